Background: an optimization exercise with open tools, aiming at small area, a short achievable clock period and few clock cycles per item. Do not read the settings as production practice. Where RTL was checked, it was by simulation tests only, not by an equivalence proof against the original. The runs stand in the order in which they began. Some may have run side by side, so a run need not build on the results above it, and the first need not be the original design. The series may have gaps, and a smaller design here may also do less where the tests do not look. Only the layout flow was run in runs 2 to 5 and 8 to 12; the RTL was not checked for function there. Power figures rest on the tool's default switching activity, not on a simulated workload.

==> flow/design.v <==
module pxm_xlate (
    input  wire        clk,
    input  wire        rst,
    input  wire        cfg_load,
    input  wire [14:0] cfg_width,
    input  wire [14:0] cfg_height,
    input  wire [2:0]  cfg_muxbits,
    input  wire [3:0]  cfg_colordepth,
    input  wire [7:0]  cfg_panels,
    input  wire        cfg_rotate,
    input  wire        cfg_flip,
    input  wire [2:0]  cfg_colororder,
    input  wire [3:0]  cfg_scanpattern,
    input  wire        cfg_blockpattern,
    input  wire [23:0] cfg_coloroffset,
    input  wire        in_valid,
    output wire        in_ready,
    input  wire [15:0] in_x,
    input  wire [15:0] in_y,
    input  wire [7:0]  in_r,
    input  wire [7:0]  in_g,
    input  wire [7:0]  in_b,
    output reg         out_valid,
    output reg  [1:0]  out_status,
    output reg  [28:0] out_red_off,
    output reg  [28:0] out_green_off,
    output reg  [28:0] out_blue_off,
    output reg  [2:0]  out_bit,
    output reg  [7:0]  out_qr,
    output reg  [7:0]  out_qg,
    output reg  [7:0]  out_qb
);
    localparam SP_LINE     = 4'd0;
    localparam SP_ZIGZAG   = 4'd1;
    localparam SP_ZZAGG    = 4'd2;
    localparam SP_ZAGGIZ   = 4'd3;
    localparam SP_WZAGZIG  = 4'd4;
    localparam SP_VZAG     = 4'd5;
    localparam SP_ZAGZIG   = 4'd6;
    localparam SP_WZAGZIG2 = 4'd7;
    localparam SP_ZZIAGG   = 4'd8;
    localparam ST_IDLE     = 3'd0;
    localparam ST_CFG_DIV  = 3'd1;
    localparam ST_CFG_FIN  = 3'd2;
    localparam ST_PIX_DIV  = 3'd3;
    localparam ST_PIX_GEO  = 3'd4;
    localparam ST_PIX_ADDR = 3'd5;
    localparam STATUS_OK      = 2'd0;
    localparam STATUS_DROP    = 2'd1;
    localparam STATUS_PRECOND = 2'd2;
    reg [2:0] state;
    reg [4:0] cnt;
    reg [14:0] width;
    reg [14:0] height;
    reg [2:0]  muxbits;
    reg [3:0]  colordepth;
    reg [7:0]  panels;
    reg        rotate;
    reg        flip;
    reg [2:0]  colororder;
    reg [3:0]  scanpattern;
    reg        blockpattern;
    reg [23:0] coloroffset;
    wire [11:0] w8    = width[14:3];
    wire [11:0] nrows = height >> muxbits;
    wire [4:0]  rpmask = (5'd1 << muxbits) - 5'd1;    
    wire [12:0] dy    = height[14:2];                 
    wire [14:0] hb    = {1'b0, height[14:1]};         
    reg  [14:0] pw;           
    reg  [23:0] pcb;          
    reg  [25:0] sbs;          
    reg         precond_fail;
    wire [13:0] dx = pw[14:1];                        
    wire is_byte_pat  = (scanpattern == SP_ZIGZAG) || (scanpattern == SP_ZAGZIG) ||
                        (scanpattern == SP_ZAGGIZ) || (scanpattern == SP_ZZAGG) ||
                        (scanpattern == SP_ZZIAGG);
    wire is_block_pat = (scanpattern == SP_WZAGZIG) || (scanpattern == SP_VZAG) ||
                        (scanpattern == SP_WZAGZIG2);
    reg [14:0] cdiv_dvd;
    reg [14:0] cdiv_quo;
    reg [15:0] cdiv_rem;
    wire [15:0] cdiv_try = {cdiv_rem[14:0], cdiv_dvd[14]};
    wire        cdiv_ge  = cdiv_try >= {8'd0, panels};
    reg signed [15:0] px;
    reg signed [15:0] py;
    reg [7:0]  qr, qg, qb;
    wire [7:0] r1 = (in_r > coloroffset[23:16]) ? in_r - coloroffset[23:16] : 8'd0;
    wire [7:0] g1 = (in_g > coloroffset[15:8])  ? in_g - coloroffset[15:8]  : 8'd0;
    wire [7:0] b1 = (in_b > coloroffset[7:0])   ? in_b - coloroffset[7:0]   : 8'd0;
    reg [7:0] wr, wg, wb;
    always @(*) begin
        case (colororder)
            3'd1:    begin wr = r1; wg = b1; wb = g1; end
            3'd2:    begin wr = g1; wg = r1; wb = b1; end
            3'd3:    begin wr = g1; wg = b1; wb = r1; end
            3'd4:    begin wr = b1; wg = r1; wb = g1; end
            3'd5:    begin wr = b1; wg = g1; wb = r1; end
            default: begin wr = r1; wg = g1; wb = b1; end
        endcase
    end
    wire [3:0] qshift = 4'd8 - colordepth;
    reg [15:0] xd_dvd, yd_dvd;
    reg [15:0] xd_quo, yd_quo;
    reg [15:0] xd_rem, yd_rem;
    wire [16:0] xd_try = {xd_rem, xd_dvd[15]};
    wire [16:0] yd_try = {yd_rem, yd_dvd[15]};
    wire        xd_ge  = xd_try >= {3'd0, dx};
    wire        yd_ge  = yd_try >= {4'd0, dy};
    wire xb_odd = xd_quo[0] ^ (px[15] & (xd_rem != 16'd0));
    wire yb_odd = yd_quo[0] ^ (py[15] & (yd_rem != 16'd0));
    reg signed [19:0] x2, y2, x3, y3, x4, y5;
    reg               inb;
    reg               swap_half;
    always @(*) begin
        x2 = {{4{px[15]}}, px};
        y2 = {{4{py[15]}}, py};
        if (blockpattern) begin
            if (!xb_odd && !yb_odd) begin
                x2 = x2 + $signed({6'd0, dx});
                y2 = y2 + $signed({7'd0, dy});
            end else if (xb_odd && yb_odd) begin
                x2 = x2 - $signed({6'd0, dx});
                y2 = y2 - $signed({7'd0, dy});
            end
        end
        if (rotate) begin
            x3 = y2;
            y3 = $signed({5'd0, height}) - 20'sd1 - x2;
        end else begin
            x3 = x2;
            y3 = y2;
        end
        if (!flip)
            x4 = $signed({5'd0, width}) - 20'sd1 - x3;
        else
            x4 = x3;
        inb = (x4 >= 20'sd0) && (x4 < $signed({5'd0, width})) &&
              (y3 >= 20'sd0) && (y3 < $signed({5'd0, height}));
        case (scanpattern)
            SP_WZAGZIG:  swap_half = x4[4];
            SP_VZAG:     swap_half = 1'b1;
            SP_WZAGZIG2: swap_half = ~x4[4];
            default:     swap_half = 1'b0;
        endcase
        if (swap_half) begin
            if (y3 < $signed({5'd0, hb}))
                y5 = y3 + $signed({5'd0, hb});
            else
                y5 = y3 - $signed({5'd0, hb});
        end else begin
            y5 = y3;
        end
    end
    reg [14:0] gx, gy;
    reg        gdrop;
    wire [4:0]  grp   = gy[4:0] & rpmask;
    wire [11:0] krow  = gy >> muxbits;
    wire [11:0] xbyte = gx[14:3];
    wire [11:0] xrev  = w8 - 12'd1 - xbyte;           
    wire [28:0] rowoff   = grp * sbs + sbs - 29'd1;
    wire [28:0] line_off = rowoff - (krow * w8 + xrev);
    wire [11:0] krow_ev  = {krow[11:1], 1'b0};        
    wire [28:0] base_off = rowoff - {xrev, 1'b0} - krow_ev * w8;
    wire        upper    = ~krow[0];
    reg [28:0] red;
    reg [2:0]  bitidx;
    always @(*) begin
        red    = line_off;
        bitidx = gx[2:0];
        case (scanpattern)
            SP_ZIGZAG: begin
                red = upper ? base_off : base_off - 29'd1;
            end
            SP_ZAGZIG: begin
                red = upper ? base_off - 29'd1 : base_off;
            end
            SP_ZAGGIZ: begin
                if (upper) begin
                    red    = base_off - 29'd1;
                    bitidx = 3'd7 - gx[2:0];
                end else begin
                    red = base_off;
                end
            end
            SP_ZZAGG: begin
                if (upper) begin
                    if (!gx[2]) red = base_off;
                    else begin red = base_off - 29'd1; bitidx = gx[2:0] - 3'd4; end
                end else begin
                    if (!gx[2]) begin red = base_off; bitidx = gx[2:0] + 3'd4; end
                    else red = base_off - 29'd1;
                end
            end
            SP_ZZIAGG: begin
                if (upper) begin
                    if (!gx[2]) begin red = base_off; bitidx = gx[2:0] + 3'd4; end
                    else red = base_off - 29'd1;
                end else begin
                    if (!gx[2]) red = base_off;
                    else begin red = base_off - 29'd1; bitidx = gx[2:0] - 3'd4; end
                end
            end
            default: ;
        endcase
    end
    assign in_ready = (state == ST_IDLE);
    always @(posedge clk) begin
        if (rst) begin
            state     <= ST_IDLE;
            out_valid <= 1'b0;
        end else begin
            out_valid <= 1'b0;
            case (state)
                ST_IDLE: begin
                    if (cfg_load) begin
                        width        <= cfg_width;
                        height       <= cfg_height;
                        muxbits      <= cfg_muxbits;
                        colordepth   <= cfg_colordepth;
                        panels       <= cfg_panels;
                        rotate       <= cfg_rotate;
                        flip         <= cfg_flip;
                        colororder   <= cfg_colororder;
                        scanpattern  <= cfg_scanpattern;
                        blockpattern <= cfg_blockpattern;
                        coloroffset  <= cfg_coloroffset;
                        cdiv_dvd     <= cfg_width;
                        cdiv_rem     <= 16'd0;
                        cnt          <= 5'd0;
                        state        <= ST_CFG_DIV;
                    end else if (in_valid) begin
                        px    <= in_x;
                        py    <= in_y;
                        qr    <= wr >> qshift;
                        qg    <= wg >> qshift;
                        qb    <= wb >> qshift;
                        state <= (blockpattern && !precond_fail) ? ST_PIX_DIV : ST_PIX_GEO;
                        xd_rem <= 16'd0;
                        yd_rem <= 16'd0;
                        cnt    <= 5'd0;
                        xd_dvd <= in_x[15] ? -in_x : in_x;
                        yd_dvd <= in_y[15] ? -in_y : in_y;
                    end
                end
                ST_CFG_DIV: begin
                    cdiv_rem <= cdiv_ge ? cdiv_try - {8'd0, panels} : cdiv_try;
                    cdiv_quo <= {cdiv_quo[13:0], cdiv_ge};
                    cdiv_dvd <= {cdiv_dvd[13:0], 1'b0};
                    cnt      <= cnt + 5'd1;
                    if (cnt == 5'd14)
                        state <= ST_CFG_FIN;
                end
                ST_CFG_FIN: begin
                    pw  <= cdiv_quo;
                    pcb <= nrows * w8;
                    sbs <= 3 * (nrows * w8);
                    precond_fail <=
                        (blockpattern && !((cdiv_rem == 16'd0) && !cdiv_quo[0] &&
                                           (height[1:0] == 2'b00))) ||
                        (is_byte_pat && nrows[0]) ||
                        (is_block_pat && !((nrows == 12'd4) && (cdiv_rem == 16'd0) &&
                                           ((cdiv_quo == 15'd16) || (cdiv_quo == 15'd32))));
                    state <= ST_IDLE;
                end
                ST_PIX_DIV: begin
                    xd_rem <= xd_ge ? xd_try - {3'd0, dx} : xd_try;
                    yd_rem <= yd_ge ? yd_try - {4'd0, dy} : yd_try;
                    xd_quo <= {xd_quo[14:0], xd_ge};
                    yd_quo <= {yd_quo[14:0], yd_ge};
                    xd_dvd <= {xd_dvd[14:0], 1'b0};
                    yd_dvd <= {yd_dvd[14:0], 1'b0};
                    cnt    <= cnt + 5'd1;
                    if (cnt == 5'd15)
                        state <= ST_PIX_GEO;
                end
                ST_PIX_GEO: begin
                    gx    <= x4[14:0];
                    gy    <= y5[14:0];
                    gdrop <= ~inb;
                    state <= ST_PIX_ADDR;
                end
                ST_PIX_ADDR: begin
                    out_valid     <= 1'b1;
                    out_status    <= precond_fail ? STATUS_PRECOND :
                                     gdrop        ? STATUS_DROP    : STATUS_OK;
                    out_red_off   <= red;
                    out_green_off <= red - {5'd0, pcb};
                    out_blue_off  <= red - {4'd0, pcb, 1'b0};
                    out_bit       <= bitidx;
                    out_qr        <= qr;
                    out_qg        <= qg;
                    out_qb        <= qb;
                    state         <= ST_IDLE;
                end
                default: state <= ST_IDLE;
            endcase
        end
    end
endmodule
==> flow/run.sh <==
#!/bin/bash
# synth_recipe.tcl (not shown) runs the flow's synth.tcl, then flattens the netlist and writes it again
# the make line also repeats each setting of config.mk as NAME=value (left out here)
make -C /OpenROAD-flow-scripts/flow DESIGN_CONFIG=/design/flow/config.mk WORK_HOME=/design/flow/orfs CLKGATE_MAP_FILE= SYNTH_SCRIPT=/design/flow/synth_recipe.tcl finish
==> flow/config.mk <==
export PLATFORM = sky130hd
export DESIGN_NAME = pxm_xlate
export DESIGN_NICKNAME = pxm_xlate
export VERILOG_FILES = /design/flow/design.v
export SDC_FILE = /design/flow/constraint.sdc
export NUM_CORES = 4
export LEC_CHECK = 0
export CAP_MARGIN = 20
export CORE_MARGIN = 2
export CORE_UTILIZATION = 40
export PLACE_DENSITY = 0.6
export SLEW_MARGIN = 20
==> flow/constraint.sdc <==
create_clock -name core_clock -period 13.0 [get_ports {clk}]
set_input_delay 2.6000 -clock core_clock [delete_from_list [all_inputs] [get_ports {clk}]]
set_output_delay 2.6000 -clock core_clock [all_outputs]
set_load 0.01 [all_outputs]
==> run notes, run 1 <==
----------------------------------------------------
[Final layout]
  Area Growth Syn to Fin ... 12.3%
  Nets@finish ... 7213
  Count of filler cells inserted in the layout ... roughly 13k
  Count of inserted antenna diode cells ... 0
  Number of standard cells in the layout, taps in and fillers out ... 7837
  Fraction of layout instances using a drive strength above 1 ... 0.0425

[Placement]
  Cell total after placement ... 7733
  Port Buf Inserts ... 256
  Routability congestion estimate ... 0.945
  HPWL after detailed placement ... 127000 µm

[STA]
  Final critical delay including setup and external delays ... 11970 ps
  Setup skew after layout ... 49.4 ps
  Final Cycle Share ... 0.920
  Setup violation total in the final timing report ... 0
  Worst slew pin tran ... 1130 ps
  Setup tns final ... 0 ps
  Count of endpoints failing hold in the final timing report ... 0
  Final max-slew violation count ... 0
  Maximum clock rate ... 83.6 MHz
  Unrepaired setup endpoints after global routing ... no
  Worst rel slew slack ... 0.247

[Clock network]
  Clock tree from TritonCTS ... built
  CTS Buffer Depth ... 3
  Number of buffers added by the clock tree synthesis step ... 56
  CTS root buffer ... clkbuf_16
  # clock sinks ... 466
  Clock transition at the register clock pins on the worst setup and hold paths after CTS ... about 60 ps
  Post-CTS repair timing setup buffer count ... 0
  Number of levels in the clock H-tree ... 2
  Clock latency reported for the late side of the worst-skew pair ... 690 ps

[Logic synthesis]
  Area share of the largest cell type after synthesis ... 0.257
  Synthesized-area fraction occupied by adder cells ... 0.307
  Largest family of logic cells by synthesized area ... adder cells
  Xor-xnor portion of the synthesized cell area ... 0.0569
  Share of cell area taken by muxes after synthesis ... 0.0221
  Mean cell area of the mapped netlist ... ~9.3 µm²
  Sequential cell area fraction in the yosys report ... 0.259
  Async S/R FF share, synth ... 0
  Cell taking the most area after synthesis ... edfxtp_1
  Synthesized netlist cell count ... ~5.8k
  Number of flops mapped to enable cells by yosys ... 462
  Top FF cell, synth ... edfxtp_1
  Number of distinct standard cells referenced by the synthesized netlist ... 97
  Top cells by area in the synthesized netlist ... edfxtp_1 26%, fa_1 17%, ha_1 14%
  Synthesized-area fraction occupied by and/or/nand/nor cells ... 0.140
  Post-Synthesis Cell Area ... between 50000 and 60000 µm²
  Most common library cells after synthesis ... 858 x inv_1, 601 x ha_1, 541 x nand2_1
  Post-synthesis register bit count ... 466
  Compound-gate portion of the synthesized area ... 0.143
  Cell with the most instances after synthesis ... inv_1
  Warnings from Yosys ... 1

[Detailed routing]
  Routed wl met3 ... 9110 µm
  Post-detailed-route via-to-cell ratio ... roughly 5.4
  Routed wire length per instance ... 19.8 µm
  Highest metal layer with signal wires ... met5
  DRC errors left ... 0
  ANT nets after route ... 0
  Initial DRC count ... ~3.3k
  Post-Route WL ... 155000 µm
  Drt first pass iters ... 6
  Vias after detailed routing ... between 40k and 50k
  Wire length on met2 ... between 70000 and 80000 µm
  Met1 routed wirelength after detailed routing ... approximately 70000 µm

[Critical path]
  Kind of critical path ... flip-flop to flip-flop
  Worst EP required ... between 10000 and 15000 ps
  Worst Reg2Reg Path Length in Cells ... 39
  Type of origin of the critical path ... flip-flop
  R2R Path Start ... muxbits[0]
  Worst r2r dst ... out_blue_off[27]
  Number of buffer and inverter instances along the worst setup path ... 4
  Arrival time of data at the critical path endpoint ... 12410 ps
  Critical path's top delay family ... compound AO/OA/AOI/OAI gates
  Slowest cell on crit path ... o311ai_1
  Capturing element type of the critical path ... flip-flop
  Register-to-register setup slack ... 1030 ps
  Biggest cell delay along the critical path ... between 800 and 900 ps
  Max FO, Critical Path ... 17

[Hold path]
  Start point of the worst hold path ... qg[6]
  Hold path endpoint ... out_qg[6]
  Worst hold-check path type ... flip-flop to flip-flop
  Number of stages on the worst hold path ... 0

[Die]
  Die area ... around 140000 µm²
  Number of core rows ... 134
  Floorplan Core Area ... 134000 µm²
  Vert. Die Dim ... 371 µm
  Io pins ... 257
  Die span in x ... 371 µm
  Effective utilization at floorplan ... 0.404

[Global route]
  Total GRT Usage ... 0.225
  Overflow left after global routing ... 0
  Antenna violations before repair ... 6
  Largest net degree at the start of global routing ... 79
  Global-route wire length before repair ... 242000 µm
  Via count of the first global-routing pass ... around 42k

[Flow run]
  Reported max-cap violation count ... 0

[Status]
  Run status ... complete, no violations

----------------------------------------------------
==> cell type report <==
cell class,instances,area (µm²),area share
clock inverter,37,378,0.00624
multi-input combinational,4301,36100,0.597
timing repair buffer,328,3100,0.0513
inverter,870,3270,0.0540
tap,1768,2210,0.0365
clock buffer,67,1460,0.0242
sequential,466,14000,0.231
==> worst reg2reg max path: cells and delay by family, from the launching register on <==
family          cells  cell delay [ps]
buf+inv             4              450
xor+xnor            3              360
mux                 1              560
simple gates        7             1840
compound gates     15             4430
flops               1              460
fa+ha+maj           9             3620
==> how the worst max path moves through the flow <==
stage,depth (start not counted),end,startpoint
2_1_floorplan,47,out_green_off[26],muxbits[1]
3_3_place_gp,44,out_green_off[26],muxbits[1]
3_5_place_dp,44,out_green_off[26],muxbits[1]
4_1_cts,44,out_green_off[26],muxbits[1]
5_1_grt,47,out_green_off[26],muxbits[1]
6_report,39,out_blue_off[27],muxbits[0]
==> layout by cell type (no fill, tap or decap), drive strengths merged, types with 48 or more instances in the layout <==
master and instances:
and2 93, or3 48, o21ai 248, inv 867
clkbuf 67, and3 54, o21a 51, buf 72
clkdlybuf4s50 256, nand3 51, fa 450, nand2 541
xnor2 221, edfxtp 462, ha 601, o21bai 51
a21o 101, nor2 453, nor2b 58, xor2 129
a21oi 327, mux2i 74, nand2b 72, nor3 109
==> stage by stage <==
stage                     setup slack [ps]  hold slack, ps  area [µm²]  utilization
after global routing                   182             430       60500        0.453
final                                 1030             422       60500        0.453
after CTS                              746             424       60500        0.453
after detailed placement               800             405       58600        0.439
after global placement                 883             401       58600        0.439
after floorplan                       1670             400       53900            -
==> sequential cells by signal, indices dropped and copies added (netlist names), 14 cells and up <==
| signal | cells |
|---|---|
| out_green_off | 29 |
| out_red_off | 29 |
| out_blue_off | 28 |
| sbs | 25 |
| coloroffset | 24 |
| pcb | 24 |
| cdiv_rem | 16 |
| px | 16 |
| py | 16 |
| xd_dvd | 16 |
| xd_rem | 16 |
| yd_dvd | 16 |
| yd_rem | 16 |
| cdiv_dvd | 15 |
| cdiv_quo | 15 |
| gx | 15 |
| gy | 15 |
| height | 15 |
| width | 15 |
| pw | 14 |
==> repair_timing <==
item / 4_1_cts / 5_1_grt
hold buffers: 0 / 0
resized for setup: 0 / 6
setup endpoints to repair: 0 / 3
==> cells by family after synthesis <==
group	after synthesis
AO/OA/AOI/OAI	1185
XOR/XNOR	350
adder cells (fa/ha/maj)	1051
buffers and inverters	1041
flip-flops	466
multiplexers	108
AND/OR/NAND/NOR	1607
==> layer usage <==
layer  GRT usage  up-vias
met2       0.371     1375
met4      0.0723        2
met1       0.307    20500
met3      0.0287      238
li1            -    20300
met5           0        -
Testbench counts, summed over its fixed seeds: cycles 41,752, pixels 4,608.
Power of run 1 is left out: the tool's default activity adds up to more than one toggle a clock period on the data nets, which glitch-free logic cannot reach.
==> inputs of run 2 (changes only) <==
==> flow/design.v (replaced) <==
module pxm_xlate (
    input  wire        clk,
    input  wire        rst,
    input  wire        cfg_load,
    input  wire [14:0] cfg_width,
    input  wire [14:0] cfg_height,
    input  wire [2:0]  cfg_muxbits,
    input  wire [3:0]  cfg_colordepth,
    input  wire [7:0]  cfg_panels,
    input  wire        cfg_rotate,
    input  wire        cfg_flip,
    input  wire [2:0]  cfg_colororder,
    input  wire [3:0]  cfg_scanpattern,
    input  wire        cfg_blockpattern,
    input  wire [23:0] cfg_coloroffset,
    input  wire        in_valid,
    output wire        in_ready,
    input  wire [15:0] in_x,
    input  wire [15:0] in_y,
    input  wire [7:0]  in_r,
    input  wire [7:0]  in_g,
    input  wire [7:0]  in_b,
    output wire        out_valid,
    output wire [1:0]  out_status,
    output wire [28:0] out_red_off,
    output wire [28:0] out_green_off,
    output wire [28:0] out_blue_off,
    output wire [2:0]  out_bit,
    output wire [7:0]  out_qr,
    output wire [7:0]  out_qg,
    output wire [7:0]  out_qb
);
    reg [11:0] w8;            
    reg [14:0] height;
    reg [2:0]  muxbits;
    reg [7:0]  panels;
    reg        rotate;
    reg        flip;
    reg [3:0]  sp;
    reg        bp;
    reg [2:0]  corder;
    reg [2:0]  qsh;           
    reg [7:0]  offr, offg, offb;    
    reg [23:0] pcb;
    reg [25:0] sbs;
    reg [13:0] dx;            
    reg        pfail;         
    reg        fast;          
    reg        slow;          
    reg [7:0] lr, lg, lb;
    always @(*) begin
        case (cfg_colororder)
            3'd1:    begin lr = cfg_coloroffset[23:16]; lg = cfg_coloroffset[7:0];   lb = cfg_coloroffset[15:8];  end
            3'd2:    begin lr = cfg_coloroffset[15:8];  lg = cfg_coloroffset[23:16]; lb = cfg_coloroffset[7:0];   end
            3'd3:    begin lr = cfg_coloroffset[15:8];  lg = cfg_coloroffset[7:0];   lb = cfg_coloroffset[23:16]; end
            3'd4:    begin lr = cfg_coloroffset[7:0];   lg = cfg_coloroffset[23:16]; lb = cfg_coloroffset[15:8];  end
            3'd5:    begin lr = cfg_coloroffset[7:0];   lg = cfg_coloroffset[15:8];  lb = cfg_coloroffset[23:16]; end
            default: begin lr = cfg_coloroffset[23:16]; lg = cfg_coloroffset[15:8];  lb = cfg_coloroffset[7:0];   end
        endcase
    end
    wire is_byte = (sp == 4'd1) || (sp == 4'd2) || (sp == 4'd3) || (sp == 4'd6) || (sp == 4'd8);
    wire is_blk  = (sp == 4'd4) || (sp == 4'd5) || (sp == 4'd7);
    wire [4:0]  rpmask = (muxbits == 3'd3) ? 5'd7 : (muxbits == 3'd4) ? 5'd15 : 5'd31;
    wire [12:0] dy     = height[14:2];
    function [15:0] oddpart12;       
        input [11:0] v;
        reg [11:0] t;
        reg [3:0]  z;
        begin
            t = v; z = 4'd0;
            if (t[7:0] == 8'd0) begin t = t >> 8; z = z + 4'd8; end
            if (t[3:0] == 4'd0) begin t = t >> 4; z = z + 4'd4; end
            if (t[1:0] == 2'd0) begin t = t >> 2; z = z + 4'd2; end
            if (t[0]   == 1'b0) begin t = t >> 1; z = z + 4'd1; end
            oddpart12 = {z, t};
        end
    endfunction
    wire [15:0] wn = oddpart12(w8);
    wire [15:0] pn = oddpart12({4'd0, panels});
    wire [4:0]  jx = {1'b0, wn[15:12]} + 5'd2 - {1'b0, pn[15:12]};    
    wire        fast_w = (wn[11:0] == pn[11:0]) && !jx[4];
    wire [13:0] dx_fast = 14'd1 << jx[3:0];
    wire        h_pow2 = (height & (height - 15'd1)) == 15'd0;
    wire [11:0] nrows   = height >> muxbits;
    wire        pf_byte = is_byte && nrows[0];
    wire        pf_blk  = is_blk && !((nrows == 12'd4) &&
                                      ((w8 == {3'd0, panels, 1'b0}) || (w8 == {2'd0, panels, 2'b0})));
    reg        rdy;
    reg        cp1, cp2;      
    reg        chk;           
    reg [2:0]  sst;           
    reg [3:0]  cnt;
    reg [15:0] rem;
    reg        xodd, yodd;
    localparam S_IDLE = 3'd0, S_CDIV = 3'd1, S_WAIT = 3'd2, S_DY = 3'd3,
               S_DX = 3'd4, S_AX = 3'd5, S_AY = 3'd6;
    assign in_ready = rdy;
    wire take = in_valid && rdy;
    reg        v1;
    reg [15:0] x1, y1;
    reg [7:0]  r1, g1, b1;
    wire       hold = slow && (sst != S_WAIT);
    wire        div_any = (sst == S_CDIV) || (sst == S_DY) || (sst == S_DX);
    wire        negy = y1[15], negx = x1[15];
    wire [15:0] wfull = {1'b0, w8, 3'b000};
    wire        dbit = (sst == S_CDIV) ? wfull[cnt] :
                       (sst == S_DY)   ? (y1[cnt] ^ negy) : (x1[cnt] ^ negx);
    wire [13:0] dsor = (sst == S_CDIV) ? {5'd0, panels, 1'b0} :
                       (sst == S_DY || sst == S_AY) ? {1'b0, dy} : dx;
    wire        swp  = (xodd == yodd);
    wire [16:0] aop  = div_any ? {rem[15:0], dbit} :
                       (sst == S_AX) ? {x1[15], x1} : {y1[15], y1};
    wire        sub  = div_any ? 1'b1 : (sst == S_AX) ? xodd : yodd;
    wire [16:0] bop  = (div_any || swp) ? {3'd0, dsor} : 17'd0;
    wire [16:0] asum = sub ? aop - bop : aop + bop;
    wire        qbit = !asum[16];                
    wire [15:0] rnext = qbit ? asum[15:0] : {rem[14:0], dbit};
    wire [15:0] a16  = (asum[16] && !asum[15]) ? 16'hffff : asum[15:0];
    always @(posedge clk) begin
        if (rst) begin
            rdy  <= 1'b1;
            cp1  <= 1'b0;
            cp2  <= 1'b0;
            chk  <= 1'b0;
            sst  <= S_IDLE;
            slow <= 1'b0;
            v1   <= 1'b0;
        end else begin
            cp1 <= 1'b0;
            cp2 <= cp1;
            chk <= 1'b0;
            v1  <= take && !slow;
            if (cfg_load) begin
                w8      <= cfg_width[14:3];
                height  <= cfg_height;
                muxbits <= cfg_muxbits;
                panels  <= cfg_panels;
                rotate  <= cfg_rotate;
                flip    <= cfg_flip;
                sp      <= cfg_scanpattern;
                bp      <= cfg_blockpattern;
                corder  <= cfg_colororder;
                qsh     <= 3'd0 - cfg_colordepth[2:0];
                offr    <= lr;
                offg    <= lg;
                offb    <= lb;
                rdy     <= 1'b0;
                cp1     <= 1'b1;
                chk     <= 1'b1;
                slow    <= 1'b0;
                sst     <= S_IDLE;
            end
            if (chk) begin
                fast  <= fast_w && h_pow2;
                dx    <= dx_fast;
                pfail <= pf_byte || pf_blk || (bp && !fast_w);
                if (bp && !(fast_w && h_pow2)) begin
                    sst <= S_CDIV;
                    cnt <= 4'd15;
                    rem <= 16'd0;
                    dx  <= 14'd0;
                end else begin
                    rdy <= 1'b1;
                end
            end
            case (sst)
                S_CDIV: begin
                    rem <= rnext;
                    dx  <= {dx[12:0], qbit};
                    cnt <= cnt - 4'd1;
                    if (cnt == 4'd0) begin
                        if (rnext == 16'd0 && !pf_byte && !pf_blk) begin
                            pfail <= 1'b0;
                            slow  <= 1'b1;
                            sst   <= S_WAIT;
                        end else begin
                            pfail <= 1'b1;
                            sst   <= S_IDLE;
                        end
                        rdy <= 1'b1;
                    end
                end
                S_WAIT: begin
                    if (take) begin
                        rdy <= 1'b0;
                        sst <= S_DY;
                        cnt <= 4'd15;
                        rem <= 16'd0;
                    end
                end
                S_DY, S_DX: begin
                    rem <= rnext;
                    cnt <= cnt - 4'd1;
                    if (cnt == 4'd0) begin
                        rem <= 16'd0;
                        cnt <= 4'd15;
                        if (sst == S_DY) begin
                            yodd <= qbit ^ negy;
                            sst  <= S_DX;
                        end else begin
                            xodd <= qbit ^ negx;
                            sst  <= S_AX;
                        end
                    end
                end
                S_AX: begin
                    sst <= S_AY;
                end
                S_AY: begin
                    v1  <= 1'b1;
                    rdy <= 1'b1;
                    sst <= S_WAIT;
                end
                default: ;
            endcase
        end
    end
    always @(posedge clk) begin
        if (!hold) begin
            x1 <= in_x;
            y1 <= in_y;
            r1 <= in_r;
            g1 <= in_g;
            b1 <= in_b;
        end else if (sst == S_AX) begin
            x1 <= a16;
        end else if (sst == S_AY) begin
            y1 <= a16;
        end
    end
    wire cpass = cp1 || cp2;
    reg [7:0] wr, wg, wb;
    always @(*) begin
        case (corder)
            3'd1:    begin wr = r1; wg = b1; wb = g1; end
            3'd2:    begin wr = g1; wg = r1; wb = b1; end
            3'd3:    begin wr = g1; wg = b1; wb = r1; end
            3'd4:    begin wr = b1; wg = r1; wb = g1; end
            3'd5:    begin wr = b1; wg = g1; wb = r1; end
            default: begin wr = r1; wg = g1; wb = b1; end
        endcase
    end
    wire [7:0] sr = (wr > offr) ? wr - offr : 8'd0;
    wire [7:0] sg = (wg > offg) ? wg - offg : 8'd0;
    wire [7:0] sb = (wb > offb) ? wb - offb : 8'd0;
    wire xa = |(x1[13:0] & dx);
    wire ya = |(y1[12:0] & dy);
    wire sw = bp && fast && (xa == ya);
    wire [15:0] x2 = x1 ^ ({2'b0, dx} & {16{sw}});
    wire [15:0] y2 = y1 ^ ({3'b0, dy} & {16{sw}});
    wire [15:0] uu = rotate ? y2 : x2;
    wire [15:0] vv = cp1 ? {1'b0, height} : cp2 ? 16'd3 : rotate ? x2 : y2;
    wire inb = !uu[15] && (uu[14:3] < w8) && !vv[15] && (vv[14:0] < height);
    wire [11:0] q3 = uu[14:3];
    wire [2:0]  r3 = uu[2:0];
    wire [4:0]  gg = vv[4:0] & rpmask;
    wire [11:0] kk = vv[14:0] >> muxbits;
    wire u4  = uu[4] ^ (!flip && !w8[1]);
    wire sel = (sp == 4'd5) || ((sp == 4'd4) && u4) || ((sp == 4'd7) && !u4);
    wire [11:0] kb = kk ^ {10'd0, sel, 1'b0};
    wire [11:0] ke = is_byte ? {kk[11:1], 1'b0} : kb;
    wire upper = !(kk[0] ^ rotate);
    wire [11:0] kop = cpass ? kk : (ke ^ {12{!rotate}});
    wire [4:0]  gop = cpass ? gg : (gg ^ ({5{rotate}} & rpmask));
    wire [2:0]  b4  = flip ? r3 : ~r3;
    wire [11:0] xop = q3 ^ {12{!flip}};
    reg        cb;
    reg [2:0]  bitx;
    always @(*) begin
        cb   = 1'b0;
        bitx = b4;
        case (sp)
            4'd1: cb = upper;
            4'd6: cb = !upper;
            4'd3: if (upper) bitx = ~b4; else cb = 1'b1;
            4'd2: begin cb = !b4[2]; bitx = {!upper, b4[1:0]}; end
            4'd8: begin cb = !b4[2]; bitx = {upper, b4[1:0]}; end
            default: ;
        endcase
    end
    wire [12:0] xrow = cpass ? 13'd0 : is_byte ? {xop, cb} : {1'b0, xop};
    wire [1:0]  dl   = is_byte ? 2'd2 : 2'd1;
    wire [28:0] arow = cpass ? 29'd0 : rotate ? {4'd0, pcb, 1'b0} : {3'd0, sbs};
    wire [28:0] w8z  = {17'd0, w8};
    wire [28:0] wrow_hi = (cpass || rotate) ? 29'd0 : (29'd0 - {5'd0, w8, 12'd0});
    reg  [28:0] wrow_lo;
    always @(*) begin
        wrow_lo = 29'd0;
        if (!cpass) begin
            if (!rotate) begin
                if (!flip)            wrow_lo = w8z;
                else if (is_byte)     wrow_lo = 29'd0 - w8z;
            end else if (!flip) begin
                wrow_lo = is_byte ? {w8z[27:0], 1'b0} : w8z;
            end
        end
    end
    wire [28:0] kc = (cpass || flip) ? 29'd0 : is_byte ? -29'd8192 : -29'd4096;
    wire [28:0] red_c = gop * sbs + kop * w8 + {16'd0, xrow} + arow + wrow_hi + wrow_lo + kc;
    reg        v2;
    reg [1:0]  st2;
    reg [28:0] red2;
    reg [2:0]  bit2;
    reg [7:0]  qr2, qg2, qb2;
    always @(posedge clk) begin
        if (rst) v2 <= 1'b0;
        else     v2 <= v1;
        st2  <= pfail ? 2'd2 : inb ? 2'd0 : 2'd1;
        red2 <= red_c;
        bit2 <= bitx;
        qr2  <= sr >> qsh;
        qg2  <= sg >> qsh;
        qb2  <= sb >> qsh;
        if (cp1) begin
            pcb <= red_c[23:0];
            sbs <= {2'd0, red_c[23:0]};
        end
        if (cp2)
            sbs <= red_c[25:0];
        if (cfg_load) begin
            pcb <= 24'd0;
            sbs <= 26'd0;
        end
    end
    assign out_valid     = v2;
    assign out_status    = st2;
    assign out_red_off   = red2;
    assign out_green_off = red2 - {5'd0, pcb};
    assign out_blue_off  = red2 - {4'd0, pcb, 1'b0};
    assign out_bit       = bit2;
    assign out_qr        = qr2;
    assign out_qg        = qg2;
    assign out_qb        = qb2;
endmodule
==> run 2 against run 1 <==
  * Still clean on timing, DRC and antenna
  * Wire length is 30% lower
  * Critical path depth decreased by 3
  * Via count fell by 31%
  * Fmax grew 6.9%
  * Synthesized cell count shrank 31%
  * Global-route usage increased by 1.6 points
==> run notes, run 2 <==
----------------------------------------------------
[Logic synthesis]
  Post-synthesis register bit count ... 286 (-39%)
  Top FF cell, synth ... edfxtp_1
  Most common library cells after synthesis ... 584 x inv_1, 469 x nand2_1, 331 x nor2_1
  Area share of the largest cell type after synthesis ... 0.183 (-0.0743)
  Async S/R FF share, synth ... 0 (unchanged)
  Cell taking the most area after synthesis ... fa_1
  Cell with the most instances after synthesis ... inv_1
  Top cells by area in the synthesized netlist ... fa_1 18%, edfxtp_1 15%, ha_1 9.0%
  Sequential cell area fraction in the yosys report ... 0.214 (-0.0449)
  Warnings from Yosys ... 1 (unchanged)
  Post-Synthesis Cell Area ... 34700 µm² (-36%)
  Number of distinct standard cells referenced by the synthesized netlist ... 108 (+11%)
  Number of flops mapped to enable cells by yosys ... 169 (-63%)
  Mean cell area of the mapped netlist ... 8.60 µm² (-7.4%)
  Synthesized netlist cell count ... 4032 (-31%)

[Global route]
  Global-route wire length before repair ... 168000 µm (-30%)
  Total GRT Usage ... 0.241 (+0.0162)
  Antenna violations before repair ... 5 (-1)
  Met3 layer usage reported by global route ... 0.0233 (-0.00540)
  Busiest layer in global routing ... met2
  Met2 routing resource usage after global routing ... 0.410 (+0.0397)
  Largest net degree at the start of global routing ... 75 (-5.1%)
  Via count of the first global-routing pass ... 28.5k (-33%)
  Fraction of met1 tracks used by global routing ... 0.324 (+0.0170)
  Overflow left after global routing ... 0 (unchanged)

[Detailed routing]
  Initial DRC count ... 2317 (-29%)
  Vias after detailed routing ... 29.1k (-31%)
  Post-detailed-route via-to-cell ratio ... 5.44 (+0.55%)
  Post-Route WL ... 109000 µm (-30%)
  DRC errors left ... 0 (unchanged)
  Drt first pass iters ... 6 (unchanged)
  ANT nets after route ... 0 (unchanged)
  Routed wire length per instance ... 20.4 µm (+2.8%)

[Clock network]
  Clock tree from TritonCTS ... built
  CTS Buffer Depth ... 3 (unchanged)
  Post-CTS repair timing setup buffer count ... 0 (unchanged)
  Clock latency reported for the late side of the worst-skew pair ... 590 ps (-100 ps)
  Number of buffers added by the clock tree synthesis step ... 37 (-34%)
  Clock transition at the register clock pins on the worst setup and hold paths after CTS ... 60 ps (about the same)
  Post-cts gate resize count ... 0 (unchanged)
  Count of hold-fix buffers inserted at cts ... 0 (unchanged)
  # clock sinks ... 286 (-39%)
  CTS root buffer ... clkbuf_16
  Number of levels in the clock H-tree ... 2 (unchanged)

[Critical path]
  Capturing element type of the critical path ... flip-flop
  Max FO, Critical Path ... 13 (-4)
  Biggest cell delay along the critical path ... 960 ps (+150 ps)
  Slowest cell on crit path ... xnor2_1
  Worst EP required ... 13480 ps (+40 ps)
  Most prevalent standard cell on the critical path ... fa_1
  Kind of critical path ... flip-flop to flip-flop
  Arrival time of data at the critical path endpoint ... 11680 ps (-730 ps)
  Type of origin of the critical path ... flip-flop

[Final layout]
  Area Growth Syn to Fin ... 13.7%
  Nets@finish ... 4881 (-32%)
  Top reg by flops ... red2
  Commonest non-fill, non-tap cells in the layout ... 583 x inv_1, 469 x nand2_1, 327 x nor2_1
  Registers with the highest flip-flop counts ... red2: 29 flops, sbs: 26 flops, pcb: 24 flops
  Most common cell after layout, fill and taps aside ... inv_1
  Fraction of layout instances using a drive strength above 1 ... 0.0507 (+0.00818)
  Max reg flops ... 29

[Flow run]
  Reported max-cap violation count ... 0 (unchanged)

[Die]
  Die area ... 89000 µm² (-35%)
  Io pins ... 257 (unchanged)
  Die span in x ... 298 µm (-20%)
  Number of core rows ... 107 (-20%)
  Effective utilization at floorplan ... 0.405 (+0.00177)
  Floorplan Core Area ... 85500 µm² (-36%)
  Vert. Die Dim ... 298 µm (-20%)

[STA]
  Worst Hold Slack ... 458 ps (+36.6 ps)
  Maximum clock rate ... 89.3 MHz (+6.9%)
  Min setup slack post-route ... 1800 ps (+768 ps)
  Worst slew pin tran ... 1160 ps (+34.2 ps)
  Unrepaired setup endpoints after global routing ... no
  Setup tns final ... 0 ps (unchanged)
  Setup violation total in the final timing report ... 0 (unchanged)
  Setup skew after layout ... 49.1 ps (-0.319 ps)
  Worst rel slew slack ... 0.219 (-0.0284)
  Count of endpoints failing hold in the final timing report ... 0 (unchanged)
  Final Cycle Share ... 0.861 (-0.0591)
  Final max-slew violation count ... 0 (unchanged)
  Final critical delay including setup and external delays ... 11200 ps (-768 ps)

[Placement]
  Routability congestion estimate ... 0.942 (-0.35%)
  Pre-CTS WS ... 1920 ps (+1120 ps)
  HPWL after detailed placement ... 87000 µm (-31%)
  Port Buf Inserts ... 252 (-1.6%)

[Hold path]
  Worst hold-check path type ... flip-flop to flip-flop

[Status]
  Run status ... complete, no violations

----------------------------------------------------
## run 2: layout make-up
class,count,area (µm²)
Fill cell,8323,46100
Multi-Input combinational cell,2954,24200
Sequential cell,286,7420
Timing Repair Buffer,304,2900
Inverter,592,2220
Tap cell,1144,1430
Clock buffer,48,998
Clock inverter,18,188
Antenna cell,4,10.0
## run 2: critical path, delay by kind of cell (launching register included)
family                   cells  cell delay, ps
multiplexers                 2             620
adder cells (fa/ha/maj)      8            3300
AND/OR/NAND/NOR              9            1420
AO/OA/AOI/OAI               10            2810
XOR/XNOR                     5            2300
buffers and inverters        2             100
flip-flops                   1             570
## run 2: metal layers
layer,routed length (µm),share of wire
met5,0,0
met2,53100,0.49
met1,47100,0.43
met4,3330,0.031
met3,5660,0.052
## run 2: cell families after synthesis
family / count (synthesis) / share of synthesized area
fa+ha+maj: 570 / 0.274
xor+xnor: 220 / 0.0574
buf+inv: 792 / 0.0881
mux: 189 / 0.0607
compound gates: 751 / 0.143
flops: 286 / 0.214
simple gates: 1224 / 0.163
## run 2: worst paths after layout
check	start	depth (start not counted)	end	slack, ps
worst max register to register	height[9]	36	sbs[25]	1800
worst max-delay path	height[9]	36	sbs[25]	1800
worst min register to register	v1	1	v2	460
worst min-delay path	v1	1	v2	460
## run 2: per-stage QoR
stage | instance area [µm²] | util | instances
after floorplan | 34700 | - | 4032
after global placement | 38200 | 0.447 | 5280
after detailed placement | 38200 | 0.447 | 5280
after CTS | 39400 | 0.461 | 5346
after global routing | 39400 | 0.461 | 5350
final | 39400 | 0.461 | 5350
Power of run 2 is left out for the same reason.
==> inputs of run 3 (changes only) <==
--- a/flow/design.v
+++ b/flow/design.v
@@ -42,7 +42,6 @@
     reg [2:0]  qsh;           
     reg [7:0]  offr, offg, offb;    
     reg [23:0] pcb;
-    reg [25:0] sbs;
     reg [13:0] dx;            
     reg        pfail;         
     reg        fast;          
@@ -86,30 +85,28 @@
     wire        pf_blk  = is_blk && !((nrows == 12'd4) &&
                                       ((w8 == {3'd0, panels, 1'b0}) || (w8 == {2'd0, panels, 2'b0})));
     reg        rdy;
-    reg        cp1, cp2;      
     reg        chk;           
     reg [2:0]  sst;           
     reg [3:0]  cnt;
     reg [15:0] rem;
+    reg [15:0] xs, ys;        
     reg        xodd, yodd;
     localparam S_IDLE = 3'd0, S_CDIV = 3'd1, S_WAIT = 3'd2, S_DY = 3'd3,
-               S_DX = 3'd4, S_AX = 3'd5, S_AY = 3'd6;
+               S_DX = 3'd4, S_AX = 3'd5, S_AY = 3'd6, S_REL = 3'd7;
     assign in_ready = rdy;
     wire take = in_valid && rdy;
-    reg        v1;
-    reg [15:0] x1, y1;
-    reg [7:0]  r1, g1, b1;
-    wire       hold = slow && (sst != S_WAIT);
+    wire rel  = (sst == S_REL);
+    wire qhold = slow && (sst != S_WAIT);
     wire        div_any = (sst == S_CDIV) || (sst == S_DY) || (sst == S_DX);
-    wire        negy = y1[15], negx = x1[15];
+    wire        negy = ys[15], negx = xs[15];
     wire [15:0] wfull = {1'b0, w8, 3'b000};
     wire        dbit = (sst == S_CDIV) ? wfull[cnt] :
-                       (sst == S_DY)   ? (y1[cnt] ^ negy) : (x1[cnt] ^ negx);
+                       (sst == S_DY)   ? (ys[cnt] ^ negy) : (xs[cnt] ^ negx);
     wire [13:0] dsor = (sst == S_CDIV) ? {5'd0, panels, 1'b0} :
                        (sst == S_DY || sst == S_AY) ? {1'b0, dy} : dx;
     wire        swp  = (xodd == yodd);
     wire [16:0] aop  = div_any ? {rem[15:0], dbit} :
-                       (sst == S_AX) ? {x1[15], x1} : {y1[15], y1};
+                       (sst == S_AX) ? {xs[15], xs} : {ys[15], ys};
     wire        sub  = div_any ? 1'b1 : (sst == S_AX) ? xodd : yodd;
     wire [16:0] bop  = (div_any || swp) ? {3'd0, dsor} : 17'd0;
     wire [16:0] asum = sub ? aop - bop : aop + bop;
@@ -119,17 +116,11 @@
     always @(posedge clk) begin
         if (rst) begin
             rdy  <= 1'b1;
-            cp1  <= 1'b0;
-            cp2  <= 1'b0;
             chk  <= 1'b0;
             sst  <= S_IDLE;
             slow <= 1'b0;
-            v1   <= 1'b0;
         end else begin
-            cp1 <= 1'b0;
-            cp2 <= cp1;
             chk <= 1'b0;
-            v1  <= take && !slow;
             if (cfg_load) begin
                 w8      <= cfg_width[14:3];
                 height  <= cfg_height;
@@ -145,13 +136,12 @@
                 offg    <= lg;
                 offb    <= lb;
                 rdy     <= 1'b0;
-                cp1     <= 1'b1;
                 chk     <= 1'b1;
                 slow    <= 1'b0;
                 sst     <= S_IDLE;
             end
             if (chk) begin
-                fast  <= fast_w && h_pow2;
+                fast  <= bp && fast_w && h_pow2;
                 dx    <= dx_fast;
                 pfail <= pf_byte || pf_blk || (bp && !fast_w);
                 if (bp && !(fast_w && h_pow2)) begin
@@ -203,11 +193,9 @@
                         end
                     end
                 end
-                S_AX: begin
-                    sst <= S_AY;
-                end
-                S_AY: begin
-                    v1  <= 1'b1;
+                S_AX: sst <= S_AY;
+                S_AY: sst <= S_REL;
+                S_REL: begin
                     rdy <= 1'b1;
                     sst <= S_WAIT;
                 end
@@ -216,40 +204,41 @@
         end
     end
     always @(posedge clk) begin
-        if (!hold) begin
-            x1 <= in_x;
-            y1 <= in_y;
-            r1 <= in_r;
-            g1 <= in_g;
-            b1 <= in_b;
+        if (take) begin
+            xs <= in_x;
+            ys <= in_y;
         end else if (sst == S_AX) begin
-            x1 <= a16;
+            xs <= a16;
         end else if (sst == S_AY) begin
-            y1 <= a16;
+            ys <= a16;
         end
     end
-    wire cpass = cp1 || cp2;
+    wire [15:0] x1 = rel ? xs : in_x;
+    wire [15:0] y1 = rel ? ys : in_y;
     reg [7:0] wr, wg, wb;
     always @(*) begin
         case (corder)
-            3'd1:    begin wr = r1; wg = b1; wb = g1; end
-            3'd2:    begin wr = g1; wg = r1; wb = b1; end
-            3'd3:    begin wr = g1; wg = b1; wb = r1; end
-            3'd4:    begin wr = b1; wg = r1; wb = g1; end
-            3'd5:    begin wr = b1; wg = g1; wb = r1; end
-            default: begin wr = r1; wg = g1; wb = b1; end
+            3'd1:    begin wr = in_r; wg = in_b; wb = in_g; end
+            3'd2:    begin wr = in_g; wg = in_r; wb = in_b; end
+            3'd3:    begin wr = in_g; wg = in_b; wb = in_r; end
+            3'd4:    begin wr = in_b; wg = in_r; wb = in_g; end
+            3'd5:    begin wr = in_b; wg = in_g; wb = in_r; end
+            default: begin wr = in_r; wg = in_g; wb = in_b; end
         endcase
     end
-    wire [7:0] sr = (wr > offr) ? wr - offr : 8'd0;
-    wire [7:0] sg = (wg > offg) ? wg - offg : 8'd0;
-    wire [7:0] sb = (wb > offb) ? wb - offb : 8'd0;
+    wire [8:0] dr = {1'b0, wr} - {1'b0, offr};
+    wire [8:0] dg = {1'b0, wg} - {1'b0, offg};
+    wire [8:0] db = {1'b0, wb} - {1'b0, offb};
+    wire [7:0] sr = dr[8] ? 8'd0 : dr[7:0];
+    wire [7:0] sg = dg[8] ? 8'd0 : dg[7:0];
+    wire [7:0] sb = db[8] ? 8'd0 : db[7:0];
     wire xa = |(x1[13:0] & dx);
     wire ya = |(y1[12:0] & dy);
-    wire sw = bp && fast && (xa == ya);
+    wire sw = fast && (xa == ya);
     wire [15:0] x2 = x1 ^ ({2'b0, dx} & {16{sw}});
     wire [15:0] y2 = y1 ^ ({3'b0, dy} & {16{sw}});
     wire [15:0] uu = rotate ? y2 : x2;
-    wire [15:0] vv = cp1 ? {1'b0, height} : cp2 ? 16'd3 : rotate ? x2 : y2;
+    wire [15:0] vv = rotate ? x2 : y2;
     wire inb = !uu[15] && (uu[14:3] < w8) && !vv[15] && (vv[14:0] < height);
     wire [11:0] q3 = uu[14:3];
     wire [2:0]  r3 = uu[2:0];
@@ -260,8 +249,9 @@
     wire [11:0] kb = kk ^ {10'd0, sel, 1'b0};
     wire [11:0] ke = is_byte ? {kk[11:1], 1'b0} : kb;
     wire upper = !(kk[0] ^ rotate);
-    wire [11:0] kop = cpass ? kk : (ke ^ {12{!rotate}});
-    wire [4:0]  gop = cpass ? gg : (gg ^ ({5{rotate}} & rpmask));
+    wire [11:0] kop = ke ^ {12{!rotate}};
+    wire [4:0]  gop = gg ^ ({5{rotate}} & rpmask);
+    wire [6:0]  gmv = {gop, 1'b0} + {2'b0, gop} + {5'd0, 1'b1, !rotate};
     wire [2:0]  b4  = flip ? r3 : ~r3;
     wire [11:0] xop = q3 ^ {12{!flip}};
     reg        cb;
@@ -278,57 +268,781 @@
             default: ;
         endcase
     end
-    wire [12:0] xrow = cpass ? 13'd0 : is_byte ? {xop, cb} : {1'b0, xop};
-    wire [1:0]  dl   = is_byte ? 2'd2 : 2'd1;
-    wire [28:0] arow = cpass ? 29'd0 : rotate ? {4'd0, pcb, 1'b0} : {3'd0, sbs};
-    wire [28:0] w8z  = {17'd0, w8};
-    wire [28:0] wrow_hi = (cpass || rotate) ? 29'd0 : (29'd0 - {5'd0, w8, 12'd0});
-    reg  [28:0] wrow_lo;
-    always @(*) begin
-        wrow_lo = 29'd0;
-        if (!cpass) begin
-            if (!rotate) begin
-                if (!flip)            wrow_lo = w8z;
-                else if (is_byte)     wrow_lo = 29'd0 - w8z;
-            end else if (!flip) begin
-                wrow_lo = is_byte ? {w8z[27:0], 1'b0} : w8z;
-            end
-        end
-    end
-    wire [28:0] kc = (cpass || flip) ? 29'd0 : is_byte ? -29'd8192 : -29'd4096;
-    wire [28:0] red_c = gop * sbs + kop * w8 + {16'd0, xrow} + arow + wrow_hi + wrow_lo + kc;
-    reg        v2;
+    wire [12:0] xrow = is_byte ? {xop, cb} : {1'b0, xop};
+    reg        v2, p2;
+    reg [6:0]  gm2;
+    reg [11:0] km2;
+    reg [12:0] xr2;
     reg [1:0]  st2;
-    reg [28:0] red2;
     reg [2:0]  bit2;
     reg [7:0]  qr2, qg2, qb2;
     always @(posedge clk) begin
-        if (rst) v2 <= 1'b0;
-        else     v2 <= v1;
+        if (rst) begin
+            v2 <= 1'b0;
+            p2 <= 1'b0;
+        end else begin
+            v2 <= (take && !slow) || rel;
+            p2 <= cfg_load;
+        end
+        if (cfg_load) begin
+            gm2 <= 7'd0;
+            km2 <= cfg_height[14:3] >> (cfg_muxbits - 3'd3);
+            xr2 <= 13'd0;
+        end else begin
+            gm2 <= gmv;
+            km2 <= kop;
+            xr2 <= xrow;
+        end
         st2  <= pfail ? 2'd2 : inb ? 2'd0 : 2'd1;
-        red2 <= red_c;
         bit2 <= bitx;
-        qr2  <= sr >> qsh;
-        qg2  <= sg >> qsh;
-        qb2  <= sb >> qsh;
-        if (cp1) begin
-            pcb <= red_c[23:0];
-            sbs <= {2'd0, red_c[23:0]};
+        if (!qhold) begin
+            qr2 <= sr >> qsh;
+            qg2 <= sg >> qsh;
+            qb2 <= sb >> qsh;
         end
-        if (cp2)
-            sbs <= red_c[25:0];
-        if (cfg_load) begin
-            pcb <= 24'd0;
-            sbs <= 26'd0;
+    end
+    wire en   = !p2;
+    wire nr   = !rotate;
+    wire pos1 = en && !flip && (nr || !is_byte);
+    wire pos2 = en && rotate && !flip && is_byte;
+    wire neg1 = en && nr && flip && is_byte;
+    wire [11:0] whi = {12{en && nr}} & ~w8;                  
+    wire [12:0] wlo = ({13{pos1}} & {1'b0, w8}) | ({13{pos2}} & {w8, 1'b0}) |
+                      ({13{neg1}} & {1'b0, ~w8});
+    wire [28:0] cv = ((en && nr) ? (29'd4096 - 29'd16777216) : 29'd0) +
+                     (neg1 ? (29'd1 - 29'd4096) : 29'd0) +
+                     ((en && !flip) ? (is_byte ? -29'd8192 : -29'd4096) : 29'd0);
+    wire t_1 = (gm2[0] & pcb[9]) ^ (gm2[1] & pcb[8]);
+    wire t_2 = (gm2[0] & pcb[9]) & (gm2[1] & pcb[8]);
+    wire t_3 = (gm2[0] & pcb[10]) ^ (gm2[1] & pcb[9]) ^ (gm2[2] & pcb[8]);
+    wire t_4 = ((gm2[0] & pcb[10]) & (gm2[1] & pcb[9])) | ((gm2[0] & pcb[10]) & (gm2[2] & pcb[8])) | ((gm2[1] & pcb[9]) & (gm2[2] & pcb[8]));
+    wire t_5 = (gm2[3] & pcb[7]) ^ (gm2[4] & pcb[6]);
+    wire t_6 = (gm2[3] & pcb[7]) & (gm2[4] & pcb[6]);
+    wire t_7 = (gm2[0] & pcb[11]) ^ (gm2[1] & pcb[10]) ^ (gm2[2] & pcb[9]);
+    wire t_8 = ((gm2[0] & pcb[11]) & (gm2[1] & pcb[10])) | ((gm2[0] & pcb[11]) & (gm2[2] & pcb[9])) | ((gm2[1] & pcb[10]) & (gm2[2] & pcb[9]));
+    wire t_9 = (gm2[3] & pcb[8]) ^ (gm2[4] & pcb[7]) ^ (gm2[5] & pcb[6]);
+    wire t_10 = ((gm2[3] & pcb[8]) & (gm2[4] & pcb[7])) | ((gm2[3] & pcb[8]) & (gm2[5] & pcb[6])) | ((gm2[4] & pcb[7]) & (gm2[5] & pcb[6]));
+    wire t_11 = (gm2[6] & pcb[5]) ^ (km2[0] & w8[11]);
+    wire t_12 = (gm2[6] & pcb[5]) & (km2[0] & w8[11]);
+    wire t_13 = (gm2[0] & pcb[12]) ^ (gm2[1] & pcb[11]) ^ (gm2[2] & pcb[10]);
+    wire t_14 = ((gm2[0] & pcb[12]) & (gm2[1] & pcb[11])) | ((gm2[0] & pcb[12]) & (gm2[2] & pcb[10])) | ((gm2[1] & pcb[11]) & (gm2[2] & pcb[10]));
+    wire t_15 = (gm2[3] & pcb[9]) ^ (gm2[4] & pcb[8]) ^ (gm2[5] & pcb[7]);
+    wire t_16 = ((gm2[3] & pcb[9]) & (gm2[4] & pcb[8])) | ((gm2[3] & pcb[9]) & (gm2[5] & pcb[7])) | ((gm2[4] & pcb[8]) & (gm2[5] & pcb[7]));
+    wire t_17 = (gm2[6] & pcb[6]) ^ (km2[1] & w8[11]) ^ (km2[2] & w8[10]);
+    wire t_18 = ((gm2[6] & pcb[6]) & (km2[1] & w8[11])) | ((gm2[6] & pcb[6]) & (km2[2] & w8[10])) | ((km2[1] & w8[11]) & (km2[2] & w8[10]));
+    wire t_19 = (gm2[0] & pcb[13]) ^ (gm2[1] & pcb[12]) ^ (gm2[2] & pcb[11]);
+    wire t_20 = ((gm2[0] & pcb[13]) & (gm2[1] & pcb[12])) | ((gm2[0] & pcb[13]) & (gm2[2] & pcb[11])) | ((gm2[1] & pcb[12]) & (gm2[2] & pcb[11]));
+    wire t_21 = (gm2[3] & pcb[10]) ^ (gm2[4] & pcb[9]);
+    wire t_22 = (gm2[3] & pcb[10]) & (gm2[4] & pcb[9]);
+    wire t_23 = (gm2[0] & pcb[14]) ^ (gm2[1] & pcb[13]);
+    wire t_24 = (gm2[0] & pcb[14]) & (gm2[1] & pcb[13]);
+    wire t_25 = (gm2[0] & pcb[5]) ^ (gm2[1] & pcb[4]) ^ (gm2[2] & pcb[3]);
+    wire t_26 = ((gm2[0] & pcb[5]) & (gm2[1] & pcb[4])) | ((gm2[0] & pcb[5]) & (gm2[2] & pcb[3])) | ((gm2[1] & pcb[4]) & (gm2[2] & pcb[3]));
+    wire t_27 = (gm2[0] & pcb[6]) ^ (gm2[1] & pcb[5]) ^ (gm2[2] & pcb[4]);
+    wire t_28 = ((gm2[0] & pcb[6]) & (gm2[1] & pcb[5])) | ((gm2[0] & pcb[6]) & (gm2[2] & pcb[4])) | ((gm2[1] & pcb[5]) & (gm2[2] & pcb[4]));
+    wire t_29 = (gm2[3] & pcb[3]) ^ (gm2[4] & pcb[2]) ^ (gm2[5] & pcb[1]);
+    wire t_30 = ((gm2[3] & pcb[3]) & (gm2[4] & pcb[2])) | ((gm2[3] & pcb[3]) & (gm2[5] & pcb[1])) | ((gm2[4] & pcb[2]) & (gm2[5] & pcb[1]));
+    wire t_31 = (gm2[6] & pcb[0]) ^ (km2[0] & w8[6]);
+    wire t_32 = (gm2[6] & pcb[0]) & (km2[0] & w8[6]);
+    wire t_33 = (gm2[0] & pcb[7]) ^ (gm2[1] & pcb[6]) ^ (gm2[2] & pcb[5]);
+    wire t_34 = ((gm2[0] & pcb[7]) & (gm2[1] & pcb[6])) | ((gm2[0] & pcb[7]) & (gm2[2] & pcb[5])) | ((gm2[1] & pcb[6]) & (gm2[2] & pcb[5]));
+    wire t_35 = (gm2[3] & pcb[4]) ^ (gm2[4] & pcb[3]) ^ (gm2[5] & pcb[2]);
+    wire t_36 = ((gm2[3] & pcb[4]) & (gm2[4] & pcb[3])) | ((gm2[3] & pcb[4]) & (gm2[5] & pcb[2])) | ((gm2[4] & pcb[3]) & (gm2[5] & pcb[2]));
+    wire t_37 = (gm2[6] & pcb[1]) ^ (km2[0] & w8[7]) ^ (km2[1] & w8[6]);
+    wire t_38 = ((gm2[6] & pcb[1]) & (km2[0] & w8[7])) | ((gm2[6] & pcb[1]) & (km2[1] & w8[6])) | ((km2[0] & w8[7]) & (km2[1] & w8[6]));
+    wire t_39 = (km2[2] & w8[5]) ^ (km2[3] & w8[4]) ^ (km2[4] & w8[3]);
+    wire t_40 = ((km2[2] & w8[5]) & (km2[3] & w8[4])) | ((km2[2] & w8[5]) & (km2[4] & w8[3])) | ((km2[3] & w8[4]) & (km2[4] & w8[3]));
+    wire t_41 = (gm2[0] & pcb[8]) ^ (gm2[1] & pcb[7]) ^ (gm2[2] & pcb[6]);
+    wire t_42 = ((gm2[0] & pcb[8]) & (gm2[1] & pcb[7])) | ((gm2[0] & pcb[8]) & (gm2[2] & pcb[6])) | ((gm2[1] & pcb[7]) & (gm2[2] & pcb[6]));
+    wire t_43 = (gm2[3] & pcb[5]) ^ (gm2[4] & pcb[4]) ^ (gm2[5] & pcb[3]);
+    wire t_44 = ((gm2[3] & pcb[5]) & (gm2[4] & pcb[4])) | ((gm2[3] & pcb[5]) & (gm2[5] & pcb[3])) | ((gm2[4] & pcb[4]) & (gm2[5] & pcb[3]));
+    wire t_45 = (gm2[6] & pcb[2]) ^ (km2[0] & w8[8]) ^ (km2[1] & w8[7]);
+    wire t_46 = ((gm2[6] & pcb[2]) & (km2[0] & w8[8])) | ((gm2[6] & pcb[2]) & (km2[1] & w8[7])) | ((km2[0] & w8[8]) & (km2[1] & w8[7]));
+    wire t_47 = (km2[2] & w8[6]) ^ (km2[3] & w8[5]) ^ (km2[4] & w8[4]);
+    wire t_48 = ((km2[2] & w8[6]) & (km2[3] & w8[5])) | ((km2[2] & w8[6]) & (km2[4] & w8[4])) | ((km2[3] & w8[5]) & (km2[4] & w8[4]));
+    wire t_49 = (km2[5] & w8[3]) ^ (km2[6] & w8[2]) ^ (km2[7] & w8[1]);
+    wire t_50 = ((km2[5] & w8[3]) & (km2[6] & w8[2])) | ((km2[5] & w8[3]) & (km2[7] & w8[1])) | ((km2[6] & w8[2]) & (km2[7] & w8[1]));
+    wire t_51 = t_1 ^ (gm2[2] & pcb[7]) ^ (gm2[3] & pcb[6]);
+    wire t_52 = (t_1 & (gm2[2] & pcb[7])) | (t_1 & (gm2[3] & pcb[6])) | ((gm2[2] & pcb[7]) & (gm2[3] & pcb[6]));
+    wire t_53 = (gm2[4] & pcb[5]) ^ (gm2[5] & pcb[4]) ^ (gm2[6] & pcb[3]);
+    wire t_54 = ((gm2[4] & pcb[5]) & (gm2[5] & pcb[4])) | ((gm2[4] & pcb[5]) & (gm2[6] & pcb[3])) | ((gm2[5] & pcb[4]) & (gm2[6] & pcb[3]));
+    wire t_55 = (km2[0] & w8[9]) ^ (km2[1] & w8[8]) ^ (km2[2] & w8[7]);
+    wire t_56 = ((km2[0] & w8[9]) & (km2[1] & w8[8])) | ((km2[0] & w8[9]) & (km2[2] & w8[7])) | ((km2[1] & w8[8]) & (km2[2] & w8[7]));
+    wire t_57 = (km2[3] & w8[6]) ^ (km2[4] & w8[5]) ^ (km2[5] & w8[4]);
+    wire t_58 = ((km2[3] & w8[6]) & (km2[4] & w8[5])) | ((km2[3] & w8[6]) & (km2[5] & w8[4])) | ((km2[4] & w8[5]) & (km2[5] & w8[4]));
+    wire t_59 = (km2[6] & w8[3]) ^ (km2[7] & w8[2]) ^ (km2[8] & w8[1]);
+    wire t_60 = ((km2[6] & w8[3]) & (km2[7] & w8[2])) | ((km2[6] & w8[3]) & (km2[8] & w8[1])) | ((km2[7] & w8[2]) & (km2[8] & w8[1]));
+    wire t_61 = (km2[9] & w8[0]) ^ xr2[9];
+    wire t_62 = (km2[9] & w8[0]) & xr2[9];
+    wire t_63 = t_2 ^ t_3 ^ t_5;
+    wire t_64 = (t_2 & t_3) | (t_2 & t_5) | (t_3 & t_5);
+    wire t_65 = (gm2[5] & pcb[5]) ^ (gm2[6] & pcb[4]) ^ (km2[0] & w8[10]);
+    wire t_66 = ((gm2[5] & pcb[5]) & (gm2[6] & pcb[4])) | ((gm2[5] & pcb[5]) & (km2[0] & w8[10])) | ((gm2[6] & pcb[4]) & (km2[0] & w8[10]));
+    wire t_67 = (km2[1] & w8[9]) ^ (km2[2] & w8[8]) ^ (km2[3] & w8[7]);
+    wire t_68 = ((km2[1] & w8[9]) & (km2[2] & w8[8])) | ((km2[1] & w8[9]) & (km2[3] & w8[7])) | ((km2[2] & w8[8]) & (km2[3] & w8[7]));
+    wire t_69 = (km2[4] & w8[6]) ^ (km2[5] & w8[5]) ^ (km2[6] & w8[4]);
+    wire t_70 = ((km2[4] & w8[6]) & (km2[5] & w8[5])) | ((km2[4] & w8[6]) & (km2[6] & w8[4])) | ((km2[5] & w8[5]) & (km2[6] & w8[4]));
+    wire t_71 = (km2[7] & w8[3]) ^ (km2[8] & w8[2]) ^ (km2[9] & w8[1]);
+    wire t_72 = ((km2[7] & w8[3]) & (km2[8] & w8[2])) | ((km2[7] & w8[3]) & (km2[9] & w8[1])) | ((km2[8] & w8[2]) & (km2[9] & w8[1]));
+    wire t_73 = (km2[10] & w8[0]) ^ xr2[10] ^ wlo[10];
+    wire t_74 = ((km2[10] & w8[0]) & xr2[10]) | ((km2[10] & w8[0]) & wlo[10]) | (xr2[10] & wlo[10]);
+    wire t_75 = t_4 ^ t_6 ^ t_7;
+    wire t_76 = (t_4 & t_6) | (t_4 & t_7) | (t_6 & t_7);
+    wire t_77 = t_9 ^ t_11 ^ (km2[1] & w8[10]);
+    wire t_78 = (t_9 & t_11) | (t_9 & (km2[1] & w8[10])) | (t_11 & (km2[1] & w8[10]));
+    wire t_79 = (km2[2] & w8[9]) ^ (km2[3] & w8[8]) ^ (km2[4] & w8[7]);
+    wire t_80 = ((km2[2] & w8[9]) & (km2[3] & w8[8])) | ((km2[2] & w8[9]) & (km2[4] & w8[7])) | ((km2[3] & w8[8]) & (km2[4] & w8[7]));
+    wire t_81 = (km2[5] & w8[6]) ^ (km2[6] & w8[5]) ^ (km2[7] & w8[4]);
+    wire t_82 = ((km2[5] & w8[6]) & (km2[6] & w8[5])) | ((km2[5] & w8[6]) & (km2[7] & w8[4])) | ((km2[6] & w8[5]) & (km2[7] & w8[4]));
+    wire t_83 = (km2[8] & w8[3]) ^ (km2[9] & w8[2]) ^ (km2[10] & w8[1]);
+    wire t_84 = ((km2[8] & w8[3]) & (km2[9] & w8[2])) | ((km2[8] & w8[3]) & (km2[10] & w8[1])) | ((km2[9] & w8[2]) & (km2[10] & w8[1]));
+    wire t_85 = (km2[11] & w8[0]) ^ xr2[11] ^ wlo[11];
+    wire t_86 = ((km2[11] & w8[0]) & xr2[11]) | ((km2[11] & w8[0]) & wlo[11]) | (xr2[11] & wlo[11]);
+    wire t_87 = t_8 ^ t_10 ^ t_12;
+    wire t_88 = (t_8 & t_10) | (t_8 & t_12) | (t_10 & t_12);
+    wire t_89 = t_13 ^ t_15 ^ t_17;
+    wire t_90 = (t_13 & t_15) | (t_13 & t_17) | (t_15 & t_17);
+    wire t_91 = (km2[3] & w8[9]) ^ (km2[4] & w8[8]) ^ (km2[5] & w8[7]);
+    wire t_92 = ((km2[3] & w8[9]) & (km2[4] & w8[8])) | ((km2[3] & w8[9]) & (km2[5] & w8[7])) | ((km2[4] & w8[8]) & (km2[5] & w8[7]));
+    wire t_93 = (km2[6] & w8[6]) ^ (km2[7] & w8[5]) ^ (km2[8] & w8[4]);
+    wire t_94 = ((km2[6] & w8[6]) & (km2[7] & w8[5])) | ((km2[6] & w8[6]) & (km2[8] & w8[4])) | ((km2[7] & w8[5]) & (km2[8] & w8[4]));
+    wire t_95 = (km2[9] & w8[3]) ^ (km2[10] & w8[2]) ^ (km2[11] & w8[1]);
+    wire t_96 = ((km2[9] & w8[3]) & (km2[10] & w8[2])) | ((km2[9] & w8[3]) & (km2[11] & w8[1])) | ((km2[10] & w8[2]) & (km2[11] & w8[1]));
+    wire t_97 = xr2[12] ^ whi[0] ^ wlo[12];
+    wire t_98 = (xr2[12] & whi[0]) | (xr2[12] & wlo[12]) | (whi[0] & wlo[12]);
+    wire t_99 = t_14 ^ t_16 ^ t_18;
+    wire t_100 = (t_14 & t_16) | (t_14 & t_18) | (t_16 & t_18);
+    wire t_101 = t_19 ^ t_21 ^ (gm2[5] & pcb[8]);
+    wire t_102 = (t_19 & t_21) | (t_19 & (gm2[5] & pcb[8])) | (t_21 & (gm2[5] & pcb[8]));
+    wire t_103 = (gm2[6] & pcb[7]) ^ (km2[2] & w8[11]) ^ (km2[3] & w8[10]);
+    wire t_104 = ((gm2[6] & pcb[7]) & (km2[2] & w8[11])) | ((gm2[6] & pcb[7]) & (km2[3] & w8[10])) | ((km2[2] & w8[11]) & (km2[3] & w8[10]));
+    wire t_105 = (km2[4] & w8[9]) ^ (km2[5] & w8[8]) ^ (km2[6] & w8[7]);
+    wire t_106 = ((km2[4] & w8[9]) & (km2[5] & w8[8])) | ((km2[4] & w8[9]) & (km2[6] & w8[7])) | ((km2[5] & w8[8]) & (km2[6] & w8[7]));
+    wire t_107 = (km2[7] & w8[6]) ^ (km2[8] & w8[5]) ^ (km2[9] & w8[4]);
+    wire t_108 = ((km2[7] & w8[6]) & (km2[8] & w8[5])) | ((km2[7] & w8[6]) & (km2[9] & w8[4])) | ((km2[8] & w8[5]) & (km2[9] & w8[4]));
+    wire t_109 = (km2[10] & w8[3]) ^ (km2[11] & w8[2]) ^ whi[1];
+    wire t_110 = ((km2[10] & w8[3]) & (km2[11] & w8[2])) | ((km2[10] & w8[3]) & whi[1]) | ((km2[11] & w8[2]) & whi[1]);
+    wire t_111 = t_20 ^ t_22 ^ t_23;
+    wire t_112 = (t_20 & t_22) | (t_20 & t_23) | (t_22 & t_23);
+    wire t_113 = (gm2[2] & pcb[12]) ^ (gm2[3] & pcb[11]) ^ (gm2[4] & pcb[10]);
+    wire t_114 = ((gm2[2] & pcb[12]) & (gm2[3] & pcb[11])) | ((gm2[2] & pcb[12]) & (gm2[4] & pcb[10])) | ((gm2[3] & pcb[11]) & (gm2[4] & pcb[10]));
+    wire t_115 = (gm2[5] & pcb[9]) ^ (gm2[6] & pcb[8]) ^ (km2[3] & w8[11]);
+    wire t_116 = ((gm2[5] & pcb[9]) & (gm2[6] & pcb[8])) | ((gm2[5] & pcb[9]) & (km2[3] & w8[11])) | ((gm2[6] & pcb[8]) & (km2[3] & w8[11]));
+    wire t_117 = (km2[4] & w8[10]) ^ (km2[5] & w8[9]) ^ (km2[6] & w8[8]);
+    wire t_118 = ((km2[4] & w8[10]) & (km2[5] & w8[9])) | ((km2[4] & w8[10]) & (km2[6] & w8[8])) | ((km2[5] & w8[9]) & (km2[6] & w8[8]));
+    wire t_119 = (km2[7] & w8[7]) ^ (km2[8] & w8[6]) ^ (km2[9] & w8[5]);
+    wire t_120 = ((km2[7] & w8[7]) & (km2[8] & w8[6])) | ((km2[7] & w8[7]) & (km2[9] & w8[5])) | ((km2[8] & w8[6]) & (km2[9] & w8[5]));
+    wire t_121 = (km2[10] & w8[4]) ^ (km2[11] & w8[3]) ^ whi[2];
+    wire t_122 = ((km2[10] & w8[4]) & (km2[11] & w8[3])) | ((km2[10] & w8[4]) & whi[2]) | ((km2[11] & w8[3]) & whi[2]);
+    wire t_123 = t_24 ^ (gm2[0] & pcb[15]) ^ (gm2[1] & pcb[14]);
+    wire t_124 = (t_24 & (gm2[0] & pcb[15])) | (t_24 & (gm2[1] & pcb[14])) | ((gm2[0] & pcb[15]) & (gm2[1] & pcb[14]));
+    wire t_125 = (gm2[2] & pcb[13]) ^ (gm2[3] & pcb[12]) ^ (gm2[4] & pcb[11]);
+    wire t_126 = ((gm2[2] & pcb[13]) & (gm2[3] & pcb[12])) | ((gm2[2] & pcb[13]) & (gm2[4] & pcb[11])) | ((gm2[3] & pcb[12]) & (gm2[4] & pcb[11]));
+    wire t_127 = (gm2[5] & pcb[10]) ^ (gm2[6] & pcb[9]) ^ (km2[4] & w8[11]);
+    wire t_128 = ((gm2[5] & pcb[10]) & (gm2[6] & pcb[9])) | ((gm2[5] & pcb[10]) & (km2[4] & w8[11])) | ((gm2[6] & pcb[9]) & (km2[4] & w8[11]));
+    wire t_129 = (km2[5] & w8[10]) ^ (km2[6] & w8[9]) ^ (km2[7] & w8[8]);
+    wire t_130 = ((km2[5] & w8[10]) & (km2[6] & w8[9])) | ((km2[5] & w8[10]) & (km2[7] & w8[8])) | ((km2[6] & w8[9]) & (km2[7] & w8[8]));
+    wire t_131 = (km2[8] & w8[7]) ^ (km2[9] & w8[6]) ^ (km2[10] & w8[5]);
+    wire t_132 = ((km2[8] & w8[7]) & (km2[9] & w8[6])) | ((km2[8] & w8[7]) & (km2[10] & w8[5])) | ((km2[9] & w8[6]) & (km2[10] & w8[5]));
+    wire t_133 = (km2[11] & w8[4]) ^ whi[3];
+    wire t_134 = (km2[11] & w8[4]) & whi[3];
+    wire t_135 = (gm2[0] & pcb[16]) ^ (gm2[1] & pcb[15]) ^ (gm2[2] & pcb[14]);
+    wire t_136 = ((gm2[0] & pcb[16]) & (gm2[1] & pcb[15])) | ((gm2[0] & pcb[16]) & (gm2[2] & pcb[14])) | ((gm2[1] & pcb[15]) & (gm2[2] & pcb[14]));
+    wire t_137 = (gm2[3] & pcb[13]) ^ (gm2[4] & pcb[12]) ^ (gm2[5] & pcb[11]);
+    wire t_138 = ((gm2[3] & pcb[13]) & (gm2[4] & pcb[12])) | ((gm2[3] & pcb[13]) & (gm2[5] & pcb[11])) | ((gm2[4] & pcb[12]) & (gm2[5] & pcb[11]));
+    wire t_139 = (gm2[6] & pcb[10]) ^ (km2[5] & w8[11]) ^ (km2[6] & w8[10]);
+    wire t_140 = ((gm2[6] & pcb[10]) & (km2[5] & w8[11])) | ((gm2[6] & pcb[10]) & (km2[6] & w8[10])) | ((km2[5] & w8[11]) & (km2[6] & w8[10]));
+    wire t_141 = (km2[7] & w8[9]) ^ (km2[8] & w8[8]) ^ (km2[9] & w8[7]);
+    wire t_142 = ((km2[7] & w8[9]) & (km2[8] & w8[8])) | ((km2[7] & w8[9]) & (km2[9] & w8[7])) | ((km2[8] & w8[8]) & (km2[9] & w8[7]));
+    wire t_143 = (km2[10] & w8[6]) ^ (km2[11] & w8[5]);
+    wire t_144 = (km2[10] & w8[6]) & (km2[11] & w8[5]);
+    wire t_145 = (gm2[0] & pcb[17]) ^ (gm2[1] & pcb[16]) ^ (gm2[2] & pcb[15]);
+    wire t_146 = ((gm2[0] & pcb[17]) & (gm2[1] & pcb[16])) | ((gm2[0] & pcb[17]) & (gm2[2] & pcb[15])) | ((gm2[1] & pcb[16]) & (gm2[2] & pcb[15]));
+    wire t_147 = (gm2[3] & pcb[14]) ^ (gm2[4] & pcb[13]) ^ (gm2[5] & pcb[12]);
+    wire t_148 = ((gm2[3] & pcb[14]) & (gm2[4] & pcb[13])) | ((gm2[3] & pcb[14]) & (gm2[5] & pcb[12])) | ((gm2[4] & pcb[13]) & (gm2[5] & pcb[12]));
+    wire t_149 = (gm2[6] & pcb[11]) ^ (km2[6] & w8[11]) ^ (km2[7] & w8[10]);
+    wire t_150 = ((gm2[6] & pcb[11]) & (km2[6] & w8[11])) | ((gm2[6] & pcb[11]) & (km2[7] & w8[10])) | ((km2[6] & w8[11]) & (km2[7] & w8[10]));
+    wire t_151 = (km2[8] & w8[9]) ^ (km2[9] & w8[8]);
+    wire t_152 = (km2[8] & w8[9]) & (km2[9] & w8[8]);
+    wire t_153 = (gm2[0] & pcb[18]) ^ (gm2[1] & pcb[17]) ^ (gm2[2] & pcb[16]);
+    wire t_154 = ((gm2[0] & pcb[18]) & (gm2[1] & pcb[17])) | ((gm2[0] & pcb[18]) & (gm2[2] & pcb[16])) | ((gm2[1] & pcb[17]) & (gm2[2] & pcb[16]));
+    wire t_155 = (gm2[3] & pcb[15]) ^ (gm2[4] & pcb[14]) ^ (gm2[5] & pcb[13]);
+    wire t_156 = ((gm2[3] & pcb[15]) & (gm2[4] & pcb[14])) | ((gm2[3] & pcb[15]) & (gm2[5] & pcb[13])) | ((gm2[4] & pcb[14]) & (gm2[5] & pcb[13]));
+    wire t_157 = (gm2[6] & pcb[12]) ^ (km2[7] & w8[11]);
+    wire t_158 = (gm2[6] & pcb[12]) & (km2[7] & w8[11]);
+    wire t_159 = (gm2[0] & pcb[19]) ^ (gm2[1] & pcb[18]) ^ (gm2[2] & pcb[17]);
+    wire t_160 = ((gm2[0] & pcb[19]) & (gm2[1] & pcb[18])) | ((gm2[0] & pcb[19]) & (gm2[2] & pcb[17])) | ((gm2[1] & pcb[18]) & (gm2[2] & pcb[17]));
+    wire t_161 = (gm2[3] & pcb[16]) ^ (gm2[4] & pcb[15]);
+    wire t_162 = (gm2[3] & pcb[16]) & (gm2[4] & pcb[15]);
+    wire t_163 = (gm2[0] & pcb[20]) ^ (gm2[1] & pcb[19]);
+    wire t_164 = (gm2[0] & pcb[20]) & (gm2[1] & pcb[19]);
+    wire t_165 = (gm2[0] & pcb[3]) ^ (gm2[1] & pcb[2]) ^ (gm2[2] & pcb[1]);
+    wire t_166 = ((gm2[0] & pcb[3]) & (gm2[1] & pcb[2])) | ((gm2[0] & pcb[3]) & (gm2[2] & pcb[1])) | ((gm2[1] & pcb[2]) & (gm2[2] & pcb[1]));
+    wire t_167 = (gm2[0] & pcb[4]) ^ (gm2[1] & pcb[3]) ^ (gm2[2] & pcb[2]);
+    wire t_168 = ((gm2[0] & pcb[4]) & (gm2[1] & pcb[3])) | ((gm2[0] & pcb[4]) & (gm2[2] & pcb[2])) | ((gm2[1] & pcb[3]) & (gm2[2] & pcb[2]));
+    wire t_169 = (gm2[3] & pcb[1]) ^ (gm2[4] & pcb[0]) ^ (km2[0] & w8[4]);
+    wire t_170 = ((gm2[3] & pcb[1]) & (gm2[4] & pcb[0])) | ((gm2[3] & pcb[1]) & (km2[0] & w8[4])) | ((gm2[4] & pcb[0]) & (km2[0] & w8[4]));
+    wire t_171 = (km2[1] & w8[3]) ^ (km2[2] & w8[2]);
+    wire t_172 = (km2[1] & w8[3]) & (km2[2] & w8[2]);
+    wire t_173 = t_25 ^ (gm2[3] & pcb[2]) ^ (gm2[4] & pcb[1]);
+    wire t_174 = (t_25 & (gm2[3] & pcb[2])) | (t_25 & (gm2[4] & pcb[1])) | ((gm2[3] & pcb[2]) & (gm2[4] & pcb[1]));
+    wire t_175 = (gm2[5] & pcb[0]) ^ (km2[0] & w8[5]) ^ (km2[1] & w8[4]);
+    wire t_176 = ((gm2[5] & pcb[0]) & (km2[0] & w8[5])) | ((gm2[5] & pcb[0]) & (km2[1] & w8[4])) | ((km2[0] & w8[5]) & (km2[1] & w8[4]));
+    wire t_177 = (km2[2] & w8[3]) ^ (km2[3] & w8[2]) ^ (km2[4] & w8[1]);
+    wire t_178 = ((km2[2] & w8[3]) & (km2[3] & w8[2])) | ((km2[2] & w8[3]) & (km2[4] & w8[1])) | ((km2[3] & w8[2]) & (km2[4] & w8[1]));
+    wire t_179 = (km2[5] & w8[0]) ^ xr2[5];
+    wire t_180 = (km2[5] & w8[0]) & xr2[5];
+    wire t_181 = t_26 ^ t_27 ^ t_29;
+    wire t_182 = (t_26 & t_27) | (t_26 & t_29) | (t_27 & t_29);
+    wire t_183 = t_31 ^ (km2[1] & w8[5]) ^ (km2[2] & w8[4]);
+    wire t_184 = (t_31 & (km2[1] & w8[5])) | (t_31 & (km2[2] & w8[4])) | ((km2[1] & w8[5]) & (km2[2] & w8[4]));
+    wire t_185 = (km2[3] & w8[3]) ^ (km2[4] & w8[2]) ^ (km2[5] & w8[1]);
+    wire t_186 = ((km2[3] & w8[3]) & (km2[4] & w8[2])) | ((km2[3] & w8[3]) & (km2[5] & w8[1])) | ((km2[4] & w8[2]) & (km2[5] & w8[1]));
+    wire t_187 = (km2[6] & w8[0]) ^ xr2[6] ^ wlo[6];
+    wire t_188 = ((km2[6] & w8[0]) & xr2[6]) | ((km2[6] & w8[0]) & wlo[6]) | (xr2[6] & wlo[6]);
+    wire t_189 = t_28 ^ t_30 ^ t_32;
+    wire t_190 = (t_28 & t_30) | (t_28 & t_32) | (t_30 & t_32);
+    wire t_191 = t_33 ^ t_35 ^ t_37;
+    wire t_192 = (t_33 & t_35) | (t_33 & t_37) | (t_35 & t_37);
+    wire t_193 = t_39 ^ (km2[5] & w8[2]) ^ (km2[6] & w8[1]);
+    wire t_194 = (t_39 & (km2[5] & w8[2])) | (t_39 & (km2[6] & w8[1])) | ((km2[5] & w8[2]) & (km2[6] & w8[1]));
+    wire t_195 = (km2[7] & w8[0]) ^ xr2[7] ^ wlo[7];
+    wire t_196 = ((km2[7] & w8[0]) & xr2[7]) | ((km2[7] & w8[0]) & wlo[7]) | (xr2[7] & wlo[7]);
+    wire t_197 = t_34 ^ t_36 ^ t_38;
+    wire t_198 = (t_34 & t_36) | (t_34 & t_38) | (t_36 & t_38);
+    wire t_199 = t_40 ^ t_41 ^ t_43;
+    wire t_200 = (t_40 & t_41) | (t_40 & t_43) | (t_41 & t_43);
+    wire t_201 = t_45 ^ t_47 ^ t_49;
+    wire t_202 = (t_45 & t_47) | (t_45 & t_49) | (t_47 & t_49);
+    wire t_203 = (km2[8] & w8[0]) ^ xr2[8] ^ wlo[8];
+    wire t_204 = ((km2[8] & w8[0]) & xr2[8]) | ((km2[8] & w8[0]) & wlo[8]) | (xr2[8] & wlo[8]);
+    wire t_205 = t_42 ^ t_44 ^ t_46;
+    wire t_206 = (t_42 & t_44) | (t_42 & t_46) | (t_44 & t_46);
+    wire t_207 = t_48 ^ t_50 ^ t_51;
+    wire t_208 = (t_48 & t_50) | (t_48 & t_51) | (t_50 & t_51);
+    wire t_209 = t_53 ^ t_55 ^ t_57;
+    wire t_210 = (t_53 & t_55) | (t_53 & t_57) | (t_55 & t_57);
+    wire t_211 = t_59 ^ t_61 ^ wlo[9];
+    wire t_212 = (t_59 & t_61) | (t_59 & wlo[9]) | (t_61 & wlo[9]);
+    wire t_213 = t_52 ^ t_54 ^ t_56;
+    wire t_214 = (t_52 & t_54) | (t_52 & t_56) | (t_54 & t_56);
+    wire t_215 = t_58 ^ t_60 ^ t_62;
+    wire t_216 = (t_58 & t_60) | (t_58 & t_62) | (t_60 & t_62);
+    wire t_217 = t_63 ^ t_65 ^ t_67;
+    wire t_218 = (t_63 & t_65) | (t_63 & t_67) | (t_65 & t_67);
+    wire t_219 = t_69 ^ t_71 ^ t_73;
+    wire t_220 = (t_69 & t_71) | (t_69 & t_73) | (t_71 & t_73);
+    wire t_221 = t_64 ^ t_66 ^ t_68;
+    wire t_222 = (t_64 & t_66) | (t_64 & t_68) | (t_66 & t_68);
+    wire t_223 = t_70 ^ t_72 ^ t_74;
+    wire t_224 = (t_70 & t_72) | (t_70 & t_74) | (t_72 & t_74);
+    wire t_225 = t_75 ^ t_77 ^ t_79;
+    wire t_226 = (t_75 & t_77) | (t_75 & t_79) | (t_77 & t_79);
+    wire t_227 = t_81 ^ t_83 ^ t_85;
+    wire t_228 = (t_81 & t_83) | (t_81 & t_85) | (t_83 & t_85);
+    wire t_229 = t_76 ^ t_78 ^ t_80;
+    wire t_230 = (t_76 & t_78) | (t_76 & t_80) | (t_78 & t_80);
+    wire t_231 = t_82 ^ t_84 ^ t_86;
+    wire t_232 = (t_82 & t_84) | (t_82 & t_86) | (t_84 & t_86);
+    wire t_233 = t_87 ^ t_89 ^ t_91;
+    wire t_234 = (t_87 & t_89) | (t_87 & t_91) | (t_89 & t_91);
+    wire t_235 = t_93 ^ t_95 ^ t_97;
+    wire t_236 = (t_93 & t_95) | (t_93 & t_97) | (t_95 & t_97);
+    wire t_237 = t_88 ^ t_90 ^ t_92;
+    wire t_238 = (t_88 & t_90) | (t_88 & t_92) | (t_90 & t_92);
+    wire t_239 = t_94 ^ t_96 ^ t_98;
+    wire t_240 = (t_94 & t_96) | (t_94 & t_98) | (t_96 & t_98);
+    wire t_241 = t_99 ^ t_101 ^ t_103;
+    wire t_242 = (t_99 & t_101) | (t_99 & t_103) | (t_101 & t_103);
+    wire t_243 = t_105 ^ t_107 ^ t_109;
+    wire t_244 = (t_105 & t_107) | (t_105 & t_109) | (t_107 & t_109);
+    wire t_245 = t_100 ^ t_102 ^ t_104;
+    wire t_246 = (t_100 & t_102) | (t_100 & t_104) | (t_102 & t_104);
+    wire t_247 = t_106 ^ t_108 ^ t_110;
+    wire t_248 = (t_106 & t_108) | (t_106 & t_110) | (t_108 & t_110);
+    wire t_249 = t_111 ^ t_113 ^ t_115;
+    wire t_250 = (t_111 & t_113) | (t_111 & t_115) | (t_113 & t_115);
+    wire t_251 = t_117 ^ t_119 ^ t_121;
+    wire t_252 = (t_117 & t_119) | (t_117 & t_121) | (t_119 & t_121);
+    wire t_253 = t_112 ^ t_114 ^ t_116;
+    wire t_254 = (t_112 & t_114) | (t_112 & t_116) | (t_114 & t_116);
+    wire t_255 = t_118 ^ t_120 ^ t_122;
+    wire t_256 = (t_118 & t_120) | (t_118 & t_122) | (t_120 & t_122);
+    wire t_257 = t_123 ^ t_125 ^ t_127;
+    wire t_258 = (t_123 & t_125) | (t_123 & t_127) | (t_125 & t_127);
+    wire t_259 = t_129 ^ t_131 ^ t_133;
+    wire t_260 = (t_129 & t_131) | (t_129 & t_133) | (t_131 & t_133);
+    wire t_261 = t_124 ^ t_126 ^ t_128;
+    wire t_262 = (t_124 & t_126) | (t_124 & t_128) | (t_126 & t_128);
+    wire t_263 = t_130 ^ t_132 ^ t_134;
+    wire t_264 = (t_130 & t_132) | (t_130 & t_134) | (t_132 & t_134);
+    wire t_265 = t_135 ^ t_137 ^ t_139;
+    wire t_266 = (t_135 & t_137) | (t_135 & t_139) | (t_137 & t_139);
+    wire t_267 = t_141 ^ t_143 ^ whi[4];
+    wire t_268 = (t_141 & t_143) | (t_141 & whi[4]) | (t_143 & whi[4]);
+    wire t_269 = t_136 ^ t_138 ^ t_140;
+    wire t_270 = (t_136 & t_138) | (t_136 & t_140) | (t_138 & t_140);
+    wire t_271 = t_142 ^ t_144 ^ t_145;
+    wire t_272 = (t_142 & t_144) | (t_142 & t_145) | (t_144 & t_145);
+    wire t_273 = t_147 ^ t_149 ^ t_151;
+    wire t_274 = (t_147 & t_149) | (t_147 & t_151) | (t_149 & t_151);
+    wire t_275 = (km2[10] & w8[7]) ^ (km2[11] & w8[6]) ^ whi[5];
+    wire t_276 = ((km2[10] & w8[7]) & (km2[11] & w8[6])) | ((km2[10] & w8[7]) & whi[5]) | ((km2[11] & w8[6]) & whi[5]);
+    wire t_277 = t_146 ^ t_148 ^ t_150;
+    wire t_278 = (t_146 & t_148) | (t_146 & t_150) | (t_148 & t_150);
+    wire t_279 = t_152 ^ t_153 ^ t_155;
+    wire t_280 = (t_152 & t_153) | (t_152 & t_155) | (t_153 & t_155);
+    wire t_281 = t_157 ^ (km2[8] & w8[10]) ^ (km2[9] & w8[9]);
+    wire t_282 = (t_157 & (km2[8] & w8[10])) | (t_157 & (km2[9] & w8[9])) | ((km2[8] & w8[10]) & (km2[9] & w8[9]));
+    wire t_283 = (km2[10] & w8[8]) ^ (km2[11] & w8[7]) ^ whi[6];
+    wire t_284 = ((km2[10] & w8[8]) & (km2[11] & w8[7])) | ((km2[10] & w8[8]) & whi[6]) | ((km2[11] & w8[7]) & whi[6]);
+    wire t_285 = t_154 ^ t_156 ^ t_158;
+    wire t_286 = (t_154 & t_156) | (t_154 & t_158) | (t_156 & t_158);
+    wire t_287 = t_159 ^ t_161 ^ (gm2[5] & pcb[14]);
+    wire t_288 = (t_159 & t_161) | (t_159 & (gm2[5] & pcb[14])) | (t_161 & (gm2[5] & pcb[14]));
+    wire t_289 = (gm2[6] & pcb[13]) ^ (km2[8] & w8[11]) ^ (km2[9] & w8[10]);
+    wire t_290 = ((gm2[6] & pcb[13]) & (km2[8] & w8[11])) | ((gm2[6] & pcb[13]) & (km2[9] & w8[10])) | ((km2[8] & w8[11]) & (km2[9] & w8[10]));
+    wire t_291 = (km2[10] & w8[9]) ^ (km2[11] & w8[8]) ^ whi[7];
+    wire t_292 = ((km2[10] & w8[9]) & (km2[11] & w8[8])) | ((km2[10] & w8[9]) & whi[7]) | ((km2[11] & w8[8]) & whi[7]);
+    wire t_293 = t_160 ^ t_162 ^ t_163;
+    wire t_294 = (t_160 & t_162) | (t_160 & t_163) | (t_162 & t_163);
+    wire t_295 = (gm2[2] & pcb[18]) ^ (gm2[3] & pcb[17]) ^ (gm2[4] & pcb[16]);
+    wire t_296 = ((gm2[2] & pcb[18]) & (gm2[3] & pcb[17])) | ((gm2[2] & pcb[18]) & (gm2[4] & pcb[16])) | ((gm2[3] & pcb[17]) & (gm2[4] & pcb[16]));
+    wire t_297 = (gm2[5] & pcb[15]) ^ (gm2[6] & pcb[14]) ^ (km2[9] & w8[11]);
+    wire t_298 = ((gm2[5] & pcb[15]) & (gm2[6] & pcb[14])) | ((gm2[5] & pcb[15]) & (km2[9] & w8[11])) | ((gm2[6] & pcb[14]) & (km2[9] & w8[11]));
+    wire t_299 = (km2[10] & w8[10]) ^ (km2[11] & w8[9]) ^ whi[8];
+    wire t_300 = ((km2[10] & w8[10]) & (km2[11] & w8[9])) | ((km2[10] & w8[10]) & whi[8]) | ((km2[11] & w8[9]) & whi[8]);
+    wire t_301 = t_164 ^ (gm2[0] & pcb[21]) ^ (gm2[1] & pcb[20]);
+    wire t_302 = (t_164 & (gm2[0] & pcb[21])) | (t_164 & (gm2[1] & pcb[20])) | ((gm2[0] & pcb[21]) & (gm2[1] & pcb[20]));
+    wire t_303 = (gm2[2] & pcb[19]) ^ (gm2[3] & pcb[18]) ^ (gm2[4] & pcb[17]);
+    wire t_304 = ((gm2[2] & pcb[19]) & (gm2[3] & pcb[18])) | ((gm2[2] & pcb[19]) & (gm2[4] & pcb[17])) | ((gm2[3] & pcb[18]) & (gm2[4] & pcb[17]));
+    wire t_305 = (gm2[5] & pcb[16]) ^ (gm2[6] & pcb[15]) ^ (km2[10] & w8[11]);
+    wire t_306 = ((gm2[5] & pcb[16]) & (gm2[6] & pcb[15])) | ((gm2[5] & pcb[16]) & (km2[10] & w8[11])) | ((gm2[6] & pcb[15]) & (km2[10] & w8[11]));
+    wire t_307 = (km2[11] & w8[10]) ^ whi[9];
+    wire t_308 = (km2[11] & w8[10]) & whi[9];
+    wire t_309 = (gm2[0] & pcb[22]) ^ (gm2[1] & pcb[21]) ^ (gm2[2] & pcb[20]);
+    wire t_310 = ((gm2[0] & pcb[22]) & (gm2[1] & pcb[21])) | ((gm2[0] & pcb[22]) & (gm2[2] & pcb[20])) | ((gm2[1] & pcb[21]) & (gm2[2] & pcb[20]));
+    wire t_311 = (gm2[3] & pcb[19]) ^ (gm2[4] & pcb[18]) ^ (gm2[5] & pcb[17]);
+    wire t_312 = ((gm2[3] & pcb[19]) & (gm2[4] & pcb[18])) | ((gm2[3] & pcb[19]) & (gm2[5] & pcb[17])) | ((gm2[4] & pcb[18]) & (gm2[5] & pcb[17]));
+    wire t_313 = (gm2[6] & pcb[16]) ^ (km2[11] & w8[11]);
+    wire t_314 = (gm2[6] & pcb[16]) & (km2[11] & w8[11]);
+    wire t_315 = (gm2[0] & pcb[23]) ^ (gm2[1] & pcb[22]) ^ (gm2[2] & pcb[21]);
+    wire t_316 = ((gm2[0] & pcb[23]) & (gm2[1] & pcb[22])) | ((gm2[0] & pcb[23]) & (gm2[2] & pcb[21])) | ((gm2[1] & pcb[22]) & (gm2[2] & pcb[21]));
+    wire t_317 = (gm2[3] & pcb[20]) ^ (gm2[4] & pcb[19]);
+    wire t_318 = (gm2[3] & pcb[20]) & (gm2[4] & pcb[19]);
+    wire t_319 = (gm2[0] & pcb[1]) ^ (gm2[1] & pcb[0]);
+    wire t_320 = (gm2[0] & pcb[1]) & (gm2[1] & pcb[0]);
+    wire t_321 = (gm2[0] & pcb[2]) ^ (gm2[1] & pcb[1]) ^ (gm2[2] & pcb[0]);
+    wire t_322 = ((gm2[0] & pcb[2]) & (gm2[1] & pcb[1])) | ((gm2[0] & pcb[2]) & (gm2[2] & pcb[0])) | ((gm2[1] & pcb[1]) & (gm2[2] & pcb[0]));
+    wire t_323 = (km2[0] & w8[2]) ^ (km2[1] & w8[1]) ^ (km2[2] & w8[0]);
+    wire t_324 = ((km2[0] & w8[2]) & (km2[1] & w8[1])) | ((km2[0] & w8[2]) & (km2[2] & w8[0])) | ((km2[1] & w8[1]) & (km2[2] & w8[0]));
+    wire t_325 = t_165 ^ (gm2[3] & pcb[0]) ^ (km2[0] & w8[3]);
+    wire t_326 = (t_165 & (gm2[3] & pcb[0])) | (t_165 & (km2[0] & w8[3])) | ((gm2[3] & pcb[0]) & (km2[0] & w8[3]));
+    wire t_327 = (km2[1] & w8[2]) ^ (km2[2] & w8[1]) ^ (km2[3] & w8[0]);
+    wire t_328 = ((km2[1] & w8[2]) & (km2[2] & w8[1])) | ((km2[1] & w8[2]) & (km2[3] & w8[0])) | ((km2[2] & w8[1]) & (km2[3] & w8[0]));
+    wire t_329 = xr2[3] ^ wlo[3];
+    wire t_330 = xr2[3] & wlo[3];
+    wire t_331 = t_166 ^ t_167 ^ t_169;
+    wire t_332 = (t_166 & t_167) | (t_166 & t_169) | (t_167 & t_169);
+    wire t_333 = t_171 ^ (km2[3] & w8[1]) ^ (km2[4] & w8[0]);
+    wire t_334 = (t_171 & (km2[3] & w8[1])) | (t_171 & (km2[4] & w8[0])) | ((km2[3] & w8[1]) & (km2[4] & w8[0]));
+    wire t_335 = xr2[4] ^ wlo[4] ^ cv[4];
+    wire t_336 = (xr2[4] & wlo[4]) | (xr2[4] & cv[4]) | (wlo[4] & cv[4]);
+    wire t_337 = t_168 ^ t_170 ^ t_172;
+    wire t_338 = (t_168 & t_170) | (t_168 & t_172) | (t_170 & t_172);
+    wire t_339 = t_173 ^ t_175 ^ t_177;
+    wire t_340 = (t_173 & t_175) | (t_173 & t_177) | (t_175 & t_177);
+    wire t_341 = t_179 ^ wlo[5] ^ cv[5];
+    wire t_342 = (t_179 & wlo[5]) | (t_179 & cv[5]) | (wlo[5] & cv[5]);
+    wire t_343 = t_174 ^ t_176 ^ t_178;
+    wire t_344 = (t_174 & t_176) | (t_174 & t_178) | (t_176 & t_178);
+    wire t_345 = t_180 ^ t_181 ^ t_183;
+    wire t_346 = (t_180 & t_181) | (t_180 & t_183) | (t_181 & t_183);
+    wire t_347 = t_185 ^ t_187 ^ cv[6];
+    wire t_348 = (t_185 & t_187) | (t_185 & cv[6]) | (t_187 & cv[6]);
+    wire t_349 = t_182 ^ t_184 ^ t_186;
+    wire t_350 = (t_182 & t_184) | (t_182 & t_186) | (t_184 & t_186);
+    wire t_351 = t_188 ^ t_189 ^ t_191;
+    wire t_352 = (t_188 & t_189) | (t_188 & t_191) | (t_189 & t_191);
+    wire t_353 = t_193 ^ t_195 ^ cv[7];
+    wire t_354 = (t_193 & t_195) | (t_193 & cv[7]) | (t_195 & cv[7]);
+    wire t_355 = t_190 ^ t_192 ^ t_194;
+    wire t_356 = (t_190 & t_192) | (t_190 & t_194) | (t_192 & t_194);
+    wire t_357 = t_196 ^ t_197 ^ t_199;
+    wire t_358 = (t_196 & t_197) | (t_196 & t_199) | (t_197 & t_199);
+    wire t_359 = t_201 ^ t_203 ^ cv[8];
+    wire t_360 = (t_201 & t_203) | (t_201 & cv[8]) | (t_203 & cv[8]);
+    wire t_361 = t_198 ^ t_200 ^ t_202;
+    wire t_362 = (t_198 & t_200) | (t_198 & t_202) | (t_200 & t_202);
+    wire t_363 = t_204 ^ t_205 ^ t_207;
+    wire t_364 = (t_204 & t_205) | (t_204 & t_207) | (t_205 & t_207);
+    wire t_365 = t_209 ^ t_211 ^ cv[9];
+    wire t_366 = (t_209 & t_211) | (t_209 & cv[9]) | (t_211 & cv[9]);
+    wire t_367 = t_206 ^ t_208 ^ t_210;
+    wire t_368 = (t_206 & t_208) | (t_206 & t_210) | (t_208 & t_210);
+    wire t_369 = t_212 ^ t_213 ^ t_215;
+    wire t_370 = (t_212 & t_213) | (t_212 & t_215) | (t_213 & t_215);
+    wire t_371 = t_217 ^ t_219 ^ cv[10];
+    wire t_372 = (t_217 & t_219) | (t_217 & cv[10]) | (t_219 & cv[10]);
+    wire t_373 = t_214 ^ t_216 ^ t_218;
+    wire t_374 = (t_214 & t_216) | (t_214 & t_218) | (t_216 & t_218);
+    wire t_375 = t_220 ^ t_221 ^ t_223;
+    wire t_376 = (t_220 & t_221) | (t_220 & t_223) | (t_221 & t_223);
+    wire t_377 = t_225 ^ t_227 ^ cv[11];
+    wire t_378 = (t_225 & t_227) | (t_225 & cv[11]) | (t_227 & cv[11]);
+    wire t_379 = t_222 ^ t_224 ^ t_226;
+    wire t_380 = (t_222 & t_224) | (t_222 & t_226) | (t_224 & t_226);
+    wire t_381 = t_228 ^ t_229 ^ t_231;
+    wire t_382 = (t_228 & t_229) | (t_228 & t_231) | (t_229 & t_231);
+    wire t_383 = t_233 ^ t_235 ^ cv[12];
+    wire t_384 = (t_233 & t_235) | (t_233 & cv[12]) | (t_235 & cv[12]);
+    wire t_385 = t_230 ^ t_232 ^ t_234;
+    wire t_386 = (t_230 & t_232) | (t_230 & t_234) | (t_232 & t_234);
+    wire t_387 = t_236 ^ t_237 ^ t_239;
+    wire t_388 = (t_236 & t_237) | (t_236 & t_239) | (t_237 & t_239);
+    wire t_389 = t_241 ^ t_243 ^ cv[13];
+    wire t_390 = (t_241 & t_243) | (t_241 & cv[13]) | (t_243 & cv[13]);
+    wire t_391 = t_238 ^ t_240 ^ t_242;
+    wire t_392 = (t_238 & t_240) | (t_238 & t_242) | (t_240 & t_242);
+    wire t_393 = t_244 ^ t_245 ^ t_247;
+    wire t_394 = (t_244 & t_245) | (t_244 & t_247) | (t_245 & t_247);
+    wire t_395 = t_249 ^ t_251 ^ cv[14];
+    wire t_396 = (t_249 & t_251) | (t_249 & cv[14]) | (t_251 & cv[14]);
+    wire t_397 = t_246 ^ t_248 ^ t_250;
+    wire t_398 = (t_246 & t_248) | (t_246 & t_250) | (t_248 & t_250);
+    wire t_399 = t_252 ^ t_253 ^ t_255;
+    wire t_400 = (t_252 & t_253) | (t_252 & t_255) | (t_253 & t_255);
+    wire t_401 = t_257 ^ t_259 ^ cv[15];
+    wire t_402 = (t_257 & t_259) | (t_257 & cv[15]) | (t_259 & cv[15]);
+    wire t_403 = t_254 ^ t_256 ^ t_258;
+    wire t_404 = (t_254 & t_256) | (t_254 & t_258) | (t_256 & t_258);
+    wire t_405 = t_260 ^ t_261 ^ t_263;
+    wire t_406 = (t_260 & t_261) | (t_260 & t_263) | (t_261 & t_263);
+    wire t_407 = t_265 ^ t_267 ^ cv[16];
+    wire t_408 = (t_265 & t_267) | (t_265 & cv[16]) | (t_267 & cv[16]);
+    wire t_409 = t_262 ^ t_264 ^ t_266;
+    wire t_410 = (t_262 & t_264) | (t_262 & t_266) | (t_264 & t_266);
+    wire t_411 = t_268 ^ t_269 ^ t_271;
+    wire t_412 = (t_268 & t_269) | (t_268 & t_271) | (t_269 & t_271);
+    wire t_413 = t_273 ^ t_275 ^ cv[17];
+    wire t_414 = (t_273 & t_275) | (t_273 & cv[17]) | (t_275 & cv[17]);
+    wire t_415 = t_270 ^ t_272 ^ t_274;
+    wire t_416 = (t_270 & t_272) | (t_270 & t_274) | (t_272 & t_274);
+    wire t_417 = t_276 ^ t_277 ^ t_279;
+    wire t_418 = (t_276 & t_277) | (t_276 & t_279) | (t_277 & t_279);
+    wire t_419 = t_281 ^ t_283 ^ cv[18];
+    wire t_420 = (t_281 & t_283) | (t_281 & cv[18]) | (t_283 & cv[18]);
+    wire t_421 = t_278 ^ t_280 ^ t_282;
+    wire t_422 = (t_278 & t_280) | (t_278 & t_282) | (t_280 & t_282);
+    wire t_423 = t_284 ^ t_285 ^ t_287;
+    wire t_424 = (t_284 & t_285) | (t_284 & t_287) | (t_285 & t_287);
+    wire t_425 = t_289 ^ t_291 ^ cv[19];
+    wire t_426 = (t_289 & t_291) | (t_289 & cv[19]) | (t_291 & cv[19]);
+    wire t_427 = t_286 ^ t_288 ^ t_290;
+    wire t_428 = (t_286 & t_288) | (t_286 & t_290) | (t_288 & t_290);
+    wire t_429 = t_292 ^ t_293 ^ t_295;
+    wire t_430 = (t_292 & t_293) | (t_292 & t_295) | (t_293 & t_295);
+    wire t_431 = t_297 ^ t_299 ^ cv[20];
+    wire t_432 = (t_297 & t_299) | (t_297 & cv[20]) | (t_299 & cv[20]);
+    wire t_433 = t_294 ^ t_296 ^ t_298;
+    wire t_434 = (t_294 & t_296) | (t_294 & t_298) | (t_296 & t_298);
+    wire t_435 = t_300 ^ t_301 ^ t_303;
+    wire t_436 = (t_300 & t_301) | (t_300 & t_303) | (t_301 & t_303);
+    wire t_437 = t_305 ^ t_307 ^ cv[21];
+    wire t_438 = (t_305 & t_307) | (t_305 & cv[21]) | (t_307 & cv[21]);
+    wire t_439 = t_302 ^ t_304 ^ t_306;
+    wire t_440 = (t_302 & t_304) | (t_302 & t_306) | (t_304 & t_306);
+    wire t_441 = t_308 ^ t_309 ^ t_311;
+    wire t_442 = (t_308 & t_309) | (t_308 & t_311) | (t_309 & t_311);
+    wire t_443 = t_313 ^ whi[10] ^ cv[22];
+    wire t_444 = (t_313 & whi[10]) | (t_313 & cv[22]) | (whi[10] & cv[22]);
+    wire t_445 = t_310 ^ t_312 ^ t_314;
+    wire t_446 = (t_310 & t_312) | (t_310 & t_314) | (t_312 & t_314);
+    wire t_447 = t_315 ^ t_317 ^ (gm2[5] & pcb[18]);
+    wire t_448 = (t_315 & t_317) | (t_315 & (gm2[5] & pcb[18])) | (t_317 & (gm2[5] & pcb[18]));
+    wire t_449 = (gm2[6] & pcb[17]) ^ whi[11] ^ cv[23];
+    wire t_450 = ((gm2[6] & pcb[17]) & whi[11]) | ((gm2[6] & pcb[17]) & cv[23]) | (whi[11] & cv[23]);
+    wire t_451 = t_316 ^ t_318 ^ (gm2[1] & pcb[23]);
+    wire t_452 = (t_316 & t_318) | (t_316 & (gm2[1] & pcb[23])) | (t_318 & (gm2[1] & pcb[23]));
+    wire t_453 = (gm2[2] & pcb[22]) ^ (gm2[3] & pcb[21]) ^ (gm2[4] & pcb[20]);
+    wire t_454 = ((gm2[2] & pcb[22]) & (gm2[3] & pcb[21])) | ((gm2[2] & pcb[22]) & (gm2[4] & pcb[20])) | ((gm2[3] & pcb[21]) & (gm2[4] & pcb[20]));
+    wire t_455 = (gm2[5] & pcb[19]) ^ (gm2[6] & pcb[18]) ^ cv[24];
+    wire t_456 = ((gm2[5] & pcb[19]) & (gm2[6] & pcb[18])) | ((gm2[5] & pcb[19]) & cv[24]) | ((gm2[6] & pcb[18]) & cv[24]);
+    wire t_457 = (gm2[2] & pcb[23]) ^ (gm2[3] & pcb[22]) ^ (gm2[4] & pcb[21]);
+    wire t_458 = ((gm2[2] & pcb[23]) & (gm2[3] & pcb[22])) | ((gm2[2] & pcb[23]) & (gm2[4] & pcb[21])) | ((gm2[3] & pcb[22]) & (gm2[4] & pcb[21]));
+    wire t_459 = (gm2[5] & pcb[20]) ^ (gm2[6] & pcb[19]);
+    wire t_460 = (gm2[5] & pcb[20]) & (gm2[6] & pcb[19]);
+    wire t_461 = (gm2[3] & pcb[23]) ^ (gm2[4] & pcb[22]);
+    wire t_462 = (gm2[3] & pcb[23]) & (gm2[4] & pcb[22]);
+    wire t_463 = (gm2[0] & pcb[0]) ^ (km2[0] & w8[0]);
+    wire t_464 = (gm2[0] & pcb[0]) & (km2[0] & w8[0]);
+    wire t_465 = t_319 ^ (km2[0] & w8[1]) ^ (km2[1] & w8[0]);
+    wire t_466 = (t_319 & (km2[0] & w8[1])) | (t_319 & (km2[1] & w8[0])) | ((km2[0] & w8[1]) & (km2[1] & w8[0]));
+    wire t_467 = xr2[1] ^ wlo[1];
+    wire t_468 = xr2[1] & wlo[1];
+    wire t_469 = t_320 ^ t_321 ^ t_323;
+    wire t_470 = (t_320 & t_321) | (t_320 & t_323) | (t_321 & t_323);
+    wire t_471 = xr2[2] ^ wlo[2] ^ cv[2];
+    wire t_472 = (xr2[2] & wlo[2]) | (xr2[2] & cv[2]) | (wlo[2] & cv[2]);
+    wire t_473 = t_322 ^ t_324 ^ t_325;
+    wire t_474 = (t_322 & t_324) | (t_322 & t_325) | (t_324 & t_325);
+    wire t_475 = t_327 ^ t_329 ^ cv[3];
+    wire t_476 = (t_327 & t_329) | (t_327 & cv[3]) | (t_329 & cv[3]);
+    wire t_477 = t_326 ^ t_328 ^ t_330;
+    wire t_478 = (t_326 & t_328) | (t_326 & t_330) | (t_328 & t_330);
+    wire t_479 = t_331 ^ t_333 ^ t_335;
+    wire t_480 = (t_331 & t_333) | (t_331 & t_335) | (t_333 & t_335);
+    wire t_481 = t_332 ^ t_334 ^ t_336;
+    wire t_482 = (t_332 & t_334) | (t_332 & t_336) | (t_334 & t_336);
+    wire t_483 = t_337 ^ t_339 ^ t_341;
+    wire t_484 = (t_337 & t_339) | (t_337 & t_341) | (t_339 & t_341);
+    wire t_485 = t_338 ^ t_340 ^ t_342;
+    wire t_486 = (t_338 & t_340) | (t_338 & t_342) | (t_340 & t_342);
+    wire t_487 = t_343 ^ t_345 ^ t_347;
+    wire t_488 = (t_343 & t_345) | (t_343 & t_347) | (t_345 & t_347);
+    wire t_489 = t_344 ^ t_346 ^ t_348;
+    wire t_490 = (t_344 & t_346) | (t_344 & t_348) | (t_346 & t_348);
+    wire t_491 = t_349 ^ t_351 ^ t_353;
+    wire t_492 = (t_349 & t_351) | (t_349 & t_353) | (t_351 & t_353);
+    wire t_493 = t_350 ^ t_352 ^ t_354;
+    wire t_494 = (t_350 & t_352) | (t_350 & t_354) | (t_352 & t_354);
+    wire t_495 = t_355 ^ t_357 ^ t_359;
+    wire t_496 = (t_355 & t_357) | (t_355 & t_359) | (t_357 & t_359);
+    wire t_497 = t_356 ^ t_358 ^ t_360;
+    wire t_498 = (t_356 & t_358) | (t_356 & t_360) | (t_358 & t_360);
+    wire t_499 = t_361 ^ t_363 ^ t_365;
+    wire t_500 = (t_361 & t_363) | (t_361 & t_365) | (t_363 & t_365);
+    wire t_501 = t_362 ^ t_364 ^ t_366;
+    wire t_502 = (t_362 & t_364) | (t_362 & t_366) | (t_364 & t_366);
+    wire t_503 = t_367 ^ t_369 ^ t_371;
+    wire t_504 = (t_367 & t_369) | (t_367 & t_371) | (t_369 & t_371);
+    wire t_505 = t_368 ^ t_370 ^ t_372;
+    wire t_506 = (t_368 & t_370) | (t_368 & t_372) | (t_370 & t_372);
+    wire t_507 = t_373 ^ t_375 ^ t_377;
+    wire t_508 = (t_373 & t_375) | (t_373 & t_377) | (t_375 & t_377);
+    wire t_509 = t_374 ^ t_376 ^ t_378;
+    wire t_510 = (t_374 & t_376) | (t_374 & t_378) | (t_376 & t_378);
+    wire t_511 = t_379 ^ t_381 ^ t_383;
+    wire t_512 = (t_379 & t_381) | (t_379 & t_383) | (t_381 & t_383);
+    wire t_513 = t_380 ^ t_382 ^ t_384;
+    wire t_514 = (t_380 & t_382) | (t_380 & t_384) | (t_382 & t_384);
+    wire t_515 = t_385 ^ t_387 ^ t_389;
+    wire t_516 = (t_385 & t_387) | (t_385 & t_389) | (t_387 & t_389);
+    wire t_517 = t_386 ^ t_388 ^ t_390;
+    wire t_518 = (t_386 & t_388) | (t_386 & t_390) | (t_388 & t_390);
+    wire t_519 = t_391 ^ t_393 ^ t_395;
+    wire t_520 = (t_391 & t_393) | (t_391 & t_395) | (t_393 & t_395);
+    wire t_521 = t_392 ^ t_394 ^ t_396;
+    wire t_522 = (t_392 & t_394) | (t_392 & t_396) | (t_394 & t_396);
+    wire t_523 = t_397 ^ t_399 ^ t_401;
+    wire t_524 = (t_397 & t_399) | (t_397 & t_401) | (t_399 & t_401);
+    wire t_525 = t_398 ^ t_400 ^ t_402;
+    wire t_526 = (t_398 & t_400) | (t_398 & t_402) | (t_400 & t_402);
+    wire t_527 = t_403 ^ t_405 ^ t_407;
+    wire t_528 = (t_403 & t_405) | (t_403 & t_407) | (t_405 & t_407);
+    wire t_529 = t_404 ^ t_406 ^ t_408;
+    wire t_530 = (t_404 & t_406) | (t_404 & t_408) | (t_406 & t_408);
+    wire t_531 = t_409 ^ t_411 ^ t_413;
+    wire t_532 = (t_409 & t_411) | (t_409 & t_413) | (t_411 & t_413);
+    wire t_533 = t_410 ^ t_412 ^ t_414;
+    wire t_534 = (t_410 & t_412) | (t_410 & t_414) | (t_412 & t_414);
+    wire t_535 = t_415 ^ t_417 ^ t_419;
+    wire t_536 = (t_415 & t_417) | (t_415 & t_419) | (t_417 & t_419);
+    wire t_537 = t_416 ^ t_418 ^ t_420;
+    wire t_538 = (t_416 & t_418) | (t_416 & t_420) | (t_418 & t_420);
+    wire t_539 = t_421 ^ t_423 ^ t_425;
+    wire t_540 = (t_421 & t_423) | (t_421 & t_425) | (t_423 & t_425);
+    wire t_541 = t_422 ^ t_424 ^ t_426;
+    wire t_542 = (t_422 & t_424) | (t_422 & t_426) | (t_424 & t_426);
+    wire t_543 = t_427 ^ t_429 ^ t_431;
+    wire t_544 = (t_427 & t_429) | (t_427 & t_431) | (t_429 & t_431);
+    wire t_545 = t_428 ^ t_430 ^ t_432;
+    wire t_546 = (t_428 & t_430) | (t_428 & t_432) | (t_430 & t_432);
+    wire t_547 = t_433 ^ t_435 ^ t_437;
+    wire t_548 = (t_433 & t_435) | (t_433 & t_437) | (t_435 & t_437);
+    wire t_549 = t_434 ^ t_436 ^ t_438;
+    wire t_550 = (t_434 & t_436) | (t_434 & t_438) | (t_436 & t_438);
+    wire t_551 = t_439 ^ t_441 ^ t_443;
+    wire t_552 = (t_439 & t_441) | (t_439 & t_443) | (t_441 & t_443);
+    wire t_553 = t_440 ^ t_442 ^ t_444;
+    wire t_554 = (t_440 & t_442) | (t_440 & t_444) | (t_442 & t_444);
+    wire t_555 = t_445 ^ t_447 ^ t_449;
+    wire t_556 = (t_445 & t_447) | (t_445 & t_449) | (t_447 & t_449);
+    wire t_557 = t_446 ^ t_448 ^ t_450;
+    wire t_558 = (t_446 & t_448) | (t_446 & t_450) | (t_448 & t_450);
+    wire t_559 = t_451 ^ t_453 ^ t_455;
+    wire t_560 = (t_451 & t_453) | (t_451 & t_455) | (t_453 & t_455);
+    wire t_561 = t_452 ^ t_454 ^ t_456;
+    wire t_562 = (t_452 & t_454) | (t_452 & t_456) | (t_454 & t_456);
+    wire t_563 = t_457 ^ t_459 ^ cv[25];
+    wire t_564 = (t_457 & t_459) | (t_457 & cv[25]) | (t_459 & cv[25]);
+    wire t_565 = t_458 ^ t_460 ^ t_461;
+    wire t_566 = (t_458 & t_460) | (t_458 & t_461) | (t_460 & t_461);
+    wire t_567 = (gm2[5] & pcb[21]) ^ (gm2[6] & pcb[20]) ^ cv[26];
+    wire t_568 = ((gm2[5] & pcb[21]) & (gm2[6] & pcb[20])) | ((gm2[5] & pcb[21]) & cv[26]) | ((gm2[6] & pcb[20]) & cv[26]);
+    wire t_569 = t_462 ^ (gm2[4] & pcb[23]) ^ (gm2[5] & pcb[22]);
+    wire t_570 = (t_462 & (gm2[4] & pcb[23])) | (t_462 & (gm2[5] & pcb[22])) | ((gm2[4] & pcb[23]) & (gm2[5] & pcb[22]));
+    wire t_571 = (gm2[6] & pcb[21]) ^ cv[27];
+    wire t_572 = (gm2[6] & pcb[21]) & cv[27];
+    wire t_573 = (gm2[5] & pcb[23]) ^ (gm2[6] & pcb[22]);
+    wire t_574 = (gm2[5] & pcb[23]) & (gm2[6] & pcb[22]);
+    wire t_575 = t_463 ^ xr2[0];
+    wire t_576 = t_463 & xr2[0];
+    wire t_577 = t_464 ^ t_465 ^ t_467;
+    wire t_578 = (t_464 & t_465) | (t_464 & t_467) | (t_465 & t_467);
+    wire t_579 = t_466 ^ t_468 ^ t_469;
+    wire t_580 = (t_466 & t_468) | (t_466 & t_469) | (t_468 & t_469);
+    wire t_581 = t_470 ^ t_472 ^ t_473;
+    wire t_582 = (t_470 & t_472) | (t_470 & t_473) | (t_472 & t_473);
+    wire t_583 = t_474 ^ t_476 ^ t_477;
+    wire t_584 = (t_474 & t_476) | (t_474 & t_477) | (t_476 & t_477);
+    wire t_585 = t_478 ^ t_480 ^ t_481;
+    wire t_586 = (t_478 & t_480) | (t_478 & t_481) | (t_480 & t_481);
+    wire t_587 = t_482 ^ t_484 ^ t_485;
+    wire t_588 = (t_482 & t_484) | (t_482 & t_485) | (t_484 & t_485);
+    wire t_589 = t_486 ^ t_488 ^ t_489;
+    wire t_590 = (t_486 & t_488) | (t_486 & t_489) | (t_488 & t_489);
+    wire t_591 = t_490 ^ t_492 ^ t_493;
+    wire t_592 = (t_490 & t_492) | (t_490 & t_493) | (t_492 & t_493);
+    wire t_593 = t_494 ^ t_496 ^ t_497;
+    wire t_594 = (t_494 & t_496) | (t_494 & t_497) | (t_496 & t_497);
+    wire t_595 = t_498 ^ t_500 ^ t_501;
+    wire t_596 = (t_498 & t_500) | (t_498 & t_501) | (t_500 & t_501);
+    wire t_597 = t_502 ^ t_504 ^ t_505;
+    wire t_598 = (t_502 & t_504) | (t_502 & t_505) | (t_504 & t_505);
+    wire t_599 = t_506 ^ t_508 ^ t_509;
+    wire t_600 = (t_506 & t_508) | (t_506 & t_509) | (t_508 & t_509);
+    wire t_601 = t_510 ^ t_512 ^ t_513;
+    wire t_602 = (t_510 & t_512) | (t_510 & t_513) | (t_512 & t_513);
+    wire t_603 = t_514 ^ t_516 ^ t_517;
+    wire t_604 = (t_514 & t_516) | (t_514 & t_517) | (t_516 & t_517);
+    wire t_605 = t_518 ^ t_520 ^ t_521;
+    wire t_606 = (t_518 & t_520) | (t_518 & t_521) | (t_520 & t_521);
+    wire t_607 = t_522 ^ t_524 ^ t_525;
+    wire t_608 = (t_522 & t_524) | (t_522 & t_525) | (t_524 & t_525);
+    wire t_609 = t_526 ^ t_528 ^ t_529;
+    wire t_610 = (t_526 & t_528) | (t_526 & t_529) | (t_528 & t_529);
+    wire t_611 = t_530 ^ t_532 ^ t_533;
+    wire t_612 = (t_530 & t_532) | (t_530 & t_533) | (t_532 & t_533);
+    wire t_613 = t_534 ^ t_536 ^ t_537;
+    wire t_614 = (t_534 & t_536) | (t_534 & t_537) | (t_536 & t_537);
+    wire t_615 = t_538 ^ t_540 ^ t_541;
+    wire t_616 = (t_538 & t_540) | (t_538 & t_541) | (t_540 & t_541);
+    wire t_617 = t_542 ^ t_544 ^ t_545;
+    wire t_618 = (t_542 & t_544) | (t_542 & t_545) | (t_544 & t_545);
+    wire t_619 = t_546 ^ t_548 ^ t_549;
+    wire t_620 = (t_546 & t_548) | (t_546 & t_549) | (t_548 & t_549);
+    wire t_621 = t_550 ^ t_552 ^ t_553;
+    wire t_622 = (t_550 & t_552) | (t_550 & t_553) | (t_552 & t_553);
+    wire t_623 = t_554 ^ t_556 ^ t_557;
+    wire t_624 = (t_554 & t_556) | (t_554 & t_557) | (t_556 & t_557);
+    wire t_625 = t_558 ^ t_560 ^ t_561;
+    wire t_626 = (t_558 & t_560) | (t_558 & t_561) | (t_560 & t_561);
+    wire t_627 = t_562 ^ t_564 ^ t_565;
+    wire t_628 = (t_562 & t_564) | (t_562 & t_565) | (t_564 & t_565);
+    wire t_629 = t_566 ^ t_568 ^ t_569;
+    wire t_630 = (t_566 & t_568) | (t_566 & t_569) | (t_568 & t_569);
+    wire t_631 = t_570 ^ t_572 ^ t_573;
+    wire t_632 = (t_570 & t_572) | (t_570 & t_573) | (t_572 & t_573);
+    wire t_633 = t_575 ^ wlo[0];
+    wire t_634 = t_575 & wlo[0];
+    wire t_635 = t_576 ^ t_577 ^ cv[1];
+    wire t_636 = (t_576 & t_577) | (t_576 & cv[1]) | (t_577 & cv[1]);
+    wire t_637 = t_578 ^ t_579 ^ t_471;
+    wire t_638 = (t_578 & t_579) | (t_578 & t_471) | (t_579 & t_471);
+    wire t_639 = t_580 ^ t_581 ^ t_475;
+    wire t_640 = (t_580 & t_581) | (t_580 & t_475) | (t_581 & t_475);
+    wire t_641 = t_582 ^ t_583 ^ t_479;
+    wire t_642 = (t_582 & t_583) | (t_582 & t_479) | (t_583 & t_479);
+    wire t_643 = t_584 ^ t_585 ^ t_483;
+    wire t_644 = (t_584 & t_585) | (t_584 & t_483) | (t_585 & t_483);
+    wire t_645 = t_586 ^ t_587 ^ t_487;
+    wire t_646 = (t_586 & t_587) | (t_586 & t_487) | (t_587 & t_487);
+    wire t_647 = t_588 ^ t_589 ^ t_491;
+    wire t_648 = (t_588 & t_589) | (t_588 & t_491) | (t_589 & t_491);
+    wire t_649 = t_590 ^ t_591 ^ t_495;
+    wire t_650 = (t_590 & t_591) | (t_590 & t_495) | (t_591 & t_495);
+    wire t_651 = t_592 ^ t_593 ^ t_499;
+    wire t_652 = (t_592 & t_593) | (t_592 & t_499) | (t_593 & t_499);
+    wire t_653 = t_594 ^ t_595 ^ t_503;
+    wire t_654 = (t_594 & t_595) | (t_594 & t_503) | (t_595 & t_503);
+    wire t_655 = t_596 ^ t_597 ^ t_507;
+    wire t_656 = (t_596 & t_597) | (t_596 & t_507) | (t_597 & t_507);
+    wire t_657 = t_598 ^ t_599 ^ t_511;
+    wire t_658 = (t_598 & t_599) | (t_598 & t_511) | (t_599 & t_511);
+    wire t_659 = t_600 ^ t_601 ^ t_515;
+    wire t_660 = (t_600 & t_601) | (t_600 & t_515) | (t_601 & t_515);
+    wire t_661 = t_602 ^ t_603 ^ t_519;
+    wire t_662 = (t_602 & t_603) | (t_602 & t_519) | (t_603 & t_519);
+    wire t_663 = t_604 ^ t_605 ^ t_523;
+    wire t_664 = (t_604 & t_605) | (t_604 & t_523) | (t_605 & t_523);
+    wire t_665 = t_606 ^ t_607 ^ t_527;
+    wire t_666 = (t_606 & t_607) | (t_606 & t_527) | (t_607 & t_527);
+    wire t_667 = t_608 ^ t_609 ^ t_531;
+    wire t_668 = (t_608 & t_609) | (t_608 & t_531) | (t_609 & t_531);
+    wire t_669 = t_610 ^ t_611 ^ t_535;
+    wire t_670 = (t_610 & t_611) | (t_610 & t_535) | (t_611 & t_535);
+    wire t_671 = t_612 ^ t_613 ^ t_539;
+    wire t_672 = (t_612 & t_613) | (t_612 & t_539) | (t_613 & t_539);
+    wire t_673 = t_614 ^ t_615 ^ t_543;
+    wire t_674 = (t_614 & t_615) | (t_614 & t_543) | (t_615 & t_543);
+    wire t_675 = t_616 ^ t_617 ^ t_547;
+    wire t_676 = (t_616 & t_617) | (t_616 & t_547) | (t_617 & t_547);
+    wire t_677 = t_618 ^ t_619 ^ t_551;
+    wire t_678 = (t_618 & t_619) | (t_618 & t_551) | (t_619 & t_551);
+    wire t_679 = t_620 ^ t_621 ^ t_555;
+    wire t_680 = (t_620 & t_621) | (t_620 & t_555) | (t_621 & t_555);
+    wire t_681 = t_622 ^ t_623 ^ t_559;
+    wire t_682 = (t_622 & t_623) | (t_622 & t_559) | (t_623 & t_559);
+    wire t_683 = t_624 ^ t_625 ^ t_563;
+    wire t_684 = (t_624 & t_625) | (t_624 & t_563) | (t_625 & t_563);
+    wire t_685 = t_626 ^ t_627 ^ t_567;
+    wire t_686 = (t_626 & t_627) | (t_626 & t_567) | (t_627 & t_567);
+    wire t_687 = t_628 ^ t_629 ^ t_571;
+    wire t_688 = (t_628 & t_629) | (t_628 & t_571) | (t_629 & t_571);
+    wire t_689 = t_630 ^ t_631 ^ cv[28];
+    wire t_690 = (t_630 & t_631) | (t_630 & cv[28]) | (t_631 & cv[28]);
+    wire [28:0] tsa = {t_688, t_686, t_684, t_682, t_680, t_678, t_676, t_674, t_672, t_670, t_668, t_666, t_664, t_662, t_660, t_658, t_656, t_654, t_652, t_650, t_648, t_646, t_644, t_642, t_640, t_638, t_636, t_634, t_633};
+    wire [28:0] tsb = {t_689, t_687, t_685, t_683, t_681, t_679, t_677, t_675, t_673, t_671, t_669, t_667, t_665, t_663, t_661, t_659, t_657, t_655, t_653, t_651, t_649, t_647, t_645, t_643, t_641, t_639, t_637, t_635, cv[0]};
+    reg        v3, p3;
+    reg [28:0] sa3, sb3;
+    reg [1:0]  st3;
+    reg [2:0]  bit3;
+    reg [7:0]  qr3, qg3, qb3;
+    always @(posedge clk) begin
+        if (rst) begin
+            v3 <= 1'b0;
+            p3 <= 1'b0;
+        end else begin
+            v3 <= v2;
+            p3 <= p2;
         end
+        sa3  <= tsa;
+        sb3  <= tsb;
+        st3  <= st2;
+        bit3 <= bit2;
+        qr3  <= qr2;
+        qg3  <= qg2;
+        qb3  <= qb2;
     end
-    assign out_valid     = v2;
-    assign out_status    = st2;
-    assign out_red_off   = red2;
-    assign out_green_off = red2 - {5'd0, pcb};
-    assign out_blue_off  = red2 - {4'd0, pcb, 1'b0};
-    assign out_bit       = bit2;
-    assign out_qr        = qr2;
-    assign out_qg        = qg2;
-    assign out_qb        = qb2;
+    wire [28:0] red = sa3 + sb3;
+    wire [28:0] ng  = {5'h1f, ~pcb};
+    wire [28:0] nb  = {4'hf, ~pcb, 1'b1};
+    wire [28:0] gs  = sa3 ^ sb3 ^ ng;
+    wire [28:0] gc  = (sa3 & sb3) | (sa3 & ng) | (sb3 & ng);
+    wire [28:0] bs  = sa3 ^ sb3 ^ nb;
+    wire [28:0] bc  = (sa3 & sb3) | (sa3 & nb) | (sb3 & nb);
+    wire [28:0] green = gs + {gc[27:0], 1'b1};
+    wire [28:0] blue  = bs + {bc[27:0], 1'b1};
+    always @(posedge clk)
+        if (p3) pcb <= red[23:0];
+    assign out_valid     = v3;
+    assign out_status    = st3;
+    assign out_red_off   = red;
+    assign out_green_off = green;
+    assign out_blue_off  = blue;
+    assign out_bit       = bit3;
+    assign out_qr        = qr3;
+    assign out_qg        = qg3;
+    assign out_qb        = qb3;
 endmodule
==> run 3 against run 2 <==
  * Still clean on timing, DRC and antenna
  * Area after synthesis increased by 5.8%
  * Count of clock-buffer cells in the layout is 1 higher
  * Utilization down 0.26 points
  * Register-to-register slack improved by 4000 ps
  * Wire length decreased by 3.4%
  * Critical path depth decreased by 18
  * Synthesized cell count increased by 2.9%
  * Fmax up 32%
  * First-iteration DRC count down 6.2%
  * Critical path type is now flip-flop to output port
==> run notes, run 3 <==
----------------------------------------------------
[Status]
  Run status ... complete, no violations

[Logic synthesis]
  Post-Synthesis Cell Area ... 36700 µm² (+5.8%)
  Post-synthesis register bit count ... 326 (+14%)
  Number of flops mapped to enable cells by yosys ... 193 (+14%)
  Top cells by area in the synthesized netlist ... fa_1 20%, edfxtp_1 16%, ha_1 7.4%
  Top FF cell, synth ... edfxtp_1
  Most common library cells after synthesis ... 670 x inv_1, 364 x fa_1, 334 x nand2_1
  Async S/R FF share, synth ... 0 (unchanged)
  Area share of the largest cell type after synthesis ... 0.199 (+0.0155)
  Cell taking the most area after synthesis ... fa_1
  Warnings from Yosys ... 1 (unchanged)
  Number of distinct standard cells referenced by the synthesized netlist ... 91 (-16%)
  Synthesized netlist cell count ... 4150 (+2.9%)
  Cell with the most instances after synthesis ... inv_1
  Sequential cell area fraction in the yosys report ... 0.231 (+0.0166)
  Mean cell area of the mapped netlist ... 8.84 µm² (+2.8%)

[Clock network]
  Clock latency reported for the late side of the worst-skew pair ... 590 ps (about the same)
  Clock tree from TritonCTS ... built
  Number of buffers added by the clock tree synthesis step ... 41 (+11%)
  Count of hold-fix buffers inserted at cts ... 0 (unchanged)
  Post-CTS repair timing setup buffer count ... 0 (unchanged)
  CTS root buffer ... clkbuf_16
  Clock transition at the register clock pins on the worst setup and hold paths after CTS ... 60 ps (about the same)
  Number of levels in the clock H-tree ... 2 (unchanged)
  Post-cts gate resize count ... 0 (unchanged)
  CTS Buffer Depth ... 3 (unchanged)
  # clock sinks ... 326 (+14%)

[Power and ir drop]
  Internal power summed over all cells ... ~6000 µW
  LEAKAGE ... 0.0187 µW
  Flop pwr share ... 0.151
  Share of total power consumed by net switching ... 0.456
  Ratio of total power to cell area ... around 270 nW/µm²
  Max VDD drop ... 148 µV
  Clock network fraction of design power ... 0.114
  Relative contribution of combinational cells to total power ... 0.735
  NetSw ... 5100 µW

[Final layout]
  Area Growth Syn to Fin ... 14.0%
  Most common cell after layout, fill and taps aside ... inv_1
  Registers with the highest flip-flop counts ... sa3: 29 flops, sb3: 29 flops, pcb: 24 flops
  Count of inserted antenna diode cells ... 0 (-4)
  Fraction of layout instances using a drive strength above 1 ... 0.0446 (-0.00610)
  Commonest non-fill, non-tap cells in the layout ... 670 x inv_1, 364 x fa_1, 334 x nand2_1
  Nets@finish ... 5016 (+2.8%)
  Area taken by flip-flops and latches ... 8460 µm² (+14%)
  Final cell area excluding filler cells ... 41800 µm² (+6.1%)
  Count of filler cells inserted in the layout ... 8933 (+7.3%)
  Area of combinational cells with multiple inputs ... 25000 µm² (+2.9%)
  Number of standard cells in the layout, taps in and fillers out ... 5514 (+3.1%)

[Hold path]
  Start point of the worst hold path ... st2[0]
  Worst hold-check path type ... flip-flop to flip-flop
  Hold path endpoint ... st3[0]
  Number of stages on the worst hold path ... 0 (-1)

[STA]
  Worst slew pin tran ... 1090 ps (-78.6 ps)
  Setup skew after layout ... 37.5 ps (-11.6 ps)
  Final max-slew violation count ... 0 (unchanged)
  Maximum clock rate ... 118 MHz (+32%)
  Setup tns final ... 0 ps (unchanged)
  Final Cycle Share ... 0.652 (-0.209)
  Count of endpoints failing hold in the final timing report ... 0 (unchanged)
  Unrepaired setup endpoints after global routing ... no
  Final critical delay including setup and external delays ... 8480 ps (-2720 ps)
  Worst rel slew slack ... 0.276 (+0.0570)
  Setup violation total in the final timing report ... 0 (unchanged)

[Critical path]
  Critical path's top delay family ... compound AO/OA/AOI/OAI gates
  Number of buffer and inverter instances along the worst setup path ... 2 (unchanged)
  Register-to-register setup slack ... 5800 ps (+4000 ps)
  Max FO, Critical Path ... 9 (-4)
  Critical path depth ... 18 (-50%)
  Kind of critical path ... flip-flop to output port
  R2R Path Start ... sst[0]
  Arrival time of data at the critical path endpoint ... 5880 ps (-5800 ps)
  Type of origin of the critical path ... flip-flop
  Biggest cell delay along the critical path ... 590 ps (-370 ps)
  Capturing element type of the critical path ... output port
  Slowest cell on crit path ... fa_1
  Worst EP required ... 10400 ps (-3080 ps)
  Critical-path cell list ... fa_1 > inv_1 > ha_1 > nor2b_1 > o21ai_0 > a21boi_0 > o21ai_0 > nand2_1 > a21oi_1 > o311ai_0 > a31oi_1 > o31ai_1 > o41a_1 > nand4_1 > nand4b_1 > a21oi_1 > xnor2_1 > clkdlybuf4s50_1
  Worst r2r dst ... pfail
  Worst Reg2Reg Path Length in Cells ... 25 (-31%)

[Global route]
  Antenna violations before repair ... 6 (+1)
  Via count of the first global-routing pass ... 28.9k (+1.5%)
  Overflow left after global routing ... 0 (unchanged)
  Total GRT Usage ... 0.223 (-0.0186)
  Global-route wire length before repair ... 164000 µm (-2.6%)
  Largest net degree at the start of global routing ... 68 (-9.3%)

[Placement]
  Cell total after placement ... 5439 (+3.0%)
  Placed cell areas ... 40300 µm² (+5.5%)
  Routability congestion estimate ... 0.899 (-4.5%)
  HPWL after detailed placement ... 83200 µm (-4.3%)
  Port Buf Inserts ... 252 (unchanged)

[Die]
  Vert. Die Dim ... 307 µm (+2.8%)
  Die area ... 94200 µm² (+5.8%)
  Floorplan Core Area ... 91200 µm² (+6.7%)
  Number of core rows ... 111 (+3.7%)
  Io pins ... 257 (unchanged)
  Effective utilization at floorplan ... 0.402 (-0.00314)
  Die span in x ... 307 µm (+2.8%)

[Detailed routing]
  ANT nets after route ... 0 (unchanged)
  Routed wire length per instance ... 19.1 µm (-6.3%)
  DRC errors left ... 0 (unchanged)
  Vias after detailed routing ... 29.2k (+0.27%)
  Initial DRC count ... 2173 (-6.2%)
  Post-detailed-route via-to-cell ratio ... 5.30 (-2.7%)
  Drt first pass iters ... 6 (unchanged)
  Post-Route WL ... 105000 µm (-3.4%)

[Flow run]
  Reported max-cap violation count ... 0 (unchanged)

----------------------------------------------------
[run 3: cell count changes in the layout (fill, tap and decap cells not counted), sizes merged, moves of 17 or more]
cell and change:
nor2 -30, fa +47, o2bb2ai -17, nand2 -138, a21o +21, a21oi -25, inv +83, ha -33
o21ai +37, nor2b +21, edfxtp +24, and2 +120
[run 3: cells by family (layout without fill, tap and decap cells)]
group,count (synthesis),after routing,share of synthesized area
XOR/XNOR,218,218,0.0537
AO/OA/AOI/OAI,774,774,0.136
adder cells (fa/ha/maj),584,584,0.273
multiplexers,194,194,0.0602
buffers and inverters,872,1050,0.0902
AND/OR/NAND/NOR,1182,1182,0.156
flip-flops,326,326,0.231
[run 3: layout make-up]
type | instances | share of cell area
Multi-Input combinational cell | 2952 | 0.597
Clock buffer | 49 | 0.0272
Sequential cell | 326 | 0.202
Inverter | 675 | 0.0606
Clock inverter | 26 | 0.00871
Tap cell | 1186 | 0.0355
Timing Repair Buffer | 300 | 0.0687
[run 3: through the flow]
step | power [µW] | utilization | setup slack (ps) | hold slack, ps
floorplan | 6750 | - | 5930 | 310
global placement | 9870 | 0.442 | 5000 | 313
detailed placement | 10000 | 0.442 | 4980 | 312
CTS | 11300 | 0.458 | 4360 | 326
global route | 12400 | 0.458 | 4010 | 343
finish | 11200 | 0.458 | 4520 | 326
[run 3: worst max-delay path by stage]
| stage | startpoint | to | slack, ps |
|---|---|---|---|
| detailed placement | pcb[1] | out_blue_off[26] | 4980 |
| global route | pcb[1] | out_blue_off[28] | 4010 |
| CTS | pcb[1] | out_blue_off[26] | 4360 |
| global placement | pcb[1] | out_blue_off[28] | 5000 |
| floorplan | cfg_load | bp | 5930 |
| finish | pcb[1] | out_green_off[27] | 4520 |
[run 3: routing by layer]
metal,global-route usage,part of all wire,vias up,wire length (µm)
met1,0.302,0.44,14100,46700
li1,-,-,14000,-
met4,0.0572,0.027,10,2860
met3,0.0418,0.071,160,7480
met2,0.365,0.46,947,48300
met5,0,0.00065,-,68
[run 3: power by group through the flow]
stage | Combinational, µW | Clock, µW | Sequential, µW
after CTS | 8350 | 1300 | 1680
final | 8210 | 1270 | 1680
after floorplan | 5180 | 0 | 1570
after detailed placement | 8310 | 0 | 1700
after global routing | 9330 | 1340 | 1710
after global placement | 8170 | 0 | 1700
[run 3: worst reg2reg max path, cell delays in order, from the launching register on]
cell and delay [ps]:
dfxtp_1 570, buf_4 350, xor2_1 280, nand2_1 480, nand2_1 160, a311oi_1 600
inv_1 140, ha_1 250, nor2_1 140, xnor2_1 110, ha_1 370, nor2b_1 150
o21ai_1 160, a21boi_0 130, o21ai_0 200, nand2_1 110, a21oi_1 200, o21ai_0 170
o41ai_1 520, o21a_1 260, o21ai_0 160, xnor2_2 170, buf_4 350, inv_1 200
o41a_1 540, a21boi_1 160
==> inputs of run 4 (changes only) <==
==> flow/design.v (replaced) <==
module pxm_xlate (
    input  wire        clk,
    input  wire        rst,
    input  wire        cfg_load,
    input  wire [14:0] cfg_width,
    input  wire [14:0] cfg_height,
    input  wire [2:0]  cfg_muxbits,
    input  wire [3:0]  cfg_colordepth,
    input  wire [7:0]  cfg_panels,
    input  wire        cfg_rotate,
    input  wire        cfg_flip,
    input  wire [2:0]  cfg_colororder,
    input  wire [3:0]  cfg_scanpattern,
    input  wire        cfg_blockpattern,
    input  wire [23:0] cfg_coloroffset,
    input  wire        in_valid,
    output wire        in_ready,
    input  wire [15:0] in_x,
    input  wire [15:0] in_y,
    input  wire [7:0]  in_r,
    input  wire [7:0]  in_g,
    input  wire [7:0]  in_b,
    output wire        out_valid,
    output wire [1:0]  out_status,
    output wire [28:0] out_red_off,
    output wire [28:0] out_green_off,
    output wire [28:0] out_blue_off,
    output wire [2:0]  out_bit,
    output wire [7:0]  out_qr,
    output wire [7:0]  out_qg,
    output wire [7:0]  out_qb
);
    reg [11:0] w8;            
    reg [14:0] height;
    reg [2:0]  muxbits;
    reg [7:0]  panels;
    reg        rotate;
    reg        flip;
    reg [3:0]  sp;
    reg        bp;
    reg [2:0]  corder;
    reg [2:0]  qsh;           
    reg [7:0]  offr, offg, offb;    
    reg [23:0] pcb;
    reg [13:0] dx;            
    reg        pfail;         
    reg        fast;          
    reg        slow;          
    wire is_byte = (sp == 4'd1) || (sp == 4'd2) || (sp == 4'd3) || (sp == 4'd6) || (sp == 4'd8);
    wire is_blk  = (sp == 4'd4) || (sp == 4'd5) || (sp == 4'd7);
    wire [4:0]  rpmask = (muxbits == 3'd3) ? 5'd7 : (muxbits == 3'd4) ? 5'd15 : 5'd31;
    wire [12:0] dy     = height[14:2];
    function [15:0] oddpart12;       
        input [11:0] v;
        reg [11:0] t;
        reg [3:0]  z;
        begin
            t = v; z = 4'd0;
            if (t[7:0] == 8'd0) begin t = t >> 8; z = z + 4'd8; end
            if (t[3:0] == 4'd0) begin t = t >> 4; z = z + 4'd4; end
            if (t[1:0] == 2'd0) begin t = t >> 2; z = z + 4'd2; end
            if (t[0]   == 1'b0) begin t = t >> 1; z = z + 4'd1; end
            oddpart12 = {z, t};
        end
    endfunction
    wire [15:0] wn = oddpart12(w8);
    wire [15:0] pn = oddpart12({4'd0, panels});
    wire [4:0]  jx = {1'b0, wn[15:12]} + 5'd2 - {1'b0, pn[15:12]};    
    wire        fast_w = (wn[11:0] == pn[11:0]) && !jx[4];
    wire [13:0] dx_fast = 14'd1 << jx[3:0];
    wire        h_pow2 = (height & (height - 15'd1)) == 15'd0;
    wire [11:0] nrows   = height >> muxbits;
    wire        pf_byte = is_byte && nrows[0];
    wire        pf_blk  = is_blk && !((nrows == 12'd4) &&
                                      ((w8 == {3'd0, panels, 1'b0}) || (w8 == {2'd0, panels, 2'b0})));
    reg        rdy;
    reg        chk;           
    reg [2:0]  sst;           
    reg [3:0]  cnt;
    reg [15:0] rem;
    reg [15:0] xs, ys;        
    reg        xodd, yodd;
    localparam S_IDLE = 3'd0, S_CDIV = 3'd1, S_WAIT = 3'd2, S_DY = 3'd3,
               S_DX = 3'd4, S_AX = 3'd5, S_AY = 3'd6, S_REL = 3'd7;
    assign in_ready = rdy;
    wire take = in_valid && rdy;
    wire rel  = (sst == S_REL);
    wire qhold = slow && (sst != S_WAIT);
    wire        div_any = (sst == S_CDIV) || (sst == S_DY) || (sst == S_DX);
    wire        negy = ys[15], negx = xs[15];
    wire [15:0] wfull = {1'b0, w8, 3'b000};
    wire        dbit = (sst == S_CDIV) ? wfull[cnt] :
                       (sst == S_DY)   ? (ys[cnt] ^ negy) : (xs[cnt] ^ negx);
    wire [13:0] dsor = (sst == S_CDIV) ? {5'd0, panels, 1'b0} :
                       (sst == S_DY || sst == S_AY) ? {1'b0, dy} : dx;
    wire        swp  = (xodd == yodd);
    wire [16:0] aop  = div_any ? {rem[15:0], dbit} :
                       (sst == S_AX) ? {xs[15], xs} : {ys[15], ys};
    wire        sub  = div_any ? 1'b1 : (sst == S_AX) ? xodd : yodd;
    wire [16:0] bop  = (div_any || swp) ? {3'd0, dsor} : 17'd0;
    wire [16:0] asum = sub ? aop - bop : aop + bop;
    wire        qbit = !asum[16];                
    wire [15:0] rnext = qbit ? asum[15:0] : {rem[14:0], dbit};
    wire [15:0] a16  = (asum[16] && !asum[15]) ? 16'hffff : asum[15:0];
    always @(posedge clk) begin
        if (rst) begin
            rdy  <= 1'b1;
            chk  <= 1'b0;
            sst  <= S_IDLE;
            slow <= 1'b0;
        end else begin
            chk <= 1'b0;
            if (cfg_load) begin
                w8      <= cfg_width[14:3];
                height  <= cfg_height;
                muxbits <= cfg_muxbits;
                panels  <= cfg_panels;
                rotate  <= cfg_rotate;
                flip    <= cfg_flip;
                sp      <= cfg_scanpattern;
                bp      <= cfg_blockpattern;
                corder  <= cfg_colororder;
                qsh     <= 3'd0 - cfg_colordepth[2:0];
                offr    <= cfg_coloroffset[23:16];
                offg    <= cfg_coloroffset[15:8];
                offb    <= cfg_coloroffset[7:0];
                rdy     <= 1'b0;
                chk     <= 1'b1;
                slow    <= 1'b0;
                sst     <= S_IDLE;
            end
            if (chk) begin
                fast  <= bp && fast_w && h_pow2;
                dx    <= dx_fast;
                pfail <= pf_byte || pf_blk || (bp && !fast_w);
                if (bp && !(fast_w && h_pow2)) begin
                    sst <= S_CDIV;
                    cnt <= 4'd15;
                    rem <= 16'd0;
                    dx  <= 14'd0;
                end else begin
                    rdy <= 1'b1;
                end
            end
            case (sst)
                S_CDIV: begin
                    rem <= rnext;
                    dx  <= {dx[12:0], qbit};
                    cnt <= cnt - 4'd1;
                    if (cnt == 4'd0) begin
                        if (rnext == 16'd0 && !pf_byte && !pf_blk) begin
                            pfail <= 1'b0;
                            slow  <= 1'b1;
                            sst   <= S_WAIT;
                        end else begin
                            pfail <= 1'b1;
                            sst   <= S_IDLE;
                        end
                        rdy <= 1'b1;
                    end
                end
                S_WAIT: begin
                    if (take) begin
                        rdy <= 1'b0;
                        sst <= S_DY;
                        cnt <= 4'd15;
                        rem <= 16'd0;
                    end
                end
                S_DY, S_DX: begin
                    rem <= rnext;
                    cnt <= cnt - 4'd1;
                    if (cnt == 4'd0) begin
                        rem <= 16'd0;
                        cnt <= 4'd15;
                        if (sst == S_DY) begin
                            yodd <= qbit ^ negy;
                            sst  <= S_DX;
                        end else begin
                            xodd <= qbit ^ negx;
                            sst  <= S_AX;
                        end
                    end
                end
                S_AX: sst <= S_AY;
                S_AY: sst <= S_REL;
                S_REL: begin
                    rdy <= 1'b1;
                    sst <= S_WAIT;
                end
                default: ;
            endcase
        end
    end
    always @(posedge clk) begin
        if (take) begin
            xs <= in_x;
            ys <= in_y;
        end else if (sst == S_AX) begin
            xs <= a16;
        end else if (sst == S_AY) begin
            ys <= a16;
        end
    end
    wire [15:0] x1 = rel ? xs : in_x;
    wire [15:0] y1 = rel ? ys : in_y;
    wire [8:0] dr = {1'b0, in_r} - {1'b0, offr};
    wire [8:0] dg = {1'b0, in_g} - {1'b0, offg};
    wire [8:0] db = {1'b0, in_b} - {1'b0, offb};
    wire [7:0] sr = dr[8] ? 8'd0 : dr[7:0];
    wire [7:0] sg = dg[8] ? 8'd0 : dg[7:0];
    wire [7:0] sb = db[8] ? 8'd0 : db[7:0];
    wire xa = |(x1[13:0] & dx);
    wire ya = |(y1[12:0] & dy);
    wire sw = fast && (xa == ya);
    wire [15:0] x2 = x1 ^ ({2'b0, dx} & {16{sw}});
    wire [15:0] y2 = y1 ^ ({3'b0, dy} & {16{sw}});
    wire [15:0] uu = rotate ? y2 : x2;
    wire [15:0] vv = rotate ? x2 : y2;
    wire inb = !uu[15] && (uu[14:3] < w8) && !vv[15] && (vv[14:0] < height);
    wire [11:0] q3 = uu[14:3];
    wire [2:0]  r3 = uu[2:0];
    wire [4:0]  gg = vv[4:0] & rpmask;
    wire [11:0] kk = vv[14:0] >> muxbits;
    wire u4  = uu[4] ^ (!flip && !w8[1]);
    wire sel = (sp == 4'd5) || ((sp == 4'd4) && u4) || ((sp == 4'd7) && !u4);
    wire [11:0] kb = kk ^ {10'd0, sel, 1'b0};
    wire [11:0] ke = is_byte ? {kk[11:1], 1'b0} : kb;
    wire upper = !(kk[0] ^ rotate);
    wire [11:0] kop = ke ^ {12{!rotate}};
    wire [4:0]  gop = gg ^ ({5{rotate}} & rpmask);
    wire [6:0]  gmv = {gop, 1'b0} + {2'b0, gop} + {5'd0, 1'b1, !rotate};
    wire [2:0]  b4  = flip ? r3 : ~r3;
    wire [11:0] xop = q3 ^ {12{!flip}};
    reg        cb;
    reg [2:0]  bitx;
    always @(*) begin
        cb   = 1'b0;
        bitx = b4;
        case (sp)
            4'd1: cb = upper;
            4'd6: cb = !upper;
            4'd3: if (upper) bitx = ~b4; else cb = 1'b1;
            4'd2: begin cb = !b4[2]; bitx = {!upper, b4[1:0]}; end
            4'd8: begin cb = !b4[2]; bitx = {upper, b4[1:0]}; end
            default: ;
        endcase
    end
    wire [12:0] xrow = is_byte ? {xop, cb} : {1'b0, xop};
    reg        v2, p2;
    reg [6:0]  gm2;
    reg [11:0] km2;
    reg [12:0] xr2;
    reg [1:0]  st2;
    reg [2:0]  bit2;
    reg [7:0]  qr2, qg2, qb2;
    always @(posedge clk) begin
        if (rst) begin
            v2 <= 1'b0;
            p2 <= 1'b0;
        end else begin
            v2 <= (take && !slow) || rel;
            p2 <= cfg_load;
        end
        if (cfg_load) begin
            gm2 <= 7'd0;
            km2 <= cfg_height[14:3] >> (cfg_muxbits - 3'd3);
            xr2 <= 13'd0;
        end else begin
            gm2 <= gmv;
            km2 <= kop;
            xr2 <= xrow;
        end
        st2  <= pfail ? 2'd2 : inb ? 2'd0 : 2'd1;
        bit2 <= bitx;
        if (!qhold) begin
            qr2 <= sr >> qsh;
            qg2 <= sg >> qsh;
            qb2 <= sb >> qsh;
        end
    end
    wire en   = !p2;
    wire nr   = !rotate;
    wire pos1 = en && !flip && (nr || !is_byte);
    wire pos2 = en && rotate && !flip && is_byte;
    wire neg1 = en && nr && flip && is_byte;
    wire [11:0] whi = {12{en && nr}} & ~w8;                  
    wire [12:0] wlo = ({13{pos1}} & {1'b0, w8}) | ({13{pos2}} & {w8, 1'b0}) |
                      ({13{neg1}} & {1'b0, ~w8});
    wire [28:0] cv = ((en && nr) ? (29'd4096 - 29'd16777216) : 29'd0) +
                     (neg1 ? (29'd1 - 29'd4096) : 29'd0) +
                     ((en && !flip) ? (is_byte ? -29'd8192 : -29'd4096) : 29'd0);
    wire t_1, t_2;
    pxm_ha u_t_1 ((gm2[0] & pcb[10]), (gm2[1] & pcb[9]), t_1, t_2);
    wire t_3, t_4;
    pxm_fa u_t_3 ((gm2[0] & pcb[11]), (gm2[1] & pcb[10]), (gm2[2] & pcb[9]), t_3, t_4);
    wire t_5, t_6;
    pxm_ha u_t_5 ((gm2[3] & pcb[8]), (gm2[4] & pcb[7]), t_5, t_6);
    wire t_7, t_8;
    pxm_fa u_t_7 ((gm2[0] & pcb[12]), (gm2[1] & pcb[11]), (gm2[2] & pcb[10]), t_7, t_8);
    wire t_9, t_10;
    pxm_fa u_t_9 ((gm2[3] & pcb[9]), (gm2[4] & pcb[8]), (gm2[5] & pcb[7]), t_9, t_10);
    wire t_11, t_12;
    pxm_ha u_t_11 ((gm2[6] & pcb[6]), (km2[1] & w8[11]), t_11, t_12);
    wire t_13, t_14;
    pxm_fa u_t_13 ((gm2[0] & pcb[13]), (gm2[1] & pcb[12]), (gm2[2] & pcb[11]), t_13, t_14);
    wire t_15, t_16;
    pxm_ha u_t_15 ((gm2[3] & pcb[10]), (gm2[4] & pcb[9]), t_15, t_16);
    wire t_17, t_18;
    pxm_ha u_t_17 ((gm2[0] & pcb[14]), (gm2[1] & pcb[13]), t_17, t_18);
    wire t_19, t_20;
    pxm_ha u_t_19 ((gm2[0] & pcb[5]), (gm2[1] & pcb[4]), t_19, t_20);
    wire t_21, t_22;
    pxm_fa u_t_21 ((gm2[0] & pcb[6]), (gm2[1] & pcb[5]), (gm2[2] & pcb[4]), t_21, t_22);
    wire t_23, t_24;
    pxm_fa u_t_23 ((gm2[3] & pcb[3]), (gm2[4] & pcb[2]), (gm2[5] & pcb[1]), t_23, t_24);
    wire t_25, t_26;
    pxm_fa u_t_25 ((gm2[0] & pcb[7]), (gm2[1] & pcb[6]), (gm2[2] & pcb[5]), t_25, t_26);
    wire t_27, t_28;
    pxm_fa u_t_27 ((gm2[3] & pcb[4]), (gm2[4] & pcb[3]), (gm2[5] & pcb[2]), t_27, t_28);
    wire t_29, t_30;
    pxm_fa u_t_29 ((gm2[6] & pcb[1]), (km2[0] & w8[7]), (km2[1] & w8[6]), t_29, t_30);
    wire t_31, t_32;
    pxm_fa u_t_31 ((gm2[0] & pcb[8]), (gm2[1] & pcb[7]), (gm2[2] & pcb[6]), t_31, t_32);
    wire t_33, t_34;
    pxm_fa u_t_33 ((gm2[3] & pcb[5]), (gm2[4] & pcb[4]), (gm2[5] & pcb[3]), t_33, t_34);
    wire t_35, t_36;
    pxm_fa u_t_35 ((gm2[6] & pcb[2]), (km2[0] & w8[8]), (km2[1] & w8[7]), t_35, t_36);
    wire t_37, t_38;
    pxm_fa u_t_37 ((km2[2] & w8[6]), (km2[3] & w8[5]), (km2[4] & w8[4]), t_37, t_38);
    wire t_39, t_40;
    pxm_fa u_t_39 ((gm2[0] & pcb[9]), (gm2[1] & pcb[8]), (gm2[2] & pcb[7]), t_39, t_40);
    wire t_41, t_42;
    pxm_fa u_t_41 ((gm2[3] & pcb[6]), (gm2[4] & pcb[5]), (gm2[5] & pcb[4]), t_41, t_42);
    wire t_43, t_44;
    pxm_fa u_t_43 ((gm2[6] & pcb[3]), (km2[0] & w8[9]), (km2[1] & w8[8]), t_43, t_44);
    wire t_45, t_46;
    pxm_fa u_t_45 ((km2[2] & w8[7]), (km2[3] & w8[6]), (km2[4] & w8[5]), t_45, t_46);
    wire t_47, t_48;
    pxm_fa u_t_47 ((km2[5] & w8[4]), (km2[6] & w8[3]), (km2[7] & w8[2]), t_47, t_48);
    wire t_49, t_50;
    pxm_fa u_t_49 (t_1, (gm2[2] & pcb[8]), (gm2[3] & pcb[7]), t_49, t_50);
    wire t_51, t_52;
    pxm_fa u_t_51 ((gm2[4] & pcb[6]), (gm2[5] & pcb[5]), (gm2[6] & pcb[4]), t_51, t_52);
    wire t_53, t_54;
    pxm_fa u_t_53 ((km2[0] & w8[10]), (km2[1] & w8[9]), (km2[2] & w8[8]), t_53, t_54);
    wire t_55, t_56;
    pxm_fa u_t_55 ((km2[3] & w8[7]), (km2[4] & w8[6]), (km2[5] & w8[5]), t_55, t_56);
    wire t_57, t_58;
    pxm_fa u_t_57 ((km2[6] & w8[4]), (km2[7] & w8[3]), (km2[8] & w8[2]), t_57, t_58);
    wire t_59, t_60;
    pxm_ha u_t_59 ((km2[9] & w8[1]), (km2[10] & w8[0]), t_59, t_60);
    wire t_61, t_62;
    pxm_fa u_t_61 (t_2, t_3, t_5, t_61, t_62);
    wire t_63, t_64;
    pxm_fa u_t_63 ((gm2[5] & pcb[6]), (gm2[6] & pcb[5]), (km2[0] & w8[11]), t_63, t_64);
    wire t_65, t_66;
    pxm_fa u_t_65 ((km2[1] & w8[10]), (km2[2] & w8[9]), (km2[3] & w8[8]), t_65, t_66);
    wire t_67, t_68;
    pxm_fa u_t_67 ((km2[4] & w8[7]), (km2[5] & w8[6]), (km2[6] & w8[5]), t_67, t_68);
    wire t_69, t_70;
    pxm_fa u_t_69 ((km2[7] & w8[4]), (km2[8] & w8[3]), (km2[9] & w8[2]), t_69, t_70);
    wire t_71, t_72;
    pxm_fa u_t_71 ((km2[10] & w8[1]), (km2[11] & w8[0]), xr2[11], t_71, t_72);
    wire t_73, t_74;
    pxm_fa u_t_73 (t_4, t_6, t_7, t_73, t_74);
    wire t_75, t_76;
    pxm_fa u_t_75 (t_9, t_11, (km2[2] & w8[10]), t_75, t_76);
    wire t_77, t_78;
    pxm_fa u_t_77 ((km2[3] & w8[9]), (km2[4] & w8[8]), (km2[5] & w8[7]), t_77, t_78);
    wire t_79, t_80;
    pxm_fa u_t_79 ((km2[6] & w8[6]), (km2[7] & w8[5]), (km2[8] & w8[4]), t_79, t_80);
    wire t_81, t_82;
    pxm_fa u_t_81 ((km2[9] & w8[3]), (km2[10] & w8[2]), (km2[11] & w8[1]), t_81, t_82);
    wire t_83, t_84;
    pxm_fa u_t_83 (xr2[12], whi[0], wlo[12], t_83, t_84);
    wire t_85, t_86;
    pxm_fa u_t_85 (t_8, t_10, t_12, t_85, t_86);
    wire t_87, t_88;
    pxm_fa u_t_87 (t_13, t_15, (gm2[5] & pcb[8]), t_87, t_88);
    wire t_89, t_90;
    pxm_fa u_t_89 ((gm2[6] & pcb[7]), (km2[2] & w8[11]), (km2[3] & w8[10]), t_89, t_90);
    wire t_91, t_92;
    pxm_fa u_t_91 ((km2[4] & w8[9]), (km2[5] & w8[8]), (km2[6] & w8[7]), t_91, t_92);
    wire t_93, t_94;
    pxm_fa u_t_93 ((km2[7] & w8[6]), (km2[8] & w8[5]), (km2[9] & w8[4]), t_93, t_94);
    wire t_95, t_96;
    pxm_fa u_t_95 ((km2[10] & w8[3]), (km2[11] & w8[2]), whi[1], t_95, t_96);
    wire t_97, t_98;
    pxm_fa u_t_97 (t_14, t_16, t_17, t_97, t_98);
    wire t_99, t_100;
    pxm_fa u_t_99 ((gm2[2] & pcb[12]), (gm2[3] & pcb[11]), (gm2[4] & pcb[10]), t_99, t_100);
    wire t_101, t_102;
    pxm_fa u_t_101 ((gm2[5] & pcb[9]), (gm2[6] & pcb[8]), (km2[3] & w8[11]), t_101, t_102);
    wire t_103, t_104;
    pxm_fa u_t_103 ((km2[4] & w8[10]), (km2[5] & w8[9]), (km2[6] & w8[8]), t_103, t_104);
    wire t_105, t_106;
    pxm_fa u_t_105 ((km2[7] & w8[7]), (km2[8] & w8[6]), (km2[9] & w8[5]), t_105, t_106);
    wire t_107, t_108;
    pxm_fa u_t_107 ((km2[10] & w8[4]), (km2[11] & w8[3]), whi[2], t_107, t_108);
    wire t_109, t_110;
    pxm_fa u_t_109 (t_18, (gm2[0] & pcb[15]), (gm2[1] & pcb[14]), t_109, t_110);
    wire t_111, t_112;
    pxm_fa u_t_111 ((gm2[2] & pcb[13]), (gm2[3] & pcb[12]), (gm2[4] & pcb[11]), t_111, t_112);
    wire t_113, t_114;
    pxm_fa u_t_113 ((gm2[5] & pcb[10]), (gm2[6] & pcb[9]), (km2[4] & w8[11]), t_113, t_114);
    wire t_115, t_116;
    pxm_fa u_t_115 ((km2[5] & w8[10]), (km2[6] & w8[9]), (km2[7] & w8[8]), t_115, t_116);
    wire t_117, t_118;
    pxm_fa u_t_117 ((km2[8] & w8[7]), (km2[9] & w8[6]), (km2[10] & w8[5]), t_117, t_118);
    wire t_119, t_120;
    pxm_ha u_t_119 ((km2[11] & w8[4]), whi[3], t_119, t_120);
    wire t_121, t_122;
    pxm_fa u_t_121 ((gm2[0] & pcb[16]), (gm2[1] & pcb[15]), (gm2[2] & pcb[14]), t_121, t_122);
    wire t_123, t_124;
    pxm_fa u_t_123 ((gm2[3] & pcb[13]), (gm2[4] & pcb[12]), (gm2[5] & pcb[11]), t_123, t_124);
    wire t_125, t_126;
    pxm_fa u_t_125 ((gm2[6] & pcb[10]), (km2[5] & w8[11]), (km2[6] & w8[10]), t_125, t_126);
    wire t_127, t_128;
    pxm_fa u_t_127 ((km2[7] & w8[9]), (km2[8] & w8[8]), (km2[9] & w8[7]), t_127, t_128);
    wire t_129, t_130;
    pxm_ha u_t_129 ((km2[10] & w8[6]), (km2[11] & w8[5]), t_129, t_130);
    wire t_131, t_132;
    pxm_fa u_t_131 ((gm2[0] & pcb[17]), (gm2[1] & pcb[16]), (gm2[2] & pcb[15]), t_131, t_132);
    wire t_133, t_134;
    pxm_fa u_t_133 ((gm2[3] & pcb[14]), (gm2[4] & pcb[13]), (gm2[5] & pcb[12]), t_133, t_134);
    wire t_135, t_136;
    pxm_fa u_t_135 ((gm2[6] & pcb[11]), (km2[6] & w8[11]), (km2[7] & w8[10]), t_135, t_136);
    wire t_137, t_138;
    pxm_ha u_t_137 ((km2[8] & w8[9]), (km2[9] & w8[8]), t_137, t_138);
    wire t_139, t_140;
    pxm_fa u_t_139 ((gm2[0] & pcb[18]), (gm2[1] & pcb[17]), (gm2[2] & pcb[16]), t_139, t_140);
    wire t_141, t_142;
    pxm_fa u_t_141 ((gm2[3] & pcb[15]), (gm2[4] & pcb[14]), (gm2[5] & pcb[13]), t_141, t_142);
    wire t_143, t_144;
    pxm_ha u_t_143 ((gm2[6] & pcb[12]), (km2[7] & w8[11]), t_143, t_144);
    wire t_145, t_146;
    pxm_fa u_t_145 ((gm2[0] & pcb[19]), (gm2[1] & pcb[18]), (gm2[2] & pcb[17]), t_145, t_146);
    wire t_147, t_148;
    pxm_ha u_t_147 ((gm2[3] & pcb[16]), (gm2[4] & pcb[15]), t_147, t_148);
    wire t_149, t_150;
    pxm_ha u_t_149 ((gm2[0] & pcb[20]), (gm2[1] & pcb[19]), t_149, t_150);
    wire t_151, t_152;
    pxm_ha u_t_151 ((gm2[0] & pcb[3]), (gm2[1] & pcb[2]), t_151, t_152);
    wire t_153, t_154;
    pxm_fa u_t_153 ((gm2[0] & pcb[4]), (gm2[1] & pcb[3]), (gm2[2] & pcb[2]), t_153, t_154);
    wire t_155, t_156;
    pxm_fa u_t_155 ((gm2[3] & pcb[1]), (gm2[4] & pcb[0]), (km2[0] & w8[4]), t_155, t_156);
    wire t_157, t_158;
    pxm_fa u_t_157 (t_19, (gm2[2] & pcb[3]), (gm2[3] & pcb[2]), t_157, t_158);
    wire t_159, t_160;
    pxm_fa u_t_159 ((gm2[4] & pcb[1]), (gm2[5] & pcb[0]), (km2[0] & w8[5]), t_159, t_160);
    wire t_161, t_162;
    pxm_fa u_t_161 ((km2[1] & w8[4]), (km2[2] & w8[3]), (km2[3] & w8[2]), t_161, t_162);
    wire t_163, t_164;
    pxm_fa u_t_163 (t_20, t_21, t_23, t_163, t_164);
    wire t_165, t_166;
    pxm_fa u_t_165 ((gm2[6] & pcb[0]), (km2[0] & w8[6]), (km2[1] & w8[5]), t_165, t_166);
    wire t_167, t_168;
    pxm_fa u_t_167 ((km2[2] & w8[4]), (km2[3] & w8[3]), (km2[4] & w8[2]), t_167, t_168);
    wire t_169, t_170;
    pxm_ha u_t_169 ((km2[5] & w8[1]), (km2[6] & w8[0]), t_169, t_170);
    wire t_171, t_172;
    pxm_fa u_t_171 (t_22, t_24, t_25, t_171, t_172);
    wire t_173, t_174;
    pxm_fa u_t_173 (t_27, t_29, (km2[2] & w8[5]), t_173, t_174);
    wire t_175, t_176;
    pxm_fa u_t_175 ((km2[3] & w8[4]), (km2[4] & w8[3]), (km2[5] & w8[2]), t_175, t_176);
    wire t_177, t_178;
    pxm_fa u_t_177 ((km2[6] & w8[1]), (km2[7] & w8[0]), xr2[7], t_177, t_178);
    wire t_179, t_180;
    pxm_fa u_t_179 (t_26, t_28, t_30, t_179, t_180);
    wire t_181, t_182;
    pxm_fa u_t_181 (t_31, t_33, t_35, t_181, t_182);
    wire t_183, t_184;
    pxm_fa u_t_183 (t_37, (km2[5] & w8[3]), (km2[6] & w8[2]), t_183, t_184);
    wire t_185, t_186;
    pxm_fa u_t_185 ((km2[7] & w8[1]), (km2[8] & w8[0]), xr2[8], t_185, t_186);
    wire t_187, t_188;
    pxm_fa u_t_187 (t_32, t_34, t_36, t_187, t_188);
    wire t_189, t_190;
    pxm_fa u_t_189 (t_38, t_39, t_41, t_189, t_190);
    wire t_191, t_192;
    pxm_fa u_t_191 (t_43, t_45, t_47, t_191, t_192);
    wire t_193, t_194;
    pxm_fa u_t_193 ((km2[8] & w8[1]), (km2[9] & w8[0]), xr2[9], t_193, t_194);
    wire t_195, t_196;
    pxm_fa u_t_195 (t_40, t_42, t_44, t_195, t_196);
    wire t_197, t_198;
    pxm_fa u_t_197 (t_46, t_48, t_49, t_197, t_198);
    wire t_199, t_200;
    pxm_fa u_t_199 (t_51, t_53, t_55, t_199, t_200);
    wire t_201, t_202;
    pxm_fa u_t_201 (t_57, t_59, xr2[10], t_201, t_202);
    wire t_203, t_204;
    pxm_fa u_t_203 (t_50, t_52, t_54, t_203, t_204);
    wire t_205, t_206;
    pxm_fa u_t_205 (t_56, t_58, t_60, t_205, t_206);
    wire t_207, t_208;
    pxm_fa u_t_207 (t_61, t_63, t_65, t_207, t_208);
    wire t_209, t_210;
    pxm_fa u_t_209 (t_67, t_69, t_71, t_209, t_210);
    wire t_211, t_212;
    pxm_fa u_t_211 (t_62, t_64, t_66, t_211, t_212);
    wire t_213, t_214;
    pxm_fa u_t_213 (t_68, t_70, t_72, t_213, t_214);
    wire t_215, t_216;
    pxm_fa u_t_215 (t_73, t_75, t_77, t_215, t_216);
    wire t_217, t_218;
    pxm_fa u_t_217 (t_79, t_81, t_83, t_217, t_218);
    wire t_219, t_220;
    pxm_fa u_t_219 (t_74, t_76, t_78, t_219, t_220);
    wire t_221, t_222;
    pxm_fa u_t_221 (t_80, t_82, t_84, t_221, t_222);
    wire t_223, t_224;
    pxm_fa u_t_223 (t_85, t_87, t_89, t_223, t_224);
    wire t_225, t_226;
    pxm_fa u_t_225 (t_91, t_93, t_95, t_225, t_226);
    wire t_227, t_228;
    pxm_fa u_t_227 (t_86, t_88, t_90, t_227, t_228);
    wire t_229, t_230;
    pxm_fa u_t_229 (t_92, t_94, t_96, t_229, t_230);
    wire t_231, t_232;
    pxm_fa u_t_231 (t_97, t_99, t_101, t_231, t_232);
    wire t_233, t_234;
    pxm_fa u_t_233 (t_103, t_105, t_107, t_233, t_234);
    wire t_235, t_236;
    pxm_fa u_t_235 (t_98, t_100, t_102, t_235, t_236);
    wire t_237, t_238;
    pxm_fa u_t_237 (t_104, t_106, t_108, t_237, t_238);
    wire t_239, t_240;
    pxm_fa u_t_239 (t_109, t_111, t_113, t_239, t_240);
    wire t_241, t_242;
    pxm_fa u_t_241 (t_115, t_117, t_119, t_241, t_242);
    wire t_243, t_244;
    pxm_fa u_t_243 (t_110, t_112, t_114, t_243, t_244);
    wire t_245, t_246;
    pxm_fa u_t_245 (t_116, t_118, t_120, t_245, t_246);
    wire t_247, t_248;
    pxm_fa u_t_247 (t_121, t_123, t_125, t_247, t_248);
    wire t_249, t_250;
    pxm_fa u_t_249 (t_127, t_129, whi[4], t_249, t_250);
    wire t_251, t_252;
    pxm_fa u_t_251 (t_122, t_124, t_126, t_251, t_252);
    wire t_253, t_254;
    pxm_fa u_t_253 (t_128, t_130, t_131, t_253, t_254);
    wire t_255, t_256;
    pxm_fa u_t_255 (t_133, t_135, t_137, t_255, t_256);
    wire t_257, t_258;
    pxm_fa u_t_257 ((km2[10] & w8[7]), (km2[11] & w8[6]), whi[5], t_257, t_258);
    wire t_259, t_260;
    pxm_fa u_t_259 (t_132, t_134, t_136, t_259, t_260);
    wire t_261, t_262;
    pxm_fa u_t_261 (t_138, t_139, t_141, t_261, t_262);
    wire t_263, t_264;
    pxm_fa u_t_263 (t_143, (km2[8] & w8[10]), (km2[9] & w8[9]), t_263, t_264);
    wire t_265, t_266;
    pxm_fa u_t_265 ((km2[10] & w8[8]), (km2[11] & w8[7]), whi[6], t_265, t_266);
    wire t_267, t_268;
    pxm_fa u_t_267 (t_140, t_142, t_144, t_267, t_268);
    wire t_269, t_270;
    pxm_fa u_t_269 (t_145, t_147, (gm2[5] & pcb[14]), t_269, t_270);
    wire t_271, t_272;
    pxm_fa u_t_271 ((gm2[6] & pcb[13]), (km2[8] & w8[11]), (km2[9] & w8[10]), t_271, t_272);
    wire t_273, t_274;
    pxm_fa u_t_273 ((km2[10] & w8[9]), (km2[11] & w8[8]), whi[7], t_273, t_274);
    wire t_275, t_276;
    pxm_fa u_t_275 (t_146, t_148, t_149, t_275, t_276);
    wire t_277, t_278;
    pxm_fa u_t_277 ((gm2[2] & pcb[18]), (gm2[3] & pcb[17]), (gm2[4] & pcb[16]), t_277, t_278);
    wire t_279, t_280;
    pxm_fa u_t_279 ((gm2[5] & pcb[15]), (gm2[6] & pcb[14]), (km2[9] & w8[11]), t_279, t_280);
    wire t_281, t_282;
    pxm_fa u_t_281 ((km2[10] & w8[10]), (km2[11] & w8[9]), whi[8], t_281, t_282);
    wire t_283, t_284;
    pxm_fa u_t_283 (t_150, (gm2[0] & pcb[21]), (gm2[1] & pcb[20]), t_283, t_284);
    wire t_285, t_286;
    pxm_fa u_t_285 ((gm2[2] & pcb[19]), (gm2[3] & pcb[18]), (gm2[4] & pcb[17]), t_285, t_286);
    wire t_287, t_288;
    pxm_fa u_t_287 ((gm2[5] & pcb[16]), (gm2[6] & pcb[15]), (km2[10] & w8[11]), t_287, t_288);
    wire t_289, t_290;
    pxm_ha u_t_289 ((km2[11] & w8[10]), whi[9], t_289, t_290);
    wire t_291, t_292;
    pxm_fa u_t_291 ((gm2[0] & pcb[22]), (gm2[1] & pcb[21]), (gm2[2] & pcb[20]), t_291, t_292);
    wire t_293, t_294;
    pxm_fa u_t_293 ((gm2[3] & pcb[19]), (gm2[4] & pcb[18]), (gm2[5] & pcb[17]), t_293, t_294);
    wire t_295, t_296;
    pxm_ha u_t_295 ((gm2[6] & pcb[16]), (km2[11] & w8[11]), t_295, t_296);
    wire t_297, t_298;
    pxm_fa u_t_297 ((gm2[0] & pcb[23]), (gm2[1] & pcb[22]), (gm2[2] & pcb[21]), t_297, t_298);
    wire t_299, t_300;
    pxm_ha u_t_299 ((gm2[3] & pcb[20]), (gm2[4] & pcb[19]), t_299, t_300);
    wire t_301, t_302;
    pxm_fa u_t_301 ((gm2[0] & pcb[2]), (gm2[1] & pcb[1]), (gm2[2] & pcb[0]), t_301, t_302);
    wire t_303, t_304;
    pxm_fa u_t_303 (t_151, (gm2[2] & pcb[1]), (gm2[3] & pcb[0]), t_303, t_304);
    wire t_305, t_306;
    pxm_fa u_t_305 ((km2[0] & w8[3]), (km2[1] & w8[2]), (km2[2] & w8[1]), t_305, t_306);
    wire t_307, t_308;
    pxm_fa u_t_307 (t_152, t_153, t_155, t_307, t_308);
    wire t_309, t_310;
    pxm_fa u_t_309 ((km2[1] & w8[3]), (km2[2] & w8[2]), (km2[3] & w8[1]), t_309, t_310);
    wire t_311, t_312;
    pxm_ha u_t_311 ((km2[4] & w8[0]), xr2[4], t_311, t_312);
    wire t_313, t_314;
    pxm_fa u_t_313 (t_154, t_156, t_157, t_313, t_314);
    wire t_315, t_316;
    pxm_fa u_t_315 (t_159, t_161, (km2[4] & w8[1]), t_315, t_316);
    wire t_317, t_318;
    pxm_fa u_t_317 ((km2[5] & w8[0]), xr2[5], wlo[5], t_317, t_318);
    wire t_319, t_320;
    pxm_fa u_t_319 (t_158, t_160, t_162, t_319, t_320);
    wire t_321, t_322;
    pxm_fa u_t_321 (t_163, t_165, t_167, t_321, t_322);
    wire t_323, t_324;
    pxm_fa u_t_323 (t_169, xr2[6], wlo[6], t_323, t_324);
    wire t_325, t_326;
    pxm_fa u_t_325 (t_164, t_166, t_168, t_325, t_326);
    wire t_327, t_328;
    pxm_fa u_t_327 (t_170, t_171, t_173, t_327, t_328);
    wire t_329, t_330;
    pxm_fa u_t_329 (t_175, t_177, wlo[7], t_329, t_330);
    wire t_331, t_332;
    pxm_fa u_t_331 (t_172, t_174, t_176, t_331, t_332);
    wire t_333, t_334;
    pxm_fa u_t_333 (t_178, t_179, t_181, t_333, t_334);
    wire t_335, t_336;
    pxm_fa u_t_335 (t_183, t_185, wlo[8], t_335, t_336);
    wire t_337, t_338;
    pxm_fa u_t_337 (t_180, t_182, t_184, t_337, t_338);
    wire t_339, t_340;
    pxm_fa u_t_339 (t_186, t_187, t_189, t_339, t_340);
    wire t_341, t_342;
    pxm_fa u_t_341 (t_191, t_193, wlo[9], t_341, t_342);
    wire t_343, t_344;
    pxm_fa u_t_343 (t_188, t_190, t_192, t_343, t_344);
    wire t_345, t_346;
    pxm_fa u_t_345 (t_194, t_195, t_197, t_345, t_346);
    wire t_347, t_348;
    pxm_fa u_t_347 (t_199, t_201, wlo[10], t_347, t_348);
    wire t_349, t_350;
    pxm_fa u_t_349 (t_196, t_198, t_200, t_349, t_350);
    wire t_351, t_352;
    pxm_fa u_t_351 (t_202, t_203, t_205, t_351, t_352);
    wire t_353, t_354;
    pxm_fa u_t_353 (t_207, t_209, wlo[11], t_353, t_354);
    wire t_355, t_356;
    pxm_fa u_t_355 (t_204, t_206, t_208, t_355, t_356);
    wire t_357, t_358;
    pxm_fa u_t_357 (t_210, t_211, t_213, t_357, t_358);
    wire t_359, t_360;
    pxm_fa u_t_359 (t_215, t_217, cv[12], t_359, t_360);
    wire t_361, t_362;
    pxm_fa u_t_361 (t_212, t_214, t_216, t_361, t_362);
    wire t_363, t_364;
    pxm_fa u_t_363 (t_218, t_219, t_221, t_363, t_364);
    wire t_365, t_366;
    pxm_fa u_t_365 (t_223, t_225, cv[13], t_365, t_366);
    wire t_367, t_368;
    pxm_fa u_t_367 (t_220, t_222, t_224, t_367, t_368);
    wire t_369, t_370;
    pxm_fa u_t_369 (t_226, t_227, t_229, t_369, t_370);
    wire t_371, t_372;
    pxm_fa u_t_371 (t_231, t_233, cv[14], t_371, t_372);
    wire t_373, t_374;
    pxm_fa u_t_373 (t_228, t_230, t_232, t_373, t_374);
    wire t_375, t_376;
    pxm_fa u_t_375 (t_234, t_235, t_237, t_375, t_376);
    wire t_377, t_378;
    pxm_fa u_t_377 (t_239, t_241, cv[15], t_377, t_378);
    wire t_379, t_380;
    pxm_fa u_t_379 (t_236, t_238, t_240, t_379, t_380);
    wire t_381, t_382;
    pxm_fa u_t_381 (t_242, t_243, t_245, t_381, t_382);
    wire t_383, t_384;
    pxm_fa u_t_383 (t_247, t_249, cv[16], t_383, t_384);
    wire t_385, t_386;
    pxm_fa u_t_385 (t_244, t_246, t_248, t_385, t_386);
    wire t_387, t_388;
    pxm_fa u_t_387 (t_250, t_251, t_253, t_387, t_388);
    wire t_389, t_390;
    pxm_fa u_t_389 (t_255, t_257, cv[17], t_389, t_390);
    wire t_391, t_392;
    pxm_fa u_t_391 (t_252, t_254, t_256, t_391, t_392);
    wire t_393, t_394;
    pxm_fa u_t_393 (t_258, t_259, t_261, t_393, t_394);
    wire t_395, t_396;
    pxm_fa u_t_395 (t_263, t_265, cv[18], t_395, t_396);
    wire t_397, t_398;
    pxm_fa u_t_397 (t_260, t_262, t_264, t_397, t_398);
    wire t_399, t_400;
    pxm_fa u_t_399 (t_266, t_267, t_269, t_399, t_400);
    wire t_401, t_402;
    pxm_fa u_t_401 (t_271, t_273, cv[19], t_401, t_402);
    wire t_403, t_404;
    pxm_fa u_t_403 (t_268, t_270, t_272, t_403, t_404);
    wire t_405, t_406;
    pxm_fa u_t_405 (t_274, t_275, t_277, t_405, t_406);
    wire t_407, t_408;
    pxm_fa u_t_407 (t_279, t_281, cv[20], t_407, t_408);
    wire t_409, t_410;
    pxm_fa u_t_409 (t_276, t_278, t_280, t_409, t_410);
    wire t_411, t_412;
    pxm_fa u_t_411 (t_282, t_283, t_285, t_411, t_412);
    wire t_413, t_414;
    pxm_fa u_t_413 (t_287, t_289, cv[21], t_413, t_414);
    wire t_415, t_416;
    pxm_fa u_t_415 (t_284, t_286, t_288, t_415, t_416);
    wire t_417, t_418;
    pxm_fa u_t_417 (t_290, t_291, t_293, t_417, t_418);
    wire t_419, t_420;
    pxm_fa u_t_419 (t_295, whi[10], cv[22], t_419, t_420);
    wire t_421, t_422;
    pxm_fa u_t_421 (t_292, t_294, t_296, t_421, t_422);
    wire t_423, t_424;
    pxm_fa u_t_423 (t_297, t_299, (gm2[5] & pcb[18]), t_423, t_424);
    wire t_425, t_426;
    pxm_fa u_t_425 ((gm2[6] & pcb[17]), whi[11], cv[23], t_425, t_426);
    wire t_427, t_428;
    pxm_fa u_t_427 (t_298, t_300, (gm2[1] & pcb[23]), t_427, t_428);
    wire t_429, t_430;
    pxm_fa u_t_429 ((gm2[2] & pcb[22]), (gm2[3] & pcb[21]), (gm2[4] & pcb[20]), t_429, t_430);
    wire t_431, t_432;
    pxm_fa u_t_431 ((gm2[5] & pcb[19]), (gm2[6] & pcb[18]), cv[24], t_431, t_432);
    wire t_433, t_434;
    pxm_fa u_t_433 ((gm2[2] & pcb[23]), (gm2[3] & pcb[22]), (gm2[4] & pcb[21]), t_433, t_434);
    wire t_435, t_436;
    pxm_ha u_t_435 ((gm2[5] & pcb[20]), (gm2[6] & pcb[19]), t_435, t_436);
    wire t_437, t_438;
    pxm_ha u_t_437 ((gm2[3] & pcb[23]), (gm2[4] & pcb[22]), t_437, t_438);
    wire t_439, t_440;
    pxm_ha u_t_439 ((gm2[0] & pcb[0]), (km2[0] & w8[0]), t_439, t_440);
    wire t_441, t_442;
    pxm_fa u_t_441 ((gm2[0] & pcb[1]), (gm2[1] & pcb[0]), (km2[0] & w8[1]), t_441, t_442);
    wire t_443, t_444;
    pxm_ha u_t_443 ((km2[1] & w8[0]), xr2[1], t_443, t_444);
    wire t_445, t_446;
    pxm_fa u_t_445 (t_301, (km2[0] & w8[2]), (km2[1] & w8[1]), t_445, t_446);
    wire t_447, t_448;
    pxm_fa u_t_447 ((km2[2] & w8[0]), xr2[2], wlo[2], t_447, t_448);
    wire t_449, t_450;
    pxm_fa u_t_449 (t_302, t_303, t_305, t_449, t_450);
    wire t_451, t_452;
    pxm_fa u_t_451 ((km2[3] & w8[0]), xr2[3], wlo[3], t_451, t_452);
    wire t_453, t_454;
    pxm_fa u_t_453 (t_304, t_306, t_307, t_453, t_454);
    wire t_455, t_456;
    pxm_fa u_t_455 (t_309, t_311, wlo[4], t_455, t_456);
    wire t_457, t_458;
    pxm_fa u_t_457 (t_308, t_310, t_312, t_457, t_458);
    wire t_459, t_460;
    pxm_fa u_t_459 (t_313, t_315, t_317, t_459, t_460);
    wire t_461, t_462;
    pxm_fa u_t_461 (t_314, t_316, t_318, t_461, t_462);
    wire t_463, t_464;
    pxm_fa u_t_463 (t_319, t_321, t_323, t_463, t_464);
    wire t_465, t_466;
    pxm_fa u_t_465 (t_320, t_322, t_324, t_465, t_466);
    wire t_467, t_468;
    pxm_fa u_t_467 (t_325, t_327, t_329, t_467, t_468);
    wire t_469, t_470;
    pxm_fa u_t_469 (t_326, t_328, t_330, t_469, t_470);
    wire t_471, t_472;
    pxm_fa u_t_471 (t_331, t_333, t_335, t_471, t_472);
    wire t_473, t_474;
    pxm_fa u_t_473 (t_332, t_334, t_336, t_473, t_474);
    wire t_475, t_476;
    pxm_fa u_t_475 (t_337, t_339, t_341, t_475, t_476);
    wire t_477, t_478;
    pxm_fa u_t_477 (t_338, t_340, t_342, t_477, t_478);
    wire t_479, t_480;
    pxm_fa u_t_479 (t_343, t_345, t_347, t_479, t_480);
    wire t_481, t_482;
    pxm_fa u_t_481 (t_344, t_346, t_348, t_481, t_482);
    wire t_483, t_484;
    pxm_fa u_t_483 (t_349, t_351, t_353, t_483, t_484);
    wire t_485, t_486;
    pxm_fa u_t_485 (t_350, t_352, t_354, t_485, t_486);
    wire t_487, t_488;
    pxm_fa u_t_487 (t_355, t_357, t_359, t_487, t_488);
    wire t_489, t_490;
    pxm_fa u_t_489 (t_356, t_358, t_360, t_489, t_490);
    wire t_491, t_492;
    pxm_fa u_t_491 (t_361, t_363, t_365, t_491, t_492);
    wire t_493, t_494;
    pxm_fa u_t_493 (t_362, t_364, t_366, t_493, t_494);
    wire t_495, t_496;
    pxm_fa u_t_495 (t_367, t_369, t_371, t_495, t_496);
    wire t_497, t_498;
    pxm_fa u_t_497 (t_368, t_370, t_372, t_497, t_498);
    wire t_499, t_500;
    pxm_fa u_t_499 (t_373, t_375, t_377, t_499, t_500);
    wire t_501, t_502;
    pxm_fa u_t_501 (t_374, t_376, t_378, t_501, t_502);
    wire t_503, t_504;
    pxm_fa u_t_503 (t_379, t_381, t_383, t_503, t_504);
    wire t_505, t_506;
    pxm_fa u_t_505 (t_380, t_382, t_384, t_505, t_506);
    wire t_507, t_508;
    pxm_fa u_t_507 (t_385, t_387, t_389, t_507, t_508);
    wire t_509, t_510;
    pxm_fa u_t_509 (t_386, t_388, t_390, t_509, t_510);
    wire t_511, t_512;
    pxm_fa u_t_511 (t_391, t_393, t_395, t_511, t_512);
    wire t_513, t_514;
    pxm_fa u_t_513 (t_392, t_394, t_396, t_513, t_514);
    wire t_515, t_516;
    pxm_fa u_t_515 (t_397, t_399, t_401, t_515, t_516);
    wire t_517, t_518;
    pxm_fa u_t_517 (t_398, t_400, t_402, t_517, t_518);
    wire t_519, t_520;
    pxm_fa u_t_519 (t_403, t_405, t_407, t_519, t_520);
    wire t_521, t_522;
    pxm_fa u_t_521 (t_404, t_406, t_408, t_521, t_522);
    wire t_523, t_524;
    pxm_fa u_t_523 (t_409, t_411, t_413, t_523, t_524);
    wire t_525, t_526;
    pxm_fa u_t_525 (t_410, t_412, t_414, t_525, t_526);
    wire t_527, t_528;
    pxm_fa u_t_527 (t_415, t_417, t_419, t_527, t_528);
    wire t_529, t_530;
    pxm_fa u_t_529 (t_416, t_418, t_420, t_529, t_530);
    wire t_531, t_532;
    pxm_fa u_t_531 (t_421, t_423, t_425, t_531, t_532);
    wire t_533, t_534;
    pxm_fa u_t_533 (t_422, t_424, t_426, t_533, t_534);
    wire t_535, t_536;
    pxm_fa u_t_535 (t_427, t_429, t_431, t_535, t_536);
    wire t_537, t_538;
    pxm_fa u_t_537 (t_428, t_430, t_432, t_537, t_538);
    wire t_539, t_540;
    pxm_fa u_t_539 (t_433, t_435, cv[25], t_539, t_540);
    wire t_541, t_542;
    pxm_fa u_t_541 (t_434, t_436, t_437, t_541, t_542);
    wire t_543, t_544;
    pxm_fa u_t_543 ((gm2[5] & pcb[21]), (gm2[6] & pcb[20]), cv[26], t_543, t_544);
    wire t_545, t_546;
    pxm_fa u_t_545 (t_438, (gm2[4] & pcb[23]), (gm2[5] & pcb[22]), t_545, t_546);
    wire t_547, t_548;
    pxm_ha u_t_547 ((gm2[6] & pcb[21]), cv[27], t_547, t_548);
    wire t_549, t_550;
    pxm_ha u_t_549 ((gm2[5] & pcb[23]), (gm2[6] & pcb[22]), t_549, t_550);
    wire t_551, t_552;
    pxm_ha u_t_551 (t_439, xr2[0], t_551, t_552);
    wire t_553, t_554;
    pxm_fa u_t_553 (t_440, t_441, t_443, t_553, t_554);
    wire t_555, t_556;
    pxm_fa u_t_555 (t_442, t_444, t_445, t_555, t_556);
    wire t_557, t_558;
    pxm_fa u_t_557 (t_446, t_448, t_449, t_557, t_558);
    wire t_559, t_560;
    pxm_fa u_t_559 (t_450, t_452, t_453, t_559, t_560);
    wire t_561, t_562;
    pxm_fa u_t_561 (t_454, t_456, t_457, t_561, t_562);
    wire t_563, t_564;
    pxm_fa u_t_563 (t_458, t_460, t_461, t_563, t_564);
    wire t_565, t_566;
    pxm_fa u_t_565 (t_462, t_464, t_465, t_565, t_566);
    wire t_567, t_568;
    pxm_fa u_t_567 (t_466, t_468, t_469, t_567, t_568);
    wire t_569, t_570;
    pxm_fa u_t_569 (t_470, t_472, t_473, t_569, t_570);
    wire t_571, t_572;
    pxm_fa u_t_571 (t_474, t_476, t_477, t_571, t_572);
    wire t_573, t_574;
    pxm_fa u_t_573 (t_478, t_480, t_481, t_573, t_574);
    wire t_575, t_576;
    pxm_fa u_t_575 (t_482, t_484, t_485, t_575, t_576);
    wire t_577, t_578;
    pxm_fa u_t_577 (t_486, t_488, t_489, t_577, t_578);
    wire t_579, t_580;
    pxm_fa u_t_579 (t_490, t_492, t_493, t_579, t_580);
    wire t_581, t_582;
    pxm_fa u_t_581 (t_494, t_496, t_497, t_581, t_582);
    wire t_583, t_584;
    pxm_fa u_t_583 (t_498, t_500, t_501, t_583, t_584);
    wire t_585, t_586;
    pxm_fa u_t_585 (t_502, t_504, t_505, t_585, t_586);
    wire t_587, t_588;
    pxm_fa u_t_587 (t_506, t_508, t_509, t_587, t_588);
    wire t_589, t_590;
    pxm_fa u_t_589 (t_510, t_512, t_513, t_589, t_590);
    wire t_591, t_592;
    pxm_fa u_t_591 (t_514, t_516, t_517, t_591, t_592);
    wire t_593, t_594;
    pxm_fa u_t_593 (t_518, t_520, t_521, t_593, t_594);
    wire t_595, t_596;
    pxm_fa u_t_595 (t_522, t_524, t_525, t_595, t_596);
    wire t_597, t_598;
    pxm_fa u_t_597 (t_526, t_528, t_529, t_597, t_598);
    wire t_599, t_600;
    pxm_fa u_t_599 (t_530, t_532, t_533, t_599, t_600);
    wire t_601, t_602;
    pxm_fa u_t_601 (t_534, t_536, t_537, t_601, t_602);
    wire t_603, t_604;
    pxm_fa u_t_603 (t_538, t_540, t_541, t_603, t_604);
    wire t_605, t_606;
    pxm_fa u_t_605 (t_542, t_544, t_545, t_605, t_606);
    wire t_607, t_608;
    pxm_fa u_t_607 (t_546, t_548, t_549, t_607, t_608);
    wire t_609, t_610;
    pxm_ha u_t_609 (t_551, wlo[0], t_609, t_610);
    wire t_611, t_612;
    pxm_fa u_t_611 (t_552, t_553, wlo[1], t_611, t_612);
    wire t_613, t_614;
    pxm_fa u_t_613 (t_554, t_555, t_447, t_613, t_614);
    wire t_615, t_616;
    pxm_fa u_t_615 (t_556, t_557, t_451, t_615, t_616);
    wire t_617, t_618;
    pxm_fa u_t_617 (t_558, t_559, t_455, t_617, t_618);
    wire t_619, t_620;
    pxm_fa u_t_619 (t_560, t_561, t_459, t_619, t_620);
    wire t_621, t_622;
    pxm_fa u_t_621 (t_562, t_563, t_463, t_621, t_622);
    wire t_623, t_624;
    pxm_fa u_t_623 (t_564, t_565, t_467, t_623, t_624);
    wire t_625, t_626;
    pxm_fa u_t_625 (t_566, t_567, t_471, t_625, t_626);
    wire t_627, t_628;
    pxm_fa u_t_627 (t_568, t_569, t_475, t_627, t_628);
    wire t_629, t_630;
    pxm_fa u_t_629 (t_570, t_571, t_479, t_629, t_630);
    wire t_631, t_632;
    pxm_fa u_t_631 (t_572, t_573, t_483, t_631, t_632);
    wire t_633, t_634;
    pxm_fa u_t_633 (t_574, t_575, t_487, t_633, t_634);
    wire t_635, t_636;
    pxm_fa u_t_635 (t_576, t_577, t_491, t_635, t_636);
    wire t_637, t_638;
    pxm_fa u_t_637 (t_578, t_579, t_495, t_637, t_638);
    wire t_639, t_640;
    pxm_fa u_t_639 (t_580, t_581, t_499, t_639, t_640);
    wire t_641, t_642;
    pxm_fa u_t_641 (t_582, t_583, t_503, t_641, t_642);
    wire t_643, t_644;
    pxm_fa u_t_643 (t_584, t_585, t_507, t_643, t_644);
    wire t_645, t_646;
    pxm_fa u_t_645 (t_586, t_587, t_511, t_645, t_646);
    wire t_647, t_648;
    pxm_fa u_t_647 (t_588, t_589, t_515, t_647, t_648);
    wire t_649, t_650;
    pxm_fa u_t_649 (t_590, t_591, t_519, t_649, t_650);
    wire t_651, t_652;
    pxm_fa u_t_651 (t_592, t_593, t_523, t_651, t_652);
    wire t_653, t_654;
    pxm_fa u_t_653 (t_594, t_595, t_527, t_653, t_654);
    wire t_655, t_656;
    pxm_fa u_t_655 (t_596, t_597, t_531, t_655, t_656);
    wire t_657, t_658;
    pxm_fa u_t_657 (t_598, t_599, t_535, t_657, t_658);
    wire t_659, t_660;
    pxm_fa u_t_659 (t_600, t_601, t_539, t_659, t_660);
    wire t_661, t_662;
    pxm_fa u_t_661 (t_602, t_603, t_543, t_661, t_662);
    wire t_663, t_664;
    pxm_fa u_t_663 (t_604, t_605, t_547, t_663, t_664);
    wire t_665, t_666;
    pxm_fa u_t_665 (t_606, t_607, cv[28], t_665, t_666);
    wire [28:0] tsa = {t_664, t_662, t_660, t_658, t_656, t_654, t_652, t_650, t_648, t_646, t_644, t_642, t_640, t_638, t_636, t_634, t_632, t_630, t_628, t_626, t_624, t_622, t_620, t_618, t_616, t_614, t_612, t_610, t_609};
    wire [28:0] tsb = {t_665, t_663, t_661, t_659, t_657, t_655, t_653, t_651, t_649, t_647, t_645, t_643, t_641, t_639, t_637, t_635, t_633, t_631, t_629, t_627, t_625, t_623, t_621, t_619, t_617, t_615, t_613, t_611, cv[0]};
    reg        v3, p3;
    reg [28:0] sa3, sb3;
    reg [1:0]  st3;
    reg [2:0]  bit3;
    reg [7:0]  qr3, qg3, qb3;
    always @(posedge clk) begin
        if (rst) begin
            v3 <= 1'b0;
            p3 <= 1'b0;
        end else begin
            v3 <= v2;
            p3 <= p2;
        end
        sa3  <= tsa;
        sb3  <= tsb;
        st3  <= st2;
        bit3 <= bit2;
        qr3  <= qr2;
        qg3  <= qg2;
        qb3  <= qb2;
    end
    wire [28:0] red = sa3 + sb3;
    wire [28:0] ng  = {5'h1f, ~pcb};
    wire [28:0] nb  = {4'hf, ~pcb, 1'b1};
    wire [28:0] gs  = sa3 ^ sb3 ^ ng;
    wire [28:0] gc  = (sa3 & sb3) | (sa3 & ng) | (sb3 & ng);
    wire [28:0] bs  = sa3 ^ sb3 ^ nb;
    wire [28:0] bc  = (sa3 & sb3) | (sa3 & nb) | (sb3 & nb);
    wire [28:0] green = gs + {gc[27:0], 1'b1};
    wire [28:0] blue  = bs + {bc[27:0], 1'b1};
    always @(posedge clk)
        if (p3) pcb <= red[23:0];
    assign out_valid     = v3;
    assign out_status    = st3;
    assign out_red_off   = red;
    assign out_green_off = green;
    assign out_blue_off  = blue;
    assign out_bit       = bit3;
    reg [7:0] wr, wg, wb;
    always @(*) begin
        case (corder)
            3'd1:    begin wr = qr3; wg = qb3; wb = qg3; end
            3'd2:    begin wr = qg3; wg = qr3; wb = qb3; end
            3'd3:    begin wr = qg3; wg = qb3; wb = qr3; end
            3'd4:    begin wr = qb3; wg = qr3; wb = qg3; end
            3'd5:    begin wr = qb3; wg = qg3; wb = qr3; end
            default: begin wr = qr3; wg = qg3; wb = qb3; end
        endcase
    end
    assign out_qr        = wr;
    assign out_qg        = wg;
    assign out_qb        = wb;
endmodule
module pxm_fa (input wire a, input wire b, input wire c, output wire s, output wire co);
    assign s  = a ^ b ^ c;
    assign co = (a & b) | (a & c) | (b & c);
endmodule
module pxm_ha (input wire a, input wire b, output wire s, output wire co);
    assign s  = a ^ b;
    assign co = a & b;
endmodule
==> flow/flow/run.sh (new file) <==
#!/bin/bash
# The standard layout, with repair_timing aiming MARGIN ns below the clock
# period (the SDC is unchanged).  Each run's output goes to its own log.
MARGIN=$(cat flow/margin.txt 2>/dev/null || echo 0)
cp standard.sh standard.sh.log
export SETUP_SLACK_MARGIN=$MARGIN
bash standard.sh > standard_run.log 2>&1
==> flow/flow/margin.txt (new file) <==
8
==> flow/standard.sh (new file) <==
#!/bin/bash
# synth_recipe.tcl (not shown) runs the flow's synth.tcl, then flattens the netlist and writes it again
# the make line also repeats each setting of config.mk as NAME=value (left out here)
make -C /OpenROAD-flow-scripts/flow DESIGN_CONFIG=/design/flow/config.mk WORK_HOME=/design/flow/orfs CLKGATE_MAP_FILE= SYNTH_SCRIPT=/design/flow/synth_recipe.tcl "${@:-finish}"
--- a/flow/config.mk
+++ b/flow/config.mk
@@ -10,3 +10,5 @@
 export CORE_UTILIZATION = 40
 export PLACE_DENSITY = 0.6
 export SLEW_MARGIN = 20
+export SYNTH_HIERARCHICAL = 1
+export SYNTH_MINIMUM_KEEP_SIZE = 0
removed: flow/run.sh
==> run 4 against run 3 <==
  * Still clean on timing, DRC and antenna
  * Register-to-register slack better by 1700 ps
  * Worst setup slack improved by 1100 ps
  * First-iteration DRC count is 3.4% lower
  * Utilization rose by 6.9 points
  * Count of clock-buffer cells in the layout rose by 12
  * Non-clock buffer count is 267 higher
  * Sequential power down 2%
  * Worst hold slack lost 2.8 ps
  * Critical path type unchanged
  * Critical endpoint is now out_blue_off[27]
  * Largest power group unchanged
==> run notes, run 4 <==
----------------------------------------------------
[Clock network]
  Clock transition at the register clock pins on the worst setup and hold paths after CTS ... 60 ps (about the same)
  Number of levels in the clock H-tree ... 2 (unchanged)
  Number of buffers added by the clock tree synthesis step ... 41 (unchanged)
  CTS root buffer ... clkbuf_16
  # clock sinks ... 326 (unchanged)
  CTS Buffer Depth ... 3 (unchanged)
  Clock latency reported for the late side of the worst-skew pair ... 590 ps (about the same)
  Count of hold-fix buffers inserted at cts ... 0 (unchanged)
  Clock tree from TritonCTS ... built

[Logic synthesis]
  Async S/R FF share, synth ... 0 (unchanged)
  Warnings from Yosys ... 7 (+6)
  Number of distinct standard cells referenced by the synthesized netlist ... 84 (-7.7%)
  Cell taking the most area after synthesis ... fa_1
  Cell with the most instances after synthesis ... fa_1
  Top FF cell, synth ... edfxtp_1
  Sequential cell area fraction in the yosys report ... 0.245 (+0.0147)
  Most common library cells after synthesis ... 366 x fa_1, 331 x nor2_1, 322 x and2_1
  Top cells by area in the synthesized netlist ... fa_1 21%, edfxtp_1 17%, dfxtp_1 7.7%
  Synthesized netlist cell count ... 3642 (-12%)
  Area share of the largest cell type after synthesis ... 0.212 (+0.0138)
  Number of flops mapped to enable cells by yosys ... 193 (unchanged)
  Mean cell area of the mapped netlist ... 9.47 µm² (+7.1%)
  Post-Synthesis Cell Area ... 34500 µm² (-6.0%)
  Post-synthesis register bit count ... 326 (unchanged)

[STA]
  Count of endpoints failing hold in the final timing report ... 0 (unchanged)
  Setup violation total in the final timing report ... 0 (unchanged)
  Unrepaired setup endpoints after global routing ... yes
  Maximum clock rate ... 136 MHz (+15%)
  Worst slew pin tran ... 1370 ps (+285 ps)
  Worst rel slew slack ... 0.0766 (-0.199)
  Final max-slew violation count ... 0 (unchanged)
  Setup skew after layout ... 21.6 ps (-15.9 ps)
  Setup tns final ... 0 ps (unchanged)
  Final critical delay including setup and external delays ... 7380 ps (-1100 ps)
  Final Cycle Share ... 0.568 (-0.0845)

[Detailed routing]
  ANT nets after route ... 0 (unchanged)
  Vias after detailed routing ... 28.7k (-1.7%)
  DRC errors left ... 0 (unchanged)
  Routed wire length per instance ... 21.0 µm (+9.6%)
  Initial DRC count ... 2100 (-3.4%)
  Post-Route WL ... 110000 µm (+4.6%)
  Post-detailed-route via-to-cell ratio ... 5.46 (+3.1%)
  Drt first pass iters ... 6 (unchanged)

[Power and ir drop]
  Total power consumption of the routed design ... 11900 µW (+6.3%)
  LEAKAGE ... 0.0198 µW (+5.9%)
  Ratio of total power to cell area ... 264 nW/µm² (-1.1%)
  Max VDD drop ... 289 µV (+95%)

[Placement]
  Routability congestion estimate ... 0.927 (+3.1%)
  Port Buf Inserts ... 252 (unchanged)
  Cell total after placement ... 4901 (-9.9%)
  Placed cell areas ... 38800 µm² (-3.8%)
  HPWL after detailed placement ... 80200 µm (-3.7%)

[Die]
  Die span in x ... 298 µm (-3.0%)
  Die area ... 88600 µm² (-5.9%)
  Effective utilization at floorplan ... 0.404 (+0.00232)
  Io pins ... 257 (unchanged)
  Number of core rows ... 107 (-3.6%)
  Vert. Die Dim ... 298 µm (-3.0%)
  Floorplan Core Area ... 85300 µm² (-6.5%)

[Global route]
  Largest net degree at the start of global routing ... 76 (+12%)
  Via count of the first global-routing pass ... 28.9k (+0.087%)
  Antenna violations before repair ... 3 (-3)
  Total GRT Usage ... 0.242 (+0.0196)
  Global-route wire length before repair ... 169000 µm (+2.8%)
  Overflow left after global routing ... 0 (unchanged)

[Critical path]
  Worst EP required ... 10400 ps (about the same)
  Worst Reg2Reg Path Length in Cells ... 24 (-4.0%)
  Arrival time of data at the critical path endpoint ... 4780 ps (-1100 ps)
  Max FO, Critical Path ... 3 (-6)
  Kind of critical path ... flip-flop to output port
  Type of origin of the critical path ... flip-flop
  Capturing element type of the critical path ... output port

[Final layout]
  Number of standard cells in the layout, taps in and fillers out ... 5259 (-4.6%)
  Most common cell after layout, fill and taps aside ... fa_1
  Fraction of layout instances using a drive strength above 1 ... 0.243 (+0.199)
  Count of filler cells inserted in the layout ... 7726 (-14%)
  Registers with the highest flip-flop counts ... sa3: 29 flops, sb3: 29 flops, pcb: 24 flops
  Area of combinational cells with multiple inputs ... 27500 µm² (+10%)
  Area Growth Syn to Fin ... 30.3%
  Area taken by flip-flops and latches ... 8480 µm² (+0.30%)
  Final cell area excluding filler cells ... 45000 µm² (+7.5%)
  Commonest non-fill, non-tap cells in the layout ... 358 x fa_1, 319 x and2_1, 298 x inv_1
  End-of-flow core utilization ... 0.527 (+0.0688)
  Nets@finish ... 4788 (-4.5%)

[Hold path]
  Number of stages on the worst hold path ... 0 (unchanged)
  Worst hold-check path type ... flip-flop to flip-flop

[Status]
  Run status ... complete, no violations

[Flow run]
  Reported max-cap violation count ... 0 (unchanged)

----------------------------------------------------
run 4: changes by cell type in the layout (fill, tap and decap cells not counted), sizes merged, moves of 18 or more:
cell           before  now
and2              228  322
buf                50  404
nor2b              72   41
a21o               44   62
inv               675  320
o21ai             199  175
a21oi             187  205
nand2             334  223
nor2              304  332
clkdlybuf4s50     250  126
run 4: final cells by class:
class / count / area share
Antenna cell: 4 / 0.000223
Clock buffer: 61 / 0.0264
Clock inverter: 15 / 0.00245
Inverter: 316 / 0.0265
Multi-Input combinational cell: 2826 / 0.611
Sequential cell: 326 / 0.189
Tap cell: 1144 / 0.0318
Timing Repair Buffer: 567 / 0.113
run 4: worst max-delay path, stage by stage, from the launching register on:
cell and delay [ps]:
edfxtp_1 410, buf_4 170, fa_1 550, inv_1 50, ha_1 270, nor2b_4 130, o21ai_2 180, a21boi_2 80
o21ai_1 150, nand2b_1 100, a21o_1 200, nand4_1 210, a311oi_4 160, a311o_2 460, a221o_1 390, nand4_1 90
nand4b_1 150, a21oi_2 200, xnor2_2 120, buf_2 140
run 4: final timing paths:
kind / startpoint / end / slack, ps
worst max-delay path: pcb[0] / out_blue_off[27] / 5620
worst min-delay path: bit2[0] / bit3[0] / 320
worst max register to register: sst[1] / gm2[5] / 7500
worst min register to register: bit2[0] / bit3[0] / 320
run 4: timing repair:
| action | 4_1_cts | 5_1_grt |
|---|---|---|
| setup buffers | 191 | 78 |
| setup endpoints to repair | 218 | 214 |
| pin swaps | 222 | 175 |
| gates cloned | 8 | 0 |
| resized for setup | 800 | 261 |
run 4: modules after synthesis, one instance, submodules excluded:
module,area (µm²),copies in the design,cells inside,flops+latches
pxm_xlate,28000,1,3309,326
pxm_fa,20.0,306,1,0
pxm_ha,12.5,27,1,0
run 4: layer usage:
metal  vias up  GRT usage  share of wire
met1     14300      0.318           0.42
met2       971      0.407           0.49
met5         -          0              0
met4         0     0.0833          0.034
met3       210     0.0357          0.064
li1      13300          -              -
run 4: where the power goes:
part	leakage [µW]	internal (µW)	switching, µW
Clock	0.000636	639	488
Sequential	0.00299	1430	214
Combinational	0.0162	4360	4750
Total	0.0198	6420	5450
run 4: kinds of logic (layout without fill, tap and decap cells):
kind of cell,after synthesis,count (layout),share of synthesized area
compound gates,694,695,0.127
xor+xnor,209,210,0.0543
fa+ha+maj,572,572,0.287
buf+inv,493,959,0.0547
flops,326,326,0.245
mux,188,188,0.0628
other cells,0,4,0
simple gates,1160,1161,0.169
run 4: stage by stage:
| step | hold WS [ps] | setup slack, ps |
|---|---|---|
| 3_5_place_dp | 314 | 5360 |
| 4_1_cts | 312 | 5610 |
| 3_3_place_gp | 312 | 5380 |
| 2_1_floorplan | 310 | 6610 |
| 5_1_grt | 323 | 5390 |
| 6_report | 323 | 5620 |
==> inputs of run 5 (changes only) <==
--- a/flow/design.v
+++ b/flow/design.v
@@ -78,30 +78,26 @@
     reg [2:0]  sst;           
     reg [3:0]  cnt;
     reg [15:0] rem;
-    reg [15:0] xs, ys;        
     reg        xodd, yodd;
     localparam S_IDLE = 3'd0, S_CDIV = 3'd1, S_WAIT = 3'd2, S_DY = 3'd3,
                S_DX = 3'd4, S_AX = 3'd5, S_AY = 3'd6, S_REL = 3'd7;
     assign in_ready = rdy;
     wire take = in_valid && rdy;
-    wire rel  = (sst == S_REL);
-    wire qhold = slow && (sst != S_WAIT);
+    reg        v1;
+    reg [15:0] x1r, y1r;
+    reg [7:0]  r1r, g1r, b1r;
+    wire       hold = slow && (sst != S_WAIT);
     wire        div_any = (sst == S_CDIV) || (sst == S_DY) || (sst == S_DX);
-    wire        negy = ys[15], negx = xs[15];
-    wire [15:0] wfull = {1'b0, w8, 3'b000};
-    wire        dbit = (sst == S_CDIV) ? wfull[cnt] :
-                       (sst == S_DY)   ? (ys[cnt] ^ negy) : (xs[cnt] ^ negx);
-    wire [13:0] dsor = (sst == S_CDIV) ? {5'd0, panels, 1'b0} :
-                       (sst == S_DY || sst == S_AY) ? {1'b0, dy} : dx;
-    wire        swp  = (xodd == yodd);
-    wire [16:0] aop  = div_any ? {rem[15:0], dbit} :
-                       (sst == S_AX) ? {xs[15], xs} : {ys[15], ys};
-    wire        sub  = div_any ? 1'b1 : (sst == S_AX) ? xodd : yodd;
-    wire [16:0] bop  = (div_any || swp) ? {3'd0, dsor} : 17'd0;
-    wire [16:0] asum = sub ? aop - bop : aop + bop;
-    wire        qbit = !asum[16];                
-    wire [15:0] rnext = qbit ? asum[15:0] : {rem[14:0], dbit};
-    wire [15:0] a16  = (asum[16] && !asum[15]) ? 16'hffff : asum[15:0];
+    wire        qbit;
+    wire [15:0] rnext, a16;
+    pxm_serial u_ser (
+        .cdiv(sst == S_CDIV), .divy(sst == S_DY), .div_any(div_any),
+        .addx(sst == S_AX), .addy(sst == S_AY),
+        .cnt(cnt), .rem(rem), .w8(w8), .panels(panels), .dy(dy), .dx(dx),
+        .x1r(x1r), .y1r(y1r), .xodd(xodd), .yodd(yodd),
+        .qbit(qbit), .rnext(rnext), .a16(a16)
+    );
+    wire negy = y1r[15], negx = x1r[15];
     always @(posedge clk) begin
         if (rst) begin
             rdy  <= 1'b1;
@@ -124,7 +120,7 @@
                 offr    <= cfg_coloroffset[23:16];
                 offg    <= cfg_coloroffset[15:8];
                 offb    <= cfg_coloroffset[7:0];
-                rdy     <= 1'b0;
+                rdy     <= !cfg_blockpattern;
                 chk     <= 1'b1;
                 slow    <= 1'b0;
                 sst     <= S_IDLE;
@@ -138,7 +134,7 @@
                     cnt <= 4'd15;
                     rem <= 16'd0;
                     dx  <= 14'd0;
-                end else begin
+                end else if (bp) begin
                     rdy <= 1'b1;
                 end
             end
@@ -183,8 +179,7 @@
                     end
                 end
                 S_AX: sst <= S_AY;
-                S_AY: sst <= S_REL;
-                S_REL: begin
+                S_AY: begin
                     rdy <= 1'b1;
                     sst <= S_WAIT;
                 end
@@ -193,60 +188,38 @@
         end
     end
     always @(posedge clk) begin
-        if (take) begin
-            xs <= in_x;
-            ys <= in_y;
+        if (rst)
+            v1 <= 1'b0;
+        else
+            v1 <= (take && !slow) || (sst == S_AY);
+        if (!hold) begin
+            x1r <= in_x;
+            y1r <= in_y;
+            r1r <= in_r;
+            g1r <= in_g;
+            b1r <= in_b;
         end else if (sst == S_AX) begin
-            xs <= a16;
+            x1r <= a16;
         end else if (sst == S_AY) begin
-            ys <= a16;
+            y1r <= a16;
         end
     end
-    wire [15:0] x1 = rel ? xs : in_x;
-    wire [15:0] y1 = rel ? ys : in_y;
-    wire [8:0] dr = {1'b0, in_r} - {1'b0, offr};
-    wire [8:0] dg = {1'b0, in_g} - {1'b0, offg};
-    wire [8:0] db = {1'b0, in_b} - {1'b0, offb};
-    wire [7:0] sr = dr[8] ? 8'd0 : dr[7:0];
-    wire [7:0] sg = dg[8] ? 8'd0 : dg[7:0];
-    wire [7:0] sb = db[8] ? 8'd0 : db[7:0];
-    wire xa = |(x1[13:0] & dx);
-    wire ya = |(y1[12:0] & dy);
-    wire sw = fast && (xa == ya);
-    wire [15:0] x2 = x1 ^ ({2'b0, dx} & {16{sw}});
-    wire [15:0] y2 = y1 ^ ({3'b0, dy} & {16{sw}});
-    wire [15:0] uu = rotate ? y2 : x2;
-    wire [15:0] vv = rotate ? x2 : y2;
-    wire inb = !uu[15] && (uu[14:3] < w8) && !vv[15] && (vv[14:0] < height);
-    wire [11:0] q3 = uu[14:3];
-    wire [2:0]  r3 = uu[2:0];
-    wire [4:0]  gg = vv[4:0] & rpmask;
-    wire [11:0] kk = vv[14:0] >> muxbits;
-    wire u4  = uu[4] ^ (!flip && !w8[1]);
-    wire sel = (sp == 4'd5) || ((sp == 4'd4) && u4) || ((sp == 4'd7) && !u4);
-    wire [11:0] kb = kk ^ {10'd0, sel, 1'b0};
-    wire [11:0] ke = is_byte ? {kk[11:1], 1'b0} : kb;
-    wire upper = !(kk[0] ^ rotate);
-    wire [11:0] kop = ke ^ {12{!rotate}};
-    wire [4:0]  gop = gg ^ ({5{rotate}} & rpmask);
-    wire [6:0]  gmv = {gop, 1'b0} + {2'b0, gop} + {5'd0, 1'b1, !rotate};
-    wire [2:0]  b4  = flip ? r3 : ~r3;
-    wire [11:0] xop = q3 ^ {12{!flip}};
-    reg        cb;
-    reg [2:0]  bitx;
-    always @(*) begin
-        cb   = 1'b0;
-        bitx = b4;
-        case (sp)
-            4'd1: cb = upper;
-            4'd6: cb = !upper;
-            4'd3: if (upper) bitx = ~b4; else cb = 1'b1;
-            4'd2: begin cb = !b4[2]; bitx = {!upper, b4[1:0]}; end
-            4'd8: begin cb = !b4[2]; bitx = {upper, b4[1:0]}; end
-            default: ;
-        endcase
-    end
-    wire [12:0] xrow = is_byte ? {xop, cb} : {1'b0, xop};
+    wire [6:0]  gmv;
+    wire [11:0] kop;
+    wire [12:0] xrow;
+    wire        inb;
+    wire [2:0]  bitx;
+    wire [7:0]  sr, sg, sb;
+    pxm_b1 u_b1 (
+        .x1(x1r), .y1(y1r),
+        .in_r(r1r), .in_g(g1r), .in_b(b1r),
+        .offr(offr), .offg(offg), .offb(offb),
+        .w8(w8), .height(height), .muxbits(muxbits), .rpmask(rpmask),
+        .rotate(rotate), .flip(flip), .sp(sp), .is_byte(is_byte),
+        .fast(fast), .dx(dx),
+        .gmv(gmv), .kop(kop), .xrow(xrow), .inb(inb), .bitx(bitx),
+        .sr(sr), .sg(sg), .sb(sb)
+    );
     reg        v2, p2;
     reg [6:0]  gm2;
     reg [11:0] km2;
@@ -259,7 +232,7 @@
             v2 <= 1'b0;
             p2 <= 1'b0;
         end else begin
-            v2 <= (take && !slow) || rel;
+            v2 <= v1;
             p2 <= cfg_load;
         end
         if (cfg_load) begin
@@ -273,11 +246,9 @@
         end
         st2  <= pfail ? 2'd2 : inb ? 2'd0 : 2'd1;
         bit2 <= bitx;
-        if (!qhold) begin
-            qr2 <= sr >> qsh;
-            qg2 <= sg >> qsh;
-            qb2 <= sb >> qsh;
-        end
+        qr2  <= sr >> qsh;
+        qg2  <= sg >> qsh;
+        qb2  <= sb >> qsh;
     end
     wire en   = !p2;
     wire nr   = !rotate;
@@ -290,6 +261,150 @@
     wire [28:0] cv = ((en && nr) ? (29'd4096 - 29'd16777216) : 29'd0) +
                      (neg1 ? (29'd1 - 29'd4096) : 29'd0) +
                      ((en && !flip) ? (is_byte ? -29'd8192 : -29'd4096) : 29'd0);
+    wire [28:0] tsa, tsb;
+    pxm_sum u_sum (.gm2(gm2), .km2(km2), .xr2(xr2), .pcb(pcb), .w8(w8),
+                   .whi(whi), .wlo(wlo), .cv(cv), .tsa(tsa), .tsb(tsb));
+    reg        v3, p3;
+    reg [28:0] sa3, sb3;
+    reg [1:0]  st3;
+    reg [2:0]  bit3;
+    reg [7:0]  qr3, qg3, qb3;
+    always @(posedge clk) begin
+        if (rst) begin
+            v3 <= 1'b0;
+            p3 <= 1'b0;
+        end else begin
+            v3 <= v2;
+            p3 <= p2;
+        end
+        sa3  <= tsa;
+        sb3  <= tsb;
+        st3  <= st2;
+        bit3 <= bit2;
+        qr3  <= qr2;
+        qg3  <= qg2;
+        qb3  <= qb2;
+    end
+    wire [28:0] red, green, blue;
+    pxm_outadd u_out (.sa3(sa3), .sb3(sb3), .pcb(pcb), .red(red), .green(green), .blue(blue));
+    always @(posedge clk)
+        if (p3) pcb <= red[23:0];
+    reg [7:0] wr, wg, wb;
+    always @(*) begin
+        case (corder)
+            3'd1:    begin wr = qr3; wg = qb3; wb = qg3; end
+            3'd2:    begin wr = qg3; wg = qr3; wb = qb3; end
+            3'd3:    begin wr = qg3; wg = qb3; wb = qr3; end
+            3'd4:    begin wr = qb3; wg = qr3; wb = qg3; end
+            3'd5:    begin wr = qb3; wg = qg3; wb = qr3; end
+            default: begin wr = qr3; wg = qg3; wb = qb3; end
+        endcase
+    end
+    reg        v4;
+    reg [1:0]  st4;
+    reg [28:0] red4, green4, blue4;
+    reg [2:0]  bit4;
+    reg [7:0]  qr4, qg4, qb4;
+    always @(posedge clk) begin
+        if (rst) v4 <= 1'b0;
+        else     v4 <= v3;
+        st4    <= st3;
+        red4   <= red;
+        green4 <= green;
+        blue4  <= blue;
+        bit4   <= bit3;
+        qr4    <= wr;
+        qg4    <= wg;
+        qb4    <= wb;
+    end
+    assign out_valid     = v4;
+    assign out_status    = st4;
+    assign out_red_off   = red4;
+    assign out_green_off = green4;
+    assign out_blue_off  = blue4;
+    assign out_bit       = bit4;
+    assign out_qr        = qr4;
+    assign out_qg        = qg4;
+    assign out_qb        = qb4;
+endmodule
+module pxm_b1 (
+    input  wire [15:0] x1,
+    input  wire [15:0] y1,
+    input  wire [7:0]  in_r, in_g, in_b,
+    input  wire [7:0]  offr, offg, offb,
+    input  wire [11:0] w8,
+    input  wire [14:0] height,
+    input  wire [2:0]  muxbits,
+    input  wire [4:0]  rpmask,
+    input  wire        rotate,
+    input  wire        flip,
+    input  wire [3:0]  sp,
+    input  wire        is_byte,
+    input  wire        fast,
+    input  wire [13:0] dx,
+    output wire [6:0]  gmv,
+    output wire [11:0] kop,
+    output wire [12:0] xrow,
+    output wire        inb,
+    output reg  [2:0]  bitx,
+    output wire [7:0]  sr, sg, sb
+);
+    wire [12:0] dy = height[14:2];
+    wire [8:0] dr = {1'b0, in_r} - {1'b0, offr};
+    wire [8:0] dg = {1'b0, in_g} - {1'b0, offg};
+    wire [8:0] db = {1'b0, in_b} - {1'b0, offb};
+    assign sr = dr[8] ? 8'd0 : dr[7:0];
+    assign sg = dg[8] ? 8'd0 : dg[7:0];
+    assign sb = db[8] ? 8'd0 : db[7:0];
+    wire xa = |(x1[13:0] & dx);
+    wire ya = |(y1[12:0] & dy);
+    wire sw = fast && (xa == ya);
+    wire [15:0] x2 = x1 ^ ({2'b0, dx} & {16{sw}});
+    wire [15:0] y2 = y1 ^ ({3'b0, dy} & {16{sw}});
+    wire [15:0] uu = rotate ? y2 : x2;
+    wire [15:0] vv = rotate ? x2 : y2;
+    assign inb = !uu[15] && (uu[14:3] < w8) && !vv[15] && (vv[14:0] < height);
+    wire [11:0] q3 = uu[14:3];
+    wire [2:0]  r3 = uu[2:0];
+    wire [4:0]  gg = vv[4:0] & rpmask;
+    wire [11:0] kk = vv[14:0] >> muxbits;
+    wire u4  = uu[4] ^ (!flip && !w8[1]);
+    wire sel = (sp == 4'd5) || ((sp == 4'd4) && u4) || ((sp == 4'd7) && !u4);
+    wire [11:0] kb = kk ^ {10'd0, sel, 1'b0};
+    wire [11:0] ke = is_byte ? {kk[11:1], 1'b0} : kb;
+    wire upper = !(kk[0] ^ rotate);
+    assign kop = ke ^ {12{!rotate}};
+    wire [4:0]  gop = gg ^ ({5{rotate}} & rpmask);
+    assign gmv = {gop, 1'b0} + {2'b0, gop} + {5'd0, 1'b1, !rotate};
+    wire [2:0]  b4  = flip ? r3 : ~r3;
+    wire [11:0] xop = q3 ^ {12{!flip}};
+    reg        cb;
+    always @(*) begin
+        cb   = 1'b0;
+        bitx = b4;
+        case (sp)
+            4'd1: cb = upper;
+            4'd6: cb = !upper;
+            4'd3: if (upper) bitx = ~b4; else cb = 1'b1;
+            4'd2: begin cb = !b4[2]; bitx = {!upper, b4[1:0]}; end
+            4'd8: begin cb = !b4[2]; bitx = {upper, b4[1:0]}; end
+            default: ;
+        endcase
+    end
+    assign xrow = is_byte ? {xop, cb} : {1'b0, xop};
+endmodule
+module pxm_sum (
+    input  wire [6:0]  gm2,
+    input  wire [11:0] km2,
+    input  wire [12:0] xr2,
+    input  wire [23:0] pcb,
+    input  wire [11:0] w8,
+    input  wire [11:0] whi,
+    input  wire [12:0] wlo,
+    input  wire [28:0] cv,
+    output wire [28:0] tsa,
+    output wire [28:0] tsb
+);
     wire t_1, t_2;
     pxm_ha u_t_1 ((gm2[0] & pcb[10]), (gm2[1] & pcb[9]), t_1, t_2);
     wire t_3, t_4;
@@ -956,60 +1071,61 @@
     pxm_fa u_t_663 (t_604, t_605, t_547, t_663, t_664);
     wire t_665, t_666;
     pxm_fa u_t_665 (t_606, t_607, cv[28], t_665, t_666);
-    wire [28:0] tsa = {t_664, t_662, t_660, t_658, t_656, t_654, t_652, t_650, t_648, t_646, t_644, t_642, t_640, t_638, t_636, t_634, t_632, t_630, t_628, t_626, t_624, t_622, t_620, t_618, t_616, t_614, t_612, t_610, t_609};
-    wire [28:0] tsb = {t_665, t_663, t_661, t_659, t_657, t_655, t_653, t_651, t_649, t_647, t_645, t_643, t_641, t_639, t_637, t_635, t_633, t_631, t_629, t_627, t_625, t_623, t_621, t_619, t_617, t_615, t_613, t_611, cv[0]};
-    reg        v3, p3;
-    reg [28:0] sa3, sb3;
-    reg [1:0]  st3;
-    reg [2:0]  bit3;
-    reg [7:0]  qr3, qg3, qb3;
-    always @(posedge clk) begin
-        if (rst) begin
-            v3 <= 1'b0;
-            p3 <= 1'b0;
-        end else begin
-            v3 <= v2;
-            p3 <= p2;
-        end
-        sa3  <= tsa;
-        sb3  <= tsb;
-        st3  <= st2;
-        bit3 <= bit2;
-        qr3  <= qr2;
-        qg3  <= qg2;
-        qb3  <= qb2;
-    end
-    wire [28:0] red = sa3 + sb3;
+    assign tsa = {t_664, t_662, t_660, t_658, t_656, t_654, t_652, t_650, t_648, t_646, t_644, t_642, t_640, t_638, t_636, t_634, t_632, t_630, t_628, t_626, t_624, t_622, t_620, t_618, t_616, t_614, t_612, t_610, t_609};
+    assign tsb = {t_665, t_663, t_661, t_659, t_657, t_655, t_653, t_651, t_649, t_647, t_645, t_643, t_641, t_639, t_637, t_635, t_633, t_631, t_629, t_627, t_625, t_623, t_621, t_619, t_617, t_615, t_613, t_611, cv[0]};
+endmodule
+module pxm_outadd (
+    input  wire [28:0] sa3,
+    input  wire [28:0] sb3,
+    input  wire [23:0] pcb,
+    output wire [28:0] red,
+    output wire [28:0] green,
+    output wire [28:0] blue
+);
+    assign red = sa3 + sb3;
     wire [28:0] ng  = {5'h1f, ~pcb};
     wire [28:0] nb  = {4'hf, ~pcb, 1'b1};
     wire [28:0] gs  = sa3 ^ sb3 ^ ng;
     wire [28:0] gc  = (sa3 & sb3) | (sa3 & ng) | (sb3 & ng);
     wire [28:0] bs  = sa3 ^ sb3 ^ nb;
     wire [28:0] bc  = (sa3 & sb3) | (sa3 & nb) | (sb3 & nb);
-    wire [28:0] green = gs + {gc[27:0], 1'b1};
-    wire [28:0] blue  = bs + {bc[27:0], 1'b1};
-    always @(posedge clk)
-        if (p3) pcb <= red[23:0];
-    assign out_valid     = v3;
-    assign out_status    = st3;
-    assign out_red_off   = red;
-    assign out_green_off = green;
-    assign out_blue_off  = blue;
-    assign out_bit       = bit3;
-    reg [7:0] wr, wg, wb;
-    always @(*) begin
-        case (corder)
-            3'd1:    begin wr = qr3; wg = qb3; wb = qg3; end
-            3'd2:    begin wr = qg3; wg = qr3; wb = qb3; end
-            3'd3:    begin wr = qg3; wg = qb3; wb = qr3; end
-            3'd4:    begin wr = qb3; wg = qr3; wb = qg3; end
-            3'd5:    begin wr = qb3; wg = qg3; wb = qr3; end
-            default: begin wr = qr3; wg = qg3; wb = qb3; end
-        endcase
-    end
-    assign out_qr        = wr;
-    assign out_qg        = wg;
-    assign out_qb        = wb;
+    assign green = gs + {gc[27:0], 1'b1};
+    assign blue  = bs + {bc[27:0], 1'b1};
+endmodule
+module pxm_serial (
+    input  wire        cdiv,        
+    input  wire        divy,        
+    input  wire        div_any,
+    input  wire        addx,        
+    input  wire        addy,        
+    input  wire [3:0]  cnt,
+    input  wire [15:0] rem,
+    input  wire [11:0] w8,
+    input  wire [7:0]  panels,
+    input  wire [12:0] dy,
+    input  wire [13:0] dx,
+    input  wire [15:0] x1r,
+    input  wire [15:0] y1r,
+    input  wire        xodd,
+    input  wire        yodd,
+    output wire        qbit,
+    output wire [15:0] rnext,
+    output wire [15:0] a16
+);
+    wire [15:0] wfull = {1'b0, w8, 3'b000};
+    wire        dbit = cdiv ? wfull[cnt] :
+                       divy ? (y1r[cnt] ^ y1r[15]) : (x1r[cnt] ^ x1r[15]);
+    wire [13:0] dsor = cdiv ? {5'd0, panels, 1'b0} :
+                       (divy || addy) ? {1'b0, dy} : dx;
+    wire        swp  = (xodd == yodd);
+    wire [16:0] aop  = div_any ? {rem[15:0], dbit} :
+                       addx ? {x1r[15], x1r} : {y1r[15], y1r};
+    wire        sub  = div_any ? 1'b1 : addx ? xodd : yodd;
+    wire [16:0] bop  = (div_any || swp) ? {3'd0, dsor} : 17'd0;
+    wire [16:0] asum = sub ? aop - bop : aop + bop;
+    assign qbit  = !asum[16];                
+    assign rnext = qbit ? asum[15:0] : {rem[14:0], dbit};
+    assign a16   = (asum[16] && !asum[15]) ? 16'hffff : asum[15:0];
 endmodule
 module pxm_fa (input wire a, input wire b, input wire c, output wire s, output wire co);
     assign s  = a ^ b ^ c;
==> flow/flow/run.sh (replaced) <==
#!/bin/bash
# The standard layout, with two changes made through ORFS variables:
#  - repair_timing aims MARGIN ns below the clock period (the SDC is unchanged);
#  - the port buffers are buf_2 cells.
# Each run's output goes to a log of its own in this folder.
MARGIN=$(cat flow/margin.txt 2>/dev/null || echo 0)
cp standard.sh standard.sh.log
export SETUP_SLACK_MARGIN=$MARGIN
export BUFFER_PORTS_ARGS="-buffer_cell sky130_fd_sc_hd__buf_2"
bash standard.sh > standard_run.log 2>&1
==> flow/flow/margin.txt (replaced) <==
8.5
==> run 5 against run 4 <==
  * Count of clock-buffer cells in the layout rose by 14
  * Wire length grew 0.48%
  * Utilization down 6.7 points
  * Largest cell class unchanged
  * Largest power group unchanged
==> run notes, run 5 <==
----------------------------------------------------
[Status]
  Run status ... complete, no violations

[Clock network]
  Number of levels in the clock H-tree ... 2 (unchanged)
  Clock latency reported for the late side of the worst-skew pair ... 650 ps (+60 ps)
  Clock transition at the register clock pins on the worst setup and hold paths after CTS ... 60 ps (about the same)
  Clock tree from TritonCTS ... built
  CTS Buffer Depth ... 3 (unchanged)
  CTS root buffer ... clkbuf_16
  # clock sinks ... 468 (+44%)
  Number of buffers added by the clock tree synthesis step ... 56 (+37%)

[Detailed routing]
  DRC errors left ... 0 (unchanged)
  Post-detailed-route via-to-cell ratio ... 5.39 (-1.3%)
  Vias after detailed routing ... 29.6k (+3.2%)
  Post-Route WL ... 111000 µm (+0.48%)
  Drt first pass iters ... 6 (unchanged)
  ANT nets after route ... 0 (unchanged)
  Initial DRC count ... 2264 (+7.8%)
  Routed wire length per instance ... 20.1 µm (-3.9%)

[Power and ir drop]
  Max VDD drop ... 149 µV (-48%)
  Flop pwr share ... 0.219 (+0.081)
  Clock network fraction of design power ... 0.159 (+0.064)
  NetSw ... 4580 µW (-16%)
  Share of total power consumed by net switching ... 0.436 (-0.0230)
  Relative contribution of combinational cells to total power ... 0.621 (-0.146)
  LEAKAGE ... 0.0197 µW (-0.70%)
  Internal power summed over all cells ... 5920 µW (-7.8%)
  Ratio of total power to cell area ... 235 nW/µm² (-11%)

[Logic synthesis]
  Mean cell area of the mapped netlist ... 9.91 µm² (+4.7%)
  Post-Synthesis Cell Area ... 39300 µm² (+14%)
  Warnings from Yosys ... 8 (+1)
  Synthesized netlist cell count ... 3962 (+8.8%)

[Placement]
  Port Buf Inserts ... 252 (unchanged)
  Placed cell areas ... 41200 µm² (+6.3%)
  Routability congestion estimate ... 0.936 (+0.93%)
  HPWL after detailed placement ... 82700 µm (+3.1%)

[Global route]
  Overflow left after global routing ... 0 (unchanged)
  Global-route wire length before repair ... 170000 µm (+0.81%)
  Busiest layer in global routing ... met2
  Fraction of met1 tracks used by global routing ... 0.291 (-0.0273)
  Met3 layer usage reported by global route ... 0.0275 (-0.00819)
  Total GRT Usage ... 0.218 (-0.0244)
  Antenna violations before repair ... 6 (+3)
  Met2 routing resource usage after global routing ... 0.363 (-0.0442)
  Largest net degree at the start of global routing ... 57 (-25%)
  Via count of the first global-routing pass ... 29.6k (+2.5%)

[Final layout]
  Count of filler cells inserted in the layout ... 9230 (+19%)
  Area Growth Syn to Fin ... 13.7%
  Nets@finish ... 4882 (+2.0%)
  Most common cell after layout, fill and taps aside ... fa_1
  Commonest non-fill, non-tap cells in the layout ... 343 x fa_1, 327 x and2_1, 314 x inv_1
  Final cell area excluding filler cells ... 44700 µm² (-0.65%)
  Fraction of layout instances using a drive strength above 1 ... 0.169 (-0.0745)

[Critical path]
  Worst r2r dst ... pfail
  Worst Reg2Reg Path Length in Cells ... 25 (+4.2%)
  Critical Path Source ... cnt[0]
  Capturing element of the worst setup path ... pfail
  Type of origin of the critical path ... flip-flop
  R2R Path Start ... cnt[0]
  Max FO, Critical Path ... 5 (+2)
  Arrival time of data at the critical path endpoint ... 6470 ps (+1690 ps)
  Register-to-register setup slack ... 6940 ps (-560 ps)
  Worst EP required ... 13410 ps (+3010 ps)
  Capturing element type of the critical path ... flip-flop
  Kind of critical path ... flip-flop to flip-flop

[STA]
  Unrepaired setup endpoints after global routing ... yes
  Maximum clock rate ... 165 MHz (+22%)
  Setup skew after layout ... 40.3 ps (+18.7 ps)
  Count of endpoints failing hold in the final timing report ... 0 (unchanged)
  Setup violation total in the final timing report ... 0 (unchanged)
  Worst slew pin tran ... 1040 ps (-327 ps)
  Setup tns final ... 0 ps (unchanged)
  Worst rel slew slack ... 0.301 (+0.225)
  Final Cycle Share ... 0.466 (-0.102)
  Final critical delay including setup and external delays ... 6060 ps (-1320 ps)
  Final max-slew violation count ... 0 (unchanged)

[Die]
  Die span in x ... 317 µm (+6.6%)
  Io pins ... 257 (unchanged)
  Die area ... 101000 µm² (+14%)
  Vert. Die Dim ... 317 µm (+6.6%)
  Effective utilization at floorplan ... 0.405 (+0.000526)
  Number of core rows ... 114 (+6.5%)
  Floorplan Core Area ... 97000 µm² (+14%)

[Flow run]
  Reported max-cap violation count ... 0 (unchanged)

[Hold path]
  Worst hold-check path type ... flip-flop to flip-flop
  Start point of the worst hold path ... qb2[1]

----------------------------------------------------
run 5: worst min-delay path by stage:
stage	slack, ps	end	depth (start not counted)
6_report	310	qb3[1]	0
5_1_grt	320	qb3[1]	0
4_1_cts	310	qb3[1]	0
3_5_place_dp	310	qr3[7]	0
3_3_place_gp	310	qg3[3]	0
2_1_floorplan	310	bit3[0]	0
run 5: per-stage QoR:
stage | hold slack, ps | util | cells | worst slack [ps] | total power (µW)
after floorplan | 310 | - | 3966 | 7380 | 7810
after global placement | 312 | 0.425 | 5289 | 5850 | 8560
after detailed placement | 312 | 0.425 | 5289 | 5840 | 8680
after CTS | 315 | 0.450 | 5417 | 7020 | 10400
after global routing | 318 | 0.460 | 5499 | 6760 | 11400
final | 314 | 0.460 | 5500 | 6940 | 10500
run 5: area by class of cell:
type                    count  area [µm²]  area share
flip-flops and latches    468       11300       0.253
inverters                 327        1240      0.0278
diodes                      5        12.5    0.000280
multi-input cells        2931       26000       0.582
clock inverters            29         337     0.00754
clock buffers              75        1640      0.0367
well taps                1276        1600      0.0357
repair buffers            389        2540      0.0570
run 5: what timing repair did:
action	CTS	global route
pin swaps	3	60
endpoints found under the setup margin	139	111
setup buffers	21	74
endpoints found under the hold margin	0	0
cloned	3	3
resized for setup	41	99
hold buffers	0	0
run 5: power by group through the flow:
stage	clock network, µW	logic, µW	registers (µW)
finish	1670	6530	2300
floorplan	0	5500	2310
CTS	1720	6390	2320
global route	1770	7320	2350
detailed placement	0	6320	2360
global placement	0	6210	2360
run 5: critical path, cell delays in order (launching register included):
cell and delay, ps:
edfxtp_1 450, buf_12 160, mux4_2 500, mux4_2 500, xnor2_2 150, nor2_1 70, a21oi_2 130, o21ai_2 90
a21oi_2 160, ha_2 200, inv_2 40, fa_2 340, a211oi_2 250, o21ai_1 90, o211ai_1 160, nand2_1 90
a21o_1 200, a21oi_4 200, xnor2_4 160, buf_12 150, mux2_4 300, or4_4 490, nor2_4 180, nand3_2 130
or4_4 460, o211a_1 130
run 5: per-layer routing:
layer  vias to the layer above  wire length, µm  part of all wire
li1                      14000                -                 -
met1                     14500            47700              0.43
met2                       954            52700              0.48
met3                       197             6580             0.059
met4                         0             3760             0.034
met5                         -                0                 0
==> run 6: too many edits to list; what changed since run 5 <==
flow/design.v: 1137 -> 1129 lines; modules unchanged: 4
  pxm_xlate: edited, 329 -> 388 lines
  pxm_sum: edited, 681 -> 649 lines, shown in part
  removed: pxm_serial
==> module pxm_xlate as of run 6 <==
module pxm_xlate (
    input  wire        clk,
    input  wire        rst,
    input  wire        cfg_load,
    input  wire [14:0] cfg_width,
    input  wire [14:0] cfg_height,
    input  wire [2:0]  cfg_muxbits,
    input  wire [3:0]  cfg_colordepth,
    input  wire [7:0]  cfg_panels,
    input  wire        cfg_rotate,
    input  wire        cfg_flip,
    input  wire [2:0]  cfg_colororder,
    input  wire [3:0]  cfg_scanpattern,
    input  wire        cfg_blockpattern,
    input  wire [23:0] cfg_coloroffset,
    input  wire        in_valid,
    output wire        in_ready,
    input  wire [15:0] in_x,
    input  wire [15:0] in_y,
    input  wire [7:0]  in_r,
    input  wire [7:0]  in_g,
    input  wire [7:0]  in_b,
    output wire        out_valid,
    output wire [1:0]  out_status,
    output wire [28:0] out_red_off,
    output wire [28:0] out_green_off,
    output wire [28:0] out_blue_off,
    output wire [2:0]  out_bit,
    output wire [7:0]  out_qr,
    output wire [7:0]  out_qg,
    output wire [7:0]  out_qb
);
    reg [11:0] w8;            
    reg [14:0] height;
    reg [2:0]  muxbits;
    reg [7:0]  panels;
    reg        rotate;
    reg        flip;
    reg [3:0]  sp;
    reg        bp;
    reg [2:0]  corder;
    reg [2:0]  qsh;           
    reg [7:0]  offr, offg, offb;    
    reg [23:0] pcb;
    reg [13:0] dx;            
    reg        pfail;         
    reg        fast;          
    reg        slow;          
    reg        is_byte;       
    reg        is_blk;        
    wire [4:0]  rpmask = (muxbits == 3'd3) ? 5'd7 : (muxbits == 3'd4) ? 5'd15 : 5'd31;
    wire [12:0] dy     = height[14:2];
    function [15:0] oddpart12;       
        input [11:0] v;
        reg [11:0] t;
        reg [3:0]  z;
        begin
            t = v; z = 4'd0;
            if (t[7:0] == 8'd0) begin t = t >> 8; z = z + 4'd8; end
            if (t[3:0] == 4'd0) begin t = t >> 4; z = z + 4'd4; end
            if (t[1:0] == 2'd0) begin t = t >> 2; z = z + 4'd2; end
            if (t[0]   == 1'b0) begin t = t >> 1; z = z + 4'd1; end
            oddpart12 = {z, t};
        end
    endfunction
    wire [15:0] wn = oddpart12(w8);
    wire [15:0] pn = oddpart12({4'd0, panels});
    wire [4:0]  jx = {1'b0, wn[15:12]} + 5'd2 - {1'b0, pn[15:12]};    
    wire        fast_w = (wn[11:0] == pn[11:0]) && !jx[4];
    wire [13:0] dx_fast = 14'd1 << jx[3:0];
    wire        h_pow2 = (height & (height - 15'd1)) == 15'd0;
    wire [11:0] nrows   = height >> muxbits;
    wire        pf_byte = is_byte && nrows[0];
    wire        pf_blk  = is_blk && !((nrows == 12'd4) &&
                                      ((w8 == {3'd0, panels, 1'b0}) || (w8 == {2'd0, panels, 2'b0})));
    reg        rdy;
    reg        chk;           
    reg [3:0]  sst;           
    reg [4:0]  bj;            
    reg [3:0]  st;            
    reg [16:0] rr;            
    reg        cy;            
    reg        pb;            
    reg        rsg;           
    reg        zr;            
    reg        xodd, yodd;
    reg        pp;            
    localparam S_IDLE = 4'd0, S_CDIV = 4'd1, S_CFIN = 4'd2, S_WAIT = 4'd3,
               S_DY = 4'd4, S_DX = 4'd5, S_AX = 4'd6, S_AY = 4'd7, S_WY = 4'd8;
    assign in_ready = rdy;
    wire take = in_valid && rdy;
    reg        v1;
    reg [15:0] x1r, y1r;
    reg [7:0]  r1r, g1r, b1r;
    wire s_div  = (sst == S_CDIV) || (sst == S_DY) || (sst == S_DX);
    wire s_add  = (sst == S_AX) || (sst == S_AY);
    wire s_pass = s_div || s_add || (sst == S_CFIN);
    wire first  = (bj == 5'd0);
    wire last   = (bj == 5'd16);
    wire swp    = (xodd == yodd);
    wire [15:0] wfull = {1'b0, w8, 3'b000};
    wire [3:0]  idx   = s_div ? st : (bj[4] ? 4'd15 : bj[3:0]);
    wire        usey  = (sst == S_DY) || (sst == S_AY);
    wire        srcb  = (sst == S_CDIV) ? wfull[idx] : usey ? y1r[idx] : x1r[idx];
    wire        negs  = (sst == S_CDIV) ? 1'b0 : usey ? y1r[15] : x1r[15];
    wire [13:0] dsrc  = (sst == S_CDIV || sst == S_CFIN) ? {5'd0, panels, 1'b0} :
                        usey ? {1'b0, dy} : dx;
    wire        dbj   = bj[4] ? 1'b0 : (bj[3:0] == 4'd15 || bj[3:0] == 4'd14) ? 1'b0 : dsrc[bj[3:0]];
    wire        sub   = s_div ? !rsg : s_add ? ((sst == S_AX) ? xodd : yodd) : 1'b0;
    wire        useD  = s_div ? 1'b1 : s_add ? swp : rsg;
    wire        abit  = s_div ? (first ? (srcb ^ negs) : pb) : s_add ? srcb : rr[0];
    wire        dbit  = (useD && dbj) ^ sub;
    wire        cin   = first ? sub : cy;
    wire        rbit  = abit ^ dbit ^ cin;
    wire        cout  = (abit & dbit) | (abit & cin) | (dbit & cin);
    wire [15:0] r16 = (rr[16] && !rr[15]) ? 16'hffff : rr[15:0];
    always @(posedge clk) begin
        if (rst) begin
            rdy  <= 1'b1;
            chk  <= 1'b0;
            sst  <= S_IDLE;
            slow <= 1'b0;
            pp   <= 1'b0;
        end else begin
            if (take && slow) begin
                pp  <= 1'b1;
                rdy <= 1'b0;
            end
            chk <= 1'b0;
            if (cfg_load) begin
                w8      <= cfg_width[14:3];
                height  <= cfg_height;
                muxbits <= cfg_muxbits;
                panels  <= cfg_panels;
                rotate  <= cfg_rotate;
                flip    <= cfg_flip;
                sp      <= cfg_scanpattern;
                is_byte <= (cfg_scanpattern == 4'd1) || (cfg_scanpattern == 4'd2) ||
                           (cfg_scanpattern == 4'd3) || (cfg_scanpattern == 4'd6) ||
                           (cfg_scanpattern == 4'd8);
                is_blk  <= (cfg_scanpattern == 4'd4) || (cfg_scanpattern == 4'd5) ||
                           (cfg_scanpattern == 4'd7);
                bp      <= cfg_blockpattern;
                corder  <= cfg_colororder;
                qsh     <= 3'd0 - cfg_colordepth[2:0];
                offr    <= cfg_coloroffset[23:16];
                offg    <= cfg_coloroffset[15:8];
                offb    <= cfg_coloroffset[7:0];
                rdy     <= !cfg_blockpattern;
                chk     <= 1'b1;
                slow    <= 1'b0;
                pp      <= 1'b0;
                sst     <= S_IDLE;
            end
            if (chk) begin
                fast  <= bp && fast_w && h_pow2;
                dx    <= dx_fast;
                pfail <= pf_byte || pf_blk || (bp && !fast_w);
                if (bp && !(fast_w && h_pow2)) begin
                    slow <= 1'b1;
                    rdy <= 1'b1;
                    sst <= S_CDIV;
                    st  <= 4'd15;
                    bj  <= 5'd0;
                    rr  <= 17'd0;
                    rsg <= 1'b0;
                    dx  <= 14'd0;
                end else if (bp) begin
                    rdy <= 1'b1;
                end
            end
            if (s_pass) begin
                rr <= {rbit, rr[16:1]};
                pb <= rr[0];
                cy <= cout;
                bj <= last ? 5'd0 : bj + 5'd1;
                if (first) zr <= 1'b1;
                if (rbit) zr <= 1'b0;
            end
            case (sst)
                S_CDIV, S_DY, S_DX: if (last) begin
                    rsg <= rbit;
                    st <= st - 4'd1;
                    if (sst == S_CDIV)
                        dx <= {dx[12:0], !rbit};
                    if (st == 4'd0) begin
                        if (sst == S_CDIV) begin
                            sst <= S_CFIN;
                        end else if (sst == S_DY) begin
                            yodd <= !rbit ^ y1r[15];
                            sst  <= S_DX;
                            rr   <= 17'd0;
                            rsg  <= 1'b0;
                        end else begin
                            xodd <= !rbit ^ x1r[15];
                            sst  <= S_AX;
                        end
                    end
                end
                S_CFIN: if (last) begin
                    if (zr && !rbit && !pf_byte && !pf_blk) begin
                        pfail <= 1'b0;
                        sst   <= S_WAIT;
                    end else begin
                        pfail <= 1'b1;
                        slow  <= 1'b0;
                        sst   <= S_IDLE;
                        pp    <= 1'b0;
                        if (pp) rdy <= 1'b1;
                    end
                end
                S_WAIT: if (pp) begin
                    sst <= S_DY;
                    st  <= 4'd15;
                    bj  <= 5'd0;
                    rr  <= 17'd0;
                    rsg <= 1'b0;
                end
                S_AX: if (last) sst <= S_AY;
                S_AY: if (last) sst <= S_WY;
                S_WY: begin
                    rdy <= 1'b1;
                    pp  <= 1'b0;
                    sst <= S_WAIT;
                end
                default: ;
            endcase
        end
    end
    always @(posedge clk) begin
        if (rst)
            v1 <= 1'b0;
        else
            v1 <= (take && !slow) || (sst == S_WY) || (sst == S_CFIN && last && pp && !(zr && !rbit && !pf_byte && !pf_blk));
        if (rdy) begin
            x1r <= in_x;
            y1r <= in_y;
            r1r <= in_r;
            g1r <= in_g;
            b1r <= in_b;
        end else if (sst == S_AY && first) begin
            x1r <= r16;
        end else if (sst == S_WY) begin
            y1r <= r16;
        end
    end
    wire [6:0]  gmv;
    wire [11:0] kop;
    wire [12:0] xrow;
    wire        inb;
    wire [2:0]  bitx;
    wire [7:0]  sr, sg, sb;
    pxm_b1 u_b1 (
        .x1(x1r), .y1(y1r),
        .in_r(r1r), .in_g(g1r), .in_b(b1r),
        .offr(offr), .offg(offg), .offb(offb),
        .w8(w8), .height(height), .muxbits(muxbits), .rpmask(rpmask),
        .rotate(rotate), .flip(flip), .sp(sp), .is_byte(is_byte),
        .fast(fast), .dx(dx),
        .gmv(gmv), .kop(kop), .xrow(xrow), .inb(inb), .bitx(bitx),
        .sr(sr), .sg(sg), .sb(sb)
    );
    reg        v2, p2;
    reg [6:0]  gm2;
    reg [11:0] km2;
    reg [12:0] xr2;
    reg [1:0]  st2;
    reg [2:0]  bit2;
    reg [7:0]  qr2, qg2, qb2;
    always @(posedge clk) begin
        if (rst) begin
            v2 <= 1'b0;
            p2 <= 1'b0;
        end else begin
            v2 <= v1;
            p2 <= cfg_load;
        end
        if (cfg_load) begin
            gm2 <= 7'd0;
            km2 <= cfg_height[14:3] >> (cfg_muxbits - 3'd3);
            xr2 <= 13'd0;
        end else begin
            gm2 <= gmv;
            km2 <= kop;
            xr2 <= xrow;
        end
        st2  <= pfail ? 2'd2 : inb ? 2'd0 : 2'd1;
        bit2 <= bitx;
        qr2  <= sr >> qsh;
        qg2  <= sg >> qsh;
        qb2  <= sb >> qsh;
    end
    wire en   = !p2;
    wire nr   = !rotate;
    wire pos1 = en && !flip && (nr || !is_byte);
    wire pos2 = en && rotate && !flip && is_byte;
    wire neg1 = en && nr && flip && is_byte;
    wire [11:0] whi = {12{en && nr}} & ~w8;                  
    wire [12:0] wlo = ({13{pos1}} & {1'b0, w8}) | ({13{pos2}} & {w8, 1'b0}) |
                      ({13{neg1}} & {1'b0, ~w8});
    reg [28:0] cv;
    always @(*) begin
        case ({en, rotate, flip, is_byte})
            4'b0000: cv = 29'h0000000;
            4'b0001: cv = 29'h0000000;
            4'b0010: cv = 29'h0000000;
            4'b0011: cv = 29'h0000000;
            4'b0100: cv = 29'h0000000;
            4'b0101: cv = 29'h0000000;
            4'b0110: cv = 29'h0000000;
            4'b0111: cv = 29'h0000000;
            4'b1000: cv = 29'h1f000000;
            4'b1001: cv = 29'h1efff000;
            4'b1010: cv = 29'h1f001000;
            4'b1011: cv = 29'h1f000001;
            4'b1100: cv = 29'h1ffff000;
            4'b1101: cv = 29'h1fffe000;
            4'b1110: cv = 29'h0000000;
            4'b1111: cv = 29'h0000000;
            default: cv = 29'h0;
        endcase
    end
    wire [28:0] tsa, tsb;
    pxm_sum u_sum (.gm2(gm2), .km2(km2), .xr2(xr2), .pcb(pcb), .w8(w8),
                   .whi(whi), .wlo(wlo), .cv(cv), .tsa(tsa), .tsb(tsb));
    reg        v3, p3;
    reg [28:0] sa3, sb3;
    reg [1:0]  st3;
    reg [2:0]  bit3;
    reg [7:0]  qr3, qg3, qb3;
    always @(posedge clk) begin
        if (rst) begin
            v3 <= 1'b0;
            p3 <= 1'b0;
        end else begin
            v3 <= v2;
            p3 <= p2;
        end
        sa3  <= tsa;
        sb3  <= tsb;
        st3  <= st2;
        bit3 <= bit2;
        qr3  <= qr2;
        qg3  <= qg2;
        qb3  <= qb2;
    end
    wire [28:0] red, green, blue;
    pxm_outadd u_out (.sa3(sa3), .sb3(sb3), .pcb(pcb), .red(red), .green(green), .blue(blue));
    always @(posedge clk)
        if (p3) pcb <= red[23:0];
    reg [7:0] wr, wg, wb;
    always @(*) begin
        case (corder)
            3'd1:    begin wr = qr3; wg = qb3; wb = qg3; end
            3'd2:    begin wr = qg3; wg = qr3; wb = qb3; end
            3'd3:    begin wr = qg3; wg = qb3; wb = qr3; end
            3'd4:    begin wr = qb3; wg = qr3; wb = qg3; end
            3'd5:    begin wr = qb3; wg = qg3; wb = qr3; end
            default: begin wr = qr3; wg = qg3; wb = qb3; end
        endcase
    end
    reg        v4;
    reg [1:0]  st4;
    reg [28:0] red4, green4, blue4;
    reg [2:0]  bit4;
    reg [7:0]  qr4, qg4, qb4;
    always @(posedge clk) begin
        if (rst) v4 <= 1'b0;
        else     v4 <= v3;
        st4    <= st3;
        red4   <= red;
        green4 <= green;
        blue4  <= blue;
        bit4   <= bit3;
        qr4    <= wr;
        qg4    <= wg;
        qb4    <= wb;
    end
    assign out_valid     = v4;
    assign out_status    = st4;
    assign out_red_off   = red4;
    assign out_green_off = green4;
    assign out_blue_off  = blue4;
    assign out_bit       = bit4;
    assign out_qr        = qr4;
    assign out_qg        = qg4;
    assign out_qb        = qb4;
endmodule
==> module pxm_sum, changes in run 6, first 34 of 991 lines <==
@@ -11,671 +11,639 @@
     output wire [28:0] tsb
 );
     wire t_1, t_2;
-    pxm_ha u_t_1 ((gm2[0] & pcb[10]), (gm2[1] & pcb[9]), t_1, t_2);
+    pxm_fa u_t_1 ((gm2[0] & pcb[0]), (km2[0] & w8[0]), xr2[0], t_1, t_2);
     wire t_3, t_4;
-    pxm_fa u_t_3 ((gm2[0] & pcb[11]), (gm2[1] & pcb[10]), (gm2[2] & pcb[9]), t_3, t_4);
+    pxm_ha u_t_3 (t_1, wlo[0], t_3, t_4);
     wire t_5, t_6;
-    pxm_ha u_t_5 ((gm2[3] & pcb[8]), (gm2[4] & pcb[7]), t_5, t_6);
+    pxm_fa u_t_5 ((gm2[0] & pcb[1]), (gm2[1] & pcb[0]), (km2[0] & w8[1]), t_5, t_6);
     wire t_7, t_8;
-    pxm_fa u_t_7 ((gm2[0] & pcb[12]), (gm2[1] & pcb[11]), (gm2[2] & pcb[10]), t_7, t_8);
+    pxm_fa u_t_7 ((km2[1] & w8[0]), xr2[1], t_2, t_7, t_8);
     wire t_9, t_10;
-    pxm_fa u_t_9 ((gm2[3] & pcb[9]), (gm2[4] & pcb[8]), (gm2[5] & pcb[7]), t_9, t_10);
+    pxm_fa u_t_9 (t_5, t_7, wlo[1], t_9, t_10);
     wire t_11, t_12;
-    pxm_ha u_t_11 ((gm2[6] & pcb[6]), (km2[1] & w8[11]), t_11, t_12);
+    pxm_fa u_t_11 ((gm2[0] & pcb[2]), (gm2[1] & pcb[1]), (gm2[2] & pcb[0]), t_11, t_12);
     wire t_13, t_14;
-    pxm_fa u_t_13 ((gm2[0] & pcb[13]), (gm2[1] & pcb[12]), (gm2[2] & pcb[11]), t_13, t_14);
+    pxm_fa u_t_13 ((km2[0] & w8[2]), (km2[1] & w8[1]), (km2[2] & w8[0]), t_13, t_14);
     wire t_15, t_16;
-    pxm_ha u_t_15 ((gm2[3] & pcb[10]), (gm2[4] & pcb[9]), t_15, t_16);
+    pxm_fa u_t_15 (xr2[2], t_6, t_11, t_15, t_16);
     wire t_17, t_18;
-    pxm_ha u_t_17 ((gm2[0] & pcb[14]), (gm2[1] & pcb[13]), t_17, t_18);
+    pxm_fa u_t_17 (t_13, t_8, t_15, t_17, t_18);
     wire t_19, t_20;
-    pxm_ha u_t_19 ((gm2[0] & pcb[5]), (gm2[1] & pcb[4]), t_19, t_20);
+    pxm_ha u_t_19 (wlo[2], t_17, t_19, t_20);
     wire t_21, t_22;
==> flow/flow/margin.txt (replaced) <==
7.5
==> run 6 against run 5 <==
  * Count of clock-buffer cells in the layout fell by 5
  * Die area down 1.4%
  * Critical endpoint is now sst[0]
  * Sequential cell count up 14
  * Utilization down 1.8 points
  * Sequential power rose by 8%
  * Clock power barely moved
  * Critical path type unchanged
  * Global-route usage down 0.11 points
==> run notes, run 6 <==
----------------------------------------------------
[Die]
  Floorplan Core Area ... 96300 µm² (-0.74%)
  Die span in x ... 315 µm (-0.70%)
  Die area ... 99300 µm² (-1.4%)
  Number of core rows ... 114 (unchanged)
  Effective utilization at floorplan ... 0.402 (-0.00280)
  Io pins ... 257 (unchanged)
  Vert. Die Dim ... 315 µm (-0.70%)

[Logic synthesis]
  Post-Synthesis Cell Area ... 38700 µm² (-1.4%)
  Warnings from Yosys ... 8 (unchanged)
  Mean cell area of the mapped netlist ... 9.85 µm² (-0.67%)
  Synthesized netlist cell count ... 3932 (-0.76%)

[Detailed routing]
  Highest metal layer with signal wires ... met4
  ANT nets after route ... 0 (unchanged)
  Routed wire length per instance ... 20.3 µm (+0.74%)
  Initial DRC count ... 2229 (-1.5%)
  DRC errors left ... 0 (unchanged)
  Post-Route WL ... 109000 µm (-1.9%)
  Met1 routed wirelength after detailed routing ... 48500 µm (+1.7%)
  Post-detailed-route via-to-cell ratio ... 5.44 (+0.93%)
  Wire length on met2 ... 50100 µm (-5.0%)
  Drt first pass iters ... 6 (unchanged)
  Vias after detailed routing ... 29.1k (-1.7%)
  Routed wl met3 ... 6930 µm (+5.3%)

[Critical path]
  Type of origin of the critical path ... flip-flop
  Capturing element type of the critical path ... flip-flop
  Critical path's top delay family ... compound AO/OA/AOI/OAI gates
  Biggest cell delay along the critical path ... 660 ps (+160 ps)
  Slowest cell on crit path ... dfxtp_1
  Critical-path cell list ... nor2_1 > a211oi_1 > or2_2 > nand2b_1 > or4_1 > o211a_1 > a2111o_1 > xnor2_1 > o311ai_1 > fa_1 > nand3_1 > nor2_1 > a311o_1 > a2111oi_0 > a211oi_1
  Worst EP required ... 13480 ps (+70 ps)
  Number of buffer and inverter instances along the worst setup path ... 0 (-3)
  Arrival time of data at the critical path endpoint ... 5680 ps (-790 ps)
  Kind of critical path ... flip-flop to flip-flop
  Max FO, Critical Path ... 15 (+10)

[STA]
  Final Cycle Share ... 0.400 (-0.0660)
  Final critical delay including setup and external delays ... 5200 ps (-858 ps)
  Setup skew after layout ... 49.4 ps (+9.08 ps)
  Setup violation total in the final timing report ... 0 (unchanged)
  Count of endpoints failing hold in the final timing report ... 0 (unchanged)
  Setup tns final ... 0 ps (unchanged)
  Unrepaired setup endpoints after global routing ... no
  Worst slew pin tran ... 1140 ps (+97.0 ps)
  Worst rel slew slack ... 0.239 (-0.0626)
  Final max-slew violation count ... 0 (unchanged)
  Maximum clock rate ... 192 MHz (+16%)

[Placement]
  Port Buf Inserts ... 252 (unchanged)
  HPWL after detailed placement ... 81400 µm (-1.5%)
  Placed cell areas ... 40600 µm² (-1.6%)
  Routability congestion estimate ... 0.906 (-3.2%)

[Clock network]
  Clock transition at the register clock pins on the worst setup and hold paths after CTS ... 70 ps (about the same)
  Clock tree from TritonCTS ... built
  Clock latency reported for the late side of the worst-skew pair ... 670 ps (+20 ps)
  CTS root buffer ... clkbuf_16
  Number of levels in the clock H-tree ... 2 (unchanged)
  CTS Buffer Depth ... 3 (unchanged)
  # clock sinks ... 482 (+3.0%)
  Count of hold-fix buffers inserted at cts ... 0 (unchanged)
  Post-CTS repair timing setup buffer count ... 0 (-100%)
  Number of buffers added by the clock tree synthesis step ... 55 (-1.8%)

[Status]
  Run status ... complete, no violations

[Hold path]
  Worst hold-check path type ... flip-flop to flip-flop

[Power and ir drop]
  Ratio of total power to cell area ... 264 nW/µm² (+12%)
  Flop pwr share ... 0.221 (+0.002)
  LEAKAGE ... 0.0186 µW (-5.4%)
  NetSw ... 5090 µW (+11%)
  Max VDD drop ... 182 µV (+22%)
  Relative contribution of combinational cells to total power ... 0.633 (+0.012)
  Internal power summed over all cells ... 6160 µW (+4.1%)
  Share of total power consumed by net switching ... 0.453 (+0.0163)
  Clock network fraction of design power ... 0.146 (-0.013)

[Flow run]
  Reported max-cap violation count ... 0 (unchanged)

[Final layout]
  Area Growth Syn to Fin ... 9.92%
  Commonest non-fill, non-tap cells in the layout ... 363 x fa_1, 338 x and2_1, 333 x inv_1
  Nets@finish ... 4704 (-3.6%)
  Fraction of layout instances using a drive strength above 1 ... 0.120 (-0.0490)
  Final cell area excluding filler cells ... 42600 µm² (-4.7%)
  Most common cell after layout, fill and taps aside ... fa_1

[Global route]
  Largest net degree at the start of global routing ... 74 (+30%)
  Global-route wire length before repair ... 168000 µm (-1.0%)
  Total GRT Usage ... 0.217 (-0.00112)
  Overflow left after global routing ... 0 (unchanged)
  Via count of the first global-routing pass ... 28.9k (-2.3%)
  Antenna violations before repair ... 4 (-2)

----------------------------------------------------
run 6: what timing repair did:
| item | CTS | global route |
|---|---|---|
| gates resized for setup | 1 | 5 |
| setup endpoints to repair | 1 | 1 |
| hold endpoints to repair | 0 | 0 |
run 6: power by group through the flow:
stage	clock network, µW	logic (µW)	registers, µW
2_1_floorplan	0	6370	2430
3_3_place_gp	0	6990	2510
3_5_place_dp	0	7100	2510
4_1_cts	1700	7130	2480
5_1_grt	1750	8090	2520
6_report	1650	7120	2490
run 6: per-layer routing:
layer / vias up / global-route usage
li1: 13700 / -
met2: 997 / 0.350
met1: 14300 / 0.298
met5: - / 0
met4: 0 / 0.0623
met3: 179 / 0.0369
run 6: final timing paths:
path	cells after the start	endpoint	startpoint	slack [ps]
hold reg to reg	0	qg3[3]	qg2[3]	320
setup reg to reg	15	sst[0]	sst[3]	7800
setup / recovery	15	sst[0]	sst[3]	7800
hold / removal	0	qg3[3]	qg2[3]	320
run 6: cell type report:
cell class	instances	area (µm²)
antenna	4	10.0
sequential	482	11700
clock inverter	32	374
tap	1276	1600
clock buffer	70	1580
multi-input combinational	2862	24500
inverter	336	1260
fill	9372	53700
timing repair buffer	293	1570
run 6: metrics by stage:
| stage | std cells | hold slack [ps] | utilization | setup WS, ps | total power, µW |
|---|---|---|---|---|---|
| 2_1_floorplan | 3936 | 310 | - | 7560 | 8790 |
| 3_3_place_gp | 5249 | 310 | 0.421 | 7550 | 9500 |
| 3_5_place_dp | 5249 | 312 | 0.421 | 7470 | 9620 |
| 4_1_cts | 5351 | 322 | 0.442 | 7550 | 11300 |
| 5_1_grt | 5353 | 328 | 0.442 | 7620 | 12400 |
| 6_report | 5355 | 317 | 0.442 | 7800 | 11300 |
Testbench counts for the RTL of run 6, summed over its fixed seeds: cycles 5,210, pixels 4,608.
==> inputs of run 7 (changes only) <==
==> flow/flow/margin.txt (replaced) <==
9
==> run 7 against run 6 <==
  * Power up 3.0%
  * Synthesized cell count is the same
  * Count of clock-buffer cells in the layout grew 4
  * Design area increased by 6.1%
  * Critical path depth unchanged
  * Via count is 3.1% higher
  * Sequential cell count unchanged
  * Utilization increased by 2.7 points
==> run notes, run 7 <==
----------------------------------------------------
[Status]
  Run status ... complete, no violations

[Final layout]
  Fraction of layout instances using a drive strength above 1 ... 0.202 (+0.0818)
  Count of filler cells inserted in the layout ... 9069 (-3.2%)
  Commonest non-fill, non-tap cells in the layout ... 332 x inv_1, 325 x and2_1, 290 x fa_1
  End-of-flow core utilization ... 0.469 (+0.0270)
  Area Growth Syn to Fin ... 16.6%
  Most common cell after layout, fill and taps aside ... inv_1
  Nets@finish ... 4873 (+3.6%)

[Detailed routing]
  Drt first pass iters ... 5 (-1)
  Post-detailed-route via-to-cell ratio ... 5.43 (-0.13%)
  Post-Route WL ... 114000 µm (+5.1%)
  Initial DRC count ... 2451 (+10%)
  Vias after detailed routing ... 30.0k (+3.1%)
  Routed wire length per instance ... 20.6 µm (+1.8%)
  ANT nets after route ... 0 (unchanged)
  DRC errors left ... 0 (unchanged)

[Die]
  Effective utilization at floorplan ... 0.402 (unchanged)
  Vert. Die Dim ... 315 µm (unchanged)
  Floorplan Core Area ... 96300 µm² (unchanged)
  Die area ... 99300 µm² (unchanged)
  Die span in x ... 315 µm (unchanged)
  Number of core rows ... 114 (unchanged)
  Io pins ... 257 (unchanged)

[Clock network]
  Clock transition at the register clock pins on the worst setup and hold paths after CTS ... 60 ps (about the same)
  CTS Buffer Depth ... 3 (unchanged)
  Clock tree from TritonCTS ... built
  Clock latency reported for the late side of the worst-skew pair ... 680 ps (about the same)
  # clock sinks ... 482 (unchanged)
  Number of buffers added by the clock tree synthesis step ... 56 (+1.8%)
  CTS root buffer ... clkbuf_16
  Number of levels in the clock H-tree ... 2 (unchanged)

[STA]
  Unrepaired setup endpoints after global routing ... yes
  Setup skew after layout ... 45.6 ps (-3.80 ps)
  Final max-slew violation count ... 0 (unchanged)
  Setup violation total in the final timing report ... 0 (unchanged)
  Setup tns final ... 0 ps (unchanged)
  Maximum clock rate ... 237 MHz (+23%)
  Final Cycle Share ... 0.325 (-0.0752)
  Worst rel slew slack ... 0.183 (-0.0552)
  Count of endpoints failing hold in the final timing report ... 0 (unchanged)
  Worst slew pin tran ... 1210 ps (+71.6 ps)
  Final critical delay including setup and external delays ... 4220 ps (-978 ps)

[Critical path]
  Worst r2r dst ... sst[0]
  Worst Reg2Reg Path Length in Cells ... 15 (unchanged)
  Biggest cell delay along the critical path ... 520 ps (-140 ps)
  Slowest cell on crit path ... fa_2
  Capturing element type of the critical path ... flip-flop
  Critical path depth ... 15 (unchanged)
  Critical-path cell list ... or2_4 > a211oi_4 > or2_4 > nand2b_1 > or4_1 > o211a_1 > a2111o_1 > xnor2_1 > o311ai_2 > fa_2 > nand3_4 > nor2_4 > a311o_1 > a2111oi_2 > a211oi_1
  Number of buffer and inverter instances along the worst setup path ... 0 (unchanged)
  Most prevalent standard cell on the critical path ... or2_4
  Worst EP required ... 13520 ps (+40 ps)
  Type of origin of the critical path ... flip-flop
  Max FO, Critical Path ... 7 (-8)
  Register-to-register setup slack ... 8780 ps (+980 ps)
  Critical path's top delay family ... compound AO/OA/AOI/OAI gates
  R2R Path Start ... sst[2]
  Arrival time of data at the critical path endpoint ... 4750 ps (-930 ps)
  Kind of critical path ... flip-flop to flip-flop

[Placement]
  HPWL after detailed placement ... 81100 µm (-0.37%)
  Port Buf Inserts ... 252 (unchanged)
  Routability congestion estimate ... 0.904 (-0.20%)

[Power and ir drop]
  Internal power summed over all cells ... 6380 µW (+3.6%)
  Clock network fraction of design power ... 0.144 (-0.002)
  Flop pwr share ... 0.211 (-0.010)
  Relative contribution of combinational cells to total power ... 0.644 (+0.011)
  Share of total power consumed by net switching ... 0.449 (-0.00334)
  Ratio of total power to cell area ... 257 nW/µm² (-3.0%)
  NetSw ... 5210 µW (+2.2%)
  Max VDD drop ... 157 µV (-14%)
  LEAKAGE ... 0.0197 µW (+5.5%)

[Logic synthesis]
  Mean cell area of the mapped netlist ... 9.85 µm² (unchanged)
  Warnings from Yosys ... 8 (unchanged)
  Synthesized netlist cell count ... 3932 (unchanged)
  Post-Synthesis Cell Area ... 38700 µm² (unchanged)

[Global route]
  Via count of the first global-routing pass ... 29.7k (+2.7%)
  Largest net degree at the start of global routing ... 77 (+4.1%)
  Global-route wire length before repair ... 173000 µm (+2.8%)
  Total GRT Usage ... 0.225 (+0.00853)
  Antenna violations before repair ... 6 (+2)
  Overflow left after global routing ... 0 (unchanged)

[Hold path]
  Number of stages on the worst hold path ... 0 (unchanged)
  Start point of the worst hold path ... qb2[4]
  Worst hold-check path type ... flip-flop to flip-flop
  Hold path endpoint ... qb3[4]

[Flow run]
  Reported max-cap violation count ... 0 (unchanged)

----------------------------------------------------
-- run 7: final cells by class --
type                    count  area (µm²)  share of cell area
inverters                 336        1260              0.0279
diodes                      5        12.5            0.000277
flip-flops and latches    482       11800               0.260
multi-input cells        2865       25300               0.561
repair buffers            458        3230              0.0716
clock buffers              74        1590              0.0352
well taps                1276        1600              0.0353
clock inverters            31         390             0.00864
-- run 7: worst max path at each step --
stage	start	endpoint	slack, ps
2_1_floorplan	rst	bp	8540
3_3_place_gp	sst[1]	sst[0]	7670
3_5_place_dp	sst[1]	sst[0]	7690
4_1_cts	sst[0]	sst[0]	8840
5_1_grt	sst[2]	sst[0]	8660
6_report	sst[2]	sst[0]	8780
-- run 7: power groups by stage --
stage,sequential [µW],combinational (µW),clock [µW]
floorplan,2430,6410,0
global placement,2530,7040,0
detailed placement,2530,7160,0
finish,2450,7470,1670
CTS,2450,7370,1720
global route,2480,8400,1770
-- run 7: layer usage --
layer | global-route usage | up-vias | wire length, µm
li1 | - | 14000 | -
met1 | 0.304 | 14700 | 49400
met2 | 0.370 | 1097 | 53100
met3 | 0.0325 | 198 | 7670
met4 | 0.0760 | 0 | 3820
met5 | 0 | - | 0
-- run 7: repair_timing --
| item | CTS | global route |
|---|---|---|
| gates cloned | 8 | 5 |
| setup buffers | 82 | 72 |
| setup endpoints to repair | 183 | 113 |
| hold buffers | 0 | 0 |
| pin swaps | 28 | 50 |
| resized for setup | 130 | 142 |
-- run 7: per-stage QoR --
stage	setup WS [ps]	cell area, µm²	power [µW]	hold WS (ps)	instances
global placement	7670	40700	9570	311	5250
global route	8660	45200	12700	329	5525
detailed placement	7690	40700	9690	312	5250
floorplan	8540	39000	8840	310	3936
CTS	8840	44000	11500	323	5445
finish	8780	45200	11600	321	5527
==> inputs of run 8 (changes only) <==
--- a/flow/design.v
+++ b/flow/design.v
@@ -1109,15 +1109,9 @@
     output wire [28:0] green,
     output wire [28:0] blue
 );
-    assign red = sa3 + sb3;
-    wire [28:0] ng  = {5'h1f, ~pcb};
-    wire [28:0] nb  = {4'hf, ~pcb, 1'b1};
-    wire [28:0] gs  = sa3 ^ sb3 ^ ng;
-    wire [28:0] gc  = (sa3 & sb3) | (sa3 & ng) | (sb3 & ng);
-    wire [28:0] bs  = sa3 ^ sb3 ^ nb;
-    wire [28:0] bc  = (sa3 & sb3) | (sa3 & nb) | (sb3 & nb);
-    assign green = gs + {gc[27:0], 1'b1};
-    assign blue  = bs + {bc[27:0], 1'b1};
+    assign red   = sa3 + sb3;
+    assign green = red - {5'd0, pcb};
+    assign blue  = red - {4'd0, pcb, 1'b0};
 endmodule
 module pxm_fa (input wire a, input wire b, input wire c, output wire s, output wire co);
     assign s  = a ^ b ^ c;
==> flow/flow/run.sh (replaced) <==
#!/bin/bash
# The standard layout, with two changes made through ORFS variables:
#  - repair_timing aims MARGIN ns below the clock period (the SDC is unchanged);
#  - the port buffers are buf_1 cells.
# Each run's output goes to a log of its own in this folder.
MARGIN=$(cat flow/margin.txt 2>/dev/null || echo 0)
cp standard.sh standard.sh.log
export SETUP_SLACK_MARGIN=$MARGIN
export BUFFER_PORTS_ARGS="-buffer_cell sky130_fd_sc_hd__buf_1"
bash standard.sh > standard_run.log 2>&1
--- a/flow/config.mk
+++ b/flow/config.mk
@@ -8,6 +8,7 @@
 export CAP_MARGIN = 20
 export CORE_MARGIN = 2
 export CORE_UTILIZATION = 40
+export CTS_BUF_LIST = sky130_fd_sc_hd__clkbuf_4 sky130_fd_sc_hd__clkbuf_8
 export PLACE_DENSITY = 0.6
 export SLEW_MARGIN = 20
 export SYNTH_HIERARCHICAL = 1
==> run 8 against run 7 <==
  * Still clean on timing, DRC and antenna
  * Sequential cell count did not move
  * Sequential share of layout area rose by 0.99 points
  * Combinational power rose by 1%
  * Power rose by 0.57%
  * Critical endpoint is now green4[25]
  * Largest power group unchanged
==> run notes, run 8 <==
----------------------------------------------------
[Clock network]
  # clock sinks ... 482 (unchanged)
  CTS root buffer ... clkbuf_8
  Number of levels in the clock H-tree ... 3 (+1)
  Count of hold-fix buffers inserted at cts ... 0 (unchanged)
  Number of buffers added by the clock tree synthesis step ... 88 (+57%)
  Clock latency reported for the late side of the worst-skew pair ... 740 ps (+60 ps)
  Clock tree from TritonCTS ... built
  Clock transition at the register clock pins on the worst setup and hold paths after CTS ... 80 ps (+20 ps)
  CTS Buffer Depth ... 3 (unchanged)

[STA]
  Setup violation total in the final timing report ... 0 (unchanged)
  Final max-slew violation count ... 0 (unchanged)
  Worst slew pin tran ... 1040 ps (-168 ps)
  Final critical delay including setup and external delays ... 4220 ps (-8.27 ps)
  Maximum clock rate ... 237 MHz (+0.20%)
  Setup skew after layout ... 54.0 ps (+8.34 ps)
  Count of endpoints failing hold in the final timing report ... 0 (unchanged)
  Worst rel slew slack ... 0.303 (+0.120)
  Final Cycle Share ... 0.324 (-0.000636)
  Setup tns final ... 0 ps (unchanged)
  Unrepaired setup endpoints after global routing ... yes

[Global route]
  Total GRT Usage ... 0.219 (-0.00645)
  Fraction of met1 tracks used by global routing ... 0.294 (-0.00998)
  Met2 routing resource usage after global routing ... 0.355 (-0.0151)
  Largest net degree at the start of global routing ... 74 (-3.9%)
  Busiest layer in global routing ... met2
  Met3 layer usage reported by global route ... 0.0389 (+0.00642)
  Via count of the first global-routing pass ... 27.7k (-6.9%)
  Antenna violations before repair ... 5 (-1)
  Overflow left after global routing ... 0 (unchanged)
  Global-route wire length before repair ... 159000 µm (-7.9%)

[Critical path]
  Capturing element type of the critical path ... flip-flop
  Critical-path cell list ... ha_4 > a211oi_4 > o211a_1 > buf_6 > nor4_4 > buf_4 > o41ai_4 > nand2b_1 > xnor2_2 > buf_4 > buf_6 > ha_4 > and3_4 > nor2b_2 > a221oi_4 > o21ai_1 > a21o_1 > buf_6 > a211oi_4 > xor2_1
  Max FO, Critical Path ... 5 (-2)
  Worst r2r dst ... green4[25]
  Kind of critical path ... flip-flop to flip-flop
  Register-to-register setup slack ... 8780 ps (about the same)
  Most prevalent standard cell on the critical path ... buf_6
  Arrival time of data at the critical path endpoint ... 4870 ps (+120 ps)
  Type of origin of the critical path ... flip-flop
  R2R Path Start ... sb3[1]
  Worst Reg2Reg Path Length in Cells ... 20 (+5)
  Slowest cell on crit path ... dfxtp_2
  Biggest cell delay along the critical path ... 360 ps (-160 ps)
  Worst EP required ... 13660 ps (+140 ps)

[Flow run]
  Reported max-cap violation count ... 0 (unchanged)

[Placement]
  Placed cell areas ... 38000 µm² (-6.6%)
  Cell total after placement ... 4812 (-8.3%)
  Routability congestion estimate ... 0.919 (+1.6%)
  HPWL after detailed placement ... 74400 µm (-8.3%)
  Port Buf Inserts ... 252 (unchanged)

[Final layout]
  Most common cell after layout, fill and taps aside ... and2_1
  Fraction of layout instances using a drive strength above 1 ... 0.198 (-0.00376)
  Area of combinational cells with multiple inputs ... 24300 µm² (-4.2%)
  Final cell area excluding filler cells ... 43500 µm² (-3.7%)
  Area taken by flip-flops and latches ... 11800 µm² (about the same)
  Area Growth Syn to Fin ... 19.4%
  Count of filler cells inserted in the layout ... 8310 (-8.4%)
  Number of standard cells in the layout, taps in and fillers out ... 5174 (-6.4%)
  Nets@finish ... 4537 (-6.9%)
  Commonest non-fill, non-tap cells in the layout ... 314 x and2_1, 254 x dfxtp_1, 250 x buf_1
  End-of-flow core utilization ... 0.483 (+0.0135)

[Logic synthesis]
  Post-Synthesis Cell Area ... 36400 µm² (-5.9%)
  Synthesized netlist cell count ... 3585 (-8.8%)
  Warnings from Yosys ... 8 (unchanged)
  Mean cell area of the mapped netlist ... 10.2 µm² (+3.2%)

[Detailed routing]
  ANT nets after route ... 0 (unchanged)
  DRC errors left ... 0 (unchanged)
  Post-Route WL ... 109000 µm (-4.8%)
  Routed wire length per instance ... 21.0 µm (+1.7%)
  Drt first pass iters ... 6 (+1)
  Post-detailed-route via-to-cell ratio ... 5.52 (+1.6%)
  Initial DRC count ... 2427 (-0.98%)
  Vias after detailed routing ... 28.5k (-4.9%)

[Power and ir drop]
  Max VDD drop ... 176 µV (+12%)
  Ratio of total power to cell area ... 268 nW/µm² (+4.4%)
  LEAKAGE ... 0.0180 µW (-8.4%)

[Die]
  Vert. Die Dim ... 306 µm (-3.0%)
  Number of core rows ... 110 (-3.5%)
  Die span in x ... 306 µm (-3.0%)
  Die area ... 93500 µm² (-5.8%)
  Effective utilization at floorplan ... 0.404 (+0.00205)
  Io pins ... 257 (unchanged)
  Floorplan Core Area ... 90100 µm² (-6.4%)

[Hold path]
  Number of stages on the worst hold path ... 0 (unchanged)
  Start point of the worst hold path ... qb2[4]
  Hold path endpoint ... qb3[4]
  Worst hold-check path type ... flip-flop to flip-flop

[Status]
  Run status ... complete, no violations

----------------------------------------------------
run 8: critical path: cells and delay by family, from the launching register on:
kind,cells,cell delay (ps)
flip-flops,1,360
adder cells (fa/ha/maj),2,410
AND/OR/NAND/NOR,4,550
XOR/XNOR,2,420
buffers and inverters,5,690
AO/OA/AOI/OAI,7,1710
run 8: layout make-up:
class / instances / area share
Multi-Input combinational cell: 2662 / 0.558
Sequential cell: 482 / 0.270
Timing Repair Buffer: 484 / 0.0735
Clock buffer: 124 / 0.0374
Tap cell: 1176 / 0.0338
Inverter: 202 / 0.0175
Clock inverter: 39 / 0.00975
Antenna cell: 5 / 0.000288
run 8: repair_timing:
item	in CTS	in global routing
gates cloned	2	9
pin swaps	55	155
endpoints found under the setup margin	208	100
resized for setup	147	272
setup buffers	90	91
run 8: per-stage QoR:
| step | worst slack [ps] | power, µW | hold WS (ps) |
|---|---|---|---|
| after floorplan | 8550 | 8180 | 310 |
| after detailed placement | 7810 | 8730 | 312 |
| after global placement | 7800 | 8630 | 310 |
| final | 8780 | 11700 | 320 |
| after global routing | 8610 | 12600 | 326 |
| after CTS | 8680 | 11100 | 311 |
run 8: metal layers:
metal | share of wire | vias up
li1 | - | 13200
met1 | 0.43 | 14000
met2 | 0.46 | 1190
met3 | 0.076 | 223
met4 | 0.035 | 0
met5 | 0 | -
run 8: where the power goes:
part	switching, µW	total (µW)	internal, µW
logic	4050	7580	3530
clock network	689	1660	974
registers	265	2410	2140
run 8: worst max-delay path by stage:
| stage | depth (start not counted) | start | to |
|---|---|---|---|
| finish | 20 | sb3[1] | green4[25] |
| global route | 20 | sa3[3] | blue4[24] |
| floorplan | 3 | rst | bp |
| CTS | 21 | sa3[0] | green4[27] |
| global placement | 15 | sst[0] | sst[0] |
| detailed placement | 15 | sst[0] | sst[0] |
==> inputs of run 9 (changes only) <==
--- a/flow/design.v
+++ b/flow/design.v
@@ -75,7 +75,7 @@
                                       ((w8 == {3'd0, panels, 1'b0}) || (w8 == {2'd0, panels, 2'b0})));
     reg        rdy;
     reg        chk;           
-    reg [3:0]  sst;           
+    reg [9:0]  sst;           
     reg [4:0]  bj;            
     reg [3:0]  st;            
     reg [16:0] rr;            
@@ -85,34 +85,45 @@
     reg        zr;            
     reg        xodd, yodd;
     reg        pp;            
-    localparam S_IDLE = 4'd0, S_CDIV = 4'd1, S_CFIN = 4'd2, S_WAIT = 4'd3,
-               S_DY = 4'd4, S_DX = 4'd5, S_AX = 4'd6, S_AY = 4'd7, S_WY = 4'd8;
+    localparam I_IDLE = 0, I_CDIV = 1, I_CFIN = 2, I_CDEC = 3, I_WAIT = 4,
+               I_DY = 5, I_DX = 6, I_AX = 7, I_AY = 8, I_WY = 9;
+    localparam [9:0] S_IDLE = 10'd1 << I_IDLE, S_CDIV = 10'd1 << I_CDIV,
+                     S_CFIN = 10'd1 << I_CFIN, S_CDEC = 10'd1 << I_CDEC,
+                     S_WAIT = 10'd1 << I_WAIT, S_DY = 10'd1 << I_DY,
+                     S_DX = 10'd1 << I_DX, S_AX = 10'd1 << I_AX,
+                     S_AY = 10'd1 << I_AY, S_WY = 10'd1 << I_WY;
+    wire q_cdiv = sst[I_CDIV], q_cfin = sst[I_CFIN], q_cdec = sst[I_CDEC],
+         q_wait = sst[I_WAIT], q_dy = sst[I_DY], q_dx = sst[I_DX],
+         q_ax = sst[I_AX], q_ay = sst[I_AY], q_wy = sst[I_WY];
     assign in_ready = rdy;
     wire take = in_valid && rdy;
+    wire sw_in = fast && ((|(in_x[13:0] & dx)) == (|(in_y[12:0] & dy)));
     reg        v1;
     reg [15:0] x1r, y1r;
+    reg        sw1;           
     reg [7:0]  r1r, g1r, b1r;
-    wire s_div  = (sst == S_CDIV) || (sst == S_DY) || (sst == S_DX);
-    wire s_add  = (sst == S_AX) || (sst == S_AY);
-    wire s_pass = s_div || s_add || (sst == S_CFIN);
+    wire s_div  = q_cdiv || q_dy || q_dx;
+    wire s_add  = q_ax || q_ay;
+    wire s_pass = s_div || s_add || q_cfin;
     wire first  = (bj == 5'd0);
     wire last   = (bj == 5'd16);
     wire swp    = (xodd == yodd);
     wire [15:0] wfull = {1'b0, w8, 3'b000};
     wire [3:0]  idx   = s_div ? st : (bj[4] ? 4'd15 : bj[3:0]);
-    wire        usey  = (sst == S_DY) || (sst == S_AY);
-    wire        srcb  = (sst == S_CDIV) ? wfull[idx] : usey ? y1r[idx] : x1r[idx];
-    wire        negs  = (sst == S_CDIV) ? 1'b0 : usey ? y1r[15] : x1r[15];
-    wire [13:0] dsrc  = (sst == S_CDIV || sst == S_CFIN) ? {5'd0, panels, 1'b0} :
+    wire        usey  = q_dy || q_ay;
+    wire        srcb  = q_cdiv ? wfull[idx] : usey ? y1r[idx] : x1r[idx];
+    wire        negs  = q_cdiv ? 1'b0 : usey ? y1r[15] : x1r[15];
+    wire [13:0] dsrc  = (q_cdiv || q_cfin) ? {5'd0, panels, 1'b0} :
                         usey ? {1'b0, dy} : dx;
     wire        dbj   = bj[4] ? 1'b0 : (bj[3:0] == 4'd15 || bj[3:0] == 4'd14) ? 1'b0 : dsrc[bj[3:0]];
-    wire        sub   = s_div ? !rsg : s_add ? ((sst == S_AX) ? xodd : yodd) : 1'b0;
+    wire        sub   = s_div ? !rsg : s_add ? (q_ax ? xodd : yodd) : 1'b0;
     wire        useD  = s_div ? 1'b1 : s_add ? swp : rsg;
     wire        abit  = s_div ? (first ? (srcb ^ negs) : pb) : s_add ? srcb : rr[0];
     wire        dbit  = (useD && dbj) ^ sub;
     wire        cin   = first ? sub : cy;
     wire        rbit  = abit ^ dbit ^ cin;
     wire        cout  = (abit & dbit) | (abit & cin) | (dbit & cin);
+    wire        cfg_ok = zr && !pf_byte && !pf_blk;    
     wire [15:0] r16 = (rr[16] && !rr[15]) ? 16'hffff : rr[15:0];
     always @(posedge clk) begin
         if (rst) begin
@@ -148,6 +159,7 @@
                 offb    <= cfg_coloroffset[7:0];
                 rdy     <= !cfg_blockpattern;
                 chk     <= 1'b1;
+                fast    <= 1'b0;
                 slow    <= 1'b0;
                 pp      <= 1'b0;
                 sst     <= S_IDLE;
@@ -177,70 +189,70 @@
                 if (first) zr <= 1'b1;
                 if (rbit) zr <= 1'b0;
             end
-            case (sst)
-                S_CDIV, S_DY, S_DX: if (last) begin
-                    rsg <= rbit;
-                    st <= st - 4'd1;
-                    if (sst == S_CDIV)
-                        dx <= {dx[12:0], !rbit};
-                    if (st == 4'd0) begin
-                        if (sst == S_CDIV) begin
-                            sst <= S_CFIN;
-                        end else if (sst == S_DY) begin
-                            yodd <= !rbit ^ y1r[15];
-                            sst  <= S_DX;
-                            rr   <= 17'd0;
-                            rsg  <= 1'b0;
-                        end else begin
-                            xodd <= !rbit ^ x1r[15];
-                            sst  <= S_AX;
-                        end
-                    end
-                end
-                S_CFIN: if (last) begin
-                    if (zr && !rbit && !pf_byte && !pf_blk) begin
-                        pfail <= 1'b0;
-                        sst   <= S_WAIT;
+            if ((q_cdiv || q_dy || q_dx) && last) begin
+                rsg <= rbit;
+                st  <= st - 4'd1;
+                if (q_cdiv)
+                    dx <= {dx[12:0], !rbit};
+                if (st == 4'd0) begin
+                    if (q_cdiv) begin
+                        sst <= S_CFIN;
+                    end else if (q_dy) begin
+                        yodd <= !rbit ^ y1r[15];
+                        sst  <= S_DX;
+                        rr   <= 17'd0;
+                        rsg  <= 1'b0;
                     end else begin
-                        pfail <= 1'b1;
-                        slow  <= 1'b0;
-                        sst   <= S_IDLE;
-                        pp    <= 1'b0;
-                        if (pp) rdy <= 1'b1;
+                        xodd <= !rbit ^ x1r[15];
+                        sst  <= S_AX;
                     end
                 end
-                S_WAIT: if (pp) begin
-                    sst <= S_DY;
-                    st  <= 4'd15;
-                    bj  <= 5'd0;
-                    rr  <= 17'd0;
-                    rsg <= 1'b0;
-                end
-                S_AX: if (last) sst <= S_AY;
-                S_AY: if (last) sst <= S_WY;
-                S_WY: begin
-                    rdy <= 1'b1;
-                    pp  <= 1'b0;
-                    sst <= S_WAIT;
+            end
+            if (q_cfin && last)
+                sst <= S_CDEC;
+            if (q_cdec) begin
+                if (cfg_ok) begin
+                    pfail <= 1'b0;
+                    sst   <= S_WAIT;
+                end else begin
+                    pfail <= 1'b1;
+                    slow  <= 1'b0;
+                    sst   <= S_IDLE;
+                    pp    <= 1'b0;
+                    if (pp) rdy <= 1'b1;
                 end
-                default: ;
-            endcase
+            end
+            if (q_wait && pp) begin
+                sst <= S_DY;
+                st  <= 4'd15;
+                bj  <= 5'd0;
+                rr  <= 17'd0;
+                rsg <= 1'b0;
+            end
+            if (q_ax && last) sst <= S_AY;
+            if (q_ay && last) sst <= S_WY;
+            if (q_wy) begin
+                rdy <= 1'b1;
+                pp  <= 1'b0;
+                sst <= S_WAIT;
+            end
         end
     end
     always @(posedge clk) begin
         if (rst)
             v1 <= 1'b0;
         else
-            v1 <= (take && !slow) || (sst == S_WY) || (sst == S_CFIN && last && pp && !(zr && !rbit && !pf_byte && !pf_blk));
+            v1 <= (take && !slow) || q_wy || (q_cdec && pp && !cfg_ok);
         if (rdy) begin
+            sw1 <= sw_in;
             x1r <= in_x;
             y1r <= in_y;
             r1r <= in_r;
             g1r <= in_g;
             b1r <= in_b;
-        end else if (sst == S_AY && first) begin
+        end else if (q_ay && first) begin
             x1r <= r16;
-        end else if (sst == S_WY) begin
+        end else if (q_wy) begin
             y1r <= r16;
         end
     end
@@ -256,7 +268,7 @@
         .offr(offr), .offg(offg), .offb(offb),
         .w8(w8), .height(height), .muxbits(muxbits), .rpmask(rpmask),
         .rotate(rotate), .flip(flip), .sp(sp), .is_byte(is_byte),
-        .fast(fast), .dx(dx),
+        .sw(sw1), .dx(dx),
         .gmv(gmv), .kop(kop), .xrow(xrow), .inb(inb), .bitx(bitx),
         .sr(sr), .sg(sg), .sb(sb)
     );
@@ -399,7 +411,7 @@
     input  wire        flip,
     input  wire [3:0]  sp,
     input  wire        is_byte,
-    input  wire        fast,
+    input  wire        sw,
     input  wire [13:0] dx,
     output wire [6:0]  gmv,
     output wire [11:0] kop,
@@ -415,9 +427,6 @@
     assign sr = dr[8] ? 8'd0 : dr[7:0];
     assign sg = dg[8] ? 8'd0 : dg[7:0];
     assign sb = db[8] ? 8'd0 : db[7:0];
-    wire xa = |(x1[13:0] & dx);
-    wire ya = |(y1[12:0] & dy);
-    wire sw = fast && (xa == ya);
     wire [15:0] x2 = x1 ^ ({2'b0, dx} & {16{sw}});
     wire [15:0] y2 = y1 ^ ({3'b0, dy} & {16{sw}});
     wire [15:0] uu = rotate ? y2 : x2;
==> flow/flow/run.sh (replaced) <==
#!/bin/bash
# The standard layout (standard.sh), with ORFS variables added on its make
# command line:
#  - SETUP_SLACK_MARGIN: repair_timing aims this many ns below the clock
#    period (the SDC is unchanged);
#  - BUFFER_PORTS_ARGS: the port buffers are buf_1 cells;
#  - anything listed in flow/make_vars.txt.
# Each run's output goes to a log of its own in this folder.
MARGIN=$(cat flow/margin.txt 2>/dev/null || echo 0)
EXTRA=$(cat flow/make_vars.txt 2>/dev/null)
cp standard.sh standard.sh.log
bash standard.sh SETUP_SLACK_MARGIN=$MARGIN \
    "BUFFER_PORTS_ARGS=-buffer_cell sky130_fd_sc_hd__buf_1" $EXTRA finish \
    > standard_run.log 2>&1
--- a/flow/config.mk
+++ b/flow/config.mk
@@ -7,9 +7,11 @@
 export LEC_CHECK = 0
 export CAP_MARGIN = 20
 export CORE_MARGIN = 2
-export CORE_UTILIZATION = 40
+export CORE_UTILIZATION = 55
 export CTS_BUF_LIST = sky130_fd_sc_hd__clkbuf_4 sky130_fd_sc_hd__clkbuf_8
-export PLACE_DENSITY = 0.6
+export CTS_CLUSTER_DIAMETER = 50
+export CTS_CLUSTER_SIZE = 14
+export PLACE_DENSITY = 0.7
 export SLEW_MARGIN = 20
 export SYNTH_HIERARCHICAL = 1
 export SYNTH_MINIMUM_KEEP_SIZE = 0
==> run 9 against run 8 <==
  * Design area shrank 4.0%
  * Sequential cell count grew 6
  * Clock skew grew 26 ps
  * Fmax shrank 4.4%
  * Via count shrank 0.25%
  * Sequential share of layout area grew 1.5 points
  * Global-route usage grew 7.4 points
  * Synthesized cell count shrank 0.47%
  * Cell count shrank 8.3%
  * Largest cell class unchanged
==> run notes, run 9 <==
----------------------------------------------------
[Status]
  Run status ... complete, no violations

[Critical path]
  Worst EP required ... 13570 ps (-90 ps)
  Max FO, Critical Path ... 4 (-1)
  Arrival time of data at the critical path endpoint ... 4980 ps (+110 ps)
  Biggest cell delay along the critical path ... 400 ps (+40 ps)
  Slowest cell on crit path ... a221o_1
  Number of buffer and inverter instances along the worst setup path ... 0 (-5)
  Type of origin of the critical path ... flip-flop
  Kind of critical path ... flip-flop to flip-flop
  Capturing element type of the critical path ... flip-flop
  Critical path's top delay family ... compound AO/OA/AOI/OAI gates
  Critical-path cell list ... ha_4 > a211oi_4 > o21ai_2 > o211ai_1 > a21oi_2 > nor3_2 > o21ai_2 > xor2_2 > ha_4 > a211oi_1 > o21ai_1 > a221o_1 > o41ai_4 > o21ai_1 > or2_1 > nor4_2 > xnor2_1

[Detailed routing]
  Vias after detailed routing ... 28.5k (-0.25%)
  ANT nets after route ... 0 (unchanged)
  Post-Route WL ... 103000 µm (-4.9%)
  Routed wire length per instance ... 21.7 µm (+3.6%)
  Post-detailed-route via-to-cell ratio ... 6.00 (+8.7%)
  Initial DRC count ... 2970 (+22%)
  DRC errors left ... 0 (unchanged)
  Drt first pass iters ... 6 (unchanged)

[Clock network]
  Clock tree from TritonCTS ... built
  # clock sinks ... 488 (+1.2%)
  CTS root buffer ... clkbuf_8
  Clock transition at the register clock pins on the worst setup and hold paths after CTS ... 100 ps (+20 ps)
  Clock latency reported for the late side of the worst-skew pair ... 740 ps (about the same)
  Number of buffers added by the clock tree synthesis step ... 58 (-34%)
  CTS Buffer Depth ... 3 (unchanged)
  Number of levels in the clock H-tree ... 2 (-1)

[Final layout]
  Number of standard cells in the layout, taps in and fillers out ... 4747 (-8.3%)
  Area taken by flip-flops and latches ... 11900 µm² (+1.1%)
  Nets@finish ... 4448 (-2.0%)
  Area Growth Syn to Fin ... 14.9%
  Most common cell after layout, fill and taps aside ... and2_1
  Area of combinational cells with multiple inputs ... 23900 µm² (-1.6%)
  Fraction of layout instances using a drive strength above 1 ... 0.177 (-0.0211)
  Commonest non-fill, non-tap cells in the layout ... 298 x and2_1, 256 x dfxtp_1, 249 x buf_1
  End-of-flow core utilization ... 0.637 (+0.155)
  Count of filler cells inserted in the layout ... 5204 (-37%)

[Die]
  Die span in x ... 261 µm (-15%)
  Die area ... 68100 µm² (-27%)
  Floorplan Core Area ... 65500 µm² (-27%)
  Io pins ... 257 (unchanged)
  Effective utilization at floorplan ... 0.554 (+0.150)
  Number of core rows ... 94 (-15%)
  Vert. Die Dim ... 261 µm (-15%)

[Logic synthesis]
  Mean cell area of the mapped netlist ... 10.2 µm² (+0.14%)
  Post-Synthesis Cell Area ... 36300 µm² (-0.34%)
  Synthesized netlist cell count ... 3568 (-0.47%)
  Warnings from Yosys ... 8 (unchanged)

[STA]
  Setup violation total in the final timing report ... 0 (unchanged)
  Final Cycle Share ... 0.339 (+0.0150)
  Setup tns final ... 0 ps (unchanged)
  Worst Hold Slack ... 322 ps (+2.36 ps)
  Setup skew after layout ... 80.4 ps (+26.4 ps)
  Final max-slew violation count ... 0 (unchanged)
  Unrepaired setup endpoints after global routing ... yes
  Final critical delay including setup and external delays ... 4410 ps (+195 ps)
  Count of endpoints failing hold in the final timing report ... 0 (unchanged)
  Worst slew pin tran ... 973 ps (-71.4 ps)
  Worst rel slew slack ... 0.342 (+0.0394)
  Maximum clock rate ... 227 MHz (-4.4%)

[Global route]
  Antenna violations before repair ... 3 (-2)
  Largest net degree at the start of global routing ... 96 (+30%)
  Overflow left after global routing ... 0 (unchanged)
  Total GRT Usage ... 0.293 (+0.0742)
  Via count of the first global-routing pass ... 27.2k (-1.6%)
  Global-route wire length before repair ... 154000 µm (-3.2%)

[Placement]
  Port Buf Inserts ... 252 (unchanged)
  Routability congestion estimate ... 0.931 (+1.4%)
  Cell total after placement ... 4481 (-6.9%)
  HPWL after detailed placement ... 69700 µm (-6.4%)

[Flow run]
  Reported max-cap violation count ... 0 (unchanged)

[Hold path]
  Worst hold-check path type ... flip-flop to flip-flop

----------------------------------------------------
## run 9: what timing repair did
action                     in CTS  in global routing
setup endpoints to repair     206                139
gates resized for setup       220                163
setup buffers                 100                 44
hold buffers                    0                  0
cloned                          9                  3
pin swaps                      81                108
hold endpoints to repair        0                  0
## run 9: area by class of cell
class	instances	share of cell area
multi-input cells	2659	0.572
flip-flops and latches	488	0.285
repair buffers	440	0.0683
well taps	864	0.0259
clock buffers	69	0.0212
inverters	186	0.0167
clock inverters	39	0.0112
diodes	2	0.000120
## run 9: metrics by stage
| stage | area (µm²) | setup slack [ps] |
|---|---|---|
| after floorplan | 36500 | 8570 |
| after global placement | 37400 | 7400 |
| after detailed placement | 37400 | 7300 |
| after CTS | 40700 | 8790 |
| after global routing | 41700 | 8430 |
| final | 41700 | 8590 |
## run 9: worst paths after layout
kind,from,end,slack (ps),depth (start not counted)
setup / recovery,sb3[1],blue4[28],8590,17
hold / removal,st2[0],st3[0],320,0
setup reg to reg,sb3[1],blue4[28],8590,17
hold reg to reg,st2[0],st3[0],320,0
## run 9: layer usage
metal | GRT usage | vias to the layer above | share of wire
li1 | - | 12900 | -
met1 | 0.398 | 13900 | 0.41
met2 | 0.470 | 1382 | 0.46
met3 | 0.0522 | 251 | 0.085
met4 | 0.114 | 0 | 0.042
met5 | 0 | - | 0
Power of run 9 is not shown: the default activity estimate is doubtful for this run.
==> inputs of run 10 (changes only) <==
==> flow/flow/make_vars.txt (new file) <==
MATCH_CELL_FOOTPRINT=0
==> run 10 against run 9 <==
  * Die area unchanged
  * Wire length decreased by 1.0%
  * Global-route usage decreased by 0.42 points
  * Fmax increased by 3.9%
  * Area after synthesis unchanged
  * Critical path type unchanged
  * Critical endpoint unchanged
  * Largest cell class unchanged
==> run notes, run 10 <==
----------------------------------------------------
[Critical path]
  Slowest cell on crit path ... nor3b_2
  Worst EP required ... 13570 ps (about the same)
  Kind of critical path ... flip-flop to flip-flop
  Max FO, Critical Path ... 7 (+3)
  Arrival time of data at the critical path endpoint ... 4810 ps (-170 ps)
  Type of origin of the critical path ... flip-flop
  Capturing element type of the critical path ... flip-flop
  Biggest cell delay along the critical path ... 560 ps (+160 ps)
  Critical-path cell list ... ha_1 > nand4_1 > a211oi_2 > o21ai_4 > a211oi_4 > buf_4 > nor4_2 > nor3b_2 > ha_1 > and2_1 > a31oi_1 > o21ai_2 > or2_4 > nor4_2 > xnor2_1

[Detailed routing]
  Post-Route WL ... 102000 µm (-1.0%)
  ANT nets after route ... 0 (unchanged)
  Routed wire length per instance ... 21.4 µm (-1.8%)
  Post-detailed-route via-to-cell ratio ... 5.90 (-1.6%)
  Initial DRC count ... 2479 (-17%)
  DRC errors left ... 0 (unchanged)
  Drt first pass iters ... 6 (unchanged)
  Vias after detailed routing ... 28.2k (-0.83%)

[Clock network]
  # clock sinks ... 488 (unchanged)
  Clock latency reported for the late side of the worst-skew pair ... 710 ps (-30 ps)
  CTS Buffer Depth ... 3 (unchanged)
  Clock tree from TritonCTS ... built
  Number of levels in the clock H-tree ... 2 (unchanged)
  CTS root buffer ... clkbuf_8
  Number of buffers added by the clock tree synthesis step ... 56 (-3.4%)
  Count of hold-fix buffers inserted at cts ... 0 (unchanged)
  Clock transition at the register clock pins on the worst setup and hold paths after CTS ... 90 ps (about the same)

[Global route]
  Antenna violations before repair ... 6 (+3)
  Global-route wire length before repair ... 152000 µm (-1.3%)
  Overflow left after global routing ... 0 (unchanged)
  Via count of the first global-routing pass ... 26.8k (-1.6%)
  Largest net degree at the start of global routing ... 71 (-26%)
  Total GRT Usage ... 0.289 (-0.00416)

[Placement]
  Port Buf Inserts ... 252 (unchanged)
  HPWL after detailed placement ... 69400 µm (-0.39%)
  Cell total after placement ... 4480 (-0.022%)
  Pre-CTS WS ... 7370 ps (+66.5 ps)
  Routability congestion estimate ... 0.924 (-0.83%)

[STA]
  Final Cycle Share ... 0.327 (-0.0127)
  Setup violation total in the final timing report ... 0 (unchanged)
  Worst rel slew slack ... 0.328 (-0.0140)
  Worst slew pin tran ... 1010 ps (+34.7 ps)
  Unrepaired setup endpoints after global routing ... yes
  Setup tns final ... 0 ps (unchanged)
  Count of endpoints failing hold in the final timing report ... 0 (unchanged)
  Final critical delay including setup and external delays ... 4250 ps (-165 ps)
  Maximum clock rate ... 236 MHz (+3.9%)
  Final max-slew violation count ... 0 (unchanged)
  Setup skew after layout ... 70.8 ps (-9.58 ps)
  Min setup slack post-route ... 8750 ps (+165 ps)

[Status]
  Run status ... complete, no violations

[Final layout]
  Count of filler cells inserted in the layout ... 5149 (-1.1%)
  Area of combinational cells with multiple inputs ... 24000 µm² (+0.56%)
  Commonest non-fill, non-tap cells in the layout ... 301 x and2_1, 256 x dfxtp_1, 250 x buf_1
  Nets@finish ... 4488 (+0.90%)
  Area taken by flip-flops and latches ... 11900 µm² (unchanged)
  Fraction of layout instances using a drive strength above 1 ... 0.190 (+0.0129)
  Most common cell after layout, fill and taps aside ... and2_1
  End-of-flow core utilization ... 0.642 (+0.00426)
  Area Growth Syn to Fin ... 15.7%
  Number of standard cells in the layout, taps in and fillers out ... 4785 (+0.80%)

[Hold path]
  Worst hold-check path type ... flip-flop to flip-flop

[Logic synthesis]
  Mean cell area of the mapped netlist ... 10.2 µm² (unchanged)
  Warnings from Yosys ... 8 (unchanged)
  Synthesized netlist cell count ... 3568 (unchanged)
  Post-Synthesis Cell Area ... 36300 µm² (unchanged)

[Die]
  Number of core rows ... 94 (unchanged)
  Die span in x ... 261 µm (unchanged)
  Io pins ... 257 (unchanged)
  Floorplan Core Area ... 65500 µm² (unchanged)
  Effective utilization at floorplan ... 0.554 (unchanged)
  Die area ... 68100 µm² (unchanged)
  Vert. Die Dim ... 261 µm (unchanged)

[Flow run]
  Reported max-cap violation count ... 0 (unchanged)

----------------------------------------------------
run 10: area by class of cell:
type | count | share of cell area
inverter | 186 | 0.0168
multi-input combinational | 2659 | 0.571
clock inverter | 30 | 0.00726
antenna | 3 | 0.000179
clock buffer | 73 | 0.0221
sequential | 488 | 0.283
timing repair buffer | 482 | 0.0740
tap | 864 | 0.0257
run 10: routing by layer:
| layer | vias up | global-route usage | share of wire |
|---|---|---|---|
| li1 | 13000 | - | - |
| met1 | 13700 | 0.397 | 0.42 |
| met2 | 1316 | 0.462 | 0.46 |
| met3 | 256 | 0.0532 | 0.082 |
| met4 | 2 | 0.100 | 0.043 |
| met5 | - | 0 | 0.00013 |
run 10: critical path, delay by kind of cell (launching register included):
kind	cells	cell delay, ps
buffers and inverters	1	180
adders and majority gates	2	860
AOI/OAI and AO/OA	5	1140
xor gates and xnor gates	1	100
and+or+nand+nor	6	1520
DFF	1	310
run 10: timing repair:
action / 4_1_cts / 5_1_grt
setup endpoints to repair: 206 / 152
gates resized for setup: 193 / 227
pin swaps: 83 / 124
cloned: 5 / 2
endpoints found under the hold margin: 0 / 0
setup buffers: 103 / 89
run 10: worst paths after layout:
check / startpoint / end / slack (ps) / depth (start not counted)
hold reg to reg: qb2[5] / qb3[5] / 320 / 0
hold / removal: qb2[5] / qb3[5] / 320 / 0
setup / recovery: sa3[10] / blue4[28] / 8750 / 15
setup reg to reg: sa3[10] / blue4[28] / 8750 / 15
run 10: through the flow:
stage | hold slack (ps) | area, µm²
floorplan | 310 | 36500
global placement | 311 | 37400
detailed placement | 312 | 37400
CTS | 317 | 40400
global route | 322 | 42000
finish | 322 | 42000
Power of run 10 is not shown: the default activity estimate is doubtful for this run.
==> inputs of run 11 (changes only) <==
==> flow/design.v (replaced) <==
module pxm_xlate (
    input  wire        clk,
    input  wire        rst,
    input  wire        cfg_load,
    input  wire [14:0] cfg_width,
    input  wire [14:0] cfg_height,
    input  wire [2:0]  cfg_muxbits,
    input  wire [3:0]  cfg_colordepth,
    input  wire [7:0]  cfg_panels,
    input  wire        cfg_rotate,
    input  wire        cfg_flip,
    input  wire [2:0]  cfg_colororder,
    input  wire [3:0]  cfg_scanpattern,
    input  wire        cfg_blockpattern,
    input  wire [23:0] cfg_coloroffset,
    input  wire        in_valid,
    output wire        in_ready,
    input  wire [15:0] in_x,
    input  wire [15:0] in_y,
    input  wire [7:0]  in_r,
    input  wire [7:0]  in_g,
    input  wire [7:0]  in_b,
    output wire        out_valid,
    output wire [1:0]  out_status,
    output wire [28:0] out_red_off,
    output wire [28:0] out_green_off,
    output wire [28:0] out_blue_off,
    output wire [2:0]  out_bit,
    output wire [7:0]  out_qr,
    output wire [7:0]  out_qg,
    output wire [7:0]  out_qb
);
    function [18:0] booth12;
        input [11:0] k;
        reg   [14:0] b;
        integer i;
        begin
            b = {2'b00, k, 1'b0};
            for (i = 0; i < 6; i = i + 1) begin
                booth12[3*i]   = b[2*i+1] ^ b[2*i];
                booth12[3*i+1] = (b[2*i+2] & !b[2*i+1] & !b[2*i]) | (!b[2*i+2] & b[2*i+1] & b[2*i]);
                booth12[3*i+2] = b[2*i+2] & !(b[2*i+1] & b[2*i]);
            end
            booth12[18] = b[12];
        end
    endfunction
    reg [11:0] w8;            
    reg [14:0] height;
    reg [2:0]  muxbits;
    reg [7:0]  panels;
    reg        rotate;
    reg        flip;
    reg [3:0]  sp;
    reg        bp;
    reg [2:0]  corder;
    reg [2:0]  qsh;           
    reg [7:0]  offr, offg, offb;    
    reg [23:0] pcb;
    reg [13:0] dx;            
    reg        pfail;         
    reg        fast;          
    reg        slow;          
    reg        is_byte;       
    reg        is_blk;        
    wire [4:0]  rpmask = (muxbits == 3'd3) ? 5'd7 : (muxbits == 3'd4) ? 5'd15 : 5'd31;
    wire [12:0] dy     = height[14:2];
    function [15:0] oddpart12;       
        input [11:0] v;
        reg [11:0] t;
        reg [3:0]  z;
        begin
            t = v; z = 4'd0;
            if (t[7:0] == 8'd0) begin t = t >> 8; z = z + 4'd8; end
            if (t[3:0] == 4'd0) begin t = t >> 4; z = z + 4'd4; end
            if (t[1:0] == 2'd0) begin t = t >> 2; z = z + 4'd2; end
            if (t[0]   == 1'b0) begin t = t >> 1; z = z + 4'd1; end
            oddpart12 = {z, t};
        end
    endfunction
    wire [15:0] wn = oddpart12(w8);
    wire [15:0] pn = oddpart12({4'd0, panels});
    wire [4:0]  jx = {1'b0, wn[15:12]} + 5'd2 - {1'b0, pn[15:12]};    
    wire        fast_w = (wn[11:0] == pn[11:0]) && !jx[4];
    wire [13:0] dx_fast = 14'd1 << jx[3:0];
    wire        h_pow2 = (height & (height - 15'd1)) == 15'd0;
    wire [11:0] nrows   = height >> muxbits;
    wire        pf_byte = is_byte && nrows[0];
    wire        pf_blk  = is_blk && !((nrows == 12'd4) &&
                                      ((w8 == {3'd0, panels, 1'b0}) || (w8 == {2'd0, panels, 2'b0})));
    reg        rdy;
    reg        chk;           
    reg [9:0]  sst;           
    reg [4:0]  bj;            
    reg [3:0]  st;            
    reg [16:0] rr;            
    reg        cy;            
    reg        pb;            
    reg        rsg;           
    reg        zr;            
    reg        xodd, yodd;
    reg        pp;            
    localparam I_IDLE = 0, I_CDIV = 1, I_CFIN = 2, I_CDEC = 3, I_WAIT = 4,
               I_DY = 5, I_DX = 6, I_AX = 7, I_AY = 8, I_WY = 9;
    localparam [9:0] S_IDLE = 10'd1 << I_IDLE, S_CDIV = 10'd1 << I_CDIV,
                     S_CFIN = 10'd1 << I_CFIN, S_CDEC = 10'd1 << I_CDEC,
                     S_WAIT = 10'd1 << I_WAIT, S_DY = 10'd1 << I_DY,
                     S_DX = 10'd1 << I_DX, S_AX = 10'd1 << I_AX,
                     S_AY = 10'd1 << I_AY, S_WY = 10'd1 << I_WY;
    wire q_cdiv = sst[I_CDIV], q_cfin = sst[I_CFIN], q_cdec = sst[I_CDEC],
         q_wait = sst[I_WAIT], q_dy = sst[I_DY], q_dx = sst[I_DX],
         q_ax = sst[I_AX], q_ay = sst[I_AY], q_wy = sst[I_WY];
    assign in_ready = rdy;
    wire take = in_valid && rdy;
    wire sw_in = fast && ((|(in_x[13:0] & dx)) == (|(in_y[12:0] & dy)));
    reg        v1;
    reg [15:0] x1r, y1r;
    reg        sw1;           
    reg [7:0]  r1r, g1r, b1r;
    wire s_div  = q_cdiv || q_dy || q_dx;
    wire s_add  = q_ax || q_ay;
    wire s_pass = s_div || s_add || q_cfin;
    wire first  = (bj == 5'd0);
    wire last   = (bj == 5'd16);
    wire swp    = (xodd == yodd);
    wire [15:0] wfull = {1'b0, w8, 3'b000};
    wire [3:0]  idx   = s_div ? st : (bj[4] ? 4'd15 : bj[3:0]);
    wire        usey  = q_dy || q_ay;
    wire        srcb  = q_cdiv ? wfull[idx] : usey ? y1r[idx] : x1r[idx];
    wire        negs  = q_cdiv ? 1'b0 : usey ? y1r[15] : x1r[15];
    wire [13:0] dsrc  = (q_cdiv || q_cfin) ? {5'd0, panels, 1'b0} :
                        usey ? {1'b0, dy} : dx;
    wire        dbj   = bj[4] ? 1'b0 : (bj[3:0] == 4'd15 || bj[3:0] == 4'd14) ? 1'b0 : dsrc[bj[3:0]];
    wire        sub   = s_div ? !rsg : s_add ? (q_ax ? xodd : yodd) : 1'b0;
    wire        useD  = s_div ? 1'b1 : s_add ? swp : rsg;
    wire        abit  = s_div ? (first ? (srcb ^ negs) : pb) : s_add ? srcb : rr[0];
    wire        dbit  = (useD && dbj) ^ sub;
    wire        cin   = first ? sub : cy;
    wire        rbit  = abit ^ dbit ^ cin;
    wire        cout  = (abit & dbit) | (abit & cin) | (dbit & cin);
    wire        cfg_ok = zr && !pf_byte && !pf_blk;    
    wire [15:0] r16 = (rr[16] && !rr[15]) ? 16'hffff : rr[15:0];
    always @(posedge clk) begin
        if (rst) begin
            rdy  <= 1'b1;
            chk  <= 1'b0;
            sst  <= S_IDLE;
            slow <= 1'b0;
            pp   <= 1'b0;
        end else begin
            if (take && slow) begin
                pp  <= 1'b1;
                rdy <= 1'b0;
            end
            chk <= 1'b0;
            if (cfg_load) begin
                w8      <= cfg_width[14:3];
                height  <= cfg_height;
                muxbits <= cfg_muxbits;
                panels  <= cfg_panels;
                rotate  <= cfg_rotate;
                flip    <= cfg_flip;
                sp      <= cfg_scanpattern;
                is_byte <= (cfg_scanpattern == 4'd1) || (cfg_scanpattern == 4'd2) ||
                           (cfg_scanpattern == 4'd3) || (cfg_scanpattern == 4'd6) ||
                           (cfg_scanpattern == 4'd8);
                is_blk  <= (cfg_scanpattern == 4'd4) || (cfg_scanpattern == 4'd5) ||
                           (cfg_scanpattern == 4'd7);
                bp      <= cfg_blockpattern;
                corder  <= cfg_colororder;
                qsh     <= 3'd0 - cfg_colordepth[2:0];
                offr    <= cfg_coloroffset[23:16];
                offg    <= cfg_coloroffset[15:8];
                offb    <= cfg_coloroffset[7:0];
                rdy     <= !cfg_blockpattern;
                chk     <= 1'b1;
                fast    <= 1'b0;
                slow    <= 1'b0;
                pp      <= 1'b0;
                sst     <= S_IDLE;
            end
            if (chk) begin
                fast  <= bp && fast_w && h_pow2;
                dx    <= dx_fast;
                pfail <= pf_byte || pf_blk || (bp && !fast_w);
                if (bp && !(fast_w && h_pow2)) begin
                    slow <= 1'b1;
                    rdy <= 1'b1;
                    sst <= S_CDIV;
                    st  <= 4'd15;
                    bj  <= 5'd0;
                    rr  <= 17'd0;
                    rsg <= 1'b0;
                    dx  <= 14'd0;
                end else if (bp) begin
                    rdy <= 1'b1;
                end
            end
            if (s_pass) begin
                rr <= {rbit, rr[16:1]};
                pb <= rr[0];
                cy <= cout;
                bj <= last ? 5'd0 : bj + 5'd1;
                if (first) zr <= 1'b1;
                if (rbit) zr <= 1'b0;
            end
            if ((q_cdiv || q_dy || q_dx) && last) begin
                rsg <= rbit;
                st  <= st - 4'd1;
                if (q_cdiv)
                    dx <= {dx[12:0], !rbit};
                if (st == 4'd0) begin
                    if (q_cdiv) begin
                        sst <= S_CFIN;
                    end else if (q_dy) begin
                        yodd <= !rbit ^ y1r[15];
                        sst  <= S_DX;
                        rr   <= 17'd0;
                        rsg  <= 1'b0;
                    end else begin
                        xodd <= !rbit ^ x1r[15];
                        sst  <= S_AX;
                    end
                end
            end
            if (q_cfin && last)
                sst <= S_CDEC;
            if (q_cdec) begin
                if (cfg_ok) begin
                    pfail <= 1'b0;
                    sst   <= S_WAIT;
                end else begin
                    pfail <= 1'b1;
                    slow  <= 1'b0;
                    sst   <= S_IDLE;
                    pp    <= 1'b0;
                    if (pp) rdy <= 1'b1;
                end
            end
            if (q_wait && pp) begin
                sst <= S_DY;
                st  <= 4'd15;
                bj  <= 5'd0;
                rr  <= 17'd0;
                rsg <= 1'b0;
            end
            if (q_ax && last) sst <= S_AY;
            if (q_ay && last) sst <= S_WY;
            if (q_wy) begin
                rdy <= 1'b1;
                pp  <= 1'b0;
                sst <= S_WAIT;
            end
        end
    end
    always @(posedge clk) begin
        if (rst)
            v1 <= 1'b0;
        else
            v1 <= (take && !slow) || q_wy || (q_cdec && pp && !cfg_ok);
        if (rdy) begin
            sw1 <= sw_in;
            x1r <= in_x;
            y1r <= in_y;
            r1r <= in_r;
            g1r <= in_g;
            b1r <= in_b;
        end else if (q_ay && first) begin
            x1r <= r16;
        end else if (q_wy) begin
            y1r <= r16;
        end
    end
    wire [10:0] gdv;
    wire [18:0] kdv;
    wire [12:0] xrow;
    wire        inb;
    wire [2:0]  bitx;
    wire [7:0]  sr, sg, sb;
    pxm_b1 u_b1 (
        .x1(x1r), .y1(y1r),
        .in_r(r1r), .in_g(g1r), .in_b(b1r),
        .offr(offr), .offg(offg), .offb(offb),
        .w8(w8), .height(height), .muxbits(muxbits), .rpmask(rpmask),
        .rotate(rotate), .flip(flip), .sp(sp), .is_byte(is_byte),
        .sw(sw1), .dx(dx),
        .gdv(gdv), .kdv(kdv), .xrow(xrow), .inb(inb), .bitx(bitx),
        .sr(sr), .sg(sg), .sb(sb)
    );
    reg        v2, p2;
    reg [10:0] gd2;           
    reg [18:0] kd2;           
    reg [12:0] xr2;
    reg [1:0]  st2;
    reg [2:0]  bit2;
    reg [7:0]  qr2, qg2, qb2;
    always @(posedge clk) begin
        if (rst) begin
            v2 <= 1'b0;
            p2 <= 1'b0;
        end else begin
            v2 <= v1;
            p2 <= cfg_load;
        end
        if (cfg_load) begin
            gd2 <= 11'd0;
            kd2 <= booth12(cfg_height[14:3]);
            xr2 <= 13'd0;
        end else begin
            gd2 <= gdv;
            kd2 <= kdv;
            xr2 <= xrow;
        end
        st2  <= pfail ? 2'd2 : inb ? 2'd0 : 2'd1;
        bit2 <= bitx;
        qr2  <= sr >> qsh;
        qg2  <= sg >> qsh;
        qb2  <= sb >> qsh;
    end
    wire en   = !p2;
    wire nr   = !rotate;
    wire pos1 = en && !flip && (nr || !is_byte);
    wire pos2 = en && rotate && !flip && is_byte;
    wire neg1 = en && nr && flip && is_byte;
    wire [11:0] whi = {12{en && nr}} & ~w8;                  
    wire [12:0] wlo = ({13{pos1}} & {1'b0, w8}) | ({13{pos2}} & {w8, 1'b0}) |
                      ({13{neg1}} & {1'b0, ~w8});
    reg [28:0] cv;
    always @(*) begin
        case ({en, rotate, flip, is_byte})
            4'b0000: cv = 29'h15556000;
            4'b0001: cv = 29'h15556000;
            4'b0010: cv = 29'h15556000;
            4'b0011: cv = 29'h15556000;
            4'b0100: cv = 29'h15556000;
            4'b0101: cv = 29'h15556000;
            4'b0110: cv = 29'h15556000;
            4'b0111: cv = 29'h15556000;
            4'b1000: cv = 29'h14556000;
            4'b1001: cv = 29'h14555000;
            4'b1010: cv = 29'h14557000;
            4'b1011: cv = 29'h14556001;
            4'b1100: cv = 29'h15555000;
            4'b1101: cv = 29'h15554000;
            4'b1110: cv = 29'h15556000;
            4'b1111: cv = 29'h15556000;
            default: cv = 29'h0;
        endcase
    end
    wire [28:0] tsa, tsb;
    pxm_sum u_sum (.gd2(gd2), .kd2(kd2), .xr2(xr2), .pcb(pcb), .w8(w8),
                   .whi(whi), .wlo(wlo), .cv(cv), .tsa(tsa), .tsb(tsb));
    reg        v3, p3;
    reg [28:0] sa3, sb3;
    reg [1:0]  st3;
    reg [2:0]  bit3;
    reg [7:0]  qr3, qg3, qb3;
    always @(posedge clk) begin
        if (rst) begin
            v3 <= 1'b0;
            p3 <= 1'b0;
        end else begin
            v3 <= v2;
            p3 <= p2;
        end
        sa3  <= tsa;
        sb3  <= tsb;
        st3  <= st2;
        bit3 <= bit2;
        qr3  <= qr2;
        qg3  <= qg2;
        qb3  <= qb2;
    end
    wire [28:0] red, green, blue;
    pxm_outadd u_out (.sa3(sa3), .sb3(sb3), .pcb(pcb), .red(red), .green(green), .blue(blue));
    always @(posedge clk)
        if (p3) pcb <= red[23:0] >> (muxbits - 3'd3);
    reg [7:0] wr, wg, wb;
    always @(*) begin
        case (corder)
            3'd1:    begin wr = qr3; wg = qb3; wb = qg3; end
            3'd2:    begin wr = qg3; wg = qr3; wb = qb3; end
            3'd3:    begin wr = qg3; wg = qb3; wb = qr3; end
            3'd4:    begin wr = qb3; wg = qr3; wb = qg3; end
            3'd5:    begin wr = qb3; wg = qg3; wb = qr3; end
            default: begin wr = qr3; wg = qg3; wb = qb3; end
        endcase
    end
    reg        v4;
    reg [1:0]  st4;
    reg [28:0] red4, green4, blue4;
    reg [2:0]  bit4;
    reg [7:0]  qr4, qg4, qb4;
    always @(posedge clk) begin
        if (rst) v4 <= 1'b0;
        else     v4 <= v3;
        st4    <= st3;
        red4   <= red;
        green4 <= green;
        blue4  <= blue;
        bit4   <= bit3;
        qr4    <= wr;
        qg4    <= wg;
        qb4    <= wb;
    end
    assign out_valid     = v4;
    assign out_status    = st4;
    assign out_red_off   = red4;
    assign out_green_off = green4;
    assign out_blue_off  = blue4;
    assign out_bit       = bit4;
    assign out_qr        = qr4;
    assign out_qg        = qg4;
    assign out_qb        = qb4;
endmodule
module pxm_b1 (
    input  wire [15:0] x1,
    input  wire [15:0] y1,
    input  wire [7:0]  in_r, in_g, in_b,
    input  wire [7:0]  offr, offg, offb,
    input  wire [11:0] w8,
    input  wire [14:0] height,
    input  wire [2:0]  muxbits,
    input  wire [4:0]  rpmask,
    input  wire        rotate,
    input  wire        flip,
    input  wire [3:0]  sp,
    input  wire        is_byte,
    input  wire        sw,
    input  wire [13:0] dx,
    output wire [10:0] gdv,
    output wire [18:0] kdv,
    output wire [12:0] xrow,
    output wire        inb,
    output reg  [2:0]  bitx,
    output wire [7:0]  sr, sg, sb
);
    function [18:0] booth12;
        input [11:0] k;
        reg   [14:0] b;
        integer i;
        begin
            b = {2'b00, k, 1'b0};
            for (i = 0; i < 6; i = i + 1) begin
                booth12[3*i]   = b[2*i+1] ^ b[2*i];
                booth12[3*i+1] = (b[2*i+2] & !b[2*i+1] & !b[2*i]) | (!b[2*i+2] & b[2*i+1] & b[2*i]);
                booth12[3*i+2] = b[2*i+2] & !(b[2*i+1] & b[2*i]);
            end
            booth12[18] = b[12];
        end
    endfunction
    wire [12:0] dy = height[14:2];
    wire [8:0] dr = {1'b0, in_r} - {1'b0, offr};
    wire [8:0] dg = {1'b0, in_g} - {1'b0, offg};
    wire [8:0] db = {1'b0, in_b} - {1'b0, offb};
    assign sr = dr[8] ? 8'd0 : dr[7:0];
    assign sg = dg[8] ? 8'd0 : dg[7:0];
    assign sb = db[8] ? 8'd0 : db[7:0];
    wire [15:0] x2 = x1 ^ ({2'b0, dx} & {16{sw}});
    wire [15:0] y2 = y1 ^ ({3'b0, dy} & {16{sw}});
    wire [15:0] uu = rotate ? y2 : x2;
    wire [15:0] vv = rotate ? x2 : y2;
    assign inb = !uu[15] && (uu[14:3] < w8) && !vv[15] && (vv[14:0] < height);
    wire [11:0] q3 = uu[14:3];
    wire [2:0]  r3 = uu[2:0];
    wire [4:0]  gg = vv[4:0] & rpmask;
    wire [11:0] kk = vv[14:0] >> muxbits;
    wire u4  = uu[4] ^ (!flip && !w8[1]);
    wire sel = (sp == 4'd5) || ((sp == 4'd4) && u4) || ((sp == 4'd7) && !u4);
    wire [11:0] kb = kk ^ {10'd0, sel, 1'b0};
    wire [11:0] ke = is_byte ? {kk[11:1], 1'b0} : kb;
    wire upper = !(kk[0] ^ rotate);
    wire [11:0] kop = ke ^ {12{!rotate}};
    assign kdv = booth12(kop);
    wire [4:0]  gop = gg ^ ({5{rotate}} & rpmask);
    wire [6:0]  gmv = {gop, 1'b0} + {2'b0, gop} + {5'd0, 1'b1, !rotate};
    wire [18:0] gb = booth12({5'd0, gmv});
    assign gdv = {gb[10:9], gb[8:0]};
    wire [2:0]  b4  = flip ? r3 : ~r3;
    wire [11:0] xop = q3 ^ {12{!flip}};
    reg        cb;
    always @(*) begin
        cb   = 1'b0;
        bitx = b4;
        case (sp)
            4'd1: cb = upper;
            4'd6: cb = !upper;
            4'd3: if (upper) bitx = ~b4; else cb = 1'b1;
            4'd2: begin cb = !b4[2]; bitx = {!upper, b4[1:0]}; end
            4'd8: begin cb = !b4[2]; bitx = {upper, b4[1:0]}; end
            default: ;
        endcase
    end
    assign xrow = is_byte ? {xop, cb} : {1'b0, xop};
endmodule
module pxm_sum (
    input  wire [10:0] gd2,
    input  wire [18:0] kd2,
    input  wire [12:0] xr2,
    input  wire [23:0] pcb,
    input  wire [11:0] w8,
    input  wire [11:0] whi,
    input  wire [12:0] wlo,
    input  wire [28:0] cv,
    output wire [28:0] tsa,
    output wire [28:0] tsb
);
    wire t_1, t_2;
    pxm_fa u_t_1 (kd2[2], gd2[2], xr2[0], t_1, t_2);
    wire t_3, t_4;
    pxm_fa u_t_3 ((((kd2[0] & w8[0])) ^ kd2[2]), (((gd2[0] & pcb[0])) ^ gd2[2]), t_1, t_3, t_4);
    wire t_5, t_6;
    pxm_ha u_t_5 (t_3, wlo[0], t_5, t_6);
    wire t_7, t_8;
    pxm_fa u_t_7 (xr2[1], (((kd2[0] & w8[1]) | (kd2[1] & w8[0])) ^ kd2[2]), (((gd2[0] & pcb[1]) | (gd2[1] & pcb[0])) ^ gd2[2]), t_7, t_8);
    wire t_9, t_10;
    pxm_fa u_t_9 (t_2, t_7, t_4, t_9, t_10);
    wire t_11, t_12;
    pxm_ha u_t_11 (wlo[1], t_9, t_11, t_12);
    wire t_13, t_14;
    pxm_fa u_t_13 (kd2[5], gd2[5], xr2[2], t_13, t_14);
    wire t_15, t_16;
    pxm_fa u_t_15 ((((kd2[0] & w8[2]) | (kd2[1] & w8[1])) ^ kd2[2]), (((kd2[3] & w8[0])) ^ kd2[5]), (((gd2[0] & pcb[2]) | (gd2[1] & pcb[1])) ^ gd2[2]), t_15, t_16);
    wire t_17, t_18;
    pxm_fa u_t_17 ((((gd2[3] & pcb[0])) ^ gd2[5]), t_13, t_8, t_17, t_18);
    wire t_19, t_20;
    pxm_fa u_t_19 (t_15, wlo[2], t_17, t_19, t_20);
    wire t_21, t_22;
    pxm_ha u_t_21 (t_10, t_19, t_21, t_22);
    wire t_23, t_24;
    pxm_fa u_t_23 (xr2[3], (((kd2[0] & w8[3]) | (kd2[1] & w8[2])) ^ kd2[2]), (((kd2[3] & w8[1]) | (kd2[4] & w8[0])) ^ kd2[5]), t_23, t_24);
    wire t_25, t_26;
    pxm_fa u_t_25 ((((gd2[0] & pcb[3]) | (gd2[1] & pcb[2])) ^ gd2[2]), (((gd2[3] & pcb[1]) | (gd2[4] & pcb[0])) ^ gd2[5]), t_14, t_25, t_26);
    wire t_27, t_28;
    pxm_fa u_t_27 (t_16, t_23, t_25, t_27, t_28);
    wire t_29, t_30;
    pxm_fa u_t_29 (wlo[3], t_18, t_27, t_29, t_30);
    wire t_31, t_32;
    pxm_ha u_t_31 (t_20, t_29, t_31, t_32);
    wire t_33, t_34;
    pxm_fa u_t_33 (kd2[8], gd2[8], xr2[4], t_33, t_34);
    wire t_35, t_36;
    pxm_fa u_t_35 ((((kd2[0] & w8[4]) | (kd2[1] & w8[3])) ^ kd2[2]), (((kd2[3] & w8[2]) | (kd2[4] & w8[1])) ^ kd2[5]), (((kd2[6] & w8[0])) ^ kd2[8]), t_35, t_36);
    wire t_37, t_38;
    pxm_fa u_t_37 ((((gd2[0] & pcb[4]) | (gd2[1] & pcb[3])) ^ gd2[2]), (((gd2[3] & pcb[2]) | (gd2[4] & pcb[1])) ^ gd2[5]), (((gd2[6] & pcb[0])) ^ gd2[8]), t_37, t_38);
    wire t_39, t_40;
    pxm_fa u_t_39 (t_33, t_24, t_35, t_39, t_40);
    wire t_41, t_42;
    pxm_fa u_t_41 (t_37, t_26, wlo[4], t_41, t_42);
    wire t_43, t_44;
    pxm_fa u_t_43 (t_39, t_28, t_41, t_43, t_44);
    wire t_45, t_46;
    pxm_ha u_t_45 (t_30, t_43, t_45, t_46);
    wire t_47, t_48;
    pxm_fa u_t_47 (xr2[5], (((kd2[0] & w8[5]) | (kd2[1] & w8[4])) ^ kd2[2]), (((kd2[3] & w8[3]) | (kd2[4] & w8[2])) ^ kd2[5]), t_47, t_48);
    wire t_49, t_50;
    pxm_fa u_t_49 ((((kd2[6] & w8[1]) | (kd2[7] & w8[0])) ^ kd2[8]), (((gd2[0] & pcb[5]) | (gd2[1] & pcb[4])) ^ gd2[2]), (((gd2[3] & pcb[3]) | (gd2[4] & pcb[2])) ^ gd2[5]), t_49, t_50);
    wire t_51, t_52;
    pxm_fa u_t_51 ((((gd2[6] & pcb[1]) | (gd2[7] & pcb[0])) ^ gd2[8]), t_34, t_36, t_51, t_52);
    wire t_53, t_54;
    pxm_fa u_t_53 (t_38, t_47, t_49, t_53, t_54);
    wire t_55, t_56;
    pxm_fa u_t_55 (wlo[5], t_40, t_51, t_55, t_56);
    wire t_57, t_58;
    pxm_fa u_t_57 (t_53, t_42, t_55, t_57, t_58);
    wire t_59, t_60;
    pxm_ha u_t_59 (t_44, t_57, t_59, t_60);
    wire t_61, t_62;
    pxm_fa u_t_61 (kd2[11], (gd2[9] & pcb[0]), xr2[6], t_61, t_62);
    wire t_63, t_64;
    pxm_fa u_t_63 ((((kd2[0] & w8[6]) | (kd2[1] & w8[5])) ^ kd2[2]), (((kd2[3] & w8[4]) | (kd2[4] & w8[3])) ^ kd2[5]), (((kd2[6] & w8[2]) | (kd2[7] & w8[1])) ^ kd2[8]), t_63, t_64);
    wire t_65, t_66;
    pxm_fa u_t_65 ((((kd2[9] & w8[0])) ^ kd2[11]), (((gd2[0] & pcb[6]) | (gd2[1] & pcb[5])) ^ gd2[2]), (((gd2[3] & pcb[4]) | (gd2[4] & pcb[3])) ^ gd2[5]), t_65, t_66);
    wire t_67, t_68;
    pxm_fa u_t_67 ((((gd2[6] & pcb[2]) | (gd2[7] & pcb[1])) ^ gd2[8]), t_61, t_48, t_67, t_68);
    wire t_69, t_70;
    pxm_fa u_t_69 (t_50, t_63, t_65, t_69, t_70);
    wire t_71, t_72;
    pxm_fa u_t_71 (wlo[6], t_52, t_54, t_71, t_72);
    wire t_73, t_74;
    pxm_fa u_t_73 (t_67, t_69, t_56, t_73, t_74);
    wire t_75, t_76;
    pxm_fa u_t_75 (t_71, t_58, t_73, t_75, t_76);
    wire t_77, t_78;
    pxm_fa u_t_77 (((gd2[9] & pcb[1]) | (gd2[10] & pcb[0])), xr2[7], (((kd2[0] & w8[7]) | (kd2[1] & w8[6])) ^ kd2[2]), t_77, t_78);
    wire t_79, t_80;
    pxm_fa u_t_79 ((((kd2[3] & w8[5]) | (kd2[4] & w8[4])) ^ kd2[5]), (((kd2[6] & w8[3]) | (kd2[7] & w8[2])) ^ kd2[8]), (((kd2[9] & w8[1]) | (kd2[10] & w8[0])) ^ kd2[11]), t_79, t_80);
    wire t_81, t_82;
    pxm_fa u_t_81 ((((gd2[0] & pcb[7]) | (gd2[1] & pcb[6])) ^ gd2[2]), (((gd2[3] & pcb[5]) | (gd2[4] & pcb[4])) ^ gd2[5]), (((gd2[6] & pcb[3]) | (gd2[7] & pcb[2])) ^ gd2[8]), t_81, t_82);
    wire t_83, t_84;
    pxm_fa u_t_83 (t_62, t_64, t_66, t_83, t_84);
    wire t_85, t_86;
    pxm_fa u_t_85 (t_77, t_79, t_81, t_85, t_86);
    wire t_87, t_88;
    pxm_fa u_t_87 (wlo[7], t_68, t_70, t_87, t_88);
    wire t_89, t_90;
    pxm_fa u_t_89 (t_83, t_85, t_72, t_89, t_90);
    wire t_91, t_92;
    pxm_fa u_t_91 (t_87, t_74, t_89, t_91, t_92);
    wire t_93, t_94;
    pxm_fa u_t_93 (kd2[14], ((gd2[9] & pcb[2]) | (gd2[10] & pcb[1])), xr2[8], t_93, t_94);
    wire t_95, t_96;
    pxm_fa u_t_95 ((((kd2[0] & w8[8]) | (kd2[1] & w8[7])) ^ kd2[2]), (((kd2[3] & w8[6]) | (kd2[4] & w8[5])) ^ kd2[5]), (((kd2[6] & w8[4]) | (kd2[7] & w8[3])) ^ kd2[8]), t_95, t_96);
    wire t_97, t_98;
    pxm_fa u_t_97 ((((kd2[9] & w8[2]) | (kd2[10] & w8[1])) ^ kd2[11]), (((kd2[12] & w8[0])) ^ kd2[14]), (((gd2[0] & pcb[8]) | (gd2[1] & pcb[7])) ^ gd2[2]), t_97, t_98);
    wire t_99, t_100;
    pxm_fa u_t_99 ((((gd2[3] & pcb[6]) | (gd2[4] & pcb[5])) ^ gd2[5]), (((gd2[6] & pcb[4]) | (gd2[7] & pcb[3])) ^ gd2[8]), t_93, t_99, t_100);
    wire t_101, t_102;
    pxm_fa u_t_101 (t_78, t_80, t_82, t_101, t_102);
    wire t_103, t_104;
    pxm_fa u_t_103 (t_95, t_97, t_99, t_103, t_104);
    wire t_105, t_106;
    pxm_fa u_t_105 (wlo[8], t_84, t_86, t_105, t_106);
    wire t_107, t_108;
    pxm_fa u_t_107 (t_101, t_103, t_88, t_107, t_108);
    wire t_109, t_110;
    pxm_fa u_t_109 (t_105, t_90, t_107, t_109, t_110);
    wire t_111, t_112;
    pxm_fa u_t_111 (((gd2[9] & pcb[3]) | (gd2[10] & pcb[2])), xr2[9], (((kd2[0] & w8[9]) | (kd2[1] & w8[8])) ^ kd2[2]), t_111, t_112);
    wire t_113, t_114;
    pxm_fa u_t_113 ((((kd2[3] & w8[7]) | (kd2[4] & w8[6])) ^ kd2[5]), (((kd2[6] & w8[5]) | (kd2[7] & w8[4])) ^ kd2[8]), (((kd2[9] & w8[3]) | (kd2[10] & w8[2])) ^ kd2[11]), t_113, t_114);
    wire t_115, t_116;
    pxm_fa u_t_115 ((((kd2[12] & w8[1]) | (kd2[13] & w8[0])) ^ kd2[14]), (((gd2[0] & pcb[9]) | (gd2[1] & pcb[8])) ^ gd2[2]), (((gd2[3] & pcb[7]) | (gd2[4] & pcb[6])) ^ gd2[5]), t_115, t_116);
    wire t_117, t_118;
    pxm_fa u_t_117 ((((gd2[6] & pcb[5]) | (gd2[7] & pcb[4])) ^ gd2[8]), t_94, t_96, t_117, t_118);
    wire t_119, t_120;
    pxm_fa u_t_119 (t_98, t_111, t_113, t_119, t_120);
    wire t_121, t_122;
    pxm_fa u_t_121 (t_115, t_100, wlo[9], t_121, t_122);
    wire t_123, t_124;
    pxm_fa u_t_123 (t_102, t_117, t_119, t_123, t_124);
    wire t_125, t_126;
    pxm_fa u_t_125 (t_104, t_106, t_121, t_125, t_126);
    wire t_127, t_128;
    pxm_fa u_t_127 (t_123, t_108, t_125, t_127, t_128);
    wire t_129, t_130;
    pxm_fa u_t_129 (kd2[17], ((gd2[9] & pcb[4]) | (gd2[10] & pcb[3])), xr2[10], t_129, t_130);
    wire t_131, t_132;
    pxm_fa u_t_131 ((((kd2[0] & w8[10]) | (kd2[1] & w8[9])) ^ kd2[2]), (((kd2[3] & w8[8]) | (kd2[4] & w8[7])) ^ kd2[5]), (((kd2[6] & w8[6]) | (kd2[7] & w8[5])) ^ kd2[8]), t_131, t_132);
    wire t_133, t_134;
    pxm_fa u_t_133 ((((kd2[9] & w8[4]) | (kd2[10] & w8[3])) ^ kd2[11]), (((kd2[12] & w8[2]) | (kd2[13] & w8[1])) ^ kd2[14]), (((kd2[15] & w8[0])) ^ kd2[17]), t_133, t_134);
    wire t_135, t_136;
    pxm_fa u_t_135 ((((gd2[0] & pcb[10]) | (gd2[1] & pcb[9])) ^ gd2[2]), (((gd2[3] & pcb[8]) | (gd2[4] & pcb[7])) ^ gd2[5]), (((gd2[6] & pcb[6]) | (gd2[7] & pcb[5])) ^ gd2[8]), t_135, t_136);
    wire t_137, t_138;
    pxm_fa u_t_137 (t_129, t_112, t_114, t_137, t_138);
    wire t_139, t_140;
    pxm_fa u_t_139 (t_116, t_131, t_133, t_139, t_140);
    wire t_141, t_142;
    pxm_fa u_t_141 (t_135, wlo[10], t_118, t_141, t_142);
    wire t_143, t_144;
    pxm_fa u_t_143 (t_120, t_137, t_139, t_143, t_144);
    wire t_145, t_146;
    pxm_fa u_t_145 (t_122, t_124, t_141, t_145, t_146);
    wire t_147, t_148;
    pxm_fa u_t_147 (t_143, t_126, t_145, t_147, t_148);
    wire t_149, t_150;
    pxm_fa u_t_149 (((gd2[9] & pcb[5]) | (gd2[10] & pcb[4])), xr2[11], (((kd2[0] & w8[11]) | (kd2[1] & w8[10])) ^ kd2[2]), t_149, t_150);
    wire t_151, t_152;
    pxm_fa u_t_151 ((((kd2[3] & w8[9]) | (kd2[4] & w8[8])) ^ kd2[5]), (((kd2[6] & w8[7]) | (kd2[7] & w8[6])) ^ kd2[8]), (((kd2[9] & w8[5]) | (kd2[10] & w8[4])) ^ kd2[11]), t_151, t_152);
    wire t_153, t_154;
    pxm_fa u_t_153 ((((kd2[12] & w8[3]) | (kd2[13] & w8[2])) ^ kd2[14]), (((kd2[15] & w8[1]) | (kd2[16] & w8[0])) ^ kd2[17]), (((gd2[0] & pcb[11]) | (gd2[1] & pcb[10])) ^ gd2[2]), t_153, t_154);
    wire t_155, t_156;
    pxm_fa u_t_155 ((((gd2[3] & pcb[9]) | (gd2[4] & pcb[8])) ^ gd2[5]), (((gd2[6] & pcb[7]) | (gd2[7] & pcb[6])) ^ gd2[8]), t_130, t_155, t_156);
    wire t_157, t_158;
    pxm_fa u_t_157 (t_132, t_134, t_136, t_157, t_158);
    wire t_159, t_160;
    pxm_fa u_t_159 (t_149, t_151, t_153, t_159, t_160);
    wire t_161, t_162;
    pxm_fa u_t_161 (t_155, wlo[11], t_138, t_161, t_162);
    wire t_163, t_164;
    pxm_fa u_t_163 (t_140, t_157, t_159, t_163, t_164);
    wire t_165, t_166;
    pxm_fa u_t_165 (t_142, t_144, t_161, t_165, t_166);
    wire t_167, t_168;
    pxm_fa u_t_167 (t_163, t_146, t_165, t_167, t_168);
    wire t_169, t_170;
    pxm_fa u_t_169 ((kd2[18] & w8[0]), ((gd2[9] & pcb[6]) | (gd2[10] & pcb[5])), xr2[12], t_169, t_170);
    wire t_171, t_172;
    pxm_fa u_t_171 ((((kd2[1] & w8[11])) ^ kd2[2]), (((kd2[3] & w8[10]) | (kd2[4] & w8[9])) ^ kd2[5]), (((kd2[6] & w8[8]) | (kd2[7] & w8[7])) ^ kd2[8]), t_171, t_172);
    wire t_173, t_174;
    pxm_fa u_t_173 ((((kd2[9] & w8[6]) | (kd2[10] & w8[5])) ^ kd2[11]), (((kd2[12] & w8[4]) | (kd2[13] & w8[3])) ^ kd2[14]), (((kd2[15] & w8[2]) | (kd2[16] & w8[1])) ^ kd2[17]), t_173, t_174);
    wire t_175, t_176;
    pxm_fa u_t_175 ((((gd2[0] & pcb[12]) | (gd2[1] & pcb[11])) ^ gd2[2]), (((gd2[3] & pcb[10]) | (gd2[4] & pcb[9])) ^ gd2[5]), (((gd2[6] & pcb[8]) | (gd2[7] & pcb[7])) ^ gd2[8]), t_175, t_176);
    wire t_177, t_178;
    pxm_fa u_t_177 (t_169, t_150, t_152, t_177, t_178);
    wire t_179, t_180;
    pxm_fa u_t_179 (t_154, t_171, t_173, t_179, t_180);
    wire t_181, t_182;
    pxm_fa u_t_181 (t_175, t_156, whi[0], t_181, t_182);
    wire t_183, t_184;
    pxm_fa u_t_183 (wlo[12], cv[12], t_158, t_183, t_184);
    wire t_185, t_186;
    pxm_fa u_t_185 (t_160, t_177, t_179, t_185, t_186);
    wire t_187, t_188;
    pxm_fa u_t_187 (t_162, t_164, t_181, t_187, t_188);
    wire t_189, t_190;
    pxm_fa u_t_189 (t_183, t_185, t_166, t_189, t_190);
    wire t_191, t_192;
    pxm_ha u_t_191 (t_187, t_168, t_191, t_192);
    wire t_193, t_194;
    pxm_fa u_t_193 (~kd2[2], (kd2[18] & w8[1]), ((gd2[9] & pcb[7]) | (gd2[10] & pcb[6])), t_193, t_194);
    wire t_195, t_196;
    pxm_fa u_t_195 ((((kd2[3] & w8[11]) | (kd2[4] & w8[10])) ^ kd2[5]), (((kd2[6] & w8[9]) | (kd2[7] & w8[8])) ^ kd2[8]), (((kd2[9] & w8[7]) | (kd2[10] & w8[6])) ^ kd2[11]), t_195, t_196);
    wire t_197, t_198;
    pxm_fa u_t_197 ((((kd2[12] & w8[5]) | (kd2[13] & w8[4])) ^ kd2[14]), (((kd2[15] & w8[3]) | (kd2[16] & w8[2])) ^ kd2[17]), (((gd2[0] & pcb[13]) | (gd2[1] & pcb[12])) ^ gd2[2]), t_197, t_198);
    wire t_199, t_200;
    pxm_fa u_t_199 ((((gd2[3] & pcb[11]) | (gd2[4] & pcb[10])) ^ gd2[5]), (((gd2[6] & pcb[9]) | (gd2[7] & pcb[8])) ^ gd2[8]), t_170, t_199, t_200);
    wire t_201, t_202;
    pxm_fa u_t_201 (t_193, t_172, t_174, t_201, t_202);
    wire t_203, t_204;
    pxm_fa u_t_203 (t_176, t_195, t_197, t_203, t_204);
    wire t_205, t_206;
    pxm_fa u_t_205 (t_199, whi[1], cv[13], t_205, t_206);
    wire t_207, t_208;
    pxm_fa u_t_207 (t_178, t_180, t_201, t_207, t_208);
    wire t_209, t_210;
    pxm_fa u_t_209 (t_203, t_182, t_184, t_209, t_210);
    wire t_211, t_212;
    pxm_fa u_t_211 (t_186, t_205, t_207, t_211, t_212);
    wire t_213, t_214;
    pxm_fa u_t_213 (t_188, t_209, t_211, t_213, t_214);
    wire t_215, t_216;
    pxm_ha u_t_215 (t_190, t_213, t_215, t_216);
    wire t_217, t_218;
    pxm_fa u_t_217 ((kd2[18] & w8[2]), ((gd2[9] & pcb[8]) | (gd2[10] & pcb[7])), (((kd2[4] & w8[11])) ^ kd2[5]), t_217, t_218);
    wire t_219, t_220;
    pxm_fa u_t_219 ((((kd2[6] & w8[10]) | (kd2[7] & w8[9])) ^ kd2[8]), (((kd2[9] & w8[8]) | (kd2[10] & w8[7])) ^ kd2[11]), (((kd2[12] & w8[6]) | (kd2[13] & w8[5])) ^ kd2[14]), t_219, t_220);
    wire t_221, t_222;
    pxm_fa u_t_221 ((((kd2[15] & w8[4]) | (kd2[16] & w8[3])) ^ kd2[17]), (((gd2[0] & pcb[14]) | (gd2[1] & pcb[13])) ^ gd2[2]), (((gd2[3] & pcb[12]) | (gd2[4] & pcb[11])) ^ gd2[5]), t_221, t_222);
    wire t_223, t_224;
    pxm_fa u_t_223 ((((gd2[6] & pcb[10]) | (gd2[7] & pcb[9])) ^ gd2[8]), t_194, t_196, t_223, t_224);
    wire t_225, t_226;
    pxm_fa u_t_225 (t_198, t_217, t_219, t_225, t_226);
    wire t_227, t_228;
    pxm_fa u_t_227 (t_221, t_200, whi[2], t_227, t_228);
    wire t_229, t_230;
    pxm_fa u_t_229 (cv[14], t_202, t_204, t_229, t_230);
    wire t_231, t_232;
    pxm_fa u_t_231 (t_223, t_225, t_206, t_231, t_232);
    wire t_233, t_234;
    pxm_fa u_t_233 (t_208, t_227, t_229, t_233, t_234);
    wire t_235, t_236;
    pxm_fa u_t_235 (t_210, t_212, t_231, t_235, t_236);
    wire t_237, t_238;
    pxm_fa u_t_237 (t_233, t_214, t_235, t_237, t_238);
    wire t_239, t_240;
    pxm_fa u_t_239 (~kd2[5], (kd2[18] & w8[3]), ((gd2[9] & pcb[9]) | (gd2[10] & pcb[8])), t_239, t_240);
    wire t_241, t_242;
    pxm_fa u_t_241 ((((kd2[6] & w8[11]) | (kd2[7] & w8[10])) ^ kd2[8]), (((kd2[9] & w8[9]) | (kd2[10] & w8[8])) ^ kd2[11]), (((kd2[12] & w8[7]) | (kd2[13] & w8[6])) ^ kd2[14]), t_241, t_242);
    wire t_243, t_244;
    pxm_fa u_t_243 ((((kd2[15] & w8[5]) | (kd2[16] & w8[4])) ^ kd2[17]), (((gd2[0] & pcb[15]) | (gd2[1] & pcb[14])) ^ gd2[2]), (((gd2[3] & pcb[13]) | (gd2[4] & pcb[12])) ^ gd2[5]), t_243, t_244);
    wire t_245, t_246;
    pxm_fa u_t_245 ((((gd2[6] & pcb[11]) | (gd2[7] & pcb[10])) ^ gd2[8]), t_239, t_218, t_245, t_246);
    wire t_247, t_248;
    pxm_fa u_t_247 (t_220, t_222, t_241, t_247, t_248);
    wire t_249, t_250;
    pxm_fa u_t_249 (t_243, whi[3], t_224, t_249, t_250);
    wire t_251, t_252;
    pxm_fa u_t_251 (t_226, t_245, t_247, t_251, t_252);
    wire t_253, t_254;
    pxm_fa u_t_253 (t_228, t_230, t_249, t_253, t_254);
    wire t_255, t_256;
    pxm_fa u_t_255 (t_251, t_232, t_234, t_255, t_256);
    wire t_257, t_258;
    pxm_fa u_t_257 (t_253, t_236, t_255, t_257, t_258);
    wire t_259, t_260;
    pxm_fa u_t_259 ((kd2[18] & w8[4]), ((gd2[9] & pcb[10]) | (gd2[10] & pcb[9])), (((kd2[7] & w8[11])) ^ kd2[8]), t_259, t_260);
    wire t_261, t_262;
    pxm_fa u_t_261 ((((kd2[9] & w8[10]) | (kd2[10] & w8[9])) ^ kd2[11]), (((kd2[12] & w8[8]) | (kd2[13] & w8[7])) ^ kd2[14]), (((kd2[15] & w8[6]) | (kd2[16] & w8[5])) ^ kd2[17]), t_261, t_262);
    wire t_263, t_264;
    pxm_fa u_t_263 ((((gd2[0] & pcb[16]) | (gd2[1] & pcb[15])) ^ gd2[2]), (((gd2[3] & pcb[14]) | (gd2[4] & pcb[13])) ^ gd2[5]), (((gd2[6] & pcb[12]) | (gd2[7] & pcb[11])) ^ gd2[8]), t_263, t_264);
    wire t_265, t_266;
    pxm_fa u_t_265 (t_240, t_242, t_244, t_265, t_266);
    wire t_267, t_268;
    pxm_fa u_t_267 (t_259, t_261, t_263, t_267, t_268);
    wire t_269, t_270;
    pxm_fa u_t_269 (whi[4], cv[16], t_246, t_269, t_270);
    wire t_271, t_272;
    pxm_fa u_t_271 (t_248, t_265, t_267, t_271, t_272);
    wire t_273, t_274;
    pxm_fa u_t_273 (t_250, t_252, t_269, t_273, t_274);
    wire t_275, t_276;
    pxm_fa u_t_275 (t_271, t_254, t_273, t_275, t_276);
    wire t_277, t_278;
    pxm_ha u_t_277 (t_256, t_275, t_277, t_278);
    wire t_279, t_280;
    pxm_fa u_t_279 (~kd2[8], (kd2[18] & w8[5]), ((gd2[9] & pcb[11]) | (gd2[10] & pcb[10])), t_279, t_280);
    wire t_281, t_282;
    pxm_fa u_t_281 ((((kd2[9] & w8[11]) | (kd2[10] & w8[10])) ^ kd2[11]), (((kd2[12] & w8[9]) | (kd2[13] & w8[8])) ^ kd2[14]), (((kd2[15] & w8[7]) | (kd2[16] & w8[6])) ^ kd2[17]), t_281, t_282);
    wire t_283, t_284;
    pxm_fa u_t_283 ((((gd2[0] & pcb[17]) | (gd2[1] & pcb[16])) ^ gd2[2]), (((gd2[3] & pcb[15]) | (gd2[4] & pcb[14])) ^ gd2[5]), (((gd2[6] & pcb[13]) | (gd2[7] & pcb[12])) ^ gd2[8]), t_283, t_284);
    wire t_285, t_286;
    pxm_fa u_t_285 (t_279, t_260, t_262, t_285, t_286);
    wire t_287, t_288;
    pxm_fa u_t_287 (t_264, t_281, t_283, t_287, t_288);
    wire t_289, t_290;
    pxm_fa u_t_289 (whi[5], t_266, t_268, t_289, t_290);
    wire t_291, t_292;
    pxm_fa u_t_291 (t_285, t_287, t_270, t_291, t_292);
    wire t_293, t_294;
    pxm_fa u_t_293 (t_272, t_289, t_274, t_293, t_294);
    wire t_295, t_296;
    pxm_fa u_t_295 (t_291, t_276, t_293, t_295, t_296);
    wire t_297, t_298;
    pxm_fa u_t_297 ((kd2[18] & w8[6]), ((gd2[9] & pcb[12]) | (gd2[10] & pcb[11])), (((kd2[10] & w8[11])) ^ kd2[11]), t_297, t_298);
    wire t_299, t_300;
    pxm_fa u_t_299 ((((kd2[12] & w8[10]) | (kd2[13] & w8[9])) ^ kd2[14]), (((kd2[15] & w8[8]) | (kd2[16] & w8[7])) ^ kd2[17]), (((gd2[0] & pcb[18]) | (gd2[1] & pcb[17])) ^ gd2[2]), t_299, t_300);
    wire t_301, t_302;
    pxm_fa u_t_301 ((((gd2[3] & pcb[16]) | (gd2[4] & pcb[15])) ^ gd2[5]), (((gd2[6] & pcb[14]) | (gd2[7] & pcb[13])) ^ gd2[8]), t_280, t_301, t_302);
    wire t_303, t_304;
    pxm_fa u_t_303 (t_282, t_284, t_297, t_303, t_304);
    wire t_305, t_306;
    pxm_fa u_t_305 (t_299, t_301, whi[6], t_305, t_306);
    wire t_307, t_308;
    pxm_fa u_t_307 (cv[18], t_286, t_288, t_307, t_308);
    wire t_309, t_310;
    pxm_fa u_t_309 (t_303, t_290, t_305, t_309, t_310);
    wire t_311, t_312;
    pxm_fa u_t_311 (t_307, t_292, t_309, t_311, t_312);
    wire t_313, t_314;
    pxm_ha u_t_313 (t_294, t_311, t_313, t_314);
    wire t_315, t_316;
    pxm_fa u_t_315 (~kd2[11], (kd2[18] & w8[7]), ((gd2[9] & pcb[13]) | (gd2[10] & pcb[12])), t_315, t_316);
    wire t_317, t_318;
    pxm_fa u_t_317 ((((kd2[12] & w8[11]) | (kd2[13] & w8[10])) ^ kd2[14]), (((kd2[15] & w8[9]) | (kd2[16] & w8[8])) ^ kd2[17]), (((gd2[0] & pcb[19]) | (gd2[1] & pcb[18])) ^ gd2[2]), t_317, t_318);
    wire t_319, t_320;
    pxm_fa u_t_319 ((((gd2[3] & pcb[17]) | (gd2[4] & pcb[16])) ^ gd2[5]), (((gd2[6] & pcb[15]) | (gd2[7] & pcb[14])) ^ gd2[8]), t_315, t_319, t_320);
    wire t_321, t_322;
    pxm_fa u_t_321 (t_298, t_300, t_317, t_321, t_322);
    wire t_323, t_324;
    pxm_fa u_t_323 (t_302, t_319, whi[7], t_323, t_324);
    wire t_325, t_326;
    pxm_fa u_t_325 (t_304, t_321, t_306, t_325, t_326);
    wire t_327, t_328;
    pxm_fa u_t_327 (t_308, t_323, t_310, t_327, t_328);
    wire t_329, t_330;
    pxm_fa u_t_329 (t_325, t_312, t_327, t_329, t_330);
    wire t_331, t_332;
    pxm_fa u_t_331 ((kd2[18] & w8[8]), ((gd2[9] & pcb[14]) | (gd2[10] & pcb[13])), (((kd2[13] & w8[11])) ^ kd2[14]), t_331, t_332);
    wire t_333, t_334;
    pxm_fa u_t_333 ((((kd2[15] & w8[10]) | (kd2[16] & w8[9])) ^ kd2[17]), (((gd2[0] & pcb[20]) | (gd2[1] & pcb[19])) ^ gd2[2]), (((gd2[3] & pcb[18]) | (gd2[4] & pcb[17])) ^ gd2[5]), t_333, t_334);
    wire t_335, t_336;
    pxm_fa u_t_335 ((((gd2[6] & pcb[16]) | (gd2[7] & pcb[15])) ^ gd2[8]), t_316, t_318, t_335, t_336);
    wire t_337, t_338;
    pxm_fa u_t_337 (t_331, t_333, t_320, t_337, t_338);
    wire t_339, t_340;
    pxm_fa u_t_339 (whi[8], cv[20], t_322, t_339, t_340);
    wire t_341, t_342;
    pxm_fa u_t_341 (t_335, t_337, t_324, t_341, t_342);
    wire t_343, t_344;
    pxm_fa u_t_343 (t_339, t_326, t_341, t_343, t_344);
    wire t_345, t_346;
    pxm_ha u_t_345 (t_328, t_343, t_345, t_346);
    wire t_347, t_348;
    pxm_fa u_t_347 (~kd2[14], (kd2[18] & w8[9]), ((gd2[9] & pcb[15]) | (gd2[10] & pcb[14])), t_347, t_348);
    wire t_349, t_350;
    pxm_fa u_t_349 ((((kd2[15] & w8[11]) | (kd2[16] & w8[10])) ^ kd2[17]), (((gd2[0] & pcb[21]) | (gd2[1] & pcb[20])) ^ gd2[2]), (((gd2[3] & pcb[19]) | (gd2[4] & pcb[18])) ^ gd2[5]), t_349, t_350);
    wire t_351, t_352;
    pxm_fa u_t_351 ((((gd2[6] & pcb[17]) | (gd2[7] & pcb[16])) ^ gd2[8]), t_347, t_332, t_351, t_352);
    wire t_353, t_354;
    pxm_fa u_t_353 (t_334, t_349, whi[9], t_353, t_354);
    wire t_355, t_356;
    pxm_fa u_t_355 (t_336, t_351, t_338, t_355, t_356);
    wire t_357, t_358;
    pxm_fa u_t_357 (t_340, t_353, t_355, t_357, t_358);
    wire t_359, t_360;
    pxm_fa u_t_359 (t_342, t_357, t_344, t_359, t_360);
    wire t_361, t_362;
    pxm_fa u_t_361 ((kd2[18] & w8[10]), ((gd2[9] & pcb[16]) | (gd2[10] & pcb[15])), (((kd2[16] & w8[11])) ^ kd2[17]), t_361, t_362);
    wire t_363, t_364;
    pxm_fa u_t_363 ((((gd2[0] & pcb[22]) | (gd2[1] & pcb[21])) ^ gd2[2]), (((gd2[3] & pcb[20]) | (gd2[4] & pcb[19])) ^ gd2[5]), (((gd2[6] & pcb[18]) | (gd2[7] & pcb[17])) ^ gd2[8]), t_363, t_364);
    wire t_365, t_366;
    pxm_fa u_t_365 (t_348, t_350, t_361, t_365, t_366);
    wire t_367, t_368;
    pxm_fa u_t_367 (t_363, whi[10], cv[22], t_367, t_368);
    wire t_369, t_370;
    pxm_fa u_t_369 (t_352, t_365, t_354, t_369, t_370);
    wire t_371, t_372;
    pxm_fa u_t_371 (t_367, t_356, t_369, t_371, t_372);
    wire t_373, t_374;
    pxm_ha u_t_373 (t_358, t_371, t_373, t_374);
    wire t_375, t_376;
    pxm_fa u_t_375 (~kd2[17], (kd2[18] & w8[11]), ((gd2[9] & pcb[17]) | (gd2[10] & pcb[16])), t_375, t_376);
    wire t_377, t_378;
    pxm_fa u_t_377 ((((gd2[0] & pcb[23]) | (gd2[1] & pcb[22])) ^ gd2[2]), (((gd2[3] & pcb[21]) | (gd2[4] & pcb[20])) ^ gd2[5]), (((gd2[6] & pcb[19]) | (gd2[7] & pcb[18])) ^ gd2[8]), t_377, t_378);
    wire t_379, t_380;
    pxm_fa u_t_379 (t_375, t_362, t_364, t_379, t_380);
    wire t_381, t_382;
    pxm_fa u_t_381 (t_377, whi[11], t_366, t_381, t_382);
    wire t_383, t_384;
    pxm_fa u_t_383 (t_379, t_368, t_381, t_383, t_384);
    wire t_385, t_386;
    pxm_fa u_t_385 (t_370, t_383, t_372, t_385, t_386);
    wire t_387, t_388;
    pxm_fa u_t_387 (((gd2[9] & pcb[18]) | (gd2[10] & pcb[17])), (((gd2[1] & pcb[23])) ^ gd2[2]), (((gd2[3] & pcb[22]) | (gd2[4] & pcb[21])) ^ gd2[5]), t_387, t_388);
    wire t_389, t_390;
    pxm_fa u_t_389 ((((gd2[6] & pcb[20]) | (gd2[7] & pcb[19])) ^ gd2[8]), t_376, t_378, t_389, t_390);
    wire t_391, t_392;
    pxm_fa u_t_391 (t_387, cv[24], t_380, t_391, t_392);
    wire t_393, t_394;
    pxm_fa u_t_393 (t_389, t_382, t_391, t_393, t_394);
    wire t_395, t_396;
    pxm_ha u_t_395 (t_384, t_393, t_395, t_396);
    wire t_397, t_398;
    pxm_fa u_t_397 (~gd2[2], ((gd2[9] & pcb[19]) | (gd2[10] & pcb[18])), (((gd2[3] & pcb[23]) | (gd2[4] & pcb[22])) ^ gd2[5]), t_397, t_398);
    wire t_399, t_400;
    pxm_fa u_t_399 ((((gd2[6] & pcb[21]) | (gd2[7] & pcb[20])) ^ gd2[8]), t_388, t_397, t_399, t_400);
    wire t_401, t_402;
    pxm_fa u_t_401 (t_390, t_399, t_392, t_401, t_402);
    wire t_403, t_404;
    pxm_ha u_t_403 (t_394, t_401, t_403, t_404);
    wire t_405, t_406;
    pxm_fa u_t_405 (((gd2[9] & pcb[20]) | (gd2[10] & pcb[19])), (((gd2[4] & pcb[23])) ^ gd2[5]), (((gd2[6] & pcb[22]) | (gd2[7] & pcb[21])) ^ gd2[8]), t_405, t_406);
    wire t_407, t_408;
    pxm_fa u_t_407 (t_398, t_405, cv[26], t_407, t_408);
    wire t_409, t_410;
    pxm_fa u_t_409 (t_400, t_407, t_402, t_409, t_410);
    wire t_411, t_412;
    pxm_fa u_t_411 (~gd2[5], ((gd2[9] & pcb[21]) | (gd2[10] & pcb[20])), (((gd2[6] & pcb[23]) | (gd2[7] & pcb[22])) ^ gd2[8]), t_411, t_412);
    wire t_413, t_414;
    pxm_fa u_t_413 (t_406, t_411, t_408, t_413, t_414);
    wire t_415, t_416;
    pxm_fa u_t_415 (((gd2[9] & pcb[22]) | (gd2[10] & pcb[21])), (((gd2[7] & pcb[23])) ^ gd2[8]), t_412, t_415, t_416);
    wire t_417, t_418;
    pxm_ha u_t_417 (cv[28], t_415, t_417, t_418);
    assign tsa = {t_417, t_413, t_404, t_396, t_395, t_374, t_373, t_346, t_345, t_314, t_313, t_278, t_277, t_238, t_216, t_192, t_189, t_148, t_128, t_110, t_92, t_76, t_60, t_46, t_32, t_22, t_12, t_6, cv[0]};
    assign tsb = {t_414, t_410, t_409, t_403, t_386, t_385, t_360, t_359, t_330, t_329, t_296, t_295, t_258, t_257, t_237, t_215, t_191, t_167, t_147, t_127, t_109, t_91, t_75, t_59, t_45, t_31, t_21, t_11, t_5};
endmodule
module pxm_outadd (
    input  wire [28:0] sa3,
    input  wire [28:0] sb3,
    input  wire [23:0] pcb,
    output wire [28:0] red,
    output wire [28:0] green,
    output wire [28:0] blue
);
    assign red   = sa3 + sb3;
    assign green = red - {5'd0, pcb};
    assign blue  = red - {4'd0, pcb, 1'b0};
endmodule
module pxm_fa (input wire a, input wire b, input wire c, output wire s, output wire co);
    assign s  = a ^ b ^ c;
    assign co = (a & b) | (a & c) | (b & c);
endmodule
module pxm_ha (input wire a, input wire b, output wire s, output wire co);
    assign s  = a ^ b;
    assign co = a & b;
endmodule
==> run 11 against run 10 <==
  * Still clean on timing, DRC and antenna
  * Worst hold slack lost 2.3 ps
  * Critical path depth grew 6
  * Cell count grew 1.8%
  * Sequential share of layout area grew 0.74 points
  * Die area grew 2.5%
  * Critical path type unchanged
==> run notes, run 11 <==
----------------------------------------------------
[Status]
  Run status ... complete, no violations

[Critical path]
  Worst r2r dst ... green4[27]
  Kind of critical path ... flip-flop to flip-flop
  Worst EP required ... 13600 ps (+30 ps)
  Biggest cell delay along the critical path ... 350 ps (-210 ps)
  Most prevalent standard cell on the critical path ... a21o_1
  Max FO, Critical Path ... 4 (-3)
  Type of origin of the critical path ... flip-flop
  Critical-path cell list ... ha_4 > inv_2 > fa_2 > nand2b_4 > a21oi_4 > o22a_2 > a21o_1 > a21oi_4 > o21bai_1 > a21oi_2 > xnor2_2 > ha_4 > a21o_1 > a21o_1 > a2111oi_4 > nor3_2 > a221oi_2 > o21ai_1 > a21o_1 > a2111oi_4 > xor2_1
  R2R Path Start ... sa3[0]
  Slowest cell on crit path ... dfxtp_2
  Arrival time of data at the critical path endpoint ... 4960 ps (+150 ps)
  Register-to-register setup slack ... 8630 ps (-120 ps)
  Capturing element type of the critical path ... flip-flop
  Worst Reg2Reg Path Length in Cells ... 21 (+6)

[Detailed routing]
  ANT nets after route ... 0 (unchanged)
  Post-detailed-route via-to-cell ratio ... 6.14 (+4.0%)
  Post-Route WL ... 103000 µm (+1.2%)
  Vias after detailed routing ... 29.9k (+5.9%)
  Initial DRC count ... 3019 (+22%)
  Drt first pass iters ... 7 (+1)
  Routed wire length per instance ... 21.2 µm (-0.62%)
  DRC errors left ... 0 (unchanged)

[Die]
  Floorplan Core Area ... 67000 µm² (+2.3%)
  Vert. Die Dim ... 264 µm (+1.2%)
  Io pins ... 257 (unchanged)
  Effective utilization at floorplan ... 0.555 (+0.000999)
  Number of core rows ... 95 (+1.1%)
  Die span in x ... 264 µm (+1.2%)
  Die area ... 69800 µm² (+2.5%)

[Global route]
  Global-route wire length before repair ... 157000 µm (+2.9%)
  Total GRT Usage ... 0.283 (-0.00539)
  Antenna violations before repair ... 4 (-2)
  Overflow left after global routing ... 0 (unchanged)
  Largest net degree at the start of global routing ... 71 (unchanged)
  Via count of the first global-routing pass ... 28.1k (+5.0%)

[Clock network]
  Clock latency reported for the late side of the worst-skew pair ... 690 ps (-20 ps)
  # clock sinks ... 499 (+2.3%)
  Clock tree from TritonCTS ... built
  Count of hold-fix buffers inserted at cts ... 0 (unchanged)
  CTS Buffer Depth ... 3 (unchanged)
  Number of levels in the clock H-tree ... 3 (+1)
  CTS root buffer ... clkbuf_8
  Clock transition at the register clock pins on the worst setup and hold paths after CTS ... 80 ps (about the same)
  Number of buffers added by the clock tree synthesis step ... 67 (+20%)

[Hold path]
  Hold path endpoint ... bit4[2]
  Start point of the worst hold path ... bit3[2]
  Number of stages on the worst hold path ... 0 (unchanged)
  Worst hold-check path type ... flip-flop to flip-flop

[Placement]
  Routability congestion estimate ... 0.912 (-1.3%)
  Port Buf Inserts ... 252 (unchanged)
  HPWL after detailed placement ... 71300 µm (+2.6%)
  Placed cell areas ... 38000 µm² (+1.7%)

[STA]
  Setup skew after layout ... 47.7 ps (-23.1 ps)
  Final critical delay including setup and external delays ... 4370 ps (+121 ps)
  Worst rel slew slack ... 0.328 (-0.000394)
  Setup violation total in the final timing report ... 0 (unchanged)
  Count of endpoints failing hold in the final timing report ... 0 (unchanged)
  Maximum clock rate ... 229 MHz (-2.8%)
  Worst slew pin tran ... 994 ps (-13.4 ps)
  Setup tns final ... 0 ps (unchanged)
  Final Cycle Share ... 0.336 (+0.00932)
  Unrepaired setup endpoints after global routing ... yes
  Final max-slew violation count ... 0 (unchanged)

[Logic synthesis]
  Synthesized netlist cell count ... 3761 (+5.4%)
  Mean cell area of the mapped netlist ... 9.90 µm² (-2.7%)
  Warnings from Yosys ... 8 (unchanged)
  Post-Synthesis Cell Area ... 37200 µm² (+2.5%)

[Final layout]
  Most common cell after layout, fill and taps aside ... dfxtp_1
  Nets@finish ... 4463 (-0.56%)
  Count of filler cells inserted in the layout ... 5516 (+7.1%)
  Commonest non-fill, non-tap cells in the layout ... 262 x dfxtp_1, 251 x buf_1, 250 x nor2_1
  Area Growth Syn to Fin ... 12.1%
  Final cell area excluding filler cells ... 41700 µm² (-0.70%)
  End-of-flow core utilization ... 0.623 (-0.0190)
  Fraction of layout instances using a drive strength above 1 ... 0.159 (-0.0307)

[Flow run]
  Reported max-cap violation count ... 0 (unchanged)

----------------------------------------------------
## run 11: final cells by class
class	instances	area, µm²	share of cell area
antenna	3	7.51	0.000180
clock buffer	82	1080	0.0258
clock inverter	39	429	0.0103
inverter	239	900	0.0216
multi-input combinational	2741	23800	0.570
sequential	499	12100	0.290
tap	873	1090	0.0262
timing repair buffer	396	2330	0.0559
## run 11: worst max path at each step
stage | startpoint | to | slack [ps] | cells after the start
floorplan | cfg_load | fast | 8550 | 3
global placement | cfg_load | corder[2] | 8130 | 5
detailed placement | cfg_load | corder[2] | 8080 | 5
CTS | sa3[0] | green4[27] | 8650 | 21
global route | sa3[2] | blue4[25] | 8400 | 21
finish | sa3[0] | green4[27] | 8630 | 21
## run 11: through the flow
| step | setup slack, ps | std cells | hold WS (ps) |
|---|---|---|---|
| 4_1_cts | 8650 | 4817 | 323 |
| 6_report | 8630 | 4872 | 320 |
| 5_1_grt | 8400 | 4872 | 324 |
| 3_5_place_dp | 8080 | 4640 | 312 |
| 2_1_floorplan | 8550 | 3772 | 310 |
| 3_3_place_gp | 8130 | 4640 | 311 |
## run 11: critical path: cells and delay by family, from the launching register on
kind / cells / cell delay [ps]
buffers and inverters: 1 / 30
AOI/OAI and AO/OA: 13 / 2470
and+or+nand+nor: 2 / 260
DFF: 1 / 350
xor gates and xnor gates: 2 / 470
adders and majority gates: 3 / 730
## run 11: per-layer routing
metal  share of wire  routed length, µm  up-vias  track usage
met5               0                  0        -            0
met4           0.042               4370        0        0.116
met3           0.091               9430      271       0.0557
met2            0.46              47200     1523        0.455
met1            0.41              42400    14400        0.376
li1                -                  -    13700            -
## run 11: what timing repair did
item,in CTS,in global routing
pin swaps,46,70
resized for setup,140,113
setup buffers,52,46
gates cloned,4,5
setup endpoints to repair,143,130
Power of run 11 is not shown: the default activity estimate is doubtful for this run.
==> inputs of run 12 (changes only) <==
==> flow/flow/margin.txt (replaced) <==
9.5
==> run 12 against run 11 <==
  * Still clean on timing, DRC and antenna
  * Count of clock-buffer cells in the layout is 4 lower
  * Sequential cell count did not move
  * Synthesized cell count unchanged
  * Critical path depth is the same
  * Utilization up 5.2 points
  * Worst hold slack improved by 7.8 ps
  * Die area stayed put
  * Cell count grew 2.9%
  * Non-clock buffer count is 129 higher
  * Critical endpoint unchanged
  * Largest cell class unchanged
==> run notes, run 12 <==
----------------------------------------------------
[Global route]
  Met2 routing resource usage after global routing ... 0.493 (+0.0385)
  Fraction of met1 tracks used by global routing ... 0.395 (+0.0181)
  Overflow left after global routing ... 0 (unchanged)
  Total GRT Usage ... 0.307 (+0.0235)
  Global-route wire length before repair ... 168000 µm (+7.0%)
  Busiest layer in global routing ... met2
  Antenna violations before repair ... 2 (-2)
  Largest net degree at the start of global routing ... 65 (-8.5%)
  Via count of the first global-routing pass ... 29.8k (+6.0%)
  Met3 layer usage reported by global route ... 0.0646 (+0.00886)

[Die]
  Io pins ... 257 (unchanged)
  Number of core rows ... 95 (unchanged)
  Die area ... 69800 µm² (unchanged)
  Floorplan Core Area ... 67000 µm² (unchanged)
  Effective utilization at floorplan ... 0.555 (unchanged)
  Vert. Die Dim ... 264 µm (unchanged)
  Die span in x ... 264 µm (unchanged)

[Detailed routing]
  Routed wire length per instance ... 22.6 µm (+6.5%)
  Vias after detailed routing ... 31.2k (+4.3%)
  ANT nets after route ... 0 (unchanged)
  Drt first pass iters ... 8 (+1)
  Post-Route WL ... 113000 µm (+9.5%)
  Post-detailed-route via-to-cell ratio ... 6.23 (+1.4%)
  DRC errors left ... 0 (unchanged)
  Initial DRC count ... 3598 (+19%)

[Critical path]
  Kind of critical path ... flip-flop to flip-flop
  Critical-path cell list ... ha_4 > inv_2 > fa_2 > nand2b_4 > a21oi_4 > o22a_2 > a21o_1 > a21oi_2 > o21bai_1 > a21oi_2 > xnor2_2 > ha_4 > a21o_1 > a21o_1 > a2111oi_4 > nor3_2 > a221oi_2 > o21ai_1 > a21o_1 > a2111oi_4 > xor2_1
  Worst EP required ... 13600 ps (about the same)
  Capturing element type of the critical path ... flip-flop
  Number of buffer and inverter instances along the worst setup path ... 1 (unchanged)
  Biggest cell delay along the critical path ... 370 ps (+20 ps)
  Critical path's top delay family ... compound AO/OA/AOI/OAI gates
  Arrival time of data at the critical path endpoint ... 5130 ps (+170 ps)
  Type of origin of the critical path ... flip-flop
  Slowest cell on crit path ... a2111oi_4
  Max FO, Critical Path ... 4 (unchanged)
  Most prevalent standard cell on the critical path ... a21o_1

[Logic synthesis]
  Warnings from Yosys ... 8 (unchanged)
  Synthesized netlist cell count ... 3761 (unchanged)
  Mean cell area of the mapped netlist ... 9.90 µm² (unchanged)
  Post-Synthesis Cell Area ... 37200 µm² (unchanged)

[Placement]
  Port Buf Inserts ... 252 (unchanged)
  Routability congestion estimate ... 0.923 (+1.2%)
  HPWL after detailed placement ... 71400 µm (+0.22%)

[STA]
  Count of endpoints failing hold in the final timing report ... 0 (unchanged)
  Maximum clock rate ... 221 MHz (-3.6%)
  Unrepaired setup endpoints after global routing ... yes
  Final Cycle Share ... 0.348 (+0.0125)
  Setup tns final ... 0 ps (unchanged)
  Worst rel slew slack ... 0.268 (-0.0599)
  Final critical delay including setup and external delays ... 4530 ps (+163 ps)
  Worst slew pin tran ... 1100 ps (+102 ps)
  Final max-slew violation count ... 0 (unchanged)
  Setup violation total in the final timing report ... 0 (unchanged)
  Setup skew after layout ... 82.6 ps (+34.9 ps)

[Clock network]
  Count of hold-fix buffers inserted at cts ... 0 (unchanged)
  Number of levels in the clock H-tree ... 3 (unchanged)
  Clock latency reported for the late side of the worst-skew pair ... 710 ps (+20 ps)
  Number of buffers added by the clock tree synthesis step ... 69 (+3.0%)
  # clock sinks ... 499 (unchanged)
  CTS Buffer Depth ... 3 (unchanged)
  CTS root buffer ... clkbuf_8
  Clock tree from TritonCTS ... built
  Clock transition at the register clock pins on the worst setup and hold paths after CTS ... 80 ps (about the same)

[Final layout]
  Area Growth Syn to Fin ... 21.5%
  Fraction of layout instances using a drive strength above 1 ... 0.284 (+0.125)
  Nets@finish ... 4599 (+3.0%)
  End-of-flow core utilization ... 0.675 (+0.0522)
  Most common cell after layout, fill and taps aside ... nor2_1
  Commonest non-fill, non-tap cells in the layout ... 244 x nor2_1, 229 x inv_1, 224 x xnor2_1

[Status]
  Run status ... complete, no violations

[Hold path]
  Worst hold-check path type ... flip-flop to flip-flop

[Flow run]
  Reported max-cap violation count ... 0 (unchanged)

----------------------------------------------------
run 12: layer usage:
metal,share of wire,vias up
li1,-,14000
met1,0.39,15000
met2,0.46,1823
met3,0.10,387
met4,0.053,0
met5,0,-
run 12: final timing paths:
path              startpoint    endpoint  slack [ps]  cells after the start
hold reg to reg      bit3[2]     bit4[2]         330                      0
setup reg to reg      sa3[0]  green4[27]        8470                     21
setup / recovery      sa3[0]  green4[27]        8470                     21
hold / removal       bit3[2]     bit4[2]         330                      0
run 12: area by class of cell:
class                           count  area, µm²
Multi-Input combinational cell   2745      25100
Fill cell                        4977      21800
Sequential cell                   499      12200
Timing Repair Buffer              525       4310
Tap cell                          873       1090
Clock buffer                       78       1050
Inverter                          239        916
Clock inverter                     49        552
Timing Repair inverter              1       7.51
Antenna cell                        2       5.00
run 12: repair_timing:
| action | in CTS | in global routing |
|---|---|---|
| gates cloned | 20 | 4 |
| pin swaps | 156 | 122 |
| gates resized for setup | 591 | 233 |
| setup buffers | 150 | 69 |
| setup endpoints to repair | 355 | 325 |
run 12: stage by stage:
step           std cells  worst slack [ps]  hold slack (ps)  instance area, µm²
2_1_floorplan       3772              8550              310               38000
3_3_place_gp        4638              7640              311               38500
3_5_place_dp        4638              7630              312               38500
4_1_cts             4935              8610              328               43400
5_1_grt             5011              8280              329               45200
6_report            5011              8470              328               45200
Power of run 12 is not shown: the default activity estimate is doubtful for this run.
==> inputs of run 13 (changes only) <==
--- a/flow/design.v
+++ b/flow/design.v
@@ -180,19 +180,16 @@
             end
             if (chk) begin
                 fast  <= bp && fast_w && h_pow2;
-                dx    <= dx_fast;
                 pfail <= pf_byte || pf_blk || (bp && !fast_w);
+                dx    <= dx_fast;
+                st    <= 4'd15;
+                bj    <= 5'd0;
+                rr    <= 17'd0;
+                rsg   <= 1'b0;
+                if (bp) rdy <= 1'b1;
                 if (bp && !(fast_w && h_pow2)) begin
                     slow <= 1'b1;
-                    rdy <= 1'b1;
-                    sst <= S_CDIV;
-                    st  <= 4'd15;
-                    bj  <= 5'd0;
-                    rr  <= 17'd0;
-                    rsg <= 1'b0;
-                    dx  <= 14'd0;
-                end else if (bp) begin
-                    rdy <= 1'b1;
+                    sst  <= S_CDIV;
                 end
             end
             if (s_pass) begin
@@ -346,11 +343,16 @@
             default: cv = 29'h0;
         endcase
     end
-    wire [28:0] tsa, tsb;
+    wire [7:0]  trl;
+    wire        trc;
+    wire [20:0] tha, thb;
     pxm_sum u_sum (.gd2(gd2), .kd2(kd2), .xr2(xr2), .pcb(pcb), .w8(w8),
-                   .whi(whi), .wlo(wlo), .cv(cv), .tsa(tsa), .tsb(tsb));
+                   .whi(whi), .wlo(wlo), .cv(cv),
+                   .rl(trl), .rc(trc), .ha(tha), .hb(thb));
     reg        v3, p3;
-    reg [28:0] sa3, sb3;
+    reg [7:0]  rl3;           
+    reg        rc3;           
+    reg [20:0] ha3, hb3;      
     reg [1:0]  st3;
     reg [2:0]  bit3;
     reg [7:0]  qr3, qg3, qb3;
@@ -362,8 +364,10 @@
             v3 <= v2;
             p3 <= p2;
         end
-        sa3  <= tsa;
-        sb3  <= tsb;
+        rl3  <= trl;
+        rc3  <= trc;
+        ha3  <= tha;
+        hb3  <= thb;
         st3  <= st2;
         bit3 <= bit2;
         qr3  <= qr2;
@@ -371,7 +375,8 @@
         qb3  <= qb2;
     end
     wire [28:0] red, green, blue;
-    pxm_outadd u_out (.sa3(sa3), .sb3(sb3), .pcb(pcb), .red(red), .green(green), .blue(blue));
+    pxm_outadd u_out (.rl3(rl3), .rc3(rc3), .ha3(ha3), .hb3(hb3), .pcb(pcb),
+                      .red(red), .green(green), .blue(blue));
     always @(posedge clk)
         if (p3) pcb <= red[23:0] >> (muxbits - 3'd3);
     reg [7:0] wr, wg, wb;
@@ -472,9 +477,77 @@
     wire [11:0] kop = ke ^ {12{!rotate}};
     assign kdv = booth12(kop);
     wire [4:0]  gop = gg ^ ({5{rotate}} & rpmask);
-    wire [6:0]  gmv = {gop, 1'b0} + {2'b0, gop} + {5'd0, 1'b1, !rotate};
-    wire [18:0] gb = booth12({5'd0, gmv});
-    assign gdv = {gb[10:9], gb[8:0]};
+    reg [10:0] gdv_t;
+    always @(*) begin
+        case ({rotate, gop})
+            6'b000000: gdv_t = 11'b00000001101;
+            6'b000001: gdv_t = 11'b00000010110;
+            6'b000010: gdv_t = 11'b00001110001;
+            6'b000011: gdv_t = 11'b00001101000;
+            6'b000100: gdv_t = 11'b00001000101;
+            6'b000101: gdv_t = 11'b00001001110;
+            6'b000110: gdv_t = 11'b00001001001;
+            6'b000111: gdv_t = 11'b00010110000;
+            6'b001000: gdv_t = 11'b00010101101;
+            6'b001001: gdv_t = 11'b00010000110;
+            6'b001010: gdv_t = 11'b01110000001;
+            6'b001011: gdv_t = 11'b01110001000;
+            6'b001100: gdv_t = 11'b01110010101;
+            6'b001101: gdv_t = 11'b01101101110;
+            6'b001110: gdv_t = 11'b01101101001;
+            6'b001111: gdv_t = 11'b01101000000;
+            6'b010000: gdv_t = 11'b01101001101;
+            6'b010001: gdv_t = 11'b01101010110;
+            6'b010010: gdv_t = 11'b01000110001;
+            6'b010011: gdv_t = 11'b01000101000;
+            6'b010100: gdv_t = 11'b01000000101;
+            6'b010101: gdv_t = 11'b01000001110;
+            6'b010110: gdv_t = 11'b01000001001;
+            6'b010111: gdv_t = 11'b01001110000;
+            6'b011000: gdv_t = 11'b01001101101;
+            6'b011001: gdv_t = 11'b01001000110;
+            6'b011010: gdv_t = 11'b01001000001;
+            6'b011011: gdv_t = 11'b01001001000;
+            6'b011100: gdv_t = 11'b01001010101;
+            6'b011101: gdv_t = 11'b01010101110;
+            6'b011110: gdv_t = 11'b01010101001;
+            6'b011111: gdv_t = 11'b10110000000;
+            6'b100000: gdv_t = 11'b00000001110;
+            6'b100001: gdv_t = 11'b00000001001;
+            6'b100010: gdv_t = 11'b00001110000;
+            6'b100011: gdv_t = 11'b00001101101;
+            6'b100100: gdv_t = 11'b00001000110;
+            6'b100101: gdv_t = 11'b00001000001;
+            6'b100110: gdv_t = 11'b00001001000;
+            6'b100111: gdv_t = 11'b00001010101;
+            6'b101000: gdv_t = 11'b00010101110;
+            6'b101001: gdv_t = 11'b00010101001;
+            6'b101010: gdv_t = 11'b01110000000;
+            6'b101011: gdv_t = 11'b01110001101;
+            6'b101100: gdv_t = 11'b01110010110;
+            6'b101101: gdv_t = 11'b01101110001;
+            6'b101110: gdv_t = 11'b01101101000;
+            6'b101111: gdv_t = 11'b01101000101;
+            6'b110000: gdv_t = 11'b01101001110;
+            6'b110001: gdv_t = 11'b01101001001;
+            6'b110010: gdv_t = 11'b01000110000;
+            6'b110011: gdv_t = 11'b01000101101;
+            6'b110100: gdv_t = 11'b01000000110;
+            6'b110101: gdv_t = 11'b01000000001;
+            6'b110110: gdv_t = 11'b01000001000;
+            6'b110111: gdv_t = 11'b01000010101;
+            6'b111000: gdv_t = 11'b01001101110;
+            6'b111001: gdv_t = 11'b01001101001;
+            6'b111010: gdv_t = 11'b01001000000;
+            6'b111011: gdv_t = 11'b01001001101;
+            6'b111100: gdv_t = 11'b01001010110;
+            6'b111101: gdv_t = 11'b01010110001;
+            6'b111110: gdv_t = 11'b01010101000;
+            6'b111111: gdv_t = 11'b01010000101;
+            default: gdv_t = 11'b0;
+        endcase
+    end
+    assign gdv = gdv_t;
     wire [2:0]  b4  = flip ? r3 : ~r3;
     wire [11:0] xop = q3 ^ {12{!flip}};
     reg        cb;
@@ -501,8 +574,10 @@
     input  wire [11:0] whi,
     input  wire [12:0] wlo,
     input  wire [28:0] cv,
-    output wire [28:0] tsa,
-    output wire [28:0] tsb
+    output wire [7:0]  rl,          
+    output wire        rc,
+    output wire [20:0] ha,          
+    output wire [20:0] hb
 );
     wire t_1, t_2;
     pxm_fa u_t_1 (kd2[2], gd2[2], xr2[0], t_1, t_2);
@@ -922,18 +997,23 @@
     pxm_fa u_t_415 (((gd2[9] & pcb[22]) | (gd2[10] & pcb[21])), (((gd2[7] & pcb[23])) ^ gd2[8]), t_412, t_415, t_416);
     wire t_417, t_418;
     pxm_ha u_t_417 (cv[28], t_415, t_417, t_418);
-    assign tsa = {t_417, t_413, t_404, t_396, t_395, t_374, t_373, t_346, t_345, t_314, t_313, t_278, t_277, t_238, t_216, t_192, t_189, t_148, t_128, t_110, t_92, t_76, t_60, t_46, t_32, t_22, t_12, t_6, cv[0]};
-    assign tsb = {t_414, t_410, t_409, t_403, t_386, t_385, t_360, t_359, t_330, t_329, t_296, t_295, t_258, t_257, t_237, t_215, t_191, t_167, t_147, t_127, t_109, t_91, t_75, t_59, t_45, t_31, t_21, t_11, t_5};
+    wire [28:0] tsa = {t_417, t_413, t_404, t_396, t_395, t_374, t_373, t_346, t_345, t_314, t_313, t_278, t_277, t_238, t_216, t_192, t_189, t_148, t_128, t_110, t_92, t_76, t_60, t_46, t_32, t_22, t_12, t_6, cv[0]};
+    wire [28:0] tsb = {t_414, t_410, t_409, t_403, t_386, t_385, t_360, t_359, t_330, t_329, t_296, t_295, t_258, t_257, t_237, t_215, t_191, t_167, t_147, t_127, t_109, t_91, t_75, t_59, t_45, t_31, t_21, t_11, t_5};
+    assign {rc, rl} = {1'b0, tsa[7:0]} + {1'b0, tsb[7:0]};
+    assign ha = tsa[28:8];
+    assign hb = tsb[28:8];
 endmodule
 module pxm_outadd (
-    input  wire [28:0] sa3,
-    input  wire [28:0] sb3,
+    input  wire [7:0]  rl3,
+    input  wire        rc3,
+    input  wire [20:0] ha3,
+    input  wire [20:0] hb3,
     input  wire [23:0] pcb,
     output wire [28:0] red,
     output wire [28:0] green,
     output wire [28:0] blue
 );
-    assign red   = sa3 + sb3;
+    assign red   = {ha3 + hb3 + {20'd0, rc3}, rl3};
     assign green = red - {5'd0, pcb};
     assign blue  = red - {4'd0, pcb, 1'b0};
 endmodule
==> flow/flow/margin.txt (replaced) <==
8.5
==> run 13 against run 12 <==
  * Still clean on timing, DRC and antenna
  * Register-to-register slack gained 110 ps
  * Utilization shrank 7.6 points
  * Die area shrank 3.2%
  * Wire length fell by 16%
  * First-iteration DRC count shrank 21%
  * Area after synthesis down 3.2%
  * Worst hold slack lost 1.3 ps
  * Via count down 8.8%
==> run notes, run 13 <==
----------------------------------------------------
[Status]
  Run status ... complete, no violations

[Final layout]
  Fraction of layout instances using a drive strength above 1 ... 0.0847 (-0.199)
  Nets@finish ... 4290 (-6.7%)
  Most common cell after layout, fill and taps aside ... dfxtp_1
  Area taken by flip-flops and latches ... 11900 µm² (-2.1%)
  Area Growth Syn to Fin ... 7.36%
  Count of filler cells inserted in the layout ... 5515 (+11%)
  Registers with the highest flip-flop counts ... blue4: 29 flops, green4: 29 flops, red4: 29 flops
  Area of combinational cells with multiple inputs ... 22100 µm² (-12%)
  Commonest non-fill, non-tap cells in the layout ... 276 x dfxtp_1, 265 x xnor2_1, 263 x nor2_1

[Global route]
  Overflow left after global routing ... 0 (unchanged)
  Global-route wire length before repair ... 148000 µm (-12%)
  Total GRT Usage ... 0.276 (-0.0306)
  Largest net degree at the start of global routing ... 71 (+9.2%)
  Via count of the first global-routing pass ... 26.8k (-10%)
  Antenna violations before repair ... 1 (-1)

[Die]
  Effective utilization at floorplan ... 0.558 (+0.00264)
  Vert. Die Dim ... 260 µm (-1.6%)
  Number of core rows ... 93 (-2.1%)
  Die area ... 67600 µm² (-3.2%)
  Die span in x ... 260 µm (-1.6%)
  Floorplan Core Area ... 64600 µm² (-3.7%)
  Io pins ... 257 (unchanged)

[Clock network]
  Clock latency reported for the late side of the worst-skew pair ... 720 ps (about the same)
  Clock tree from TritonCTS ... built
  Clock transition at the register clock pins on the worst setup and hold paths after CTS ... 80 ps (about the same)
  CTS Buffer Depth ... 3 (unchanged)
  Number of buffers added by the clock tree synthesis step ... 58 (-16%)
  # clock sinks ... 492 (-1.4%)
  CTS root buffer ... clkbuf_8
  Number of levels in the clock H-tree ... 2 (-1)

[STA]
  Count of endpoints failing hold in the final timing report ... 0 (unchanged)
  Maximum clock rate ... 226 MHz (+2.6%)
  Final max-slew violation count ... 0 (unchanged)
  Setup violation total in the final timing report ... 0 (unchanged)
  Final critical delay including setup and external delays ... 4420 ps (-114 ps)
  Unrepaired setup endpoints after global routing ... yes
  Setup tns final ... 0 ps (unchanged)
  Final Cycle Share ... 0.340 (-0.00880)
  Worst slew pin tran ... 1160 ps (+67.3 ps)
  Worst rel slew slack ... 0.223 (-0.0450)
  Setup skew after layout ... 39.4 ps (-43.2 ps)

[Detailed routing]
  Highest metal layer with signal wires ... met4
  ANT nets after route ... 0 (unchanged)
  Drt first pass iters ... 6 (-2)
  Routed wl met3 ... 8430 µm (-26%)
  Post-Route WL ... 95600 µm (-16%)
  Routed wire length per instance ... 20.4 µm (-9.7%)
  Post-detailed-route via-to-cell ratio ... 6.08 (-2.4%)
  Vias after detailed routing ... 28.5k (-8.8%)
  Met1 routed wirelength after detailed routing ... 40200 µm (-8.5%)
  Initial DRC count ... 2832 (-21%)
  DRC errors left ... 0 (unchanged)
  Wire length on met2 ... 43700 µm (-16%)

[Critical path]
  Worst Reg2Reg Path Length in Cells ... 7 (-67%)
  Register-to-register setup slack ... 8580 ps (+110 ps)
  Capturing element of the worst setup path ... hb3[6]
  Kind of critical path ... flip-flop to flip-flop
  Type of origin of the critical path ... flip-flop
  Arrival time of data at the critical path endpoint ... 4980 ps (-150 ps)
  Worst r2r dst ... hb3[6]
  Critical Path Source ... gd2[10]
  Capturing element type of the critical path ... flip-flop
  Worst EP required ... 13570 ps (-30 ps)
  R2R Path Start ... gd2[10]
  Max FO, Critical Path ... 22 (+18)

[Logic synthesis]
  Synthesized netlist cell count ... 3681 (-2.1%)
  Mean cell area of the mapped netlist ... 9.79 µm² (-1.1%)
  Warnings from Yosys ... 8 (unchanged)
  Post-Synthesis Cell Area ... 36000 µm² (-3.2%)

[Placement]
  Routability congestion estimate ... 0.917 (-0.57%)
  Port Buf Inserts ... 252 (unchanged)
  HPWL after detailed placement ... 69100 µm (-3.2%)

[Hold path]
  Worst hold-check path type ... flip-flop to flip-flop

[Flow run]
  Reported max-cap violation count ... 0 (unchanged)

----------------------------------------------------
-- run 13: critical path, stage by stage, from the launching register on --
cell,delay (ps)
dfxtp_1,1020
a22o_1,300
fa_1,500
fa_1,540
fa_1,570
fa_1,470
fa_1,430
fa_1,450
-- run 13: through the flow --
step	cell area, µm²	worst slack [ps]	hold WS (ps)	instances	utilization
floorplan	36100	8520	310	3694	-
global route	38700	8440	333	4680	0.599
CTS	38400	8500	329	4665	0.595
detailed placement	37000	7530	312	4554	0.573
finish	38700	8580	327	4680	0.599
global placement	37000	7570	312	4554	0.573
-- run 13: timing repair --
item / in CTS / in global routing
resized for setup: 7 / 37
endpoints found under the setup margin: 55 / 62
pin swaps: 2 / 7
gates cloned: 1 / 0
hold buffers: 0 / 0
setup buffers: 1 / 14
-- run 13: worst min-delay path by stage --
stage | from | endpoint | slack (ps) | cells past startpoint
final | qg2[2] | qg3[2] | 330 | 0
after global routing | qg2[2] | qg3[2] | 330 | 0
after CTS | qg2[2] | qg3[2] | 330 | 0
after detailed placement | qg2[2] | qg3[2] | 310 | 0
after global placement | st2[1] | st3[1] | 310 | 0
after floorplan | bit2[0] | bit3[0] | 310 | 0
-- run 13: routing by layer --
metal  up-vias  GRT usage
li1      13300          -
met1     13700      0.372
met2      1263      0.448
met3       218     0.0498
met4         0     0.0983
met5         -          0
-- run 13: final cells by class --
cell class                 count  area share
clock inverter                36      0.0115
clock buffer                  73      0.0239
sequential                   492       0.308
antenna                        1   0.0000647
timing repair buffer         312      0.0371
tap                          855      0.0276
inverter                     219      0.0216
multi-input combinational   2692       0.570
Testbench counts for the RTL of run 13, summed over its fixed seeds: cycles 5,210, pixels 4,608.
Power of run 13 is not shown: the default activity estimate is doubtful for this run.
==> inputs of run 14 (changes only) <==
==> flow/flow/margin.txt (replaced) <==
9
==> run 14 against run 13 <==
  * Critical path depth up 5
  * Fmax up 4.4%
  * Worst hold slack better by 1.2 ps
==> run notes, run 14 <==
----------------------------------------------------
[Critical path]
  Capturing element type of the critical path ... flip-flop
  Worst EP required ... 13580 ps (about the same)
  Kind of critical path ... flip-flop to flip-flop
  Worst r2r dst ... rl3[5]
  Worst Reg2Reg Path Length in Cells ... 12 (+5)
  Type of origin of the critical path ... flip-flop
  Arrival time of data at the critical path endpoint ... 4810 ps (-170 ps)
  R2R Path Start ... w8[1]
  Max FO, Critical Path ... 7 (-68%)
  Register-to-register setup slack ... 8770 ps (+190 ps)

[STA]
  Worst Hold Slack ... 328 ps (+1.24 ps)
  Count of endpoints failing hold in the final timing report ... 0 (unchanged)
  Setup tns final ... 0 ps (unchanged)
  Setup skew after layout ... 71.3 ps (+31.9 ps)
  Unrepaired setup endpoints after global routing ... yes
  Final Cycle Share ... 0.325 (-0.0144)
  Worst rel slew slack ... 0.259 (+0.0362)
  Min setup slack post-route ... 8770 ps (+187 ps)
  Final critical delay including setup and external delays ... 4230 ps (-187 ps)
  Setup violation total in the final timing report ... 0 (unchanged)
  Maximum clock rate ... 237 MHz (+4.4%)
  Worst slew pin tran ... 1110 ps (-54.2 ps)
  Final max-slew violation count ... 0 (unchanged)

[Final layout]
  Nets@finish ... 4355 (+1.5%)
  Commonest non-fill, non-tap cells in the layout ... 263 x dfxtp_1, 259 x nor2_1, 257 x xnor2_1
  Fraction of layout instances using a drive strength above 1 ... 0.126 (+0.0411)
  Registers with the highest flip-flop counts ... blue4: 29 flops, green4: 29 flops, red4: 29 flops
  Area Growth Syn to Fin ... 11.1%
  Most common cell after layout, fill and taps aside ... dfxtp_1

[Global route]
  Largest net degree at the start of global routing ... 87 (+23%)
  Overflow left after global routing ... 0 (unchanged)
  Via count of the first global-routing pass ... 27.6k (+2.9%)
  Antenna violations before repair ... 3 (+2)
  Total GRT Usage ... 0.285 (+0.00916)
  Global-route wire length before repair ... 152000 µm (+2.9%)

[Logic synthesis]
  Mean cell area of the mapped netlist ... 9.79 µm² (unchanged)
  Post-Synthesis Cell Area ... 36000 µm² (unchanged)
  Warnings from Yosys ... 8 (unchanged)
  Synthesized netlist cell count ... 3681 (unchanged)

[Hold path]
  Number of stages on the worst hold path ... 0 (unchanged)
  Worst hold-check path type ... flip-flop to flip-flop
  Hold path endpoint ... qr3[6]
  Start point of the worst hold path ... qr2[6]

[Clock network]
  Clock transition at the register clock pins on the worst setup and hold paths after CTS ... 90 ps (about the same)
  CTS root buffer ... clkbuf_8
  # clock sinks ... 492 (unchanged)
  Clock tree from TritonCTS ... built
  Number of buffers added by the clock tree synthesis step ... 61 (+5.2%)
  Number of levels in the clock H-tree ... 2 (unchanged)
  Clock latency reported for the late side of the worst-skew pair ... 740 ps (+20 ps)
  CTS Buffer Depth ... 3 (unchanged)

[Die]
  Vert. Die Dim ... 260 µm (unchanged)
  Effective utilization at floorplan ... 0.558 (unchanged)
  Number of core rows ... 93 (unchanged)
  Die area ... 67600 µm² (unchanged)
  Die span in x ... 260 µm (unchanged)
  Floorplan Core Area ... 64600 µm² (unchanged)
  Io pins ... 257 (unchanged)

[Placement]
  Pre-CTS WS ... 7630 ps (+107 ps)
  Routability congestion estimate ... 0.921 (+0.38%)
  HPWL after detailed placement ... 69000 µm (-0.18%)
  Port Buf Inserts ... 252 (unchanged)

[Status]
  Run status ... complete, no violations

[Detailed routing]
  Initial DRC count ... 3028 (+6.9%)
  Post-Route WL ... 98400 µm (+2.9%)
  Post-detailed-route via-to-cell ratio ... 6.04 (-0.67%)
  ANT nets after route ... 0 (unchanged)
  Vias after detailed routing ... 28.7k (+0.81%)
  Routed wire length per instance ... 20.7 µm (+1.4%)
  DRC errors left ... 0 (unchanged)
  Drt first pass iters ... 6 (unchanged)

[Flow run]
  Reported max-cap violation count ... 0 (unchanged)

----------------------------------------------------
==> run 14: cell types whose count changed in the layout (fill, tap and decap cells not counted), moves of 10 or more <==
cell     delta
a22oi_1    -15
dfxtp_2    +10
dfxtp_1    -13
fa_2       +29
fa_1       -29
a22oi_2    +15
buf_4      +39
==> run 14: area by class of cell <==
cell class,instances,area (µm²)
Antenna cell,2,5.00
Multi-Input combinational cell,2692,22500
Inverter,219,845
Fill cell,5425,24500
Sequential cell,492,11900
Clock buffer,72,928
Tap cell,855,1070
Timing Repair Buffer,374,2140
Clock inverter,44,591
==> run 14: worst max-delay path: stages (launching register included) <==
cell      delay [ps]
edfxtp_1         440
buf_12           180
a22oi_2          200
xnor2_2          100
fa_2             370
fa_1             550
fa_2             480
fa_2             580
ha_4             210
ha_4             310
inv_4             50
a311o_1          330
a311o_1          280
==> run 14: worst max path at each step <==
| stage | from | to | slack [ps] |
|---|---|---|---|
| 6_report | w8[1] | rl3[5] | 8770 |
| 5_1_grt | w8[4] | rl3[7] | 8710 |
| 4_1_cts | w8[4] | rl3[5] | 8840 |
| 3_5_place_dp | cfg_load | qsh[0] | 7630 |
| 3_3_place_gp | cfg_load | corder[0] | 7660 |
| 2_1_floorplan | rst | bp | 8590 |
==> run 14: metrics by stage <==
| step | utilization | area (µm²) | std cells |
|---|---|---|---|
| after detailed placement | 0.575 | 37100 | 4555 |
| after floorplan | - | 36300 | 3694 |
| after global routing | 0.620 | 40000 | 4750 |
| after global placement | 0.575 | 37100 | 4555 |
| final | 0.620 | 40000 | 4750 |
| after CTS | 0.612 | 39500 | 4719 |
==> run 14: what timing repair did <==
action	4_1_cts	5_1_grt
hold buffers	0	0
gates cloned	7	0
endpoints found under the setup margin	92	79
setup buffers	41	29
resized for setup	100	75
pin swaps	37	29
==> run 14: layer usage <==
layer,share of wire,track usage,vias up
met5,0,0,-
met2,0.46,0.467,1303
met4,0.035,0.103,0
met3,0.088,0.0530,223
li1,-,-,13400
met1,0.42,0.378,13700
Power of run 14 is not shown: the default activity estimate is doubtful for this run.
==> inputs of run 15 (changes only) <==
--- a/flow/design.v
+++ b/flow/design.v
@@ -343,16 +343,16 @@
             default: cv = 29'h0;
         endcase
     end
-    wire [7:0]  trl;
+    wire [5:0]  trl;
     wire        trc;
-    wire [20:0] tha, thb;
+    wire [22:0] tha, thb;
     pxm_sum u_sum (.gd2(gd2), .kd2(kd2), .xr2(xr2), .pcb(pcb), .w8(w8),
                    .whi(whi), .wlo(wlo), .cv(cv),
                    .rl(trl), .rc(trc), .ha(tha), .hb(thb));
     reg        v3, p3;
-    reg [7:0]  rl3;           
+    reg [5:0]  rl3;           
     reg        rc3;           
-    reg [20:0] ha3, hb3;      
+    reg [22:0] ha3, hb3;      
     reg [1:0]  st3;
     reg [2:0]  bit3;
     reg [7:0]  qr3, qg3, qb3;
@@ -574,10 +574,10 @@
     input  wire [11:0] whi,
     input  wire [12:0] wlo,
     input  wire [28:0] cv,
-    output wire [7:0]  rl,          
+    output wire [5:0]  rl,          
     output wire        rc,
-    output wire [20:0] ha,          
-    output wire [20:0] hb
+    output wire [22:0] ha,          
+    output wire [22:0] hb
 );
     wire t_1, t_2;
     pxm_fa u_t_1 (kd2[2], gd2[2], xr2[0], t_1, t_2);
@@ -999,21 +999,21 @@
     pxm_ha u_t_417 (cv[28], t_415, t_417, t_418);
     wire [28:0] tsa = {t_417, t_413, t_404, t_396, t_395, t_374, t_373, t_346, t_345, t_314, t_313, t_278, t_277, t_238, t_216, t_192, t_189, t_148, t_128, t_110, t_92, t_76, t_60, t_46, t_32, t_22, t_12, t_6, cv[0]};
     wire [28:0] tsb = {t_414, t_410, t_409, t_403, t_386, t_385, t_360, t_359, t_330, t_329, t_296, t_295, t_258, t_257, t_237, t_215, t_191, t_167, t_147, t_127, t_109, t_91, t_75, t_59, t_45, t_31, t_21, t_11, t_5};
-    assign {rc, rl} = {1'b0, tsa[7:0]} + {1'b0, tsb[7:0]};
-    assign ha = tsa[28:8];
-    assign hb = tsb[28:8];
+    assign {rc, rl} = {1'b0, tsa[5:0]} + {1'b0, tsb[5:0]};
+    assign ha = tsa[28:6];
+    assign hb = tsb[28:6];
 endmodule
 module pxm_outadd (
-    input  wire [7:0]  rl3,
+    input  wire [5:0]  rl3,
     input  wire        rc3,
-    input  wire [20:0] ha3,
-    input  wire [20:0] hb3,
+    input  wire [22:0] ha3,
+    input  wire [22:0] hb3,
     input  wire [23:0] pcb,
     output wire [28:0] red,
     output wire [28:0] green,
     output wire [28:0] blue
 );
-    assign red   = {ha3 + hb3 + {20'd0, rc3}, rl3};
+    assign red   = {ha3 + hb3 + {22'd0, rc3}, rl3};
     assign green = red - {5'd0, pcb};
     assign blue  = red - {4'd0, pcb, 1'b0};
 endmodule
--- a/flow/config.mk
+++ b/flow/config.mk
@@ -7,11 +7,11 @@
 export LEC_CHECK = 0
 export CAP_MARGIN = 20
 export CORE_MARGIN = 2
-export CORE_UTILIZATION = 55
+export CORE_UTILIZATION = 62
 export CTS_BUF_LIST = sky130_fd_sc_hd__clkbuf_4 sky130_fd_sc_hd__clkbuf_8
 export CTS_CLUSTER_DIAMETER = 50
 export CTS_CLUSTER_SIZE = 14
-export PLACE_DENSITY = 0.7
+export PLACE_DENSITY = 0.75
 export SLEW_MARGIN = 20
 export SYNTH_HIERARCHICAL = 1
 export SYNTH_MINIMUM_KEEP_SIZE = 0
==> run 15 against run 14 <==
  * Wire length decreased by 2.0%
  * Utilization increased by 6.3 points
  * First-iteration DRC count decreased by 9.4%
  * Die area decreased by 11%
  * Fmax increased by 1.2%
  * Non-clock buffer count decreased by 21
  * Largest cell class unchanged
==> run notes, run 15 <==
----------------------------------------------------
[Logic synthesis]
  Post-Synthesis Cell Area ... 36200 µm² (+0.33%)
  Mean cell area of the mapped netlist ... 9.84 µm² (+0.47%)
  Warnings from Yosys ... 8 (unchanged)
  Synthesized netlist cell count ... 3676 (-0.14%)

[STA]
  Worst rel slew slack ... 0.267 (+0.00727)
  Setup violation total in the final timing report ... 0 (unchanged)
  Min setup slack post-route ... 8820 ps (+49.8 ps)
  Maximum clock rate ... 239 MHz (+1.2%)
  Unrepaired setup endpoints after global routing ... yes
  Final critical delay including setup and external delays ... 4180 ps (-49.8 ps)
  Setup skew after layout ... 47.1 ps (-24.2 ps)
  Setup tns final ... 0 ps (unchanged)
  Worst slew pin tran ... 1100 ps (-10.9 ps)
  Count of endpoints failing hold in the final timing report ... 0 (unchanged)
  Final Cycle Share ... 0.321 (-0.00383)
  Final max-slew violation count ... 0 (unchanged)

[Clock network]
  Count of hold-fix buffers inserted at cts ... 0 (unchanged)
  Number of buffers added by the clock tree synthesis step ... 60 (-1.6%)
  Clock latency reported for the late side of the worst-skew pair ... 700 ps (-40 ps)
  CTS Buffer Depth ... 3 (unchanged)
  Clock transition at the register clock pins on the worst setup and hold paths after CTS ... 90 ps (about the same)
  CTS root buffer ... clkbuf_8
  # clock sinks ... 494 (+0.41%)
  Clock tree from TritonCTS ... built
  Number of levels in the clock H-tree ... 2 (unchanged)

[Die]
  Vert. Die Dim ... 246 µm (-5.6%)
  Floorplan Core Area ... 57700 µm² (-11%)
  Die area ... 60300 µm² (-11%)
  Effective utilization at floorplan ... 0.627 (+0.0687)
  Io pins ... 257 (unchanged)
  Die span in x ... 246 µm (-5.6%)
  Number of core rows ... 88 (-5.4%)

[Critical path]
  Register-to-register setup slack ... 8820 ps (+50 ps)
  Kind of critical path ... flip-flop to flip-flop
  Arrival time of data at the critical path endpoint ... 4760 ps (-50 ps)
  Worst EP required ... 13590 ps (about the same)
  Max FO, Critical Path ... 4 (-3)
  Capturing element type of the critical path ... flip-flop
  Type of origin of the critical path ... flip-flop

[Final layout]
  Commonest non-fill, non-tap cells in the layout ... 261 x dfxtp_1, 257 x xnor2_1, 251 x buf_1
  End-of-flow core utilization ... 0.683 (+0.0634)
  Final cell area excluding filler cells ... 39400 µm² (-1.5%)
  Area Growth Syn to Fin ... 9.03%
  Registers with the highest flip-flop counts ... blue4: 29 flops, green4: 29 flops, red4: 29 flops
  Fraction of layout instances using a drive strength above 1 ... 0.116 (-0.0103)
  Most common cell after layout, fill and taps aside ... dfxtp_1
  Nets@finish ... 4332 (-0.53%)

[Global route]
  Largest net degree at the start of global routing ... 71 (-18%)
  Total GRT Usage ... 0.312 (+0.0263)
  Overflow left after global routing ... 0 (unchanged)
  Global-route wire length before repair ... 149000 µm (-2.2%)
  Via count of the first global-routing pass ... 27.4k (-0.75%)
  Antenna violations before repair ... 1 (-2)

[Placement]
  Placed cell areas ... 36900 µm² (-0.48%)
  Pre-CTS WS ... 7660 ps (+21.9 ps)
  HPWL after detailed placement ... 68500 µm (-0.69%)
  Routability congestion estimate ... 0.941 (+2.1%)
  Port Buf Inserts ... 252 (unchanged)

[Detailed routing]
  Vias after detailed routing ... 28.9k (+0.89%)
  Drt first pass iters ... 7 (+1)
  ANT nets after route ... 0 (unchanged)
  Post-Route WL ... 96400 µm (-2.0%)
  Post-detailed-route via-to-cell ratio ... 6.25 (+3.4%)
  DRC errors left ... 0 (unchanged)
  Initial DRC count ... 2743 (-9.4%)
  Routed wire length per instance ... 20.8 µm (+0.46%)

[Flow run]
  Reported max-cap violation count ... 0 (unchanged)

[Hold path]
  Worst hold-check path type ... flip-flop to flip-flop

[Status]
  Run status ... complete, no violations

----------------------------------------------------
## run 15: changes by cell type in the layout (fill, tap and decap cells not counted), sizes merged, moves of 4 or more
cell / previous run / this run
buf: 366 / 348
clkinv: 18 / 22
bufinv: 8 / 2
a311o: 5 / 1
a211oi: 45 / 39
nor2b: 74 / 79
xor2: 33 / 37
a21o: 45 / 39
o31a: 8 / 4
o21a: 26 / 30
nor2: 265 / 255
nand2b: 28 / 32
## run 15: layout make-up
class                      instances  area, µm²
inverter                         221        837
sequential                       494      12000
timing repair buffer             353       1820
fill                            4536      18300
clock inverter                    41        423
antenna                            1       2.50
multi-input combinational       2687      22500
tap                              765        957
clock buffer                      72        928
## run 15: metal layers
metal  vias up  share of wire  GRT usage
li1      13300              -          -
met1     13800           0.40      0.414
met2      1469           0.46      0.506
met3       290          0.092     0.0533
met4         0          0.041      0.130
met5         -              0          0
## run 15: critical path: stages, from the launching register on
cell and delay [ps]:
dfxtp_2 330, fa_2 410, fa_2 400, a21oi_4 170, o211ai_1 170, inv_1 90, o21a_1 130, nand2b_4 140
nand2b_4 60, a21oi_4 190, xnor2_4 180, ha_4 270, inv_4 60, o21bai_1 80, a21oi_1 170, o21ai_2 120
o211ai_1 280, buf_4 170, a21oi_2 60, a2111oi_4 270, nand4b_1 170, xnor2_1 150
## run 15: final timing paths
check | start | endpoint | cells after the start
max | hb3[0] | blue4[28] | 21
min | qr2[3] | qr3[3] | 0
max reg2reg | hb3[0] | blue4[28] | 21
min reg2reg | qr2[3] | qr3[3] | 0
## run 15: per-stage QoR
step           std cells  hold WS (ps)
2_1_floorplan       3689           310
3_3_place_gp        4460           311
3_5_place_dp        4460           312
4_1_cts             4595           319
5_1_grt             4634           328
6_report            4634           317
## run 15: what timing repair did
| action | 4_1_cts | 5_1_grt |
|---|---|---|
| setup endpoints to repair | 94 | 59 |
| pin swaps | 28 | 40 |
| setup buffers | 21 | 37 |
| gates resized for setup | 69 | 92 |
| gates cloned | 1 | 1 |
Testbench counts for the RTL of run 15, summed over its fixed seeds: cycles 5,210, pixels 4,608.
Power of run 15 is not shown: the default activity estimate is doubtful for this run.
==> inputs of run 16 (changes only) <==
--- a/flow/design.v
+++ b/flow/design.v
@@ -1013,9 +1013,17 @@
     output wire [28:0] green,
     output wire [28:0] blue
 );
-    assign red   = {ha3 + hb3 + {22'd0, rc3}, rl3};
-    assign green = red - {5'd0, pcb};
-    assign blue  = red - {4'd0, pcb, 1'b0};
+    assign red = {ha3 + hb3 + {22'd0, rc3}, rl3};
+    wire [6:0] gl = {1'b0, rl3} - {1'b0, pcb[5:0]};
+    wire [6:0] bl = {1'b0, rl3} - {1'b0, pcb[4:0], 1'b0};
+    wire [22:0] gp = ~{5'd0, pcb[23:6]};
+    wire [22:0] bp = ~{4'd0, pcb[23:5]};
+    wire [22:0] gs = ha3 ^ hb3 ^ gp;
+    wire [22:0] gc = (ha3 & hb3) | (ha3 & gp) | (hb3 & gp);
+    wire [22:0] bs = ha3 ^ hb3 ^ bp;
+    wire [22:0] bc = (ha3 & hb3) | (ha3 & bp) | (hb3 & bp);
+    assign green = {gs + {gc[21:0], rc3} + {22'd0, !gl[6]}, gl[5:0]};
+    assign blue  = {bs + {bc[21:0], rc3} + {22'd0, !bl[6]}, bl[5:0]};
 endmodule
 module pxm_fa (input wire a, input wire b, input wire c, output wire s, output wire co);
     assign s  = a ^ b ^ c;
--- a/flow/config.mk
+++ b/flow/config.mk
@@ -7,11 +7,11 @@
 export LEC_CHECK = 0
 export CAP_MARGIN = 20
 export CORE_MARGIN = 2
-export CORE_UTILIZATION = 62
+export CORE_UTILIZATION = 55
 export CTS_BUF_LIST = sky130_fd_sc_hd__clkbuf_4 sky130_fd_sc_hd__clkbuf_8
 export CTS_CLUSTER_DIAMETER = 50
 export CTS_CLUSTER_SIZE = 14
-export PLACE_DENSITY = 0.75
+export PLACE_DENSITY = 0.7
 export SLEW_MARGIN = 20
 export SYNTH_HIERARCHICAL = 1
 export SYNTH_MINIMUM_KEEP_SIZE = 0
==> run 16 against run 15 <==
  * Worst setup slack better by 150 ps
  * Fmax is 3.8% higher
  * Global-route usage is 3.0 points lower
  * Critical endpoint is now hb3[8]
  * Highest routed layer unchanged
==> run notes, run 16 <==
----------------------------------------------------
[STA]
  Unrepaired setup endpoints after global routing ... yes
  Worst rel slew slack ... 0.303 (+0.0359)
  Final critical delay including setup and external delays ... 4030 ps (-152 ps)
  Worst slew pin tran ... 1040 ps (-53.7 ps)
  Maximum clock rate ... 248 MHz (+3.8%)
  Count of endpoints failing hold in the final timing report ... 0 (unchanged)
  Final max-slew violation count ... 0 (unchanged)
  Final Cycle Share ... 0.310 (-0.0117)
  Setup tns final ... 0 ps (unchanged)
  Setup skew after layout ... 57.5 ps (+10.4 ps)
  Setup violation total in the final timing report ... 0 (unchanged)

[Placement]
  Routability congestion estimate ... 0.934 (-0.73%)
  Port Buf Inserts ... 252 (unchanged)
  HPWL after detailed placement ... 73700 µm (+7.5%)

[Die]
  Effective utilization at floorplan ... 0.557 (-0.0693)
  Die area ... 70500 µm² (+17%)
  Die span in x ... 266 µm (+8.2%)
  Io pins ... 257 (unchanged)
  Number of core rows ... 95 (+8.0%)
  Floorplan Core Area ... 67500 µm² (+17%)
  Vert. Die Dim ... 266 µm (+8.2%)

[Final layout]
  End-of-flow core utilization ... 0.614 (-0.0697)
  Most common cell after layout, fill and taps aside ... inv_1
  Area taken by flip-flops and latches ... 12000 µm² (about the same)
  Nets@finish ... 4612 (+6.5%)
  Commonest non-fill, non-tap cells in the layout ... 324 x inv_1, 278 x nor2_1, 265 x dfxtp_1
  Count of filler cells inserted in the layout ... 5725 (+26%)
  Area Growth Syn to Fin ... 10.1%
  Registers with the highest flip-flop counts ... blue4: 29 flops, green4: 29 flops, red4: 29 flops
  Area of combinational cells with multiple inputs ... 23200 µm² (+3.5%)
  Fraction of layout instances using a drive strength above 1 ... 0.117 (+0.00121)

[Detailed routing]
  Vias after detailed routing ... 29.9k (+3.2%)
  Post-Route WL ... 104000 µm (+7.6%)
  Initial DRC count ... 3024 (+10%)
  Drt first pass iters ... 8 (+1)
  Routed wire length per instance ... 20.8 µm (+0.20%)
  ANT nets after route ... 0 (unchanged)
  DRC errors left ... 0 (unchanged)
  Post-detailed-route via-to-cell ratio ... 6.00 (-3.9%)

[Clock network]
  Number of levels in the clock H-tree ... 3 (+1)
  Clock latency reported for the late side of the worst-skew pair ... 700 ps (about the same)
  Count of hold-fix buffers inserted at cts ... 0 (unchanged)
  Number of buffers added by the clock tree synthesis step ... 66 (+10%)
  # clock sinks ... 494 (unchanged)
  Clock transition at the register clock pins on the worst setup and hold paths after CTS ... 90 ps (about the same)
  CTS Buffer Depth ... 3 (unchanged)
  CTS root buffer ... clkbuf_8
  Clock tree from TritonCTS ... built

[Critical path]
  Kind of critical path ... flip-flop to flip-flop
  Capturing element type of the critical path ... flip-flop
  Type of origin of the critical path ... flip-flop
  Arrival time of data at the critical path endpoint ... 4580 ps (-180 ps)
  Max FO, Critical Path ... 30 (+26)
  Worst EP required ... 13560 ps (-30 ps)

[Global route]
  Total GRT Usage ... 0.281 (-0.0305)
  Via count of the first global-routing pass ... 28.2k (+3.0%)
  Antenna violations before repair ... 2 (+1)
  Global-route wire length before repair ... 157000 µm (+5.3%)
  Overflow left after global routing ... 0 (unchanged)
  Largest net degree at the start of global routing ... 72 (+1.4%)

[Power and ir drop]
  Ratio of total power to cell area ... 280 nW/µm²
  Max VDD drop ... around 180 µV
  LEAKAGE ... 0.0170 µW

[Logic synthesis]
  Warnings from Yosys ... 8 (unchanged)
  Synthesized netlist cell count ... 3862 (+5.1%)
  Mean cell area of the mapped netlist ... 9.75 µm² (-0.93%)
  Post-Synthesis Cell Area ... 37600 µm² (+4.1%)

[Status]
  Run status ... complete, no violations

[Hold path]
  Worst hold-check path type ... flip-flop to flip-flop

[Flow run]
  Reported max-cap violation count ... 0 (unchanged)

----------------------------------------------------
## run 16: area by class of cell
cell class / instances / area share
multi-input combinational: 2766 / 0.561
sequential: 494 / 0.289
timing repair buffer: 390 / 0.0560
inverter: 331 / 0.0300
tap: 873 / 0.0264
clock buffer: 74 / 0.0238
clock inverter: 47 / 0.0134
antenna: 2 / 0.000121
## run 16: metal layers
layer / wire [µm] / GRT usage
met5: 0 / 0
met4: 4150 / 0.0998
met3: 8770 / 0.0501
met2: 47900 / 0.461
met1: 42900 / 0.375
## run 16: timing repair
item,4_1_cts,5_1_grt
setup buffers,10,77
endpoints found under the hold margin,0,0
gates resized for setup,57,95
endpoints found under the setup margin,110,87
pin swaps,2,38
cloned,1,8
## run 16: through the flow
stage          worst slack [ps]  power [µW]  std cells  hold slack, ps  instance area [µm²]
2_1_floorplan              8550        9650       3875             310                37700
3_5_place_dp               7860       10000       4758             312                38500
6_report                   8970       11600       4977             291                41400
4_1_cts                    8970       11400       4890             283                40300
5_1_grt                    8860       12700       4977             304                41400
3_3_place_gp               7890        9780       4758             311                38500
## run 16: critical path: stages, from the launching register on
cell,delay [ps]
edfxtp_1,420
buf_12,190
a22oi_1,220
xnor2_1,160
fa_2,620
fa_2,450
fa_2,400
fa_2,420
fa_1,540
fa_1,410
## run 16: final timing paths
kind | from | end | slack [ps] | cells past startpoint
hold / removal | qb2[6] | qb3[6] | 290 | 0
hold reg to reg | qb2[6] | qb3[6] | 290 | 0
setup / recovery | w8[7] | hb3[8] | 8970 | 9
setup reg to reg | w8[7] | hb3[8] | 8970 | 9
## run 16: where the power goes
| part | internal, µW | switching, µW |
|---|---|---|
| registers | 2200 | 322 |
| clock network | 643 | 702 |
| logic | 3470 | 4260 |
Testbench counts for the RTL of run 16, summed over its fixed seeds: cycles 5,210, pixels 4,608.
==> inputs of run 17 (changes only) <==
--- a/flow/design.v
+++ b/flow/design.v
@@ -1013,17 +1013,9 @@
     output wire [28:0] green,
     output wire [28:0] blue
 );
-    assign red = {ha3 + hb3 + {22'd0, rc3}, rl3};
-    wire [6:0] gl = {1'b0, rl3} - {1'b0, pcb[5:0]};
-    wire [6:0] bl = {1'b0, rl3} - {1'b0, pcb[4:0], 1'b0};
-    wire [22:0] gp = ~{5'd0, pcb[23:6]};
-    wire [22:0] bp = ~{4'd0, pcb[23:5]};
-    wire [22:0] gs = ha3 ^ hb3 ^ gp;
-    wire [22:0] gc = (ha3 & hb3) | (ha3 & gp) | (hb3 & gp);
-    wire [22:0] bs = ha3 ^ hb3 ^ bp;
-    wire [22:0] bc = (ha3 & hb3) | (ha3 & bp) | (hb3 & bp);
-    assign green = {gs + {gc[21:0], rc3} + {22'd0, !gl[6]}, gl[5:0]};
-    assign blue  = {bs + {bc[21:0], rc3} + {22'd0, !bl[6]}, bl[5:0]};
+    assign red   = {ha3 + hb3 + {22'd0, rc3}, rl3};
+    assign green = red - {5'd0, pcb};
+    assign blue  = red - {4'd0, pcb, 1'b0};
 endmodule
 module pxm_fa (input wire a, input wire b, input wire c, output wire s, output wire co);
     assign s  = a ^ b ^ c;
==> run 17 against run 16 <==
  * Fmax fell by 2.6%
  * Non-clock buffer count fell by 40
  * Design area decreased by 4.2%
  * Sequential share of layout area rose by 1.3 points
  * Utilization decreased by 0.64 points
  * Via count shrank 4.7%
==> run notes, run 17 <==
----------------------------------------------------
[Placement]
  HPWL after detailed placement ... 69000 µm (-6.3%)
  Port Buf Inserts ... 252 (unchanged)
  Placed cell areas ... 37100 µm² (-3.7%)
  Pre-CTS WS ... 7650 ps (-209 ps)
  Routability congestion estimate ... 0.931 (-0.27%)

[Hold path]
  Start point of the worst hold path ... qr2[5]
  Worst hold-check path type ... flip-flop to flip-flop
  Hold path endpoint ... qr3[5]
  Number of stages on the worst hold path ... 0 (unchanged)

[STA]
  Setup violation total in the final timing report ... 0 (unchanged)
  Final critical delay including setup and external delays ... 4130 ps (+106 ps)
  Setup tns final ... 0 ps (unchanged)
  Worst rel slew slack ... 0.279 (-0.0238)
  Min setup slack post-route ... 8870 ps (-106 ps)
  Final max-slew violation count ... 0 (unchanged)
  Maximum clock rate ... 242 MHz (-2.6%)
  Count of endpoints failing hold in the final timing report ... 0 (unchanged)
  Setup skew after layout ... 60.7 ps (+3.16 ps)
  Worst slew pin tran ... 1080 ps (+35.7 ps)
  Final Cycle Share ... 0.318 (+0.00819)
  Unrepaired setup endpoints after global routing ... yes

[Final layout]
  Count of filler cells inserted in the layout ... 5594 (-2.3%)
  Registers with the highest flip-flop counts ... blue4: 29 flops, green4: 29 flops, red4: 29 flops
  Area taken by flip-flops and latches ... 12000 µm² (about the same)
  Area of combinational cells with multiple inputs ... 22700 µm² (-2.5%)
  Final cell area excluding filler cells ... 39700 µm² (-4.2%)
  End-of-flow core utilization ... 0.607 (-0.00640)
  Nets@finish ... 4330 (-6.1%)
  Area Growth Syn to Fin ... 9.82%
  Commonest non-fill, non-tap cells in the layout ... 263 x dfxtp_1, 252 x xnor2_1, 251 x buf_1
  Fraction of layout instances using a drive strength above 1 ... 0.119 (+0.00182)
  Most common cell after layout, fill and taps aside ... dfxtp_1

[Flow run]
  Reported max-cap violation count ... 0 (unchanged)

[Critical path]
  Max FO, Critical Path ... 5 (-83%)
  Worst Reg2Reg Path Length in Cells ... 20 (+11)
  Type of origin of the critical path ... flip-flop
  Critical-path cell list ... fa_2 > fa_2 > a21oi_4 > o211ai_1 > inv_1 > o21a_4 > nand2b_4 > nand2b_4 > a21oi_4 > xnor2_4 > ha_4 > inv_4 > o21bai_1 > a21oi_1 > o21ai_2 > o211ai_1 > a21oi_2 > a2111oi_4 > nand4b_1 > xnor2_1
  Kind of critical path ... flip-flop to flip-flop
  Arrival time of data at the critical path endpoint ... 4730 ps (+150 ps)
  R2R Path Start ... rc3
  Critical path's top delay family ... compound AO/OA/AOI/OAI gates
  Biggest cell delay along the critical path ... 410 ps (-210 ps)
  Capturing element type of the critical path ... flip-flop
  Number of buffer and inverter instances along the worst setup path ... 2 (+1)
  Critical path depth ... 20 (+11)
  Worst EP required ... 13600 ps (+40 ps)
  Worst r2r dst ... blue4[28]
  Slowest cell on crit path ... fa_2
  Register-to-register setup slack ... 8870 ps (-110 ps)
  Critical Path Source ... rc3

[Clock network]
  Count of hold-fix buffers inserted at cts ... 0 (unchanged)
  Clock tree from TritonCTS ... built
  CTS Buffer Depth ... 3 (unchanged)
  CTS root buffer ... clkbuf_8
  Clock latency reported for the late side of the worst-skew pair ... 710 ps (about the same)
  Number of levels in the clock H-tree ... 2 (-1)
  Number of buffers added by the clock tree synthesis step ... 60 (-9.1%)
  # clock sinks ... 494 (unchanged)
  Clock transition at the register clock pins on the worst setup and hold paths after CTS ... 90 ps (about the same)

[Die]
  Die span in x ... 260 µm (-2.0%)
  Effective utilization at floorplan ... 0.553 (-0.00451)
  Die area ... 67800 µm² (-3.9%)
  Number of core rows ... 94 (-1.1%)
  Floorplan Core Area ... 65400 µm² (-3.1%)
  Vert. Die Dim ... 260 µm (-2.0%)
  Io pins ... 257 (unchanged)

[Global route]
  Largest net degree at the start of global routing ... 71 (-1.4%)
  Via count of the first global-routing pass ... 26.9k (-4.7%)
  Global-route wire length before repair ... 148000 µm (-5.5%)
  Antenna violations before repair ... 2 (unchanged)
  Overflow left after global routing ... 0 (unchanged)
  Total GRT Usage ... 0.276 (-0.00558)

[Detailed routing]
  DRC errors left ... 0 (unchanged)
  Post-Route WL ... 96500 µm (-7.0%)
  Routed wire length per instance ... 20.4 µm (-2.1%)
  Initial DRC count ... 2786 (-7.9%)
  Drt first pass iters ... 6 (-2)
  Vias after detailed routing ... 28.5k (-4.7%)
  ANT nets after route ... 0 (unchanged)
  Post-detailed-route via-to-cell ratio ... 6.02 (+0.32%)

[Logic synthesis]
  Mean cell area of the mapped netlist ... 9.84 µm² (+0.94%)
  Synthesized netlist cell count ... 3676 (-4.8%)
  Warnings from Yosys ... 8 (unchanged)
  Post-Synthesis Cell Area ... 36200 µm² (-3.9%)

[Status]
  Run status ... complete, no violations

----------------------------------------------------
## run 17: repair_timing
item	CTS	global route
gates cloned	1	1
gates resized for setup	71	117
setup buffers	12	44
endpoints found under the setup margin	105	75
pin swaps	36	39
## run 17: worst register-to-register path: stages (launching register included)
cell and delay (ps):
dfxtp_2 330, fa_2 410, fa_2 380, a21oi_4 160, o211ai_1 170, inv_1 110, o21a_4 160, nand2b_4 140
nand2b_4 70, a21oi_4 190, xnor2_4 180, ha_4 280, inv_4 70, o21bai_1 70, a21oi_1 170, o21ai_2 100
o211ai_1 280, a21oi_2 110, a2111oi_4 330, nand4b_1 170, xnor2_1 150
## run 17: how the worst max path moves through the flow
stage / endpoint
4_1_cts: blue4[28]
5_1_grt: blue4[28]
3_3_place_gp: corder[0]
3_5_place_dp: offb[7]
6_report: blue4[28]
2_1_floorplan: bp
## run 17: cell type report
class / instances / area share
antenna: 2 / 0.000126
clock buffer: 73 / 0.0240
clock inverter: 36 / 0.00942
inverter: 221 / 0.0211
multi-input combinational: 2688 / 0.570
sequential: 494 / 0.302
tap: 864 / 0.0272
timing repair buffer: 350 / 0.0455
## run 17: layer usage
metal | global-route usage | share of wire | up-vias
li1 | - | - | 13300
met2 | 0.445 | 0.46 | 1297
met4 | 0.0857 | 0.027 | 0
met5 | 0 | 0 | -
met1 | 0.376 | 0.42 | 13700
met3 | 0.0529 | 0.088 | 166
## run 17: per-stage QoR
step | cells | hold slack (ps)
2_1_floorplan | 3689 | 310
5_1_grt | 4728 | 328
6_report | 4728 | 325
3_3_place_gp | 4558 | 311
3_5_place_dp | 4558 | 313
4_1_cts | 4680 | 326
Testbench counts for the RTL of run 17, summed over its fixed seeds: cycles 5,210, pixels 4,608.
Power of run 17 is not shown: the default activity estimate is doubtful for this run.
==> inputs of run 18 (changes only) <==
--- a/flow/design.v
+++ b/flow/design.v
@@ -1013,9 +1013,17 @@
     output wire [28:0] green,
     output wire [28:0] blue
 );
-    assign red   = {ha3 + hb3 + {22'd0, rc3}, rl3};
-    assign green = red - {5'd0, pcb};
-    assign blue  = red - {4'd0, pcb, 1'b0};
+    assign red = {ha3 + hb3 + {22'd0, rc3}, rl3};
+    wire [6:0] gl = {1'b0, rl3} - {1'b0, pcb[5:0]};
+    wire [6:0] bl = {1'b0, rl3} - {1'b0, pcb[4:0], 1'b0};
+    wire [22:0] gp = ~{5'd0, pcb[23:6]};
+    wire [22:0] bp = ~{4'd0, pcb[23:5]};
+    wire [22:0] gs = ha3 ^ hb3 ^ gp;
+    wire [22:0] gc = (ha3 & hb3) | (ha3 & gp) | (hb3 & gp);
+    wire [22:0] bs = ha3 ^ hb3 ^ bp;
+    wire [22:0] bc = (ha3 & hb3) | (ha3 & bp) | (hb3 & bp);
+    assign green = {gs + {gc[21:0], rc3} + {22'd0, !gl[6]}, gl[5:0]};
+    assign blue  = {bs + {bc[21:0], rc3} + {22'd0, !bl[6]}, bl[5:0]};
 endmodule
 module pxm_fa (input wire a, input wire b, input wire c, output wire s, output wire co);
     assign s  = a ^ b ^ c;
--- a/flow/config.mk
+++ b/flow/config.mk
@@ -7,11 +7,11 @@
 export LEC_CHECK = 0
 export CAP_MARGIN = 20
 export CORE_MARGIN = 2
-export CORE_UTILIZATION = 55
+export CORE_UTILIZATION = 62
 export CTS_BUF_LIST = sky130_fd_sc_hd__clkbuf_4 sky130_fd_sc_hd__clkbuf_8
 export CTS_CLUSTER_DIAMETER = 50
 export CTS_CLUSTER_SIZE = 14
-export PLACE_DENSITY = 0.7
+export PLACE_DENSITY = 0.75
 export SLEW_MARGIN = 20
 export SYNTH_HIERARCHICAL = 1
 export SYNTH_MINIMUM_KEEP_SIZE = 0
==> run 18 against run 17 <==
  * Still clean
  * Design area rose by 1.8%
  * Count of clock-buffer cells in the layout unchanged
  * Wire length increased by 2.9%
  * Critical path type unchanged
  * Largest cell class unchanged
==> run notes, run 18 <==
----------------------------------------------------
[Detailed routing]
  Routed wire length per instance ... 20.6 µm (+0.94%)
  ANT nets after route ... 0 (unchanged)
  Vias after detailed routing ... 29.6k (+3.9%)
  Post-detailed-route via-to-cell ratio ... 6.14 (+2.0%)
  Drt first pass iters ... 6 (unchanged)
  DRC errors left ... 0 (unchanged)
  Post-Route WL ... 99300 µm (+2.9%)
  Initial DRC count ... 2894 (+3.9%)

[Clock network]
  Number of levels in the clock H-tree ... 2 (unchanged)
  Count of hold-fix buffers inserted at cts ... 0 (unchanged)
  # clock sinks ... 494 (unchanged)
  Clock transition at the register clock pins on the worst setup and hold paths after CTS ... 90 ps (about the same)
  Number of buffers added by the clock tree synthesis step ... 56 (-6.7%)
  CTS Buffer Depth ... 3 (unchanged)
  Clock latency reported for the late side of the worst-skew pair ... 700 ps (about the same)
  CTS root buffer ... clkbuf_8
  Clock tree from TritonCTS ... built

[Die]
  Number of core rows ... 90 (-4.3%)
  Io pins ... 257 (unchanged)
  Die area ... 62700 µm² (-7.5%)
  Floorplan Core Area ... 60100 µm² (-8.0%)
  Effective utilization at floorplan ... 0.626 (+0.0729)
  Die span in x ... 250 µm (-3.8%)
  Vert. Die Dim ... 250 µm (-3.8%)

[Final layout]
  Area Growth Syn to Fin ... 7.37%
  Area of combinational cells with multiple inputs ... 23100 µm² (+2.1%)
  Area taken by flip-flops and latches ... 12000 µm² (about the same)
  Fraction of layout instances using a drive strength above 1 ... 0.0984 (-0.0202)
  Registers with the highest flip-flop counts ... blue4: 29 flops, green4: 29 flops, red4: 29 flops
  Most common cell after layout, fill and taps aside ... inv_1
  Count of filler cells inserted in the layout ... 4845 (-13%)
  Commonest non-fill, non-tap cells in the layout ... 324 x inv_1, 283 x nor2_1, 263 x dfxtp_1
  Nets@finish ... 4555 (+5.2%)

[STA]
  Count of endpoints failing hold in the final timing report ... 0 (unchanged)
  Worst rel slew slack ... 0.248 (-0.0303)
  Unrepaired setup endpoints after global routing ... yes
  Maximum clock rate ... 254 MHz (+5.1%)
  Final max-slew violation count ... 0 (unchanged)
  Final critical delay including setup and external delays ... 3930 ps (-200 ps)
  Setup violation total in the final timing report ... 0 (unchanged)
  Final Cycle Share ... 0.302 (-0.0154)
  Setup tns final ... 0 ps (unchanged)
  Worst slew pin tran ... 1130 ps (+46.9 ps)
  Setup skew after layout ... 32.0 ps (-28.7 ps)

[Critical path]
  Biggest cell delay along the critical path ... 590 ps (+180 ps)
  Register-to-register setup slack ... 9070 ps (+200 ps)
  Arrival time of data at the critical path endpoint ... 4520 ps (-210 ps)
  Kind of critical path ... flip-flop to flip-flop
  Most prevalent standard cell on the critical path ... fa_1
  Capturing element type of the critical path ... flip-flop
  Critical-path cell list ... buf_8 > a22oi_2 > xnor2_1 > fa_1 > fa_1 > fa_2 > fa_1 > fa_1 > fa_1
  R2R Path Start ... w8[3]
  Max FO, Critical Path ... 32 (+27)
  Critical Path Source ... w8[3]
  Type of origin of the critical path ... flip-flop
  Slowest cell on crit path ... fa_2
  Worst Reg2Reg Path Length in Cells ... 9 (-55%)
  Capturing element of the worst setup path ... hb3[8]
  Worst EP required ... 13580 ps (-20 ps)
  Worst r2r dst ... hb3[8]

[Hold path]
  Worst hold-check path type ... flip-flop to flip-flop

[Logic synthesis]
  Warnings from Yosys ... 8 (unchanged)
  Mean cell area of the mapped netlist ... 9.75 µm² (-0.93%)
  Synthesized netlist cell count ... 3862 (+5.1%)
  Post-Synthesis Cell Area ... 37600 µm² (+4.1%)

[Placement]
  Routability congestion estimate ... 0.938 (+0.70%)
  Port Buf Inserts ... 252 (unchanged)
  HPWL after detailed placement ... 72800 µm (+5.5%)

[Global route]
  Met2 routing resource usage after global routing ... 0.503 (+0.0583)
  Global-route wire length before repair ... 154000 µm (+3.7%)
  Busiest layer in global routing ... met2
  Largest net degree at the start of global routing ... 79 (+11%)
  Total GRT Usage ... 0.308 (+0.0328)
  Antenna violations before repair ... 2 (unchanged)
  Fraction of met1 tracks used by global routing ... 0.409 (+0.0325)
  Via count of the first global-routing pass ... 28.2k (+4.8%)
  Overflow left after global routing ... 0 (unchanged)
  Met3 layer usage reported by global route ... 0.0586 (+0.00568)

[Status]
  Run status ... complete, no violations

[Flow run]
  Reported max-cap violation count ... 0 (unchanged)

----------------------------------------------------
[run 18: metrics by stage]
| stage | instances | util | area [µm²] | worst slack, ps | hold WS [ps] |
|---|---|---|---|---|---|
| 2_1_floorplan | 3875 | - | 37700 | 8550 | 310 |
| 3_3_place_gp | 4671 | 0.639 | 38400 | 8190 | 311 |
| 3_5_place_dp | 4671 | 0.639 | 38400 | 8150 | 312 |
| 4_1_cts | 4786 | 0.664 | 39900 | 8930 | 313 |
| 5_1_grt | 4819 | 0.672 | 40400 | 8900 | 322 |
| 6_report | 4819 | 0.672 | 40400 | 9070 | 315 |
[run 18: worst min-delay path by stage]
stage               startpoint  endpoint  slack (ps)  depth (start not counted)
floorplan              bit2[0]   bit3[0]         310                          0
CTS                     qg2[3]    qg3[3]         310                          0
global placement        qb2[0]    qb3[0]         310                          0
global route            qg2[6]    qg3[6]         320                          0
finish                  qg2[3]    qg3[3]         310                          0
detailed placement      qb2[7]    qb3[7]         310                          0
[run 18: area by class of cell]
cell class                      count  area share
Antenna cell                        2    0.000124
Clock buffer                       73      0.0230
Clock inverter                     28     0.00879
Inverter                          331      0.0307
Multi-Input combinational cell   2765       0.573
Sequential cell                   494       0.297
Tap cell                          782      0.0242
Timing Repair Buffer              344      0.0438
[run 18: per-layer routing]
metal / routed length, µm / part of all wire
met1: 40300 / 0.41
met5: 0 / 0
met3: 9160 / 0.092
met2: 46100 / 0.46
met4: 3650 / 0.037
[run 18: critical path, delay by kind of cell, from the launching register on]
kind	cells	cell delay, ps
buffers and inverters	1	260
flip-flops	1	380
AO/OA/AOI/OAI	1	130
XOR/XNOR	1	180
adder cells (fa/ha/maj)	6	2850
[run 18: what timing repair did]
| item | CTS | global route |
|---|---|---|
| setup buffers | 14 | 30 |
| setup endpoints to repair | 43 | 39 |
| hold endpoints to repair | 0 | 0 |
| cloned | 0 | 1 |
| pin swaps | 1 | 18 |
| resized for setup | 46 | 65 |
Testbench counts for the RTL of run 18, summed over its fixed seeds: cycles 5,210, pixels 4,608.
Power of run 18 is not shown: the default activity estimate is doubtful for this run.

==> separate check: timing with driven ports <==
The flow's constraints put no driver on any port. The routed layouts listed below were extracted and timed again, unchanged, in two steps.
Step 1 sets driving cells, clkbuf_16 on the clock port and buf_2 on the other inputs (assumed; they add their load-dependent delay and slew).
Step 2 times the ports against the registers' clock, not the clock port: input delays grow and output delays shrink by t, the midpoint of the rising clock arrivals with the driver on.
Three values: no drivers, after step 1, after step 2; two values: the first two.
| run | t, ns | setup slack, ns | worst hold slack (ns) | slew at the worst register clock pin (ns) | worst slew at a driven data input, ns |
|---|---|---|---|---|---|
| run 1 | 0.752 | 1.034 / 1.034 / 1.034 | 0.422 / 0.422 / 0.422 | 0.07 / 0.07 | 0.09 |
| run 2 | 0.637 | 1.802 / 1.802 / 1.802 | 0.458 / 0.458 / 0.458 | 0.07 / 0.07 | 0.09 |
| run 3 | 0.634 | 4.522 / 4.459 / 5.048 | 0.326 / 0.326 / 0.326 | 0.07 / 0.07 | 0.10 |
| run 4 | 0.645 | 5.620 / 5.556 / 6.201 | 0.323 / 0.323 / 0.323 | 0.06 / 0.06 | 0.09 |
| run 5 | 0.707 | 6.941 / 6.941 / 6.941 | 0.314 / 0.314 / 0.314 | 0.07 / 0.07 | 0.09 |
| run 6 | 0.713 | 7.798 / 7.798 / 7.798 | 0.317 / 0.317 / 0.317 | 0.07 / 0.07 | 0.14 |
| run 7 | 0.723 | 8.776 / 8.776 / 8.438 | 0.321 / 0.321 / 0.321 | 0.07 / 0.07 | 0.08 |
| run 8 | 0.778 | 8.785 / 8.785 / 8.406 | 0.320 / 0.320 / 0.320 | 0.08 / 0.08 | 0.09 |
| run 9 | 0.756 | 8.590 / 8.590 / 8.367 | 0.322 / 0.322 / 0.322 | 0.10 / 0.10 | 0.09 |
| run 10 | 0.738 | 8.754 / 8.754 / 8.368 | 0.322 / 0.322 / 0.322 | 0.09 / 0.09 | 0.09 |
| run 11 | 0.724 | 8.633 / 8.633 / 8.538 | 0.320 / 0.320 / 0.320 | 0.09 / 0.09 | 0.09 |
| run 12 | 0.731 | 8.470 / 8.470 / 8.470 | 0.328 / 0.328 / 0.328 | 0.09 / 0.09 | 0.08 |
| run 13 | 0.758 | 8.585 / 8.585 / 8.236 | 0.327 / 0.327 / 0.327 | 0.10 / 0.10 | 0.07 |
| run 14 | 0.764 | 8.772 / 8.772 / 8.542 | 0.328 / 0.328 / 0.328 | 0.10 / 0.10 | 0.08 |
| run 15 | 0.740 | 8.822 / 8.822 / 8.526 | 0.317 / 0.317 / 0.317 | 0.10 / 0.10 | 0.07 |
| run 16 | 0.737 | 8.974 / 8.974 / 8.644 | 0.291 / 0.291 / 0.291 | 0.09 / 0.09 | 0.09 |
| run 17 | 0.743 | 8.868 / 8.868 / 8.529 | 0.325 / 0.325 / 0.325 | 0.10 / 0.10 | 0.08 |
| run 18 | 0.740 | 9.068 / 9.068 / 8.452 | 0.315 / 0.315 / 0.315 | 0.10 / 0.10 | 0.08 |
After both steps every run listed still meets setup and hold. The setup slack of run 18, which loses most, moves by 0.000 ns with the drivers and by -0.616 ns with both steps.
